Context: an optimization exercise on an open-source flow, tuned for small area, a short achievable clock period and few clock cycles per item. The choices shown serve that exercise and are no tape-out recipe.
RTL that was checked went through simulation tests only; none was proved equivalent to the original.
The runs stand in the order in which they began. Some may have run side by side, so a run need not build on the results above it, and the first need not be the original design.
The series may have gaps, and a smaller design here may also do less where the tests do not look.
For runs 2 to 8, 10, 12 to 15, 21 to 23, 25, 26, 30 to 32 and 35, only the layout was checked, not whether the RTL still works.
No activity file was given, so power comes from the tool's default toggle rates.

File: flow/config.mk
export PLATFORM = sky130hd
export DESIGN_NAME = k2000_payload_codec
export DESIGN_NICKNAME = k2000_payload_codec
export VERILOG_FILES = /design/flow/design.v
export SDC_FILE = /design/flow/constraint.sdc
export NUM_CORES = 4
export LEC_CHECK = 0
export CAP_MARGIN = 20
export CORE_MARGIN = 2
export CORE_UTILIZATION = 40
export SLEW_MARGIN = 20
File: flow/constraint.sdc
create_clock -name core_clock -period 10.0 [get_ports {clk}]
set_input_delay 2.0000 -clock core_clock [delete_from_list [all_inputs] [get_ports {clk}]]
set_output_delay 2.0000 -clock core_clock [all_outputs]
set_load 0.01 [all_outputs]
File: flow/design.v
module k2000_payload_codec (
    input  wire        clk,
    input  wire        rst,
    input  wire        cmd_valid,
    output wire        cmd_ready,
    input  wire        cmd_dir,       
    input  wire [3:0]  cmd_n,         
    input  wire [20:0] cmd_size,      
    input  wire        in_valid,
    output wire        in_ready,
    input  wire [7:0]  in_data,
    input  wire        in_last,
    output wire        out_valid,
    input  wire        out_ready,
    output wire [7:0]  out_data,
    output wire        out_last,
    output wire        done,
    output reg  [2:0]  status,
    output reg  [23:0] info_a,
    output reg  [23:0] info_b
);
    localparam ST_OK       = 3'd0;
    localparam ST_BADWIDTH = 3'd1;
    localparam ST_CKSUM    = 3'd2;
    localparam ST_LENGTH   = 3'd3;
    localparam ST_MALFORM  = 3'd4;
    localparam ST_PADBITS  = 3'd5;
    localparam S_IDLE  = 3'd0;
    localparam S_SETUP = 3'd1;
    localparam S_RUN   = 3'd2;
    localparam S_CKS   = 3'd3;
    localparam S_FIN   = 3'd4;
    localparam S_DIV   = 3'd5;
    reg  [2:0]  state;
    reg         dir;
    reg  [2:0]  n;
    reg         bad;
    reg  [20:0] size;
    reg  [23:0] plen;        
    reg  [2:0]  pad;         
    reg  [23:0] dv_x;
    reg  [3:0]  dv_r;
    reg  [4:0]  dv_cnt;
    reg  [14:0] acc;
    reg  [3:0]  acc_bits;
    reg  [23:0] in_cnt;      
    reg  [20:0] out_cnt;     
    reg  [6:0]  sum;
    reg  [7:0]  enc;
    reg         seen_last;
    reg         mal;
    reg  [23:0] mal_idx;
    reg  [7:0]  mal_byte;
    reg         pad_bad;
    wire [3:0]  dv_rt   = {dv_r[2:0], dv_x[23]};
    wire        dv_ge   = (dv_rt >= {1'b0, n});
    wire [2:0]  rem     = dv_r[2:0];
    wire [7:0]  nmask   = (8'd1 << n) - 8'd1;
    wire        dec_full   = (out_cnt == size);
    wire        dec_outv   = (state == S_RUN) && !dir && !bad && !dec_full && (acc_bits >= 4'd8);
    wire [14:0] dec_shr    = acc >> (acc_bits - 4'd8);
    wire [7:0]  dec_byte   = dec_shr[7:0];
    wire        enc_outv   = (state == S_RUN) && dir && !bad && ({1'b0, acc_bits} >= {2'b0, n});
    wire [14:0] enc_shr    = acc >> (acc_bits - {1'b0, n});
    wire [7:0]  enc_byte   = enc_shr[7:0] & nmask;
    assign out_valid = dec_outv || enc_outv || (state == S_CKS);
    assign out_data  = (state == S_CKS) ? {1'b0, sum} : (dir ? enc_byte : dec_byte);
    assign out_last  = (state == S_CKS) || (!dir && (out_cnt == size - 21'd1));
    wire   out_fire  = out_valid && out_ready;
    wire [3:0]  bits_after_out = acc_bits - ((out_fire && state == S_RUN) ? (dir ? {1'b0, n} : 4'd8) : 4'd0);
    wire dec_inr = !dir && !seen_last && (bad || dec_full || acc_bits < 4'd8 || out_fire);
    wire enc_inr = dir && (in_cnt[20:0] != size) && (bad || bits_after_out <= 4'd7);
    assign in_ready  = (state == S_RUN) && (dec_inr || enc_inr);
    wire   in_fire   = in_valid && in_ready;
    assign cmd_ready = (state == S_IDLE);
    assign done      = (state == S_FIN);
    wire        dec_pkt    = in_fire && !dir && !in_last;
    wire        dec_first  = (in_cnt == 24'd0);
    wire [2:0]  dec_add    = (bad || dec_full) ? 3'd0 : (dec_first ? n - pad : n);
    wire [7:0]  dec_chunk  = in_data & nmask;
    wire [7:0]  dec_padtop = dec_chunk >> (n - pad);
    always @(posedge clk) begin
        if (rst) begin
            state <= S_IDLE;
        end else begin
            case (state)
            S_IDLE: begin
                if (cmd_valid) begin
                    dir       <= cmd_dir;
                    n         <= cmd_n[2:0];
                    bad       <= (cmd_n == 4'd0) || (cmd_n > 4'd7);
                    size      <= cmd_size;
                    dv_x      <= {cmd_size, 3'b000};
                    dv_r      <= 4'd0;
                    dv_cnt    <= 5'd0;
                    plen      <= 24'd0;
                    state     <= ((cmd_n == 4'd0) || (cmd_n > 4'd7)) ? S_SETUP : S_DIV;
                end
            end
            S_DIV: begin
                dv_x   <= {dv_x[22:0], 1'b0};
                dv_r   <= dv_ge ? (dv_rt - {1'b0, n}) : dv_rt;
                plen   <= {plen[22:0], dv_ge};
                dv_cnt <= dv_cnt + 5'd1;
                if (dv_cnt == 5'd23)
                    state <= S_SETUP;
            end
            S_SETUP: begin
                plen      <= plen + {23'd0, (rem != 3'd0)};
                pad       <= (rem != 3'd0) ? (n - rem) : 3'd0;
                acc       <= 15'd0;
                acc_bits  <= (dir && rem != 3'd0) ? {1'b0, n - rem} : 4'd0;
                in_cnt    <= 24'd0;
                out_cnt   <= 21'd0;
                sum       <= 7'd0;
                enc       <= 8'd0;
                seen_last <= 1'b0;
                mal       <= 1'b0;
                mal_idx   <= 24'd0;
                mal_byte  <= 8'd0;
                pad_bad   <= 1'b0;
                state     <= S_RUN;
            end
            S_RUN: begin
                if (!dir) begin
                    if (in_fire) begin
                        if (in_last) begin
                            enc       <= in_data;
                            seen_last <= 1'b1;
                        end else begin
                            sum <= sum + in_data[6:0];
                            if (in_cnt != 24'hFFFFFF)
                                in_cnt <= in_cnt + 24'd1;
                            if (!mal && ((in_data & ~nmask) != 8'd0)) begin
                                mal      <= 1'b1;
                                mal_idx  <= in_cnt;
                                mal_byte <= in_data;
                            end
                            if (dec_first && (dec_padtop != 8'd0))
                                pad_bad <= 1'b1;
                        end
                    end
                    if (dec_pkt)
                        acc <= (acc << dec_add) | ({7'd0, dec_chunk} & ((15'd1 << dec_add) - 15'd1));
                    acc_bits <= acc_bits - (out_fire ? 4'd8 : 4'd0) + (dec_pkt ? {1'b0, dec_add} : 4'd0);
                    if (out_fire)
                        out_cnt <= out_cnt + 21'd1;
                    if (seen_last && !dec_outv)
                        state <= S_FIN;
                end else begin
                    if (in_fire) begin
                        in_cnt <= in_cnt + 24'd1;
                        if (!bad)
                            acc <= {acc[6:0], in_data};
                    end
                    if (out_fire)
                        sum <= sum + enc_byte[6:0];
                    acc_bits <= bits_after_out + ((in_fire && !bad) ? 4'd8 : 4'd0);
                    if ((in_cnt[20:0] == size) && !enc_outv)
                        state <= bad ? S_FIN : S_CKS;
                end
            end
            S_CKS: begin
                if (out_fire)
                    state <= S_FIN;
            end
            S_FIN: begin
                state <= S_IDLE;
            end
            default: state <= S_IDLE;
            endcase
        end
    end
    always @(*) begin
        status = ST_OK;
        info_a = 24'd0;
        info_b = 24'd0;
        if (bad) begin
            status = ST_BADWIDTH;
        end else if (!dir) begin
            if (enc != {1'b0, sum}) begin
                status = ST_CKSUM;
                info_a = {16'd0, enc};
                info_b = {17'd0, sum};
            end else if (in_cnt != plen) begin
                status = ST_LENGTH;
                info_a = plen;
                info_b = in_cnt;
            end else if (mal) begin
                status = ST_MALFORM;
                info_a = mal_idx;
                info_b = {16'd0, mal_byte};
            end else if (pad_bad) begin
                status = ST_PADBITS;
            end
        end
    end
endmodule
File: flow/run.sh
#!/bin/bash
# synth_recipe.tcl (not shown) runs the flow's synth.tcl, then flattens the netlist and writes it again
# the make line also repeats each setting of config.mk as NAME=value (left out here)
make -C /OpenROAD-flow-scripts/flow DESIGN_CONFIG=/design/flow/config.mk WORK_HOME=/design/flow/orfs CLKGATE_MAP_FILE= SYNTH_SCRIPT=/design/flow/synth_recipe.tcl finish
==> metrics.md, run 1 <==
| Metric | Value |
|---|---|
| Largest net degree at the start of global routing | 42 |
| Max cap viols | 0 |
| Worst Path Max Fanout | 41 |
| Site Rows | 68 |
| Num CTS Buffers | 17 |
| GRT overflow | 0 |
| Max-Slew Margin vs Limit | 25.8% |
| Ports | 104 |
| N_diodes | 0 |
| Power density cells | 222 mW/mm^2 |
| Top layer in use | met4 |
| DP HPWL | 31200 microns |
| Residual DRC | 0 |
| Via-per-instance ratio | 5.90 |
| Initial Utilization | 40.5% |
| Main area contributors after synthesis | edfxtp_1 42%, xor2_1 6.0%, nand2_1 4.5% |
| WP data arrival | 5920 ps |
| Worst Skew | 16.6 ps |
| Setup Total Neg Slack | 0 ps |
| Net Count, Synth | 1584 |
| Minimum clock period | 7920 ps |
| Area delta synth->final | 14.2% |
| Remaining antenna violation count | 0 |
| Metal2 WL | 18700 microns |
| DIE AREA | 0.0364 sq mm |
| TritonCTS clock tree | done |
| Min-delay worst type | reg2reg |
| Final WL | 42800 microns |
| Synth cell types | 71 |
| DP Area | 0.0154 sq mm |
| Nets@finish | 1613 |
| #FFs+latches synth | 199 |
| First-pass detailed-route iteration total | 6 |
| Worst IR Drop VDD | 0.000138 V |
| WL per Instance | 21.4 microns |
| Fin. max-slew vios | 0 |
| Placer Congestion | 0.952 |
| CTS Hold Bufs | 0 |
| RSZ-0062 raised after global routing | no |
| Synthesis Warnings | 1 |
| Clk sink count | 199 |
| Most frequent cell after synthesis | edfxtp_1 |
| Finished Cell Area | 0.0160 sq mm |
| Final Hold Fails | 0 |
| Post-synth EDFFs | 196 |
| Worst slew pin tran | 1100 ps |
| CTS resizes | 0 |
| Die Span Y | 191 microns |
| Mapped Cells | 1507 |
| WP data required | 8000 ps |
| Final hold slack | 517 ps |
| Met1 WL | 20100 microns |
| Setup violators final | 0 |
| Startpoint Class | register |
| Fin crit share | 79.2% |
| Main synth FF type | edfxtp_1 |
| Synthesized cell area | 0.0140 sq mm |
| Post-synth top area cell | edfxtp_1 |
| Asr flop ratio synth | 0% |
| Share of cells above drive strength 1 | 5.87% |
| Clock latency (worst-skew pair) | 450 ps |
| Seq/Total Area, Yosys | 42.6% |
| IO buf count | 103 |
| Clock Pin Slew Worst Setup and Hold Paths | 80 ps |
| Syn avg cell area | 9.27 sq um |
| Number of vias in the routed layout | 11800 |
| FMAX | 126 MHz |
| Setup Crit Path Kind | reg2out |
| Deepest level of the CTS H-tree | 4 |
| Synth top cells by count | 196 x edfxtp_1, 167 x nand2_1, 149 x nor2_1 |
| Vias in the first global route | 11100 |
| Chip Width | 191 microns |
| Post-CTS Setup Inserts | 0 |
| Initial antenna violation count | 0 |
| Maximum root-to-sink buffer count | 2 |
| Met3 WL | 3400 microns |
| Aggregate global-route resource usage | 23.7% |
| Share of Yosys cell area claimed by the top area cell type | 42.1% |
| Initial DRC count | 1268 |
| First-pass GRT wire length | 66100 microns |
| Leak | 0.00558 uW |
| Root Driver | clkbuf_16 |
| Status | timing/DRC/antenna clean |
| Setup crit end kind | output pin |
| Core area | 0.0345 sq mm |
-- routing by layer --
| layer | GRT usage (%) | vias to the layer above |
|---|---|---|
| li1 | - | 5484 |
| met1 | 35.6 | 5759 |
| met2 | 35.4 | 550 |
| met3 | 3.72 | 39 |
| met4 | 5.93 | 0 |
| met5 | 0 | - |
-- where the power goes --
part           internal, uW  switching (uW)
Sequential             1180             296
Clock                   377             349
Combinational           554             789
Total                  2110            1440
-- final cells by class --
cell class | instances | area [sq um]
well taps | 455 | 569
clock inverters | 14 | 166
inverters | 57 | 214
fillers | 3298 | 18500
clock buffers | 18 | 429
repair buffers | 127 | 1210
multi-input cells | 1134 | 7420
flip-flops and latches | 199 | 5950
-- logic make-up after synthesis --
group,synth area share [%]
AO/OA/AOI/OAI,13.5
XOR/XNOR,10.2
adder cells (fa/ha/maj),3.64
buffers and inverters,4.71
flip-flops,42.6
multiplexers,4.75
AND/OR/NAND/NOR,20.7
-- final timing paths --
path                  from  slack, ps          end  cells past startpoint
setup / recovery  state[1]       2080     in_ready                     15
hold / removal     dv_x[8]        520      dv_x[9]                      2
setup reg to reg  state[1]       2830  acc_bits[3]                     25
hold reg to reg    dv_x[8]        520      dv_x[9]                      2
-- sequential cells by signal, summed over array words and instances, names as in the netlist, 3 cells and up --
signal    flops
acc          15
acc_bits      4
dv_cnt        5
dv_r          3
dv_x         21
enc           8
in_cnt       24
mal_byte      8
mal_idx      24
n             3
out_cnt      21
pad           3
plen         24
size         21
state         3
sum           7
-- through the flow --
stage	setup slack [ps]	instances	util, %	total power [uW]
5_1_grt	1770	2004	46.3	3750
3_3_place_gp	2860	1972	44.6	2800
6_report	2080	2004	46.3	3550
2_1_floorplan	3080	1507	-	2340
4_1_cts	2170	2004	46.3	3540
3_5_place_dp	2670	1972	44.6	2820
-- cell usage in the layout, fill, tap and decap left out, types with 7 or more instances in the layout --
cell type	Yosys	final
mux2i_1	37	36
mux2_2	10	10
nand2b_1	16	16
a21o_1	9	9
o211ai_1	18	18
nor4_1	20	19
a31oi_1	10	10
edfxtp_1	196	196
a21oi_1	55	54
and2_1	41	41
o31ai_1	13	13
nand3_1	97	96
clkdlybuf4s50_1	0	103
nand4_1	28	28
and3_1	10	10
o21a_1	7	7
o21ai_0	69	69
nor2b_1	7	7
a22o_1	20	20
nor3_1	28	25
xor2_1	96	96
a211oi_1	10	10
nor2_1	149	149
mux4_2	8	8
nand2_1	167	167
inv_1	56	56
clkbuf_16	0	17
ha_1	31	31
or3_1	13	13
a221oi_1	9	9
xnor2_1	66	66
buf_4	0	24
a311oi_1	13	13
-- critical path, cell delays in order, from the launching register on --
cell and delay (ps):
dfxtp_1 560, nand3_2 860, buf_4 600, clkinv_1 100, nand2_1 160, nor3_1 350, inv_1 100, a31oi_1 520
nand3_1 230, ha_1 340, nor2b_1 130, o21a_1 180, or3_1 330, a21oi_1 260, o32ai_4 170, clkdlybuf4s50_1 550
Testbench counts, summed over its fixed seeds: cycles 86,156, items 27,958.
==> inputs of run 2 (changes only) <==
==> flow/design.v (replaced) <==
module k2000_payload_codec (
    input  wire        clk,
    input  wire        rst,
    input  wire        cmd_valid,
    output wire        cmd_ready,
    input  wire        cmd_dir,       
    input  wire [3:0]  cmd_n,         
    input  wire [20:0] cmd_size,      
    input  wire        in_valid,
    output wire        in_ready,
    input  wire [7:0]  in_data,
    input  wire        in_last,
    output wire        out_valid,
    input  wire        out_ready,
    output wire [7:0]  out_data,
    output wire        out_last,
    output wire        done,
    output wire [2:0]  status,
    output wire [23:0] info_a,
    output wire [23:0] info_b
);
    localparam ST_OK       = 3'd0;
    localparam ST_BADWIDTH = 3'd1;
    localparam ST_CKSUM    = 3'd2;
    localparam ST_LENGTH   = 3'd3;
    localparam ST_MALFORM  = 3'd4;
    localparam ST_PADBITS  = 3'd5;
    reg         idle;        
    reg         run;         
    reg         drain;       
    reg         dv;          
    reg         fin;         
    reg         done_r;
    reg         in_rdy;
    reg         dir;
    reg         bad;
    reg  [2:0]  n;
    reg  [20:0] size;
    reg         padv;        
    reg  [2:0]  pad;         
    reg  [23:0] rcnt;        
    reg  [23:0] kcnt;        
    reg  [23:0] xreg;        
    reg  [7:0]  ebyte;       
    reg  [6:0]  sum;
    reg  [14:0] acc;         
    reg  [3:0]  cnt;         
    reg         first;       
    reg         over;        
    reg         mal;         
    reg         fresh;       
    reg         cks_sent;    
    reg  [2:0]  st;
    reg  [7:0]  od;
    reg         ov;
    reg         olast;
    assign cmd_ready = idle;
    assign in_ready  = in_rdy;
    assign out_valid = ov;
    assign out_data  = od;
    assign out_last  = olast;
    assign done      = done_r;
    assign status    = st;
    assign info_a    = xreg;
    assign info_b    = rcnt;
    wire [6:0] h_sum = {3'd0, size[3:0]} + {3'd0, size[7:4]} + {3'd0, size[11:8]}
                     + {3'd0, size[15:12]} + {3'd0, size[19:16]} + {6'd0, size[20]};
    wire [4:0] h_f1  = {1'b0, h_sum[3:0]} + {2'd0, h_sum[6:4]};
    wire [4:0] h_f2  = {1'b0, h_f1[3:0]} + {4'd0, h_f1[4]};
    wire [3:0] r15   = h_f2[3:0];                  
    wire [5:0] o_sum = {3'd0, size[2:0]} + {3'd0, size[5:3]} + {3'd0, size[8:6]}
                     + {3'd0, size[11:9]} + {3'd0, size[14:12]} + {3'd0, size[17:15]}
                     + {3'd0, size[20:18]};
    wire [3:0] o_f1  = {1'b0, o_sum[2:0]} + {1'b0, o_sum[5:3]};
    wire [3:0] o_f2  = {1'b0, o_f1[2:0]} + {3'd0, o_f1[3]};
    wire [2:0] r7    = o_f2[2:0];                  
    reg [1:0] r3;
    reg [2:0] r5;
    always @(*) begin
        case (r15)
            4'd1, 4'd4, 4'd7, 4'd10, 4'd13: r3 = 2'd1;
            4'd2, 4'd5, 4'd8, 4'd11, 4'd14: r3 = 2'd2;
            default:                        r3 = 2'd0;
        endcase
        case (r15)
            4'd1, 4'd6, 4'd11: r5 = 3'd1;
            4'd2, 4'd7, 4'd12: r5 = 3'd2;
            4'd3, 4'd8, 4'd13: r5 = 3'd3;
            4'd4, 4'd9, 4'd14: r5 = 3'd4;
            default:           r5 = 3'd0;
        endcase
    end
    reg [2:0] pad_c;
    always @(*) begin
        case (n)
            3'd3: pad_c = {1'b0, r3};                                    
            3'd5: case (r5)                                              
                      3'd1: pad_c = 3'd2;
                      3'd2: pad_c = 3'd4;
                      3'd3: pad_c = 3'd1;
                      3'd4: pad_c = 3'd3;
                      default: pad_c = 3'd0;
                  endcase
            3'd6: pad_c = (r3 == 2'd1) ? 3'd4 : (r3 == 2'd2) ? 3'd2 : 3'd0;
            3'd7: pad_c = (r7 == 3'd7 || r7 == 3'd0) ? 3'd0 : (3'd7 - r7);
            default: pad_c = 3'd0;
        endcase
    end
    wire [7:0]  nmask  = (8'd1 << n) - 8'd1;
    wire        adv    = !ov || out_ready;
    wire        take   = in_rdy && in_valid;
    wire        r_zero = (rcnt == 24'd0);
    wire        r_one  = (rcnt == 24'd1);
    wire        dec      = run && !dir;
    wire        dat      = !bad && (!(r_zero || r_one) || (r_one && !cnt[3]));    
    wire        d_pk     = dec && take && !in_last;
    wire        d_tdat   = d_pk && dat;
    wire [3:0]  d_add    = first ? ({1'b0, n} - {1'b0, pad}) : {1'b0, n};
    wire [3:0]  d_cntt   = cnt + d_add;
    wire [7:0]  d_chunk  = in_data & nmask;
    wire [14:0] d_acct   = (acc << n) | {7'd0, d_chunk};
    wire [14:0] d_sht    = d_acct >> (d_cntt[2:0]);
    wire [14:0] d_sh0    = acc >> (cnt[2:0]);
    wire        d_act    = (run || drain) && !dir && !bad;
    wire        d_emit   = d_act && adv && (d_tdat ? d_cntt[3] : cnt[3]);
    wire [7:0]  d_byte   = d_tdat ? d_sht[7:0] : d_sh0[7:0];
    wire [3:0]  d_cntn   = (d_tdat ? d_cntt : cnt) - (d_emit ? 4'd8 : 4'd0);
    wire        d_malb   = (in_data & ~nmask) != 8'd0;
    wire [7:0]  padmask  = nmask & ~((8'd1 << (n - pad)) - 8'd1);
    wire        pad_bad  = (ebyte & padmask) != 8'd0;
    wire        cks_ok   = (in_data == {1'b0, sum});
    wire        len_ok   = !over && (r_zero || (r_one && cnt[3]));
    wire [2:0]  d_code   = bad      ? ST_BADWIDTH :
                           !cks_ok  ? ST_CKSUM    :
                           !len_ok  ? ST_LENGTH   :
                           mal      ? ST_MALFORM  :
                           pad_bad  ? ST_PADBITS  : ST_OK;
    wire        d_end    = dec && take && in_last;
    wire        enc      = run && dir;
    wire        e_go     = enc && !bad && padv;
    wire        e_take   = enc && take;
    wire [22:0] e_cat    = {acc, in_data};
    wire [4:0]  e_sh     = {1'b0, cnt} + 5'd8 - {2'd0, n};
    wire [22:0] e_shd    = e_cat >> e_sh;
    wire [7:0]  e_chunk  = e_shd[7:0] & nmask;
    wire        e_emit   = e_go && adv && (e_take || (cnt >= {1'b0, n}));
    wire        e_cks    = e_go && adv && r_zero && (cnt == 4'd0) && !cks_sent;
    wire [6:0]  e_sumd   = sum + (fresh ? od[6:0] : 7'd0);
    wire [3:0]  e_cntn   = cnt + ((e_take && !bad) ? 4'd8 : 4'd0) - (e_emit ? {1'b0, n} : 4'd0);
    wire        e_end    = enc && ov && olast && out_ready;
    wire        e_bend   = enc && bad && r_zero;
    wire        r_dec_s  = dir ? e_take : d_emit;
    wire        r_nz_n   = r_dec_s ? !(r_zero || r_one) : !r_zero;
    wire [2:0]  nm1      = n - 3'd1;
    wire        dv_bit   = (rcnt[4:0] > 5'd3) ? size[20] : nm1[rcnt[1:0] - 2'd1];
    wire [3:0]  dv_rt    = {pad, dv_bit};
    wire        dv_ge    = (dv_rt >= {1'b0, n});
    wire       padv_n_e = padv || run;
    wire [3:0] e_cntn_r = padv ? e_cntn : {1'b0, pad_c};
    wire [3:0] d_cntn_r = d_act ? d_cntn : cnt;
    always @(posedge clk) begin
        if (rst) begin
            idle   <= 1'b1;
            run    <= 1'b0;
            drain  <= 1'b0;
            dv     <= 1'b0;
            fin    <= 1'b0;
            done_r <= 1'b0;
            in_rdy <= 1'b0;
            ov     <= 1'b0;
        end else begin
            done_r <= 1'b0;
            if (idle) begin
                if (cmd_valid) begin
                    idle     <= 1'b0;
                    run      <= 1'b1;
                    dir      <= cmd_dir;
                    n        <= cmd_n[2:0];
                    bad      <= (cmd_n == 4'd0) || cmd_n[3];
                    size     <= cmd_size;
                    rcnt     <= {3'd0, cmd_size};
                    padv     <= (cmd_n[2:0] == 3'd1) || (cmd_n[2:0] == 3'd2) || (cmd_n[2:0] == 3'd4) ||
                                (cmd_n == 4'd0) || cmd_n[3];
                    pad      <= 3'd0;
                    kcnt     <= 24'd0;
                    xreg     <= 24'd0;
                    ebyte    <= 8'd0;
                    sum      <= 7'd0;
                    acc      <= 15'd0;
                    cnt      <= 4'd0;
                    first    <= 1'b1;
                    over     <= 1'b0;
                    mal      <= 1'b0;
                    fresh    <= 1'b0;
                    cks_sent <= 1'b0;
                    st       <= ST_OK;
                    in_rdy   <= ((cmd_n[2:0] == 3'd1) || (cmd_n[2:0] == 3'd2) || (cmd_n[2:0] == 3'd4) ||
                                 (cmd_n == 4'd0) || cmd_n[3]) &&
                                (!cmd_dir || (cmd_size != 21'd0));
                end
            end
            if (run && !padv) begin
                padv <= 1'b1;
                pad  <= pad_c;
                if (dir)
                    cnt <= {1'b0, pad_c};
            end
            if (d_act) begin
                if (d_emit) begin
                    od    <= d_byte;
                    olast <= r_one;
                end
                cnt <= d_cntn;
                if (d_tdat)
                    acc <= d_acct;
            end
            if (d_pk) begin
                sum <= sum + in_data[6:0];
                if (kcnt != 24'hFFFFFF)
                    kcnt <= kcnt + 24'd1;
                first <= 1'b0;
                if (first || (!mal && d_malb))
                    ebyte <= in_data;
                if (!mal && d_malb) begin
                    mal  <= 1'b1;
                    xreg <= kcnt;
                end
                if (!dat)
                    over <= 1'b1;
            end
            if (e_take && !bad)
                acc <= {acc[6:0], in_data};
            if (enc && padv && !bad)
                cnt <= e_cntn;
            if (enc)
                fresh <= e_emit;
            if (enc && fresh)
                sum <= sum + od[6:0];
            if (e_emit) begin
                od    <= e_chunk;
                olast <= 1'b0;
            end else if (e_cks) begin
                od       <= {1'b0, e_sumd};
                olast    <= 1'b1;
                cks_sent <= 1'b1;
            end
            if (r_dec_s && (run || drain))
                rcnt <= rcnt - 24'd1;
            if (d_emit || e_emit || e_cks)
                ov <= 1'b1;
            else if (out_ready)
                ov <= 1'b0;
            if (run && !idle) begin
                if (dir)
                    in_rdy <= padv_n_e && r_nz_n && (e_cntn_r <= 4'd7);
                else
                    in_rdy <= !(take && in_last) && (d_cntn_r <= 4'd8);
            end
            if (d_end) begin
                run <= 1'b0;
                if (d_code == ST_OK) begin
                    if (r_zero && adv)
                        done_r <= 1'b1;
                    else
                        drain <= 1'b1;
                end else begin
                    st <= d_code;
                    ov <= 1'b0;
                    if (!cks_ok)
                        ebyte <= in_data;
                    if (d_code == ST_LENGTH) begin
                        dv   <= 1'b1;
                        rcnt <= 24'd24;
                        pad  <= 3'd0;
                    end else begin
                        fin <= 1'b1;
                    end
                end
            end
            if (drain && r_zero && adv) begin
                drain  <= 1'b0;
                done_r <= 1'b1;
            end
            if (e_end) begin
                run    <= 1'b0;
                done_r <= 1'b1;
            end
            if (e_bend) begin
                run <= 1'b0;
                fin <= 1'b1;
                st  <= ST_BADWIDTH;
            end
            if (dv) begin
                pad  <= dv_ge ? (dv_rt[2:0] - n) : dv_rt[2:0];
                xreg <= {xreg[22:0], dv_ge};
                size <= {size[19:0], 1'b0};
                rcnt <= rcnt - 24'd1;
                if (r_one) begin
                    dv  <= 1'b0;
                    fin <= 1'b1;
                end
            end
            if (fin) begin
                fin    <= 1'b0;
                done_r <= 1'b1;
                case (st)
                    ST_CKSUM:   begin xreg <= {16'd0, ebyte}; rcnt <= {17'd0, sum}; end
                    ST_LENGTH:  begin                         rcnt <= kcnt;         end
                    ST_MALFORM: begin                         rcnt <= {16'd0, ebyte}; end
                    default:    begin xreg <= 24'd0;          rcnt <= 24'd0;        end
                endcase
            end
            if (done_r)
                idle <= 1'b1;
        end
    end
endmodule
==> metrics.md, run 2 <==
| Metric | Value |
|---|---|
| Worst slew pin tran | 1000 ps (was 1100 ps) |
| Syn avg cell area | 8.82 sq um (was 9.27 sq um) |
| CTS Hold Bufs | 0 (unchanged) |
| Fin. max-slew vios | 0 (unchanged) |
| Setup Total Neg Slack | 0 ps (unchanged) |
| Die Span Y | 198 microns (was 191 microns) |
| Num CTS Buffers | 17 (unchanged) |
| Slowest-stage cell, CP | a311oi_1 (was nand3_2) |
| Post-synth EDFFs | 153 (was 196) |
| Switch share | 40.3% (was 40.4%) |
| DP HPWL | 36400 microns (was 31200 microns) |
| Initial Utilization | 40.3% (was 40.5%) |
| Setup Crit Path Kind | reg2reg (was reg2out) |
| Via-per-instance ratio | 6.06 (was 5.90) |
| Worst IR Drop VDD | 0.000136 V (was 0.000138 V) |
| Final WL | 50200 microns (was 42800 microns) |
| Total chip power | 2950 uW (was 3550 uW) |
| Post-synthesis simple-gate area fraction | 18.2% (was 20.7%) |
| TritonCTS clock tree | done (unchanged) |
| WP data arrival | 6630 ps (was 5920 ps) |
| RSZ-0062 raised after global routing | no (unchanged) |
| Final Hold Fails | 0 (unchanged) |
| Status | timing/DRC/antenna clean (unchanged) |
| First-pass detailed-route iteration total | 5 (was 6) |
| CTS resizes | 0 (unchanged) |
| Biggest regs | kcnt: 24 flops, rcnt: 24 flops, xreg: 24 flops (was in_cnt: 24 flops, mal_idx: 24 flops, plen: 24 flops) |
| FMAX | 158 MHz (was 126 MHz) |
| Seq/Total Area, Yosys | 31.5% (was 42.6%) |
| Clock network power share | 24.1% (was 20.5%) |
| Highest cell delay on the worst timing path | 560 ps (was 860 ps) |
| Net Count, Synth | 1860 (was 1584) |
| Main combinational cell family by area after synthesis | compound AO/OA/AOI/OAI gates (was simple AND/OR/NAND/NOR gates) |
| Aggregate global-route resource usage | 25.7% (was 23.7%) |
| Worst Path Max Fanout | 8 (was 41) |
| Max-Slew Margin vs Limit | 33.2% (was 25.8%) |
| Setup violators final | 0 (unchanged) |
| Net Sw Power | 1190 uW (was 1440 uW) |
| Max cap viols | 0 (unchanged) |
| Synth top cells by count | 170 x nand2_1, 153 x edfxtp_1, 137 x o21ai_0 (was 196 x edfxtp_1, 167 x nand2_1, 149 x nor2_1) |
| Post-synthesis adder-cell area fraction | 11.0% (was 3.64%) |
| Share of cells above drive strength 1 | 7.86% (was 5.87%) |
| Flop pwr share | 29.9% (was 41.7%) |
| Mux cell area share after synthesis | 10.1% (was 4.75%) |
| Synth cell types | 90 (was 71) |
| Leak | 0.00653 uW (was 0.00558 uW) |
| Maximum root-to-sink buffer count | 2 (unchanged) |
| Placer Congestion | 0.951 (was 0.952) |
| Clock Pin Slew Worst Setup and Hold Paths | 70 ps (was 80 ps) |
| Asr flop ratio synth | 0% (unchanged) |
| Fin crit share | 63.2% (was 79.2%) |
| Placed cell count | 2224 (was 1972) |
| Clock latency (worst-skew pair) | 450 ps (about the same) |
| Synthesized cell area | 0.0151 sq mm (was 0.0140 sq mm) |
| Share of Yosys cell area claimed by the top area cell type | 30.5% (was 42.1%) |
| Initial antenna violation count | 0 (unchanged) |
| Post-synth top area cell | edfxtp_1 (unchanged) |
| Buffers and inverters on the worst path | 5 (was 4) |
| GRT overflow | 0 (unchanged) |
| Synthesis Warnings | 1 (unchanged) |
| XOR/XNOR share of the synthesized area | 3.72% (was 10.2%) |
| Minimum clock period | 6320 ps (was 7920 ps) |
| Setup crit end kind | register (was output pin) |
| CP delay by family, top | adder cells (was simple AND/OR/NAND/NOR gates) |
| Combinational Power Share | 46.0% (was 37.9%) |
| CP cell instances | inv_1 -> fa_1 -> inv_1 -> fa_1 -> inv_1 -> fa_1 -> inv_1 -> ha_1 -> fa_1 -> a21o_1 -> a21oi_1 -> xnor2_1 -> fa_1 -> a21oi_1 -> nor2_1 -> ha_1 -> ha_1 -> inv_1 -> ha_1 -> nand2_1 -> a311oi_1 -> nor3b_1 -> o21ai_0 -> a21oi_1 (was nand3_2 -> buf_4 -> clkinv_1 -> nand2_1 -> nor3_1 -> inv_1 -> a31oi_1 -> nand3_1 -> ha_1 -> nor2b_1 -> o21a_1 -> or3_1 -> a21oi_1 -> o32ai_4 -> clkdlybuf4s50_1) |
| Deepest level of the CTS H-tree | 4 (unchanged) |
| Largest net degree at the start of global routing | 74 (was 42) |
| Root Driver | clkbuf_16 (unchanged) |
| Min-delay worst type | reg2reg (unchanged) |
| Power density cells | 173 mW/mm^2 (was 222 mW/mm^2) |
| Most frequent cell after synthesis | nand2_1 (was edfxtp_1) |
| Number of vias in the routed layout | 13700 (was 11800) |
| Commonest non-fill, non-tap cell in the layout | nand2_1 (was edfxtp_1) |
| IO buf count | 103 (unchanged) |
| Initial DRC count | 1366 (was 1268) |
| Mapped Cells | 1709 (was 1507) |
| Ports | 104 (unchanged) |
| Internal power | 1760 uW (was 2110 uW) |
| Final Non-Filler Cells | 2254 (was 2004) |
| Vias in the first global route | 13000 (was 11100) |
| WP data required | 10300 ps (was 8000 ps) |
| Post-CTS Setup Inserts | 0 (unchanged) |
| Core area | 0.0374 sq mm (was 0.0345 sq mm) |
| Most frequent cells in the layout | 169 x nand2_1, 153 x edfxtp_1, 137 x o21ai_0, 129 x a21oi_1, 120 x nor2_1 (was 196 x edfxtp_1, 167 x nand2_1, 149 x nor2_1, 103 x clkdlybuf4s50_1) |
| Residual DRC | 0 (unchanged) |
| DIE AREA | 0.0392 sq mm (was 0.0364 sq mm) |
| Area delta synth->final | 12.8% (was 14.2%) |
| Remaining antenna violation count | 0 (unchanged) |
| Startpoint Class | register (unchanged) |
| Worst Skew | 10.8 ps (was 16.6 ps) |
| Nets@finish | 1883 (was 1613) |
| Clk sink count | 161 (was 199) |
| WL per Instance | 22.3 microns (was 21.4 microns) |
| Chip Width | 198 microns (was 191 microns) |
| #FFs+latches synth | 161 (was 199) |
| Main area contributors after synthesis | edfxtp_1 30%, ha_1 6.3%, mux2i_1 5.4% (was edfxtp_1 42%, xor2_1 6.0%, nand2_1 4.5%) |
| N_diodes | 0 (unchanged) |
| Main synth FF type | edfxtp_1 (unchanged) |
| Site Rows | 71 (was 68) |
| First-pass GRT wire length | 77600 microns (was 66100 microns) |
| Complex-gate fraction of the synthesized area | 20.1% (was 13.5%) |
==> run 2: cell count changes in the layout (fill, tap and decap cells not counted), moves of 44 or more <==
cell,delta
xor2_1,-81
a21oi_1,+75
o21ai_0,+68
nand3_1,-47
mux2i_1,+45
ha_1,+44
==> run 2: logic make-up after synthesis <==
family / count (synthesis)
adders and majority gates: 111
AOI/OAI and AO/OA: 482
DFF: 161
and+or+nand+nor: 557
xor gates and xnor gates: 64
muxes: 133
buffers and inverters: 201
==> run 2: layout make-up <==
cell class                      instances  area [sq um]
Tap cell                              511           639
Clock inverter                         13           174
Fill cell                            3634         20400
Inverter                               85           322
Timing Repair Buffer                  120          1160
Clock buffer                           17           425
Multi-Input combinational cell       1347          9530
Sequential cell                       161          4750
==> run 2: worst reg2reg max path, stage by stage (launching register included) <==
cell and delay [ps]:
edfxtp_1 400, inv_1 80, fa_1 530, inv_1 60, fa_1 500, inv_1 50
fa_1 500, inv_1 40, ha_1 210, fa_1 400, a21o_1 190, a21oi_1 170
xnor2_1 130, fa_1 470, a21oi_1 160, nor2_1 70, ha_1 220, ha_1 390
inv_1 150, ha_1 210, nand2_1 70, a311oi_1 560, nor3b_1 320, o21ai_0 160
a21oi_1 140
==> run 2: path summary, 6_finish.rpt <==
check             slack (ps)  cells past startpoint  endpoint    start
setup / recovery        3680                     24    cnt[0]  size[1]
hold / removal           470                      2      idle   done_r
setup reg to reg        3680                     24    cnt[0]  size[1]
hold reg to reg          470                      2      idle   done_r
==> run 2: stage by stage <==
stage          hold WS, ps  util (%)  worst slack (ps)  cell area, sq um
2_1_floorplan          476         -              4080             15100
3_3_place_gp           439      43.8              3920             16400
3_5_place_dp           465      43.8              3790             16400
4_1_cts                482      45.5              3750             17000
5_1_grt                497      45.5              3180             17000
6_report               471      45.5              3680             17000
==> run 2: routing by layer <==
metal  wire, microns  track usage, %  part of all wire [%]  up-vias
met1           23600            38.3                    47     6647
met5               0               0                     0        -
met3            3620            3.87                   7.2       60
li1                -               -                     -     6350
met4             942            6.46                   1.9        0
met2           22000            38.8                    44      598
==> run 2: power groups by stage <==
stage | clock (uW) | sequential (uW) | combinational (uW)
floorplan | 0 | 857 | 1010
detailed placement | 0 | 895 | 1330
global placement | 0 | 895 | 1280
global route | 743 | 891 | 1510
finish | 710 | 883 | 1360
CTS | 714 | 881 | 1340
==> inputs of run 3 (changes only) <==
==> flow/design.v (replaced) <==
module k2000_payload_codec (
    input  wire        clk,
    input  wire        rst,
    input  wire        cmd_valid,
    output wire        cmd_ready,
    input  wire        cmd_dir,       
    input  wire [3:0]  cmd_n,         
    input  wire [20:0] cmd_size,      
    input  wire        in_valid,
    output wire        in_ready,
    input  wire [7:0]  in_data,
    input  wire        in_last,
    output wire        out_valid,
    input  wire        out_ready,
    output wire [7:0]  out_data,
    output wire        out_last,
    output wire        done,
    output wire [2:0]  status,
    output wire [23:0] info_a,
    output wire [23:0] info_b
);
    localparam ST_OK       = 3'd0;
    localparam ST_BADWIDTH = 3'd1;
    localparam ST_CKSUM    = 3'd2;
    localparam ST_LENGTH   = 3'd3;
    localparam ST_MALFORM  = 3'd4;
    localparam ST_PADBITS  = 3'd5;
    reg         idle;        
    reg         run;         
    reg         drain;       
    reg         dv;          
    reg         pre;         
    reg         done_r;
    reg         in_rdy;
    reg         dir;
    reg         bad;
    reg  [2:0]  n;
    reg  [20:0] size;
    reg         padv;        
    reg  [2:0]  pad;         
    reg  [20:0] rcnt;        
    reg  [23:0] kcnt;        
    reg  [23:0] xreg;        
    reg  [7:0]  ebyte;       
    reg  [6:0]  sum;
    reg  [14:0] acc;         
    reg  [3:0]  cnt;         
    reg         first;       
    reg         over;        
    reg         mal;         
    reg         fresh;       
    reg         cks_sent;    
    reg  [2:0]  st;
    reg  [7:0]  od;
    reg         ov;
    reg         olast;
    assign cmd_ready = idle;
    assign in_ready  = in_rdy;
    assign out_valid = ov;
    assign out_data  = od;
    assign out_last  = olast;
    assign done      = done_r;
    assign status    = st;
    assign info_a    = xreg;
    assign info_b    = kcnt;
    function [2:0] m7add(input [2:0] a, input [2:0] b);
        reg [3:0] s;
        begin
            s = {1'b0, a} + {1'b0, b};
            m7add = s[2:0] + {2'd0, s[3]};
        end
    endfunction
    wire [20:0] nsz  = ~size;
    wire [2:0]  r7   = m7add(m7add(m7add(nsz[2:0],   nsz[5:3]),   m7add(nsz[8:6],   nsz[11:9])),
                             m7add(m7add(nsz[14:12], nsz[17:15]), nsz[20:18]));    
    wire [2:0]  pad7 = (r7 == 3'd7) ? 3'd0 : r7;
    wire [7:0]  nmask  = (8'd1 << n) - 8'd1;
    wire        adv    = !ov || out_ready;
    wire        take   = in_rdy && in_valid;
    wire        r_zero = (rcnt == 21'd0);
    wire        r_one  = (rcnt == 21'd1);
    wire        dec    = run && !dir;
    wire        enc    = run && dir;
    wire        act    = (run || drain) && !bad && padv;    
    wire        dat    = (!(r_zero || r_one) || (r_one && !cnt[3]));
    wire        d_pk   = dec && take && !in_last;           
    wire        d_end  = dec && take && in_last;            
    wire        tk     = act && take && (dir || (!in_last && dat));
    wire [7:0]  x8     = dir ? in_data : (in_data << (4'd8 - {1'b0, n}));
    wire [22:0] win    = {acc, x8};
    wire [3:0]  sh     = dir ? (cnt + 4'd8 - {1'b0, n}) : cnt;
    wire [22:0] y      = win >> sh;
    wire [3:0]  a_cnt  = dir ? 4'd8 : first ? ({1'b0, n} - {1'b0, pad}) : {1'b0, n};
    wire [3:0]  b      = dir ? {1'b0, n} : 4'd8;
    wire [3:0]  cnt_t  = cnt + a_cnt;
    wire        ge_t   = dir || cnt_t[3];
    wire        ge_0   = (cnt >= b);
    wire        emit   = act && adv && (tk ? ge_t : ge_0) && !(dir && cks_sent);
    wire [3:0]  cnt_n  = (tk ? cnt_t : cnt) - (emit ? b : 4'd0);
    wire [14:0] acc_t  = dir ? {acc[6:0], in_data} : ((acc << n) | {7'd0, in_data & nmask});
    wire [6:0]  addend = dir ? (fresh ? od[6:0] : 7'd0) : in_data[6:0];
    wire [6:0]  addsum = sum + addend;
    wire        e_cks  = enc && act && adv && r_zero && (cnt == 4'd0) && !cks_sent;
    wire        e_end  = enc && ov && olast && out_ready;
    wire        e_bend = enc && bad && r_zero;
    wire        d_malb  = (in_data & ~nmask) != 8'd0;
    wire [7:0]  padmask = nmask & ~((8'd1 << (n - pad)) - 8'd1);
    wire        pad_bad = (ebyte & padmask) != 8'd0;
    wire        cks_ok  = (in_data == {1'b0, sum});
    wire        len_ok  = !over && (r_zero || (r_one && cnt[3]));
    wire [2:0]  d_code  = bad      ? ST_BADWIDTH :
                          !cks_ok  ? ST_CKSUM    :
                          !len_ok  ? ST_LENGTH   :
                          mal      ? ST_MALFORM  :
                          pad_bad  ? ST_PADBITS  : ST_OK;
    wire        r_dec  = dir ? (enc && take) : emit;
    wire        r_nz_n = r_dec ? !(r_zero || r_one) : !r_zero;
    wire        dv_sz  = (rcnt[4:0] > 5'd3);
    wire [2:0]  nm1    = n - 3'd1;
    wire        dv_bit = dv_sz ? size[20] : nm1[rcnt[1:0] - 2'd1];
    wire [3:0]  dv_rt  = {pad, dv_bit};
    wire        dv_ge  = (dv_rt >= {1'b0, n});
    wire [2:0]  dv_rem = dv_ge ? (dv_rt[2:0] - n) : dv_rt[2:0];
    wire [2:0]  dv_pad = nm1 - dv_rem;
    wire        cn_bad = (cmd_n == 4'd0) || cmd_n[3];
    wire        cn_div = (cmd_n == 4'd3) || (cmd_n == 4'd5) || (cmd_n == 4'd6);
    wire        cn_7   = (cmd_n == 4'd7);
    always @(posedge clk) begin
        if (rst) begin
            idle   <= 1'b1;
            run    <= 1'b0;
            drain  <= 1'b0;
            dv     <= 1'b0;
            pre    <= 1'b0;
            done_r <= 1'b0;
            in_rdy <= 1'b0;
            ov     <= 1'b0;
        end else begin
            done_r <= 1'b0;
            if (idle) begin
                if (cmd_valid) begin
                    idle     <= 1'b0;
                    run      <= !cn_div;
                    dv       <= cn_div;
                    pre      <= cn_div;
                    dir      <= cmd_dir;
                    n        <= cmd_n[2:0];
                    bad      <= cn_bad;
                    size     <= cmd_size;
                    rcnt     <= cn_div ? 21'd24 : cmd_size;
                    padv     <= !(cn_div || cn_7);
                    pad      <= 3'd0;
                    kcnt     <= 24'd0;
                    xreg     <= 24'd0;
                    ebyte    <= 8'd0;
                    sum      <= 7'd0;
                    acc      <= 15'd0;
                    cnt      <= 4'd0;
                    first    <= 1'b1;
                    over     <= 1'b0;
                    mal      <= 1'b0;
                    fresh    <= 1'b0;
                    cks_sent <= 1'b0;
                    st       <= ST_OK;
                    in_rdy   <= !(cn_div || cn_7) && (!cmd_dir || (cmd_size != 21'd0));
                end
            end
            if (run && !padv) begin
                padv <= 1'b1;
                pad  <= pad7;
                if (dir)
                    cnt <= {1'b0, pad7};
            end
            if (act) begin
                cnt <= cnt_n;
                if (tk)
                    acc <= acc_t;
                if (emit) begin
                    od    <= dir ? (y[7:0] & nmask) : y[7:0];
                    olast <= !dir && r_one;
                end
            end
            if (dir ? (enc && fresh) : d_pk)
                sum <= addsum;
            if (enc)
                fresh <= emit;
            if (e_cks) begin
                od       <= {1'b0, addsum};
                olast    <= 1'b1;
                cks_sent <= 1'b1;
            end
            if (d_pk && !bad) begin
                if (kcnt != 24'hFFFFFF)
                    kcnt <= kcnt + 24'd1;
                first <= 1'b0;
                if (first || (!mal && d_malb))
                    ebyte <= in_data;
                if (!mal && d_malb) begin
                    mal  <= 1'b1;
                    xreg <= kcnt;
                end
                if (!dat)
                    over <= 1'b1;
            end
            if (r_dec)
                rcnt <= rcnt - 21'd1;
            if (emit || e_cks)
                ov <= 1'b1;
            else if (out_ready)
                ov <= 1'b0;
            if (run) begin
                if (dir)
                    in_rdy <= r_nz_n && (!padv || bad || (cnt_n < {1'b0, n}));
                else
                    in_rdy <= !(take && in_last) && (!act || cnt_n <= 4'd8);
            end
            if (d_end) begin
                run <= 1'b0;
                st  <= d_code;
                if (!bad) begin
                    if (!cks_ok)
                        xreg <= {16'd0, in_data};
                    kcnt <= !cks_ok ? {17'd0, sum} :
                            !len_ok ? kcnt :
                            mal     ? {16'd0, ebyte} : 24'd0;
                end
                if (d_code == ST_OK) begin
                    if (r_zero && adv)
                        done_r <= 1'b1;
                    else
                        drain <= 1'b1;
                end else begin
                    ov <= 1'b0;
                    if (d_code == ST_LENGTH) begin
                        dv   <= 1'b1;
                        rcnt <= 21'd24;
                        pad  <= 3'd0;
                    end else begin
                        done_r <= 1'b1;
                    end
                end
            end
            if (drain && r_zero && adv) begin
                drain  <= 1'b0;
                done_r <= 1'b1;
            end
            if (e_end) begin
                run    <= 1'b0;
                done_r <= 1'b1;
            end
            if (e_bend) begin
                run    <= 1'b0;
                done_r <= 1'b1;
                st     <= ST_BADWIDTH;
            end
            if (dv) begin
                pad  <= dv_rem;
                if (!pre)
                    xreg <= {xreg[22:0], dv_ge};
                if (dv_sz)
                    size <= {size[19:0], size[20]};
                rcnt <= rcnt - 21'd1;
                if (r_one) begin
                    dv  <= 1'b0;
                    pre <= 1'b0;
                    if (pre) begin
                        run  <= 1'b1;
                        padv <= 1'b1;
                        pad  <= dv_pad;
                        rcnt <= size;
                        if (dir)
                            cnt <= {1'b0, dv_pad};
                    end else begin
                        done_r <= 1'b1;
                    end
                end
            end
            if (done_r)
                idle <= 1'b1;
        end
    end
endmodule
--- a/flow/config.mk
+++ b/flow/config.mk
@@ -9,3 +9,4 @@
 export CORE_MARGIN = 2
 export CORE_UTILIZATION = 40
+export SETUP_SLACK_MARGIN = 5
 export SLEW_MARGIN = 20
==> metrics.md, run 3 <==
| Metric | Value |
|---|---|
| Most frequent cells in the layout | 214 x nand2_1, 161 x nor2_1, 150 x edfxtp_1, 134 x o21ai_0 (was 169 x nand2_1, 153 x edfxtp_1, 137 x o21ai_0, 129 x a21oi_1, 120 x nor2_1) |
| Highest cell delay on the worst timing path | 500 ps (was 560 ps) |
| Die Span Y | 188 microns (was 198 microns) |
| Clock latency (worst-skew pair) | 460 ps (was 450 ps) |
| Remaining antenna violation count | 0 (unchanged) |
| R2R Path Start | size[3] (was size[1]) |
| Worst IR Drop VDD | 0.000315 V (was 0.000136 V) |
| Final setup margin | 5080 ps (was 3680 ps) |
| Largest net degree at the start of global routing | 79 (was 74) |
| Deepest level of the CTS H-tree | 4 (unchanged) |
| Buffers and inverters on the worst path | 3 (was 5) |
| Main area contributors after synthesis | edfxtp_1 33%, ha_1 6.7%, nand2_1 6.0% (was edfxtp_1 30%, ha_1 6.3%, mux2i_1 5.4%) |
| Min-delay worst type | reg2reg (unchanged) |
| Synthesis Warnings | 1 (unchanged) |
| DP HPWL | 31900 microns (was 36400 microns) |
| Synthesized cell area | 0.0135 sq mm (was 0.0151 sq mm) |
| Max-Slew Margin vs Limit | 37.1% (was 33.2%) |
| Synth cell types | 78 (was 90) |
| Core Util, Final | 48.3% (was 45.5%) |
| Setup violators final | 0 (unchanged) |
| #FFs+latches synth | 158 (was 161) |
| Number of vias in the routed layout | 13000 (was 13700) |
| Leak | 0.00623 uW (was 0.00653 uW) |
| Startpoint Class | register (unchanged) |
| Final hold slack | 523 ps (was 471 ps) |
| Seq/Total Area, Yosys | 34.6% (was 31.5%) |
| Via-per-instance ratio | 6.03 (was 6.06) |
| FF-to-FF End | cnt[2] (was cnt[0]) |
| Setup Crit Path Kind | reg2reg (unchanged) |
| Residual DRC | 0 (unchanged) |
| FMAX | 203 MHz (was 158 MHz) |
| Initial antenna violation count | 0 (unchanged) |
| Placer Congestion | 0.890 (was 0.951) |
| WP data required | 10190 ps (was 10300 ps) |
| Initial Utilization | 40.4% (was 40.3%) |
| Synth top cells by count | 217 x nand2_1, 163 x nor2_1, 150 x edfxtp_1 (was 170 x nand2_1, 153 x edfxtp_1, 137 x o21ai_0) |
| Commonest non-fill, non-tap cell in the layout | nand2_1 (unchanged) |
| Clk sink count | 158 (was 161) |
| First-pass detailed-route iteration total | 5 (unchanged) |
| Setup crit end kind | register (unchanged) |
| Ports | 104 (unchanged) |
| Main synth FF type | edfxtp_1 (unchanged) |
| Syn avg cell area | 8.36 sq um (was 8.82 sq um) |
| WL per Instance | 21.4 microns (was 22.3 microns) |
| Num CTS Buffers | 17 (unchanged) |
| Worst reg-to-reg path cell count | 24 (unchanged) |
| Chip Width | 188 microns (was 198 microns) |
| Worst Path Max Fanout | 3 (was 8) |
| Site Rows | 67 (was 71) |
| Launch point of the worst path | size[3] (was size[1]) |
| Fin crit share | 49.2% (was 63.2%) |
| TritonCTS clock tree | done (unchanged) |
| Power density cells | 214 mW/mm^2 (was 173 mW/mm^2) |
| Stages on worst setup path | 24 (unchanged) |
| Area delta synth->final | 19.5% (was 12.8%) |
| Worst Skew | 13.9 ps (was 10.8 ps) |
| Fin. max-slew vios | 0 (unchanged) |
| Share of Yosys cell area claimed by the top area cell type | 33.4% (was 30.5%) |
| Root Driver | clkbuf_16 (unchanged) |
| Final WL | 46200 microns (was 50200 microns) |
| Share of cells above drive strength 1 | 10.8% (was 7.86%) |
| Vias in the first global route | 12600 (was 13000) |
| Slowest-stage cell, CP | fa_1 (was a311oi_1) |
| Setup Total Neg Slack | 0 ps (unchanged) |
| Net Count, Synth | 1740 (was 1860) |
| Initial DRC count | 1265 (was 1366) |
| Maximum root-to-sink buffer count | 2 (unchanged) |
| IO buf count | 103 (unchanged) |
| Post-synth top area cell | edfxtp_1 (unchanged) |
| CP cell instances | inv_1 -> ha_2 -> inv_1 -> fa_1 -> inv_2 -> ha_4 -> xor2_2 -> xnor2_1 -> ha_1 -> a21o_1 -> ha_2 -> ha_4 -> xor2_2 -> xnor2_2 -> ha_1 -> a21o_1 -> ha_2 -> ha_4 -> xor2_2 -> xnor2_2 -> and3_4 -> a221o_1 -> o211ai_1 -> o21ai_1 (was inv_1 -> fa_1 -> inv_1 -> fa_1 -> inv_1 -> fa_1 -> inv_1 -> ha_1 -> fa_1 -> a21o_1 -> a21oi_1 -> xnor2_1 -> fa_1 -> a21oi_1 -> nor2_1 -> ha_1 -> ha_1 -> inv_1 -> ha_1 -> nand2_1 -> a311oi_1 -> nor3b_1 -> o21ai_0 -> a21oi_1) |
| Core area | 0.0334 sq mm (was 0.0374 sq mm) |
| Final Hold Fails | 0 (unchanged) |
| CTS Hold Bufs | 0 (unchanged) |
| Minimum clock period | 4920 ps (was 6320 ps) |
| DP Worst Slack | 4150 ps (was 3790 ps) |
| Max cap viols | 0 (unchanged) |
| Nets@finish | 1820 (was 1883) |
| Mapped Cells | 1615 (was 1709) |
| First-pass GRT wire length | 72100 microns (was 77600 microns) |
| Post-synth EDFFs | 150 (was 153) |
| Biggest regs | kcnt: 24 flops, xreg: 24 flops (was kcnt: 24 flops, rcnt: 24 flops, xreg: 24 flops) |
| Setup crit end | cnt[2] (was cnt[0]) |
| RSZ-0062 raised after global routing | yes (was no) |
| CP delay by family, top | adder cells (unchanged) |
| Layout fillers | 3282 (was 3634) |
| WP data arrival | 5110 ps (was 6630 ps) |
| Most frequent cell after synthesis | nand2_1 (unchanged) |
| Clock Pin Slew Worst Setup and Hold Paths | 70 ps (about the same) |
| N_diodes | 0 (unchanged) |
| Asr flop ratio synth | 0% (unchanged) |
| DIE AREA | 0.0352 sq mm (was 0.0392 sq mm) |
| Status | timing/DRC/antenna clean (unchanged) |
| Internal reg-to-reg setup slack | 5080 ps (was 3680 ps) |
| GRT overflow | 0 (unchanged) |
| Worst slew pin tran | 939 ps (was 1000 ps) |
| Aggregate global-route resource usage | 26.0% (was 25.7%) |
==> run 3: changes by cell type after synthesis, moves of 22 or more <==
cell / delta
mux2_2: -31
fa_1: -22
nor2_1: +43
nand2_1: +47
a21oi_1: -28
mux2i_1: -45
==> run 3: stage by stage <==
step	power, uW	cells	area [sq um]
floorplan	1930	1615	13500
finish	3450	2156	16100
CTS	3140	2144	15900
global route	3690	2156	16100
global placement	2280	2086	14900
detailed placement	2320	2086	14900
==> run 3: where the power goes <==
part | internal (uW) | switching (uW)
clock network | 352 | 324
registers | 818 | 93.9
logic | 909 | 957
==> run 3: worst reg2reg max path, delay by kind of cell (launching register included) <==
kind | cells | cell delay [ps]
simple gates | 1 | 160
xor+xnor | 6 | 990
flops | 1 | 400
compound gates | 5 | 800
buf+inv | 3 | 190
fa+ha+maj | 9 | 2100
==> run 3: cell type report <==
class | count | area [sq um] | share of cell area (%)
repair buffers | 164 | 1590 | 9.83
inverters | 88 | 340 | 2.11
multi-input cells | 1266 | 8400 | 52.1
well taps | 448 | 561 | 3.48
flip-flops and latches | 158 | 4660 | 28.9
clock buffers | 17 | 425 | 2.64
clock inverters | 15 | 151 | 0.939
==> run 3: how the worst min path moves through the flow <==
| stage | start | to | slack [ps] | cells after the start |
|---|---|---|---|---|
| finish | pre | pre | 520 | 2 |
| global route | pre | pre | 550 | 2 |
| CTS | pre | pre | 520 | 2 |
| detailed placement | pre | pre | 510 | 2 |
| global placement | pre | pre | 510 | 2 |
| floorplan | pre | pre | 480 | 2 |
==> run 3: routing by layer <==
| metal | up-vias | global-route usage (%) | wire, microns |
|---|---|---|---|
| met5 | - | 0 | 0 |
| met4 | 0 | 10.4 | 1490 |
| met3 | 81 | 2.96 | 2840 |
| met2 | 508 | 42.7 | 21800 |
| met1 | 6324 | 35.1 | 20000 |
| li1 | 6095 | - | - |
==> run 3: what timing repair did <==
item / 4_1_cts / 5_1_grt
cloned: 2 / 0
gates resized for setup: 41 / 30
pin swaps: 26 / 30
setup endpoints to repair: 15 / 21
setup buffers: 24 / 11
==> run 3: logic make-up after synthesis <==
logic type,Yosys count,synth area share [%]
and+or+nand+nor,600,20.3
AOI/OAI and AO/OA,460,21.6
buffers and inverters,191,5.45
DFF,158,34.6
adders and majority gates,85,8.60
xor gates and xnor gates,66,4.28
muxes,55,5.17
==> inputs of run 4 (changes only) <==
--- a/flow/config.mk
+++ b/flow/config.mk
@@ -9,4 +9,3 @@
 export CORE_MARGIN = 2
 export CORE_UTILIZATION = 40
-export SETUP_SLACK_MARGIN = 5
 export SLEW_MARGIN = 20
==> metrics.md, run 4 <==
| Metric | Value |
|---|---|
| Status | timing/DRC/antenna clean (unchanged) |
| Final WL | 44600 microns (was 46200 microns) |
| Site Rows | 67 (unchanged) |
| R2R Path Start | n[0] (was size[3]) |
| Chip Width | 188 microns (unchanged) |
| Hold path depth | 2 (unchanged) |
| #FFs+latches synth | 158 (unchanged) |
| Aggregate global-route resource usage | 25.4% (was 26.0%) |
| Post-synth EDFFs | 150 (unchanged) |
| Setup Crit Path Kind | reg2reg (unchanged) |
| Area delta synth->final | 15.0% (was 19.5%) |
| Seq/Total Area, Yosys | 34.6% (unchanged) |
| First-pass detailed-route iteration total | 5 (unchanged) |
| Synth cell types | 78 (unchanged) |
| FF-to-FF End | in_rdy (was cnt[2]) |
| WP data arrival | 6290 ps (was 5110 ps) |
| Max cap viols | 0 (unchanged) |
| Leak | 0.00600 uW (was 0.00623 uW) |
| Maximum root-to-sink buffer count | 2 (unchanged) |
| Clock latency (worst-skew pair) | 460 ps (about the same) |
| Clock network power share | 24.4% (was 19.6%) |
| Setup violators final | 0 (unchanged) |
| GRT overflow | 0 (unchanged) |
| Initial antenna violation count | 0 (unchanged) |
| Clk sink count | 158 (unchanged) |
| Nets@finish | 1781 (was 1820) |
| Asr flop ratio synth | 0% (unchanged) |
| RSZ-0062 raised after global routing | no (was yes) |
| Minimum clock period | 5920 ps (was 4920 ps) |
| Most frequent cell after synthesis | nand2_1 (unchanged) |
| FMAX | 169 MHz (was 203 MHz) |
| First-pass GRT wire length | 70900 microns (was 72100 microns) |
| Share of cells above drive strength 1 | 5.63% (was 10.8%) |
| Worst slew pin tran | 1150 ps (was 939 ps) |
| Min-Delay Startpoint | pre (unchanged) |
| Deepest level of the CTS H-tree | 4 (unchanged) |
| Remaining antenna violation count | 0 (unchanged) |
| Startpoint Class | register (unchanged) |
| IO buf count | 103 (unchanged) |
| Max-Slew Margin vs Limit | 23.3% (was 37.1%) |
| CTS Hold Bufs | 0 (unchanged) |
| Via-per-instance ratio | 6.06 (was 6.03) |
| Setup crit end kind | register (unchanged) |
| Largest net degree at the start of global routing | 75 (was 79) |
| Worst Path Max Fanout | 38 (was 3) |
| Post-CTS Setup Inserts | 0 (was 24) |
| TritonCTS clock tree | done (unchanged) |
| Most frequent cells in the layout | 216 x nand2_1, 162 x nor2_1, 150 x edfxtp_1, 137 x o21ai_0 (was 214 x nand2_1, 161 x nor2_1, 150 x edfxtp_1, 134 x o21ai_0) |
| Synth top cells by count | 217 x nand2_1, 163 x nor2_1, 150 x edfxtp_1 (unchanged) |
| Final Hold Fails | 0 (unchanged) |
| Main area contributors after synthesis | edfxtp_1 33%, ha_1 6.7%, nand2_1 6.0% (unchanged) |
| Syn avg cell area | 8.36 sq um (unchanged) |
| Power density cells | 200 mW/mm^2 (was 214 mW/mm^2) |
| Vias in the first global route | 12200 (was 12600) |
| Residual DRC | 0 (unchanged) |
| Share of Yosys cell area claimed by the top area cell type | 33.4% (unchanged) |
| Fin crit share | 59.2% (was 49.2%) |
| Initial DRC count | 1391 (was 1265) |
| Fin. max-slew vios | 0 (unchanged) |
| Internal reg-to-reg setup slack | 4080 ps (was 5080 ps) |
| Worst Skew | 17.1 ps (was 13.9 ps) |
| Biggest regs | kcnt: 24 flops, xreg: 24 flops (unchanged) |
| Main synth FF type | edfxtp_1 (unchanged) |
| Placer Congestion | 0.918 (was 0.890) |
| Min-delay worst type | reg2reg (unchanged) |
| Clock Pin Slew Worst Setup and Hold Paths | 70 ps (about the same) |
| Ports | 104 (unchanged) |
| Combinational Power Share | 46.1% (was 54.0%) |
| Worst Hold Path EP | pre (unchanged) |
| Internal power | 1860 uW (was 2080 uW) |
| Flop pwr share | 29.6% (was 26.4%) |
| N_diodes | 0 (unchanged) |
| DP HPWL | 31400 microns (was 31900 microns) |
| WL per Instance | 21.1 microns (was 21.4 microns) |
| Post-synth top area cell | edfxtp_1 (unchanged) |
| Switch share | 40.0% (was 39.8%) |
| Net Sw Power | 1240 uW (was 1380 uW) |
| Die Span Y | 188 microns (unchanged) |
| Mapped Cells | 1615 (unchanged) |
| Layout fillers | 3389 (was 3282) |
| Launch point of the worst path | n[0] (was size[3]) |
| Commonest non-fill, non-tap cell in the layout | nand2_1 (unchanged) |
| Synthesis Warnings | 1 (unchanged) |
| Net Count, Synth | 1740 (unchanged) |
| Worst reg-to-reg path cell count | 23 (was 24) |
| DIE AREA | 0.0352 sq mm (unchanged) |
| CTS resizes | 0 (was 41) |
| Core area | 0.0334 sq mm (unchanged) |
| Number of vias in the routed layout | 12800 (was 13000) |
| Num CTS Buffers | 17 (unchanged) |
| Worst IR Drop VDD | 0.000234 V (was 0.000315 V) |
| Root Driver | clkbuf_16 (unchanged) |
| WP data required | 10370 ps (was 10190 ps) |
| Synthesized cell area | 0.0135 sq mm (unchanged) |
| Setup Total Neg Slack | 0 ps (unchanged) |
| Initial Utilization | 40.4% (unchanged) |
| Final hold slack | 525 ps (was 523 ps) |
[run 4: cell count changes in the layout (fill, tap and decap cells not counted), moves of 6 or more]
cell | before | now
xor2_2 | 6 | 0
ha_2 | 10 | 0
buf_4 | 55 | 22
inv_1 | 80 | 86
ha_1 | 54 | 72
ha_4 | 8 | 0
xor2_1 | 26 | 32
[run 4: critical path, stage by stage (launching register included)]
cell and delay, ps:
edfxtp_1 320, buf_4 420, inv_1 420, ha_1 360, fa_1 630, inv_1 130, mux2i_1 170, nor2_1 90
ha_1 310, a21o_1 170, a21oi_1 170, xnor2_1 200, xnor2_1 150, or3_1 330, nand3_1 210, nor3_1 80
ha_1 230, fa_1 540, inv_1 60, ha_1 270, a21o_1 160, a21oi_1 130, a21oi_1 70, o21ai_0 190
[run 4: routing by layer]
layer | routed length [microns] | vias to the layer above | track usage [%] | part of all wire (%)
met2 | 21000 | 456 | 41.1 | 47
li1 | - | 6015 | - | -
met5 | 0 | - | 0 | 0
met3 | 2780 | 54 | 4.47 | 6.2
met1 | 20000 | 6299 | 35.1 | 45
met4 | 852 | 0 | 6.94 | 1.9
[run 4: layout make-up]
type | count | area, sq um | share of cell area (%)
multi-input combinational | 1266 | 8120 | 52.3
sequential | 158 | 4660 | 30.1
timing repair buffer | 125 | 1200 | 7.71
tap | 448 | 561 | 3.61
clock buffer | 18 | 439 | 2.83
inverter | 88 | 333 | 2.15
clock inverter | 14 | 204 | 1.31
[run 4: cell families (layout without fill, tap and decap cells)]
group	count (synthesis)	after routing	share of synthesized area [%]
and+or+nand+nor	600	600	20.3
AOI/OAI and AO/OA	460	460	21.6
buffers and inverters	191	245	5.45
DFF	158	158	34.6
adders and majority gates	85	85	8.60
xor gates and xnor gates	66	66	4.28
muxes	55	55	5.17
[run 4: stage by stage]
stage                     instances  setup slack (ps)  power [uW]  instance area (sq um)  util, %
after detailed placement       2085              4010        2340                  14900     44.6
after floorplan                1615              4380        1920                  13500        -
after global routing           2117              3590        3320                  15500     46.5
after CTS                      2117              4110        3100                  15500     46.5
final                          2117              4080        3100                  15500     46.5
after global placement         2085              4040        2300                  14900     44.6
[run 4: power groups by stage]
stage / registers, uW / clock network (uW) / logic, uW
4_1_cts: 912 / 758 / 1430
3_3_place_gp: 925 / 0 / 1370
5_1_grt: 924 / 780 / 1620
2_1_floorplan: 897 / 0 / 1030
6_report: 915 / 754 / 1430
3_5_place_dp: 926 / 0 / 1420
[run 4: worst max-delay path by stage]
stage	to	slack, ps	cells past startpoint
after global placement	in_rdy	4040	16
final	in_rdy	4080	23
after floorplan	in_rdy	4380	25
after detailed placement	in_rdy	4010	16
after CTS	in_rdy	4110	23
after global routing	in_rdy	3590	23
==> inputs of run 5 (changes only) <==
--- a/flow/config.mk
+++ b/flow/config.mk
@@ -6,6 +6,8 @@
 export NUM_CORES = 4
 export LEC_CHECK = 0
+export ABC_CLOCK_PERIOD_IN_PS = 3000
 export CAP_MARGIN = 20
 export CORE_MARGIN = 2
-export CORE_UTILIZATION = 40
+export CORE_UTILIZATION = 60
+export SETUP_SLACK_MARGIN = 5
 export SLEW_MARGIN = 20
==> metrics.md, run 5 <==
| Metric | Value |
|---|---|
| Status | timing/DRC/antenna clean (unchanged) |
| Commonest non-fill, non-tap cell in the layout | nand2_1 (unchanged) |
| First-pass GRT wire length | 68300 microns (was 70900 microns) |
| Aggregate global-route resource usage | 36.3% (was 25.4%) |
| Residual DRC | 0 (unchanged) |
| Share of cells above drive strength 1 | 10.7% (was 5.63%) |
| Main area contributors after synthesis | edfxtp_1 33%, ha_1 6.7%, nand2_1 6.0% (unchanged) |
| Clock network power share | 19.0% (was 24.4%) |
| Via-per-instance ratio | 6.75 (was 6.06) |
| Area delta synth->final | 17.7% (was 15.0%) |
| FMAX | 198 MHz (was 169 MHz) |
| Combinational Power Share | 55.3% (was 46.1%) |
| Share of Yosys cell area claimed by the top area cell type | 33.4% (unchanged) |
| Clock Pin Slew Worst Setup and Hold Paths | 80 ps (was 70 ps) |
| WP data arrival | 5230 ps (was 6290 ps) |
| Main synth FF type | edfxtp_1 (unchanged) |
| Mapped Cells | 1615 (unchanged) |
| WL per Instance | 21.9 microns (was 21.1 microns) |
| Placer Congestion | 0.933 (was 0.918) |
| GRT overflow | 0 (unchanged) |
| Hold path depth | 2 (unchanged) |
| Startpoint Class | register (unchanged) |
| Initial antenna violation count | 1 (was 0) |
| Worst Hold Path EP | idle (was pre) |
| Initial Utilization | 61.5% (was 40.4%) |
| Minimum clock period | 5050 ps (was 5920 ps) |
| Chip Width | 154 microns (was 188 microns) |
| Min-Delay Startpoint | done_r (was pre) |
| R2R Path Start | size[15] (was n[0]) |
| Die Span Y | 154 microns (was 188 microns) |
| Fin crit share | 50.5% (was 59.2%) |
| FF-to-FF End | cnt[2] (was in_rdy) |
| Asr flop ratio synth | 0% (unchanged) |
| Max-Slew Margin vs Limit | 28.3% (was 23.3%) |
| Worst reg-to-reg path cell count | 24 (was 23) |
| IO buf count | 103 (unchanged) |
| Synthesis Warnings | 1 (unchanged) |
| Synthesized cell area | 0.0135 sq mm (unchanged) |
| Final WL | 43600 microns (was 44600 microns) |
| Storage cell area | 0.00466 sq mm (unchanged) |
| Finished Cell Area | 0.0159 sq mm (was 0.0155 sq mm) |
| Internal power | 2110 uW (was 1860 uW) |
| Largest net degree at the start of global routing | 74 (was 75) |
| Worst IR Drop VDD | 0.00113 V (was 0.000234 V) |
| Maximum root-to-sink buffer count | 2 (unchanged) |
| Biggest regs | kcnt: 24 flops, xreg: 24 flops (unchanged) |
| Most frequent cell after synthesis | nand2_1 (unchanged) |
| Synth cell types | 78 (unchanged) |
| Multi-input gate area | 0.00834 sq mm (was 0.00812 sq mm) |
| Most frequent cells in the layout | 214 x nand2_1, 161 x nor2_1, 150 x edfxtp_1, 132 x o21ai_0, 101 x clkdlybuf4s50_1 (was 216 x nand2_1, 162 x nor2_1, 150 x edfxtp_1, 137 x o21ai_0) |
| Setup Total Neg Slack | 0 ps (unchanged) |
| Net Count, Synth | 1740 (unchanged) |
| Setup crit end kind | register (unchanged) |
| Remaining antenna violation count | 0 (unchanged) |
| Setup violators final | 0 (unchanged) |
| Power density cells | 224 mW/mm^2 (was 200 mW/mm^2) |
| Number of vias in the routed layout | 13500 (was 12800) |
| Vias in the first global route | 12200 (about the same) |
| #FFs+latches synth | 158 (unchanged) |
| Post-synth top area cell | edfxtp_1 (unchanged) |
| Min-delay worst type | reg2reg (unchanged) |
| Net Sw Power | 1450 uW (was 1240 uW) |
| TritonCTS clock tree | done (unchanged) |
| DP Area | 0.0147 sq mm (was 0.0149 sq mm) |
| First-pass detailed-route iteration total | 8 (was 5) |
| Fin. max-slew vios | 0 (unchanged) |
| Syn avg cell area | 8.36 sq um (unchanged) |
| Worst Skew | 20.9 ps (was 17.1 ps) |
| DP HPWL | 29900 microns (was 31400 microns) |
| Final Hold Fails | 0 (unchanged) |
| Flop pwr share | 25.8% (was 29.6%) |
| RSZ-0062 raised after global routing | yes (was no) |
| Site Rows | 54 (was 67) |
| WP data required | 10180 ps (was 10370 ps) |
| Post-synth EDFFs | 150 (unchanged) |
| Worst slew pin tran | 1050 ps (was 1150 ps) |
| Worst Path Max Fanout | 3 (was 38) |
| Deepest level of the CTS H-tree | 4 (unchanged) |
| Seq/Total Area, Yosys | 34.6% (unchanged) |
| DIE AREA | 0.0237 sq mm (was 0.0352 sq mm) |
| Nets@finish | 1826 (was 1781) |
| Layout fillers | 1668 (was 3389) |
| Synth top cells by count | 217 x nand2_1, 163 x nor2_1, 150 x edfxtp_1 (unchanged) |
| Clk sink count | 158 (unchanged) |
| Internal reg-to-reg setup slack | 4950 ps (was 4080 ps) |
| Root Driver | clkbuf_16 (unchanged) |
| Clock latency (worst-skew pair) | 450 ps (was 460 ps) |
| Core area | 0.0220 sq mm (was 0.0334 sq mm) |
| CTS Hold Bufs | 0 (unchanged) |
| Switch share | 40.8% (was 40.0%) |
| Ports | 104 (unchanged) |
| Initial DRC count | 1585 (was 1391) |
| Leak | 0.00622 uW (was 0.00600 uW) |
| Num CTS Buffers | 17 (unchanged) |
| Setup Crit Path Kind | reg2reg (unchanged) |
| Max cap viols | 0 (unchanged) |
## run 5: changes by cell type in the layout (fill, tap and decap cells not counted), moves of 4 or more
| cell | change |
|---|---|
| clkinvlp_4 | +4 |
| ha_1 | -15 |
| bufinv_16 | -4 |
| o21ai_1 | +5 |
| inv_8 | +4 |
| ha_4 | +4 |
| o21ai_0 | -5 |
| ha_2 | +11 |
| inv_1 | -4 |
| buf_4 | +41 |
## run 5: kinds of logic (layout without fill, tap and decap cells)
| group | count (synthesis) | after routing | synth area share (%) |
|---|---|---|---|
| flops | 158 | 158 | 34.6 |
| buf+inv | 191 | 290 | 5.45 |
| compound gates | 460 | 460 | 21.6 |
| simple gates | 600 | 600 | 20.3 |
| xor+xnor | 66 | 66 | 4.28 |
| fa+ha+maj | 85 | 85 | 8.60 |
| mux | 55 | 55 | 5.17 |
| other cells | 0 | 1 | 0 |
## run 5: per-layer routing
metal / share of wire, % / wire length [microns] / GRT usage, %
met1: 41 / 17900 / 53.3
met2: 45 / 19700 / 55.7
met3: 12 / 5110 / 6.00
met4: 2.3 / 1000 / 9.66
met5: 0 / 0 / 0
## run 5: per-stage QoR
step,util [%],setup WS [ps],power (uW),cells,hold WS [ps]
floorplan,-,5010,1930,1615,482
global placement,66.8,4010,2310,1917,487
detailed placement,66.8,3960,2350,1917,494
CTS,70.8,4960,3300,1970,511
global route,72.3,4800,3750,1995,538
finish,72.3,4950,3560,1995,523
## run 5: worst max-delay path, cell delays in order (launching register included)
cell	delay, ps
edfxtp_1	420
inv_1	80
ha_2	180
inv_1	50
fa_1	470
inv_1	50
ha_2	180
xor2_2	160
xnor2_2	160
ha_1	320
a21o_1	160
ha_2	170
ha_2	160
xor2_1	150
xnor2_1	250
ha_1	310
a21o_1	170
ha_2	190
ha_4	160
xor2_2	150
xnor2_2	170
and3_4	170
a221o_1	310
o211ai_1	110
o21ai_1	80
## run 5: cell type report
type	instances	share of cell area, %
Antenna cell	1	0.0158
Clock buffer	17	2.68
Clock inverter	15	1.03
Inverter	88	2.17
Multi-Input combinational cell	1266	52.5
Sequential cell	158	29.4
Tap cell	280	2.21
Timing Repair Buffer	170	10.0
## run 5: what timing repair did
item                                    CTS  global route
pin swaps                                10            27
endpoints found under the setup margin   35            30
gates cloned                              1             0
setup buffers                            20            24
gates resized for setup                  31            30
## run 5: worst max-delay path by stage
stage | start | to | cells after the start | slack (ps)
final | size[15] | cnt[2] | 24 | 4950
after global routing | size[15] | cnt[2] | 24 | 4800
after CTS | size[15] | cnt[2] | 24 | 4960
after detailed placement | in_valid | in_rdy | 16 | 3960
after global placement | in_valid | in_rdy | 16 | 4010
after floorplan | n[0] | in_rdy | 25 | 5010
## run 5: power by group through the flow
stage / Sequential [uW] / Combinational (uW) / Clock [uW]
after detailed placement: 928 / 1430 / 0
after floorplan: 896 / 1030 / 0
after CTS: 910 / 1720 / 674
after global placement: 927 / 1390 / 0
after global routing: 923 / 2130 / 697
final: 917 / 1970 / 676
==> inputs of run 6 (changes only) <==
--- a/flow/config.mk
+++ b/flow/config.mk
@@ -9,5 +9,5 @@
 export CAP_MARGIN = 20
 export CORE_MARGIN = 2
-export CORE_UTILIZATION = 60
+export CORE_UTILIZATION = 40
 export SETUP_SLACK_MARGIN = 5
 export SLEW_MARGIN = 20
==> metrics.md, run 6 <==
| Metric | Value |
|---|---|
| Worst IR Drop VDD | 0.000315 V (was 0.00113 V) |
| FMAX | 203 MHz (was 198 MHz) |
| Switch share | 39.8% (was 40.8%) |
| Number of vias in the routed layout | 13000 (was 13500) |
| Fin. max-slew vios | 0 (unchanged) |
| TritonCTS clock tree | done (unchanged) |
| Main area contributors after synthesis | edfxtp_1 33%, ha_1 6.7%, nand2_1 6.0% (unchanged) |
| Aggregate global-route resource usage | 26.0% (was 36.3%) |
| Largest net degree at the start of global routing | 79 (was 74) |
| Final setup margin | 5080 ps (was 4950 ps) |
| Final Hold Fails | 0 (unchanged) |
| Initial DRC count | 1265 (was 1585) |
| Seq/Total Area, Yosys | 34.6% (unchanged) |
| Die Span Y | 188 microns (was 154 microns) |
| Net Count, Synth | 1740 (unchanged) |
| First-pass GRT wire length | 72100 microns (was 68300 microns) |
| Ports | 104 (unchanged) |
| Site Rows | 67 (was 54) |
| Residual DRC | 0 (unchanged) |
| Minimum clock period | 4920 ps (was 5050 ps) |
| Clock network power share | 19.6% (was 19.0%) |
| Net Sw Power | 1380 uW (was 1450 uW) |
| Commonest non-fill, non-tap cell in the layout | nand2_1 (unchanged) |
| Mux cell area share after synthesis | 5.17% (unchanged) |
| DIE AREA | 0.0352 sq mm (was 0.0237 sq mm) |
| Max cap viols | 0 (unchanged) |
| Internal power | 2080 uW (was 2110 uW) |
| Complex-gate fraction of the synthesized area | 21.6% (unchanged) |
| Chip Width | 188 microns (was 154 microns) |
| IO buf count | 103 (unchanged) |
| First-pass detailed-route iteration total | 5 (was 8) |
| Clk sink count | 158 (unchanged) |
| Multi-input gate area | 0.00840 sq mm (was 0.00834 sq mm) |
| Post-synthesis adder-cell area fraction | 8.60% (unchanged) |
| Maximum root-to-sink buffer count | 2 (unchanged) |
| Asr flop ratio synth | 0% (unchanged) |
| Share of Yosys cell area claimed by the top area cell type | 33.4% (unchanged) |
| Setup Total Neg Slack | 0 ps (unchanged) |
| Post-synth top area cell | edfxtp_1 (unchanged) |
| Setup crit end kind | register (unchanged) |
| Startpoint Class | register (unchanged) |
| Main synth FF type | edfxtp_1 (unchanged) |
| Final hold slack | 523 ps (about the same) |
| Combinational Power Share | 54.0% (was 55.3%) |
| Root Driver | clkbuf_16 (unchanged) |
| N_diodes | 0 (was 1) |
| Setup violators final | 0 (unchanged) |
| Remaining antenna violation count | 0 (unchanged) |
| Clock Pin Slew Worst Setup and Hold Paths | 70 ps (was 80 ps) |
| Nets@finish | 1820 (was 1826) |
| Area delta synth->final | 19.5% (was 17.7%) |
| Storage cell area | 0.00466 sq mm (unchanged) |
| Syn avg cell area | 8.36 sq um (unchanged) |
| Deepest level of the CTS H-tree | 4 (unchanged) |
| Flop pwr share | 26.4% (was 25.8%) |
| WP data required | 10190 ps (was 10180 ps) |
| Initial antenna violation count | 0 (was 1) |
| Post-synthesis simple-gate area fraction | 20.3% (unchanged) |
| Via-per-instance ratio | 6.03 (was 6.75) |
| Most frequent cells in the layout | 214 x nand2_1, 161 x nor2_1, 150 x edfxtp_1, 134 x o21ai_0 (was 214 x nand2_1, 161 x nor2_1, 150 x edfxtp_1, 132 x o21ai_0, 101 x clkdlybuf4s50_1) |
| Core area | 0.0334 sq mm (was 0.0220 sq mm) |
| Synthesized cell area | 0.0135 sq mm (unchanged) |
| Min-delay worst type | reg2reg (unchanged) |
| Leak | 0.00623 uW (was 0.00622 uW) |
| Synth top cells by count | 217 x nand2_1, 163 x nor2_1, 150 x edfxtp_1 (unchanged) |
| Max-Slew Margin vs Limit | 37.1% (was 28.3%) |
| Synthesis Warnings | 1 (unchanged) |
| Setup Crit Path Kind | reg2reg (unchanged) |
| DP HPWL | 31900 microns (was 29900 microns) |
| XOR/XNOR share of the synthesized area | 4.28% (unchanged) |
| Num CTS Buffers | 17 (unchanged) |
| #FFs+latches synth | 158 (unchanged) |
| Mapped Cells | 1615 (unchanged) |
| RSZ-0062 raised after global routing | yes (unchanged) |
| Synth cell types | 78 (unchanged) |
| Placer Congestion | 0.890 (was 0.933) |
| Layout fillers | 3282 (was 1668) |
| Initial Utilization | 40.4% (was 61.5%) |
| GRT overflow | 0 (unchanged) |
| Worst Skew | 13.9 ps (was 20.9 ps) |
| Biggest regs | kcnt: 24 flops, xreg: 24 flops (unchanged) |
| WP data arrival | 5110 ps (was 5230 ps) |
| Fin crit share | 49.2% (was 50.5%) |
| Final WL | 46200 microns (was 43600 microns) |
| Share of cells above drive strength 1 | 10.8% (was 10.7%) |
| Worst Path Max Fanout | 3 (unchanged) |
| Post-synth EDFFs | 150 (unchanged) |
| Power density cells | 214 mW/mm^2 (was 224 mW/mm^2) |
| WL per Instance | 21.4 microns (was 21.9 microns) |
| Status | timing/DRC/antenna clean (unchanged) |
| DP Worst Slack | 4150 ps (was 3960 ps) |
| Vias in the first global route | 12600 (was 12200) |
| Worst slew pin tran | 939 ps (was 1050 ps) |
| Clock latency (worst-skew pair) | 460 ps (was 450 ps) |
| Most frequent cell after synthesis | nand2_1 (unchanged) |
| Main combinational cell family by area after synthesis | compound AO/OA/AOI/OAI gates (unchanged) |
==> run 6: power by group through the flow <==
| stage | registers, uW | logic (uW) | clock network [uW] |
|---|---|---|---|
| after floorplan | 896 | 1030 | 0 |
| after global placement | 925 | 1350 | 0 |
| after detailed placement | 927 | 1390 | 0 |
| after CTS | 908 | 1550 | 682 |
| after global routing | 922 | 2060 | 707 |
| final | 912 | 1870 | 676 |
==> run 6: area by class of cell <==
type                            instances  area share (%)
Clock buffer                           17            2.64
Clock inverter                         15           0.939
Inverter                               88            2.11
Multi-Input combinational cell       1266            52.1
Sequential cell                       158            28.9
Tap cell                              448            3.48
Timing Repair Buffer                  164            9.83
==> run 6: per-layer routing <==
layer  track usage [%]  part of all wire [%]  up-vias
met5                 0                     0        -
met2              42.7                    47      508
li1                  -                     -     6095
met4              10.4                   3.2        0
met3              2.96                   6.1       81
met1              35.1                    43     6324
==> run 6: path summary, 6_finish.rpt <==
| check | startpoint | to | slack, ps | cells past startpoint |
|---|---|---|---|---|
| worst max-delay path | size[3] | cnt[2] | 5080 | 24 |
| worst min-delay path | pre | pre | 520 | 2 |
| worst max register to register | size[3] | cnt[2] | 5080 | 24 |
| worst min register to register | pre | pre | 520 | 2 |
==> run 6: what timing repair did <==
item | in CTS | in global routing
setup buffers | 24 | 11
gates resized for setup | 41 | 30
endpoints found under the setup margin | 15 | 21
gates cloned | 2 | 0
pin swaps | 26 | 30
hold buffers | 0 | 0
==> run 6: critical path, stage by stage, from the launching register on <==
cell	delay [ps]
edfxtp_1	400
inv_1	90
ha_2	170
inv_1	50
fa_1	500
inv_2	50
ha_4	160
xor2_2	170
xnor2_1	180
ha_1	280
a21o_1	170
ha_2	180
ha_4	160
xor2_2	180
xnor2_2	150
ha_1	310
a21o_1	170
ha_2	180
ha_4	160
xor2_2	150
xnor2_2	160
and3_4	160
a221o_1	290
o211ai_1	90
o21ai_1	80
==> run 6: kinds of logic (layout without fill, tap and decap cells) <==
| family | count (synthesis) | after routing |
|---|---|---|
| compound gates | 460 | 460 |
| xor+xnor | 66 | 66 |
| fa+ha+maj | 85 | 85 |
| buf+inv | 191 | 284 |
| flops | 158 | 158 |
| mux | 55 | 55 |
| simple gates | 600 | 600 |
==> run 6: metrics by stage <==
step	area (sq um)	total power [uW]	cells	util (%)
after floorplan	13500	1930	1615	-
after global placement	14900	2280	2086	44.6
after detailed placement	14900	2320	2086	44.6
after CTS	15900	3140	2144	47.6
after global routing	16100	3690	2156	48.3
final	16100	3450	2156	48.3
==> inputs of run 7 (changes only) <==
--- a/flow/design.v
+++ b/flow/design.v
@@ -33,4 +33,5 @@
     reg         done_r;
     reg         in_rdy;
+    reg         act;         
     reg         dir;
     reg         bad;
@@ -40,4 +41,6 @@
     reg  [2:0]  pad;         
     reg  [20:0] rcnt;        
+    reg         rz;          
+    reg         r1;          
     reg  [23:0] kcnt;        
     reg  [23:0] xreg;        
@@ -78,10 +81,8 @@
     wire        adv    = !ov || out_ready;
     wire        take   = in_rdy && in_valid;
-    wire        r_zero = (rcnt == 21'd0);
-    wire        r_one  = (rcnt == 21'd1);
+    wire        r2     = (rcnt == 21'd2);
     wire        dec    = run && !dir;
     wire        enc    = run && dir;
-    wire        act    = (run || drain) && !bad && padv;    
-    wire        dat    = (!(r_zero || r_one) || (r_one && !cnt[3]));
+    wire        dat    = !rz && (!r1 || !cnt[3]);
     wire        d_pk   = dec && take && !in_last;           
     wire        d_end  = dec && take && in_last;            
@@ -96,17 +97,22 @@
     wire        ge_t   = dir || cnt_t[3];
     wire        ge_0   = (cnt >= b);
-    wire        emit   = act && adv && (tk ? ge_t : ge_0) && !(dir && cks_sent);
-    wire [3:0]  cnt_n  = (tk ? cnt_t : cnt) - (emit ? b : 4'd0);
+    wire        emit   = act && adv && (tk ? ge_t : ge_0);
+    wire [3:0]  cnt_tb = cnt_t - b;
+    wire [3:0]  cnt_0b = cnt - b;
+    wire [3:0]  cnt_n  = tk ? (emit ? cnt_tb : cnt_t) : (emit ? cnt_0b : cnt);
+    wire [4:0]  n2     = {1'b0, n, 1'b0};
+    wire        e_room = adv ? (tk ? ({1'b0, cnt} + 5'd8 < n2) : ({1'b0, cnt} < n2)) : (!tk && (cnt < {1'b0, n}));
+    wire        d_room = adv || (tk ? (cnt_t <= 4'd8) : (cnt <= 4'd8));
     wire [14:0] acc_t  = dir ? {acc[6:0], in_data} : ((acc << n) | {7'd0, in_data & nmask});
     wire [6:0]  addend = dir ? (fresh ? od[6:0] : 7'd0) : in_data[6:0];
     wire [6:0]  addsum = sum + addend;
-    wire        e_cks  = enc && act && adv && r_zero && (cnt == 4'd0) && !cks_sent;
+    wire        e_cks  = enc && act && adv && rz && (cnt == 4'd0) && !cks_sent;
     wire        e_end  = enc && ov && olast && out_ready;
-    wire        e_bend = enc && bad && r_zero;
+    wire        e_bend = enc && bad && rz;
     wire        d_malb  = (in_data & ~nmask) != 8'd0;
     wire [7:0]  padmask = nmask & ~((8'd1 << (n - pad)) - 8'd1);
     wire        pad_bad = (ebyte & padmask) != 8'd0;
     wire        cks_ok  = (in_data == {1'b0, sum});
-    wire        len_ok  = !over && (r_zero || (r_one && cnt[3]));
+    wire        len_ok  = !over && (rz || (r1 && cnt[3]));
     wire [2:0]  d_code  = bad      ? ST_BADWIDTH :
                           !cks_ok  ? ST_CKSUM    :
@@ -115,5 +121,5 @@
                           pad_bad  ? ST_PADBITS  : ST_OK;
     wire        r_dec  = dir ? (enc && take) : emit;
-    wire        r_nz_n = r_dec ? !(r_zero || r_one) : !r_zero;
+    wire        r_nz_n = r_dec ? !(rz || r1) : !rz;
     wire        dv_sz  = (rcnt[4:0] > 5'd3);
     wire [2:0]  nm1    = n - 3'd1;
@@ -122,5 +128,5 @@
     wire        dv_ge  = (dv_rt >= {1'b0, n});
     wire [2:0]  dv_rem = dv_ge ? (dv_rt[2:0] - n) : dv_rt[2:0];
-    wire [2:0]  dv_pad = nm1 - dv_rem;
+    wire [2:0]  padx   = (n == 3'd7) ? pad7 : (nm1 - pad);
     wire        cn_bad = (cmd_n == 4'd0) || cmd_n[3];
     wire        cn_div = (cmd_n == 4'd3) || (cmd_n == 4'd5) || (cmd_n == 4'd6);
@@ -135,4 +141,5 @@
             done_r <= 1'b0;
             in_rdy <= 1'b0;
+            act    <= 1'b0;
             ov     <= 1'b0;
         end else begin
@@ -149,4 +156,7 @@
                     size     <= cmd_size;
                     rcnt     <= cn_div ? 21'd24 : cmd_size;
+                    rz       <= !cn_div && (cmd_size == 21'd0);
+                    r1       <= !cn_div && (cmd_size == 21'd1);
+                    act      <= !(cn_div || cn_7 || cn_bad);
                     padv     <= !(cn_div || cn_7);
                     pad      <= 3'd0;
@@ -168,7 +178,8 @@
             if (run && !padv) begin
                 padv <= 1'b1;
-                pad  <= pad7;
+                act  <= 1'b1;
+                pad  <= padx;
                 if (dir)
-                    cnt <= {1'b0, pad7};
+                    cnt <= {1'b0, padx};
             end
             if (act) begin
@@ -178,5 +189,5 @@
                 if (emit) begin
                     od    <= dir ? (y[7:0] & nmask) : y[7:0];
-                    olast <= !dir && r_one;
+                    olast <= !dir && r1;
                 end
             end
@@ -203,6 +214,9 @@
                     over <= 1'b1;
             end
-            if (r_dec)
+            if (r_dec) begin
                 rcnt <= rcnt - 21'd1;
+                rz   <= r1;
+                r1   <= r2;
+            end
             if (emit || e_cks)
                 ov <= 1'b1;
@@ -211,7 +225,7 @@
             if (run) begin
                 if (dir)
-                    in_rdy <= r_nz_n && (!padv || bad || (cnt_n < {1'b0, n}));
+                    in_rdy <= r_nz_n && (!act || e_room);
                 else
-                    in_rdy <= !(take && in_last) && (!act || cnt_n <= 4'd8);
+                    in_rdy <= !(take && in_last) && (!act || d_room);
             end
             if (d_end) begin
@@ -226,13 +240,17 @@
                 end
                 if (d_code == ST_OK) begin
-                    if (r_zero && adv)
+                    if (rz && adv) begin
                         done_r <= 1'b1;
-                    else
+                        act    <= 1'b0;
+                    end else
                         drain <= 1'b1;
                 end else begin
-                    ov <= 1'b0;
+                    ov  <= 1'b0;
+                    act <= 1'b0;
                     if (d_code == ST_LENGTH) begin
                         dv   <= 1'b1;
                         rcnt <= 21'd24;
+                        rz   <= 1'b0;
+                        r1   <= 1'b0;
                         pad  <= 3'd0;
                     end else begin
@@ -241,10 +259,12 @@
                 end
             end
-            if (drain && r_zero && adv) begin
+            if (drain && rz && adv) begin
                 drain  <= 1'b0;
+                act    <= 1'b0;
                 done_r <= 1'b1;
             end
             if (e_end) begin
                 run    <= 1'b0;
+                act    <= 1'b0;
                 done_r <= 1'b1;
             end
@@ -261,14 +281,14 @@
                     size <= {size[19:0], size[20]};
                 rcnt <= rcnt - 21'd1;
-                if (r_one) begin
+                rz   <= r1;
+                r1   <= r2;
+                if (r1) begin
                     dv  <= 1'b0;
                     pre <= 1'b0;
                     if (pre) begin
                         run  <= 1'b1;
-                        padv <= 1'b1;
-                        pad  <= dv_pad;
                         rcnt <= size;
-                        if (dir)
-                            cnt <= {1'b0, dv_pad};
+                        rz   <= (size == 21'd0);
+                        r1   <= (size == 21'd1);
                     end else begin
                         done_r <= 1'b1;
--- a/flow/config.mk
+++ b/flow/config.mk
@@ -6,5 +6,4 @@
 export NUM_CORES = 4
 export LEC_CHECK = 0
-export ABC_CLOCK_PERIOD_IN_PS = 3000
 export CAP_MARGIN = 20
 export CORE_MARGIN = 2
==> metrics.md, run 7 <==
| Metric | Value |
|---|---|
| Post-synth EDFFs | 152 (was 150) |
| DP HPWL | 33700 microns (was 31900 microns) |
| Net Count, Synth | 1765 (was 1740) |
| Internal reg-to-reg setup slack | 5050 ps (was 5080 ps) |
| Main synth FF type | edfxtp_1 (unchanged) |
| Setup Crit Path Kind | reg2reg (unchanged) |
| Power density cells | 188 mW/mm^2 (was 214 mW/mm^2) |
| Final hold slack | 526 ps (was 523 ps) |
| Setup Total Neg Slack | 0 ps (unchanged) |
| WL per Instance | 22.5 microns (was 21.4 microns) |
| Asr flop ratio synth | 0% (unchanged) |
| Synthesized cell area | 0.0141 sq mm (was 0.0135 sq mm) |
| DIE AREA | 0.0367 sq mm (was 0.0352 sq mm) |
| R2R Path Start | size[9] (was size[3]) |
| Residual DRC | 0 (unchanged) |
| Via-per-instance ratio | 6.28 (was 6.03) |
| Clk sink count | 161 (was 158) |
| Num CTS Buffers | 17 (unchanged) |
| Most frequent cell after synthesis | nand2_1 (unchanged) |
| Maximum root-to-sink buffer count | 2 (unchanged) |
| #FFs+latches synth | 161 (was 158) |
| Worst slew pin tran | 1170 ps (was 939 ps) |
| Post-synthesis adder-cell area fraction | 8.81% (was 8.60%) |
| Chip Width | 192 microns (was 188 microns) |
| Ports | 104 (unchanged) |
| Biggest regs | kcnt: 24 flops, xreg: 24 flops (unchanged) |
| Synthesis Warnings | 1 (unchanged) |
| Initial Utilization | 40.7% (was 40.4%) |
| Final WL | 48600 microns (was 46200 microns) |
| Min-Delay Startpoint | done_r (was pre) |
| Number of vias in the routed layout | 13600 (was 13000) |
| Max cap viols | 0 (unchanged) |
| Syn avg cell area | 8.60 sq um (was 8.36 sq um) |
| Placer Congestion | 0.888 (was 0.890) |
| Site Rows | 68 (was 67) |
| Setup violators final | 0 (unchanged) |
| TritonCTS clock tree | done (unchanged) |
| N_diodes | 0 (unchanged) |
| Die Span Y | 192 microns (was 188 microns) |
| Main combinational cell family by area after synthesis | compound AO/OA/AOI/OAI gates (unchanged) |
| Worst IR Drop VDD | 0.000182 V (was 0.000315 V) |
| Launch point of the worst path | size[9] (was size[3]) |
| Mux cell area share after synthesis | 5.14% (was 5.17%) |
| Synth cell types | 87 (was 78) |
| IO buf count | 103 (unchanged) |
| Root Driver | clkbuf_16 (unchanged) |
| Worst Path Max Fanout | 3 (unchanged) |
| First-pass detailed-route iteration total | 6 (was 5) |
| Post-synthesis simple-gate area fraction | 18.7% (was 20.3%) |
| Post-synth top area cell | edfxtp_1 (unchanged) |
| WP data required | 10200 ps (was 10190 ps) |
| Status | timing/DRC/antenna clean (unchanged) |
| CTS Hold Bufs | 0 (unchanged) |
| Largest net degree at the start of global routing | 73 (was 79) |
| Share of cells above drive strength 1 | 9.48% (was 10.8%) |
| Aggregate global-route resource usage | 26.2% (was 26.0%) |
| GRT overflow | 0 (unchanged) |
| Vias in the first global route | 12800 (was 12600) |
| Clock Pin Slew Worst Setup and Hold Paths | 80 ps (was 70 ps) |
| Initial DRC count | 1463 (was 1265) |
| Synth top cells by count | 199 x nand2_1, 152 x edfxtp_1, 117 x a21oi_1 (was 217 x nand2_1, 163 x nor2_1, 150 x edfxtp_1) |
| Deepest level of the CTS H-tree | 4 (unchanged) |
| Seq/Total Area, Yosys | 33.7% (was 34.6%) |
| RSZ-0062 raised after global routing | yes (unchanged) |
| XOR/XNOR share of the synthesized area | 3.86% (was 4.28%) |
| Mapped Cells | 1635 (was 1615) |
| Commonest non-fill, non-tap cell in the layout | nand2_1 (unchanged) |
| Area delta synth->final | 16.4% (was 19.5%) |
| Final Hold Fails | 0 (unchanged) |
| Startpoint Class | register (unchanged) |
| Most frequent cells in the layout | 198 x nand2_1, 152 x edfxtp_1, 115 x nor2_1, 113 x a21oi_1, 103 x clkdlybuf4s50_1 (was 214 x nand2_1, 161 x nor2_1, 150 x edfxtp_1, 134 x o21ai_0) |
| Clock latency (worst-skew pair) | 460 ps (about the same) |
| Minimum clock period | 4950 ps (was 4920 ps) |
| FMAX | 202 MHz (was 203 MHz) |
| Complex-gate fraction of the synthesized area | 23.5% (was 21.6%) |
| Share of Yosys cell area claimed by the top area cell type | 32.5% (was 33.4%) |
| First-pass GRT wire length | 74600 microns (was 72100 microns) |
| Core area | 0.0345 sq mm (was 0.0334 sq mm) |
| Max-Slew Margin vs Limit | 21.7% (was 37.1%) |
| Setup crit end kind | register (unchanged) |
| WP data arrival | 5160 ps (was 5110 ps) |
| Initial antenna violation count | 0 (unchanged) |
| Leak | 0.00624 uW (was 0.00623 uW) |
| Fin crit share | 49.5% (was 49.2%) |
| Nets@finish | 1826 (was 1820) |
| Worst Skew | 12.0 ps (was 13.9 ps) |
| Main area contributors after synthesis | edfxtp_1 32%, ha_1 6.7%, nand2_1 5.3% (was edfxtp_1 33%, ha_1 6.7%, nand2_1 6.0%) |
| Min-delay worst type | reg2reg (unchanged) |
| Fin. max-slew vios | 0 (unchanged) |
| Remaining antenna violation count | 0 (unchanged) |
-- run 7: changes by cell type after synthesis, sizes merged, moves of 13 or more --
cell	previous run	this run
buf	18	42
nand2	217	199
nor2	163	116
o221ai	5	18
o21ai	141	105
a21oi	103	118
-- run 7: metrics by stage --
step / cells / util [%] / cell area (sq um) / power (uW) / setup WS, ps
floorplan: 1635 / - / 14100 / 1690 / 5190
CTS: 2146 / 46.6 / 16100 / 2800 / 4840
global route: 2164 / 47.4 / 16400 / 3240 / 4900
global placement: 2097 / 44.3 / 15300 / 1970 / 4390
finish: 2164 / 47.4 / 16400 / 3070 / 5050
detailed placement: 2097 / 44.3 / 15300 / 2010 / 4180
-- run 7: logic make-up (layout without fill, tap and decap cells) --
logic type | after synthesis | in the layout
AO/OA/AOI/OAI | 491 | 494
flip-flops | 161 | 161
XOR/XNOR | 62 | 62
multiplexers | 63 | 63
AND/OR/NAND/NOR | 557 | 557
buffers and inverters | 211 | 282
adder cells (fa/ha/maj) | 90 | 90
-- run 7: final timing paths --
kind | to | depth (start not counted)
worst max-delay path | cnt[1] | 24
worst min-delay path | idle | 2
worst max register to register | cnt[1] | 24
worst min register to register | idle | 2
-- run 7: metal layers --
metal | GRT usage, % | vias up | part of all wire (%)
met5 | 0 | - | 0
met4 | 10.2 | 0 | 3.1
met3 | 4.08 | 97 | 7.2
met2 | 41.6 | 650 | 47
met1 | 35.8 | 6598 | 43
li1 | - | 6244 | -
-- run 7: critical path: stages, from the launching register on --
cell,delay [ps]
edfxtp_1,410
inv_1,80
ha_2,180
inv_2,40
fa_1,510
inv_1,50
ha_2,160
xor2_1,140
xnor2_1,210
ha_1,290
a21o_1,170
ha_2,180
ha_4,180
xnor2_4,130
xnor2_2,150
ha_1,310
a21o_1,180
ha_4,170
ha_4,160
xor2_2,150
xnor2_2,240
a211oi_2,120
a21oi_2,180
a211oi_2,90
a31o_2,240
-- run 7: layout make-up --
class / count / area [sq um]
inverter: 95 / 367
timing repair buffer: 155 / 1440
tap: 455 / 569
sequential: 161 / 4740
clock inverter: 14 / 106
multi-input combinational: 1266 / 8710
fill: 3398 / 18200
clock buffer: 18 / 429
-- run 7: report_power, final --
part	total [uW]	internal, uW	switching [uW]
clock	637	320	316
sequential	903	816	87.3
combinational	1530	723	807
-- run 7: timing repair --
| action | in CTS | in global routing |
|---|---|---|
| gates cloned | 1 | 2 |
| setup buffers | 16 | 16 |
| setup endpoints to repair | 43 | 48 |
| pin swaps | 20 | 25 |
| gates resized for setup | 23 | 30 |
| endpoints found under the hold margin | 0 | 0 |
==> inputs of run 8 (changes only) <==
==> flow/flow/run.sh (new file) <==
#!/bin/bash
# Standard ORFS layout with a tighter timing-repair target and single-drive
# port buffers. The clock period and SDC are the standard flow's own (constraint.sdc).
set -euo pipefail
bash standard.sh \
  "SETUP_SLACK_MARGIN=6.5" \
  "BUFFER_PORTS_ARGS=-buffer_cell sky130_fd_sc_hd__buf_2" \
  finish > standard.log 2>&1
==> flow/standard.sh (new file) <==
#!/bin/bash
# synth_recipe.tcl (not shown) runs the flow's synth.tcl, then flattens the netlist and writes it again
# the make line also repeats each setting of config.mk as NAME=value (left out here)
make -C /OpenROAD-flow-scripts/flow DESIGN_CONFIG=/design/flow/config.mk WORK_HOME=/design/flow/orfs CLKGATE_MAP_FILE= SYNTH_SCRIPT=/design/flow/synth_recipe.tcl "${@:-finish}"
removed: flow/run.sh
==> metrics.md, run 8 <==
| Metric | Value |
|---|---|
| Status | timing/DRC/antenna clean (unchanged) |
| Placer Congestion | 0.911 (was 0.888) |
| Net Count, Synth | 1765 (unchanged) |
| WP data required | 10210 ps (was 10200 ps) |
| Buffers and inverters on the worst path | 1 (was 3) |
| Worst slew pin tran | 1180 ps (was 1170 ps) |
| Leak | 0.00713 uW (was 0.00624 uW) |
| Most frequent cell after synthesis | nand2_1 (unchanged) |
| Power density cells | 170 mW/mm^2 (was 188 mW/mm^2) |
| Aggregate global-route resource usage | 28.5% (was 26.2%) |
| Slowest-stage cell, CP | edfxtp_1 (was fa_1) |
| Setup violators final | 0 (unchanged) |
| Number of vias in the routed layout | 14300 (was 13600) |
| CP cell instances | inv_1 -> ha_1 -> a21o_1 -> ha_2 -> ha_4 -> xor2_2 -> xnor2_1 -> ha_1 -> a21o_1 -> ha_2 -> ha_4 -> xnor2_2 -> xnor2_1 -> ha_1 -> a21o_1 -> ha_2 -> ha_4 -> xor2_2 -> xnor2_2 -> a211oi_2 -> a21oi_2 -> a211oi_1 -> a31o_2 (was inv_1 -> ha_2 -> inv_2 -> fa_1 -> inv_1 -> ha_2 -> xor2_1 -> xnor2_1 -> ha_1 -> a21o_1 -> ha_2 -> ha_4 -> xnor2_4 -> xnor2_2 -> ha_1 -> a21o_1 -> ha_4 -> ha_4 -> xor2_2 -> xnor2_2 -> a211oi_2 -> a21oi_2 -> a211oi_2 -> a31o_2) |
| Worst Path Max Fanout | 5 (was 3) |
| Clock latency (worst-skew pair) | 470 ps (was 460 ps) |
| Total chip power | 3090 uW (was 3070 uW) |
| Synth cell types | 87 (unchanged) |
| Worst Skew | 14.2 ps (was 12.0 ps) |
| Main synth FF type | edfxtp_1 (unchanged) |
| Initial antenna violation count | 0 (unchanged) |
| Net Sw Power | 1220 uW (was 1210 uW) |
| Internal power | 1870 uW (was 1860 uW) |
| Placed cell count | 2095 (was 2097) |
| Remaining antenna violation count | 0 (unchanged) |
| IO buf count | 103 (unchanged) |
| First-pass detailed-route iteration total | 5 (was 6) |
| Site Rows | 68 (unchanged) |
| Final Hold Fails | 0 (unchanged) |
| RSZ-0062 raised after global routing | yes (unchanged) |
| Root Driver | clkbuf_16 (unchanged) |
| Min-delay worst type | reg2reg (unchanged) |
| DIE AREA | 0.0367 sq mm (unchanged) |
| Final Non-Filler Cells | 2250 (was 2164) |
| Setup Total Neg Slack | 0 ps (unchanged) |
| WP data arrival | 5120 ps (was 5160 ps) |
| Synth top cells by count | 199 x nand2_1, 152 x edfxtp_1, 117 x a21oi_1 (unchanged) |
| Die Span Y | 192 microns (unchanged) |
| Fin crit share | 49.1% (was 49.5%) |
| Minimum clock period | 4910 ps (was 4950 ps) |
| Stages on worst setup path | 23 (was 24) |
| Maximum root-to-sink buffer count | 2 (unchanged) |
| Vias in the first global route | 13700 (was 12800) |
| First-pass GRT wire length | 80200 microns (was 74600 microns) |
| Mapped Cells | 1635 (unchanged) |
| Deepest level of the CTS H-tree | 4 (unchanged) |
| Largest net degree at the start of global routing | 69 (was 73) |
| Flop pwr share | 29.4% (about the same) |
| Fin. max-slew vios | 0 (unchanged) |
| Commonest non-fill, non-tap cell in the layout | nand2_1 (unchanged) |
| Worst reg-to-reg path cell count | 23 (was 24) |
| CTS Hold Bufs | 0 (unchanged) |
| Hold path depth | 2 (unchanged) |
| Internal reg-to-reg setup slack | 5090 ps (was 5050 ps) |
| Core area | 0.0345 sq mm (unchanged) |
| GRT overflow | 0 (unchanged) |
| Final WL | 53100 microns (was 48600 microns) |
| DP HPWL | 34100 microns (was 33700 microns) |
| Highest cell delay on the worst timing path | 490 ps (was 510 ps) |
| Layout fillers | 3196 (was 3398) |
| Post-synth EDFFs | 152 (unchanged) |
| Most frequent cells in the layout | 184 x nand2_1, 152 x edfxtp_1, 109 x nor2_1, 94 x buf_2, 92 x a21oi_1 (was 198 x nand2_1, 152 x edfxtp_1, 115 x nor2_1, 113 x a21oi_1, 103 x clkdlybuf4s50_1) |
| Synthesis Warnings | 1 (unchanged) |
| Main area contributors after synthesis | edfxtp_1 32%, ha_1 6.7%, nand2_1 5.3% (unchanged) |
| Via-per-instance ratio | 6.35 (was 6.28) |
| Clock Pin Slew Worst Setup and Hold Paths | 80 ps (about the same) |
| Startpoint Class | register (unchanged) |
| Area delta synth->final | 29.1% (was 16.4%) |
| Ports | 104 (unchanged) |
| Setup crit end kind | register (unchanged) |
| Post-synth top area cell | edfxtp_1 (unchanged) |
| Max-Slew Margin vs Limit | 21.1% (was 21.7%) |
| Share of cells above drive strength 1 | 27.5% (was 9.48%) |
| N_diodes | 0 (unchanged) |
| #FFs+latches synth | 161 (unchanged) |
| Clock network power share | 22.6% (was 20.7%) |
| Initial Utilization | 40.7% (unchanged) |
| FMAX | 204 MHz (was 202 MHz) |
| Worst IR Drop VDD | 0.000221 V (was 0.000182 V) |
| WL per Instance | 23.6 microns (was 22.5 microns) |
| Synthesized cell area | 0.0141 sq mm (unchanged) |
| Biggest regs | kcnt: 24 flops, xreg: 24 flops (unchanged) |
| Setup Crit Path Kind | reg2reg (unchanged) |
| Switch share | 39.6% (was 39.4%) |
| Syn avg cell area | 8.60 sq um (unchanged) |
| Num CTS Buffers | 17 (unchanged) |
| Residual DRC | 0 (unchanged) |
| Nets@finish | 1912 (was 1826) |
| Chip Width | 192 microns (unchanged) |
| Initial DRC count | 1659 (was 1463) |
| Combinational Power Share | 48.0% (was 49.8%) |
| CP delay by family, top | adder cells (unchanged) |
| TritonCTS clock tree | done (unchanged) |
| Seq/Total Area, Yosys | 33.7% (unchanged) |
| Share of Yosys cell area claimed by the top area cell type | 32.5% (unchanged) |
| Clk sink count | 161 (unchanged) |
| Max cap viols | 0 (unchanged) |
| Asr flop ratio synth | 0% (unchanged) |
==> run 8: power by group through the flow <==
| stage | sequential [uW] | clock [uW] | combinational (uW) |
|---|---|---|---|
| floorplan | 886 | 0 | 918 |
| global placement | 919 | 0 | 1140 |
| detailed placement | 921 | 0 | 1180 |
| CTS | 902 | 697 | 1400 |
| global route | 914 | 723 | 1620 |
| finish | 908 | 698 | 1490 |
==> run 8: layout make-up <==
type | instances | area (sq um) | share of cell area [%]
Multi-Input combinational cell | 1273 | 9720 | 53.5
Sequential cell | 161 | 4740 | 26.1
Timing Repair Buffer | 234 | 2120 | 11.7
Tap cell | 455 | 569 | 3.14
Clock buffer | 18 | 429 | 2.36
Inverter | 95 | 402 | 2.21
Clock inverter | 14 | 166 | 0.916
==> run 8: worst min-delay path, stage by stage, from the launching register on <==
cell     delay [ps]
dfxtp_1         350
nor2_1           90
o21ai_0          70
==> run 8: logic make-up (layout without fill, tap and decap cells) <==
family	count (synthesis)	after routing	share of synthesized area, %
AOI/OAI and AO/OA	491	500	23.5
and+or+nand+nor	557	558	18.7
xor gates and xnor gates	62	62	3.86
muxes	63	63	5.14
adders and majority gates	90	90	8.81
buffers and inverters	211	361	6.25
DFF	161	161	33.7
==> run 8: final timing paths <==
check / from / endpoint
worst min-delay path: done_r / idle
worst min register to register: done_r / idle
worst max-delay path: size[11] / cnt[1]
worst max register to register: size[11] / cnt[1]
==> run 8: timing repair <==
action,4_1_cts,5_1_grt
setup buffers,72,31
gates resized for setup,131,94
cloned,16,4
pin swaps,76,64
endpoints found under the setup margin,182,119
==> run 8: routing by layer <==
metal | global-route usage, % | share of wire [%] | vias to the layer above
met2 | 45.3 | 46 | 744
met4 | 12.8 | 4.4 | 0
met3 | 4.33 | 7.8 | 148
met1 | 38.2 | 41 | 6958
met5 | 0 | 0 | -
li1 | - | - | 6440
==> run 8: stage by stage <==
| step | hold slack [ps] | util (%) | instance area [sq um] | setup slack [ps] |
|---|---|---|---|---|
| finish | 538 | 52.6 | 18200 | 5090 |
| detailed placement | 532 | 44.2 | 15300 | 4820 |
| floorplan | 478 | - | 14700 | 5290 |
| global route | 567 | 52.6 | 18200 | 4960 |
| CTS | 544 | 50.2 | 17300 | 5200 |
| global placement | 507 | 44.2 | 15300 | 4990 |
==> inputs of run 9 (changes only) <==
--- a/flow/design.v
+++ b/flow/design.v
@@ -74,7 +74,8 @@
         end
     endfunction
-    wire [20:0] nsz  = ~size;
-    wire [2:0]  r7   = m7add(m7add(m7add(nsz[2:0],   nsz[5:3]),   m7add(nsz[8:6],   nsz[11:9])),
-                             m7add(m7add(nsz[14:12], nsz[17:15]), nsz[20:18]));    
+    wire [20:0] nsz  = ~cmd_size;
+    wire [11:0] r7a  = {m7add(nsz[2:0], nsz[5:3]), m7add(nsz[8:6], nsz[11:9]),
+                        m7add(nsz[14:12], nsz[17:15]), nsz[20:18]};
+    wire [2:0]  r7   = m7add(m7add(acc[11:9], acc[8:6]), m7add(acc[5:3], acc[2:0]));   
     wire [2:0]  pad7 = (r7 == 3'd7) ? 3'd0 : r7;
     wire [7:0]  nmask  = (8'd1 << n) - 8'd1;
@@ -145,78 +146,14 @@
         end else begin
             done_r <= 1'b0;
-            if (idle) begin
-                if (cmd_valid) begin
-                    idle     <= 1'b0;
-                    run      <= !cn_div;
-                    dv       <= cn_div;
-                    pre      <= cn_div;
-                    dir      <= cmd_dir;
-                    n        <= cmd_n[2:0];
-                    bad      <= cn_bad;
-                    size     <= cmd_size;
-                    rcnt     <= cn_div ? 21'd24 : cmd_size;
-                    rz       <= !cn_div && (cmd_size == 21'd0);
-                    r1       <= !cn_div && (cmd_size == 21'd1);
-                    act      <= !(cn_div || cn_7 || cn_bad);
-                    padv     <= !(cn_div || cn_7);
-                    pad      <= 3'd0;
-                    kcnt     <= 24'd0;
-                    xreg     <= 24'd0;
-                    ebyte    <= 8'd0;
-                    sum      <= 7'd0;
-                    acc      <= 15'd0;
-                    cnt      <= 4'd0;
-                    first    <= 1'b1;
-                    over     <= 1'b0;
-                    mal      <= 1'b0;
-                    fresh    <= 1'b0;
-                    cks_sent <= 1'b0;
-                    st       <= ST_OK;
-                    in_rdy   <= !(cn_div || cn_7) && (!cmd_dir || (cmd_size != 21'd0));
-                end
-            end
-            if (run && !padv) begin
-                padv <= 1'b1;
-                act  <= 1'b1;
-                pad  <= padx;
-                if (dir)
-                    cnt <= {1'b0, padx};
-            end
-            if (act) begin
-                cnt <= cnt_n;
-                if (tk)
-                    acc <= acc_t;
-                if (emit) begin
-                    od    <= dir ? (y[7:0] & nmask) : y[7:0];
-                    olast <= !dir && r1;
-                end
-            end
-            if (dir ? (enc && fresh) : d_pk)
-                sum <= addsum;
-            if (enc)
-                fresh <= emit;
-            if (e_cks) begin
-                od       <= {1'b0, addsum};
-                olast    <= 1'b1;
-                cks_sent <= 1'b1;
-            end
-            if (d_pk && !bad) begin
-                if (kcnt != 24'hFFFFFF)
-                    kcnt <= kcnt + 24'd1;
-                first <= 1'b0;
-                if (first || (!mal && d_malb))
-                    ebyte <= in_data;
-                if (!mal && d_malb) begin
-                    mal  <= 1'b1;
-                    xreg <= kcnt;
-                end
-                if (!dat)
-                    over <= 1'b1;
-            end
-            if (r_dec) begin
-                rcnt <= rcnt - 21'd1;
-                rz   <= r1;
-                r1   <= r2;
+            if (idle && cmd_valid) begin
+                idle   <= 1'b0;
+                run    <= !cn_div;
+                dv     <= cn_div;
+                pre    <= cn_div;
+                act    <= !(cn_div || cn_7 || cn_bad);
+                in_rdy <= !(cn_div || cn_7) && (!cmd_dir || (cmd_size != 21'd0));
             end
+            if (run && !padv)
+                act <= 1'b1;
             if (emit || e_cks)
                 ov <= 1'b1;
@@ -231,12 +168,4 @@
             if (d_end) begin
                 run <= 1'b0;
-                st  <= d_code;
-                if (!bad) begin
-                    if (!cks_ok)
-                        xreg <= {16'd0, in_data};
-                    kcnt <= !cks_ok ? {17'd0, sum} :
-                            !len_ok ? kcnt :
-                            mal     ? {16'd0, ebyte} : 24'd0;
-                end
                 if (d_code == ST_OK) begin
                     if (rz && adv) begin
@@ -248,13 +177,8 @@
                     ov  <= 1'b0;
                     act <= 1'b0;
-                    if (d_code == ST_LENGTH) begin
-                        dv   <= 1'b1;
-                        rcnt <= 21'd24;
-                        rz   <= 1'b0;
-                        r1   <= 1'b0;
-                        pad  <= 3'd0;
-                    end else begin
+                    if (d_code == ST_LENGTH)
+                        dv <= 1'b1;
+                    else
                         done_r <= 1'b1;
-                    end
                 end
             end
@@ -272,27 +196,12 @@
                 run    <= 1'b0;
                 done_r <= 1'b1;
-                st     <= ST_BADWIDTH;
             end
-            if (dv) begin
-                pad  <= dv_rem;
-                if (!pre)
-                    xreg <= {xreg[22:0], dv_ge};
-                if (dv_sz)
-                    size <= {size[19:0], size[20]};
-                rcnt <= rcnt - 21'd1;
-                rz   <= r1;
-                r1   <= r2;
-                if (r1) begin
-                    dv  <= 1'b0;
-                    pre <= 1'b0;
-                    if (pre) begin
-                        run  <= 1'b1;
-                        rcnt <= size;
-                        rz   <= (size == 21'd0);
-                        r1   <= (size == 21'd1);
-                    end else begin
-                        done_r <= 1'b1;
-                    end
-                end
+            if (dv && r1) begin
+                dv  <= 1'b0;
+                pre <= 1'b0;
+                if (pre)
+                    run <= 1'b1;
+                else
+                    done_r <= 1'b1;
             end
             if (done_r)
@@ -300,3 +209,104 @@
         end
     end
+    always @(posedge clk) begin
+        if (idle && cmd_valid) begin
+            dir      <= cmd_dir;
+            n        <= cmd_n[2:0];
+            bad      <= cn_bad;
+            size     <= cmd_size;
+            rcnt     <= cn_div ? 21'd24 : cmd_size;
+            rz       <= !cn_div && (cmd_size == 21'd0);
+            r1       <= !cn_div && (cmd_size == 21'd1);
+            padv     <= !(cn_div || cn_7);
+            pad      <= 3'd0;
+            kcnt     <= 24'd0;
+            xreg     <= 24'd0;
+            ebyte    <= 8'd0;
+            sum      <= 7'd0;
+            acc      <= {3'd0, r7a};
+            cnt      <= 4'd0;
+            first    <= 1'b1;
+            over     <= 1'b0;
+            mal      <= 1'b0;
+            fresh    <= 1'b0;
+            cks_sent <= 1'b0;
+            st       <= ST_OK;
+        end
+        if (run && !padv) begin
+            padv <= 1'b1;
+            pad  <= padx;
+            acc  <= 15'd0;
+            if (dir)
+                cnt <= {1'b0, padx};
+        end
+        if (act) begin
+            cnt <= cnt_n;
+            if (tk)
+                acc <= acc_t;
+            if (emit) begin
+                od    <= dir ? (y[7:0] & nmask) : y[7:0];
+                olast <= !dir && r1;
+            end
+        end
+        if (dir ? (enc && fresh) : d_pk)
+            sum <= addsum;
+        if (enc)
+            fresh <= emit;
+        if (e_cks) begin
+            od       <= {1'b0, addsum};
+            olast    <= 1'b1;
+            cks_sent <= 1'b1;
+        end
+        if (d_pk && !bad) begin
+            if (kcnt != 24'hFFFFFF)
+                kcnt <= kcnt + 24'd1;
+            first <= 1'b0;
+            if (first || (!mal && d_malb))
+                ebyte <= in_data;
+            if (!mal && d_malb) begin
+                mal  <= 1'b1;
+                xreg <= kcnt;
+            end
+            if (!dat)
+                over <= 1'b1;
+        end
+        if (r_dec) begin
+            rcnt <= rcnt - 21'd1;
+            rz   <= r1;
+            r1   <= r2;
+        end
+        if (d_end) begin
+            st <= d_code;
+            if (!bad) begin
+                if (!cks_ok)
+                    xreg <= {16'd0, in_data};
+                kcnt <= !cks_ok ? {17'd0, sum} :
+                        !len_ok ? kcnt :
+                        mal     ? {16'd0, ebyte} : 24'd0;
+            end
+            if (d_code == ST_LENGTH) begin
+                rcnt <= 21'd24;
+                rz   <= 1'b0;
+                r1   <= 1'b0;
+                pad  <= 3'd0;
+            end
+        end
+        if (e_bend)
+            st <= ST_BADWIDTH;
+        if (dv) begin
+            pad  <= dv_rem;
+            if (!pre)
+                xreg <= {xreg[22:0], dv_ge};
+            if (dv_sz)
+                size <= {size[19:0], size[20]};
+            rcnt <= rcnt - 21'd1;
+            rz   <= r1;
+            r1   <= r2;
+            if (r1 && pre) begin
+                rcnt <= size;
+                rz   <= (size == 21'd0);
+                r1   <= (size == 21'd1);
+            end
+        end
+    end
 endmodule
==> flow/run.sh (new file) <==
#!/bin/bash
# synth_recipe.tcl (not shown) runs the flow's synth.tcl, then flattens the netlist and writes it again
# the make line also repeats each setting of config.mk as NAME=value (left out here)
make -C /OpenROAD-flow-scripts/flow DESIGN_CONFIG=/design/flow/config.mk WORK_HOME=/design/flow/orfs CLKGATE_MAP_FILE= SYNTH_SCRIPT=/design/flow/synth_recipe.tcl finish
removed: flow/flow/run.sh
removed: flow/standard.sh
==> metrics.md, run 9 <==
| Metric | Value |
|---|---|
| TritonCTS clock tree | done (unchanged) |
| First-pass GRT wire length | 69900 microns (was 80200 microns) |
| Net Sw Power | 1290 uW (was 1220 uW) |
| GRT overflow | 0 (unchanged) |
| Main synth FF type | dfxtp_1 (was edfxtp_1) |
| FF-to-FF End | rcnt[8] (was cnt[1]) |
| Internal power | 1830 uW (was 1870 uW) |
| Total chip power | 3110 uW (was 3090 uW) |
| Combinational Power Share | 46.2% (was 48.0%) |
| Fin. max-slew vios | 0 (unchanged) |
| Flop pwr share | 30.2% (was 29.4%) |
| Setup crit end kind | register (unchanged) |
| Share of Yosys cell area claimed by the top area cell type | 16.8% (was 32.5%) |
| Minimum clock period | 4880 ps (was 4910 ps) |
| Mapped Cells | 1663 (was 1635) |
| Power density cells | 204 mW/mm^2 (was 170 mW/mm^2) |
| WL per Instance | 20.8 microns (was 23.6 microns) |
| Die Span Y | 186 microns (was 192 microns) |
| Min-Delay Startpoint | over (was done_r) |
| Seq/Total Area, Yosys | 28.2% (was 33.7%) |
| Main area contributors after synthesis | dfxtp_1 17%, edfxtp_1 11%, ha_1 7.1% (was edfxtp_1 32%, ha_1 6.7%, nand2_1 5.3%) |
| FMAX | 205 MHz (was 204 MHz) |
| Layout fillers | 3227 (was 3196) |
| Worst Skew | 17.9 ps (was 14.2 ps) |
| Startpoint Class | input pin (was register) |
| Post-synth top area cell | dfxtp_1 (was edfxtp_1) |
| Largest net degree at the start of global routing | 84 (was 69) |
| Asr flop ratio synth | 0% (unchanged) |
| Worst slew pin tran | 1100 ps (was 1180 ps) |
| WP data required | 10020 ps (was 10210 ps) |
| First-pass detailed-route iteration total | 6 (was 5) |
| Biggest regs | kcnt: 24 flops, xreg: 24 flops (unchanged) |
| Number of vias in the routed layout | 13100 (was 14300) |
| Site Rows | 66 (was 68) |
| DIE AREA | 0.0345 sq mm (was 0.0367 sq mm) |
| RSZ-0062 raised after global routing | yes (unchanged) |
| Via-per-instance ratio | 6.10 (was 6.35) |
| Num CTS Buffers | 17 (unchanged) |
| Clk sink count | 161 (unchanged) |
| Worst Path Max Fanout | 15 (was 5) |
| #FFs+latches synth | 161 (unchanged) |
| Vias in the first global route | 12300 (was 13700) |
| Status | timing/DRC/antenna clean (unchanged) |
| Final Hold Fails | 0 (unchanged) |
| N_diodes | 0 (unchanged) |
| Final WL | 44900 microns (was 53100 microns) |
| Maximum root-to-sink buffer count | 2 (unchanged) |
| Placer Congestion | 0.904 (was 0.911) |
| Most frequent cells in the layout | 188 x nand2_1, 148 x a21oi_1, 138 x nor2_1, 111 x dfxtp_1, 103 x clkdlybuf4s50_1 (was 184 x nand2_1, 152 x edfxtp_1, 109 x nor2_1, 94 x buf_2, 92 x a21oi_1) |
| Core area | 0.0325 sq mm (was 0.0345 sq mm) |
| Root Driver | clkbuf_16 (unchanged) |
| Synth cell types | 91 (was 87) |
| DP HPWL | 32100 microns (was 34100 microns) |
| Deepest level of the CTS H-tree | 4 (unchanged) |
| Worst reg-to-reg path cell count | 20 (was 23) |
| Min-delay worst type | reg2reg (unchanged) |
| IO buf count | 103 (unchanged) |
| Net Count, Synth | 1793 (was 1765) |
| Setup Crit Path Kind | in2reg (was reg2reg) |
| Leak | 0.00609 uW (was 0.00713 uW) |
| Max cap viols | 0 (unchanged) |
| Clock network power share | 23.6% (was 22.6%) |
| Syn avg cell area | 7.94 sq um (was 8.60 sq um) |
| WP data arrival | 4900 ps (was 5120 ps) |
| Synthesis Warnings | 1 (unchanged) |
| Worst Hold Path EP | over (was idle) |
| Commonest non-fill, non-tap cell in the layout | nand2_1 (unchanged) |
| Setup Total Neg Slack | 0 ps (unchanged) |
| Max-Slew Margin vs Limit | 26.8% (was 21.1%) |
| Initial antenna violation count | 0 (unchanged) |
| Residual DRC | 0 (unchanged) |
| Most frequent cell after synthesis | nand2_1 (unchanged) |
| Worst IR Drop VDD | 0.000135 V (was 0.000221 V) |
| Synthesized cell area | 0.0132 sq mm (was 0.0141 sq mm) |
| CTS Hold Bufs | 0 (unchanged) |
| Setup violators final | 0 (unchanged) |
| Area delta synth->final | 15.7% (was 29.1%) |
| Post-synth EDFFs | 50 (was 152) |
| Remaining antenna violation count | 0 (unchanged) |
| Synth top cells by count | 189 x nand2_1, 149 x a21oi_1, 138 x nor2_1 (was 199 x nand2_1, 152 x edfxtp_1, 117 x a21oi_1) |
| Ports | 104 (unchanged) |
| Clock latency (worst-skew pair) | 450 ps (was 470 ps) |
| Fin crit share | 48.8% (was 49.1%) |
| Initial DRC count | 1419 (was 1659) |
| Initial Utilization | 40.6% (was 40.7%) |
| Clock Pin Slew Worst Setup and Hold Paths | 70 ps (was 80 ps) |
| R2R Path Start | n[0] (was size[11]) |
| Aggregate global-route resource usage | 26.1% (was 28.5%) |
| Chip Width | 186 microns (was 192 microns) |
| Nets@finish | 1829 (was 1912) |
| Switch share | 41.4% (was 39.6%) |
| Internal reg-to-reg setup slack | 5250 ps (was 5090 ps) |
| Hold path depth | 2 (unchanged) |
| Launch point of the worst path | in_valid (was size[11]) |
| Share of cells above drive strength 1 | 6.72% (was 27.5%) |
==> run 9: worst max path at each step <==
stage	end	slack (ps)	depth (start not counted)
after floorplan	rcnt[10]	5340	20
after global placement	rcnt[13]	4650	8
after detailed placement	rcnt[17]	4540	8
after CTS	rcnt[13]	5000	9
after global routing	kcnt[7]	4980	6
final	kcnt[7]	5120	6
==> run 9: layout make-up <==
cell class | instances | area (sq um) | share of cell area (%)
tap | 442 | 553 | 3.62
clock inverter | 15 | 221 | 1.45
clock buffer | 17 | 425 | 2.78
inverter | 76 | 293 | 1.92
timing repair inverter | 1 | 5.00 | 0.0327
sequential | 161 | 3720 | 24.4
timing repair buffer | 134 | 1280 | 8.35
multi-input combinational | 1308 | 8790 | 57.5
==> run 9: stage by stage <==
stage | utilization, % | instance area, sq um | setup slack, ps | hold WS [ps] | cells
2_1_floorplan | - | 13200 | 5340 | 426 | 1663
3_3_place_gp | 44.5 | 14500 | 4650 | 436 | 2108
3_5_place_dp | 44.5 | 14500 | 4540 | 449 | 2108
4_1_cts | 46.7 | 15200 | 5000 | 465 | 2146
5_1_grt | 47.0 | 15300 | 4980 | 486 | 2154
6_report | 47.0 | 15300 | 5120 | 462 | 2154
==> run 9: worst max-delay path, stage by stage <==
cell and delay [ps]:
clkdlybuf4s50_1 570, and2_1 290, nand4_2 230, or2_2 500, nor3_2 600, clkinvlp_2 710
==> run 9: power by group through the flow <==
stage                     Sequential (uW)  Combinational (uW)  Clock, uW
after global routing                  953                1600        775
after detailed placement              949                1380          0
after floorplan                       874                1060          0
after CTS                             935                1410        744
after global placement                948                1360          0
final                                 940                1440        735
==> run 9: what timing repair did <==
action                     4_1_cts  5_1_grt
setup buffers                    3        7
setup endpoints to repair       23       35
cloned                           3        1
gates resized for setup          4       10
pin swaps                        2        2
hold endpoints to repair         0        0
==> run 9: layer usage <==
layer  routed length (microns)  GRT usage (%)  up-vias  share of wire, %
met4                      1070           7.62        0               2.4
met5                         0              0        -                 0
li1                          -              -     6198                 -
met1                     20300           36.8     6298                45
met3                      3130           4.21       69               7.0
met2                     20400           40.9      584                46
==> run 9: cell families after synthesis <==
group / count (synthesis) / share of synthesized area [%]
buf+inv: 197 / 6.05
fa+ha+maj: 90 / 9.38
simple gates: 576 / 20.8
xor+xnor: 60 / 3.98
flops: 161 / 28.2
compound gates: 510 / 25.5
mux: 69 / 6.07
Testbench counts for the RTL of run 9, summed over its fixed seeds: cycles 55,051, items 27,958.
==> inputs of run 10 (changes only) <==
--- a/flow/design.v
+++ b/flow/design.v
@@ -68,8 +68,13 @@
     assign info_b    = kcnt;
     function [2:0] m7add(input [2:0] a, input [2:0] b);
-        reg [3:0] s;
+        reg [2:0] g, p;
+        reg       c0, c1, c2;
         begin
-            s = {1'b0, a} + {1'b0, b};
-            m7add = s[2:0] + {2'd0, s[3]};
+            g  = a & b;
+            p  = a ^ b;
+            c0 = g[2] | (p[2] & g[1]) | (p[2] & p[1] & g[0]);
+            c1 = g[0] | (p[0] & c0);
+            c2 = g[1] | (p[1] & g[0]) | (p[1] & p[0] & c0);
+            m7add = p ^ {c2, c1, c0};
         end
     endfunction
@@ -89,21 +94,23 @@
     wire        d_end  = dec && take && in_last;            
     wire        tk     = act && take && (dir || (!in_last && dat));
-    wire [7:0]  x8     = dir ? in_data : (in_data << (4'd8 - {1'b0, n}));
-    wire [22:0] win    = {acc, x8};
-    wire [3:0]  sh     = dir ? (cnt + 4'd8 - {1'b0, n}) : cnt;
-    wire [22:0] y      = win >> sh;
-    wire [3:0]  a_cnt  = dir ? 4'd8 : first ? ({1'b0, n} - {1'b0, pad}) : {1'b0, n};
-    wire [3:0]  b      = dir ? {1'b0, n} : 4'd8;
-    wire [3:0]  cnt_t  = cnt + a_cnt;
-    wire        ge_t   = dir || cnt_t[3];
-    wire        ge_0   = (cnt >= b);
+    wire [3:0]  n4     = {1'b0, n};
+    wire [3:0]  thr    = 4'd8 - n4;                         
+    wire [3:0]  sh     = dir ? (cnt + thr) : cnt;
+    wire [22:0] ya     = {acc, 8'd0} >> sh;
+    wire [7:0]  chunk  = in_data & nmask;
+    wire [3:0]  ti     = dir ? (cnt + 4'd8 + thr) : (cnt + n4);
+    wire [15:0] yi     = {(dir ? in_data : chunk), 8'd0} >> ti;
+    wire [7:0]  ybyte  = ya[7:0] | (tk ? yi[7:0] : 8'd0);
+    wire [3:0]  fb     = n4 - {1'b0, pad};                   
+    wire        ge_t   = dir || (!first && (cnt >= thr));
+    wire        ge_0   = dir ? (cnt >= n4) : cnt[3];
     wire        emit   = act && adv && (tk ? ge_t : ge_0);
-    wire [3:0]  cnt_tb = cnt_t - b;
-    wire [3:0]  cnt_0b = cnt - b;
-    wire [3:0]  cnt_n  = tk ? (emit ? cnt_tb : cnt_t) : (emit ? cnt_0b : cnt);
-    wire [4:0]  n2     = {1'b0, n, 1'b0};
-    wire        e_room = adv ? (tk ? ({1'b0, cnt} + 5'd8 < n2) : ({1'b0, cnt} < n2)) : (!tk && (cnt < {1'b0, n}));
-    wire        d_room = adv || (tk ? (cnt_t <= 4'd8) : (cnt <= 4'd8));
-    wire [14:0] acc_t  = dir ? {acc[6:0], in_data} : ((acc << n) | {7'd0, in_data & nmask});
+    wire [3:0]  c_te   = dir ? (cnt + thr) : (cnt - thr);    
+    wire [3:0]  c_t    = dir ? {1'b1, cnt[2:0]} : (first ? fb : (cnt + n4));
+    wire [3:0]  c_e    = dir ? (cnt - n4) : {1'b0, cnt[2:0]};
+    wire [3:0]  cnt_n  = tk ? (emit ? c_te : c_t) : (emit ? c_e : cnt);
+    wire        e_room = adv ? (tk ? (c_te < n4) : (cnt < {n, 1'b0})) : (!tk && (cnt < n4));
+    wire        d_room = adv || (tk ? (c_t <= 4'd8) : (cnt <= 4'd8));
+    wire [14:0] acc_t  = dir ? {acc[6:0], in_data} : ((acc << n) | {7'd0, chunk});
     wire [6:0]  addend = dir ? (fresh ? od[6:0] : 7'd0) : in_data[6:0];
     wire [6:0]  addsum = sum + addend;
@@ -245,5 +252,5 @@
                 acc <= acc_t;
             if (emit) begin
-                od    <= dir ? (y[7:0] & nmask) : y[7:0];
+                od    <= dir ? (ybyte & nmask) : ybyte;
                 olast <= !dir && r1;
             end
==> flow/flow/run.sh (new file) <==
#!/bin/bash
# Standard ORFS layout with a tighter timing-repair target and single-drive
# port buffers. The clock period and SDC are the standard flow's own (constraint.sdc).
set -euo pipefail
bash standard.sh \
  "SETUP_SLACK_MARGIN=6.7" \
  "BUFFER_PORTS_ARGS=-buffer_cell sky130_fd_sc_hd__buf_2" \
  finish > standard.log 2>&1
==> flow/standard.sh (new file) <==
#!/bin/bash
# synth_recipe.tcl (not shown) runs the flow's synth.tcl, then flattens the netlist and writes it again
# the make line also repeats each setting of config.mk as NAME=value (left out here)
make -C /OpenROAD-flow-scripts/flow DESIGN_CONFIG=/design/flow/config.mk WORK_HOME=/design/flow/orfs CLKGATE_MAP_FILE= SYNTH_SCRIPT=/design/flow/synth_recipe.tcl "${@:-finish}"
removed: flow/run.sh
==> metrics.md, run 10 <==
| Metric | Value |
|---|---|
| Synthesized cell area | 0.0133 sq mm (was 0.0132 sq mm) |
| DP HPWL | 33500 microns (was 32100 microns) |
| Clk sink count | 161 (unchanged) |
| Synth top cells by count | 200 x nand2_1, 163 x a21oi_1, 143 x nor2_1 (was 189 x nand2_1, 149 x a21oi_1, 138 x nor2_1) |
| Synth cell types | 86 (was 91) |
| First-pass detailed-route iteration total | 6 (unchanged) |
| Max-Slew Margin vs Limit | 40.8% (was 26.8%) |
| Initial antenna violation count | 1 (was 0) |
| RSZ-0062 raised after global routing | yes (unchanged) |
| Worst IR Drop VDD | 0.000125 V (was 0.000135 V) |
| Syn avg cell area | 7.77 sq um (was 7.94 sq um) |
| Leak | 0.00729 uW (was 0.00609 uW) |
| Startpoint Class | register (was input pin) |
| DIE AREA | 0.0346 sq mm (was 0.0345 sq mm) |
| Worst slew pin tran | 884 ps (was 1100 ps) |
| Placer Congestion | 0.944 (was 0.904) |
| Seq/Total Area, Yosys | 28.1% (was 28.2%) |
| WL per Instance | 22.1 microns (was 20.8 microns) |
| Clock Pin Slew Worst Setup and Hold Paths | 80 ps (was 70 ps) |
| FMAX | 281 MHz (was 205 MHz) |
| Synthesis Warnings | 1 (unchanged) |
| Placed cell count | 2155 (was 2108) |
| Remaining antenna violation count | 0 (unchanged) |
| Initial Utilization | 40.6% (about the same) |
| Net Count, Synth | 1822 (was 1793) |
| Aggregate global-route resource usage | 29.0% (was 26.1%) |
| Most frequent cells in the layout | 178 x nand2_1, 137 x a21oi_1, 127 x nor2_1, 111 x buf_4, 99 x dfxtp_1 (was 188 x nand2_1, 148 x a21oi_1, 138 x nor2_1, 111 x dfxtp_1, 103 x clkdlybuf4s50_1) |
| Share of cells above drive strength 1 | 31.7% (was 6.72%) |
| WP data required | 10300 ps (was 10020 ps) |
| #FFs+latches synth | 161 (unchanged) |
| Via-per-instance ratio | 6.29 (was 6.10) |
| Post-synth top area cell | dfxtp_1 (unchanged) |
| Max cap viols | 0 (unchanged) |
| Nets@finish | 2003 (was 1829) |
| Power density cells | 181 mW/mm^2 (was 204 mW/mm^2) |
| Commonest non-fill, non-tap cell in the layout | nand2_1 (unchanged) |
| Ports | 104 (unchanged) |
| Main synth FF type | dfxtp_1 (unchanged) |
| Die Span Y | 186 microns (about the same) |
| Fin crit share | 35.5% (was 48.8%) |
| Layout fillers | 2909 (was 3227) |
| Initial DRC count | 1680 (was 1419) |
| WP data arrival | 3850 ps (was 4900 ps) |
| Slowest-stage cell, CP | fa_2 (was clkinvlp_2) |
| Setup Crit Path Kind | reg2reg (was in2reg) |
| Fin. max-slew vios | 0 (unchanged) |
| Final Non-Filler Cells | 2343 (was 2154) |
| Root Driver | clkbuf_16 (unchanged) |
| Chip Width | 186 microns (about the same) |
| Site Rows | 66 (unchanged) |
| Vias in the first global route | 13700 (was 12300) |
| Asr flop ratio synth | 0% (unchanged) |
| Highest cell delay on the worst timing path | 490 ps (was 710 ps) |
| Maximum root-to-sink buffer count | 2 (unchanged) |
| Largest net degree at the start of global routing | 82 (was 84) |
| Final WL | 51700 microns (was 44900 microns) |
| CP cell instances | ha_4 -> a21o_1 -> a21o_1 -> fa_2 -> xor2_1 -> ha_1 -> a21o_1 -> a21oi_2 -> fa_2 -> or2_4 -> a22o_1 -> o21a_1 -> o32a_1 -> o21ai_1 (was clkdlybuf4s50_1 -> and2_1 -> nand4_2 -> or2_2 -> nor3_2 -> clkinvlp_2) |
| TritonCTS clock tree | done (unchanged) |
| Min-delay worst type | reg2reg (unchanged) |
| Mapped Cells | 1706 (was 1663) |
| Setup crit end kind | register (unchanged) |
| First-pass GRT wire length | 77900 microns (was 69900 microns) |
| CP most frequent cell | a21o_1 |
| Worst Skew | 17.1 ps (was 17.9 ps) |
| Area delta synth->final | 35.7% (was 15.7%) |
| Core area | 0.0326 sq mm (was 0.0325 sq mm) |
| Final Hold Fails | 0 (unchanged) |
| Num CTS Buffers | 17 (unchanged) |
| Most frequent cell after synthesis | nand2_1 (unchanged) |
| Main area contributors after synthesis | dfxtp_1 17%, edfxtp_1 11%, a21oi_1 6.2% (was dfxtp_1 17%, edfxtp_1 11%, ha_1 7.1%) |
| CTS Hold Bufs | 0 (unchanged) |
| Residual DRC | 0 (unchanged) |
| Deepest level of the CTS H-tree | 4 (unchanged) |
| Share of Yosys cell area claimed by the top area cell type | 16.8% (about the same) |
| Minimum clock period | 3550 ps (was 4880 ps) |
| Setup Total Neg Slack | 0 ps (unchanged) |
| Clock latency (worst-skew pair) | 450 ps (about the same) |
| Post-synth EDFFs | 50 (unchanged) |
| Number of vias in the routed layout | 14700 (was 13100) |
| GRT overflow | 0 (unchanged) |
| Status | timing/DRC/antenna clean (unchanged) |
| IO buf count | 103 (unchanged) |
| Biggest regs | kcnt: 24 flops, xreg: 24 flops (unchanged) |
| Worst Path Max Fanout | 3 (was 15) |
| Setup violators final | 0 (unchanged) |
[run 10: cell types whose count changed in the layout (fill, tap and decap cells not counted), moves of 20 or more]
cell	change
a221oi_1	-20
a21oi_2	+23
nand3_1	+26
buf_6	+39
buf_2	+90
inv_1	-23
o21ai_1	+38
ha_1	-34
buf_4	+81
clkdlybuf4s50_1	-103
[run 10: routing by layer]
metal | global-route usage, % | vias up | wire length (microns)
met5 | 0 | - | 0
met4 | 10.1 | 0 | 1660
met3 | 4.85 | 128 | 4730
met2 | 47.1 | 829 | 24100
met1 | 38.9 | 7085 | 21200
li1 | - | 6697 | -
[run 10: path summary, 6_finish.rpt]
| check | end | slack (ps) | depth (start not counted) | startpoint |
|---|---|---|---|---|
| worst max-delay path | cnt[0] | 6450 | 14 | acc[1] |
| worst min-delay path | od[7] | 450 | 2 | od[7] |
| worst max register to register | cnt[0] | 6450 | 14 | acc[1] |
| worst min register to register | od[7] | 450 | 2 | od[7] |
[run 10: area by class of cell]
type                       count  area [sq um]  area share (%)
antenna                        1          2.50          0.0139
clock buffer                  24           493            2.74
clock inverter                 8          67.6           0.376
inverter                      71           360            2.00
multi-input combinational   1365         10400            57.6
sequential                   161          3760            20.9
tap                          442           553            3.07
timing repair buffer         271          2380            13.2
[run 10: metrics by stage]
stage / hold slack [ps] / util, % / setup WS (ps) / cell area, sq um / power (uW)
global route: 497 / 55.1 / 6350 / 18000 / 3420
CTS: 461 / 51.7 / 6460 / 16900 / 3120
global placement: 452 / 44.6 / 5180 / 14600 / 2180
finish: 454 / 55.1 / 6450 / 18000 / 3260
detailed placement: 452 / 44.6 / 5200 / 14600 / 2210
floorplan: 436 / - / 6200 / 13900 / 1870
[run 10: timing repair]
action | CTS | global route
cloned | 16 | 6
pin swaps | 70 | 98
resized for setup | 171 | 161
endpoints found under the setup margin | 182 | 133
setup buffers | 91 | 41
[run 10: kinds of logic after synthesis]
family,synth area share [%]
xor gates and xnor gates,3.90
buffers and inverters,5.90
AOI/OAI and AO/OA,24.7
DFF,28.1
muxes,6.47
and+or+nand+nor,22.8
adders and majority gates,8.08
[run 10: power breakdown]
| group | internal (uW) | switching [uW] | total [uW] |
|---|---|---|---|
| sequential | 765 | 139 | 904 |
| clock | 351 | 304 | 655 |
| combinational | 783 | 913 | 1700 |
| total | 1900 | 1360 | 3260 |
[run 10: worst max-delay path: cells and delay by family, from the launching register on]
family                     cells  cell delay (ps)
adders and majority gates      4             1350
DFF                            1              400
AOI/OAI and AO/OA              8             1250
and+or+nand+nor                1              240
xor gates and xnor gates       1              150
==> inputs of run 11 (changes only) <==
==> flow/design.v: back to that of run 9 <==
--- a/flow/flow/run.sh
+++ b/flow/flow/run.sh
@@ -4,5 +4,5 @@
 set -euo pipefail
 bash standard.sh \
-  "SETUP_SLACK_MARGIN=6.7" \
+  "SETUP_SLACK_MARGIN=6.2" \
   "BUFFER_PORTS_ARGS=-buffer_cell sky130_fd_sc_hd__buf_2" \
   finish > standard.log 2>&1
==> metrics.md, run 11 <==
| Metric | Value |
|---|---|
| Initial Utilization | 40.6% (about the same) |
| Remaining antenna violation count | 0 (unchanged) |
| Max-Slew Margin vs Limit | 30.6% (was 40.8%) |
| R2R Path Start | n[0] (was acc[1]) |
| Max cap viols | 0 (unchanged) |
| DIE AREA | 0.0345 sq mm (was 0.0346 sq mm) |
| FF-to-FF End | rcnt[19] (was cnt[0]) |
| Residual DRC | 0 (unchanged) |
| TritonCTS clock tree | done (unchanged) |
| FMAX | 246 MHz (was 281 MHz) |
| DP HPWL | 31600 microns (was 33500 microns) |
| Net Count, Synth | 1793 (was 1822) |
| Setup crit end kind | register (unchanged) |
| Worst Skew | 14.0 ps (was 17.1 ps) |
| Mapped Cells | 1663 (was 1706) |
| Largest net degree at the start of global routing | 66 (was 82) |
| Fin crit share | 40.6% (was 35.5%) |
| #FFs+latches synth | 161 (unchanged) |
| Nets@finish | 1885 (was 2003) |
| Min-delay worst type | reg2reg (unchanged) |
| Most frequent cell after synthesis | nand2_1 (unchanged) |
| Combinational Power Share | 53.7% (was 52.1%) |
| Setup violators final | 0 (unchanged) |
| Syn avg cell area | 7.94 sq um (was 7.77 sq um) |
| RSZ-0062 raised after global routing | yes (unchanged) |
| Share of Yosys cell area claimed by the top area cell type | 16.8% (about the same) |
| IO buf count | 103 (unchanged) |
| Deepest level of the CTS H-tree | 4 (unchanged) |
| Worst Hold Path EP | over (was od[7]) |
| Net Sw Power | 1440 uW (was 1360 uW) |
| Final WL | 46300 microns (was 51700 microns) |
| Commonest non-fill, non-tap cell in the layout | nand2_1 (unchanged) |
| Most frequent cells in the layout | 186 x nand2_1, 137 x nor2_1, 129 x a21oi_1, 103 x buf_2, 99 x dfxtp_1 (was 178 x nand2_1, 137 x a21oi_1, 127 x nor2_1, 111 x buf_4, 99 x dfxtp_1) |
| Aggregate global-route resource usage | 26.5% (was 29.0%) |
| Post-synth top area cell | dfxtp_1 (unchanged) |
| Initial DRC count | 1297 (was 1680) |
| Synth top cells by count | 189 x nand2_1, 149 x a21oi_1, 138 x nor2_1 (was 200 x nand2_1, 163 x a21oi_1, 143 x nor2_1) |
| Min-Delay Startpoint | over (was od[7]) |
| Biggest regs | kcnt: 24 flops, xreg: 24 flops (unchanged) |
| Main area contributors after synthesis | dfxtp_1 17%, edfxtp_1 11%, ha_1 7.1% (was dfxtp_1 17%, edfxtp_1 11%, a21oi_1 6.2%) |
| Setup Crit Path Kind | reg2reg (unchanged) |
| GRT overflow | 0 (unchanged) |
| Leak | 0.00659 uW (was 0.00729 uW) |
| Worst reg-to-reg path cell count | 23 (was 14) |
| Internal reg-to-reg setup slack | 5940 ps (was 6450 ps) |
| Internal power | 1980 uW (was 1900 uW) |
| Synth cell types | 91 (was 86) |
| Die Span Y | 186 microns (about the same) |
| Chip Width | 186 microns (about the same) |
| Status | timing/DRC/antenna clean (unchanged) |
| WP data arrival | 4460 ps (was 3850 ps) |
| Vias in the first global route | 12400 (was 13700) |
| Clock Pin Slew Worst Setup and Hold Paths | 80 ps (about the same) |
| Initial antenna violation count | 2 (was 1) |
| Power density cells | 214 mW/mm^2 (was 181 mW/mm^2) |
| Asr flop ratio synth | 0% (unchanged) |
| Ports | 104 (unchanged) |
| Number of vias in the routed layout | 13400 (was 14700) |
| Worst Path Max Fanout | 6 (was 3) |
| Share of cells above drive strength 1 | 20.6% (was 31.7%) |
| WL per Instance | 20.9 microns (was 22.1 microns) |
| Setup Total Neg Slack | 0 ps (unchanged) |
| Placer Congestion | 0.950 (was 0.944) |
| Final Hold Fails | 0 (unchanged) |
| Root Driver | clkbuf_16 (unchanged) |
| WP data required | 10400 ps (was 10300 ps) |
| Clk sink count | 161 (unchanged) |
| Synthesis Warnings | 1 (unchanged) |
| Switch share | 42.1% (was 41.7%) |
| Maximum root-to-sink buffer count | 2 (unchanged) |
| Clock latency (worst-skew pair) | 450 ps (about the same) |
| First-pass detailed-route iteration total | 5 (was 6) |
| Hold path depth | 2 (unchanged) |
| Flop pwr share | 27.3% (was 27.8%) |
| Num CTS Buffers | 17 (unchanged) |
| Startpoint Class | register (unchanged) |
| Minimum clock period | 4060 ps (was 3550 ps) |
| Worst IR Drop VDD | 0.000202 V (was 0.000125 V) |
| Main synth FF type | dfxtp_1 (unchanged) |
| First-pass GRT wire length | 71200 microns (was 77900 microns) |
| Clock network power share | 19.0% (was 20.1%) |
| Layout fillers | 3194 (was 2909) |
| Synthesized cell area | 0.0132 sq mm (was 0.0133 sq mm) |
| Site Rows | 66 (unchanged) |
| Post-synth EDFFs | 50 (unchanged) |
| Seq/Total Area, Yosys | 28.2% (was 28.1%) |
| Core area | 0.0325 sq mm (was 0.0326 sq mm) |
| Via-per-instance ratio | 6.07 (was 6.29) |
| Worst slew pin tran | 1040 ps (was 884 ps) |
| Area delta synth->final | 21.1% (was 35.7%) |
| Total chip power | 3420 uW (was 3260 uW) |
| Fin. max-slew vios | 0 (unchanged) |
## run 11: cell count changes after synthesis, sizes merged, moves of 12 or more
cell    delta
a21oi     -14
o211ai    +13
a31oi     -16
nand2     -12
ha        +15
o21ai     -33
nand3     -40
## run 11: metal layers
layer | track usage [%] | share of wire [%] | wire length, microns | vias to the layer above
li1 | - | - | - | 6310
met1 | 36.6 | 44 | 20500 | 6470
met2 | 42.6 | 46 | 21500 | 569
met3 | 4.73 | 7.5 | 3470 | 70
met4 | 6.96 | 2.0 | 919 | 2
met5 | 0 | 0.024 | 11 | -
## run 11: worst max-delay path, stage by stage (launching register included)
cell,delay (ps)
edfxtp_1,390
buf_12,140
inv_12,30
ha_4,150
fa_2,540
inv_2,40
mux2i_1,140
nor2_1,80
ha_1,300
a21o_1,190
a21oi_2,130
xnor2_1,90
xnor2_1,250
inv_1,80
ha_2,190
a211o_1,290
o21ai_4,150
buf_12,140
buf_8,120
buf_12,100
buf_16,110
a221oi_2,40
a21oi_2,150
a22o_1,160
## run 11: cell type report
type / instances / area [sq um] / share of cell area, %
Timing Repair inverter: 2 / 12.5 / 0.0782
Clock inverter: 12 / 95.1 / 0.595
Tap cell: 442 / 553 / 3.46
Clock buffer: 20 / 468 / 2.93
Timing Repair Buffer: 191 / 1540 / 9.61
Inverter: 76 / 312 / 1.95
Multi-Input combinational cell: 1306 / 9260 / 57.9
Antenna cell: 1 / 2.50 / 0.0156
Sequential cell: 161 / 3760 / 23.5
## run 11: power by group through the flow
stage                     Combinational (uW)  Sequential, uW  Clock (uW)
after global placement                  1370             942           0
after CTS                               1630             924         657
final                                   1840             933         648
after floorplan                         1080             875           0
after detailed placement                1390             944           0
after global routing                    2010             943         679
## run 11: worst max path at each step
stage | cells after the start | end | startpoint | slack (ps)
6_report | 23 | rcnt[19] | n[0] | 5940
4_1_cts | 23 | rcnt[5] | n[0] | 5990
3_5_place_dp | 19 | rcnt[3] | n[0] | 5200
5_1_grt | 23 | rcnt[19] | n[0] | 5730
2_1_floorplan | 20 | rcnt[10] | n[1] | 5930
3_3_place_gp | 20 | rcnt[13] | n[0] | 5320
## run 11: repair_timing
| action | 4_1_cts | 5_1_grt |
|---|---|---|
| endpoints found under the setup margin | 131 | 95 |
| gates cloned | 11 | 1 |
| resized for setup | 85 | 42 |
| setup buffers | 44 | 12 |
| pin swaps | 39 | 23 |
| hold buffers | 0 | 0 |
## run 11: per-stage QoR
stage / utilization (%) / hold WS, ps / cell area, sq um / setup slack [ps] / std cells
2_1_floorplan: - / 426 / 13500 / 5930 / 1663
6_report: 49.2 / 469 / 16000 / 5940 / 2211
5_1_grt: 49.1 / 500 / 16000 / 5730 / 2210
4_1_cts: 48.1 / 462 / 15700 / 5990 / 2197
3_3_place_gp: 43.3 / 438 / 14100 / 5320 / 2110
3_5_place_dp: 43.3 / 447 / 14100 / 5200 / 2110
## run 11: kinds of logic (layout without fill, tap and decap cells)
group | Yosys count | in the layout | synth area share, %
compound gates | 510 | 510 | 25.5
flops | 161 | 161 | 28.2
buf+inv | 197 | 301 | 6.05
mux | 69 | 69 | 6.07
fa+ha+maj | 90 | 90 | 9.38
xor+xnor | 60 | 60 | 3.98
other cells | 0 | 1 | 0
simple gates | 576 | 577 | 20.8
Testbench counts for the RTL of run 11, summed over its fixed seeds: cycles 55,051, items 27,958.
==> inputs of run 12 (changes only) <==
--- a/flow/design.v
+++ b/flow/design.v
@@ -68,8 +68,13 @@
     assign info_b    = kcnt;
     function [2:0] m7add(input [2:0] a, input [2:0] b);
-        reg [3:0] s;
+        reg [2:0] g, p;
+        reg       c0, c1, c2;
         begin
-            s = {1'b0, a} + {1'b0, b};
-            m7add = s[2:0] + {2'd0, s[3]};
+            g  = a & b;
+            p  = a ^ b;
+            c0 = g[2] | (p[2] & g[1]) | (p[2] & p[1] & g[0]);
+            c1 = g[0] | (p[0] & c0);
+            c2 = g[1] | (p[1] & g[0]) | (p[1] & p[0] & c0);
+            m7add = p ^ {c2, c1, c0};
         end
     endfunction
@@ -89,24 +94,25 @@
     wire        d_end  = dec && take && in_last;            
     wire        tk     = act && take && (dir || (!in_last && dat));
-    wire [7:0]  x8     = dir ? in_data : (in_data << (4'd8 - {1'b0, n}));
-    wire [22:0] win    = {acc, x8};
-    wire [3:0]  sh     = dir ? (cnt + 4'd8 - {1'b0, n}) : cnt;
-    wire [22:0] y      = win >> sh;
-    wire [3:0]  a_cnt  = dir ? 4'd8 : first ? ({1'b0, n} - {1'b0, pad}) : {1'b0, n};
-    wire [3:0]  b      = dir ? {1'b0, n} : 4'd8;
-    wire [3:0]  cnt_t  = cnt + a_cnt;
-    wire        ge_t   = dir || cnt_t[3];
-    wire        ge_0   = (cnt >= b);
+    wire [3:0]  n4     = {1'b0, n};
+    wire [3:0]  thr    = 4'd8 - n4;                         
+    wire [22:0] ya     = {acc, 8'd0} >> cnt;
+    wire [7:0]  chunk  = in_data & nmask;
+    wire [3:0]  ti     = dir ? {~cnt[3], cnt[2:0]} : (cnt + n4);
+    wire [15:0] yi     = {(dir ? in_data : chunk), 8'd0} >> ti;
+    wire [7:0]  ybyte  = ya[7:0] | (tk ? yi[7:0] : 8'd0);
+    wire [3:0]  fb     = n4 - {1'b0, pad};                   
+    wire        ge_t   = dir || (!first && (cnt >= thr));
+    wire        ge_0   = cnt[3];
     wire        emit   = act && adv && (tk ? ge_t : ge_0);
-    wire [3:0]  cnt_tb = cnt_t - b;
-    wire [3:0]  cnt_0b = cnt - b;
-    wire [3:0]  cnt_n  = tk ? (emit ? cnt_tb : cnt_t) : (emit ? cnt_0b : cnt);
-    wire [4:0]  n2     = {1'b0, n, 1'b0};
-    wire        e_room = adv ? (tk ? ({1'b0, cnt} + 5'd8 < n2) : ({1'b0, cnt} < n2)) : (!tk && (cnt < {1'b0, n}));
-    wire        d_room = adv || (tk ? (cnt_t <= 4'd8) : (cnt <= 4'd8));
-    wire [14:0] acc_t  = dir ? {acc[6:0], in_data} : ((acc << n) | {7'd0, in_data & nmask});
+    wire [3:0]  c_te   = dir ? (cnt + thr) : (cnt - thr);    
+    wire [3:0]  c_t    = dir ? {1'b1, cnt[2:0]} : (first ? fb : (cnt + n4));
+    wire [3:0]  c_e    = dir ? (cnt - n4) : {1'b0, cnt[2:0]};
+    wire [3:0]  cnt_n  = tk ? (emit ? c_te : c_t) : (emit ? c_e : cnt);
+    wire        e_room = adv ? (tk ? !c_te[3] : (cnt < {1'b1, n})) : (!tk && !cnt[3]);
+    wire        d_room = adv || (tk ? (c_t <= 4'd8) : (cnt <= 4'd8));
+    wire [14:0] acc_t  = dir ? {acc[6:0], in_data} : ((acc << n) | {7'd0, chunk});
     wire [6:0]  addend = dir ? (fresh ? od[6:0] : 7'd0) : in_data[6:0];
     wire [6:0]  addsum = sum + addend;
-    wire        e_cks  = enc && act && adv && rz && (cnt == 4'd0) && !cks_sent;
+    wire        e_cks  = enc && act && adv && rz && (cnt == thr) && !cks_sent;
     wire        e_end  = enc && ov && olast && out_ready;
     wire        e_bend = enc && bad && rz;
@@ -130,4 +136,5 @@
     wire [2:0]  dv_rem = dv_ge ? (dv_rt[2:0] - n) : dv_rt[2:0];
     wire [2:0]  padx   = (n == 3'd7) ? pad7 : (nm1 - pad);
+    wire [2:0]  padq   = (n == 3'd7) ? ((r7 == 3'd7) ? 3'd1 : (r7 + 3'd1)) : ~pad;    
     wire        cn_bad = (cmd_n == 4'd0) || cmd_n[3];
     wire        cn_div = (cmd_n == 4'd3) || (cmd_n == 4'd5) || (cmd_n == 4'd6);
@@ -225,5 +232,5 @@
             sum      <= 7'd0;
             acc      <= {3'd0, r7a};
-            cnt      <= 4'd0;
+            cnt      <= cmd_dir ? (4'd8 - cmd_n) : 4'd0;
             first    <= 1'b1;
             over     <= 1'b0;
@@ -238,5 +245,5 @@
             acc  <= 15'd0;
             if (dir)
-                cnt <= {1'b0, padx};
+                cnt <= {1'b0, padq};
         end
         if (act) begin
@@ -245,5 +252,5 @@
                 acc <= acc_t;
             if (emit) begin
-                od    <= dir ? (y[7:0] & nmask) : y[7:0];
+                od    <= dir ? (ybyte & nmask) : ybyte;
                 olast <= !dir && r1;
             end
--- a/flow/flow/run.sh
+++ b/flow/flow/run.sh
@@ -4,5 +4,5 @@
 set -euo pipefail
 bash standard.sh \
-  "SETUP_SLACK_MARGIN=6.2" \
+  "SETUP_SLACK_MARGIN=6.8" \
   "BUFFER_PORTS_ARGS=-buffer_cell sky130_fd_sc_hd__buf_2" \
   finish > standard.log 2>&1
==> metrics.md, run 12 <==
| Metric | Value |
|---|---|
| Status | timing/DRC/antenna clean (unchanged) |
| Multi-input gate area | 0.0103 sq mm (was 0.00926 sq mm) |
| Number of vias in the routed layout | 14900 (was 13400) |
| Setup violators final | 0 (unchanged) |
| Net Sw Power | 1330 uW (was 1440 uW) |
| Clock Pin Slew Worst Setup and Hold Paths | 70 ps (was 80 ps) |
| N_diodes | 0 (was 1) |
| Maximum root-to-sink buffer count | 2 (unchanged) |
| Num CTS Buffers | 17 (unchanged) |
| Clock latency (worst-skew pair) | 470 ps (was 450 ps) |
| Internal reg-to-reg setup slack | 6270 ps (was 5940 ps) |
| Synth cell types | 77 (was 91) |
| Ports | 104 (unchanged) |
| Startpoint Class | register (unchanged) |
| RSZ-0062 raised after global routing | yes (unchanged) |
| Layout fillers | 2842 (was 3194) |
| DP Area | 0.0144 sq mm (was 0.0141 sq mm) |
| DP Worst Slack | 5580 ps (was 5200 ps) |
| Max cap viols | 0 (unchanged) |
| WL per Instance | 22.8 microns (was 20.9 microns) |
| Largest net degree at the start of global routing | 76 (was 66) |
| Final WL | 53200 microns (was 46300 microns) |
| DIE AREA | 0.0340 sq mm (was 0.0345 sq mm) |
| Flop pwr share | 27.1% (was 27.3%) |
| Launch point of the worst path | acc[1] (was n[0]) |
| Placer Congestion | 0.898 (was 0.950) |
| WP data arrival | 3920 ps (was 4460 ps) |
| Syn avg cell area | 7.73 sq um (was 7.94 sq um) |
| Storage cell area | 0.00375 sq mm (was 0.00376 sq mm) |
| Remaining antenna violation count | 0 (unchanged) |
| Main area contributors after synthesis | dfxtp_1 17%, edfxtp_1 12%, ha_1 6.0% (was dfxtp_1 17%, edfxtp_1 11%, ha_1 7.1%) |
| Leak | 0.00727 uW (was 0.00659 uW) |
| #FFs+latches synth | 161 (unchanged) |
| Via-per-instance ratio | 6.36 (was 6.07) |
| Root Driver | clkbuf_16 (unchanged) |
| Setup crit end | cnt[0] (was rcnt[19]) |
| Worst reg-to-reg path cell count | 17 (was 23) |
| Die Span Y | 184 microns (was 186 microns) |
| Core area | 0.0323 sq mm (was 0.0325 sq mm) |
| Power density cells | 178 mW/mm^2 (was 214 mW/mm^2) |
| Synthesized cell area | 0.0130 sq mm (was 0.0132 sq mm) |
| Chip Width | 184 microns (was 186 microns) |
| Final setup margin | 6270 ps (was 5940 ps) |
| Setup crit end kind | register (unchanged) |
| First-pass GRT wire length | 77400 microns (was 71200 microns) |
| Initial Utilization | 40.3% (was 40.6%) |
| Share of Yosys cell area claimed by the top area cell type | 17.1% (was 16.8%) |
| Final Hold Fails | 0 (unchanged) |
| Most frequent cell after synthesis | nand2_1 (unchanged) |
| Vias in the first global route | 13300 (was 12400) |
| Nets@finish | 1997 (was 1885) |
| Biggest regs | kcnt: 24 flops, xreg: 24 flops (unchanged) |
| Min-delay worst type | reg2reg (unchanged) |
| DP HPWL | 33000 microns (was 31600 microns) |
| Asr flop ratio synth | 0% (unchanged) |
| Worst Skew | 22.2 ps (was 14.0 ps) |
| Deepest level of the CTS H-tree | 4 (unchanged) |
| Minimum clock period | 3730 ps (was 4060 ps) |
| Commonest non-fill, non-tap cell in the layout | nand2_1 (unchanged) |
| Mapped Cells | 1684 (was 1663) |
| Most frequent cells in the layout | 167 x nand2_1, 139 x nor2_1, 127 x buf_4, 120 x a21oi_1, 101 x dfxtp_1 (was 186 x nand2_1, 137 x nor2_1, 129 x a21oi_1, 103 x buf_2, 99 x dfxtp_1) |
| Initial DRC count | 1688 (was 1297) |
| Internal power | 1920 uW (was 1980 uW) |
| Switch share | 41.0% (was 42.1%) |
| TritonCTS clock tree | done (unchanged) |
| Worst slew pin tran | 1120 ps (was 1040 ps) |
| Initial antenna violation count | 0 (was 2) |
| IO buf count | 103 (unchanged) |
| Post-synth EDFFs | 50 (unchanged) |
| Fin crit share | 37.3% (was 40.6%) |
| CP cell instances | ha_4 -> a21o_1 -> a21o_1 -> fa_2 -> xor2_1 -> ha_1 -> a21o_1 -> a21oi_2 -> fa_2 -> inv_2 -> ha_4 -> ha_4 -> nor3_4 -> a21oi_2 -> a21oi_2 -> o32a_1 -> o21ai_1 (was buf_12 -> inv_12 -> ha_4 -> fa_2 -> inv_2 -> mux2i_1 -> nor2_1 -> ha_1 -> a21o_1 -> a21oi_2 -> xnor2_1 -> xnor2_1 -> inv_1 -> ha_2 -> a211o_1 -> o21ai_4 -> buf_12 -> buf_8 -> buf_12 -> buf_16 -> a221oi_2 -> a21oi_2 -> a22o_1) |
| FF-to-FF End | cnt[0] (was rcnt[19]) |
| GRT overflow | 0 (unchanged) |
| Aggregate global-route resource usage | 29.2% (was 26.5%) |
| Site Rows | 66 (unchanged) |
| Clock network power share | 21.8% (was 19.0%) |
| WP data required | 10200 ps (was 10400 ps) |
| Main synth FF type | dfxtp_1 (unchanged) |
| Setup Crit Path Kind | reg2reg (unchanged) |
| Seq/Total Area, Yosys | 28.6% (was 28.2%) |
| Combinational Power Share | 51.1% (was 53.7%) |
| Share of cells above drive strength 1 | 32.8% (was 20.6%) |
| Slowest-stage cell, CP | fa_2 (unchanged) |
| First-pass detailed-route iteration total | 9 (was 5) |
| Setup Total Neg Slack | 0 ps (unchanged) |
| FMAX | 268 MHz (was 246 MHz) |
| Residual DRC | 0 (unchanged) |
| R2R Path Start | acc[1] (was n[0]) |
| CTS Hold Bufs | 0 (unchanged) |
| Worst Path Max Fanout | 2 (was 6) |
| Min-Delay Startpoint | drain (was over) |
| Max-Slew Margin vs Limit | 25.1% (was 30.6%) |
| Worst IR Drop VDD | 0.000216 V (was 0.000202 V) |
| Synth top cells by count | 184 x nand2_1, 152 x nor2_1, 147 x a21oi_1 (was 189 x nand2_1, 149 x a21oi_1, 138 x nor2_1) |
| Highest cell delay on the worst timing path | 550 ps (was 540 ps) |
| Post-synth top area cell | dfxtp_1 (unchanged) |
| Clk sink count | 161 (unchanged) |
| Finished Cell Area | 0.0183 sq mm (was 0.0160 sq mm) |
| Net Count, Synth | 1800 (was 1793) |
| Core Util, Final | 56.6% (was 49.2%) |
| Area delta synth->final | 40.2% (was 21.1%) |
| Synthesis Warnings | 1 (unchanged) |
| Fin. max-slew vios | 0 (unchanged) |
-- run 12: changes by cell type after synthesis, moves of 8 or more --
cell	before	now
and2_1	21	9
ha_1	75	62
nand4_1	28	47
inv_1	74	64
buf_2	20	5
nor2_1	138	152
o21ai_0	97	121
a221oi_1	25	16
a31oi_1	22	40
a211oi_1	28	18
clkbuf_1	87	106
mux2i_1	52	44
-- run 12: worst min-delay path by stage --
stage                  to  slack [ps]  depth (start not counted)
floorplan           drain         430                          1
global placement    drain         440                          1
detailed placement  drain         450                          1
CTS                 drain         470                          1
global route        drain         490                          1
finish              drain         470                          1
-- run 12: power groups by stage --
stage / Combinational (uW) / Clock (uW) / Sequential [uW]
6_report: 1660 / 708 / 881
2_1_floorplan: 1030 / 0 / 851
3_5_place_dp: 1330 / 0 / 896
5_1_grt: 1800 / 741 / 891
4_1_cts: 1530 / 714 / 874
3_3_place_gp: 1320 / 0 / 895
-- run 12: metrics by stage --
stage / instances / hold WS [ps] / total power (uW)
finish: 2336 / 471 / 3250
global route: 2336 / 487 / 3430
floorplan: 1684 / 432 / 1880
detailed placement: 2125 / 451 / 2230
global placement: 2125 / 441 / 2210
CTS: 2261 / 469 / 3110
-- run 12: area by class of cell --
type,count,share of cell area [%]
Clock buffer,20,2.45
Clock inverter,12,0.857
Inverter,66,2.07
Multi-Input combinational cell,1340,56.2
Sequential cell,161,20.5
Tap cell,442,3.03
Timing Repair Buffer,294,14.8
Timing Repair inverter,1,0.0480
-- run 12: critical path: cells and delay by family (launching register included) --
family                     cells  cell delay (ps)
adders and majority gates      6             1730
AOI/OAI and AO/OA              8             1010
DFF                            1              370
and+or+nand+nor                1              180
xor gates and xnor gates       1              150
buffers and inverters          1               40
-- run 12: logic make-up (layout without fill, tap and decap cells) --
family / count (synthesis) / count (layout) / synth area share (%)
adder cells (fa/ha/maj): 76 / 76 / 8.11
flip-flops: 161 / 161 / 28.6
buffers and inverters: 192 / 393 / 5.64
AO/OA/AOI/OAI: 529 / 532 / 25.8
multiplexers: 64 / 64 / 5.63
AND/OR/NAND/NOR: 600 / 606 / 22.0
XOR/XNOR: 62 / 62 / 4.17
-- run 12: layer usage --
layer / global-route usage, % / vias up / wire, microns
li1: - / 6680 / -
met1: 39.9 / 7194 / 22300
met2: 46.3 / 814 / 24200
met3: 5.53 / 171 / 4560
met4: 9.57 / 0 / 2170
met5: 0 / - / 0
-- run 12: timing repair --
item / CTS / global route
gates resized for setup: 213 / 160
gates cloned: 13 / 12
setup buffers: 91 / 63
endpoints found under the setup margin: 170 / 157
pin swaps: 80 / 83
==> inputs of run 13 (changes only) <==
--- a/flow/flow/run.sh
+++ b/flow/flow/run.sh
@@ -4,5 +4,5 @@
 set -euo pipefail
 bash standard.sh \
-  "SETUP_SLACK_MARGIN=6.8" \
+  "SETUP_SLACK_MARGIN=6.4" \
   "BUFFER_PORTS_ARGS=-buffer_cell sky130_fd_sc_hd__buf_2" \
   finish > standard.log 2>&1
==> metrics.md, run 13 <==
| Metric | Value |
|---|---|
| DP HPWL | 32400 microns (was 33000 microns) |
| First-pass GRT wire length | 71800 microns (was 77400 microns) |
| Buffers and inverters on the worst path | 1 (unchanged) |
| Layout fillers | 3143 (was 2842) |
| Clk sink count | 161 (unchanged) |
| Slowest-stage cell, CP | fa_2 (unchanged) |
| Worst reg-to-reg path cell count | 17 (unchanged) |
| Post-synth EDFFs | 50 (unchanged) |
| Synth top cells by count | 184 x nand2_1, 152 x nor2_1, 147 x a21oi_1 (unchanged) |
| Core area | 0.0323 sq mm (unchanged) |
| GR peak layer | met2 (unchanged) |
| Remaining antenna violation count | 0 (unchanged) |
| Final WL | 46900 microns (was 53200 microns) |
| Deepest level of the CTS H-tree | 4 (unchanged) |
| Combinational Power Share | 49.7% (was 51.1%) |
| Most frequent cells in the layout | 182 x nand2_1, 150 x nor2_1, 138 x a21oi_1, 110 x o21ai_0, 99 x dfxtp_1 (was 167 x nand2_1, 139 x nor2_1, 127 x buf_4, 120 x a21oi_1, 101 x dfxtp_1) |
| Fin. max-slew vios | 0 (unchanged) |
| CTS Hold Bufs | 0 (unchanged) |
| RSZ-0062 raised after global routing | yes (unchanged) |
| Final hold slack | 464 ps (was 471 ps) |
| Internal power | 1800 uW (was 1920 uW) |
| CP cell instances | ha_4 -> a21o_1 -> a21o_1 -> fa_2 -> xor2_1 -> ha_1 -> a21o_1 -> a21oi_2 -> fa_2 -> inv_2 -> ha_4 -> ha_4 -> nor3_4 -> a21oi_1 -> a21oi_1 -> o32a_1 -> o21ai_1 (was ha_4 -> a21o_1 -> a21o_1 -> fa_2 -> xor2_1 -> ha_1 -> a21o_1 -> a21oi_2 -> fa_2 -> inv_2 -> ha_4 -> ha_4 -> nor3_4 -> a21oi_2 -> a21oi_2 -> o32a_1 -> o21ai_1) |
| Minimum clock period | 3800 ps (was 3730 ps) |
| Initial Utilization | 40.3% (unchanged) |
| Leak | 0.00620 uW (was 0.00727 uW) |
| Grt met1 use | 37.0% (was 39.9%) |
| Highest cell delay on the worst timing path | 590 ps (was 550 ps) |
| First-pass detailed-route iteration total | 5 (was 9) |
| Fin crit share | 38.0% (was 37.3%) |
| Main synth FF type | dfxtp_1 (unchanged) |
| Flop pwr share | 29.0% (was 27.1%) |
| Number of vias in the routed layout | 13900 (was 14900) |
| Placer Congestion | 0.969 (was 0.898) |
| Net Sw Power | 1290 uW (was 1330 uW) |
| Worst Skew | 12.9 ps (was 22.2 ps) |
| Setup crit end kind | register (unchanged) |
| Clock latency (worst-skew pair) | 450 ps (was 470 ps) |
| Met2 Resource Use GR | 41.3% (was 46.3%) |
| Clock Pin Slew Worst Setup and Hold Paths | 70 ps (about the same) |
| Most frequent cell after synthesis | nand2_1 (unchanged) |
| Synthesis Warnings | 1 (unchanged) |
| Mapped Cells | 1684 (unchanged) |
| DIE AREA | 0.0340 sq mm (unchanged) |
| WP data arrival | 3980 ps (was 3920 ps) |
| Post-synth top area cell | dfxtp_1 (unchanged) |
| Worst IR Drop VDD | 0.000274 V (was 0.000216 V) |
| Maximum root-to-sink buffer count | 2 (unchanged) |
| Die Span Y | 184 microns (unchanged) |
| Site Rows | 66 (unchanged) |
| Ports | 104 (unchanged) |
| Chip Width | 184 microns (unchanged) |
| Commonest non-fill, non-tap cell in the layout | nand2_1 (unchanged) |
| Worst Path Max Fanout | 2 (unchanged) |
| Syn avg cell area | 7.73 sq um (unchanged) |
| Switch share | 41.7% (was 41.0%) |
| Initial DRC count | 1663 (was 1688) |
| Setup violators final | 0 (unchanged) |
| Power density cells | 199 mW/mm^2 (was 178 mW/mm^2) |
| Synthesized cell area | 0.0130 sq mm (unchanged) |
| Nets@finish | 1879 (was 1997) |
| Root Driver | clkbuf_16 (unchanged) |
| Stages on worst setup path | 17 (unchanged) |
| Asr flop ratio synth | 0% (unchanged) |
| Main area contributors after synthesis | dfxtp_1 17%, edfxtp_1 12%, ha_1 6.0% (unchanged) |
| Largest net degree at the start of global routing | 69 (was 76) |
| TritonCTS clock tree | done (unchanged) |
| GRT overflow | 0 (unchanged) |
| Final Hold Fails | 0 (unchanged) |
| Max cap viols | 0 (unchanged) |
| WL per Instance | 21.1 microns (was 22.8 microns) |
| Seq/Total Area, Yosys | 28.6% (unchanged) |
| Num CTS Buffers | 17 (unchanged) |
| Share of cells above drive strength 1 | 19.1% (was 32.8%) |
| IO buf count | 103 (unchanged) |
| Hold path depth | 1 (unchanged) |
| Synth cell types | 77 (unchanged) |
| Worst slew pin tran | 935 ps (was 1120 ps) |
| Setup Crit Path Kind | reg2reg (unchanged) |
| Net Count, Synth | 1800 (unchanged) |
| Startpoint Class | register (unchanged) |
| Biggest regs | kcnt: 24 flops, xreg: 24 flops (unchanged) |
| FMAX | 263 MHz (was 268 MHz) |
| Min-delay worst type | reg2reg (unchanged) |
| Max-Slew Margin vs Limit | 37.7% (was 25.1%) |
| Vias in the first global route | 12700 (was 13300) |
| Clock network power share | 21.2% (was 21.8%) |
| Area delta synth->final | 19.1% (was 40.2%) |
| DP Worst Slack | 5330 ps (was 5580 ps) |
| Residual DRC | 0 (unchanged) |
| CP delay by family, top | adder cells (unchanged) |
| WP data required | 10170 ps (was 10200 ps) |
| #FFs+latches synth | 161 (unchanged) |
| Final setup margin | 6200 ps (was 6270 ps) |
| Share of Yosys cell area claimed by the top area cell type | 17.1% (unchanged) |
| Setup Total Neg Slack | 0 ps (unchanged) |
| Aggregate global-route resource usage | 27.0% (was 29.2%) |
| Initial antenna violation count | 2 (was 0) |
| M3 GR Usage | 6.28% (was 5.53%) |
| Via-per-instance ratio | 6.25 (was 6.36) |
| Status | timing/DRC/antenna clean (unchanged) |
==> run 13: cell counts after synthesis <==
Identical to the previous run, type by type.
==> run 13: metal layers <==
layer | share of wire [%] | routed length (microns)
met1 | 43 | 20400
met2 | 45 | 21100
met3 | 8.6 | 4040
met4 | 3.0 | 1430
met5 | 0 | 0
==> run 13: cell families (layout without fill, tap and decap cells) <==
group | after synthesis | after routing | synth area share [%]
and+or+nand+nor | 600 | 601 | 22.0
AOI/OAI and AO/OA | 529 | 529 | 25.8
buffers and inverters | 192 | 283 | 5.64
DFF | 161 | 161 | 28.6
adders and majority gates | 76 | 76 | 8.11
muxes | 64 | 64 | 5.63
xor gates and xnor gates | 62 | 62 | 4.17
other | 0 | 2 | 0
==> run 13: path summary, 6_finish.rpt <==
path | start | to | slack, ps
setup / recovery | acc[1] | cnt[0] | 6200
hold / removal | drain | drain | 460
setup reg to reg | acc[1] | cnt[0] | 6200
hold reg to reg | drain | drain | 460
==> run 13: power by group through the flow <==
stage / logic [uW] / registers, uW / clock network, uW
2_1_floorplan: 926 / 849 / 0
3_3_place_gp: 1170 / 906 / 0
3_5_place_dp: 1190 / 907 / 0
4_1_cts: 1430 / 888 / 662
5_1_grt: 1660 / 904 / 690
6_report: 1530 / 895 / 655
==> run 13: timing repair <==
action	4_1_cts	5_1_grt
cloned	2	2
setup buffers	36	22
setup endpoints to repair	119	81
resized for setup	71	50
pin swaps	29	26
==> run 13: layout make-up <==
class	count	area, sq um	share of cell area (%)
Antenna cell	2	5.00	0.0323
Clock buffer	18	429	2.77
Clock inverter	14	130	0.839
Inverter	66	283	1.82
Multi-Input combinational cell	1332	9060	58.5
Sequential cell	161	3760	24.3
Tap cell	442	553	3.57
Timing Repair Buffer	184	1270	8.21
Timing Repair inverter	1	5.00	0.0323
==> run 13: metrics by stage <==
| stage | utilization, % | cell area [sq um] | total power (uW) | cells |
|---|---|---|---|---|
| floorplan | - | 13200 | 1780 | 1684 |
| global placement | 43.1 | 13900 | 2080 | 2124 |
| detailed placement | 43.1 | 13900 | 2100 | 2124 |
| CTS | 46.8 | 15100 | 2970 | 2194 |
| global route | 48.0 | 15500 | 3250 | 2220 |
| finish | 48.0 | 15500 | 3080 | 2220 |
==> run 13: worst register-to-register path: cells and delay by family (launching register included) <==
kind / cells / cell delay, ps
xor+xnor: 1 / 160
compound gates: 8 / 990
flops: 1 / 360
simple gates: 1 / 180
buf+inv: 1 / 50
fa+ha+maj: 6 / 1790
==> inputs of run 14 (changes only) <==
--- a/flow/design.v
+++ b/flow/design.v
@@ -129,7 +129,9 @@
     wire        r_dec  = dir ? (enc && take) : emit;
     wire        r_nz_n = r_dec ? !(rz || r1) : !rz;
-    wire        dv_sz  = (rcnt[4:0] > 5'd3);
+    wire [4:0]  dstep  = acc[4:0];                          
+    wire        dv_sz  = (dstep < 5'd21);
+    wire        dv_last = (dstep == 5'd23);
     wire [2:0]  nm1    = n - 3'd1;
-    wire        dv_bit = dv_sz ? size[20] : nm1[rcnt[1:0] - 2'd1];
+    wire        dv_bit = dv_sz ? size[20] : nm1[2'd3 - dstep[1:0]];
     wire [3:0]  dv_rt  = {pad, dv_bit};
     wire        dv_ge  = (dv_rt >= {1'b0, n});
@@ -204,5 +206,5 @@
                 done_r <= 1'b1;
             end
-            if (dv && r1) begin
+            if (dv && dv_last) begin
                 dv  <= 1'b0;
                 pre <= 1'b0;
@@ -222,7 +224,7 @@
             bad      <= cn_bad;
             size     <= cmd_size;
-            rcnt     <= cn_div ? 21'd24 : cmd_size;
-            rz       <= !cn_div && (cmd_size == 21'd0);
-            r1       <= !cn_div && (cmd_size == 21'd1);
+            rcnt     <= cmd_size;
+            rz       <= (cmd_size == 21'd0);
+            r1       <= (cmd_size == 21'd1);
             padv     <= !(cn_div || cn_7);
             pad      <= 3'd0;
@@ -231,5 +233,5 @@
             ebyte    <= 8'd0;
             sum      <= 7'd0;
-            acc      <= {3'd0, r7a};
+            acc      <= cn_div ? 15'd0 : {3'd0, r7a};
             cnt      <= cmd_dir ? (4'd8 - cmd_n) : 4'd0;
             first    <= 1'b1;
@@ -293,8 +295,6 @@
             end
             if (d_code == ST_LENGTH) begin
-                rcnt <= 21'd24;
-                rz   <= 1'b0;
-                r1   <= 1'b0;
-                pad  <= 3'd0;
+                acc <= 15'd0;
+                pad <= 3'd0;
             end
         end
@@ -307,12 +307,5 @@
             if (dv_sz)
                 size <= {size[19:0], size[20]};
-            rcnt <= rcnt - 21'd1;
-            rz   <= r1;
-            r1   <= r2;
-            if (r1 && pre) begin
-                rcnt <= size;
-                rz   <= (size == 21'd0);
-                r1   <= (size == 21'd1);
-            end
+            acc[4:0] <= dstep + 5'd1;
         end
     end
--- a/flow/flow/run.sh
+++ b/flow/flow/run.sh
@@ -4,5 +4,5 @@
 set -euo pipefail
 bash standard.sh \
-  "SETUP_SLACK_MARGIN=6.4" \
+  "SETUP_SLACK_MARGIN=6.3" \
   "BUFFER_PORTS_ARGS=-buffer_cell sky130_fd_sc_hd__buf_2" \
   finish > standard.log 2>&1
==> metrics.md, run 14 <==
| Metric | Value |
|---|---|
| Setup violators final | 0 (unchanged) |
| TritonCTS clock tree | done (unchanged) |
| Synth cell types | 86 (was 77) |
| Maximum root-to-sink buffer count | 2 (unchanged) |
| N_diodes | 0 (was 2) |
| Status | timing/DRC/antenna clean (unchanged) |
| Main synth FF type | dfxtp_1 (unchanged) |
| Syn avg cell area | 8.08 sq um (was 7.73 sq um) |
| Share of cells above drive strength 1 | 19.3% (was 19.1%) |
| Highest cell delay on the worst timing path | 420 ps (was 590 ps) |
| Root Driver | clkbuf_16 (unchanged) |
| Setup Crit Path Kind | reg2reg (unchanged) |
| Fin crit share | 37.2% (was 38.0%) |
| Site Rows | 65 (was 66) |
| Worst Skew | 10.8 ps (was 12.9 ps) |
| #FFs+latches synth | 161 (unchanged) |
| Num CTS Buffers | 17 (unchanged) |
| Clk sink count | 161 (unchanged) |
| Net Count, Synth | 1687 (was 1800) |
| Chip Width | 182 microns (was 184 microns) |
| Setup Total Neg Slack | 0 ps (unchanged) |
| Core area | 0.0314 sq mm (was 0.0323 sq mm) |
| Min-delay worst type | reg2reg (unchanged) |
| Setup crit end kind | register (unchanged) |
| Worst IR Drop VDD | 0.000133 V (was 0.000274 V) |
| Final hold slack | 454 ps (was 464 ps) |
| Core Util, Final | 48.0% (about the same) |
| Most frequent cell after synthesis | nand2_1 (unchanged) |
| Share of Yosys cell area claimed by the top area cell type | 16.8% (was 17.1%) |
| Area delta synth->final | 18.7% (was 19.1%) |
| WL per Instance | 21.4 microns (was 21.1 microns) |
| Aggregate global-route resource usage | 26.5% (was 27.0%) |
| Slowest-stage cell, CP | ha_1 (was fa_2) |
| Leak | 0.00604 uW (was 0.00620 uW) |
| Met3 WL | 3190 microns (was 4040 microns) |
| Ports | 104 (unchanged) |
| First-pass GRT wire length | 69400 microns (was 71800 microns) |
| Synthesized cell area | 0.0127 sq mm (was 0.0130 sq mm) |
| Deepest level of the CTS H-tree | 4 (unchanged) |
| Initial antenna violation count | 0 (was 2) |
| WP data arrival | 3860 ps (was 3980 ps) |
| CP most frequent cell | buf_4 |
| Largest net degree at the start of global routing | 72 (was 69) |
| RSZ-0062 raised after global routing | yes (unchanged) |
| Seq/Total Area, Yosys | 31.0% (was 28.6%) |
| Main area contributors after synthesis | edfxtp_1 17%, dfxtp_1 14%, nand2_1 6.4% (was dfxtp_1 17%, edfxtp_1 12%, ha_1 6.0%) |
| First-pass detailed-route iteration total | 6 (was 5) |
| Max cap viols | 0 (unchanged) |
| Synth top cells by count | 216 x nand2_1, 128 x nor2_1, 126 x a21oi_1 (was 184 x nand2_1, 152 x nor2_1, 147 x a21oi_1) |
| Max-Slew Margin vs Limit | 31.5% (was 37.7%) |
| GRT overflow | 0 (unchanged) |
| Most frequent cells in the layout | 213 x nand2_1, 126 x nor2_1, 120 x a21oi_1, 100 x buf_2 (was 182 x nand2_1, 150 x nor2_1, 138 x a21oi_1, 110 x o21ai_0, 99 x dfxtp_1) |
| Final WL | 44700 microns (was 46900 microns) |
| Metal2 WL | 21000 microns (was 21100 microns) |
| IO buf count | 103 (unchanged) |
| Placer Congestion | 0.912 (was 0.969) |
| Power density cells | 198 mW/mm^2 (was 199 mW/mm^2) |
| Via-per-instance ratio | 6.13 (was 6.25) |
| Worst Path Max Fanout | 25 (was 2) |
| Initial Utilization | 40.4% (was 40.3%) |
| DIE AREA | 0.0332 sq mm (was 0.0340 sq mm) |
| Vias in the first global route | 12000 (was 12700) |
| CP cell instances | buf_4 -> clkinvlp_4 -> buf_4 -> ha_1 -> nor3b_1 -> nor4_2 -> buf_4 -> buf_4 -> xnor2_4 -> nor2_1 -> a211o_1 -> a221oi_1 -> a311oi_1 (was ha_4 -> a21o_1 -> a21o_1 -> fa_2 -> xor2_1 -> ha_1 -> a21o_1 -> a21oi_2 -> fa_2 -> inv_2 -> ha_4 -> ha_4 -> nor3_4 -> a21oi_1 -> a21oi_1 -> o32a_1 -> o21ai_1) |
| Fin. max-slew vios | 0 (unchanged) |
| Clock latency (worst-skew pair) | 440 ps (was 450 ps) |
| Asr flop ratio synth | 0% (unchanged) |
| Worst slew pin tran | 1030 ps (was 935 ps) |
| Mapped Cells | 1570 (was 1684) |
| WP data required | 10140 ps (was 10170 ps) |
| Met1 WL | 19200 microns (was 20400 microns) |
| Remaining antenna violation count | 0 (unchanged) |
| Post-synth top area cell | edfxtp_1 (was dfxtp_1) |
| Placed cell count | 1995 (was 2124) |
| Minimum clock period | 3720 ps (was 3800 ps) |
| Residual DRC | 0 (unchanged) |
| Biggest regs | kcnt: 24 flops, xreg: 24 flops (unchanged) |
| Clock Pin Slew Worst Setup and Hold Paths | 70 ps (about the same) |
| Number of vias in the routed layout | 12800 (was 13900) |
| Final Non-Filler Cells | 2084 (was 2220) |
| Initial DRC count | 1321 (was 1663) |
| Commonest non-fill, non-tap cell in the layout | nand2_1 (unchanged) |
| Top layer in use | met4 (unchanged) |
| Post-synth EDFFs | 71 (was 50) |
| Final Hold Fails | 0 (unchanged) |
| Startpoint Class | register (unchanged) |
| FMAX | 269 MHz (was 263 MHz) |
| Nets@finish | 1786 (was 1879) |
| Synthesis Warnings | 1 (unchanged) |
| Die Span Y | 182 microns (was 184 microns) |
| DP HPWL | 31200 microns (was 32400 microns) |
==> run 14: cell count changes after synthesis, sizes merged, moves of 24 or more <==
cell	delta
nand4	-36
nor2	-24
clkbuf	-28
nand3	+32
nand2	+32
==> run 14: per-layer routing <==
layer	global-route usage, %	vias to the layer above
met5	0	-
met4	8.58	0
met3	5.61	86
met2	42.5	561
met1	35.7	6173
li1	-	5953
==> run 14: what timing repair did <==
action / CTS / global route
gates resized for setup: 59 / 50
hold buffers: 0 / 0
cloned: 6 / 1
setup buffers: 28 / 22
setup endpoints to repair: 144 / 93
pin swaps: 18 / 32
==> run 14: cell families (layout without fill, tap and decap cells) <==
kind of cell               after synthesis  count (layout)  synth area share, %
and+or+nand+nor                        578             580                 21.0
adders and majority gates               77              77                 8.42
xor gates and xnor gates                64              64                 4.42
DFF                                    161             161                 31.0
muxes                                   54              54                 6.19
AOI/OAI and AO/OA                      466             466                 23.5
buffers and inverters                  170             280                 5.42
==> run 14: metrics by stage <==
stage / setup WS, ps / cell area [sq um] / total power (uW)
finish: 6280 / 15100 / 2980
CTS: 6230 / 14700 / 2810
floorplan: 6130 / 12800 / 1720
global placement: 5280 / 13600 / 2030
detailed placement: 5220 / 13600 / 2050
global route: 6160 / 15100 / 3150
==> run 14: final timing paths <==
kind	from	end	slack (ps)	cells after the start
setup / recovery	n[2]	od[5]	6280	13
setup reg to reg	n[2]	od[5]	6280	13
hold / removal	cks_sent	cks_sent	450	2
hold reg to reg	cks_sent	cks_sent	450	2
==> run 14: worst max-delay path, delay by kind of cell (launching register included) <==
| kind | cells | cell delay, ps |
|---|---|---|
| adder cells (fa/ha/maj) | 1 | 420 |
| XOR/XNOR | 1 | 270 |
| buffers and inverters | 5 | 1140 |
| flip-flops | 1 | 320 |
| AND/OR/NAND/NOR | 3 | 600 |
| AO/OA/AOI/OAI | 3 | 670 |
==> run 14: power by group <==
group / total (uW) / switching, uW / leakage (uW) / internal, uW
registers: 869 / 104 / 0.00150 / 765
logic: 1480 / 813 / 0.00428 / 667
clock network: 628 / 276 / 0.000264 / 352
total: 2980 / 1190 / 0.00604 / 1780
==> run 14: final cells by class <==
class                   count  area (sq um)
clock buffers              27           514
clock inverters             5          30.0
fillers                  3067         16300
inverters                  66           278
multi-input cells        1241          8480
flip-flops and latches    161          3970
well taps                 402           503
repair buffers            181          1280
repair inverters            1          7.51
==> inputs of run 15 (changes only) <==
--- a/flow/flow/run.sh
+++ b/flow/flow/run.sh
@@ -4,5 +4,5 @@
 set -euo pipefail
 bash standard.sh \
-  "SETUP_SLACK_MARGIN=6.3" \
+  "SETUP_SLACK_MARGIN=6.0" \
   "BUFFER_PORTS_ARGS=-buffer_cell sky130_fd_sc_hd__buf_2" \
   finish > standard.log 2>&1
==> metrics.md, run 15 <==
| Metric | Value |
|---|---|
| Status | timing/DRC/antenna clean (unchanged) |
| Worst Hold Path EP | cks_sent (unchanged) |
| Commonest non-fill, non-tap cell in the layout | nand2_1 (unchanged) |
| Maximum root-to-sink buffer count | 2 (unchanged) |
| Internal reg-to-reg setup slack | 6100 ps (was 6280 ps) |
| Worst Path Max Fanout | 6 (was 25) |
| Placer Congestion | 0.930 (was 0.912) |
| First-pass GRT wire length | 66100 microns (was 69400 microns) |
| Synthesis Warnings | 1 (unchanged) |
| Most frequent cells in the layout | 215 x nand2_1, 127 x nor2_1, 122 x a21oi_1, 103 x buf_2, 94 x o21ai_0 (was 213 x nand2_1, 126 x nor2_1, 120 x a21oi_1, 100 x buf_2) |
| Post-synth EDFFs | 71 (unchanged) |
| R2R Path Start | acc[8] (was n[2]) |
| Seq/Total Area, Yosys | 31.0% (unchanged) |
| Net Sw Power | 1150 uW (was 1190 uW) |
| Initial DRC count | 1226 (was 1321) |
| Mapped Cells | 1570 (unchanged) |
| Synth top cells by count | 216 x nand2_1, 128 x nor2_1, 126 x a21oi_1 (unchanged) |
| Num CTS Buffers | 17 (unchanged) |
| TritonCTS clock tree | done (unchanged) |
| Site Rows | 65 (unchanged) |
| Switch share | 40.3% (was 40.1%) |
| Post-synth top area cell | edfxtp_1 (unchanged) |
| Slowest-stage cell, CP | ha_1 (unchanged) |
| WP data arrival | 4070 ps (was 3860 ps) |
| Vias in the first global route | 11700 (was 12000) |
| Setup Total Neg Slack | 0 ps (unchanged) |
| Setup Crit Path Kind | in2reg (was reg2reg) |
| GRT overflow | 0 (unchanged) |
| Biggest regs | kcnt: 24 flops, xreg: 24 flops (unchanged) |
| Via-per-instance ratio | 6.08 (was 6.13) |
| IO buf count | 103 (unchanged) |
| Clock latency (worst-skew pair) | 450 ps (was 440 ps) |
| Startpoint Class | input pin (was register) |
| Die Span Y | 182 microns (unchanged) |
| Clock network power share | 24.5% (was 21.1%) |
| WL per Instance | 20.7 microns (was 21.4 microns) |
| Total chip power | 2860 uW (was 2980 uW) |
| Fin. max-slew vios | 0 (unchanged) |
| Residual DRC | 0 (unchanged) |
| Minimum clock period | 3910 ps (was 3720 ps) |
| Share of Yosys cell area claimed by the top area cell type | 16.8% (unchanged) |
| Main area contributors after synthesis | edfxtp_1 17%, dfxtp_1 14%, nand2_1 6.4% (unchanged) |
| Deepest level of the CTS H-tree | 4 (unchanged) |
| DP Worst Slack | 5000 ps (was 5220 ps) |
| Setup violators final | 0 (unchanged) |
| Chip Width | 182 microns (unchanged) |
| Root Driver | clkbuf_16 (unchanged) |
| CP cell instances | buf_2 -> inv_1 -> o21ai_0 -> ha_1 -> o21ai_0 -> o21bai_1 -> a21oi_1 -> xor2_1 -> o21ai_0 -> a221oi_1 -> a311oi_1 (was buf_4 -> clkinvlp_4 -> buf_4 -> ha_1 -> nor3b_1 -> nor4_2 -> buf_4 -> buf_4 -> xnor2_4 -> nor2_1 -> a211o_1 -> a221oi_1 -> a311oi_1) |
| Highest cell delay on the worst timing path | 350 ps (was 420 ps) |
| Setup crit end kind | register (unchanged) |
| Power density cells | 198 mW/mm^2 (about the same) |
| Most frequent cell after synthesis | nand2_1 (unchanged) |
| Final setup margin | 6090 ps (was 6280 ps) |
| Leak | 0.00581 uW (was 0.00604 uW) |
| RSZ-0062 raised after global routing | no (was yes) |
| Worst reg-to-reg path cell count | 15 (was 13) |
| Synthesized cell area | 0.0127 sq mm (unchanged) |
| Synth cell types | 86 (unchanged) |
| Max cap viols | 0 (unchanged) |
| Combinational Power Share | 45.2% (was 49.7%) |
| Min-delay worst type | reg2reg (unchanged) |
| Core area | 0.0314 sq mm (unchanged) |
| CP delay by family, top | compound AO/OA/AOI/OAI gates (was buffers and inverters) |
| Asr flop ratio synth | 0% (unchanged) |
| CP most frequent cell | o21ai_0 (was buf_4) |
| WP data required | 10160 ps (was 10140 ps) |
| First-pass detailed-route iteration total | 6 (unchanged) |
| Largest net degree at the start of global routing | 76 (was 72) |
| #FFs+latches synth | 161 (unchanged) |
| Remaining antenna violation count | 0 (unchanged) |
| Net Count, Synth | 1687 (unchanged) |
| Max-Slew Margin vs Limit | 31.3% (was 31.5%) |
| Initial Utilization | 40.4% (unchanged) |
| Aggregate global-route resource usage | 25.3% (was 26.5%) |
| Core Util, Final | 46.1% (was 48.0%) |
| DIE AREA | 0.0332 sq mm (unchanged) |
| FF-to-FF End | cnt[2] (was od[5]) |
| Nets@finish | 1753 (was 1786) |
| N_diodes | 0 (unchanged) |
| Area delta synth->final | 14.1% (was 18.7%) |
| Buffers and inverters on the worst path | 2 (was 5) |
| Share of cells above drive strength 1 | 15.8% (was 19.3%) |
| FMAX | 256 MHz (was 269 MHz) |
| DP HPWL | 30300 microns (was 31200 microns) |
| Final WL | 42400 microns (was 44700 microns) |
| Hold path depth | 2 (unchanged) |
| Flop pwr share | 30.2% (was 29.2%) |
| Worst IR Drop VDD | 0.000128 V (was 0.000133 V) |
| Clock Pin Slew Worst Setup and Hold Paths | 70 ps (about the same) |
| Clk sink count | 161 (unchanged) |
| Initial antenna violation count | 0 (unchanged) |
| Min-Delay Startpoint | cks_sent (unchanged) |
| Worst Skew | 15.9 ps (was 10.8 ps) |
| Main synth FF type | dfxtp_1 (unchanged) |
| Ports | 104 (unchanged) |
| Fin crit share | 39.1% (was 37.2%) |
| Internal power | 1710 uW (was 1780 uW) |
| Number of vias in the routed layout | 12500 (was 12800) |
| Worst slew pin tran | 1010 ps (was 1030 ps) |
| Layout fillers | 3121 (was 3067) |
| Syn avg cell area | 8.08 sq um (unchanged) |
| Final Hold Fails | 0 (unchanged) |
-- run 15: cell counts after synthesis --
No cell type changed its count.
-- run 15: worst max-delay path by stage --
stage,startpoint,to,cells past startpoint
2_1_floorplan,in_valid,kcnt[0],7
3_3_place_gp,in_valid,kcnt[12],6
3_5_place_dp,in_valid,kcnt[12],6
4_1_cts,n[1],xreg[7],11
5_1_grt,acc[8],cnt[2],15
6_report,in_data[3],od[5],11
-- run 15: power groups by stage --
stage / registers (uW) / logic (uW) / clock network (uW)
6_report: 865 / 1290 / 702
5_1_grt: 874 / 1420 / 734
4_1_cts: 862 / 1210 / 712
3_5_place_dp: 894 / 1130 / 0
3_3_place_gp: 893 / 1110 / 0
2_1_floorplan: 834 / 859 / 0
-- run 15: cells by family after synthesis --
| logic type | synth area share [%] |
|---|---|
| muxes | 6.19 |
| buffers and inverters | 5.42 |
| xor gates and xnor gates | 4.42 |
| DFF | 31.0 |
| and+or+nand+nor | 21.0 |
| adders and majority gates | 8.42 |
| AOI/OAI and AO/OA | 23.5 |
-- run 15: worst reg2reg max path, cell delays in order (launching register included) --
cell and delay [ps]:
dfxtp_1 530, ha_1 330, a21oi_2 160, fa_1 470
inv_1 80, ha_1 180, a21o_1 150, a21oi_2 60
fa_1 410, xnor2_2 250, ha_2 230, inv_1 50
ha_1 270, mux2i_1 70, a21oi_1 230, o221ai_1 170
-- run 15: what timing repair did --
action,in CTS,in global routing
gates cloned,2,0
endpoints found under the setup margin,137,84
pin swaps,4,10
setup buffers,14,11
gates resized for setup,23,30
hold buffers,0,0
-- run 15: final cells by class --
| cell class | instances | area (sq um) | area share (%) |
|---|---|---|---|
| Sequential cell | 161 | 3970 | 27.5 |
| Tap cell | 402 | 503 | 3.48 |
| Timing Repair inverter | 1 | 7.51 | 0.0519 |
| Multi-Input combinational cell | 1240 | 8220 | 56.8 |
| Clock buffer | 20 | 468 | 3.23 |
| Timing Repair Buffer | 149 | 881 | 6.09 |
| Inverter | 66 | 270 | 1.87 |
| Clock inverter | 12 | 146 | 1.01 |
-- run 15: metrics by stage --
step	hold slack, ps	instance area, sq um	instances
floorplan	423	12700	1570
global placement	433	13500	1992
detailed placement	438	13500	1992
CTS	449	14300	2040
global route	478	14500	2051
finish	462	14500	2051
-- run 15: layer usage --
metal,track usage (%),routed length (microns)
met1,33.7,18600
met5,0,0
met3,4.31,2620
met4,8.48,1110
met2,41.7,20100
==> inputs of run 16 (changes only) <==
--- a/flow/design.v
+++ b/flow/design.v
@@ -39,4 +39,5 @@
     reg  [20:0] size;
     reg         padv;        
+    reg         p7s;         
     reg  [2:0]  pad;         
     reg  [20:0] rcnt;        
@@ -82,5 +83,6 @@
     wire [11:0] r7a  = {m7add(nsz[2:0], nsz[5:3]), m7add(nsz[8:6], nsz[11:9]),
                         m7add(nsz[14:12], nsz[17:15]), nsz[20:18]};
-    wire [2:0]  r7   = m7add(m7add(acc[11:9], acc[8:6]), m7add(acc[5:3], acc[2:0]));   
+    wire [5:0]  r7b  = {m7add(acc[11:9], acc[8:6]), m7add(acc[5:3], acc[2:0])};
+    wire [2:0]  r7   = m7add(acc[5:3], acc[2:0]);           
     wire [2:0]  pad7 = (r7 == 3'd7) ? 3'd0 : r7;
     wire [7:0]  nmask  = (8'd1 << n) - 8'd1;
@@ -163,5 +165,5 @@
                 in_rdy <= !(cn_div || cn_7) && (!cmd_dir || (cmd_size != 21'd0));
             end
-            if (run && !padv)
+            if (run && !padv && p7s)
                 act <= 1'b1;
             if (emit || e_cks)
@@ -171,7 +173,7 @@
             if (run) begin
                 if (dir)
-                    in_rdy <= r_nz_n && (!act || e_room);
+                    in_rdy <= (padv || p7s) && r_nz_n && (!act || e_room);
                 else
-                    in_rdy <= !(take && in_last) && (!act || d_room);
+                    in_rdy <= (padv || p7s) && !(take && in_last) && (!act || d_room);
             end
             if (d_end) begin
@@ -228,4 +230,5 @@
             r1       <= (cmd_size == 21'd1);
             padv     <= !(cn_div || cn_7);
+            p7s      <= !cn_7;
             pad      <= 3'd0;
             kcnt     <= 24'd0;
@@ -242,5 +245,9 @@
             st       <= ST_OK;
         end
-        if (run && !padv) begin
+        if (run && !padv && !p7s) begin
+            p7s <= 1'b1;
+            acc <= {9'd0, r7b};
+        end
+        if (run && !padv && p7s) begin
             padv <= 1'b1;
             pad  <= padx;
--- a/flow/flow/run.sh
+++ b/flow/flow/run.sh
@@ -4,5 +4,5 @@
 set -euo pipefail
 bash standard.sh \
-  "SETUP_SLACK_MARGIN=6.0" \
+  "SETUP_SLACK_MARGIN=6.6" \
   "BUFFER_PORTS_ARGS=-buffer_cell sky130_fd_sc_hd__buf_2" \
   finish > standard.log 2>&1
==> metrics.md, run 16 <==
| Metric | Value |
|---|---|
| Multi-input gate area | 0.00924 sq mm (was 0.00822 sq mm) |
| Share of Yosys cell area claimed by the top area cell type | 16.8% (about the same) |
| Fin crit share | 37.8% (was 39.1%) |
| Worst slew pin tran | 1000 ps (was 1010 ps) |
| Seq/Total Area, Yosys | 31.1% (was 31.0%) |
| Largest net degree at the start of global routing | 65 (was 76) |
| Max-Slew Margin vs Limit | 32.8% (was 31.3%) |
| Main synth FF type | dfxtp_1 (unchanged) |
| Clock Pin Slew Worst Setup and Hold Paths | 70 ps (about the same) |
| Placed cell count | 2021 (was 1992) |
| Core area | 0.0314 sq mm (unchanged) |
| Synth top cells by count | 229 x nand2_1, 156 x nor2_1, 137 x a21oi_1 (was 216 x nand2_1, 128 x nor2_1, 126 x a21oi_1) |
| Max cap viols | 0 (unchanged) |
| Minimum clock period | 3780 ps (was 3910 ps) |
| First-pass GRT wire length | 69600 microns (was 66100 microns) |
| Min-delay worst type | reg2reg (unchanged) |
| Net Count, Synth | 1719 (was 1687) |
| Post-synthesis adder-cell area fraction | 7.95% (was 8.42%) |
| Aggregate global-route resource usage | 26.7% (was 25.3%) |
| DIE AREA | 0.0332 sq mm (about the same) |
| WP data required | 10290 ps (was 10160 ps) |
| FMAX | 265 MHz (was 256 MHz) |
| Biggest regs | kcnt: 24 flops, xreg: 24 flops (unchanged) |
| Internal reg-to-reg setup slack | 6300 ps (was 6100 ps) |
| #FFs+latches synth | 162 (was 161) |
| Final WL | 45300 microns (was 42400 microns) |
| Worst Path Max Fanout | 2 (was 6) |
| WL per Instance | 21.1 microns (was 20.7 microns) |
| DP HPWL | 30600 microns (was 30300 microns) |
| DP Worst Slack | 5200 ps (was 5000 ps) |
| XOR/XNOR share of the synthesized area | 4.75% (was 4.42%) |
| Post-synth top area cell | edfxtp_1 (unchanged) |
| Share of cells above drive strength 1 | 25.0% (was 15.8%) |
| Initial DRC count | 1386 (was 1226) |
| GRT overflow | 0 (unchanged) |
| Buffers and inverters on the worst path | 1 (was 2) |
| Residual DRC | 0 (unchanged) |
| Remaining antenna violation count | 0 (unchanged) |
| Initial antenna violation count | 0 (unchanged) |
| Number of vias in the routed layout | 13000 (was 12500) |
| Worst Skew | 18.5 ps (was 15.9 ps) |
| Num CTS Buffers | 17 (unchanged) |
| Most frequent cells in the layout | 217 x nand2_1, 146 x nor2_1, 116 x a21oi_1, 91 x dfxtp_1, 87 x buf_2 (was 215 x nand2_1, 127 x nor2_1, 122 x a21oi_1, 103 x buf_2, 94 x o21ai_0) |
| CP delay by family, top | compound AO/OA/AOI/OAI gates (unchanged) |
| Post-synth EDFFs | 71 (unchanged) |
| Vias in the first global route | 12200 (was 11700) |
| Nets@finish | 1842 (was 1753) |
| Main area contributors after synthesis | edfxtp_1 17%, dfxtp_1 14%, nand2_1 6.8% (was edfxtp_1 17%, dfxtp_1 14%, nand2_1 6.4%) |
| Main combinational cell family by area after synthesis | compound AO/OA/AOI/OAI gates (unchanged) |
| Final setup margin | 6220 ps (was 6090 ps) |
| Post-synthesis simple-gate area fraction | 22.3% (was 21.0%) |
| Asr flop ratio synth | 0% (unchanged) |
| Complex-gate fraction of the synthesized area | 23.3% (was 23.5%) |
| Initial Utilization | 40.5% (was 40.4%) |
| CP cell instances | buf_8 -> a22o_1 -> ha_2 -> fa_2 -> a21o_1 -> a21oi_2 -> xnor2_2 -> o21ai_2 -> or4_1 -> o22ai_2 (was buf_2 -> inv_1 -> o21ai_0 -> ha_1 -> o21ai_0 -> o21bai_1 -> a21oi_1 -> xor2_1 -> o21ai_0 -> a221oi_1 -> a311oi_1) |
| Layout fillers | 2940 (was 3121) |
| TritonCTS clock tree | done (unchanged) |
| IO buf count | 103 (unchanged) |
| Syn avg cell area | 7.92 sq um (was 8.08 sq um) |
| Mux cell area share after synthesis | 5.38% (was 6.19%) |
| Final Hold Fails | 0 (unchanged) |
| Die Span Y | 182 microns (about the same) |
| Worst IR Drop VDD | 0.000152 V (was 0.000128 V) |
| Synthesized cell area | 0.0127 sq mm (about the same) |
| Highest cell delay on the worst timing path | 420 ps (was 350 ps) |
| Synthesis Warnings | 1 (unchanged) |
| Final Non-Filler Cells | 2144 (was 2051) |
| Slowest-stage cell, CP | or4_1 (was ha_1) |
| Setup Total Neg Slack | 0 ps (unchanged) |
| Clk sink count | 162 (was 161) |
| Storage cell area | 0.00395 sq mm (was 0.00397 sq mm) |
| Status | timing/DRC/antenna clean (unchanged) |
| RSZ-0062 raised after global routing | yes (was no) |
| N_diodes | 0 (unchanged) |
| First-pass detailed-route iteration total | 6 (unchanged) |
| Commonest non-fill, non-tap cell in the layout | nand2_1 (unchanged) |
| Chip Width | 182 microns (about the same) |
| Leak | 0.00652 uW (was 0.00581 uW) |
| Mapped Cells | 1606 (was 1570) |
| Power density cells | 165 mW/mm^2 (was 198 mW/mm^2) |
| Startpoint Class | input pin (unchanged) |
| Setup Crit Path Kind | in2reg (unchanged) |
| Placer Congestion | 0.905 (was 0.930) |
| CTS Hold Bufs | 0 (unchanged) |
| Most frequent cell after synthesis | nand2_1 (unchanged) |
| Clock latency (worst-skew pair) | 460 ps (was 450 ps) |
| Site Rows | 65 (unchanged) |
| Setup violators final | 0 (unchanged) |
| Maximum root-to-sink buffer count | 2 (unchanged) |
| Via-per-instance ratio | 6.06 (was 6.08) |
| Fin. max-slew vios | 0 (unchanged) |
| Synth cell types | 91 (was 86) |
| Root Driver | clkbuf_16 (unchanged) |
| Area delta synth->final | 26.9% (was 14.1%) |
| WP data arrival | 4060 ps (was 4070 ps) |
| Ports | 104 (unchanged) |
| Deepest level of the CTS H-tree | 4 (unchanged) |
| Setup crit end kind | register (unchanged) |
==> run 16: changes by cell type after synthesis, sizes merged, moves of 11 or more <==
cell    before  now
o211ai      29    7
nand2      216  229
nand3       89   49
a211oi      22   33
a21oi      127  139
nor2       128  158
and3        10   22
o21ai      108  124
==> run 16: per-layer routing <==
metal | part of all wire, % | global-route usage, %
met1 | 43 | 35.3
met3 | 5.8 | 3.77
met4 | 2.5 | 8.48
met5 | 0 | 0
met2 | 48 | 45.3
==> run 16: kinds of logic (layout without fill, tap and decap cells) <==
family / count (synthesis) / in the layout
compound gates: 471 / 476
xor+xnor: 69 / 69
fa+ha+maj: 73 / 73
buf+inv: 167 / 293
flops: 162 / 162
mux: 56 / 56
simple gates: 608 / 613
==> run 16: worst min-delay path, cell delays in order (launching register included) <==
cell     delay (ps)
dfxtp_1         320
nand2_1          50
o21ai_1          50
==> run 16: path summary, 6_finish.rpt <==
kind              startpoint  endpoint  cells past startpoint
hold / removal       xreg[9]  xreg[10]                      2
hold reg to reg      xreg[9]  xreg[10]                      2
setup reg to reg         dir     od[4]                     11
setup / recovery  in_data[0]     od[4]                     10
==> run 16: where the power goes <==
| group | leakage (uW) | internal (uW) | switching [uW] | total (uW) |
|---|---|---|---|---|
| sequential | 0.00150 | 765 | 113 | 879 |
| combinational | 0.00473 | 472 | 629 | 1100 |
| clock | 0.000283 | 371 | 307 | 678 |
==> run 16: layout make-up <==
class                      count  area share [%]
inverter                      64            1.81
sequential                   162            24.5
clock buffer                  18            2.66
timing repair buffer         197            9.74
multi-input combinational   1287            57.2
tap                          402            3.12
clock inverter                14           0.954
==> run 16: through the flow <==
step                      hold WS, ps  total power (uW)  instance area, sq um  utilization [%]
after global routing              480              2790                 16100             51.4
final                             464              2660                 16100             51.4
after global placement            439              1820                 13900             44.2
after detailed placement          438              1840                 13900             44.2
after floorplan                   426              1580                 13400                -
after CTS                         468              2600                 15600             49.8
==> run 16: repair_timing <==
action                                  4_1_cts  5_1_grt
hold endpoints to repair                      0        0
cloned                                        9        4
setup buffers                                59       19
endpoints found under the setup margin      176       92
pin swaps                                    49       45
resized for setup                           115       66
Testbench counts for the RTL of run 16, summed over its fixed seeds: cycles 55,644, items 27,958.
==> inputs of run 17 (changes only) <==
--- a/flow/flow/run.sh
+++ b/flow/flow/run.sh
@@ -4,5 +4,5 @@
 set -euo pipefail
 bash standard.sh \
-  "SETUP_SLACK_MARGIN=6.6" \
+  "SETUP_SLACK_MARGIN=6.3" \
   "BUFFER_PORTS_ARGS=-buffer_cell sky130_fd_sc_hd__buf_2" \
   finish > standard.log 2>&1
==> metrics.md, run 17 <==
| Metric | Value |
|---|---|
| Final Hold Fails | 0 (unchanged) |
| Hold path depth | 2 (unchanged) |
| First-pass GRT wire length | 68000 microns (was 69600 microns) |
| Synthesis Warnings | 1 (unchanged) |
| First-pass detailed-route iteration total | 5 (was 6) |
| Seq/Total Area, Yosys | 31.1% (unchanged) |
| Internal power | 1560 uW (was 1610 uW) |
| Via-per-instance ratio | 5.97 (was 6.06) |
| Synth cell types | 91 (unchanged) |
| Post-synthesis simple-gate area fraction | 22.3% (unchanged) |
| WP data arrival | 3970 ps (was 4060 ps) |
| Worst IR Drop VDD | 0.000131 V (was 0.000152 V) |
| CP delay by family, top | simple AND/OR/NAND/NOR gates (was compound AO/OA/AOI/OAI gates) |
| Fin crit share | 36.7% (was 37.8%) |
| Mux cell area share after synthesis | 5.38% (unchanged) |
| Die Span Y | 182 microns (unchanged) |
| Clock Pin Slew Worst Setup and Hold Paths | 70 ps (about the same) |
| Internal reg-to-reg setup slack | 6340 ps (was 6300 ps) |
| Syn avg cell area | 7.92 sq um (unchanged) |
| Initial DRC count | 1124 (was 1386) |
| Biggest regs | kcnt: 24 flops, xreg: 24 flops (unchanged) |
| Num CTS Buffers | 17 (unchanged) |
| Residual DRC | 0 (unchanged) |
| Worst Skew | 15.4 ps (was 18.5 ps) |
| Commonest non-fill, non-tap cell in the layout | nand2_1 (unchanged) |
| Total chip power | 2600 uW (was 2660 uW) |
| Area delta synth->final | 17.5% (was 26.9%) |
| Worst reg-to-reg path cell count | 13 (was 11) |
| Initial Utilization | 40.5% (unchanged) |
| Placed cell count | 2022 (was 2021) |
| Startpoint Class | input pin (unchanged) |
| Post-synthesis adder-cell area fraction | 7.95% (unchanged) |
| Synth top cells by count | 229 x nand2_1, 156 x nor2_1, 137 x a21oi_1 (unchanged) |
| Net Sw Power | 1040 uW (was 1050 uW) |
| DP HPWL | 30400 microns (was 30600 microns) |
| Clock network power share | 27.1% (was 25.5%) |
| Stages on worst setup path | 7 (was 10) |
| DP Area | 0.0136 sq mm (was 0.0139 sq mm) |
| DIE AREA | 0.0332 sq mm (unchanged) |
| Setup crit end kind | register (unchanged) |
| Main area contributors after synthesis | edfxtp_1 17%, dfxtp_1 14%, nand2_1 6.8% (unchanged) |
| Deepest level of the CTS H-tree | 4 (unchanged) |
| Share of cells above drive strength 1 | 17.8% (was 25.0%) |
| Mapped Cells | 1606 (unchanged) |
| RSZ-0062 raised after global routing | yes (unchanged) |
| Final WL | 44000 microns (was 45300 microns) |
| Maximum root-to-sink buffer count | 2 (unchanged) |
| XOR/XNOR share of the synthesized area | 4.75% (unchanged) |
| Setup Total Neg Slack | 0 ps (unchanged) |
| Vias in the first global route | 11900 (was 12200) |
| Aggregate global-route resource usage | 26.0% (was 26.7%) |
| Core area | 0.0314 sq mm (unchanged) |
| Placer Congestion | 0.922 (was 0.905) |
| Max cap viols | 0 (unchanged) |
| Most frequent cells in the layout | 223 x nand2_1, 154 x nor2_1, 132 x a21oi_1, 109 x o21ai_0, 102 x buf_2 (was 217 x nand2_1, 146 x nor2_1, 116 x a21oi_1, 91 x dfxtp_1, 87 x buf_2) |
| Min-delay worst type | reg2reg (unchanged) |
| Slowest-stage cell, CP | or2_1 (was or4_1) |
| Switch share | 40.0% (was 39.5%) |
| Post-synth top area cell | edfxtp_1 (unchanged) |
| Clock latency (worst-skew pair) | 460 ps (about the same) |
| Final Non-Filler Cells | 2101 (was 2144) |
| Leak | 0.00616 uW (was 0.00652 uW) |
| Initial antenna violation count | 0 (unchanged) |
| Chip Width | 182 microns (unchanged) |
| Share of Yosys cell area claimed by the top area cell type | 16.8% (unchanged) |
| Combinational Power Share | 38.8% (was 41.4%) |
| Clk sink count | 162 (unchanged) |
| #FFs+latches synth | 162 (unchanged) |
| Highest cell delay on the worst timing path | 500 ps (was 420 ps) |
| Worst Path Max Fanout | 14 (was 2) |
| FMAX | 273 MHz (was 265 MHz) |
| Flop pwr share | 34.1% (was 33.1%) |
| Ports | 104 (unchanged) |
| GRT overflow | 0 (unchanged) |
| WP data required | 10300 ps (was 10290 ps) |
| CP cell instances | buf_2 -> and2_1 -> o21ai_2 -> or2_1 -> nor2_2 -> or4b_1 -> o22ai_1 (was buf_8 -> a22o_1 -> ha_2 -> fa_2 -> a21o_1 -> a21oi_2 -> xnor2_2 -> o21ai_2 -> or4_1 -> o22ai_2) |
| Asr flop ratio synth | 0% (unchanged) |
| WL per Instance | 20.9 microns (was 21.1 microns) |
| Nets@finish | 1799 (was 1842) |
| Remaining antenna violation count | 0 (unchanged) |
| Minimum clock period | 3670 ps (was 3780 ps) |
| Max-Slew Margin vs Limit | 35.2% (was 32.8%) |
| Post-synth EDFFs | 71 (unchanged) |
| N_diodes | 0 (unchanged) |
| Status | timing/DRC/antenna clean (unchanged) |
| Complex-gate fraction of the synthesized area | 23.3% (unchanged) |
| Net Count, Synth | 1719 (unchanged) |
| Synthesized cell area | 0.0127 sq mm (unchanged) |
| Largest net degree at the start of global routing | 66 (was 65) |
| Finished Cell Area | 0.0149 sq mm (was 0.0161 sq mm) |
| TritonCTS clock tree | done (unchanged) |
| Number of vias in the routed layout | 12600 (was 13000) |
| Buffers and inverters on the worst path | 1 (unchanged) |
| Setup violators final | 0 (unchanged) |
| Worst slew pin tran | 968 ps (was 1000 ps) |
| Fin. max-slew vios | 0 (unchanged) |
| Power density cells | 174 mW/mm^2 (was 165 mW/mm^2) |
| Main combinational cell family by area after synthesis | compound AO/OA/AOI/OAI gates (unchanged) |
| Setup Crit Path Kind | in2reg (unchanged) |
| Main synth FF type | dfxtp_1 (unchanged) |
| Root Driver | clkbuf_16 (unchanged) |
| IO buf count | 103 (unchanged) |
| Most frequent cell after synthesis | nand2_1 (unchanged) |
| Site Rows | 65 (unchanged) |
## run 17: changes by cell type in the layout (fill, tap and decap cells not counted), moves of 12 or more
cell	change
buf_6	-12
a21oi_1	+16
o21ai_1	-33
buf_2	+15
a21oi_2	-16
buf_4	-28
inv_1	+13
o21ai_0	+34
## run 17: routing by layer
layer | track usage, % | wire length (microns) | vias up
met2 | 43.1 | 20800 | 483
met5 | 0 | 0 | -
met3 | 3.55 | 2620 | 90
met1 | 34.7 | 19300 | 5983
li1 | - | - | 5995
met4 | 8.94 | 1260 | 0
## run 17: worst reg2reg max path, stage by stage (launching register included)
cell,delay (ps)
edfxtp_1,420
buf_12,170
clkinvlp_4,150
buf_4,180
ha_4,160
ha_2,260
inv_1,130
ha_4,180
or3b_4,410
o22a_4,260
a221oi_4,410
a21oi_2,130
or4b_1,510
o22ai_1,130
## run 17: timing repair
| item | in CTS | in global routing |
|---|---|---|
| pin swaps | 13 | 18 |
| endpoints found under the setup margin | 167 | 107 |
| gates cloned | 5 | 2 |
| hold buffers | 0 | 0 |
| setup buffers | 28 | 12 |
| gates resized for setup | 36 | 41 |
## run 17: power groups by stage
| stage | logic (uW) | registers (uW) | clock network (uW) |
|---|---|---|---|
| floorplan | 704 | 842 | 0 |
| global placement | 910 | 895 | 0 |
| detailed placement | 916 | 896 | 0 |
| CTS | 965 | 882 | 711 |
| global route | 1100 | 894 | 737 |
| finish | 1010 | 886 | 704 |
## run 17: cell type report
class	count	area, sq um
clock buffers	18	450
clock inverters	14	160
flip-flops and latches	162	3950
fillers	3116	16500
well taps	402	503
inverters	64	265
multi-input cells	1282	8550
repair buffers	159	1060
## run 17: per-stage QoR
step	util [%]	setup WS, ps	hold slack, ps
2_1_floorplan	-	6030	426
3_3_place_gp	43.3	5330	435
3_5_place_dp	43.3	5230	450
4_1_cts	46.7	6300	467
5_1_grt	47.6	6200	485
6_report	47.6	6330	463
## run 17: cell families after synthesis
kind of cell             Yosys count
AND/OR/NAND/NOR                  608
buffers and inverters            167
multiplexers                      56
XOR/XNOR                          69
flip-flops                       162
AO/OA/AOI/OAI                    471
adder cells (fa/ha/maj)           73
## run 17: path summary, 6_finish.rpt
check	start	endpoint
worst max-delay path	in_valid	od[0]
worst min-delay path	over	over
worst max register to register	n[0]	od[0]
worst min register to register	over	over
==> inputs of run 18 (changes only) <==
--- a/flow/config.mk
+++ b/flow/config.mk
@@ -9,4 +9,6 @@
 export CORE_MARGIN = 2
 export CORE_UTILIZATION = 40
+export CTS_BUF_LIST = sky130_fd_sc_hd__clkbuf_4 sky130_fd_sc_hd__clkbuf_8
+export CTS_CLUSTER_SIZE = 20
 export SETUP_SLACK_MARGIN = 5
 export SLEW_MARGIN = 20
==> metrics.md, run 18 <==
| Metric | Value |
|---|---|
| Minimum clock period | 3710 ps (was 3670 ps) |
| Num CTS Buffers | 17 (unchanged) |
| Via-per-instance ratio | 6.01 (was 5.97) |
| Post-synth top area cell | edfxtp_1 (unchanged) |
| Largest net degree at the start of global routing | 66 (unchanged) |
| Synth top cells by count | 229 x nand2_1, 156 x nor2_1, 137 x a21oi_1 (unchanged) |
| Clk sink count | 162 (unchanged) |
| Most frequent cells in the layout | 225 x nand2_1, 155 x nor2_1, 134 x a21oi_1, 111 x o21ai_0, 102 x buf_2 (was 223 x nand2_1, 154 x nor2_1, 132 x a21oi_1, 109 x o21ai_0, 102 x buf_2) |
| Worst Skew | 23.9 ps (was 15.4 ps) |
| WP data arrival | 4060 ps (was 3970 ps) |
| Layout fillers | 3140 (was 3116) |
| Fin. max-slew vios | 0 (unchanged) |
| Net Sw Power | 1020 uW (was 1040 uW) |
| DIE AREA | 0.0332 sq mm (unchanged) |
| Internal power | 1420 uW (was 1560 uW) |
| Fin crit share | 37.1% (was 36.7%) |
| Setup Crit Path Kind | in2reg (unchanged) |
| Share of Yosys cell area claimed by the top area cell type | 16.8% (unchanged) |
| Deepest level of the CTS H-tree | 4 (unchanged) |
| FMAX | 270 MHz (was 273 MHz) |
| Mapped Cells | 1606 (unchanged) |
| Initial DRC count | 1266 (was 1124) |
| Die Span Y | 182 microns (unchanged) |
| DP Area | 0.0136 sq mm (unchanged) |
| Seq/Total Area, Yosys | 31.1% (unchanged) |
| IO buf count | 103 (unchanged) |
| Core area | 0.0314 sq mm (unchanged) |
| M3 GR Usage | 3.67% (was 3.55%) |
| Maximum root-to-sink buffer count | 2 (unchanged) |
| Worst Path Max Fanout | 6 (was 14) |
| CTS Hold Bufs | 0 (unchanged) |
| Share of cells above drive strength 1 | 16.7% (was 17.8%) |
| Synthesis Warnings | 1 (unchanged) |
| Synthesized cell area | 0.0127 sq mm (unchanged) |
| GRT overflow | 0 (unchanged) |
| Grt met1 use | 34.9% (was 34.7%) |
| DP HPWL | 30400 microns (unchanged) |
| Status | timing/DRC/antenna clean (unchanged) |
| Worst IR Drop VDD | 0.000132 V (was 0.000131 V) |
| Root Driver | clkbuf_8 (was clkbuf_16) |
| Final WL | 43500 microns (was 44000 microns) |
| Commonest non-fill, non-tap cell in the layout | nand2_1 (unchanged) |
| Clock Pin Slew Worst Setup and Hold Paths | 120 ps (was 70 ps) |
| Chip Width | 182 microns (unchanged) |
| Most frequent cell after synthesis | nand2_1 (unchanged) |
| Area delta synth->final | 15.1% (was 17.5%) |
| Clock latency (worst-skew pair) | 510 ps (was 460 ps) |
| Aggregate global-route resource usage | 25.8% (was 26.0%) |
| Residual DRC | 0 (unchanged) |
| Remaining antenna violation count | 0 (unchanged) |
| Clock network power share | 22.4% (was 27.1%) |
| Setup crit end kind | register (unchanged) |
| TritonCTS clock tree | done (unchanged) |
| Switch share | 41.7% (was 40.0%) |
| Site Rows | 65 (unchanged) |
| N_diodes | 0 (unchanged) |
| Min-delay worst type | reg2reg (unchanged) |
| Max-Slew Margin vs Limit | 39.9% (was 35.2%) |
| Met2 Resource Use GR | 42.8% (was 43.1%) |
| Worst reg-to-reg path cell count | 12 (was 13) |
| Flop pwr share | 36.3% (was 34.1%) |
| WP data required | 10350 ps (was 10300 ps) |
| First-pass detailed-route iteration total | 5 (unchanged) |
| Nets@finish | 1796 (was 1799) |
| Setup Total Neg Slack | 0 ps (unchanged) |
| #FFs+latches synth | 162 (unchanged) |
| Worst slew pin tran | 894 ps (was 968 ps) |
| Internal reg-to-reg setup slack | 6350 ps (was 6340 ps) |
| Main synth FF type | dfxtp_1 (unchanged) |
| Asr flop ratio synth | 0% (unchanged) |
| Main area contributors after synthesis | edfxtp_1 17%, dfxtp_1 14%, nand2_1 6.8% (unchanged) |
| Biggest regs | kcnt: 24 flops, xreg: 24 flops (unchanged) |
| Hold path depth | 2 (unchanged) |
| Syn avg cell area | 7.92 sq um (unchanged) |
| Startpoint Class | input pin (unchanged) |
| Power density cells | 167 mW/mm^2 (was 174 mW/mm^2) |
| Initial antenna violation count | 1 (was 0) |
| GR peak layer | met2 (unchanged) |
| First-pass GRT wire length | 67700 microns (was 68000 microns) |
| Post-synth EDFFs | 71 (unchanged) |
| Setup violators final | 0 (unchanged) |
| Number of vias in the routed layout | 12600 (about the same) |
| Final Hold Fails | 0 (unchanged) |
| Net Count, Synth | 1719 (unchanged) |
| Synth cell types | 91 (unchanged) |
| Placer Congestion | 0.922 (unchanged) |
| Core Util, Final | 46.6% (was 47.6%) |
| Vias in the first global route | 11700 (was 11900) |
| Max cap viols | 0 (unchanged) |
| WL per Instance | 20.7 microns (was 20.9 microns) |
| Finished Cell Area | 0.0146 sq mm (was 0.0149 sq mm) |
| Leak | 0.00604 uW (was 0.00616 uW) |
| Combinational Power Share | 41.3% (was 38.8%) |
| RSZ-0062 raised after global routing | yes (unchanged) |
| Initial Utilization | 40.5% (unchanged) |
| Ports | 104 (unchanged) |
-- run 18: cell types whose count changed in the layout (fill, tap and decap cells not counted), moves of 2 or more --
cell | before | now
a21oi_1 | 132 | 134
clkbuf_16 | 19 | 0
buf_6 | 0 | 2
o21ai_2 | 5 | 3
buf_12 | 5 | 3
clkbuf_8 | 2 | 17
nand2_2 | 5 | 3
inv_1 | 55 | 58
o21ai_0 | 109 | 111
fa_2 | 4 | 2
inv_2 | 4 | 1
nand2_1 | 223 | 225
fa_1 | 9 | 11
-- run 18: path summary, 6_finish.rpt --
kind | startpoint | to
worst min register to register | xreg[22] | xreg[23]
worst min-delay path | xreg[22] | xreg[23]
worst max register to register | n[0] | od[5]
worst max-delay path | in_data[0] | od[4]
-- run 18: cell type report --
type | instances | area (sq um) | area share (%)
Multi-Input combinational cell | 1282 | 8500 | 58.1
Sequential cell | 162 | 3950 | 27.0
Timing Repair Buffer | 156 | 993 | 6.78
Tap cell | 402 | 503 | 3.44
Inverter | 64 | 265 | 1.81
Clock buffer | 17 | 234 | 1.60
Clock inverter | 15 | 190 | 1.30
-- run 18: kinds of logic (layout without fill, tap and decap cells) --
| kind of cell | after synthesis | after routing | synth area share [%] |
|---|---|---|---|
| DFF | 162 | 162 | 31.1 |
| adders and majority gates | 73 | 73 | 7.95 |
| xor gates and xnor gates | 69 | 69 | 4.75 |
| buffers and inverters | 167 | 252 | 5.18 |
| and+or+nand+nor | 608 | 610 | 22.3 |
| AOI/OAI and AO/OA | 471 | 474 | 23.3 |
| muxes | 56 | 56 | 5.38 |
-- run 18: through the flow --
| step | hold slack (ps) | total power [uW] | cells | worst slack (ps) |
|---|---|---|---|---|
| finish | 463 | 2440 | 2098 | 6290 |
| global route | 493 | 2570 | 2098 | 6180 |
| CTS | 473 | 2400 | 2082 | 6290 |
| detailed placement | 450 | 1810 | 2022 | 5230 |
| global placement | 435 | 1800 | 2022 | 5330 |
| floorplan | 426 | 1550 | 1606 | 6030 |
-- run 18: power by group through the flow --
| stage | logic [uW] | registers, uW | clock network, uW |
|---|---|---|---|
| 5_1_grt | 1100 | 893 | 580 |
| 3_5_place_dp | 916 | 896 | 0 |
| 3_3_place_gp | 910 | 895 | 0 |
| 2_1_floorplan | 704 | 842 | 0 |
| 4_1_cts | 963 | 882 | 552 |
| 6_report | 1010 | 885 | 547 |
-- run 18: metal layers --
layer  vias to the layer above  share of wire, %
li1                       5988                 -
met3                        86               6.4
met5                         -                 0
met2                       510                47
met1                      6029                44
met4                         0               2.5
-- run 18: critical path, cell delays in order --
cell and delay (ps):
buf_4 150, a22o_1 220, ha_2 180, fa_2 350
a21o_1 200, a21oi_2 190, xnor2_2 150, o21ai_2 100
or4_1 400, o22ai_1 110
-- run 18: timing repair --
item / in CTS / in global routing
resized for setup: 34 / 23
setup buffers: 23 / 15
pin swaps: 13 / 18
cloned: 5 / 1
setup endpoints to repair: 158 / 91
==> inputs of run 19 (changes only) <==
--- a/flow/config.mk
+++ b/flow/config.mk
@@ -9,6 +9,6 @@
 export CORE_MARGIN = 2
 export CORE_UTILIZATION = 40
-export CTS_BUF_LIST = sky130_fd_sc_hd__clkbuf_4 sky130_fd_sc_hd__clkbuf_8
-export CTS_CLUSTER_SIZE = 20
+export CTS_BUF_LIST = sky130_fd_sc_hd__clkbuf_8
+export CTS_CLUSTER_SIZE = 12
 export SETUP_SLACK_MARGIN = 5
 export SLEW_MARGIN = 20
==> metrics.md, run 19 <==
| Metric | Value |
|---|---|
| Syn avg cell area | 7.92 sq um (unchanged) |
| Highest cell delay on the worst timing path | 400 ps (about the same) |
| Share of cells above drive strength 1 | 16.7% (unchanged) |
| Placer Congestion | 0.922 (unchanged) |
| Initial Utilization | 40.5% (unchanged) |
| Startpoint Class | input pin (unchanged) |
| Final Hold Fails | 0 (unchanged) |
| Largest net degree at the start of global routing | 66 (unchanged) |
| Clock network power share | 22.4% (about the same) |
| Area delta synth->final | 15.1% (unchanged) |
| DP Area | 0.0136 sq mm (unchanged) |
| Share of Yosys cell area claimed by the top area cell type | 16.8% (unchanged) |
| Post-synth EDFFs | 71 (unchanged) |
| Number of vias in the routed layout | 12600 (unchanged) |
| FMAX | 270 MHz (unchanged) |
| Synthesis Warnings | 1 (unchanged) |
| Root Driver | clkbuf_8 (unchanged) |
| Final setup margin | 6290 ps (unchanged) |
| Minimum clock period | 3710 ps (unchanged) |
| DIE AREA | 0.0332 sq mm (unchanged) |
| Min-Delay Startpoint | xreg[22] (unchanged) |
| Synth cell types | 91 (unchanged) |
| Leak | 0.00604 uW (unchanged) |
| Synthesized cell area | 0.0127 sq mm (unchanged) |
| Residual DRC | 0 (unchanged) |
| Max-Slew Margin vs Limit | 39.9% (unchanged) |
| Core Util, Final | 46.6% (unchanged) |
| Status | timing/DRC/antenna clean (unchanged) |
| Nets@finish | 1796 (unchanged) |
| Main area contributors after synthesis | edfxtp_1 17%, dfxtp_1 14%, nand2_1 6.8% (unchanged) |
| Worst Skew | 23.9 ps (unchanged) |
| Power density cells | 167 mW/mm^2 (unchanged) |
| N_diodes | 0 (unchanged) |
| Min-delay worst type | reg2reg (unchanged) |
| Most frequent cells in the layout | 225 x nand2_1, 155 x nor2_1, 134 x a21oi_1, 111 x o21ai_0, 102 x buf_2 (unchanged) |
| Fin. max-slew vios | 0 (unchanged) |
| Site Rows | 65 (unchanged) |
| Finished Cell Area | 0.0146 sq mm (unchanged) |
| Internal power | 1420 uW (unchanged) |
| Final hold slack | 463 ps (unchanged) |
| Clock Pin Slew Worst Setup and Hold Paths | 120 ps (about the same) |
| Fin crit share | 37.1% (unchanged) |
| Die Span Y | 182 microns (unchanged) |
| Chip Width | 182 microns (unchanged) |
| Initial DRC count | 1266 (unchanged) |
| Flop pwr share | 36.3% (about the same) |
| Worst slew pin tran | 894 ps (unchanged) |
| WP data required | 10350 ps (about the same) |
| Hold path depth | 2 (unchanged) |
| FF-to-FF End | od[5] (unchanged) |
| Most frequent cell after synthesis | nand2_1 (unchanged) |
| TritonCTS clock tree | done (unchanged) |
| Slowest-stage cell, CP | or4_1 (unchanged) |
| Mapped Cells | 1606 (unchanged) |
| Combinational Power Share | 41.3% (about the same) |
| First-pass detailed-route iteration total | 5 (unchanged) |
| GRT overflow | 0 (unchanged) |
| CTS Hold Bufs | 0 (unchanged) |
| Biggest regs | kcnt: 24 flops, xreg: 24 flops (unchanged) |
| Worst IR Drop VDD | 0.000132 V (unchanged) |
| Vias in the first global route | 11700 (unchanged) |
| IO buf count | 103 (unchanged) |
| Initial antenna violation count | 1 (unchanged) |
| Num CTS Buffers | 17 (unchanged) |
| Seq/Total Area, Yosys | 31.1% (unchanged) |
| Asr flop ratio synth | 0% (unchanged) |
| Setup crit end kind | register (unchanged) |
| Clock latency (worst-skew pair) | 510 ps (about the same) |
| WP data arrival | 4060 ps (about the same) |
| Maximum root-to-sink buffer count | 2 (unchanged) |
| #FFs+latches synth | 162 (unchanged) |
| DP Worst Slack | 5230 ps (unchanged) |
| Aggregate global-route resource usage | 25.8% (unchanged) |
| Ports | 104 (unchanged) |
| WL per Instance | 20.7 microns (unchanged) |
| Deepest level of the CTS H-tree | 4 (unchanged) |
| CP cell instances | buf_4 -> a22o_1 -> ha_2 -> fa_2 -> a21o_1 -> a21oi_2 -> xnor2_2 -> o21ai_2 -> or4_1 -> o22ai_1 (unchanged) |
| DP HPWL | 30400 microns (unchanged) |
| Commonest non-fill, non-tap cell in the layout | nand2_1 (unchanged) |
| Max cap viols | 0 (unchanged) |
| Setup Crit Path Kind | in2reg (unchanged) |
| Via-per-instance ratio | 6.01 (unchanged) |
| R2R Path Start | n[0] (unchanged) |
| Setup violators final | 0 (unchanged) |
| Worst Hold Path EP | xreg[23] (unchanged) |
| Worst Path Max Fanout | 6 (unchanged) |
| Switch share | 41.7% (unchanged) |
| First-pass GRT wire length | 67700 microns (unchanged) |
| Net Count, Synth | 1719 (unchanged) |
| RSZ-0062 raised after global routing | yes (unchanged) |
| Clk sink count | 162 (unchanged) |
| Setup Total Neg Slack | 0 ps (unchanged) |
| Worst reg-to-reg path cell count | 12 (unchanged) |
| Remaining antenna violation count | 0 (unchanged) |
| Net Sw Power | 1020 uW (unchanged) |
| Internal reg-to-reg setup slack | 6350 ps (about the same) |
| Final WL | 43500 microns (unchanged) |
| Post-synth top area cell | edfxtp_1 (unchanged) |
| Main synth FF type | dfxtp_1 (unchanged) |
| Core area | 0.0314 sq mm (unchanged) |
| Synth top cells by count | 229 x nand2_1, 156 x nor2_1, 137 x a21oi_1 (unchanged) |
-- run 19: cell counts after synthesis --
No cell type changed its count.
-- run 19: power by group through the flow --
stage / registers, uW / clock network [uW] / logic (uW)
final: 885 / 547 / 1010
after global routing: 893 / 580 / 1100
after CTS: 882 / 552 / 963
after detailed placement: 896 / 0 / 916
after global placement: 895 / 0 / 910
after floorplan: 842 / 0 / 704
-- run 19: worst max-delay path by stage --
stage	endpoint	depth (start not counted)	from	slack, ps
final	od[4]	10	in_data[0]	6290
after detailed placement	ebyte[4]	7	in_valid	5230
after global routing	od[0]	7	in_valid	6180
after floorplan	od[4]	9	in_data[0]	6030
after CTS	od[0]	12	n[1]	6290
after global placement	ebyte[3]	7	in_valid	5330
-- run 19: critical path: cells and delay by family --
family,cells,cell delay (ps)
AOI/OAI and AO/OA,5,820
xor gates and xnor gates,1,150
adders and majority gates,2,530
buffers and inverters,1,150
and+or+nand+nor,1,400
-- run 19: area by class of cell --
class / instances / area [sq um]
fillers: 3140 / 16700
multi-input cells: 1282 / 8500
flip-flops and latches: 162 / 3950
repair buffers: 156 / 993
well taps: 402 / 503
inverters: 64 / 265
clock buffers: 17 / 234
clock inverters: 15 / 190
-- run 19: logic make-up (layout without fill, tap and decap cells) --
kind of cell / count (synthesis) / in the layout / share of synthesized area (%)
compound gates: 471 / 474 / 23.3
xor+xnor: 69 / 69 / 4.75
fa+ha+maj: 73 / 73 / 7.95
buf+inv: 167 / 252 / 5.18
flops: 162 / 162 / 31.1
mux: 56 / 56 / 5.38
simple gates: 608 / 610 / 22.3
-- run 19: metal layers --
| layer | share of wire, % | vias to the layer above | routed length [microns] | track usage [%] |
|---|---|---|---|---|
| met5 | 0 | - | 0 | 0 |
| met4 | 2.5 | 0 | 1090 | 7.42 |
| met3 | 6.4 | 86 | 2760 | 3.67 |
| met2 | 47 | 510 | 20400 | 42.8 |
| met1 | 44 | 6029 | 19200 | 34.9 |
| li1 | - | 5988 | - | - |
-- run 19: per-stage QoR --
step / std cells / total power (uW)
floorplan: 1606 / 1550
global placement: 2022 / 1800
detailed placement: 2022 / 1810
CTS: 2082 / 2400
global route: 2098 / 2570
finish: 2098 / 2440
-- run 19: what timing repair did --
item / CTS / global route
pin swaps: 13 / 18
cloned: 5 / 1
setup endpoints to repair: 158 / 91
setup buffers: 23 / 15
gates resized for setup: 34 / 23
==> inputs of run 20 (changes only) <==
--- a/flow/config.mk
+++ b/flow/config.mk
@@ -8,5 +8,5 @@
 export CAP_MARGIN = 20
 export CORE_MARGIN = 2
-export CORE_UTILIZATION = 40
+export CORE_UTILIZATION = 55
 export CTS_BUF_LIST = sky130_fd_sc_hd__clkbuf_8
 export CTS_CLUSTER_SIZE = 12
==> metrics.md, run 20 <==
| Metric | Value |
|---|---|
| Worst Path Max Fanout | 6 (unchanged) |
| Most frequent cell after synthesis | nand2_1 (unchanged) |
| Buffers and inverters on the worst path | 2 (was 1) |
| Initial antenna violation count | 0 (was 1) |
| Setup Crit Path Kind | in2reg (unchanged) |
| Post-synth top area cell | edfxtp_1 (unchanged) |
| Root Driver | clkbuf_8 (unchanged) |
| Main synth FF type | dfxtp_1 (unchanged) |
| Setup violators final | 0 (unchanged) |
| Final hold slack | 466 ps (was 463 ps) |
| Final setup margin | 6260 ps (was 6290 ps) |
| Share of Yosys cell area claimed by the top area cell type | 16.8% (unchanged) |
| Vias in the first global route | 11600 (was 11700) |
| Biggest regs | kcnt: 24 flops, xreg: 24 flops (unchanged) |
| Synthesis Warnings | 1 (unchanged) |
| Largest net degree at the start of global routing | 66 (unchanged) |
| DP HPWL | 29700 microns (was 30400 microns) |
| TritonCTS clock tree | done (unchanged) |
| DIE AREA | 0.0244 sq mm (was 0.0332 sq mm) |
| Main area contributors after synthesis | edfxtp_1 17%, dfxtp_1 14%, nand2_1 6.8% (unchanged) |
| Die Span Y | 156 microns (was 182 microns) |
| Hold path depth | 2 (unchanged) |
| CP delay by family, top | compound AO/OA/AOI/OAI gates (unchanged) |
| XOR/XNOR share of the synthesized area | 4.75% (unchanged) |
| Internal reg-to-reg setup slack | 6340 ps (was 6350 ps) |
| Aggregate global-route resource usage | 33.9% (was 25.8%) |
| Worst slew pin tran | 822 ps (was 894 ps) |
| Commonest non-fill, non-tap cell in the layout | nand2_1 (unchanged) |
| Deepest level of the CTS H-tree | 4 (unchanged) |
| Storage cell area | 0.00395 sq mm (unchanged) |
| Post-synthesis simple-gate area fraction | 22.3% (unchanged) |
| Worst IR Drop VDD | 0.000108 V (was 0.000132 V) |
| Maximum root-to-sink buffer count | 2 (unchanged) |
| GRT overflow | 0 (unchanged) |
| Setup Total Neg Slack | 0 ps (unchanged) |
| IO buf count | 103 (unchanged) |
| First-pass detailed-route iteration total | 5 (unchanged) |
| Fin crit share | 37.4% (was 37.1%) |
| Synthesized cell area | 0.0127 sq mm (unchanged) |
| Ports | 104 (unchanged) |
| Layout fillers | 2002 (was 3140) |
| Status | timing/DRC/antenna clean (unchanged) |
| Setup crit end | od[6] (was od[4]) |
| Nets@finish | 1796 (unchanged) |
| Post-synthesis adder-cell area fraction | 7.95% (unchanged) |
| Net Count, Synth | 1719 (unchanged) |
| Initial DRC count | 1430 (was 1266) |
| Stages on worst setup path | 11 (was 10) |
| Leak | 0.00602 uW (was 0.00604 uW) |
| Total chip power | 2410 uW (was 2440 uW) |
| Number of vias in the routed layout | 12700 (was 12600) |
| Startpoint Class | input pin (unchanged) |
| Clock Pin Slew Worst Setup and Hold Paths | 110 ps (was 120 ps) |
| Fin. max-slew vios | 0 (unchanged) |
| Synth top cells by count | 229 x nand2_1, 156 x nor2_1, 137 x a21oi_1 (unchanged) |
| Finished Cell Area | 0.0145 sq mm (was 0.0146 sq mm) |
| Most frequent cells in the layout | 225 x nand2_1, 155 x nor2_1, 134 x a21oi_1, 113 x o21ai_0, 102 x buf_2 (was 225 x nand2_1, 155 x nor2_1, 134 x a21oi_1, 111 x o21ai_0, 102 x buf_2) |
| Area delta synth->final | 14.0% (was 15.1%) |
| Highest cell delay on the worst timing path | 340 ps (was 400 ps) |
| Worst reg-to-reg path cell count | 11 (was 12) |
| Min-delay worst type | reg2reg (unchanged) |
| Num CTS Buffers | 17 (unchanged) |
| Site Rows | 55 (was 65) |
| DP Area | 0.0134 sq mm (was 0.0136 sq mm) |
| Max cap viols | 0 (unchanged) |
| Chip Width | 156 microns (was 182 microns) |
| Syn avg cell area | 7.92 sq um (unchanged) |
| Seq/Total Area, Yosys | 31.1% (unchanged) |
| RSZ-0062 raised after global routing | yes (unchanged) |
| WP data arrival | 4040 ps (was 4060 ps) |
| Asr flop ratio synth | 0% (unchanged) |
| Multi-input gate area | 0.00855 sq mm (was 0.00850 sq mm) |
| Final WL | 42000 microns (was 43500 microns) |
| Minimum clock period | 3740 ps (was 3710 ps) |
| Power density cells | 167 mW/mm^2 (about the same) |
| Remaining antenna violation count | 0 (unchanged) |
| Residual DRC | 0 (unchanged) |
| DP Worst Slack | 5020 ps (was 5230 ps) |
| First-pass GRT wire length | 64400 microns (was 67700 microns) |
| WL per Instance | 21.2 microns (was 20.7 microns) |
| FF-to-FF End | od[6] (was od[5]) |
| Main combinational cell family by area after synthesis | compound AO/OA/AOI/OAI gates (unchanged) |
| Post-synth EDFFs | 71 (unchanged) |
| Via-per-instance ratio | 6.41 (was 6.01) |
| Share of cells above drive strength 1 | 17.4% (was 16.7%) |
| Clock latency (worst-skew pair) | 480 ps (was 510 ps) |
| N_diodes | 0 (unchanged) |
| WP data required | 10300 ps (was 10350 ps) |
| CP cell instances | buf_4 -> a22o_1 -> ha_2 -> fa_2 -> a21o_1 -> a21oi_2 -> buf_4 -> o21bai_1 -> a21oi_2 -> xnor2_2 -> a221oi_2 (was buf_4 -> a22o_1 -> ha_2 -> fa_2 -> a21o_1 -> a21oi_2 -> xnor2_2 -> o21ai_2 -> or4_1 -> o22ai_1) |
| Core area | 0.0226 sq mm (was 0.0314 sq mm) |
| Initial Utilization | 56.2% (was 40.5%) |
| Synth cell types | 91 (unchanged) |
| Launch point of the worst path | in_data[0] (unchanged) |
| Final Hold Fails | 0 (unchanged) |
| FMAX | 267 MHz (was 270 MHz) |
| Slowest-stage cell, CP | fa_2 (was or4_1) |
| Mux cell area share after synthesis | 5.38% (unchanged) |
| Clk sink count | 162 (unchanged) |
| R2R Path Start | n[2] (was n[0]) |
| Max-Slew Margin vs Limit | 44.7% (was 39.9%) |
| #FFs+latches synth | 162 (unchanged) |
| Worst Skew | 21.1 ps (was 23.9 ps) |
| Complex-gate fraction of the synthesized area | 23.3% (unchanged) |
| Setup crit end kind | register (unchanged) |
| Mapped Cells | 1606 (unchanged) |
| Placer Congestion | 1.00 (was 0.922) |
run 20: timing repair:
| item | CTS | global route |
|---|---|---|
| endpoints found under the hold margin | 0 | 0 |
| setup buffers | 18 | 20 |
| cloned | 4 | 2 |
| pin swaps | 10 | 14 |
| setup endpoints to repair | 167 | 80 |
| hold buffers | 0 | 0 |
| gates resized for setup | 31 | 27 |
run 20: how the worst min path moves through the flow:
stage	from	to	slack (ps)
3_5_place_dp	over	over	450
5_1_grt	size[16]	size[16]	500
6_report	over	over	470
2_1_floorplan	over	over	430
3_3_place_gp	over	over	440
4_1_cts	xreg[17]	xreg[18]	470
run 20: layout make-up:
class	instances	area share, %
Timing Repair Buffer	156	6.65
Inverter	64	1.86
Tap cell	285	2.46
Clock inverter	15	1.20
Multi-Input combinational cell	1282	58.9
Clock buffer	17	1.61
Sequential cell	162	27.3
run 20: cell families (layout without fill, tap and decap cells):
kind of cell	count (synthesis)	in the layout
multiplexers	56	56
adder cells (fa/ha/maj)	73	73
AND/OR/NAND/NOR	608	610
AO/OA/AOI/OAI	471	474
flip-flops	162	162
XOR/XNOR	69	69
buffers and inverters	167	252
run 20: per-layer routing:
layer | routed length [microns] | vias to the layer above | global-route usage [%]
met2 | 19200 | 598 | 53.4
li1 | - | 5980 | -
met3 | 3620 | 91 | 7.08
met5 | 0 | - | 0
met1 | 18100 | 6031 | 46.9
met4 | 1120 | 0 | 10.5
run 20: power by group:
| part | internal, uW | switching, uW |
|---|---|---|
| registers | 765 | 122 |
| logic | 421 | 589 |
| clock network | 230 | 288 |
| total | 1420 | 999 |
run 20: worst min-delay path, cell delays in order, from the launching register on:
cell	delay, ps
dfxtp_1	340
nand2_1	50
o21ai_0	50
run 20: through the flow:
step                utilization, %  instances
global route                  64.0       1981
CTS                           62.6       1959
global placement              59.3       1904
finish                        64.0       1981
detailed placement            59.4       1905
floorplan                        -       1606
==> inputs of run 21 (changes only) <==
--- a/flow/design.v
+++ b/flow/design.v
@@ -95,4 +95,7 @@
     wire        d_pk   = dec && take && !in_last;           
     wire        d_end  = dec && take && in_last;            
+    wire [2:0]  nm1    = n - 3'd1;
+    wire [2:0]  padx   = (n == 3'd7) ? pad7 : (nm1 - pad);
+    wire [2:0]  padq   = (n == 3'd7) ? ((r7 == 3'd7) ? 3'd1 : (r7 + 3'd1)) : ~pad;    
     wire        tk     = act && take && (dir || (!in_last && dat));
     wire [3:0]  n4     = {1'b0, n};
@@ -103,5 +106,5 @@
     wire [15:0] yi     = {(dir ? in_data : chunk), 8'd0} >> ti;
     wire [7:0]  ybyte  = ya[7:0] | (tk ? yi[7:0] : 8'd0);
-    wire [3:0]  fb     = n4 - {1'b0, pad};                   
+    wire [3:0]  fb     = n4 - {1'b0, (padv ? pad : padx)};
     wire        ge_t   = dir || (!first && (cnt >= thr));
     wire        ge_0   = cnt[3];
@@ -131,14 +134,20 @@
     wire        r_dec  = dir ? (enc && take) : emit;
     wire        r_nz_n = r_dec ? !(rz || r1) : !rz;
-    wire [4:0]  dstep  = acc[4:0];                          
-    wire        dv_sz  = (dstep < 5'd21);
-    wire        dv_last = (dstep == 5'd23);
-    wire [2:0]  nm1    = n - 3'd1;
-    wire        dv_bit = dv_sz ? size[20] : nm1[2'd3 - dstep[1:0]];
-    wire [3:0]  dv_rt  = {pad, dv_bit};
-    wire        dv_ge  = (dv_rt >= {1'b0, n});
-    wire [2:0]  dv_rem = dv_ge ? (dv_rt[2:0] - n) : dv_rt[2:0];
-    wire [2:0]  padx   = (n == 3'd7) ? pad7 : (nm1 - pad);
-    wire [2:0]  padq   = (n == 3'd7) ? ((r7 == 3'd7) ? 3'd1 : (r7 + 3'd1)) : ~pad;    
+    function [3:0] dstage(input [2:0] r, input b, input [2:0] d);    
+        reg [3:0] t;
+        begin
+            t = {r, b};
+            dstage = (t >= {1'b0, d}) ? {1'b1, t[2:0] - d} : {1'b0, t[2:0]};
+        end
+    endfunction
+    wire [2:0]  dstep  = acc[2:0];                          
+    wire        dv_sz  = (dstep != 3'd7);
+    wire        dv_last = (dstep == 3'd7);
+    wire [2:0]  dv_bits = dv_sz ? size[20:18] : nm1;
+    wire [3:0]  dv_s1  = dstage(pad,        dv_bits[2], n);
+    wire [3:0]  dv_s2  = dstage(dv_s1[2:0], dv_bits[1], n);
+    wire [3:0]  dv_s3  = dstage(dv_s2[2:0], dv_bits[0], n);
+    wire [2:0]  dv_q   = {dv_s1[3], dv_s2[3], dv_s3[3]};
+    wire [2:0]  dv_rem = dv_s3[2:0];
     wire        cn_bad = (cmd_n == 4'd0) || cmd_n[3];
     wire        cn_div = (cmd_n == 4'd3) || (cmd_n == 4'd5) || (cmd_n == 4'd6);
@@ -165,5 +174,5 @@
                 in_rdy <= !(cn_div || cn_7) && (!cmd_dir || (cmd_size != 21'd0));
             end
-            if (run && !padv && p7s)
+            if (run && !padv && (p7s || !dir))
                 act <= 1'b1;
             if (emit || e_cks)
@@ -175,5 +184,5 @@
                     in_rdy <= (padv || p7s) && r_nz_n && (!act || e_room);
                 else
-                    in_rdy <= (padv || p7s) && !(take && in_last) && (!act || d_room);
+                    in_rdy <= !(take && in_last) && (!act || d_room);
             end
             if (d_end) begin
@@ -311,8 +320,8 @@
             pad  <= dv_rem;
             if (!pre)
-                xreg <= {xreg[22:0], dv_ge};
+                xreg <= {xreg[20:0], dv_q};
             if (dv_sz)
-                size <= {size[19:0], size[20]};
-            acc[4:0] <= dstep + 5'd1;
+                size <= {size[17:0], size[20:18]};
+            acc[2:0] <= dstep + 3'd1;
         end
     end
--- a/flow/config.mk
+++ b/flow/config.mk
@@ -8,7 +8,7 @@
 export CAP_MARGIN = 20
 export CORE_MARGIN = 2
-export CORE_UTILIZATION = 55
+export CORE_UTILIZATION = 40
 export CTS_BUF_LIST = sky130_fd_sc_hd__clkbuf_8
-export CTS_CLUSTER_SIZE = 12
+export CTS_CLUSTER_DIAMETER = 25
 export SETUP_SLACK_MARGIN = 5
 export SLEW_MARGIN = 20
==> metrics.md, run 21 <==
| Metric | Value |
|---|---|
| WP data required | 10370 ps (was 10300 ps) |
| Highest cell delay on the worst timing path | 400 ps (was 340 ps) |
| Leak | 0.00621 uW (was 0.00602 uW) |
| CTS Hold Bufs | 0 (unchanged) |
| Setup crit end kind | register (unchanged) |
| Area delta synth->final | 19.0% (was 14.0%) |
| Setup Total Neg Slack | 0 ps (unchanged) |
| DIE AREA | 0.0340 sq mm (was 0.0244 sq mm) |
| Fin crit share | 45.8% (was 37.4%) |
| Final Hold Fails | 0 (unchanged) |
| WL per Instance | 22.3 microns (was 21.2 microns) |
| Commonest non-fill, non-tap cell in the layout | nand2_1 (unchanged) |
| Num CTS Buffers | 17 (unchanged) |
| Worst IR Drop VDD | 0.000110 V (was 0.000108 V) |
| Synthesis Warnings | 1 (unchanged) |
| Root Driver | clkbuf_8 (unchanged) |
| DP Worst Slack | 4640 ps (was 5020 ps) |
| Final WL | 47900 microns (was 42000 microns) |
| Most frequent cell after synthesis | nand2_1 (unchanged) |
| Layout fillers | 3157 (was 2002) |
| Main area contributors after synthesis | edfxtp_1 16%, dfxtp_1 14%, ha_1 6.5% (was edfxtp_1 17%, dfxtp_1 14%, nand2_1 6.8%) |
| Post-synth EDFFs | 71 (unchanged) |
| Share of cells above drive strength 1 | 22.0% (was 17.4%) |
| Clock latency (worst-skew pair) | 510 ps (was 480 ps) |
| Via-per-instance ratio | 6.10 (was 6.41) |
| Share of Yosys cell area claimed by the top area cell type | 16.4% (was 16.8%) |
| TritonCTS clock tree | done (unchanged) |
| Core area | 0.0323 sq mm (was 0.0226 sq mm) |
| Initial Utilization | 40.3% (was 56.2%) |
| Aggregate global-route resource usage | 27.8% (was 33.9%) |
| First-pass detailed-route iteration total | 6 (was 5) |
| Seq/Total Area, Yosys | 30.4% (was 31.1%) |
| Total chip power | 2860 uW (was 2410 uW) |
| Placed cell count | 2042 (was 1905) |
| Synth cell types | 87 (was 91) |
| Power density cells | 184 mW/mm^2 (was 167 mW/mm^2) |
| FMAX | 218 MHz (was 267 MHz) |
| Core Util, Final | 48.0% (was 64.0%) |
| Max cap viols | 0 (unchanged) |
| Internal power | 1640 uW (was 1420 uW) |
| Synth top cells by count | 194 x nand2_1, 140 x nor2_1, 133 x o21ai_0 (was 229 x nand2_1, 156 x nor2_1, 137 x a21oi_1) |
| Nets@finish | 1813 (was 1796) |
| Fin. max-slew vios | 0 (unchanged) |
| #FFs+latches synth | 162 (unchanged) |
| Most frequent cells in the layout | 188 x nand2_1, 135 x nor2_1, 124 x o21ai_0, 101 x buf_2, 98 x a21oi_1 (was 225 x nand2_1, 155 x nor2_1, 134 x a21oi_1, 113 x o21ai_0, 102 x buf_2) |
| RSZ-0062 raised after global routing | yes (unchanged) |
| Clock network power share | 16.1% (was 21.4%) |
| Placer Congestion | 0.942 (was 1.00) |
| Worst slew pin tran | 1080 ps (was 822 ps) |
| Mapped Cells | 1589 (was 1606) |
| Biggest regs | kcnt: 24 flops, xreg: 24 flops (unchanged) |
| Syn avg cell area | 8.20 sq um (was 7.92 sq um) |
| Initial antenna violation count | 0 (unchanged) |
| Site Rows | 66 (was 55) |
| Initial DRC count | 1431 (was 1430) |
| Combinational Power Share | 52.2% (was 41.8%) |
| Ports | 104 (unchanged) |
| GRT overflow | 0 (unchanged) |
| Net Count, Synth | 1713 (was 1719) |
| Chip Width | 184 microns (was 156 microns) |
| WP data arrival | 4950 ps (was 4040 ps) |
| Max-Slew Margin vs Limit | 27.2% (was 44.7%) |
| Residual DRC | 0 (unchanged) |
| Worst Skew | 27.4 ps (was 21.1 ps) |
| Post-synth top area cell | edfxtp_1 (unchanged) |
| Clk sink count | 162 (unchanged) |
| Die Span Y | 184 microns (was 156 microns) |
| Vias in the first global route | 12300 (was 11600) |
| DP HPWL | 32800 microns (was 29700 microns) |
| Main synth FF type | dfxtp_1 (unchanged) |
| Storage cell area | 0.00397 sq mm (was 0.00395 sq mm) |
| Flop pwr share | 31.7% (was 36.7%) |
| Min-delay worst type | reg2reg (unchanged) |
| First-pass GRT wire length | 72100 microns (was 64400 microns) |
| Remaining antenna violation count | 0 (unchanged) |
| Startpoint Class | register (was input pin) |
| Largest net degree at the start of global routing | 73 (was 66) |
| Setup Crit Path Kind | reg2reg (was in2reg) |
| Multi-input gate area | 0.00907 sq mm (was 0.00855 sq mm) |
| Minimum clock period | 4580 ps (was 3740 ps) |
| Status | timing/DRC/antenna clean (unchanged) |
| Clock Pin Slew Worst Setup and Hold Paths | 90 ps (was 110 ps) |
| Setup violators final | 0 (unchanged) |
| Number of vias in the routed layout | 13100 (was 12700) |
| Final setup margin | 5420 ps (was 6260 ps) |
| Asr flop ratio synth | 0% (unchanged) |
| Final Non-Filler Cells | 2145 (was 1981) |
| Worst Path Max Fanout | 5 (was 6) |
| Synthesized cell area | 0.0130 sq mm (was 0.0127 sq mm) |
| Slowest-stage cell, CP | edfxtp_1 (was fa_2) |
| Net Sw Power | 1220 uW (was 999 uW) |
| Maximum root-to-sink buffer count | 2 (unchanged) |
| Deepest level of the CTS H-tree | 4 (unchanged) |
| IO buf count | 103 (unchanged) |
| Switch share | 42.5% (was 41.4%) |
## run 21: stage by stage
| step | hold slack (ps) | area [sq um] |
|---|---|---|
| 5_1_grt | 476 | 15500 |
| 2_1_floorplan | 423 | 13300 |
| 3_5_place_dp | 438 | 14000 |
| 3_3_place_gp | 435 | 14000 |
| 4_1_cts | 452 | 15200 |
| 6_report | 455 | 15500 |
## run 21: critical path, delay by kind of cell, from the launching register on
family          cells  cell delay [ps]
simple gates        3              230
buf+inv             3              280
xor+xnor            1              110
compound gates     10             1440
flops               1              400
fa+ha+maj           5             1490
mux                 3              490
## run 21: layout make-up
type                    count  area share [%]
clock buffers              18            1.60
inverters                  66            1.70
repair buffers            182            8.41
clock inverters            14           0.565
well taps                 442            3.57
diodes                      1          0.0161
repair inverters            1          0.0484
flip-flops and latches    162            25.6
multi-input cells        1259            58.5
## run 21: metal layers
metal | share of wire, % | up-vias | GRT usage, %
li1 | - | 6026 | -
met1 | 43 | 6409 | 37.1
met2 | 47 | 557 | 44.3
met3 | 6.8 | 102 | 4.92
met4 | 3.8 | 0 | 11.8
met5 | 0 | - | 0
## run 21: worst paths after layout
path | cells after the start | start | slack [ps] | to
worst max-delay path | 25 | n[1] | 5420 | pad[0]
worst min-delay path | 2 | cks_sent | 450 | cks_sent
worst max register to register | 25 | n[1] | 5420 | pad[0]
worst min register to register | 2 | cks_sent | 450 | cks_sent
## run 21: cell families (layout without fill, tap and decap cells)
family	count (synthesis)	count (layout)	synth area share (%)
buffers and inverters	172	281	5.30
multiplexers	86	86	8.25
AND/OR/NAND/NOR	571	572	20.7
AO/OA/AOI/OAI	449	452	21.9
other	0	1	0
adder cells (fa/ha/maj)	84	84	8.99
XOR/XNOR	65	65	4.49
flip-flops	162	162	30.4
## run 21: power groups by stage
stage	Clock, uW	Combinational, uW	Sequential (uW)
6_report	459	1490	905
5_1_grt	492	1620	913
4_1_cts	468	1380	898
3_5_place_dp	0	1200	914
3_3_place_gp	0	1190	914
2_1_floorplan	0	938	854
## run 21: repair_timing
action	CTS	global route
setup buffers	56	6
pin swaps	21	16
gates resized for setup	87	44
endpoints found under the setup margin	168	76
gates cloned	7	1
==> inputs of run 22 (changes only) <==
--- a/flow/design.v
+++ b/flow/design.v
@@ -134,20 +134,11 @@
     wire        r_dec  = dir ? (enc && take) : emit;
     wire        r_nz_n = r_dec ? !(rz || r1) : !rz;
-    function [3:0] dstage(input [2:0] r, input b, input [2:0] d);    
-        reg [3:0] t;
-        begin
-            t = {r, b};
-            dstage = (t >= {1'b0, d}) ? {1'b1, t[2:0] - d} : {1'b0, t[2:0]};
-        end
-    endfunction
-    wire [2:0]  dstep  = acc[2:0];                          
-    wire        dv_sz  = (dstep != 3'd7);
-    wire        dv_last = (dstep == 3'd7);
-    wire [2:0]  dv_bits = dv_sz ? size[20:18] : nm1;
-    wire [3:0]  dv_s1  = dstage(pad,        dv_bits[2], n);
-    wire [3:0]  dv_s2  = dstage(dv_s1[2:0], dv_bits[1], n);
-    wire [3:0]  dv_s3  = dstage(dv_s2[2:0], dv_bits[0], n);
-    wire [2:0]  dv_q   = {dv_s1[3], dv_s2[3], dv_s3[3]};
-    wire [2:0]  dv_rem = dv_s3[2:0];
+    wire [4:0]  dstep  = acc[4:0];                          
+    wire        dv_sz  = (dstep < 5'd21);
+    wire        dv_last = (dstep == 5'd23);
+    wire        dv_bit = dv_sz ? size[20] : nm1[2'd3 - dstep[1:0]];
+    wire [3:0]  dv_rt  = {pad, dv_bit};
+    wire        dv_ge  = (dv_rt >= {1'b0, n});
+    wire [2:0]  dv_rem = dv_ge ? (dv_rt[2:0] - n) : dv_rt[2:0];
     wire        cn_bad = (cmd_n == 4'd0) || cmd_n[3];
     wire        cn_div = (cmd_n == 4'd3) || (cmd_n == 4'd5) || (cmd_n == 4'd6);
@@ -320,8 +311,8 @@
             pad  <= dv_rem;
             if (!pre)
-                xreg <= {xreg[20:0], dv_q};
+                xreg <= {xreg[22:0], dv_ge};
             if (dv_sz)
-                size <= {size[17:0], size[20:18]};
-            acc[2:0] <= dstep + 3'd1;
+                size <= {size[19:0], size[20]};
+            acc[4:0] <= dstep + 5'd1;
         end
     end
==> metrics.md, run 22 <==
| Metric | Value |
|---|---|
| Status | timing/DRC/antenna clean (unchanged) |
| Met1 WL | 19500 microns (was 20500 microns) |
| Buffers and inverters on the worst path | 1 (was 3) |
| Mapped Cells | 1579 (was 1589) |
| Commonest non-fill, non-tap cell in the layout | nand2_1 (unchanged) |
| Worst slew pin tran | 896 ps (was 1080 ps) |
| WL per Instance | 21.3 microns (was 22.3 microns) |
| Initial Utilization | 40.6% (was 40.3%) |
| Residual DRC | 0 (unchanged) |
| Setup Crit Path Kind | reg2reg (unchanged) |
| RSZ-0062 raised after global routing | yes (unchanged) |
| WP data arrival | 4260 ps (was 4950 ps) |
| Synth top cells by count | 207 x nand2_1, 142 x nor2_1, 114 x a21oi_1 (was 194 x nand2_1, 140 x nor2_1, 133 x o21ai_0) |
| Post-synth top area cell | edfxtp_1 (unchanged) |
| Net Count, Synth | 1694 (was 1713) |
| Fin. max-slew vios | 0 (unchanged) |
| Final WL | 44700 microns (was 47900 microns) |
| Die Span Y | 183 microns (was 184 microns) |
| Clock latency (worst-skew pair) | 510 ps (about the same) |
| DIE AREA | 0.0335 sq mm (was 0.0340 sq mm) |
| Highest cell delay on the worst timing path | 450 ps (was 400 ps) |
| Largest net degree at the start of global routing | 70 (was 73) |
| Leak | 0.00633 uW (was 0.00621 uW) |
| DP Area | 0.0137 sq mm (was 0.0140 sq mm) |
| Seq/Total Area, Yosys | 30.9% (was 30.4%) |
| DP HPWL | 31400 microns (was 32800 microns) |
| Remaining antenna violation count | 0 (unchanged) |
| Worst Path Max Fanout | 2 (was 5) |
| Setup Total Neg Slack | 0 ps (unchanged) |
| Top layer in use | met4 (unchanged) |
| Finished Cell Area | 0.0150 sq mm (was 0.0155 sq mm) |
| Deepest level of the CTS H-tree | 4 (unchanged) |
| Setup violators final | 0 (unchanged) |
| FMAX | 259 MHz (was 218 MHz) |
| Minimum clock period | 3860 ps (was 4580 ps) |
| Via-per-instance ratio | 6.15 (was 6.10) |
| Worst Skew | 22.4 ps (was 27.4 ps) |
| Area delta synth->final | 17.3% (was 19.0%) |
| CP delay by family, top | adder cells (unchanged) |
| Most frequent cells in the layout | 200 x nand2_1, 141 x nor2_1, 105 x a21oi_1, 103 x buf_2, 85 x dfxtp_1 (was 188 x nand2_1, 135 x nor2_1, 124 x o21ai_0, 101 x buf_2, 98 x a21oi_1) |
| WP data required | 10400 ps (was 10370 ps) |
| Clock Pin Slew Worst Setup and Hold Paths | 110 ps (was 90 ps) |
| Vias in the first global route | 12000 (was 12300) |
| CP cell instances | ha_4 -> a21o_1 -> a21oi_2 -> fa_2 -> xor2_2 -> inv_2 -> ha_4 -> ha_4 -> nor3_4 -> a21oi_2 -> mux2i_2 -> ha_2 -> fa_2 -> a211oi_2 -> a21oi_2 -> nand3_1 -> a41o_1 -> a311oi_1 |
| Final Hold Fails | 0 (unchanged) |
| Fin crit share | 38.6% (was 45.8%) |
| Most frequent cell after synthesis | nand2_1 (unchanged) |
| Max-Slew Margin vs Limit | 40.1% (was 27.2%) |
| Maximum root-to-sink buffer count | 2 (unchanged) |
| Synthesis Warnings | 1 (unchanged) |
| Asr flop ratio synth | 0% (unchanged) |
| Site Rows | 65 (was 66) |
| Chip Width | 183 microns (was 184 microns) |
| Post-synth EDFFs | 71 (unchanged) |
| Main synth FF type | dfxtp_1 (unchanged) |
| Main area contributors after synthesis | edfxtp_1 17%, dfxtp_1 14%, nand2_1 6.1% (was edfxtp_1 16%, dfxtp_1 14%, ha_1 6.5%) |
| CTS Hold Bufs | 0 (unchanged) |
| N_diodes | 0 (was 1) |
| Syn avg cell area | 8.11 sq um (was 8.20 sq um) |
| First-pass GRT wire length | 68700 microns (was 72100 microns) |
| Synth cell types | 80 (was 87) |
| Clk sink count | 162 (unchanged) |
| Worst IR Drop VDD | 0.000103 V (was 0.000110 V) |
| Nets@finish | 1792 (was 1813) |
| Placer Congestion | 0.942 (about the same) |
| Power density cells | 166 mW/mm^2 (was 184 mW/mm^2) |
| #FFs+latches synth | 162 (unchanged) |
| Setup crit end kind | register (unchanged) |
| Internal reg-to-reg setup slack | 6140 ps (was 5420 ps) |
| Initial antenna violation count | 0 (unchanged) |
| Share of cells above drive strength 1 | 20.4% (was 22.0%) |
| Num CTS Buffers | 17 (unchanged) |
| Synthesized cell area | 0.0128 sq mm (was 0.0130 sq mm) |
| Root Driver | clkbuf_8 (unchanged) |
| First-pass detailed-route iteration total | 9 (was 6) |
| Core area | 0.0316 sq mm (was 0.0323 sq mm) |
| Max cap viols | 0 (unchanged) |
| Slowest-stage cell, CP | fa_2 (was edfxtp_1) |
| Share of Yosys cell area claimed by the top area cell type | 16.7% (was 16.4%) |
| Min-delay worst type | reg2reg (unchanged) |
| Metal2 WL | 20600 microns (was 22300 microns) |
| Aggregate global-route resource usage | 26.3% (was 27.8%) |
| Core Util, Final | 47.6% (was 48.0%) |
| TritonCTS clock tree | done (unchanged) |
| Initial DRC count | 1258 (was 1431) |
| Number of vias in the routed layout | 12900 (was 13100) |
| Startpoint Class | register (unchanged) |
| Ports | 104 (unchanged) |
| IO buf count | 103 (unchanged) |
| GRT overflow | 0 (unchanged) |
| Biggest regs | kcnt: 24 flops, xreg: 24 flops (unchanged) |
| Met3 WL | 2940 microns (was 3240 microns) |
## run 22: cell count changes after synthesis, sizes merged, moves of 10 or more
cell,previous run,this run
nand2,194,207
nor3,54,44
o21ai,140,94
a22oi,7,17
a211oi,36,15
o211ai,7,23
buf,36,19
a31oi,20,41
and2,12,34
clkbuf,70,87
## run 22: layout make-up
class                   count  area [sq um]
flip-flops and latches    162          3980
well taps                 402           503
clock inverters            15           123
repair inverters            1          7.51
multi-input cells        1246          8700
fillers                  3096         16500
clock buffers              17           234
inverters                  69           280
repair buffers            180          1200
## run 22: tightest hold or removal path: stages, from the launching register on
cell and delay [ps]:
dfxtp_1 330, nor2_1 40, o21ai_0 50
## run 22: metal layers
metal  track usage (%)  up-vias
li1                  -     5935
met1              35.3     6271
met2              43.0      548
met3              3.87      104
met4              9.79        0
met5                 0        -
## run 22: metrics by stage
stage          instances  power, uW  setup slack (ps)  hold slack, ps
6_report            2092       2490              6140             452
5_1_grt             2092       2630              5970             473
4_1_cts             2077       2430              6160             458
3_5_place_dp        1993       1820              4590             436
3_3_place_gp        1993       1810              4590             436
2_1_floorplan       1579       1550              6070             423
## run 22: report_power, final
group / total [uW] / internal [uW] / switching, uW / leakage (uW)
clock network: 476 / 178 / 298 / 0.000178
registers: 868 / 767 / 101 / 0.00150
logic: 1140 / 501 / 642 / 0.00465
## run 22: what timing repair did
action / CTS / global route
pin swaps: 24 / 17
gates cloned: 5 / 1
endpoints found under the setup margin: 173 / 120
setup buffers: 47 / 14
resized for setup: 81 / 27
## run 22: kinds of logic after synthesis
kind of cell,share of synthesized area (%)
buffers and inverters,5.49
AO/OA/AOI/OAI,21.6
XOR/XNOR,4.83
adder cells (fa/ha/maj),8.15
AND/OR/NAND/NOR,21.1
flip-flops,30.9
multiplexers,7.99
## run 22: worst paths after layout
kind	to	start	cells past startpoint
worst min-delay path	idle	done_r	2
worst max register to register	in_rdy	acc[4]	18
worst max-delay path	in_rdy	acc[4]	18
worst min register to register	idle	done_r	2
==> inputs of run 23 (changes only) <==
==> flow/flow/run.sh (replaced) <==
#!/bin/bash
# Standard ORFS layout (standard.sh, its synthesis unchanged) with a
# tighter timing-repair target and buf_2 port buffers. The clock period and
# SDC are the standard flow's own (constraint.sdc).
set -euo pipefail
bash standard.sh \
  "SETUP_SLACK_MARGIN=6.3" \
  "BUFFER_PORTS_ARGS=-buffer_cell sky130_fd_sc_hd__buf_2" \
  finish > standard.log 2>&1
--- a/flow/config.mk
+++ b/flow/config.mk
@@ -9,6 +9,6 @@
 export CORE_MARGIN = 2
 export CORE_UTILIZATION = 40
-export CTS_BUF_LIST = sky130_fd_sc_hd__clkbuf_8
-export CTS_CLUSTER_DIAMETER = 25
+export CTS_BUF_LIST = sky130_fd_sc_hd__clkbuf_4 sky130_fd_sc_hd__clkbuf_8
+export CTS_CLUSTER_SIZE = 20
 export SETUP_SLACK_MARGIN = 5
 export SLEW_MARGIN = 20
==> metrics.md, run 23 <==
| Metric | Value |
|---|---|
| First-pass GRT wire length | 68700 microns (unchanged) |
| Aggregate global-route resource usage | 26.3% (unchanged) |
| Ports | 104 (unchanged) |
| XOR/XNOR share of the synthesized area | 4.83% (unchanged) |
| Setup violators final | 0 (unchanged) |
| Number of vias in the routed layout | 12900 (unchanged) |
| Max cap viols | 0 (unchanged) |
| DIE AREA | 0.0335 sq mm (unchanged) |
| RSZ-0062 raised after global routing | yes (unchanged) |
| Most frequent cell after synthesis | nand2_1 (unchanged) |
| Site Rows | 65 (unchanged) |
| Residual DRC | 0 (unchanged) |
| Internal power | 1450 uW (unchanged) |
| GRT overflow | 0 (unchanged) |
| Multi-input gate area | 0.00870 sq mm (unchanged) |
| Fin. max-slew vios | 0 (unchanged) |
| Biggest regs | kcnt: 24 flops, xreg: 24 flops (unchanged) |
| Most frequent cells in the layout | 200 x nand2_1, 141 x nor2_1, 105 x a21oi_1, 103 x buf_2, 85 x dfxtp_1 (unchanged) |
| N_diodes | 0 (unchanged) |
| Post-synthesis simple-gate area fraction | 21.1% (unchanged) |
| IO buf count | 103 (unchanged) |
| Synth top cells by count | 207 x nand2_1, 142 x nor2_1, 114 x a21oi_1 (unchanged) |
| Worst IR Drop VDD | 0.000103 V (unchanged) |
| Initial DRC count | 1258 (unchanged) |
| Switch share | 41.9% (unchanged) |
| Num CTS Buffers | 17 (unchanged) |
| #FFs+latches synth | 162 (unchanged) |
| Final hold slack | 452 ps (unchanged) |
| Initial antenna violation count | 0 (unchanged) |
| Synth cell types | 80 (unchanged) |
| Placer Congestion | 0.942 (unchanged) |
| Asr flop ratio synth | 0% (unchanged) |
| Minimum clock period | 3860 ps (unchanged) |
| Main synth FF type | dfxtp_1 (unchanged) |
| Worst slew pin tran | 896 ps (unchanged) |
| Net Sw Power | 1040 uW (unchanged) |
| Worst Skew | 22.4 ps (unchanged) |
| Die Span Y | 183 microns (unchanged) |
| Maximum root-to-sink buffer count | 2 (unchanged) |
| Clock Pin Slew Worst Setup and Hold Paths | 110 ps (about the same) |
| First-pass detailed-route iteration total | 9 (unchanged) |
| Synthesis Warnings | 1 (unchanged) |
| Clk sink count | 162 (unchanged) |
| Core Util, Final | 47.6% (unchanged) |
| Main area contributors after synthesis | edfxtp_1 17%, dfxtp_1 14%, nand2_1 6.1% (unchanged) |
| Worst Path Max Fanout | 2 (unchanged) |
| Share of Yosys cell area claimed by the top area cell type | 16.7% (unchanged) |
| Post-synth top area cell | edfxtp_1 (unchanged) |
| Vias in the first global route | 12000 (unchanged) |
| Mux cell area share after synthesis | 7.99% (unchanged) |
| Flop pwr share | 34.9% (about the same) |
| Setup Crit Path Kind | reg2reg (unchanged) |
| Status | timing/DRC/antenna clean (unchanged) |
| WP data arrival | 4260 ps (about the same) |
| Post-synth EDFFs | 71 (unchanged) |
| Power density cells | 166 mW/mm^2 (unchanged) |
| Storage cell area | 0.00398 sq mm (unchanged) |
| Layout fillers | 3096 (unchanged) |
| Area delta synth->final | 17.3% (unchanged) |
| Net Count, Synth | 1694 (unchanged) |
| Fin crit share | 38.6% (unchanged) |
| Commonest non-fill, non-tap cell in the layout | nand2_1 (unchanged) |
| WP data required | 10400 ps (about the same) |
| Seq/Total Area, Yosys | 30.9% (unchanged) |
| Leak | 0.00633 uW (unchanged) |
| Clock network power share | 19.2% (about the same) |
| Clock latency (worst-skew pair) | 510 ps (about the same) |
| Final WL | 44700 microns (unchanged) |
| Syn avg cell area | 8.11 sq um (unchanged) |
| Share of cells above drive strength 1 | 20.4% (unchanged) |
| FMAX | 259 MHz (unchanged) |
| Mapped Cells | 1579 (unchanged) |
| Deepest level of the CTS H-tree | 4 (unchanged) |
| Main combinational cell family by area after synthesis | compound AO/OA/AOI/OAI gates (unchanged) |
| WL per Instance | 21.3 microns (unchanged) |
| Via-per-instance ratio | 6.15 (unchanged) |
| Core area | 0.0316 sq mm (unchanged) |
| Combinational Power Share | 45.9% (about the same) |
| Setup Total Neg Slack | 0 ps (unchanged) |
| Post-synthesis adder-cell area fraction | 8.15% (unchanged) |
| Synthesized cell area | 0.0128 sq mm (unchanged) |
| Initial Utilization | 40.6% (unchanged) |
| Final Hold Fails | 0 (unchanged) |
| Nets@finish | 1792 (unchanged) |
| Min-delay worst type | reg2reg (unchanged) |
| Setup crit end kind | register (unchanged) |
| Startpoint Class | register (unchanged) |
| Remaining antenna violation count | 0 (unchanged) |
| Max-Slew Margin vs Limit | 40.1% (unchanged) |
| Complex-gate fraction of the synthesized area | 21.6% (unchanged) |
| Largest net degree at the start of global routing | 70 (unchanged) |
| Chip Width | 183 microns (unchanged) |
| DP HPWL | 31400 microns (unchanged) |
| Root Driver | clkbuf_8 (unchanged) |
| Total chip power | 2490 uW (unchanged) |
| TritonCTS clock tree | done (unchanged) |
[run 23: worst max-delay path, stage by stage, from the launching register on]
cell,delay (ps)
dfxtp_4,370
ha_4,240
a21o_1,160
a21oi_2,180
fa_2,260
xor2_2,200
inv_2,70
ha_4,180
ha_4,170
nor3_4,180
a21oi_2,70
mux2i_2,230
ha_2,240
fa_2,450
a211oi_2,250
a21oi_2,70
nand3_1,120
a41o_1,230
a311oi_1,90
[run 23: through the flow]
step / std cells / setup slack, ps / area, sq um
after global routing: 2092 / 5970 / 15000
after global placement: 1993 / 4590 / 13700
final: 2092 / 6140 / 15000
after CTS: 2077 / 6160 / 14800
after floorplan: 1579 / 6070 / 13100
after detailed placement: 1993 / 4590 / 13700
[run 23: path summary, 6_finish.rpt]
kind | start | endpoint | slack [ps] | cells past startpoint
setup / recovery | acc[4] | in_rdy | 6140 | 18
hold / removal | done_r | idle | 450 | 2
setup reg to reg | acc[4] | in_rdy | 6140 | 18
hold reg to reg | done_r | idle | 450 | 2
[run 23: routing by layer]
metal	routed length, microns	vias to the layer above	part of all wire [%]	GRT usage [%]
met5	0	-	0	0
met4	1630	0	3.7	9.79
met3	2940	104	6.6	3.87
met2	20600	548	46	43.0
met1	19500	6271	44	35.3
li1	-	5935	-	-
[run 23: layout make-up]
cell class | count | share of cell area, %
multi-input combinational | 1246 | 57.9
sequential | 162 | 26.5
timing repair buffer | 180 | 7.97
tap | 402 | 3.35
inverter | 69 | 1.87
clock buffer | 17 | 1.56
clock inverter | 15 | 0.817
timing repair inverter | 1 | 0.0500
[run 23: cells by family (layout without fill, tap and decap cells)]
logic type	Yosys count	count (layout)
mux	87	87
simple gates	578	580
fa+ha+maj	75	75
flops	162	162
buf+inv	175	282
compound gates	433	435
xor+xnor	69	69
[run 23: power groups by stage]
stage	clock (uW)	combinational [uW]	sequential, uW
detailed placement	0	920	897
global route	512	1240	878
floorplan	0	712	834
CTS	485	1090	864
global placement	0	911	896
finish	476	1140	868
[run 23: what timing repair did]
item,in CTS,in global routing
hold buffers,0,0
resized for setup,81,27
endpoints found under the setup margin,173,120
setup buffers,47,14
cloned,5,1
pin swaps,24,17
==> inputs of run 24 (changes only) <==
--- a/flow/design.v
+++ b/flow/design.v
@@ -95,7 +95,4 @@
     wire        d_pk   = dec && take && !in_last;           
     wire        d_end  = dec && take && in_last;            
-    wire [2:0]  nm1    = n - 3'd1;
-    wire [2:0]  padx   = (n == 3'd7) ? pad7 : (nm1 - pad);
-    wire [2:0]  padq   = (n == 3'd7) ? ((r7 == 3'd7) ? 3'd1 : (r7 + 3'd1)) : ~pad;    
     wire        tk     = act && take && (dir || (!in_last && dat));
     wire [3:0]  n4     = {1'b0, n};
@@ -106,5 +103,5 @@
     wire [15:0] yi     = {(dir ? in_data : chunk), 8'd0} >> ti;
     wire [7:0]  ybyte  = ya[7:0] | (tk ? yi[7:0] : 8'd0);
-    wire [3:0]  fb     = n4 - {1'b0, (padv ? pad : padx)};
+    wire [3:0]  fb     = n4 - {1'b0, pad};                   
     wire        ge_t   = dir || (!first && (cnt >= thr));
     wire        ge_0   = cnt[3];
@@ -137,8 +134,11 @@
     wire        dv_sz  = (dstep < 5'd21);
     wire        dv_last = (dstep == 5'd23);
+    wire [2:0]  nm1    = n - 3'd1;
     wire        dv_bit = dv_sz ? size[20] : nm1[2'd3 - dstep[1:0]];
     wire [3:0]  dv_rt  = {pad, dv_bit};
     wire        dv_ge  = (dv_rt >= {1'b0, n});
     wire [2:0]  dv_rem = dv_ge ? (dv_rt[2:0] - n) : dv_rt[2:0];
+    wire [2:0]  padx   = (n == 3'd7) ? pad7 : (nm1 - pad);
+    wire [2:0]  padq   = (n == 3'd7) ? ((r7 == 3'd7) ? 3'd1 : (r7 + 3'd1)) : ~pad;    
     wire        cn_bad = (cmd_n == 4'd0) || cmd_n[3];
     wire        cn_div = (cmd_n == 4'd3) || (cmd_n == 4'd5) || (cmd_n == 4'd6);
@@ -165,5 +165,5 @@
                 in_rdy <= !(cn_div || cn_7) && (!cmd_dir || (cmd_size != 21'd0));
             end
-            if (run && !padv && (p7s || !dir))
+            if (run && !padv && p7s)
                 act <= 1'b1;
             if (emit || e_cks)
@@ -175,5 +175,5 @@
                     in_rdy <= (padv || p7s) && r_nz_n && (!act || e_room);
                 else
-                    in_rdy <= !(take && in_last) && (!act || d_room);
+                    in_rdy <= (padv || p7s) && !(take && in_last) && (!act || d_room);
             end
             if (d_end) begin
==> flow/flow/run.sh (replaced) <==
#!/bin/bash
# Standard ORFS layout (standard.sh, its synthesis unchanged) with a
# tighter timing-repair target and buf_1 port buffers. The clock period and
# SDC are the standard flow's own (constraint.sdc).
set -euo pipefail
bash standard.sh \
  "SETUP_SLACK_MARGIN=6.3" \
  "BUFFER_PORTS_ARGS=-buffer_cell sky130_fd_sc_hd__buf_1" \
  finish > standard.log 2>&1
==> metrics.md, run 24 <==
| Metric | Value |
|---|---|
| Root Driver | clkbuf_8 (unchanged) |
| Net Count, Synth | 1719 (was 1694) |
| #FFs+latches synth | 162 (unchanged) |
| Worst slew pin tran | 1060 ps (was 896 ps) |
| Commonest non-fill, non-tap cell in the layout | nand2_1 (unchanged) |
| GRT overflow | 0 (unchanged) |
| Deepest level of the CTS H-tree | 4 (unchanged) |
| DIE AREA | 0.0332 sq mm (was 0.0335 sq mm) |
| WL per Instance | 20.7 microns (was 21.3 microns) |
| Placer Congestion | 0.908 (was 0.942) |
| First-pass detailed-route iteration total | 5 (was 9) |
| Share of Yosys cell area claimed by the top area cell type | 16.8% (was 16.7%) |
| Post-synth EDFFs | 71 (unchanged) |
| FMAX | 272 MHz (was 259 MHz) |
| Most frequent cells in the layout | 225 x nand2_1, 154 x nor2_1, 133 x a21oi_1, 113 x o21ai_0, 92 x buf_1 (was 200 x nand2_1, 141 x nor2_1, 105 x a21oi_1, 103 x buf_2, 85 x dfxtp_1) |
| R2R Path Start | n[0] (was acc[4]) |
| WP data required | 10350 ps (was 10400 ps) |
| Main area contributors after synthesis | edfxtp_1 17%, dfxtp_1 14%, nand2_1 6.8% (was edfxtp_1 17%, dfxtp_1 14%, nand2_1 6.1%) |
| Core area | 0.0314 sq mm (was 0.0316 sq mm) |
| FF-to-FF End | od[2] (was in_rdy) |
| Remaining antenna violation count | 0 (unchanged) |
| Internal reg-to-reg setup slack | 6360 ps (was 6140 ps) |
| Min-delay worst type | reg2reg (unchanged) |
| Nets@finish | 1802 (was 1792) |
| Power density cells | 165 mW/mm^2 (was 166 mW/mm^2) |
| Max cap viols | 0 (unchanged) |
| First-pass GRT wire length | 67300 microns (was 68700 microns) |
| Via-per-instance ratio | 6.10 (was 6.15) |
| Asr flop ratio synth | 0% (unchanged) |
| DP Worst Slack | 5260 ps (was 4590 ps) |
| Vias in the first global route | 11900 (was 12000) |
| Fin crit share | 36.8% (was 38.6%) |
| Final setup margin | 6320 ps (was 6140 ps) |
| Final Hold Fails | 0 (unchanged) |
| Max-Slew Margin vs Limit | 28.8% (was 40.1%) |
| Layout fillers | 3116 (was 3096) |
| Die Span Y | 182 microns (was 183 microns) |
| Setup crit end kind | register (unchanged) |
| Status | timing/DRC/antenna clean (unchanged) |
| Clock Pin Slew Worst Setup and Hold Paths | 100 ps (was 110 ps) |
| Worst reg-to-reg path cell count | 14 (was 18) |
| Number of vias in the routed layout | 12800 (was 12900) |
| Maximum root-to-sink buffer count | 2 (unchanged) |
| Synth cell types | 91 (was 80) |
| WP data arrival | 4030 ps (was 4260 ps) |
| Fin. max-slew vios | 0 (unchanged) |
| Setup Crit Path Kind | in2reg (was reg2reg) |
| Minimum clock period | 3680 ps (was 3860 ps) |
| Clock latency (worst-skew pair) | 500 ps (was 510 ps) |
| Worst Path Max Fanout | 6 (was 2) |
| Core Util, Final | 46.6% (was 47.6%) |
| Share of cells above drive strength 1 | 12.2% (was 20.4%) |
| Placed cell count | 2023 (was 1993) |
| Final Non-Filler Cells | 2105 (was 2092) |
| Ports | 104 (unchanged) |
| Residual DRC | 0 (unchanged) |
| Startpoint Class | input pin (was register) |
| RSZ-0062 raised after global routing | yes (unchanged) |
| Chip Width | 182 microns (was 183 microns) |
| Initial DRC count | 1237 (was 1258) |
| Site Rows | 65 (unchanged) |
| Setup Total Neg Slack | 0 ps (unchanged) |
| Initial Utilization | 40.5% (was 40.6%) |
| Mapped Cells | 1606 (was 1579) |
| Num CTS Buffers | 17 (unchanged) |
| Final WL | 43600 microns (was 44700 microns) |
| Seq/Total Area, Yosys | 31.1% (was 30.9%) |
| Synth top cells by count | 229 x nand2_1, 156 x nor2_1, 137 x a21oi_1 (was 207 x nand2_1, 142 x nor2_1, 114 x a21oi_1) |
| Worst IR Drop VDD | 0.0000859 V (was 0.000103 V) |
| Hold path depth | 2 (unchanged) |
| Setup violators final | 0 (unchanged) |
| Largest net degree at the start of global routing | 66 (was 70) |
| Min-Delay Startpoint | over (was done_r) |
| Synthesis Warnings | 1 (unchanged) |
| Syn avg cell area | 7.92 sq um (was 8.11 sq um) |
| Leak | 0.00573 uW (was 0.00633 uW) |
| Worst Hold Path EP | over (was idle) |
| TritonCTS clock tree | done (unchanged) |
| DP HPWL | 30400 microns (was 31400 microns) |
| Aggregate global-route resource usage | 25.6% (was 26.3%) |
| Launch point of the worst path | in_data[3] (was acc[4]) |
| Main synth FF type | dfxtp_1 (unchanged) |
| IO buf count | 103 (unchanged) |
| Clk sink count | 162 (unchanged) |
| Biggest regs | kcnt: 24 flops, xreg: 24 flops (unchanged) |
| Area delta synth->final | 15.1% (was 17.3%) |
| Most frequent cell after synthesis | nand2_1 (unchanged) |
| Initial antenna violation count | 3 (was 0) |
| Synthesized cell area | 0.0127 sq mm (was 0.0128 sq mm) |
| Worst Skew | 16.7 ps (was 22.4 ps) |
| Post-synth top area cell | edfxtp_1 (unchanged) |
==> run 24: power breakdown <==
part | switching [uW] | total, uW | internal [uW] | leakage (uW)
Sequential | 121 | 886 | 765 | 0.00150
Combinational | 580 | 998 | 418 | 0.00401
Clock | 303 | 533 | 230 | 0.000211
Total | 1000 | 2420 | 1410 | 0.00573
==> run 24: cell families after synthesis <==
kind of cell | Yosys count | synth area share [%]
compound gates | 471 | 23.3
buf+inv | 167 | 5.18
mux | 56 | 5.38
fa+ha+maj | 73 | 7.95
simple gates | 608 | 22.3
flops | 162 | 31.1
xor+xnor | 69 | 4.75
==> run 24: worst max path at each step <==
stage	to	slack (ps)	cells past startpoint
finish	od[4]	6320	9
global route	od[4]	6250	9
CTS	ebyte[2]	6290	13
detailed placement	acc[4]	5260	8
global placement	ebyte[2]	5350	7
floorplan	od[4]	6030	9
==> run 24: worst max-delay path, stage by stage <==
cell and delay, ps:
buf_1 270, inv_1 170, o21ai_0 260, ha_1 330, a21oi_2 220, xnor2_2 170
o21ai_2 100, or4_1 400, o22ai_1 110
==> run 24: timing repair <==
action	4_1_cts	5_1_grt
pin swaps	11	18
gates resized for setup	37	44
endpoints found under the setup margin	169	118
hold buffers	0	0
cloned	5	3
setup buffers	19	22
==> run 24: routing by layer <==
| layer | vias up | track usage (%) | wire, microns | share of wire (%) |
|---|---|---|---|---|
| met3 | 77 | 4.47 | 3020 | 6.9 |
| met1 | 6241 | 34.0 | 18800 | 43 |
| met4 | 2 | 9.26 | 1170 | 2.7 |
| li1 | 5988 | - | - | - |
| met5 | - | 0 | 13 | 0.030 |
| met2 | 523 | 42.1 | 20600 | 47 |
==> run 24: layout make-up <==
type	instances	area (sq um)	area share (%)
clock buffer	17	234	1.60
tap	402	503	3.44
multi-input combinational	1283	8570	58.5
sequential	162	3950	27.0
antenna	1	2.50	0.0171
clock inverter	15	173	1.18
timing repair buffer	161	932	6.37
inverter	64	269	1.84
==> run 24: metrics by stage <==
stage | hold WS, ps | instance area (sq um) | power, uW
after global placement | 437 | 13500 | 1790
after CTS | 473 | 14200 | 2370
after global routing | 492 | 14600 | 2550
after detailed placement | 449 | 13500 | 1800
final | 470 | 14600 | 2420
after floorplan | 426 | 12900 | 1550
Testbench counts for the RTL of run 24, summed over its fixed seeds: cycles 55,644, items 27,958.
==> inputs of run 25 (changes only) <==
--- a/flow/design.v
+++ b/flow/design.v
@@ -95,4 +95,7 @@
     wire        d_pk   = dec && take && !in_last;           
     wire        d_end  = dec && take && in_last;            
+    wire [2:0]  nm1    = n - 3'd1;
+    wire [2:0]  padx   = (n == 3'd7) ? pad7 : (nm1 - pad);
+    wire [2:0]  padq   = (n == 3'd7) ? ((r7 == 3'd7) ? 3'd1 : (r7 + 3'd1)) : ~pad;    
     wire        tk     = act && take && (dir || (!in_last && dat));
     wire [3:0]  n4     = {1'b0, n};
@@ -103,5 +106,5 @@
     wire [15:0] yi     = {(dir ? in_data : chunk), 8'd0} >> ti;
     wire [7:0]  ybyte  = ya[7:0] | (tk ? yi[7:0] : 8'd0);
-    wire [3:0]  fb     = n4 - {1'b0, pad};                   
+    wire [3:0]  fb     = n4 - {1'b0, (padv ? pad : padx)};
     wire        ge_t   = dir || (!first && (cnt >= thr));
     wire        ge_0   = cnt[3];
@@ -134,11 +137,8 @@
     wire        dv_sz  = (dstep < 5'd21);
     wire        dv_last = (dstep == 5'd23);
-    wire [2:0]  nm1    = n - 3'd1;
     wire        dv_bit = dv_sz ? size[20] : nm1[2'd3 - dstep[1:0]];
     wire [3:0]  dv_rt  = {pad, dv_bit};
     wire        dv_ge  = (dv_rt >= {1'b0, n});
     wire [2:0]  dv_rem = dv_ge ? (dv_rt[2:0] - n) : dv_rt[2:0];
-    wire [2:0]  padx   = (n == 3'd7) ? pad7 : (nm1 - pad);
-    wire [2:0]  padq   = (n == 3'd7) ? ((r7 == 3'd7) ? 3'd1 : (r7 + 3'd1)) : ~pad;    
     wire        cn_bad = (cmd_n == 4'd0) || cmd_n[3];
     wire        cn_div = (cmd_n == 4'd3) || (cmd_n == 4'd5) || (cmd_n == 4'd6);
@@ -165,5 +165,5 @@
                 in_rdy <= !(cn_div || cn_7) && (!cmd_dir || (cmd_size != 21'd0));
             end
-            if (run && !padv && p7s)
+            if (run && !padv && (p7s || !dir))
                 act <= 1'b1;
             if (emit || e_cks)
@@ -175,5 +175,5 @@
                     in_rdy <= (padv || p7s) && r_nz_n && (!act || e_room);
                 else
-                    in_rdy <= (padv || p7s) && !(take && in_last) && (!act || d_room);
+                    in_rdy <= !(take && in_last) && (!act || d_room);
             end
             if (d_end) begin
==> metrics.md, run 25 <==
| Metric | Value |
|---|---|
| Worst Path Max Fanout | 2 (was 6) |
| Ports | 104 (unchanged) |
| Post-synth EDFFs | 71 (unchanged) |
| Net Count, Synth | 1694 (was 1719) |
| Max-Slew Margin vs Limit | 37.6% (was 28.8%) |
| DP Worst Slack | 4450 ps (was 5260 ps) |
| Deepest level of the CTS H-tree | 4 (unchanged) |
| Met2 Resource Use GR | 42.3% (was 42.1%) |
| Aggregate global-route resource usage | 26.2% (was 25.6%) |
| Die Span Y | 183 microns (was 182 microns) |
| Main area contributors after synthesis | edfxtp_1 17%, dfxtp_1 14%, nand2_1 6.1% (was edfxtp_1 17%, dfxtp_1 14%, nand2_1 6.8%) |
| Final Hold Fails | 0 (unchanged) |
| Switch share | 40.8% (was 41.5%) |
| GRT overflow | 0 (unchanged) |
| M3 GR Usage | 4.39% (was 4.47%) |
| Minimum clock period | 3860 ps (was 3680 ps) |
| Combinational Power Share | 43.9% (was 41.3%) |
| Buffers and inverters on the worst path | 2 (unchanged) |
| Placer Congestion | 0.947 (was 0.908) |
| Min-delay worst type | reg2reg (unchanged) |
| Most frequent cell after synthesis | nand2_1 (unchanged) |
| Clock network power share | 21.0% (was 22.1%) |
| Clock Pin Slew Worst Setup and Hold Paths | 90 ps (was 100 ps) |
| WL per Instance | 21.4 microns (was 20.7 microns) |
| GR peak layer | met2 (unchanged) |
| Initial Utilization | 40.6% (was 40.5%) |
| Initial antenna violation count | 2 (was 3) |
| Post-synthesis adder-cell area fraction | 8.15% (was 7.95%) |
| Net Sw Power | 1010 uW (was 1000 uW) |
| DIE AREA | 0.0335 sq mm (was 0.0332 sq mm) |
| FMAX | 259 MHz (was 272 MHz) |
| CTS Hold Bufs | 0 (unchanged) |
| Site Rows | 65 (unchanged) |
| Residual DRC | 0 (unchanged) |
| Highest cell delay on the worst timing path | 470 ps (was 400 ps) |
| Asr flop ratio synth | 0% (unchanged) |
| Flop pwr share | 35.1% (was 36.6%) |
| Fin. max-slew vios | 0 (unchanged) |
| Synthesis Warnings | 1 (unchanged) |
| Synth cell types | 80 (was 91) |
| Setup Total Neg Slack | 0 ps (unchanged) |
| Fin crit share | 38.6% (was 36.8%) |
| First-pass detailed-route iteration total | 6 (was 5) |
| Power density cells | 166 mW/mm^2 (was 165 mW/mm^2) |
| Via-per-instance ratio | 6.08 (was 6.10) |
| Initial DRC count | 1304 (was 1237) |
| Final hold slack | 463 ps (was 470 ps) |
| Max cap viols | 0 (unchanged) |
| Core area | 0.0316 sq mm (was 0.0314 sq mm) |
| Post-synthesis simple-gate area fraction | 21.1% (was 22.3%) |
| Clk sink count | 162 (unchanged) |
| WP data required | 10410 ps (was 10350 ps) |
| Share of Yosys cell area claimed by the top area cell type | 16.7% (was 16.8%) |
| Setup crit end kind | register (unchanged) |
| Leak | 0.00601 uW (was 0.00573 uW) |
| Internal reg-to-reg setup slack | 6140 ps (was 6360 ps) |
| Area delta synth->final | 16.8% (was 15.1%) |
| Nets@finish | 1784 (was 1802) |
| First-pass GRT wire length | 68600 microns (was 67300 microns) |
| Num CTS Buffers | 17 (unchanged) |
| Most frequent cells in the layout | 201 x nand2_1, 138 x nor2_1, 104 x a21oi_1, 88 x buf_1, 85 x dfxtp_1 (was 225 x nand2_1, 154 x nor2_1, 133 x a21oi_1, 113 x o21ai_0, 92 x buf_1) |
| Synthesized cell area | 0.0128 sq mm (was 0.0127 sq mm) |
| Worst IR Drop VDD | 0.000112 V (was 0.0000859 V) |
| Maximum root-to-sink buffer count | 2 (unchanged) |
| Complex-gate fraction of the synthesized area | 21.6% (was 23.3%) |
| Seq/Total Area, Yosys | 30.9% (was 31.1%) |
| Setup Crit Path Kind | reg2reg (was in2reg) |
| Worst Skew | 23.8 ps (was 16.7 ps) |
| DP HPWL | 31400 microns (was 30400 microns) |
| Slowest-stage cell, CP | fa_2 (was or4_1) |
| WP data arrival | 4270 ps (was 4030 ps) |
| Largest net degree at the start of global routing | 76 (was 66) |
| Mapped Cells | 1579 (was 1606) |
| Grt met1 use | 35.0% (was 34.0%) |
| Chip Width | 183 microns (was 182 microns) |
| #FFs+latches synth | 162 (unchanged) |
| Share of cells above drive strength 1 | 15.5% (was 12.2%) |
| Startpoint Class | register (was input pin) |
| Setup violators final | 0 (unchanged) |
| RSZ-0062 raised after global routing | yes (unchanged) |
| Main combinational cell family by area after synthesis | compound AO/OA/AOI/OAI gates (unchanged) |
| Vias in the first global route | 11900 (about the same) |
| Commonest non-fill, non-tap cell in the layout | nand2_1 (unchanged) |
| Mux cell area share after synthesis | 7.99% (was 5.38%) |
| Biggest regs | kcnt: 24 flops, xreg: 24 flops (unchanged) |
| Synth top cells by count | 207 x nand2_1, 142 x nor2_1, 114 x a21oi_1 (was 229 x nand2_1, 156 x nor2_1, 137 x a21oi_1) |
| Final setup margin | 6140 ps (was 6320 ps) |
| Main synth FF type | dfxtp_1 (unchanged) |
| Remaining antenna violation count | 0 (unchanged) |
| CP cell instances | ha_4 -> a21o_1 -> a21oi_2 -> fa_2 -> inv_2 -> ha_4 -> inv_2 -> ha_2 -> nand2b_4 -> o211ai_1 -> o21ai_1 -> mux2i_1 -> ha_1 -> xnor2_2 -> nand2_1 -> o21ai_2 -> a21boi_2 -> nand3_2 -> a41o_1 -> a311oi_2 (was buf_1 -> inv_1 -> o21ai_0 -> ha_1 -> a21oi_2 -> xnor2_2 -> o21ai_2 -> or4_1 -> o22ai_1) |
| IO buf count | 103 (unchanged) |
| XOR/XNOR share of the synthesized area | 4.83% (was 4.75%) |
| Internal power | 1460 uW (was 1410 uW) |
| TritonCTS clock tree | done (unchanged) |
| Post-synth top area cell | edfxtp_1 (unchanged) |
| Worst slew pin tran | 928 ps (was 1060 ps) |
| Status | timing/DRC/antenna clean (unchanged) |
| Final WL | 44700 microns (was 43600 microns) |
| CP delay by family, top | adder cells (was compound AO/OA/AOI/OAI gates) |
| Number of vias in the routed layout | 12700 (was 12800) |
| Root Driver | clkbuf_8 (unchanged) |
| Clock latency (worst-skew pair) | 500 ps (about the same) |
| Syn avg cell area | 8.11 sq um (was 7.92 sq um) |
==> run 25: final cells by class <==
class                           instances  area [sq um]
Fill cell                            3025         16600
Multi-Input combinational cell       1247          8760
Sequential cell                       162          3970
Timing Repair Buffer                  171          1020
Tap cell                              402           503
Inverter                               69           280
Clock buffer                           19           255
Clock inverter                         13           149
Timing Repair inverter                  1          7.51
Antenna cell                            1          2.50
==> run 25: metrics by stage <==
step | cell area, sq um | util (%) | cells | total power (uW)
finish | 15000 | 47.4 | 2085 | 2480
global route | 15000 | 47.4 | 2084 | 2610
CTS | 14600 | 46.3 | 2066 | 2410
detailed placement | 13600 | 43.0 | 1994 | 1810
global placement | 13600 | 43.0 | 1994 | 1790
floorplan | 13100 | - | 1579 | 1550
==> run 25: kinds of logic after synthesis <==
family / Yosys count
adder cells (fa/ha/maj): 75
AND/OR/NAND/NOR: 578
AO/OA/AOI/OAI: 433
flip-flops: 162
XOR/XNOR: 69
buffers and inverters: 175
multiplexers: 87
==> run 25: tightest hold or removal path, stage by stage (launching register included) <==
cell	delay, ps
dfxtp_1	320
nand2_1	50
o21ai_1	50
==> run 25: worst paths after layout <==
kind,from,end,depth (start not counted)
min,xreg[21],xreg[22],2
max,acc[1],in_rdy,20
min reg2reg,xreg[21],xreg[22],2
max reg2reg,acc[1],in_rdy,20
==> run 25: routing by layer <==
metal,vias to the layer above,share of wire (%)
li1,5924,-
met1,6132,43
met2,505,46
met3,107,6.7
met4,0,3.9
met5,-,0
==> run 25: timing repair <==
action / in CTS / in global routing
setup endpoints to repair: 173 / 138
setup buffers: 35 / 15
gates cloned: 5 / 3
resized for setup: 71 / 52
pin swaps: 25 / 30
==> run 25: power by group through the flow <==
stage                     clock, uW  combinational, uW  sequential, uW
after CTS                       525               1020             866
final                           519               1090             869
after global placement            0                897             898
after global routing            551               1180             879
after floorplan                   0                712             834
after detailed placement          0                909             899
==> inputs of run 26 (changes only) <==
--- a/flow/flow/run.sh
+++ b/flow/flow/run.sh
@@ -5,5 +5,5 @@
 set -euo pipefail
 bash standard.sh \
-  "SETUP_SLACK_MARGIN=6.3" \
+  "SETUP_SLACK_MARGIN=6.2" \
   "BUFFER_PORTS_ARGS=-buffer_cell sky130_fd_sc_hd__buf_1" \
   finish > standard.log 2>&1
==> metrics.md, run 26 <==
| Metric | Value |
|---|---|
| Status | timing/DRC/antenna clean (unchanged) |
| Synth top cells by count | 207 x nand2_1, 142 x nor2_1, 114 x a21oi_1 (unchanged) |
| Max cap viols | 0 (unchanged) |
| Setup Total Neg Slack | 0 ps (unchanged) |
| Ports | 104 (unchanged) |
| Post-synth top area cell | edfxtp_1 (unchanged) |
| Fin. max-slew vios | 0 (unchanged) |
| Most frequent cells in the layout | 201 x nand2_1, 142 x nor2_1, 106 x a21oi_1, 98 x buf_1, 85 x dfxtp_1 (was 201 x nand2_1, 138 x nor2_1, 104 x a21oi_1, 88 x buf_1, 85 x dfxtp_1) |
| Setup crit end kind | register (unchanged) |
| CP most frequent cell | buf_4 |
| Worst Path Max Fanout | 2 (unchanged) |
| Placed cell count | 1995 (was 1994) |
| Area delta synth->final | 15.7% (was 16.8%) |
| WL per Instance | 21.5 microns (was 21.4 microns) |
| Setup Crit Path Kind | reg2reg (unchanged) |
| Met2 Resource Use GR | 42.9% (was 42.3%) |
| Via-per-instance ratio | 6.11 (was 6.08) |
| Share of cells above drive strength 1 | 13.5% (was 15.5%) |
| DIE AREA | 0.0335 sq mm (unchanged) |
| Worst IR Drop VDD | 0.0000856 V (was 0.000112 V) |
| Num CTS Buffers | 17 (unchanged) |
| WP data arrival | 4300 ps (was 4270 ps) |
| IO buf count | 103 (unchanged) |
| CP delay by family, top | buffers and inverters (was adder cells) |
| Number of vias in the routed layout | 12700 (about the same) |
| Biggest regs | kcnt: 24 flops, xreg: 24 flops (unchanged) |
| Min-delay worst type | reg2reg (unchanged) |
| Site Rows | 65 (unchanged) |
| Initial antenna violation count | 1 (was 2) |
| #FFs+latches synth | 162 (unchanged) |
| Initial DRC count | 1144 (was 1304) |
| Final Hold Fails | 0 (unchanged) |
| Final WL | 44800 microns (was 44700 microns) |
| WP data required | 10360 ps (was 10410 ps) |
| Asr flop ratio synth | 0% (unchanged) |
| Largest net degree at the start of global routing | 81 (was 76) |
| N_diodes | 0 (was 1) |
| Grt met1 use | 35.2% (was 35.0%) |
| Core area | 0.0316 sq mm (unchanged) |
| RSZ-0062 raised after global routing | yes (unchanged) |
| Nets@finish | 1786 (was 1784) |
| Final Non-Filler Cells | 2086 (was 2085) |
| Syn avg cell area | 8.11 sq um (unchanged) |
| Synthesized cell area | 0.0128 sq mm (unchanged) |
| Worst reg-to-reg path cell count | 24 (was 20) |
| Max-Slew Margin vs Limit | 39.9% (was 37.6%) |
| Share of Yosys cell area claimed by the top area cell type | 16.7% (unchanged) |
| Chip Width | 183 microns (unchanged) |
| Main synth FF type | dfxtp_1 (unchanged) |
| GR peak layer | met2 (unchanged) |
| Highest cell delay on the worst timing path | 470 ps (about the same) |
| Clock latency (worst-skew pair) | 500 ps (about the same) |
| TritonCTS clock tree | done (unchanged) |
| Startpoint Class | register (unchanged) |
| Hold path depth | 2 (unchanged) |
| Minimum clock period | 3940 ps (was 3860 ps) |
| CTS Hold Bufs | 0 (unchanged) |
| Main area contributors after synthesis | edfxtp_1 17%, dfxtp_1 14%, nand2_1 6.1% (unchanged) |
| Synthesis Warnings | 1 (unchanged) |
| Vias in the first global route | 11800 (was 11900) |
| Die Span Y | 183 microns (unchanged) |
| Net Count, Synth | 1694 (unchanged) |
| Seq/Total Area, Yosys | 30.9% (unchanged) |
| Root Driver | clkbuf_8 (unchanged) |
| Post-synth EDFFs | 71 (unchanged) |
| First-pass GRT wire length | 68300 microns (was 68600 microns) |
| Stages on worst setup path | 24 (was 20) |
| Total chip power | 2500 uW (was 2480 uW) |
| Fin crit share | 39.4% (was 38.6%) |
| Deepest level of the CTS H-tree | 4 (unchanged) |
| Residual DRC | 0 (unchanged) |
| Slowest-stage cell, CP | fa_2 (unchanged) |
| Placer Congestion | 0.919 (was 0.947) |
| Leak | 0.00596 uW (was 0.00601 uW) |
| First-pass detailed-route iteration total | 6 (unchanged) |
| DP HPWL | 31000 microns (was 31400 microns) |
| Worst slew pin tran | 891 ps (was 928 ps) |
| Final hold slack | 451 ps (was 463 ps) |
| Clock Pin Slew Worst Setup and Hold Paths | 120 ps (was 90 ps) |
| GRT overflow | 0 (unchanged) |
| DP Worst Slack | 4440 ps (was 4450 ps) |
| Synth cell types | 80 (unchanged) |
| Initial Utilization | 40.6% (unchanged) |
| CP cell instances | ha_4 -> a21o_1 -> a21oi_2 -> fa_2 -> inv_2 -> ha_4 -> inv_2 -> ha_4 -> nand2b_4 -> o211ai_1 -> o21ai_1 -> buf_4 -> buf_4 -> buf_4 -> buf_4 -> buf_4 -> buf_4 -> buf_4 -> buf_4 -> buf_4 -> buf_4 -> buf_6 -> a31oi_4 -> o31ai_1 (was ha_4 -> a21o_1 -> a21oi_2 -> fa_2 -> inv_2 -> ha_4 -> inv_2 -> ha_2 -> nand2b_4 -> o211ai_1 -> o21ai_1 -> mux2i_1 -> ha_1 -> xnor2_2 -> nand2_1 -> o21ai_2 -> a21boi_2 -> nand3_2 -> a41o_1 -> a311oi_2) |
| Maximum root-to-sink buffer count | 2 (unchanged) |
| M3 GR Usage | 3.44% (was 4.39%) |
| Commonest non-fill, non-tap cell in the layout | nand2_1 (unchanged) |
| Clk sink count | 162 (unchanged) |
| Buffers and inverters on the worst path | 13 (was 2) |
| Most frequent cell after synthesis | nand2_1 (unchanged) |
| Worst Skew | 22.9 ps (was 23.8 ps) |
| Remaining antenna violation count | 0 (unchanged) |
| Aggregate global-route resource usage | 26.2% (about the same) |
| FMAX | 254 MHz (was 259 MHz) |
| Mapped Cells | 1579 (unchanged) |
| Power density cells | 168 mW/mm^2 (was 166 mW/mm^2) |
| Final setup margin | 6060 ps (was 6140 ps) |
| Setup violators final | 0 (unchanged) |
-- run 26: changes by cell type in the layout (fill, tap and decap cells not counted), sizes merged --
| cell | before | now |
|---|---|---|
| nand2 | 209 | 208 |
| buf | 158 | 169 |
| diode | 1 | 0 |
| inv | 70 | 71 |
| clkinv | 3 | 5 |
| clkbuf | 32 | 24 |
| bufinv | 2 | 0 |
| clkinvlp | 8 | 7 |
-- run 26: cell type report --
cell class	count	area, sq um
clock buffer	19	255
clock inverter	13	120
fill	3121	16700
inverter	69	274
multi-input combinational	1246	8680
sequential	162	3970
tap	402	503
timing repair buffer	174	1000
timing repair inverter	1	7.51
-- run 26: what timing repair did --
| item | CTS | global route |
|---|---|---|
| gates resized for setup | 64 | 39 |
| endpoints found under the setup margin | 172 | 124 |
| gates cloned | 5 | 1 |
| pin swaps | 22 | 13 |
| setup buffers | 42 | 11 |
-- run 26: cell families after synthesis --
logic type | Yosys count | synth area share, %
multiplexers | 87 | 7.99
buffers and inverters | 175 | 5.49
XOR/XNOR | 69 | 4.83
AO/OA/AOI/OAI | 433 | 21.6
AND/OR/NAND/NOR | 578 | 21.1
flip-flops | 162 | 30.9
adder cells (fa/ha/maj) | 75 | 8.15
-- run 26: metal layers --
layer | vias up | part of all wire [%] | wire, microns
met5 | - | 0.027 | 12
met4 | 2 | 4.0 | 1790
met3 | 113 | 6.3 | 2840
met2 | 519 | 46 | 20700
met1 | 6174 | 43 | 19500
li1 | 5937 | - | -
-- run 26: stage by stage --
stage | area (sq um) | utilization [%]
6_report | 14800 | 47.0
5_1_grt | 14800 | 47.0
4_1_cts | 14500 | 46.0
3_5_place_dp | 13500 | 42.7
3_3_place_gp | 13500 | 42.7
2_1_floorplan | 12900 | -
-- run 26: power breakdown --
| part | internal (uW) | switching (uW) |
|---|---|---|
| registers | 767 | 111 |
| logic | 487 | 638 |
| clock network | 191 | 304 |
| total | 1440 | 1050 |
-- run 26: final timing paths --
path	from	end	slack [ps]
worst max register to register	acc[4]	pad[2]	6060
worst min-delay path	xreg[9]	xreg[10]	450
worst min register to register	xreg[9]	xreg[10]	450
worst max-delay path	acc[4]	pad[2]	6060
-- run 26: tightest hold or removal path, delay by kind of cell (launching register included) --
family | cells | cell delay (ps)
flops | 1 | 330
simple gates | 1 | 50
compound gates | 1 | 50
==> inputs of run 27 (changes only) <==
--- a/flow/design.v
+++ b/flow/design.v
@@ -95,7 +95,4 @@
     wire        d_pk   = dec && take && !in_last;           
     wire        d_end  = dec && take && in_last;            
-    wire [2:0]  nm1    = n - 3'd1;
-    wire [2:0]  padx   = (n == 3'd7) ? pad7 : (nm1 - pad);
-    wire [2:0]  padq   = (n == 3'd7) ? ((r7 == 3'd7) ? 3'd1 : (r7 + 3'd1)) : ~pad;    
     wire        tk     = act && take && (dir || (!in_last && dat));
     wire [3:0]  n4     = {1'b0, n};
@@ -106,5 +103,5 @@
     wire [15:0] yi     = {(dir ? in_data : chunk), 8'd0} >> ti;
     wire [7:0]  ybyte  = ya[7:0] | (tk ? yi[7:0] : 8'd0);
-    wire [3:0]  fb     = n4 - {1'b0, (padv ? pad : padx)};
+    wire [3:0]  fb     = n4 - {1'b0, pad};                   
     wire        ge_t   = dir || (!first && (cnt >= thr));
     wire        ge_0   = cnt[3];
@@ -137,8 +134,11 @@
     wire        dv_sz  = (dstep < 5'd21);
     wire        dv_last = (dstep == 5'd23);
+    wire [2:0]  nm1    = n - 3'd1;
     wire        dv_bit = dv_sz ? size[20] : nm1[2'd3 - dstep[1:0]];
     wire [3:0]  dv_rt  = {pad, dv_bit};
     wire        dv_ge  = (dv_rt >= {1'b0, n});
     wire [2:0]  dv_rem = dv_ge ? (dv_rt[2:0] - n) : dv_rt[2:0];
+    wire [2:0]  padx   = (n == 3'd7) ? pad7 : (nm1 - pad);
+    wire [2:0]  padq   = (n == 3'd7) ? ((r7 == 3'd7) ? 3'd1 : (r7 + 3'd1)) : ~pad;    
     wire        cn_bad = (cmd_n == 4'd0) || cmd_n[3];
     wire        cn_div = (cmd_n == 4'd3) || (cmd_n == 4'd5) || (cmd_n == 4'd6);
@@ -165,5 +165,5 @@
                 in_rdy <= !(cn_div || cn_7) && (!cmd_dir || (cmd_size != 21'd0));
             end
-            if (run && !padv && (p7s || !dir))
+            if (run && !padv && p7s)
                 act <= 1'b1;
             if (emit || e_cks)
@@ -175,5 +175,5 @@
                     in_rdy <= (padv || p7s) && r_nz_n && (!act || e_room);
                 else
-                    in_rdy <= !(take && in_last) && (!act || d_room);
+                    in_rdy <= (padv || p7s) && !(take && in_last) && (!act || d_room);
             end
             if (d_end) begin
--- a/flow/flow/run.sh
+++ b/flow/flow/run.sh
@@ -5,5 +5,5 @@
 set -euo pipefail
 bash standard.sh \
-  "SETUP_SLACK_MARGIN=6.2" \
+  "SETUP_SLACK_MARGIN=6.45" \
   "BUFFER_PORTS_ARGS=-buffer_cell sky130_fd_sc_hd__buf_1" \
   finish > standard.log 2>&1
==> metrics.md, run 27 <==
| Metric | Value |
|---|---|
| Status | timing/DRC/antenna clean (unchanged) |
| Setup Total Neg Slack | 0 ps (unchanged) |
| Synthesis Warnings | 1 (unchanged) |
| Ports | 104 (unchanged) |
| Slowest-stage cell, CP | or4_1 (was fa_2) |
| Power density cells | 166 mW/mm^2 (was 168 mW/mm^2) |
| Initial DRC count | 1061 (was 1144) |
| DP Worst Slack | 5150 ps (was 4440 ps) |
| Share of cells above drive strength 1 | 16.1% (was 13.5%) |
| Fin crit share | 36.3% (was 39.4%) |
| Chip Width | 182 microns (was 183 microns) |
| Worst IR Drop VDD | 0.000101 V (was 0.0000856 V) |
| Min-delay worst type | reg2reg (unchanged) |
| WL per Instance | 20.7 microns (was 21.5 microns) |
| Most frequent cell after synthesis | nand2_1 (unchanged) |
| Number of vias in the routed layout | 12700 (about the same) |
| Most frequent cells in the layout | 221 x nand2_1, 147 x nor2_1, 123 x a21oi_1, 91 x dfxtp_1, 86 x o21ai_0 (was 201 x nand2_1, 142 x nor2_1, 106 x a21oi_1, 98 x buf_1, 85 x dfxtp_1) |
| Deepest level of the CTS H-tree | 4 (unchanged) |
| Clk sink count | 162 (unchanged) |
| Max cap viols | 0 (unchanged) |
| Placer Congestion | 0.913 (was 0.919) |
| Area delta synth->final | 18.7% (was 15.7%) |
| Aggregate global-route resource usage | 26.0% (was 26.2%) |
| Buffers and inverters on the worst path | 1 (was 13) |
| Core Util, Final | 48.1% (was 47.0%) |
| Die Span Y | 182 microns (was 183 microns) |
| Max-Slew Margin vs Limit | 27.6% (was 39.9%) |
| Commonest non-fill, non-tap cell in the layout | nand2_1 (unchanged) |
| Num CTS Buffers | 17 (unchanged) |
| Remaining antenna violation count | 0 (unchanged) |
| Site Rows | 65 (unchanged) |
| RSZ-0062 raised after global routing | yes (unchanged) |
| Startpoint Class | input pin (was register) |
| Seq/Total Area, Yosys | 31.1% (was 30.9%) |
| Worst slew pin tran | 1080 ps (was 891 ps) |
| Vias in the first global route | 12100 (was 11800) |
| Highest cell delay on the worst timing path | 390 ps (was 470 ps) |
| WP data arrival | 3970 ps (was 4300 ps) |
| Final WL | 43900 microns (was 44800 microns) |
| Setup crit end kind | register (unchanged) |
| GRT overflow | 0 (unchanged) |
| Biggest regs | kcnt: 24 flops, xreg: 24 flops (unchanged) |
| Post-synth top area cell | edfxtp_1 (unchanged) |
| Syn avg cell area | 7.92 sq um (was 8.11 sq um) |
| Mapped Cells | 1606 (was 1579) |
| Fin. max-slew vios | 0 (unchanged) |
| Root Driver | clkbuf_8 (unchanged) |
| CTS Hold Bufs | 0 (unchanged) |
| Worst Skew | 22.3 ps (was 22.9 ps) |
| WP data required | 10340 ps (was 10360 ps) |
| Maximum root-to-sink buffer count | 2 (unchanged) |
| Core area | 0.0314 sq mm (was 0.0316 sq mm) |
| IO buf count | 103 (unchanged) |
| Final Hold Fails | 0 (unchanged) |
| Share of Yosys cell area claimed by the top area cell type | 16.8% (was 16.7%) |
| #FFs+latches synth | 162 (unchanged) |
| Clock Pin Slew Worst Setup and Hold Paths | 90 ps (was 120 ps) |
| Total chip power | 2500 uW (about the same) |
| Asr flop ratio synth | 0% (unchanged) |
| First-pass GRT wire length | 67800 microns (was 68300 microns) |
| CP delay by family, top | compound AO/OA/AOI/OAI gates (was buffers and inverters) |
| Largest net degree at the start of global routing | 67 (was 81) |
| Net Count, Synth | 1719 (was 1694) |
| Worst Path Max Fanout | 2 (unchanged) |
| Setup Crit Path Kind | in2reg (was reg2reg) |
| Final Non-Filler Cells | 2114 (was 2086) |
| Setup violators final | 0 (unchanged) |
| Main area contributors after synthesis | edfxtp_1 17%, dfxtp_1 14%, nand2_1 6.8% (was edfxtp_1 17%, dfxtp_1 14%, nand2_1 6.1%) |
| First-pass detailed-route iteration total | 8 (was 6) |
| DP HPWL | 30400 microns (was 31000 microns) |
| Via-per-instance ratio | 6.02 (was 6.11) |
| Layout fillers | 3116 (was 3121) |
| Clock latency (worst-skew pair) | 500 ps (about the same) |
| Minimum clock period | 3630 ps (was 3940 ps) |
| Leak | 0.00587 uW (was 0.00596 uW) |
| Placed cell count | 2022 (was 1995) |
| DIE AREA | 0.0332 sq mm (was 0.0335 sq mm) |
| Post-synth EDFFs | 71 (unchanged) |
| Initial Utilization | 40.5% (was 40.6%) |
| Final setup margin | 6370 ps (was 6060 ps) |
| CP cell instances | buf_12 -> a22o_4 -> ha_4 -> fa_2 -> a21o_1 -> a21oi_4 -> xnor2_2 -> o21ai_2 -> or4_1 -> o22ai_1 (was ha_4 -> a21o_1 -> a21oi_2 -> fa_2 -> inv_2 -> ha_4 -> inv_2 -> ha_4 -> nand2b_4 -> o211ai_1 -> o21ai_1 -> buf_4 -> buf_4 -> buf_4 -> buf_4 -> buf_4 -> buf_4 -> buf_4 -> buf_4 -> buf_4 -> buf_4 -> buf_6 -> a31oi_4 -> o31ai_1) |
| Synth cell types | 91 (was 80) |
| Initial antenna violation count | 1 (unchanged) |
| Residual DRC | 0 (unchanged) |
| Nets@finish | 1811 (was 1786) |
| Main synth FF type | dfxtp_1 (unchanged) |
| FMAX | 276 MHz (was 254 MHz) |
| TritonCTS clock tree | done (unchanged) |
| Synthesized cell area | 0.0127 sq mm (was 0.0128 sq mm) |
| Synth top cells by count | 229 x nand2_1, 156 x nor2_1, 137 x a21oi_1 (was 207 x nand2_1, 142 x nor2_1, 114 x a21oi_1) |
-- run 27: cells by family (layout without fill, tap and decap cells) --
logic type	after synthesis	after routing	synth area share [%]
simple gates	608	611	22.3
buf+inv	167	265	5.18
other cells	0	1	0
fa+ha+maj	73	73	7.95
xor+xnor	69	69	4.75
compound gates	471	475	23.3
mux	56	56	5.38
flops	162	162	31.1
-- run 27: worst register-to-register path, delay by kind of cell, from the launching register on --
| family | cells | cell delay [ps] |
|---|---|---|
| adders and majority gates | 3 | 660 |
| AOI/OAI and AO/OA | 3 | 660 |
| buffers and inverters | 5 | 820 |
| DFF | 1 | 410 |
| and+or+nand+nor | 2 | 620 |
-- run 27: routing by layer --
| layer | vias to the layer above | routed length [microns] | GRT usage [%] |
|---|---|---|---|
| li1 | 6034 | - | - |
| met1 | 6143 | 19100 | 33.7 |
| met2 | 469 | 20900 | 43.5 |
| met3 | 86 | 2840 | 5.03 |
| met4 | 0 | 1070 | 8.55 |
| met5 | - | 0 | 0 |
-- run 27: where the power goes --
| part | total, uW | internal, uW | switching (uW) |
|---|---|---|---|
| combinational | 1030 | 435 | 598 |
| sequential | 884 | 765 | 119 |
| clock | 584 | 307 | 277 |
-- run 27: timing repair --
| item | 4_1_cts | 5_1_grt |
|---|---|---|
| setup buffers | 31 | 19 |
| setup endpoints to repair | 172 | 102 |
| pin swaps | 25 | 20 |
| resized for setup | 52 | 59 |
| cloned | 7 | 2 |
-- run 27: path summary, 6_finish.rpt --
| kind | from | end | slack, ps | depth (start not counted) |
|---|---|---|---|---|
| max | in_data[0] | od[4] | 6370 | 10 |
| min | xreg[16] | xreg[17] | 480 | 2 |
| max reg2reg | n[0] | rcnt[17] | 6500 | 13 |
| min reg2reg | xreg[16] | xreg[17] | 480 | 2 |
-- run 27: metrics by stage --
stage	hold WS (ps)	area, sq um
final	475	15100
after global routing	495	15100
after CTS	479	14700
after detailed placement	451	13700
after global placement	437	13700
after floorplan	426	13300
-- run 27: layout make-up --
cell class	instances	area [sq um]	share of cell area [%]
Timing Repair Buffer	169	1050	6.93
Tap cell	402	503	3.33
Clock buffer	20	256	1.70
Clock inverter	12	203	1.34
Inverter	64	265	1.76
Multi-Input combinational cell	1284	8870	58.7
Antenna cell	1	2.50	0.0166
Sequential cell	162	3950	26.2
Testbench counts for the RTL of run 27, summed over its fixed seeds: cycles 55,644, items 27,958.
==> inputs of run 28 (changes only) <==
--- a/flow/flow/run.sh
+++ b/flow/flow/run.sh
@@ -5,5 +5,5 @@
 set -euo pipefail
 bash standard.sh \
-  "SETUP_SLACK_MARGIN=6.45" \
+  "SETUP_SLACK_MARGIN=6.3" \
   "BUFFER_PORTS_ARGS=-buffer_cell sky130_fd_sc_hd__buf_1" \
   finish > standard.log 2>&1
--- a/flow/config.mk
+++ b/flow/config.mk
@@ -11,4 +11,5 @@
 export CTS_BUF_LIST = sky130_fd_sc_hd__clkbuf_4 sky130_fd_sc_hd__clkbuf_8
 export CTS_CLUSTER_SIZE = 20
+export PLACE_DENSITY = 0.8
 export SETUP_SLACK_MARGIN = 5
 export SLEW_MARGIN = 20
==> metrics.md, run 28 <==
| Metric | Value |
|---|---|
| Status | timing/DRC/antenna clean (unchanged) |
| Aggregate global-route resource usage | 24.2% (was 26.0%) |
| Total chip power | 2380 uW (was 2500 uW) |
| Worst IR Drop VDD | 0.0000943 V (was 0.000101 V) |
| Setup Crit Path Kind | in2reg (unchanged) |
| WP data required | 10330 ps (was 10340 ps) |
| Combinational Power Share | 41.2% (was 41.3%) |
| Finished Cell Area | 0.0144 sq mm (was 0.0151 sq mm) |
| Maximum root-to-sink buffer count | 2 (unchanged) |
| Final Non-Filler Cells | 2086 (was 2114) |
| Minimum clock period | 3740 ps (was 3630 ps) |
| Clk sink count | 162 (unchanged) |
| Max-Slew Margin vs Limit | 38.9% (was 27.6%) |
| Buffers and inverters on the worst path | 1 (unchanged) |
| Number of vias in the routed layout | 12800 (was 12700) |
| Via-per-instance ratio | 6.15 (was 6.02) |
| Clock latency (worst-skew pair) | 490 ps (was 500 ps) |
| Setup crit end kind | register (unchanged) |
| Most frequent cell after synthesis | nand2_1 (unchanged) |
| CP delay by family, top | compound AO/OA/AOI/OAI gates (unchanged) |
| Leak | 0.00560 uW (was 0.00587 uW) |
| Fin. max-slew vios | 0 (unchanged) |
| Num CTS Buffers | 17 (unchanged) |
| Mapped Cells | 1606 (unchanged) |
| Final Hold Fails | 0 (unchanged) |
| Net Count, Synth | 1719 (unchanged) |
| Synth cell types | 91 (unchanged) |
| Initial antenna violation count | 1 (unchanged) |
| TritonCTS clock tree | done (unchanged) |
| Initial Utilization | 40.5% (unchanged) |
| IO buf count | 103 (unchanged) |
| Nets@finish | 1782 (was 1811) |
| Site Rows | 65 (unchanged) |
| Clock Pin Slew Worst Setup and Hold Paths | 110 ps (was 90 ps) |
| Biggest regs | kcnt: 24 flops, xreg: 24 flops (unchanged) |
| GRT overflow | 0 (unchanged) |
| Switch share | 42.0% (was 39.7%) |
| Placer Congestion | 0.948 (was 0.913) |
| WL per Instance | 19.9 microns (was 20.7 microns) |
| Synthesized cell area | 0.0127 sq mm (unchanged) |
| RSZ-0062 raised after global routing | yes (unchanged) |
| Area delta synth->final | 13.1% (was 18.7%) |
| Placed cell count | 2020 (was 2022) |
| Layout fillers | 3058 (was 3116) |
| Chip Width | 182 microns (unchanged) |
| Die Span Y | 182 microns (unchanged) |
| Clock network power share | 21.7% (was 23.4%) |
| Remaining antenna violation count | 0 (unchanged) |
| Share of Yosys cell area claimed by the top area cell type | 16.8% (unchanged) |
| FMAX | 267 MHz (was 276 MHz) |
| Flop pwr share | 37.1% (was 35.3%) |
| CP cell instances | buf_6 -> a22o_1 -> ha_2 -> fa_2 -> a21o_1 -> a21oi_4 -> xnor2_2 -> o21ai_2 -> or4_1 -> o22ai_1 (was buf_12 -> a22o_4 -> ha_4 -> fa_2 -> a21o_1 -> a21oi_4 -> xnor2_2 -> o21ai_2 -> or4_1 -> o22ai_1) |
| Setup Total Neg Slack | 0 ps (unchanged) |
| Core area | 0.0314 sq mm (unchanged) |
| WP data arrival | 4070 ps (was 3970 ps) |
| Commonest non-fill, non-tap cell in the layout | nand2_1 (unchanged) |
| Power density cells | 166 mW/mm^2 (about the same) |
| Deepest level of the CTS H-tree | 4 (unchanged) |
| First-pass detailed-route iteration total | 6 (was 8) |
| Slowest-stage cell, CP | or4_1 (unchanged) |
| Internal power | 1380 uW (was 1510 uW) |
| Ports | 104 (unchanged) |
| Worst Path Max Fanout | 6 (was 2) |
| Residual DRC | 0 (unchanged) |
| Most frequent cells in the layout | 223 x nand2_1, 155 x nor2_1, 132 x a21oi_1, 113 x o21ai_0, 92 x buf_1 (was 221 x nand2_1, 147 x nor2_1, 123 x a21oi_1, 91 x dfxtp_1, 86 x o21ai_0) |
| Post-synth top area cell | edfxtp_1 (unchanged) |
| Largest net degree at the start of global routing | 74 (was 67) |
| CTS Hold Bufs | 0 (unchanged) |
| #FFs+latches synth | 162 (unchanged) |
| Main synth FF type | dfxtp_1 (unchanged) |
| DP Area | 0.0134 sq mm (was 0.0137 sq mm) |
| Seq/Total Area, Yosys | 31.1% (unchanged) |
| Main area contributors after synthesis | edfxtp_1 17%, dfxtp_1 14%, nand2_1 6.8% (unchanged) |
| First-pass GRT wire length | 64600 microns (was 67800 microns) |
| Max cap viols | 0 (unchanged) |
| DIE AREA | 0.0332 sq mm (unchanged) |
| Final WL | 41500 microns (was 43900 microns) |
| Net Sw Power | 1000 uW (was 994 uW) |
| Synthesis Warnings | 1 (unchanged) |
| Vias in the first global route | 11900 (was 12100) |
| DP HPWL | 29900 microns (was 30400 microns) |
| Fin crit share | 37.4% (was 36.3%) |
| Min-delay worst type | reg2reg (unchanged) |
| Worst slew pin tran | 910 ps (was 1080 ps) |
| Setup violators final | 0 (unchanged) |
| Root Driver | clkbuf_8 (unchanged) |
| Highest cell delay on the worst timing path | 390 ps (about the same) |
| Worst Skew | 22.5 ps (was 22.3 ps) |
| Startpoint Class | input pin (unchanged) |
| Synth top cells by count | 229 x nand2_1, 156 x nor2_1, 137 x a21oi_1 (unchanged) |
| Syn avg cell area | 7.92 sq um (unchanged) |
| Initial DRC count | 1128 (was 1061) |
| Core Util, Final | 45.8% (was 48.1%) |
| Share of cells above drive strength 1 | 11.1% (was 16.1%) |
| Asr flop ratio synth | 0% (unchanged) |
| Post-synth EDFFs | 71 (unchanged) |
==> run 28: cell counts after synthesis <==
Identical to the previous run, type by type.
==> run 28: final cells by class <==
type | instances | area, sq um | share of cell area, %
Multi-Input combinational cell | 1280 | 8490 | 59.1
Sequential cell | 162 | 3950 | 27.5
Timing Repair Buffer | 144 | 741 | 5.15
Tap cell | 402 | 503 | 3.50
Inverter | 64 | 265 | 1.84
Clock buffer | 17 | 234 | 1.63
Clock inverter | 15 | 185 | 1.29
Antenna cell | 2 | 5.00 | 0.0348
==> run 28: timing repair <==
item,CTS,global route
gates resized for setup,24,42
pin swaps,10,9
setup buffers,18,11
gates cloned,1,2
endpoints found under the setup margin,174,92
==> run 28: worst min-delay path: stages, from the launching register on <==
cell	delay, ps
dfxtp_1	340
nand2_1	50
o21ai_1	50
==> run 28: worst paths after layout <==
kind              startpoint  endpoint  slack (ps)  cells past startpoint
hold reg to reg     xreg[17]  xreg[18]         480                      2
hold / removal      xreg[17]  xreg[18]         480                      2
setup reg to reg        n[0]     od[6]        6340                     11
setup / recovery  in_data[0]     od[4]        6260                     10
==> run 28: power by group through the flow <==
stage | sequential (uW) | combinational (uW) | clock [uW]
4_1_cts | 878 | 932 | 520
5_1_grt | 893 | 1070 | 546
3_3_place_gp | 894 | 885 | 0
2_1_floorplan | 842 | 704 | 0
3_5_place_dp | 896 | 907 | 0
6_report | 883 | 982 | 518
==> run 28: logic make-up after synthesis <==
group	Yosys count	share of synthesized area, %
simple gates	608	22.3
compound gates	471	23.3
buf+inv	167	5.18
flops	162	31.1
fa+ha+maj	73	7.95
xor+xnor	69	4.75
mux	56	5.38
==> run 28: stage by stage <==
step	setup WS (ps)	hold WS, ps
after floorplan	6030	426
after global placement	5300	438
after detailed placement	5080	446
after CTS	6260	482
after global routing	6190	492
final	6260	482
==> run 28: per-layer routing <==
layer	track usage, %	vias to the layer above	part of all wire (%)
li1	-	5945	-
met1	31.8	6081	41
met2	39.6	681	46
met3	4.23	117	8.2
met4	9.84	0	3.9
met5	0	-	0
==> inputs of run 29 (changes only) <==
--- a/flow/design.v
+++ b/flow/design.v
@@ -37,4 +37,5 @@
     reg         bad;
     reg  [2:0]  n;
+    reg  [3:0]  thr;         
     reg  [20:0] size;
     reg         padv;        
@@ -97,5 +98,4 @@
     wire        tk     = act && take && (dir || (!in_last && dat));
     wire [3:0]  n4     = {1'b0, n};
-    wire [3:0]  thr    = 4'd8 - n4;                         
     wire [22:0] ya     = {acc, 8'd0} >> cnt;
     wire [7:0]  chunk  = in_data & nmask;
@@ -224,4 +224,5 @@
             dir      <= cmd_dir;
             n        <= cmd_n[2:0];
+            thr      <= 4'd8 - {1'b0, cmd_n[2:0]};
             bad      <= cn_bad;
             size     <= cmd_size;
--- a/flow/config.mk
+++ b/flow/config.mk
@@ -11,5 +11,4 @@
 export CTS_BUF_LIST = sky130_fd_sc_hd__clkbuf_4 sky130_fd_sc_hd__clkbuf_8
 export CTS_CLUSTER_SIZE = 20
-export PLACE_DENSITY = 0.8
 export SETUP_SLACK_MARGIN = 5
 export SLEW_MARGIN = 20
==> metrics.md, run 29 <==
| Metric | Value |
|---|---|
| Status | timing/DRC/antenna clean (unchanged) |
| CP delay by family, top | buffers and inverters (was compound AO/OA/AOI/OAI gates) |
| Clock network power share | 21.6% (was 21.7%) |
| Post-synth EDFFs | 74 (was 71) |
| Main area contributors after synthesis | edfxtp_1 17%, dfxtp_1 14%, nand2_1 6.9% (was edfxtp_1 17%, dfxtp_1 14%, nand2_1 6.8%) |
| #FFs+latches synth | 165 (was 162) |
| First-pass GRT wire length | 65600 microns (was 64600 microns) |
| WP data arrival | 3990 ps (was 4070 ps) |
| Initial antenna violation count | 0 (was 1) |
| Remaining antenna violation count | 0 (unchanged) |
| Root Driver | clkbuf_8 (unchanged) |
| WL per Instance | 20.4 microns (was 19.9 microns) |
| Mapped Cells | 1574 (was 1606) |
| Setup Crit Path Kind | in2reg (unchanged) |
| Core Util, Final | 45.2% (was 45.8%) |
| Residual DRC | 0 (unchanged) |
| Worst Skew | 14.1 ps (was 22.5 ps) |
| Commonest non-fill, non-tap cell in the layout | nand2_1 (unchanged) |
| Area delta synth->final | 11.3% (was 13.1%) |
| Internal power | 1410 uW (was 1380 uW) |
| Final setup margin | 6380 ps (was 6260 ps) |
| Clk sink count | 165 (was 162) |
| Buffers and inverters on the worst path | 3 (was 1) |
| Max-Slew Margin vs Limit | 31.4% (was 38.9%) |
| Post-synth top area cell | edfxtp_1 (unchanged) |
| Clock Pin Slew Worst Setup and Hold Paths | 90 ps (was 110 ps) |
| Vias in the first global route | 11600 (was 11900) |
| Min-delay worst type | reg2reg (unchanged) |
| Seq/Total Area, Yosys | 31.4% (was 31.1%) |
| Setup Total Neg Slack | 0 ps (unchanged) |
| Most frequent cell after synthesis | nand2_1 (unchanged) |
| Largest net degree at the start of global routing | 69 (was 74) |
| Most frequent cells in the layout | 234 x nand2_1, 128 x nor2_1, 105 x o21ai_0, 93 x a21oi_1, 91 x dfxtp_1 (was 223 x nand2_1, 155 x nor2_1, 132 x a21oi_1, 113 x o21ai_0, 92 x buf_1) |
| Combinational Power Share | 41.1% (was 41.2%) |
| Highest cell delay on the worst timing path | 420 ps (was 390 ps) |
| Synthesized cell area | 0.0129 sq mm (was 0.0127 sq mm) |
| RSZ-0062 raised after global routing | yes (unchanged) |
| DP HPWL | 30100 microns (was 29900 microns) |
| Via-per-instance ratio | 6.00 (was 6.15) |
| DP Worst Slack | 5170 ps (was 5080 ps) |
| Num CTS Buffers | 17 (unchanged) |
| Power density cells | 167 mW/mm^2 (was 166 mW/mm^2) |
| Final Hold Fails | 0 (unchanged) |
| FMAX | 276 MHz (was 267 MHz) |
| Ports | 104 (unchanged) |
| Deepest level of the CTS H-tree | 4 (unchanged) |
| Finished Cell Area | 0.0143 sq mm (was 0.0144 sq mm) |
| Fin crit share | 36.2% (was 37.4%) |
| Share of cells above drive strength 1 | 12.0% (was 11.1%) |
| Synth cell types | 89 (was 91) |
| Setup crit end kind | register (unchanged) |
| Biggest regs | kcnt: 24 flops, xreg: 24 flops (unchanged) |
| Initial DRC count | 1370 (was 1128) |
| Nets@finish | 1742 (was 1782) |
| Switch share | 41.0% (was 42.0%) |
| Minimum clock period | 3620 ps (was 3740 ps) |
| Asr flop ratio synth | 0% (unchanged) |
| Leak | 0.00538 uW (was 0.00560 uW) |
| DIE AREA | 0.0336 sq mm (was 0.0332 sq mm) |
| Net Count, Synth | 1684 (was 1719) |
| Final WL | 41800 microns (was 41500 microns) |
| CTS Hold Bufs | 0 (unchanged) |
| CP cell instances | buf_1 -> xor2_1 -> nor4_1 -> nand2_1 -> buf_4 -> nor3_4 -> buf_4 -> nor3_1 -> a21o_1 (was buf_6 -> a22o_1 -> ha_2 -> fa_2 -> a21o_1 -> a21oi_4 -> xnor2_2 -> o21ai_2 -> or4_1 -> o22ai_1) |
| TritonCTS clock tree | done (unchanged) |
| Flop pwr share | 37.3% (was 37.1%) |
| Die Span Y | 183 microns (was 182 microns) |
| Initial Utilization | 40.7% (was 40.5%) |
| IO buf count | 103 (unchanged) |
| Number of vias in the routed layout | 12300 (was 12800) |
| Max cap viols | 0 (unchanged) |
| DP Area | 0.0135 sq mm (was 0.0134 sq mm) |
| Synthesis Warnings | 1 (unchanged) |
| Main synth FF type | dfxtp_1 (unchanged) |
| CP most frequent cell | buf_4 |
| GRT overflow | 0 (unchanged) |
| Startpoint Class | input pin (unchanged) |
| Setup violators final | 0 (unchanged) |
| Chip Width | 183 microns (was 182 microns) |
| WP data required | 10370 ps (was 10330 ps) |
| Placer Congestion | 0.898 (was 0.948) |
| Fin. max-slew vios | 0 (unchanged) |
| Worst Path Max Fanout | 25 (was 6) |
| Synth top cells by count | 236 x nand2_1, 129 x nor2_1, 107 x o21ai_0 (was 229 x nand2_1, 156 x nor2_1, 137 x a21oi_1) |
| First-pass detailed-route iteration total | 6 (unchanged) |
| Core area | 0.0316 sq mm (was 0.0314 sq mm) |
| Clock latency (worst-skew pair) | 470 ps (was 490 ps) |
| Aggregate global-route resource usage | 24.8% (was 24.2%) |
| Net Sw Power | 982 uW (was 1000 uW) |
| Share of Yosys cell area claimed by the top area cell type | 17.3% (was 16.8%) |
| Site Rows | 65 (unchanged) |
| Worst IR Drop VDD | 0.0000917 V (was 0.0000943 V) |
| Worst slew pin tran | 1000 ps (was 910 ps) |
| Syn avg cell area | 8.17 sq um (was 7.92 sq um) |
| Slowest-stage cell, CP | buf_1 (was or4_1) |
| Maximum root-to-sink buffer count | 2 (unchanged) |
-- run 29: cell families after synthesis --
family	count (synthesis)	synth area share [%]
flops	165	31.4
buf+inv	173	5.71
simple gates	593	21.8
compound gates	448	22.6
mux	62	6.54
fa+ha+maj	70	7.57
xor+xnor	63	4.35
-- run 29: what timing repair did --
action                                  in CTS  in global routing
cloned                                       1                  1
resized for setup                           36                 40
endpoints found under the setup margin     167                 92
setup buffers                               12                  7
pin swaps                                    9                 14
-- run 29: power by group through the flow --
stage                     clock [uW]  combinational, uW  sequential, uW
after floorplan                    0                713             853
after global placement             0                915             904
after detailed placement           0                925             905
after CTS                        523                947             891
after global routing             549               1080             904
final                            516                985             893
-- run 29: worst paths after layout --
| check | slack, ps | startpoint | cells after the start | to |
|---|---|---|---|---|
| setup / recovery | 6380 | in_data[3] | 9 | pad[0] |
| hold / removal | 460 | cks_sent | 2 | cks_sent |
| setup reg to reg | 6490 | n[0] | 15 | drain |
| hold reg to reg | 460 | cks_sent | 2 | cks_sent |
-- run 29: layout make-up --
type	instances	area [sq um]
Antenna cell	1	2.50
Clock buffer	19	249
Clock inverter	13	145
Fill cell	3152	17300
Inverter	70	274
Multi-Input combinational cell	1237	8340
Sequential cell	165	4040
Tap cell	402	503
Timing Repair Buffer	141	756
-- run 29: metal layers --
layer  GRT usage (%)  part of all wire, %  vias up
met1            33.6                   44     5897
met5               0                    0        -
met2            40.8                   48      433
li1                -                    -     5889
met3            3.59                  5.3       64
met4            7.74                  2.2        0
-- run 29: worst reg2reg max path, cell delays in order (launching register included) --
cell and delay (ps):
edfxtp_1 410, buf_12 170, clkinvlp_4 150, ha_1 270
fa_2 450, xor2_2 190, nand3_1 120, ha_2 250
nand3b_1 140, a21oi_1 80, or4b_1 500, o211ai_1 140
nor3_2 110, buf_4 170, a31oi_1 160, a211oi_1 60
-- run 29: through the flow --
step,power (uW),hold WS [ps],std cells
6_report,2390,463,2048
5_1_grt,2540,490,2047
4_1_cts,2360,460,2039
3_5_place_dp,1830,441,1994
3_3_place_gp,1820,430,1994
2_1_floorplan,1570,425,1574
Testbench counts for the RTL of run 29, summed over its fixed seeds: cycles 55,644, items 27,958.
==> inputs of run 30 (changes only) <==
--- a/flow/design.v
+++ b/flow/design.v
@@ -131,5 +131,5 @@
     wire        r_dec  = dir ? (enc && take) : emit;
     wire        r_nz_n = r_dec ? !(rz || r1) : !rz;
-    wire [4:0]  dstep  = acc[4:0];                          
+    wire [4:0]  dstep  = sum[4:0];                          
     wire        dv_sz  = (dstep < 5'd21);
     wire        dv_last = (dstep == 5'd23);
@@ -237,5 +237,5 @@
             ebyte    <= 8'd0;
             sum      <= 7'd0;
-            acc      <= cn_div ? 15'd0 : {3'd0, r7a};
+            acc      <= {3'd0, r7a};
             cnt      <= cmd_dir ? (4'd8 - cmd_n) : 4'd0;
             first    <= 1'b1;
@@ -302,8 +302,6 @@
                         mal     ? {16'd0, ebyte} : 24'd0;
             end
-            if (d_code == ST_LENGTH) begin
-                acc <= 15'd0;
-                pad <= 3'd0;
-            end
+            pad <= 3'd0;
+            sum <= 7'd0;
         end
         if (e_bend)
@@ -315,5 +313,5 @@
             if (dv_sz)
                 size <= {size[19:0], size[20]};
-            acc[4:0] <= dstep + 5'd1;
+            sum <= dv_last ? 7'd0 : {2'd0, dstep + 5'd1};
         end
     end
==> metrics.md, run 30 <==
| Metric | Value |
|---|---|
| Aggregate global-route resource usage | 25.9% (was 24.8%) |
| TritonCTS clock tree | done (unchanged) |
| Fin. max-slew vios | 0 (unchanged) |
| DIE AREA | 0.0340 sq mm (was 0.0336 sq mm) |
| Leak | 0.00552 uW (was 0.00538 uW) |
| Final hold slack | 460 ps (was 463 ps) |
| Min-Delay Startpoint | cks_sent (unchanged) |
| Maximum root-to-sink buffer count | 2 (unchanged) |
| Final Non-Filler Cells | 2087 (was 2048) |
| Post-synthesis simple-gate area fraction | 22.9% (was 21.8%) |
| FF-to-FF End | od[3] (was drain) |
| Net Count, Synth | 1686 (was 1684) |
| IO buf count | 103 (unchanged) |
| Setup Total Neg Slack | 0 ps (unchanged) |
| RSZ-0062 raised after global routing | yes (unchanged) |
| WP data required | 10230 ps (was 10370 ps) |
| Synth top cells by count | 202 x nand2_1, 138 x nor2_1, 93 x a21oi_1 (was 236 x nand2_1, 129 x nor2_1, 107 x o21ai_0) |
| WL per Instance | 21.4 microns (was 20.4 microns) |
| Highest cell delay on the worst timing path | 570 ps (was 420 ps) |
| Synthesis Warnings | 1 (unchanged) |
| Biggest regs | kcnt: 24 flops, xreg: 24 flops (unchanged) |
| Worst IR Drop VDD | 0.0000982 V (was 0.0000917 V) |
| Placed cell count | 2031 (was 1994) |
| Setup violators final | 0 (unchanged) |
| Internal reg-to-reg setup slack | 6420 ps (was 6490 ps) |
| Main area contributors after synthesis | edfxtp_1 18%, dfxtp_1 13%, nand2_1 5.8% (was edfxtp_1 17%, dfxtp_1 14%, nand2_1 6.9%) |
| Worst Skew | 18.2 ps (was 14.1 ps) |
| Setup crit end | od[3] (was pad[0]) |
| Nets@finish | 1739 (was 1742) |
| DP HPWL | 32500 microns (was 30100 microns) |
| Site Rows | 66 (was 65) |
| Max cap viols | 0 (unchanged) |
| Largest net degree at the start of global routing | 80 (was 69) |
| Main synth FF type | dfxtp_1 (unchanged) |
| CP cell instances | buf_1 -> nand2b_4 -> nand2_1 -> nor4_2 -> buf_2 -> a21oi_1 -> a41oi_1 -> o211ai_1 (was buf_1 -> xor2_1 -> nor4_1 -> nand2_1 -> buf_4 -> nor3_4 -> buf_4 -> nor3_1 -> a21o_1) |
| Initial antenna violation count | 4 (was 0) |
| Post-synth top area cell | edfxtp_1 (unchanged) |
| Setup crit end kind | register (unchanged) |
| Clk sink count | 165 (unchanged) |
| Max-Slew Margin vs Limit | 24.0% (was 31.4%) |
| Worst Path Max Fanout | 10 (was 25) |
| Final WL | 44600 microns (was 41800 microns) |
| Main combinational cell family by area after synthesis | simple AND/OR/NAND/NOR gates (was compound AO/OA/AOI/OAI gates) |
| Status | timing/DRC/antenna clean (unchanged) |
| Seq/Total Area, Yosys | 31.4% (about the same) |
| Fin crit share | 37.2% (was 36.2%) |
| Deepest level of the CTS H-tree | 4 (unchanged) |
| Num CTS Buffers | 17 (unchanged) |
| Total chip power | 2390 uW (about the same) |
| Area delta synth->final | 11.4% (was 11.3%) |
| Placer Congestion | 0.908 (was 0.898) |
| Core area | 0.0323 sq mm (was 0.0316 sq mm) |
| Startpoint Class | input pin (unchanged) |
| Post-synth EDFFs | 79 (was 74) |
| Mux cell area share after synthesis | 6.90% (was 6.54%) |
| Ports | 104 (unchanged) |
| Final Hold Fails | 0 (unchanged) |
| Min-delay worst type | reg2reg (unchanged) |
| Clock latency (worst-skew pair) | 480 ps (was 470 ps) |
| Residual DRC | 0 (unchanged) |
| Slowest-stage cell, CP | nor4_2 (was buf_1) |
| Number of vias in the routed layout | 12700 (was 12300) |
| Syn avg cell area | 8.27 sq um (was 8.17 sq um) |
| WP data arrival | 3950 ps (was 3990 ps) |
| Launch point of the worst path | out_ready (was in_data[3]) |
| Root Driver | clkbuf_8 (unchanged) |
| Synth cell types | 89 (unchanged) |
| Worst reg-to-reg path cell count | 9 (was 15) |
| Remaining antenna violation count | 0 (unchanged) |
| Commonest non-fill, non-tap cell in the layout | nand2_1 (unchanged) |
| R2R Path Start | cnt[0] (was n[0]) |
| Clock Pin Slew Worst Setup and Hold Paths | 100 ps (was 90 ps) |
| First-pass GRT wire length | 67700 microns (was 65600 microns) |
| Minimum clock period | 3720 ps (was 3620 ps) |
| Worst slew pin tran | 1140 ps (was 1000 ps) |
| Power density cells | 165 mW/mm^2 (was 167 mW/mm^2) |
| Post-synthesis adder-cell area fraction | 7.47% (was 7.57%) |
| Via-per-instance ratio | 6.09 (was 6.00) |
| Setup Crit Path Kind | in2reg (unchanged) |
| GRT overflow | 0 (unchanged) |
| Initial Utilization | 40.4% (was 40.7%) |
| Synthesized cell area | 0.0130 sq mm (was 0.0129 sq mm) |
| Most frequent cells in the layout | 199 x nand2_1, 138 x nor2_1, 93 x buf_1, 92 x a21oi_1, 86 x dfxtp_1 (was 234 x nand2_1, 128 x nor2_1, 105 x o21ai_0, 93 x a21oi_1, 91 x dfxtp_1) |
| Share of cells above drive strength 1 | 9.62% (was 12.0%) |
| Initial DRC count | 1384 (was 1370) |
| Vias in the first global route | 11700 (was 11600) |
| Share of Yosys cell area claimed by the top area cell type | 18.2% (was 17.3%) |
| Die Span Y | 185 microns (was 183 microns) |
| #FFs+latches synth | 165 (unchanged) |
| Chip Width | 185 microns (was 183 microns) |
| Layout fillers | 3260 (was 3152) |
| Most frequent cell after synthesis | nand2_1 (unchanged) |
| FMAX | 269 MHz (was 276 MHz) |
| Asr flop ratio synth | 0% (unchanged) |
| First-pass detailed-route iteration total | 6 (unchanged) |
| XOR/XNOR share of the synthesized area | 4.97% (was 4.35%) |
| Complex-gate fraction of the synthesized area | 20.7% (was 22.6%) |
| Mapped Cells | 1576 (was 1574) |
## run 30: logic make-up (layout without fill, tap and decap cells)
logic type	Yosys count	after routing
compound gates	399	399
xor+xnor	74	74
fa+ha+maj	70	70
buf+inv	174	239
flops	165	165
mux	72	72
other cells	0	3
simple gates	622	623
## run 30: worst min path at each step
stage          endpoint  slack, ps  cells past startpoint
4_1_cts        cks_sent        460                      2
6_report       cks_sent        460                      2
5_1_grt        cks_sent        480                      2
2_1_floorplan  cks_sent        410                      2
3_5_place_dp   cks_sent        450                      2
3_3_place_gp   cks_sent        430                      2
## run 30: critical path: cells and delay by family
family | cells | cell delay, ps
AND/OR/NAND/NOR | 3 | 950
AO/OA/AOI/OAI | 3 | 540
buffers and inverters | 2 | 460
## run 30: through the flow
stage               setup slack [ps]  cell area [sq um]  util (%)
global route                    6230              14500      45.0
floorplan                       6300              13100         -
detailed placement              5220              13700      42.4
finish                          6280              14500      45.0
CTS                             6300              14400      44.5
global placement                5340              13700      42.4
## run 30: per-layer routing
layer | global-route usage (%) | vias to the layer above | wire length (microns)
met5 | 0 | - | 11
met4 | 9.82 | 2 | 1410
met3 | 5.47 | 90 | 3580
met2 | 40.3 | 584 | 20100
met1 | 35.2 | 6125 | 19500
li1 | - | 5899 | -
## run 30: report_power, final
part	switching (uW)	internal, uW
Sequential	106	781
Clock	273	267
Combinational	573	392
## run 30: repair_timing
item | in CTS | in global routing
hold buffers | 0 | 0
gates cloned | 1 | 0
setup endpoints to repair | 165 | 90
gates resized for setup | 29 | 24
pin swaps | 6 | 0
setup buffers | 14 | 6
## run 30: area by class of cell
| class | instances | area (sq um) | share of cell area (%) |
|---|---|---|---|
| multi-input cells | 1238 | 8470 | 58.3 |
| flip-flops and latches | 165 | 4090 | 28.2 |
| repair buffers | 139 | 707 | 4.87 |
| well taps | 442 | 553 | 3.81 |
| clock buffers | 21 | 277 | 1.90 |
| inverters | 68 | 263 | 1.81 |
| clock inverters | 11 | 149 | 1.03 |
| diodes | 3 | 7.51 | 0.0517 |
==> inputs of run 31 (changes only) <==
--- a/flow/config.mk
+++ b/flow/config.mk
@@ -11,4 +11,5 @@
 export CTS_BUF_LIST = sky130_fd_sc_hd__clkbuf_4 sky130_fd_sc_hd__clkbuf_8
 export CTS_CLUSTER_SIZE = 20
+export PLACE_DENSITY = 0.8
 export SETUP_SLACK_MARGIN = 5
 export SLEW_MARGIN = 20
==> metrics.md, run 31 <==
| Metric | Value |
|---|---|
| WL per Instance | 20.5 microns (was 21.4 microns) |
| DP Worst Slack | 5290 ps (was 5220 ps) |
| Biggest regs | kcnt: 24 flops, xreg: 24 flops (unchanged) |
| GRT overflow | 0 (unchanged) |
| Initial Utilization | 40.4% (unchanged) |
| Main area contributors after synthesis | edfxtp_1 18%, dfxtp_1 13%, nand2_1 5.8% (unchanged) |
| Deepest level of the CTS H-tree | 4 (unchanged) |
| Worst slew pin tran | 1070 ps (was 1140 ps) |
| TritonCTS clock tree | done (unchanged) |
| Grt met1 use | 34.3% (was 35.2%) |
| Initial antenna violation count | 0 (was 4) |
| Power density cells | 162 mW/mm^2 (was 165 mW/mm^2) |
| First-pass GRT wire length | 66200 microns (was 67700 microns) |
| Synth cell types | 89 (unchanged) |
| Launch point of the worst path | in_data[7] (was out_ready) |
| Final Non-Filler Cells | 2079 (was 2087) |
| Synthesis Warnings | 1 (unchanged) |
| Residual DRC | 0 (unchanged) |
| DIE AREA | 0.0340 sq mm (unchanged) |
| Setup Total Neg Slack | 0 ps (unchanged) |
| Startpoint Class | input pin (unchanged) |
| Setup crit end kind | register (unchanged) |
| GR peak layer | met2 (unchanged) |
| Synth top cells by count | 202 x nand2_1, 138 x nor2_1, 93 x a21oi_1 (unchanged) |
| Most frequent cells in the layout | 200 x nand2_1, 138 x nor2_1, 92 x buf_1, 91 x a21oi_1, 86 x dfxtp_1 (was 199 x nand2_1, 138 x nor2_1, 93 x buf_1, 92 x a21oi_1, 86 x dfxtp_1) |
| WP data arrival | 4070 ps (was 3950 ps) |
| Syn avg cell area | 8.27 sq um (unchanged) |
| Placed cell count | 2032 (was 2031) |
| Status | timing/DRC/antenna clean (unchanged) |
| Clk sink count | 165 (unchanged) |
| Post-synth top area cell | edfxtp_1 (unchanged) |
| Asr flop ratio synth | 0% (unchanged) |
| Worst IR Drop VDD | 0.000109 V (was 0.0000982 V) |
| Nets@finish | 1734 (was 1739) |
| Max-Slew Margin vs Limit | 28.6% (was 24.0%) |
| Chip Width | 185 microns (unchanged) |
| Multi-input gate area | 0.00846 sq mm (was 0.00847 sq mm) |
| Share of cells above drive strength 1 | 9.35% (was 9.62%) |
| FMAX | 272 MHz (was 269 MHz) |
| Net Count, Synth | 1686 (unchanged) |
| Vias in the first global route | 12100 (was 11700) |
| Post-synth EDFFs | 79 (unchanged) |
| CP cell instances | buf_1 -> inv_1 -> a2bb2oi_1 -> a32oi_2 -> a311o_1 -> buf_4 -> o21ai_4 -> mux2i_1 (was buf_1 -> nand2b_4 -> nand2_1 -> nor4_2 -> buf_2 -> a21oi_1 -> a41oi_1 -> o211ai_1) |
| Storage cell area | 0.00409 sq mm (unchanged) |
| FF-to-FF End | od[1] (was od[3]) |
| Setup violators final | 0 (unchanged) |
| Final setup margin | 6330 ps (was 6280 ps) |
| Share of Yosys cell area claimed by the top area cell type | 18.2% (unchanged) |
| Setup Crit Path Kind | in2reg (unchanged) |
| Worst Skew | 29.2 ps (was 18.2 ps) |
| Site Rows | 66 (unchanged) |
| Fin. max-slew vios | 0 (unchanged) |
| Core area | 0.0323 sq mm (unchanged) |
| Maximum root-to-sink buffer count | 2 (unchanged) |
| Number of vias in the routed layout | 13200 (was 12700) |
| Core Util, Final | 44.6% (was 45.0%) |
| Synthesized cell area | 0.0130 sq mm (unchanged) |
| Num CTS Buffers | 17 (unchanged) |
| Area delta synth->final | 10.6% (was 11.4%) |
| Remaining antenna violation count | 0 (unchanged) |
| First-pass detailed-route iteration total | 6 (unchanged) |
| #FFs+latches synth | 165 (unchanged) |
| Max cap viols | 0 (unchanged) |
| Main synth FF type | dfxtp_1 (unchanged) |
| Met2 Resource Use GR | 37.2% (was 40.3%) |
| R2R Path Start | n[2] (was cnt[0]) |
| Fin crit share | 36.7% (was 37.2%) |
| Placer Congestion | 0.984 (was 0.908) |
| Slowest-stage cell, CP | a311o_1 (was nor4_2) |
| RSZ-0062 raised after global routing | yes (unchanged) |
| Layout fillers | 3122 (was 3260) |
| Setup crit end | ebyte[4] (was od[3]) |
| Internal reg-to-reg setup slack | 6430 ps (was 6420 ps) |
| Largest net degree at the start of global routing | 93 (was 80) |
| Clock latency (worst-skew pair) | 490 ps (was 480 ps) |
| Worst Path Max Fanout | 26 (was 10) |
| Most frequent cell after synthesis | nand2_1 (unchanged) |
| Commonest non-fill, non-tap cell in the layout | nand2_1 (unchanged) |
| Aggregate global-route resource usage | 24.6% (was 25.9%) |
| Ports | 104 (unchanged) |
| Die Span Y | 185 microns (unchanged) |
| Via-per-instance ratio | 6.34 (was 6.09) |
| DP HPWL | 30600 microns (was 32500 microns) |
| Mapped Cells | 1576 (unchanged) |
| Stages on worst setup path | 8 (unchanged) |
| Final WL | 42700 microns (was 44600 microns) |
| Minimum clock period | 3670 ps (was 3720 ps) |
| Highest cell delay on the worst timing path | 380 ps (was 570 ps) |
| CP delay by family, top | compound AO/OA/AOI/OAI gates (was simple AND/OR/NAND/NOR gates) |
| Min-delay worst type | reg2reg (unchanged) |
| Final Hold Fails | 0 (unchanged) |
| Root Driver | clkbuf_8 (unchanged) |
| N_diodes | 0 (was 3) |
| IO buf count | 103 (unchanged) |
| M3 GR Usage | 5.02% (was 5.47%) |
| Hold path depth | 2 (unchanged) |
| Worst reg-to-reg path cell count | 9 (unchanged) |
| WP data required | 10400 ps (was 10230 ps) |
| Seq/Total Area, Yosys | 31.4% (unchanged) |
| Leak | 0.00547 uW (was 0.00552 uW) |
| Initial DRC count | 1783 (was 1384) |
| Buffers and inverters on the worst path | 3 (was 2) |
| Clock Pin Slew Worst Setup and Hold Paths | 100 ps (about the same) |
-- run 31: cell count changes in the layout (fill, tap and decap cells not counted), moves of 2 or more --
cell,previous run,this run
a2111oi_2,3,0
bufinv_16,3,0
buf_4,29,26
buf_6,4,2
a2111oi_0,2,4
buf_2,8,4
inv_8,0,4
a21oi_2,0,2
clkbuf_2,3,6
clkinv_1,7,5
diode_2,3,0
inv_6,1,7
clkinv_4,4,0
-- run 31: power breakdown --
part           switching [uW]  leakage [uW]  internal, uW
Clock                     304      0.000194           192
Combinational             565       0.00373           388
Sequential                110       0.00155           781
-- run 31: metal layers --
metal	up-vias	part of all wire, %
li1	5899	-
met1	6312	41
met2	833	44
met3	139	11
met4	0	3.5
met5	-	0
-- run 31: stage by stage --
step,hold slack (ps),total power (uW),area [sq um]
finish,459,2340,14400
global route,480,2460,14400
CTS,461,2290,14200
detailed placement,445,1800,13700
global placement,428,1770,13700
floorplan,415,1540,13100
-- run 31: worst register-to-register path, cell delays in order, from the launching register on --
cell and delay, ps:
edfxtp_1 340, buf_4 390, inv_1 380, ha_1 500
nor3b_1 500, nor4_4 130, xnor2_2 440, nor3_2 150
a221oi_1 390, o211ai_1 120
-- run 31: cell type report --
cell class,instances,area share (%)
repair buffers,133,4.58
clock inverters,14,0.929
inverters,68,1.82
clock buffers,18,1.72
well taps,442,3.84
flip-flops and latches,165,28.4
multi-input cells,1239,58.7
-- run 31: worst min path at each step --
stage	to	slack (ps)	from
floorplan	cks_sent	410	cks_sent
global placement	cks_sent	430	cks_sent
detailed placement	cks_sent	450	cks_sent
CTS	cks_sent	460	cks_sent
global route	size[13]	480	size[12]
finish	cks_sent	460	cks_sent
-- run 31: kinds of logic (layout without fill, tap and decap cells) --
| kind of cell | after synthesis | after routing | synth area share (%) |
|---|---|---|---|
| DFF | 165 | 165 | 31.4 |
| AOI/OAI and AO/OA | 399 | 399 | 20.7 |
| muxes | 72 | 72 | 6.90 |
| buffers and inverters | 174 | 233 | 5.64 |
| and+or+nand+nor | 622 | 624 | 22.9 |
| xor gates and xnor gates | 74 | 74 | 4.97 |
| adders and majority gates | 70 | 70 | 7.47 |
-- run 31: repair_timing --
item                       in CTS  in global routing
gates resized for setup        16                 34
cloned                          1                  1
hold buffers                    0                  0
setup buffers                   7                  6
pin swaps                       2                  7
setup endpoints to repair     136                111
==> inputs of run 32 (changes only) <==
--- a/flow/design.v
+++ b/flow/design.v
@@ -87,5 +87,17 @@
     wire [2:0]  r7   = m7add(acc[5:3], acc[2:0]);           
     wire [2:0]  pad7 = (r7 == 3'd7) ? 3'd0 : r7;
-    wire [7:0]  nmask  = (8'd1 << n) - 8'd1;
+    reg  [7:0]  nmask;                                      
+    always @(*) begin
+        case (n)
+            3'd1:    nmask = 8'h01;
+            3'd2:    nmask = 8'h03;
+            3'd3:    nmask = 8'h07;
+            3'd4:    nmask = 8'h0f;
+            3'd5:    nmask = 8'h1f;
+            3'd6:    nmask = 8'h3f;
+            3'd7:    nmask = 8'h7f;
+            default: nmask = 8'h00;
+        endcase
+    end
     wire        adv    = !ov || out_ready;
     wire        take   = in_rdy && in_valid;
==> metrics.md, run 32 <==
| Metric | Value |
|---|---|
| Vias in the first global route | 11900 (was 12100) |
| TritonCTS clock tree | done (unchanged) |
| Net Count, Synth | 1672 (was 1686) |
| Post-synth top area cell | edfxtp_1 (unchanged) |
| Placed cell count | 2017 (was 2032) |
| Mapped Cells | 1563 (was 1576) |
| Aggregate global-route resource usage | 24.8% (was 24.6%) |
| Initial Utilization | 40.3% (was 40.4%) |
| First-pass detailed-route iteration total | 6 (unchanged) |
| Net Sw Power | 931 uW (was 979 uW) |
| Main synth FF type | dfxtp_1 (unchanged) |
| Combinational Power Share | 39.3% (was 40.7%) |
| Via-per-instance ratio | 6.33 (was 6.34) |
| FMAX | 272 MHz (about the same) |
| WP data required | 10240 ps (was 10400 ps) |
| Biggest regs | kcnt: 24 flops, xreg: 24 flops (unchanged) |
| CP cell instances | clkbuf_2 -> a211o_4 -> a21oi_4 -> nand2_8 -> o21a_4 -> or2_4 -> mux2_4 (was buf_1 -> inv_1 -> a2bb2oi_1 -> a32oi_2 -> a311o_1 -> buf_4 -> o21ai_4 -> mux2i_1) |
| Power density cells | 159 mW/mm^2 (was 162 mW/mm^2) |
| Hold path depth | 2 (unchanged) |
| Flop pwr share | 39.1% (was 38.1%) |
| Minimum clock period | 3670 ps (about the same) |
| Site Rows | 66 (unchanged) |
| Post-synth EDFFs | 79 (unchanged) |
| Placer Congestion | 1.01 (was 0.984) |
| Core area | 0.0323 sq mm (unchanged) |
| Top layer in use | met5 (was met4) |
| Final Hold Fails | 0 (unchanged) |
| Leak | 0.00547 uW (about the same) |
| Internal power | 1370 uW (was 1360 uW) |
| Slowest-stage cell, CP | or2_4 (was a311o_1) |
| Internal reg-to-reg setup slack | 6340 ps (was 6430 ps) |
| Setup crit end kind | register (unchanged) |
| Ports | 104 (unchanged) |
| Max-Slew Margin vs Limit | 36.2% (was 28.6%) |
| Chip Width | 184 microns (was 185 microns) |
| GRT overflow | 0 (unchanged) |
| Maximum root-to-sink buffer count | 2 (unchanged) |
| Synth cell types | 97 (was 89) |
| Clock latency (worst-skew pair) | 480 ps (was 490 ps) |
| First-pass GRT wire length | 66600 microns (was 66200 microns) |
| Clock network power share | 21.6% (was 21.2%) |
| WL per Instance | 20.9 microns (was 20.5 microns) |
| Worst Skew | 18.0 ps (was 29.2 ps) |
| Asr flop ratio synth | 0% (unchanged) |
| Final hold slack | 457 ps (was 459 ps) |
| Seq/Total Area, Yosys | 31.5% (was 31.4%) |
| Nets@finish | 1724 (was 1734) |
| Setup Crit Path Kind | in2reg (unchanged) |
| R2R Path Start | n[0] (was n[2]) |
| Initial DRC count | 1830 (was 1783) |
| Final setup margin | 6330 ps (about the same) |
| Worst IR Drop VDD | 0.0000876 V (was 0.000109 V) |
| Clock Pin Slew Worst Setup and Hold Paths | 100 ps (about the same) |
| Final Non-Filler Cells | 2071 (was 2079) |
| Worst reg-to-reg path cell count | 9 (unchanged) |
| Remaining antenna violation count | 0 (unchanged) |
| Startpoint Class | input pin (unchanged) |
| Synthesis Warnings | 1 (unchanged) |
| Area delta synth->final | 11.0% (was 10.6%) |
| WP data arrival | 3920 ps (was 4070 ps) |
| DP Worst Slack | 5040 ps (was 5290 ps) |
| Min-Delay Startpoint | cks_sent (unchanged) |
| Clk sink count | 165 (unchanged) |
| Residual DRC | 0 (unchanged) |
| Commonest non-fill, non-tap cell in the layout | nand2_1 (unchanged) |
| IO buf count | 103 (unchanged) |
| Setup Total Neg Slack | 0 ps (unchanged) |
| Fin. max-slew vios | 0 (unchanged) |
| DP HPWL | 30500 microns (was 30600 microns) |
| Highest cell delay on the worst timing path | 350 ps (was 380 ps) |
| Switch share | 40.5% (was 41.8%) |
| Status | timing/DRC/antenna clean (unchanged) |
| Synthesized cell area | 0.0130 sq mm (about the same) |
| CTS Hold Bufs | 0 (unchanged) |
| Syn avg cell area | 8.33 sq um (was 8.27 sq um) |
| FF-to-FF End | rcnt[18] (was od[1]) |
| Fin crit share | 36.7% (about the same) |
| DIE AREA | 0.0340 sq mm (about the same) |
| Main area contributors after synthesis | edfxtp_1 18%, dfxtp_1 13%, nand2_1 5.6% (was edfxtp_1 18%, dfxtp_1 13%, nand2_1 5.8%) |
| Share of Yosys cell area claimed by the top area cell type | 18.2% (about the same) |
| Min-delay worst type | reg2reg (unchanged) |
| Number of vias in the routed layout | 13100 (was 13200) |
| Worst Hold Path EP | cks_sent (unchanged) |
| Root Driver | clkbuf_8 (unchanged) |
| Met1 WL | 17800 microns (was 17600 microns) |
| Layout fillers | 3103 (was 3122) |
| Most frequent cell after synthesis | nand2_1 (unchanged) |
| Worst slew pin tran | 957 ps (was 1070 ps) |
| #FFs+latches synth | 165 (unchanged) |
| RSZ-0062 raised after global routing | yes (unchanged) |
| Share of cells above drive strength 1 | 10.7% (was 9.35%) |
| Deepest level of the CTS H-tree | 4 (unchanged) |
| Worst Path Max Fanout | 28 (was 26) |
| Setup violators final | 0 (unchanged) |
| Die Span Y | 184 microns (was 185 microns) |
| Metal2 WL | 19400 microns (was 18800 microns) |
| Largest net degree at the start of global routing | 80 (was 93) |
| Synth top cells by count | 194 x nand2_1, 124 x nor2_1, 88 x a21oi_1 (was 202 x nand2_1, 138 x nor2_1, 93 x a21oi_1) |
| Initial antenna violation count | 3 (was 0) |
| Met3 WL | 4660 microns (was 4730 microns) |
| Final WL | 43400 microns (was 42700 microns) |
| Max cap viols | 0 (unchanged) |
| Num CTS Buffers | 17 (unchanged) |
| Most frequent cells in the layout | 191 x nand2_1, 123 x nor2_1, 90 x buf_1, 86 x a21oi_1, 86 x dfxtp_1 (was 200 x nand2_1, 138 x nor2_1, 92 x buf_1, 91 x a21oi_1, 86 x dfxtp_1) |
## run 32: final cells by class
| cell class | count | area (sq um) | area share, % |
|---|---|---|---|
| multi-input cells | 1229 | 8460 | 58.6 |
| diodes | 1 | 2.50 | 0.0173 |
| repair buffers | 137 | 703 | 4.87 |
| flip-flops and latches | 165 | 4090 | 28.3 |
| inverters | 65 | 256 | 1.78 |
| well taps | 442 | 553 | 3.83 |
| clock inverters | 12 | 121 | 0.840 |
| clock buffers | 20 | 256 | 1.78 |
## run 32: logic make-up (layout without fill, tap and decap cells)
group	after synthesis	after routing	synth area share (%)
multiplexers	73	73	7.15
adder cells (fa/ha/maj)	69	69	7.38
other	0	1	0
XOR/XNOR	63	63	4.24
flip-flops	165	165	31.5
AND/OR/NAND/NOR	586	588	21.8
AO/OA/AOI/OAI	434	436	22.4
buffers and inverters	173	234	5.57
## run 32: how the worst max path moves through the flow
| stage | start | to | slack, ps | cells after the start |
|---|---|---|---|---|
| 2_1_floorplan | in_data[0] | od[6] | 6230 | 11 |
| 3_3_place_gp | in_last | rcnt[18] | 5100 | 7 |
| 3_5_place_dp | in_last | rcnt[18] | 5040 | 7 |
| 4_1_cts | in_data[0] | od[4] | 6200 | 11 |
| 5_1_grt | in_data[3] | od[6] | 6270 | 10 |
| 6_report | in_last | rcnt[18] | 6330 | 7 |
## run 32: power by group through the flow
stage	combinational, uW	clock, uW	sequential [uW]
2_1_floorplan	641	0	863
3_3_place_gp	826	0	905
3_5_place_dp	842	0	908
4_1_cts	858	495	893
5_1_grt	975	521	908
6_report	902	496	898
## run 32: critical path: cells and delay by family
family / cells / cell delay, ps
simple gates: 2 / 530
compound gates: 3 / 890
buf+inv: 1 / 180
mux: 1 / 310
## run 32: what timing repair did
action,in CTS,in global routing
cloned,3,2
resized for setup,32,30
setup endpoints to repair,118,79
pin swaps,6,7
setup buffers,5,11
## run 32: per-layer routing
metal | vias to the layer above | track usage, %
met2 | 813 | 38.0
met5 | - | 0
met4 | 2 | 8.90
li1 | 5896 | -
met1 | 6268 | 34.3
met3 | 121 | 5.45
## run 32: per-stage QoR
step                area (sq um)  power, uW  utilization, %
detailed placement         13600       1750            42.3
floorplan                  13000       1500               -
CTS                        14200       2250            44.0
global placement           13600       1730            42.2
finish                     14500       2300            44.8
global route               14400       2400            44.7
==> inputs of run 33 (changes only) <==
--- a/flow/design.v
+++ b/flow/design.v
@@ -87,17 +87,5 @@
     wire [2:0]  r7   = m7add(acc[5:3], acc[2:0]);           
     wire [2:0]  pad7 = (r7 == 3'd7) ? 3'd0 : r7;
-    reg  [7:0]  nmask;                                      
-    always @(*) begin
-        case (n)
-            3'd1:    nmask = 8'h01;
-            3'd2:    nmask = 8'h03;
-            3'd3:    nmask = 8'h07;
-            3'd4:    nmask = 8'h0f;
-            3'd5:    nmask = 8'h1f;
-            3'd6:    nmask = 8'h3f;
-            3'd7:    nmask = 8'h7f;
-            default: nmask = 8'h00;
-        endcase
-    end
+    wire [7:0]  nmask  = (8'd1 << n) - 8'd1;
     wire        adv    = !ov || out_ready;
     wire        take   = in_rdy && in_valid;
@@ -143,5 +131,5 @@
     wire        r_dec  = dir ? (enc && take) : emit;
     wire        r_nz_n = r_dec ? !(rz || r1) : !rz;
-    wire [4:0]  dstep  = sum[4:0];                          
+    wire [4:0]  dstep  = acc[4:0];                          
     wire        dv_sz  = (dstep < 5'd21);
     wire        dv_last = (dstep == 5'd23);
@@ -249,5 +237,5 @@
             ebyte    <= 8'd0;
             sum      <= 7'd0;
-            acc      <= {3'd0, r7a};
+            acc      <= cn_div ? 15'd0 : {3'd0, r7a};
             cnt      <= cmd_dir ? (4'd8 - cmd_n) : 4'd0;
             first    <= 1'b1;
@@ -314,6 +302,8 @@
                         mal     ? {16'd0, ebyte} : 24'd0;
             end
-            pad <= 3'd0;
-            sum <= 7'd0;
+            if (d_code == ST_LENGTH) begin
+                acc <= 15'd0;
+                pad <= 3'd0;
+            end
         end
         if (e_bend)
@@ -325,5 +315,5 @@
             if (dv_sz)
                 size <= {size[19:0], size[20]};
-            sum <= dv_last ? 7'd0 : {2'd0, dstep + 5'd1};
+            acc[4:0] <= dstep + 5'd1;
         end
     end
==> metrics.md, run 33 <==
| Metric | Value |
|---|---|
| Fin crit share | 36.5% (was 36.7%) |
| Fin. max-slew vios | 0 (unchanged) |
| Worst IR Drop VDD | 0.0000985 V (was 0.0000876 V) |
| Seq/Total Area, Yosys | 31.4% (was 31.5%) |
| WP data arrival | 3910 ps (was 3920 ps) |
| #FFs+latches synth | 165 (unchanged) |
| R2R Path Start | cnt[0] (was n[0]) |
| Launch point of the worst path | in_valid (was in_last) |
| Stages on worst setup path | 6 (was 7) |
| Complex-gate fraction of the synthesized area | 22.6% (was 22.4%) |
| Internal reg-to-reg setup slack | 6370 ps (was 6340 ps) |
| Initial antenna violation count | 0 (was 3) |
| Share of cells above drive strength 1 | 12.1% (was 10.7%) |
| Clock Pin Slew Worst Setup and Hold Paths | 110 ps (was 100 ps) |
| Startpoint Class | input pin (unchanged) |
| Aggregate global-route resource usage | 23.7% (was 24.8%) |
| Synth top cells by count | 236 x nand2_1, 129 x nor2_1, 107 x o21ai_0 (was 194 x nand2_1, 124 x nor2_1, 88 x a21oi_1) |
| Initial DRC count | 1572 (was 1830) |
| GRT overflow | 0 (unchanged) |
| XOR/XNOR share of the synthesized area | 4.35% (was 4.24%) |
| Min-delay worst type | reg2reg (unchanged) |
| Storage cell area | 0.00404 sq mm (was 0.00409 sq mm) |
| Biggest regs | kcnt: 24 flops, xreg: 24 flops (unchanged) |
| N_diodes | 0 (was 1) |
| Final WL | 41300 microns (was 43400 microns) |
| Synthesized cell area | 0.0129 sq mm (was 0.0130 sq mm) |
| Syn avg cell area | 8.17 sq um (was 8.33 sq um) |
| Worst reg-to-reg path cell count | 10 (was 9) |
| Deepest level of the CTS H-tree | 4 (unchanged) |
| Clk sink count | 165 (unchanged) |
| Post-synthesis adder-cell area fraction | 7.57% (was 7.38%) |
| RSZ-0062 raised after global routing | yes (unchanged) |
| Setup crit end kind | register (unchanged) |
| Setup Total Neg Slack | 0 ps (unchanged) |
| Status | timing/DRC/antenna clean (unchanged) |
| Main combinational cell family by area after synthesis | compound AO/OA/AOI/OAI gates (unchanged) |
| Largest net degree at the start of global routing | 78 (was 80) |
| Slowest-stage cell, CP | or4_4 (was or2_4) |
| Final Hold Fails | 0 (unchanged) |
| Mapped Cells | 1574 (was 1563) |
| Die Span Y | 183 microns (was 184 microns) |
| Mux cell area share after synthesis | 6.54% (was 7.15%) |
| Minimum clock period | 3650 ps (was 3670 ps) |
| Synth cell types | 89 (was 97) |
| First-pass detailed-route iteration total | 8 (was 6) |
| Synthesis Warnings | 1 (unchanged) |
| Commonest non-fill, non-tap cell in the layout | nand2_1 (unchanged) |
| Buffers and inverters on the worst path | 1 (unchanged) |
| Most frequent cells in the layout | 233 x nand2_1, 128 x nor2_1, 105 x o21ai_0, 94 x a21oi_1, 91 x dfxtp_1 (was 191 x nand2_1, 123 x nor2_1, 90 x buf_1, 86 x a21oi_1, 86 x dfxtp_1) |
| Setup violators final | 0 (unchanged) |
| Min-Delay Startpoint | cks_sent (unchanged) |
| CP cell instances | buf_1 -> nand2_1 -> or4_4 -> o21ai_1 -> nor2_2 -> a221o_1 (was clkbuf_2 -> a211o_4 -> a21oi_4 -> nand2_8 -> o21a_4 -> or2_4 -> mux2_4) |
| Power density cells | 167 mW/mm^2 (was 159 mW/mm^2) |
| Worst Skew | 25.5 ps (was 18.0 ps) |
| Multi-input gate area | 0.00843 sq mm (was 0.00846 sq mm) |
| DIE AREA | 0.0336 sq mm (was 0.0340 sq mm) |
| Initial Utilization | 40.7% (was 40.3%) |
| Most frequent cell after synthesis | nand2_1 (unchanged) |
| Site Rows | 65 (was 66) |
| Placer Congestion | 0.939 (was 1.01) |
| Remaining antenna violation count | 0 (unchanged) |
| Chip Width | 183 microns (was 184 microns) |
| DP HPWL | 29500 microns (was 30500 microns) |
| TritonCTS clock tree | done (unchanged) |
| Setup Crit Path Kind | in2reg (unchanged) |
| Via-per-instance ratio | 6.25 (was 6.33) |
| Nets@finish | 1744 (was 1724) |
| Max cap viols | 0 (unchanged) |
| Worst Path Max Fanout | 14 (was 28) |
| Max-Slew Margin vs Limit | 30.3% (was 36.2%) |
| Post-synth EDFFs | 74 (was 79) |
| Setup crit end | kcnt[0] (was rcnt[18]) |
| CP delay by family, top | simple AND/OR/NAND/NOR gates (was compound AO/OA/AOI/OAI gates) |
| Highest cell delay on the worst timing path | 570 ps (was 350 ps) |
| Leak | 0.00547 uW (about the same) |
| Number of vias in the routed layout | 12800 (was 13100) |
| Main synth FF type | dfxtp_1 (unchanged) |
| Num CTS Buffers | 17 (unchanged) |
| IO buf count | 103 (unchanged) |
| Area delta synth->final | 12.8% (was 11.0%) |
| Layout fillers | 2978 (was 3103) |
| FF-to-FF End | od[0] (was rcnt[18]) |
| Clock latency (worst-skew pair) | 500 ps (was 480 ps) |
| Net Count, Synth | 1684 (was 1672) |
| Ports | 104 (unchanged) |
| Post-synthesis simple-gate area fraction | 21.8% (about the same) |
| Residual DRC | 0 (unchanged) |
| First-pass GRT wire length | 63700 microns (was 66600 microns) |
| Asr flop ratio synth | 0% (unchanged) |
| Main area contributors after synthesis | edfxtp_1 17%, dfxtp_1 14%, nand2_1 6.9% (was edfxtp_1 18%, dfxtp_1 13%, nand2_1 5.6%) |
| Root Driver | clkbuf_8 (unchanged) |
| Worst slew pin tran | 1050 ps (was 957 ps) |
| WL per Instance | 20.2 microns (was 20.9 microns) |
| Post-synth top area cell | edfxtp_1 (unchanged) |
| WP data required | 10260 ps (was 10240 ps) |
| Maximum root-to-sink buffer count | 2 (unchanged) |
| Share of Yosys cell area claimed by the top area cell type | 17.3% (was 18.2%) |
| Vias in the first global route | 11800 (was 11900) |
| Total chip power | 2420 uW (was 2300 uW) |
| FMAX | 274 MHz (was 272 MHz) |
| Core area | 0.0316 sq mm (was 0.0323 sq mm) |
| CTS Hold Bufs | 0 (unchanged) |
[run 33: changes by cell type in the layout (fill, tap and decap cells not counted), moves of 9 or more]
cell     change
nand3_1      -9
mux2i_1     -14
nand2_1     +42
o21ai_0     +22
o31a_1       -9
nor3_1      -21
nor4_1       -9
[run 33: cells by family after synthesis]
logic type               Yosys count
AND/OR/NAND/NOR                  593
flip-flops                       165
multiplexers                      62
adder cells (fa/ha/maj)           70
XOR/XNOR                          63
buffers and inverters            173
AO/OA/AOI/OAI                    448
[run 33: where the power goes]
group / switching (uW) / internal [uW] / leakage (uW)
combinational: 582 / 405 / 0.00373
sequential: 123 / 780 / 0.00153
clock: 312 / 217 / 0.000218
[run 33: metrics by stage]
| step | cells | hold WS [ps] | area, sq um | setup WS, ps | utilization, % |
|---|---|---|---|---|---|
| after floorplan | 1574 | 425 | 12900 | 6260 | - |
| after global placement | 1992 | 437 | 13500 | 5220 | 42.6 |
| after detailed placement | 1992 | 456 | 13500 | 5110 | 42.6 |
| after CTS | 2036 | 471 | 14100 | 6230 | 44.7 |
| after global routing | 2049 | 500 | 14500 | 6260 | 45.9 |
| final | 2049 | 468 | 14500 | 6350 | 45.9 |
[run 33: tightest hold or removal path: stages, from the launching register on]
cell and delay, ps:
dfxtp_1 330, nand2_1 60, nand2_1 40
[run 33: repair_timing]
action,in CTS,in global routing
setup buffers,9,9
setup endpoints to repair,143,133
gates resized for setup,25,70
pin swaps,5,17
cloned,3,4
[run 33: worst min path at each step]
stage / to / slack (ps) / cells past startpoint
floorplan: cks_sent / 430 / 2
global placement: cks_sent / 440 / 2
detailed placement: cks_sent / 460 / 2
CTS: cks_sent / 470 / 2
global route: size[18] / 500 / 2
finish: cks_sent / 470 / 2
[run 33: area by class of cell]
type / instances / area share [%]
Clock buffer: 17 / 1.61
Clock inverter: 15 / 1.36
Inverter: 70 / 1.91
Multi-Input combinational cell: 1240 / 58.1
Sequential cell: 165 / 27.9
Tap cell: 402 / 3.47
Timing Repair Buffer: 140 / 5.69
[run 33: routing by layer]
metal  wire [microns]  global-route usage (%)  part of all wire [%]
met5                0                       0                     0
met2            19600                    39.5                    48
met3             3790                    4.43                   9.2
met4             1400                    9.54                   3.4
met1            16500                    30.3                    40
Testbench counts for the RTL of run 33, summed over its fixed seeds: cycles 55,644, items 27,958.
==> inputs of run 34 (changes only) <==
--- a/flow/flow/run.sh
+++ b/flow/flow/run.sh
@@ -5,5 +5,5 @@
 set -euo pipefail
 bash standard.sh \
-  "SETUP_SLACK_MARGIN=6.3" \
+  "SETUP_SLACK_MARGIN=6.4" \
   "BUFFER_PORTS_ARGS=-buffer_cell sky130_fd_sc_hd__buf_1" \
   finish > standard.log 2>&1
--- a/flow/config.mk
+++ b/flow/config.mk
@@ -11,5 +11,4 @@
 export CTS_BUF_LIST = sky130_fd_sc_hd__clkbuf_4 sky130_fd_sc_hd__clkbuf_8
 export CTS_CLUSTER_SIZE = 20
-export PLACE_DENSITY = 0.8
 export SETUP_SLACK_MARGIN = 5
 export SLEW_MARGIN = 20
==> metrics.md, run 34 <==
| Metric | Value |
|---|---|
| Leak | 0.00551 uW (was 0.00547 uW) |
| Placer Congestion | 0.922 (was 0.939) |
| Maximum root-to-sink buffer count | 2 (unchanged) |
| WP data required | 10380 ps (was 10260 ps) |
| Max-Slew Margin vs Limit | 34.3% (was 30.3%) |
| Startpoint Class | input pin (unchanged) |
| Main combinational cell family by area after synthesis | compound AO/OA/AOI/OAI gates (unchanged) |
| Number of vias in the routed layout | 12500 (was 12800) |
| Main synth FF type | dfxtp_1 (unchanged) |
| Layout fillers | 3099 (was 2978) |
| Placed cell count | 1996 (was 1992) |
| Synth top cells by count | 236 x nand2_1, 129 x nor2_1, 107 x o21ai_0 (unchanged) |
| RSZ-0062 raised after global routing | yes (unchanged) |
| Initial Utilization | 40.7% (unchanged) |
| Complex-gate fraction of the synthesized area | 22.6% (unchanged) |
| Biggest regs | kcnt: 24 flops, xreg: 24 flops (unchanged) |
| Most frequent cells in the layout | 234 x nand2_1, 127 x nor2_1, 104 x o21ai_0, 95 x a21oi_1, 90 x dfxtp_1 (was 233 x nand2_1, 128 x nor2_1, 105 x o21ai_0, 94 x a21oi_1, 91 x dfxtp_1) |
| Final WL | 42800 microns (was 41300 microns) |
| XOR/XNOR share of the synthesized area | 4.35% (unchanged) |
| Multi-input gate area | 0.00847 sq mm (was 0.00843 sq mm) |
| Clk sink count | 165 (unchanged) |
| Chip Width | 183 microns (unchanged) |
| Worst Skew | 19.6 ps (was 25.5 ps) |
| Max cap viols | 0 (unchanged) |
| Nets@finish | 1749 (was 1744) |
| Hold path depth | 2 (unchanged) |
| CTS Hold Bufs | 0 (unchanged) |
| Min-delay worst type | reg2reg (unchanged) |
| Vias in the first global route | 11500 (was 11800) |
| Storage cell area | 0.00405 sq mm (was 0.00404 sq mm) |
| #FFs+latches synth | 165 (unchanged) |
| DP Area | 0.0136 sq mm (was 0.0135 sq mm) |
| Status | timing/DRC/antenna clean (unchanged) |
| Residual DRC | 0 (unchanged) |
| Post-synthesis simple-gate area fraction | 21.8% (unchanged) |
| Post-synthesis adder-cell area fraction | 7.57% (unchanged) |
| Remaining antenna violation count | 0 (unchanged) |
| Post-synth top area cell | edfxtp_1 (unchanged) |
| Share of Yosys cell area claimed by the top area cell type | 17.3% (unchanged) |
| Ports | 104 (unchanged) |
| Synthesized cell area | 0.0129 sq mm (unchanged) |
| Synthesis Warnings | 1 (unchanged) |
| Aggregate global-route resource usage | 25.1% (was 23.7%) |
| Post-synth EDFFs | 74 (unchanged) |
| Setup Crit Path Kind | in2reg (unchanged) |
| Via-per-instance ratio | 6.10 (was 6.25) |
| CP cell instances | buf_8 -> inv_4 -> ha_4 -> a21o_1 -> a21o_1 -> fa_2 -> nand2_2 -> a2bb2oi_2 -> nor2_2 -> a311oi_2 -> o41ai_1 (was buf_1 -> nand2_1 -> or4_4 -> o21ai_1 -> nor2_2 -> a221o_1) |
| FMAX | 273 MHz (was 274 MHz) |
| WL per Instance | 20.8 microns (was 20.2 microns) |
| Area delta synth->final | 13.8% (was 12.8%) |
| CP most frequent cell | a21o_1 |
| Net Count, Synth | 1684 (unchanged) |
| Largest net degree at the start of global routing | 83 (was 78) |
| Worst Path Max Fanout | 4 (was 14) |
| Synth cell types | 89 (unchanged) |
| TritonCTS clock tree | done (unchanged) |
| Final Hold Fails | 0 (unchanged) |
| Root Driver | clkbuf_8 (unchanged) |
| IO buf count | 103 (unchanged) |
| Syn avg cell area | 8.17 sq um (unchanged) |
| N_diodes | 0 (unchanged) |
| Stages on worst setup path | 11 (was 6) |
| Num CTS Buffers | 17 (unchanged) |
| Final Non-Filler Cells | 2054 (was 2049) |
| Minimum clock period | 3670 ps (was 3650 ps) |
| Buffers and inverters on the worst path | 2 (was 1) |
| Setup crit end kind | register (unchanged) |
| Asr flop ratio synth | 0% (unchanged) |
| Site Rows | 65 (unchanged) |
| Fin. max-slew vios | 0 (unchanged) |
| Setup Total Neg Slack | 0 ps (unchanged) |
| Seq/Total Area, Yosys | 31.4% (unchanged) |
| Power density cells | 168 mW/mm^2 (was 167 mW/mm^2) |
| GRT overflow | 0 (unchanged) |
| Main area contributors after synthesis | edfxtp_1 17%, dfxtp_1 14%, nand2_1 6.9% (unchanged) |
| Clock Pin Slew Worst Setup and Hold Paths | 100 ps (was 110 ps) |
| First-pass GRT wire length | 65900 microns (was 63700 microns) |
| WP data arrival | 4050 ps (was 3910 ps) |
| Clock latency (worst-skew pair) | 490 ps (was 500 ps) |
| Finished Cell Area | 0.0146 sq mm (was 0.0145 sq mm) |
| Share of cells above drive strength 1 | 13.5% (was 12.1%) |
| Core area | 0.0316 sq mm (unchanged) |
| DIE AREA | 0.0336 sq mm (unchanged) |
| DP HPWL | 30800 microns (was 29500 microns) |
| Die Span Y | 183 microns (unchanged) |
| Initial antenna violation count | 0 (unchanged) |
| Mux cell area share after synthesis | 6.54% (unchanged) |
| Fin crit share | 36.7% (was 36.5%) |
| Highest cell delay on the worst timing path | 540 ps (was 570 ps) |
| Commonest non-fill, non-tap cell in the layout | nand2_1 (unchanged) |
| Setup violators final | 0 (unchanged) |
| First-pass detailed-route iteration total | 5 (was 8) |
| Most frequent cell after synthesis | nand2_1 (unchanged) |
| Mapped Cells | 1574 (unchanged) |
| Initial DRC count | 1292 (was 1572) |
| Worst IR Drop VDD | 0.000120 V (was 0.0000985 V) |
| Worst slew pin tran | 959 ps (was 1050 ps) |
| CP delay by family, top | compound AO/OA/AOI/OAI gates (was simple AND/OR/NAND/NOR gates) |
| Slowest-stage cell, CP | fa_2 (was or4_4) |
| Worst reg-to-reg path cell count | 13 (was 10) |
| Deepest level of the CTS H-tree | 4 (unchanged) |
[run 34: cell counts after synthesis]
Identical to the previous run, type by type.
[run 34: cell families after synthesis]
kind of cell / after synthesis
buf+inv: 173
simple gates: 593
compound gates: 448
fa+ha+maj: 70
mux: 62
xor+xnor: 63
flops: 165
[run 34: final timing paths]
check,end,startpoint,slack [ps]
setup reg to reg,od[0],n[0],6550
hold reg to reg,cks_sent,cks_sent,470
setup / recovery,acc[3],cmd_size[16],6330
hold / removal,cks_sent,cks_sent,470
[run 34: worst register-to-register path, cell delays in order (launching register included)]
cell	delay, ps
edfxtp_1	410
buf_12	160
clkinvlp_4	160
ha_4	240
nor2b_2	180
inv_1	150
ha_2	280
inv_1	60
o311ai_1	330
and2_2	300
a22o_1	220
a2bb2oi_1	230
mux2i_1	120
a221o_1	350
[run 34: repair_timing]
item / in CTS / in global routing
gates resized for setup: 30 / 68
setup buffers: 6 / 13
endpoints found under the setup margin: 137 / 132
endpoints found under the hold margin: 0 / 0
gates cloned: 6 / 1
pin swaps: 9 / 17
[run 34: metal layers]
layer / global-route usage, % / part of all wire [%] / vias up
met3: 3.53 / 5.3 / 73
met1: 33.3 / 44 / 6079
li1: - / - / 5913
met4: 8.48 / 2.7 / 0
met5: 0 / 0 / -
met2: 42.1 / 48 / 463
[run 34: power by group]
group          internal, uW  switching (uW)  leakage (uW)  total (uW)
registers               780             113       0.00153         893
logic                   419             606       0.00377        1020
clock network           241             298      0.000210         538
[run 34: final cells by class]
cell class / count / area share [%]
Inverter: 70 / 2.01
Timing Repair Buffer: 145 / 6.25
Clock buffer: 19 / 1.74
Multi-Input combinational cell: 1240 / 57.8
Clock inverter: 13 / 1.12
Sequential cell: 165 / 27.6
Tap cell: 402 / 3.43
[run 34: stage by stage]
stage	total power [uW]	util [%]	hold WS, ps	setup WS (ps)
after detailed placement	1840	42.9	440	5400
final	2460	46.3	466	6330
after floorplan	1570	-	425	6310
after global placement	1830	42.9	441	5500
after global routing	2590	46.3	487	6290
after CTS	2400	45.1	462	6340
==> inputs of run 35 (changes only) <==
--- a/flow/design.v
+++ b/flow/design.v
@@ -87,5 +87,17 @@
     wire [2:0]  r7   = m7add(acc[5:3], acc[2:0]);           
     wire [2:0]  pad7 = (r7 == 3'd7) ? 3'd0 : r7;
-    wire [7:0]  nmask  = (8'd1 << n) - 8'd1;
+    reg  [7:0]  nmask;                                      
+    always @(*) begin
+        case (n)
+            3'd1:    nmask = 8'h01;
+            3'd2:    nmask = 8'h03;
+            3'd3:    nmask = 8'h07;
+            3'd4:    nmask = 8'h0f;
+            3'd5:    nmask = 8'h1f;
+            3'd6:    nmask = 8'h3f;
+            3'd7:    nmask = 8'h7f;
+            default: nmask = 8'h00;
+        endcase
+    end
     wire        adv    = !ov || out_ready;
     wire        take   = in_rdy && in_valid;
@@ -131,5 +143,5 @@
     wire        r_dec  = dir ? (enc && take) : emit;
     wire        r_nz_n = r_dec ? !(rz || r1) : !rz;
-    wire [4:0]  dstep  = acc[4:0];                          
+    wire [4:0]  dstep  = sum[4:0];                          
     wire        dv_sz  = (dstep < 5'd21);
     wire        dv_last = (dstep == 5'd23);
@@ -237,5 +249,5 @@
             ebyte    <= 8'd0;
             sum      <= 7'd0;
-            acc      <= cn_div ? 15'd0 : {3'd0, r7a};
+            acc      <= {3'd0, r7a};
             cnt      <= cmd_dir ? (4'd8 - cmd_n) : 4'd0;
             first    <= 1'b1;
@@ -302,8 +314,6 @@
                         mal     ? {16'd0, ebyte} : 24'd0;
             end
-            if (d_code == ST_LENGTH) begin
-                acc <= 15'd0;
-                pad <= 3'd0;
-            end
+            pad <= 3'd0;
+            sum <= 7'd0;
         end
         if (e_bend)
@@ -315,5 +325,5 @@
             if (dv_sz)
                 size <= {size[19:0], size[20]};
-            acc[4:0] <= dstep + 5'd1;
+            sum <= dv_last ? 7'd0 : {2'd0, dstep + 5'd1};
         end
     end
--- a/flow/flow/run.sh
+++ b/flow/flow/run.sh
@@ -5,5 +5,5 @@
 set -euo pipefail
 bash standard.sh \
-  "SETUP_SLACK_MARGIN=6.4" \
+  "SETUP_SLACK_MARGIN=6.3" \
   "BUFFER_PORTS_ARGS=-buffer_cell sky130_fd_sc_hd__buf_1" \
   finish > standard.log 2>&1
==> metrics.md, run 35 <==
| Metric | Value |
|---|---|
| GR peak layer | met2 (unchanged) |
| Most frequent cells in the layout | 191 x nand2_1, 123 x nor2_1, 94 x buf_1, 88 x a21oi_1, 86 x dfxtp_1 (was 234 x nand2_1, 127 x nor2_1, 104 x o21ai_0, 95 x a21oi_1, 90 x dfxtp_1) |
| Seq/Total Area, Yosys | 31.5% (was 31.4%) |
| WP data arrival | 3950 ps (was 4050 ps) |
| Combinational Power Share | 38.9% (was 41.7%) |
| First-pass GRT wire length | 66800 microns (was 65900 microns) |
| Startpoint Class | input pin (unchanged) |
| Clk sink count | 165 (unchanged) |
| M3 GR Usage | 4.05% (was 3.53%) |
| Clock latency (worst-skew pair) | 510 ps (was 490 ps) |
| Slowest-stage cell, CP | or3_4 (was fa_2) |
| Core area | 0.0323 sq mm (was 0.0316 sq mm) |
| Main synth FF type | dfxtp_1 (unchanged) |
| Final Hold Fails | 0 (unchanged) |
| CP delay by family, top | compound AO/OA/AOI/OAI gates (unchanged) |
| WL per Instance | 21.0 microns (was 20.8 microns) |
| Asr flop ratio synth | 0% (unchanged) |
| CP cell instances | buf_1 -> a211o_4 -> a21oi_4 -> nand2_4 -> o21a_1 -> buf_4 -> or3_4 (was buf_8 -> inv_4 -> ha_4 -> a21o_1 -> a21o_1 -> fa_2 -> nand2_2 -> a2bb2oi_2 -> nor2_2 -> a311oi_2 -> o41ai_1) |
| Net Count, Synth | 1672 (was 1684) |
| Setup Total Neg Slack | 0 ps (unchanged) |
| Remaining antenna violation count | 0 (unchanged) |
| Worst IR Drop VDD | 0.0000869 V (was 0.000120 V) |
| DP Worst Slack | 5460 ps (was 5400 ps) |
| Die Span Y | 184 microns (was 183 microns) |
| Core Util, Final | 44.6% (was 46.3%) |
| Synth cell types | 97 (was 89) |
| Synthesis Warnings | 1 (unchanged) |
| Chip Width | 184 microns (was 183 microns) |
| Highest cell delay on the worst timing path | 510 ps (was 540 ps) |
| Via-per-instance ratio | 6.11 (was 6.10) |
| Final setup margin | 6260 ps (was 6330 ps) |
| RSZ-0062 raised after global routing | yes (unchanged) |
| Met2 Resource Use GR | 40.0% (was 42.1%) |
| Switch share | 41.1% (was 41.4%) |
| Worst Path Max Fanout | 27 (was 4) |
| Final WL | 43700 microns (was 42800 microns) |
| Initial antenna violation count | 3 (was 0) |
| WP data required | 10210 ps (was 10380 ps) |
| Site Rows | 66 (was 65) |
| Placer Congestion | 0.926 (was 0.922) |
| Post-synth EDFFs | 79 (was 74) |
| Setup crit end kind | register (unchanged) |
| TritonCTS clock tree | done (unchanged) |
| Syn avg cell area | 8.33 sq um (was 8.17 sq um) |
| Net Sw Power | 950 uW (was 1020 uW) |
| Initial DRC count | 1389 (was 1292) |
| Flop pwr share | 38.4% (was 36.4%) |
| Maximum root-to-sink buffer count | 2 (unchanged) |
| Commonest non-fill, non-tap cell in the layout | nand2_1 (unchanged) |
| DP HPWL | 31700 microns (was 30800 microns) |
| GRT overflow | 0 (unchanged) |
| Max-Slew Margin vs Limit | 40.3% (was 34.3%) |
| Share of cells above drive strength 1 | 10.0% (was 13.5%) |
| FMAX | 268 MHz (was 273 MHz) |
| Setup violators final | 0 (unchanged) |
| Mapped Cells | 1563 (was 1574) |
| Initial Utilization | 40.3% (was 40.7%) |
| Synthesized cell area | 0.0130 sq mm (was 0.0129 sq mm) |
| Worst slew pin tran | 895 ps (was 959 ps) |
| Main area contributors after synthesis | edfxtp_1 18%, dfxtp_1 13%, nand2_1 5.6% (was edfxtp_1 17%, dfxtp_1 14%, nand2_1 6.9%) |
| Residual DRC | 0 (unchanged) |
| Num CTS Buffers | 17 (unchanged) |
| Share of Yosys cell area claimed by the top area cell type | 18.2% (was 17.3%) |
| Most frequent cell after synthesis | nand2_1 (unchanged) |
| Nets@finish | 1728 (was 1749) |
| Biggest regs | kcnt: 24 flops, xreg: 24 flops (unchanged) |
| Clock network power share | 22.7% (was 21.9%) |
| Buffers and inverters on the worst path | 2 (unchanged) |
| Root Driver | clkbuf_8 (unchanged) |
| Max cap viols | 0 (unchanged) |
| Min-delay worst type | reg2reg (unchanged) |
| Fin crit share | 37.4% (was 36.7%) |
| Area delta synth->final | 10.7% (was 13.8%) |
| Deepest level of the CTS H-tree | 4 (unchanged) |
| Worst Skew | 23.1 ps (was 19.6 ps) |
| Grt met1 use | 34.9% (was 33.3%) |
| Fin. max-slew vios | 0 (unchanged) |
| Number of vias in the routed layout | 12700 (was 12500) |
| Ports | 104 (unchanged) |
| IO buf count | 103 (unchanged) |
| Post-synth top area cell | edfxtp_1 (unchanged) |
| Minimum clock period | 3740 ps (was 3670 ps) |
| First-pass detailed-route iteration total | 6 (was 5) |
| Internal power | 1360 uW (was 1440 uW) |
| #FFs+latches synth | 165 (unchanged) |
| Leak | 0.00549 uW (was 0.00551 uW) |
| Clock Pin Slew Worst Setup and Hold Paths | 100 ps (about the same) |
| Vias in the first global route | 11700 (was 11500) |
| Setup Crit Path Kind | in2reg (unchanged) |
| Status | timing/DRC/antenna clean (unchanged) |
| Aggregate global-route resource usage | 25.3% (was 25.1%) |
| Synth top cells by count | 194 x nand2_1, 124 x nor2_1, 88 x a21oi_1 (was 236 x nand2_1, 129 x nor2_1, 107 x o21ai_0) |
| Largest net degree at the start of global routing | 68 (was 83) |
| DIE AREA | 0.0340 sq mm (was 0.0336 sq mm) |
| Power density cells | 160 mW/mm^2 (was 168 mW/mm^2) |
run 35: worst paths after layout:
path	endpoint	slack, ps	depth (start not counted)	startpoint
worst min register to register	cks_sent	450	2	cks_sent
worst max-delay path	rcnt[14]	6260	7	in_last
worst min-delay path	cks_sent	450	2	cks_sent
worst max register to register	st[0]	6450	14	n[0]
run 35: logic make-up (layout without fill, tap and decap cells):
logic type / Yosys count / in the layout / synth area share, %
multiplexers: 73 / 73 / 7.15
XOR/XNOR: 63 / 63 / 4.24
AND/OR/NAND/NOR: 586 / 586 / 21.8
flip-flops: 165 / 165 / 31.5
AO/OA/AOI/OAI: 434 / 434 / 22.4
buffers and inverters: 173 / 242 / 5.57
other: 0 / 3 / 0
adder cells (fa/ha/maj): 69 / 69 / 7.38
run 35: area by class of cell:
class                   count  area (sq um)
fillers                  3217         17900
multi-input cells        1225          8330
flip-flops and latches    165          4090
repair buffers            145           762
well taps                 442           553
inverters                  65           253
clock buffers              17           234
clock inverters            15           178
diodes                      3          7.51
run 35: tightest hold or removal path, cell delays in order (launching register included):
cell,delay [ps]
dfxtp_1,320
nand2_1,50
nand2_1,40
run 35: repair_timing:
item	4_1_cts	5_1_grt
pin swaps	2	5
setup buffers	7	10
cloned	1	0
gates resized for setup	18	24
hold endpoints to repair	0	0
setup endpoints to repair	108	100
hold buffers	0	0
run 35: stage by stage:
step                      total power [uW]  hold slack, ps  instance area, sq um  instances
after global routing                  2430             455                 14400       2076
after floorplan                       1500             415                 13000       1563
after global placement                1740             428                 13700       2024
final                                 2310             450                 14400       2077
after detailed placement              1750             433                 13700       2024
after CTS                             2280             450                 14200       2064
run 35: power groups by stage:
stage               combinational [uW]  clock, uW  sequential [uW]
finish                             898        525              888
detailed placement                 850          0              902
CTS                                865        533              886
global placement                   843          0              901
global route                       982        555              898
floorplan                          641          0              863
run 35: routing by layer:
layer | part of all wire (%) | wire length (microns)
met5 | 0.037 | 16
met1 | 44 | 19300
met3 | 6.9 | 3010
met2 | 46 | 20100
met4 | 2.7 | 1170

[port drivers added, routing unchanged]
Ports are ideal in the flow. The routed layouts listed here were re-timed in OpenROAD.
Step 1 (the two cells are an assumption about what drives the block):
set clk [get_ports {clk}]
set_driving_cell -lib_cell sky130_fd_sc_hd__clkbuf_16 $clk
set_driving_cell -lib_cell sky130_fd_sc_hd__buf_2 [delete_from_list [all_inputs] $clk]
Step 2 moves the port delays by t, midway between the first and last clock arrival at a register: inputs arrive t later, outputs are due t later. That takes back most of the time a late clock gives input paths.
Slacks: ideal / step 1 / step 2; pairs: ideal / step 1.
| run | t, ns | setup WS [ns] | latest minus earliest clock arrival (ns) | slew at the worst register clock pin (ns) | cell pins on the clock port's net |
|---|---|---|---|---|---|
| run 1 | 0.486 | 2.077 / 2.030 / 2.516 | 0.016 / 0.017 | 0.08 / 0.08 | 1 |
| run 2 | 0.493 | 3.676 / 3.676 / 3.676 | 0.011 / 0.011 | 0.08 / 0.08 | 1 |
| run 3 | 0.504 | 5.082 / 5.082 / 4.760 | 0.015 / 0.015 | 0.08 / 0.08 | 1 |
| run 4 | 0.505 | 4.081 / 4.081 / 3.918 | 0.021 / 0.022 | 0.08 / 0.08 | 1 |
| run 5 | 0.484 | 4.954 / 4.954 / 4.633 | 0.021 / 0.021 | 0.09 / 0.09 | 1 |
| run 6 | 0.504 | 5.082 / 5.082 / 4.760 | 0.015 / 0.015 | 0.08 / 0.08 | 1 |
| run 7 | 0.504 | 5.047 / 5.047 / 4.727 | 0.012 / 0.012 | 0.08 / 0.08 | 1 |
| run 8 | 0.515 | 5.093 / 5.093 / 5.093 | 0.017 / 0.016 | 0.08 / 0.08 | 1 |
| run 9 | 0.492 | 5.122 / 5.151 / 4.659 | 0.018 / 0.018 | 0.07 / 0.07 | 1 |
| run 10 | 0.499 | 6.446 / 6.446 / 5.961 | 0.018 / 0.018 | 0.08 / 0.08 | 1 |
| run 11 | 0.496 | 5.936 / 5.936 / 5.591 | 0.015 / 0.014 | 0.08 / 0.08 | 1 |
| run 12 | 0.505 | 6.274 / 6.274 / 5.897 | 0.022 / 0.022 | 0.08 / 0.08 | 1 |
| run 13 | 0.489 | 6.197 / 6.197 / 5.926 | 0.013 / 0.013 | 0.08 / 0.08 | 1 |
| run 14 | 0.478 | 6.280 / 6.280 / 5.835 | 0.010 / 0.011 | 0.07 / 0.07 | 1 |
| run 15 | 0.498 | 6.089 / 6.097 / 5.622 | 0.016 / 0.016 | 0.08 / 0.08 | 1 |
| run 16 | 0.502 | 6.224 / 6.235 / 5.733 | 0.019 / 0.019 | 0.07 / 0.07 | 1 |
| run 17 | 0.506 | 6.333 / 6.342 / 5.839 | 0.016 / 0.016 | 0.08 / 0.08 | 1 |
| run 18 | 0.548 | 6.294 / 6.307 / 5.759 | 0.023 / 0.024 | 0.12 / 0.12 | 1 |
| run 19 | 0.548 | 6.294 / 6.307 / 5.759 | 0.023 / 0.024 | 0.12 / 0.12 | 1 |
| run 20 | 0.516 | 6.256 / 6.276 / 5.760 | 0.022 / 0.022 | 0.11 / 0.11 | 1 |
| run 21 | 0.544 | 5.417 / 5.417 / 5.417 | 0.028 / 0.027 | 0.11 / 0.11 | 1 |
| run 22 | 0.550 | 6.137 / 6.137 / 5.871 | 0.023 / 0.023 | 0.11 / 0.11 | 1 |
| run 23 | 0.550 | 6.137 / 6.137 / 5.871 | 0.023 / 0.023 | 0.11 / 0.11 | 1 |
| run 24 | 0.546 | 6.321 / 6.341 / 5.796 | 0.019 / 0.019 | 0.11 / 0.11 | 1 |
| run 25 | 0.536 | 6.138 / 6.138 / 5.785 | 0.023 / 0.024 | 0.11 / 0.11 | 1 |
| run 26 | 0.532 | 6.061 / 6.061 / 5.708 | 0.023 / 0.023 | 0.12 / 0.12 | 1 |
| run 27 | 0.540 | 6.373 / 6.366 / 5.826 | 0.022 / 0.023 | 0.11 / 0.11 | 1 |
| run 28 | 0.523 | 6.257 / 6.271 / 5.748 | 0.024 / 0.024 | 0.11 / 0.11 | 1 |
| run 29 | 0.514 | 6.376 / 6.393 / 5.880 | 0.014 / 0.015 | 0.11 / 0.11 | 1 |
| run 30 | 0.521 | 6.279 / 6.259 / 5.738 | 0.019 / 0.020 | 0.10 / 0.10 | 1 |
| run 31 | 0.522 | 6.326 / 6.342 / 5.820 | 0.031 / 0.032 | 0.12 / 0.12 | 1 |
| run 32 | 0.520 | 6.327 / 6.302 / 5.781 | 0.018 / 0.019 | 0.11 / 0.11 | 1 |
| run 33 | 0.543 | 6.353 / 6.341 / 5.798 | 0.033 / 0.032 | 0.12 / 0.12 | 1 |
| run 34 | 0.532 | 6.330 / 6.334 / 5.802 | 0.020 / 0.020 | 0.11 / 0.11 | 1 |
| run 35 | 0.543 | 6.262 / 6.238 / 5.695 | 0.023 / 0.024 | 0.12 / 0.12 | 1 |
After both steps setup and hold are still met in every run listed. The setup slack of run 35, which loses most, moves by -0.024 ns with the drivers and by -0.567 ns with both steps.
